This is an optimization exercise on Yosys and OpenROAD, whose aim is small area, a short achievable clock period and few clock cycles per item, not a production implementation. At most, simulation tests tie the RTL to the original design; equivalence was not proved. The runs stand in the order in which they began. Some may have run side by side, so a run need not build on the results above it, and the first need not be the original design. The series may have gaps, and a smaller design here may also do less where the tests do not look. No functional check of the RTL was part of run 22.

==> flow/design.v <==
module rc_proto_table (
    input  wire [2:0] proto,        
    output reg  [7:0] sync_count,   
    output reg  [7:0] zero_high,
    output reg  [7:0] zero_low,
    output reg  [7:0] one_high,
    output reg  [7:0] one_low,
    output reg        inverted
);
    always @(*) begin
        case (proto)
            3'd1:    begin sync_count = 8'd31; zero_high = 8'd1; zero_low = 8'd3;  one_high = 8'd3; one_low = 8'd1; inverted = 1'b0; end
            3'd2:    begin sync_count = 8'd10; zero_high = 8'd1; zero_low = 8'd2;  one_high = 8'd2; one_low = 8'd1; inverted = 1'b0; end
            3'd3:    begin sync_count = 8'd71; zero_high = 8'd4; zero_low = 8'd11; one_high = 8'd9; one_low = 8'd6; inverted = 1'b0; end
            3'd4:    begin sync_count = 8'd6;  zero_high = 8'd1; zero_low = 8'd3;  one_high = 8'd3; one_low = 8'd1; inverted = 1'b0; end
            3'd5:    begin sync_count = 8'd14; zero_high = 8'd1; zero_low = 8'd2;  one_high = 8'd2; one_low = 8'd1; inverted = 1'b0; end
            default: begin sync_count = 8'd23; zero_high = 8'd1; zero_low = 8'd2;  one_high = 8'd2; one_low = 8'd1; inverted = 1'b1; end
        endcase
    end
endmodule
module rc_div40 (
    input  wire        clk,
    input  wire        rst,
    input  wire        start,
    input  wire [39:0] dividend,
    input  wire [7:0]  divisor,
    output reg         done,
    output wire [39:0] quotient
);
    reg [39:0] quo;
    reg [8:0]  rem;
    reg [7:0]  dvs;
    reg [5:0]  count;
    reg        running;
    wire [8:0] rem_shift = {rem[7:0], quo[39]};
    wire       fits      = rem_shift >= {1'b0, dvs};
    assign quotient = quo;
    always @(posedge clk) begin
        if (rst) begin
            running <= 1'b0;
            done    <= 1'b0;
            count   <= 6'd0;
        end else begin
            done <= 1'b0;
            if (start) begin
                quo     <= dividend;
                rem     <= 9'd0;
                dvs     <= divisor;
                count   <= 6'd40;
                running <= 1'b1;
            end else if (running) begin
                rem   <= fits ? rem_shift - {1'b0, dvs} : rem_shift;
                quo   <= {quo[38:0], fits};
                count <= count - 6'd1;
                if (count == 6'd1) begin
                    running <= 1'b0;
                    done    <= 1'b1;
                end
            end
        end
    end
endmodule
module rc_rx (
    input  wire        clk,
    input  wire        rst,
    input  wire        ev_valid,
    output wire        ev_ready,
    input  wire [15:0] ev_dt,
    input  wire        ev_edge,
    input  wire [7:0]  cfg_tol,      
    input  wire        cfg_in_en,    
    input  wire        clr_valid,    
    output reg         res_valid,
    output reg  [31:0] res_value,
    output reg  [7:0]  res_len,
    output reg  [31:0] res_unit,
    output reg  [2:0]  res_proto
);
    localparam CAP         = 67;
    localparam SEP_LIMIT   = 32'd4300;
    localparam GAP_TOL     = 32'd200;
    localparam S_IDLE      = 3'd0;
    localparam S_DIV_UNIT  = 3'd1;
    localparam S_WAIT_UNIT = 3'd2;
    localparam S_DIV_TOL   = 3'd3;
    localparam S_WAIT_TOL  = 3'd4;
    localparam S_PAIRS     = 3'd5;
    localparam S_FINISH    = 3'd6;
    reg  [2:0]  state;
    reg  [31:0] time_now;
    reg  [31:0] last_time;
    reg  [31:0] tbuf [0:CAP-1];
    reg  [6:0]  change_cnt;
    reg         repeat_cnt;
    reg  [6:0]  dec_edges;      
    reg  [31:0] dec_gap;        
    reg  [7:0]  dec_tol_pct;
    reg  [2:0]  dec_proto;
    reg  [31:0] unit;
    reg  [39:0] tol;
    reg  [6:0]  idx;
    reg  [31:0] code;
    assign ev_ready = (state == S_IDLE);
    wire accept = ev_valid && ev_ready;
    wire [31:0] time_next = time_now + {16'd0, ev_dt};
    wire [31:0] dur       = time_next - last_time;
    wire [31:0] slot0     = tbuf[0];
    wire [31:0] gap_diff  = (dur >= slot0) ? dur - slot0 : slot0 - dur;
    wire        is_gap    = dur > SEP_LIMIT;
    wire        gap_match = is_gap && (gap_diff <= GAP_TOL);
    wire        do_edge   = accept && ev_edge && cfg_in_en;
    wire        do_decode = do_edge && gap_match && repeat_cnt;
    wire [6:0]  base_cnt  = is_gap ? 7'd0 : change_cnt;
    wire        overflow  = base_cnt >= CAP;
    wire [6:0]  wr_idx    = overflow ? 7'd0 : base_cnt;
    wire        rep_next  = overflow ? 1'b0 : (is_gap ? gap_match : repeat_cnt);
    wire [7:0] p_sync, p_zh, p_zl, p_oh, p_ol;
    wire       p_inv;
    rc_proto_table u_table (
        .proto      (dec_proto),
        .sync_count (p_sync),
        .zero_high  (p_zh),
        .zero_low   (p_zl),
        .one_high   (p_oh),
        .one_low    (p_ol),
        .inverted   (p_inv)
    );
    reg         div_start;
    reg  [39:0] div_dividend;
    reg  [7:0]  div_divisor;
    wire        div_done;
    wire [39:0] div_quotient;
    rc_div40 u_div (
        .clk      (clk),
        .rst      (rst),
        .start    (div_start),
        .dividend (div_dividend),
        .divisor  (div_divisor),
        .done     (div_done),
        .quotient (div_quotient)
    );
    always @(*) begin
        div_start    = 1'b0;
        div_dividend = 40'd0;
        div_divisor  = 8'd1;
        if (state == S_DIV_UNIT) begin
            div_start    = 1'b1;
            div_dividend = {8'd0, tbuf[0]};
            div_divisor  = p_sync;
        end else if (state == S_DIV_TOL) begin
            div_start    = 1'b1;
            div_dividend = unit * dec_tol_pct;
            div_divisor  = 8'd100;
        end
    end
    wire [31:0] pair_x   = tbuf[idx];
    wire [31:0] pair_y   = tbuf[idx + 7'd1];
    wire        pair_in  = (idx + 7'd1) < dec_edges;
    wire [39:0] exp_zh = unit * p_zh;
    wire [39:0] exp_zl = unit * p_zl;
    wire [39:0] exp_oh = unit * p_oh;
    wire [39:0] exp_ol = unit * p_ol;
    function in_window;
        input [39:0] a;
        input [39:0] b;
        input [39:0] t;
        begin
            in_window = ((a >= b) ? a - b : b - a) <= t;
        end
    endfunction
    wire is_zero = in_window({8'd0, pair_x}, exp_zh, tol) && in_window({8'd0, pair_y}, exp_zl, tol);
    wire is_one  = in_window({8'd0, pair_x}, exp_oh, tol) && in_window({8'd0, pair_y}, exp_ol, tol);
    always @(posedge clk) begin
        if (rst) begin
            state       <= S_IDLE;
            time_now    <= 32'd0;
            last_time   <= 32'd0;
            tbuf[0]     <= 32'd0;
            change_cnt  <= 7'd0;
            repeat_cnt  <= 1'b0;
            res_valid   <= 1'b0;
            res_value   <= 32'd0;
            res_len     <= 8'd0;
            res_unit    <= 32'd0;
            res_proto   <= 3'd0;
            dec_proto   <= 3'd1;
        end else begin
            if (clr_valid) begin
                res_valid <= 1'b0;
                res_value <= 32'd0;
                res_len   <= 8'd0;
                res_unit  <= 32'd0;
                res_proto <= 3'd0;
            end
            case (state)
                S_IDLE: begin
                    if (accept)
                        time_now <= time_next;
                    if (do_decode) begin
                        dec_edges   <= change_cnt;
                        dec_gap     <= dur;
                        dec_tol_pct <= cfg_tol;
                        dec_proto   <= 3'd1;
                        repeat_cnt  <= 1'b0;
                        last_time   <= time_next;
                        state       <= S_DIV_UNIT;
                    end else if (do_edge) begin
                        tbuf[wr_idx] <= dur;
                        change_cnt   <= wr_idx + 7'd1;
                        repeat_cnt   <= rep_next;
                        last_time    <= time_next;
                    end
                end
                S_DIV_UNIT: state <= S_WAIT_UNIT;
                S_WAIT_UNIT: begin
                    if (div_done) begin
                        unit  <= div_quotient[31:0];
                        state <= S_DIV_TOL;
                    end
                end
                S_DIV_TOL: state <= S_WAIT_TOL;
                S_WAIT_TOL: begin
                    if (div_done) begin
                        tol   <= div_quotient;
                        idx   <= p_inv ? 7'd2 : 7'd1;
                        code  <= 32'd0;
                        state <= S_PAIRS;
                    end
                end
                S_PAIRS: begin
                    if (pair_in) begin
                        if (is_zero) begin
                            code <= {code[30:0], 1'b0};
                            idx  <= idx + 7'd2;
                        end else if (is_one) begin
                            code <= {code[30:0], 1'b1};
                            idx  <= idx + 7'd2;
                        end else if (dec_proto == 3'd6) begin
                            state <= S_FINISH;
                        end else begin
                            dec_proto <= dec_proto + 3'd1;
                            state     <= S_DIV_UNIT;
                        end
                    end else if (dec_edges > 7'd7) begin
                        res_valid <= 1'b1;
                        res_value <= code;
                        res_len   <= {1'b0, (dec_edges - 7'd1) >> 1};
                        res_unit  <= unit;
                        res_proto <= dec_proto;
                        state     <= S_FINISH;
                    end else if (dec_proto == 3'd6) begin
                        state <= S_FINISH;
                    end else begin
                        dec_proto <= dec_proto + 3'd1;
                        state     <= S_DIV_UNIT;
                    end
                end
                S_FINISH: begin
                    tbuf[0]    <= dec_gap;
                    change_cnt <= 7'd1;
                    state      <= S_IDLE;
                end
                default: state <= S_IDLE;
            endcase
        end
    end
endmodule
==> flow/run.sh <==
#!/bin/bash
# synth_recipe.tcl (not shown) runs the flow's synth.tcl, then flattens the netlist and writes it again
# the make line also repeats each setting of config.mk as NAME=value (left out here)
make -C /OpenROAD-flow-scripts/flow DESIGN_CONFIG=/design/flow/config.mk WORK_HOME=/design/flow/orfs CLKGATE_MAP_FILE= SYNTH_SCRIPT=/design/flow/synth_recipe.tcl finish
==> flow/config.mk <==
export PLATFORM = sky130hd
export DESIGN_NAME = rc_rx
export DESIGN_NICKNAME = rc_rx
export VERILOG_FILES = /design/flow/design.v
export SDC_FILE = /design/flow/constraint.sdc
export NUM_CORES = 4
export LEC_CHECK = 0
export CAP_MARGIN = 20
export CORE_MARGIN = 2
export CORE_UTILIZATION = 40
export SLEW_MARGIN = 20
==> flow/constraint.sdc <==
create_clock -name core_clock -period 20.0 [get_ports {clk}]
set_input_delay 4.0000 -clock core_clock [delete_from_list [all_inputs] [get_ports {clk}]]
set_output_delay 4.0000 -clock core_clock [all_outputs]
set_load 0.01 [all_outputs]
==> flow_summary.json, run 1 <==
{
  "status": "timing/DRC/antenna clean",
  "cap_violations": 0,
  "multi_input_area_sq_um": 77200,
  "critPathRequiredTime_ps": 20520,
  "route.detailed.drc": 0,
  "final_area_sq_um": 173000,
  "routabilityCongestion": 0.931,
  "postRouteAntennaNets": 0,
  "ys_types": 99,
  "timing.rr.start": "idx[0]$_DFFE_PP_",
  "cts-buffers-inserted": 277,
  "r2r_setup_slack_ps": 4780,
  "cts_root_buffer": "clkbuf_16",
  "yosysTopAreaCell": "edfxtp_1",
  "postCtsSetupBuffers": 0,
  "tns_ps": 0,
  "cts_max_level": 5,
  "cts_tree": "done",
  "netlist.area_leader.share_pct": 45.4,
  "tightest_slew_ps": 1230,
  "cts_num_sinks": 2526,
  "postSynthAreaPerCell_sq_um": 13.7,
  "clock_skew_ps": 82.0,
  "synthArstFlopShare_pct": 0,
  "r2r_cells": 37,
  "nFillCells": 34500,
  "ctsResizeCount": 0,
  "critical_path_class": "input pin to register",
  "die_area_sq_um": 395000,
  "grt_max_degree": 137,
  "cp-startpoint": "ev_dt[0]",
  "wl_per_cell_um": 32.7,
  "grt_pass1_wl_um": 783000,
  "antenna_found_initial": 29,
  "hold_start": "u_div.quo[32]$_DFFE_PP_",
  "crit_fanout": 32,
  "die_w_um": 628,
  "dpl_cell_area_sq_um": 164000,
  "finalNetCount": 12500,
  "overflow": 0,
  "start_util_pct": 40.1,
  "dr.pass1.iters": 6,
  "period_share_pct": 82.6,
  "setup_viol": 0,
  "ys_warn_count": 3,
  "die_y_um": 628,
  "final-hold-violation-count": 0,
  "worst_slew_margin_rel_pct": 17.9,
  "hold_buffers": 0,
  "hold_path_depth": 0,
  "mostFrequentLayoutCells": "edfxtp_1, mux4_2, inv_1",
  "clockBufferDepth": 4,
  "pin_count": 107,
  "rows": 229,
  "cpMostUsedCell": "a21oi_1",
  "synth-edff-count": 2357,
  "synth_area_leaders": "edfxtp_1, mux4_2, ha_1",
  "port_buffers": 106,
  "insertion_delay_ps": 970,
  "layout_commonest_cell": "edfxtp_1",
  "drv_slew": 0,
  "postRouteWirelength_um": 551000,
  "crit_arrival_ps": 17030,
  "path_clk_slew_ps": 60,
  "cpPeakStageDelay_ps": 820,
  "timing.fmax_mhz": 60.6,
  "core-area_sq_um": 389000,
  "worstSetupEndpointType": "register",
  "grt_pass1_vias": 106000,
  "rsz0062_at_grt": "false",
  "hold_path_class": "register to register",
  "drive_above_1_share_pct": 19.2,
  "synthFlopType": "edfxtp_1",
  "syn_inst": 11400,
  "vias": 107000,
  "finalHoldWorstSlack_ps": 453,
  "synth_area_sq_um": 156000,
  "drt_iter0_drc": 13100,
  "start_kind": "input pin",
  "fin_crit_ps": 16510,
  "area_growth_pct": 11.1,
  "dp_hpwl_um": 367000,
  "ys_ff_latch": 2526,
  "cpMaxStageDelayCell": "buf_4",
  "grt_usage_pct": 27.3,
  "vias_per_cell": 6.35,
  "holdPathEnd": "tol[32]$_DFFE_PP_",
  "yosysSeqAreaShare_pct": 47.6,
  "register_area_sq_um": 74200
}
registers in the layout, summed over array words and instances (netlist names), 6 cells and up, named ones only:
register and flops:
u_div.quo 40, time_now 32, dec_gap 32, change_cnt 7
code 32, tbuf 2144, res_value 32, res_len 8
res_unit 32, idx 7, unit 32, dec_tol_pct 8
dec_edges 7, u_div.count 6, u_div.dvs 7, tol 40
last_time 32, u_div.rem 8
routing by layer:
metal  global-route usage [%]  part of all wire, %  vias up
met2                     43.2                   46     5977
met3                     5.59                  9.6     1091
li1                         -                    -    44200
met5                        0                0.016        -
met4                     12.4                  5.2       12
met1                     36.3                   39    55800
stage by stage:
stage	utilization [%]	setup slack (ps)	cells
2_1_floorplan	-	4360	11400
3_3_place_gp	42.2	2620	16300
3_5_place_dp	42.2	2910	16300
4_1_cts	44.5	3800	16800
5_1_grt	44.6	2920	16800
6_report	44.6	3490	16800
synthesized netlist by cell type, types with 22 or more instances:
master / n
a211o_1: 25
a211oi_1: 114
a21boi_0: 22
a21o_1: 330
a21oi_1: 647
a221oi_1: 22
a22o_1: 92
a31oi_1: 45
and2_1: 278
and3_1: 57
buf_1: 122
clkbuf_1: 507
dfxtp_1: 169
edfxtp_1: 2357
fa_1: 281
ha_1: 810
inv_1: 840
mux2i_1: 121
mux4_2: 1342
nand2_1: 735
nand2b_1: 73
nand3_1: 102
nand4_1: 97
nor2_1: 411
nor2b_1: 163
nor3_1: 120
nor3b_1: 24
nor4_1: 26
o211ai_1: 36
o21a_1: 82
o21ai_0: 393
o21bai_1: 106
o31ai_1: 63
or2_2: 47
or3_1: 30
xnor2_1: 229
xor2_1: 147
how the worst max path moves through the flow:
stage / slack [ps] / endpoint / cells past startpoint
global placement: 2620 / tbuf[25][24]$_DFFE_PP_ / 40
floorplan: 4360 / dec_edges[0]$_DFFE_PP_ / 39
global route: 2920 / tbuf[25][1]$_DFFE_PP_ / 38
CTS: 3800 / tbuf[25][1]$_DFFE_PP_ / 40
finish: 3490 / tbuf[25][1]$_DFFE_PP_ / 38
detailed placement: 2910 / tbuf[25][24]$_DFFE_PP_ / 40
final cells by class:
type                            count  share of cell area, %
Clock inverter                    156                  0.895
Timing Repair Buffer              362                   1.85
Clock buffer                      341                   4.23
Sequential cell                  2526                   42.8
Inverter                          843                   1.83
Antenna cell                       11                 0.0159
Multi-Input combinational cell   7408                   44.6
Tap cell                         5197                   3.76
cells by family (layout without fill, tap and decap cells):
logic type / after synthesis / in the layout / share of synthesized area (%)
other: 2 / 43 / 0.00482
XOR/XNOR: 376 / 376 / 2.11
adder cells (fa/ha/maj): 1091 / 1091 / 10.1
AND/OR/NAND/NOR: 2233 / 2233 / 7.06
buffers and inverters: 1497 / 1702 / 3.65
multiplexers: 1481 / 1481 / 20.3
flip-flops: 2526 / 2526 / 47.6
AO/OA/AOI/OAI: 2195 / 2195 / 9.19
worst max-delay path, delay by kind of cell:
family                     cells  cell delay [ps]
adders and majority gates      4             1630
buffers and inverters          4             2110
and+or+nand+nor               13             4530
AOI/OAI and AO/OA             15             4380
xor gates and xnor gates       2              250
Testbench counts, summed over its fixed seeds: cycles 71,638, events 22,061.
Power of run 1 is not shown: the default activity estimate is doubtful for this run.
==> run 2, diff against run 1 <==
==> flow/design.v (replaced) <==
module rc_proto_table (
    input  wire [2:0] proto,        
    output reg  [7:0] sync_count,   
    output reg  [7:0] zero_high,
    output reg  [7:0] zero_low,
    output reg  [7:0] one_high,
    output reg  [7:0] one_low,
    output reg        inverted
);
    always @(*) begin
        case (proto)
            3'd1:    begin sync_count = 8'd31; zero_high = 8'd1; zero_low = 8'd3;  one_high = 8'd3; one_low = 8'd1; inverted = 1'b0; end
            3'd2:    begin sync_count = 8'd10; zero_high = 8'd1; zero_low = 8'd2;  one_high = 8'd2; one_low = 8'd1; inverted = 1'b0; end
            3'd3:    begin sync_count = 8'd71; zero_high = 8'd4; zero_low = 8'd11; one_high = 8'd9; one_low = 8'd6; inverted = 1'b0; end
            3'd4:    begin sync_count = 8'd6;  zero_high = 8'd1; zero_low = 8'd3;  one_high = 8'd3; one_low = 8'd1; inverted = 1'b0; end
            3'd5:    begin sync_count = 8'd14; zero_high = 8'd1; zero_low = 8'd2;  one_high = 8'd2; one_low = 8'd1; inverted = 1'b0; end
            default: begin sync_count = 8'd23; zero_high = 8'd1; zero_low = 8'd2;  one_high = 8'd2; one_low = 8'd1; inverted = 1'b1; end
        endcase
    end
endmodule
module rc_div40 (
    input  wire [6:0] r,
    input  wire [3:0] nib,
    input  wire [6:0] s,
    output wire [3:0] q,
    output wire [6:0] r_out
);
    wire [7:0] t3 = {r, nib[3]};
    assign q[3] = t3 >= {1'b0, s};
    wire [7:0] u3 = q[3] ? t3 - {1'b0, s} : t3;
    wire [7:0] t2 = {u3[6:0], nib[2]};
    assign q[2] = t2 >= {1'b0, s};
    wire [7:0] u2 = q[2] ? t2 - {1'b0, s} : t2;
    wire [7:0] t1 = {u2[6:0], nib[1]};
    assign q[1] = t1 >= {1'b0, s};
    wire [7:0] u1 = q[1] ? t1 - {1'b0, s} : t1;
    wire [7:0] t0 = {u1[6:0], nib[0]};
    assign q[0] = t0 >= {1'b0, s};
    wire [7:0] u0 = q[0] ? t0 - {1'b0, s} : t0;
    assign r_out = u0[6:0];
endmodule
module rc_rx (
    input  wire        clk,
    input  wire        rst,
    input  wire        ev_valid,
    output wire        ev_ready,
    input  wire [15:0] ev_dt,
    input  wire        ev_edge,
    input  wire [7:0]  cfg_tol,      
    input  wire        cfg_in_en,    
    input  wire        clr_valid,    
    output reg         res_valid,
    output reg  [31:0] res_value,
    output reg  [7:0]  res_len,
    output reg  [31:0] res_unit,
    output reg  [2:0]  res_proto
);
    localparam [1:0] DV_IDLE = 2'd0, DV_RUN = 2'd1, DV_TAIL = 2'd2, DV_DONE = 2'd3;
    localparam [1:0] SC_WAIT = 2'd0, SC_SCAN = 2'd1, SC_FAIL = 2'd2, SC_B2 = 2'd3;
    localparam [12:0] XMAX = 13'd4301;   
    integer i;
    reg         rdy;
    reg         a_v, a_e;
    reg  [15:0] a_dt;
    reg  [7:0]  a_tol;
    reg         last_e;
    assign ev_ready = rdy;
    wire accept = ev_valid & rdy;
    reg  [31:0] eacc;               
    reg  [31:0] g;                  
    reg  [12:0] tbo [0:32];         
    reg  [12:0] tbe [0:32];         
    reg  [6:0]  cnt;
    reg         rep;
    reg  [7:0]  t_cur;              
    reg         rs;                 
    wire pred = ev_edge & cfg_in_en & rep & (cnt >= 7'd7) &
                (~last_e | (ev_dt > 16'd4300));
    reg  [1:0]  dv_st;
    reg  [2:0]  dp;
    reg  [2:0]  dv_j;
    reg  [6:0]  dv_r;
    reg  [29:0] dv_u;
    reg  [3:0]  dq;
    reg         dq_v;
    reg  [7:0]  tr;
    reg  [20:0] tq;
    reg  [1:0]  sc_st;
    reg  [2:0]  sp;
    reg  [5:0]  ia, ib;
    reg  [31:0] scode;
    reg  [29:0] u_cur;
    reg  [12:0] zh_lo, zh_hi, zl_lo, zl_hi, oh_lo, oh_hi, ol_lo, ol_hi;
    wire [31:0] d         = eacc + {16'd0, a_dt};
    wire        is_gap    = d > 32'd4300;
    wire [33:0] gdiff     = {2'b00, d} - {2'b00, g} + 34'd200;
    wire        gap_match = gdiff <= 34'd400;
    wire        edge_v    = a_v & a_e;
    wire        dec_big   = edge_v & is_gap & gap_match & rep & (cnt > 7'd7);
    wire        inv       = (sp == 3'd6);
    wire [6:0]  need      = {ib, 1'b1} + {6'd0, inv} + 7'd2;          
    wire        avail     = need <= cnt;
    wire        sc_done   = (sc_st == SC_FAIL) | ((sc_st == SC_SCAN) & ~avail);
    wire        t_ok      = (a_tol == t_cur) & ~rs;
    wire        stall     = dec_big & ~(t_ok & sc_done);
    wire        consume   = a_v & ~stall;
    wire        publish   = dec_big & ~stall & (sc_st == SC_SCAN);
    wire        new_frame = edge_v & ~stall & (is_gap | (cnt >= 7'd67) | (cnt == 7'd0));
    wire        wr_slot   = edge_v & ~is_gap & (cnt < 7'd67) & (cnt != 7'd0);
    wire [7:0] p_sync, p_zh, p_zl, p_oh, p_ol;
    wire       p_inv;
    rc_proto_table u_table (
        .proto      (dp),
        .sync_count (p_sync),
        .zero_high  (p_zh),
        .zero_low   (p_zl),
        .one_high   (p_oh),
        .one_low    (p_ol),
        .inverted   (p_inv)
    );
    reg [2:0] g_top;
    always @(*) begin
        g_top = 3'd0;
        for (i = 1; i < 8; i = i + 1)
            if (g[4*i +: 4] != 4'd0) g_top = i[2:0];
    end
    wire [3:0] nib = g[{dv_j, 2'b00} +: 4];
    wire [3:0] dq_new;
    wire [6:0] dr_new;
    rc_div40 u_step (
        .r     (dv_r),
        .nib   (nib),
        .s     (p_sync[6:0]),
        .q     (dq_new),
        .r_out (dr_new)
    );
    wire [11:0] tm   = dq * t_cur;
    wire [12:0] tn   = {tr, 4'b0000} + {1'b0, tm};
    reg  [5:0]  tq2;
    reg  [6:0]  trr;
    always @(*) begin
        tq2 = 6'd0;
        trr = 7'd0;
        for (i = 0; i < 64; i = i + 1)
            if ({tn[12:5], 5'd0} >= i * 100) begin
                tq2 = i[5:0];
                trr = {tn[12:5], 5'd0} - i * 100;
            end
    end
    wire [7:0]  tr_n = {1'b0, trr} + {3'b000, tn[4:0]};
    wire        big  = |dv_u[29:19];
    wire [18:0] us   = dv_u[18:0];
    wire        tcar = tr >= 8'd100;
    wire        b2   = (sc_st == SC_B2);
    wire [3:0]  ka   = b2 ? p_oh[3:0] : p_zh[3:0];
    wire [3:0]  kb   = b2 ? p_ol[3:0] : p_zl[3:0];
    wire [22:0] va   = ((ka == 4'd9) ? {1'b0, us, 3'b000} : 23'd0) +
                       ((ka == 4'd4) ? {2'b00, us, 2'b00} : {4'b0000, us});
    wire [22:0] vb   = ((kb == 4'd11) ? {1'b0, us, 3'b000} :
                        (kb == 4'd6)  ? {2'b00, us, 2'b00} : 23'd0) +
                       {3'b000, us, 1'b0} +
                       (((kb == 4'd3) | (kb == 4'd11)) ? {4'b0000, us} : 23'd0);
    wire [24:0] a_lo = {2'b00, va} - {4'b0000, tq} - {24'd0, tcar};
    wire [24:0] a_hi = {2'b00, va} + {4'b0000, tq} + {24'd0, tcar};
    wire [24:0] b_lo = {2'b00, vb} - {4'b0000, tq} - {24'd0, tcar};
    wire [24:0] b_hi = {2'b00, vb} + {4'b0000, tq} + {24'd0, tcar};
    function [12:0] clamp_lo;
        input [24:0] v;
        begin
            if (v[24])                    clamp_lo = 13'd0;
            else if (v > 25'd4300)        clamp_lo = XMAX;
            else                          clamp_lo = v[12:0];
        end
    endfunction
    function [12:0] clamp_hi;
        input [24:0] v;
        begin
            if (v > 25'd4300)             clamp_hi = XMAX;
            else                          clamp_hi = v[12:0];
        end
    endfunction
    wire [12:0] na_lo = big ? (((ka == 4'd1) & (t_cur >= 8'd100)) ? 13'd0 : XMAX) : clamp_lo(a_lo);
    wire [12:0] na_hi = big ? XMAX : clamp_hi(a_hi);
    wire [12:0] nb_lo = big ? (((kb == 4'd2) & (t_cur >= 8'd200)) ? 13'd0 : XMAX) : clamp_lo(b_lo);
    wire [12:0] nb_hi = big ? XMAX : clamp_hi(b_hi);
    wire [12:0] rd_o = tbo[ia];
    wire [12:0] rd_e = tbe[ib];
    wire [12:0] px   = inv ? rd_e : rd_o;
    wire [12:0] py   = inv ? rd_o : rd_e;
    wire is_zero = (px >= zh_lo) & (px <= zh_hi) & (py >= zl_lo) & (py <= zl_hi);
    wire is_one  = (px >= oh_lo) & (px <= oh_hi) & (py >= ol_lo) & (py <= ol_hi);
    wire take    = (sc_st == SC_WAIT) & (dv_st == DV_DONE) & ~rs;
    wire dv_next = ~rs & (((sc_st == SC_B2)) | (take & (dp != 3'd3))) & (dp != 3'd6);
    always @(posedge clk) begin
        if (rst) begin
            rdy       <= 1'b1;
            a_v       <= 1'b0;
            a_e       <= 1'b0;
            last_e    <= 1'b1;
            eacc      <= 32'd0;
            g         <= 32'd0;
            cnt       <= 7'd0;
            rep       <= 1'b0;
            t_cur     <= 8'd0;
            rs        <= 1'b1;
            dv_st     <= DV_IDLE;
            dp        <= 3'd1;
            dq_v      <= 1'b0;
            sc_st     <= SC_WAIT;
            sp        <= 3'd1;
            res_valid <= 1'b0;
            res_value <= 32'd0;
            res_len   <= 8'd0;
            res_unit  <= 32'd0;
            res_proto <= 3'd0;
        end else begin
            if (accept) begin
                a_v    <= 1'b1;
                a_e    <= ev_edge & cfg_in_en;
                a_dt   <= ev_dt;
                a_tol  <= cfg_tol;
                last_e <= ev_edge & cfg_in_en;
            end else if (consume) begin
                a_v    <= 1'b0;
            end
            rdy <= ~(accept & pred) & ~stall;
            if (a_v & ~a_e)
                eacc <= d;
            if (edge_v & ~stall)
                eacc <= 32'd0;
            if (wr_slot) begin
                if (cnt[0])
                    tbo[cnt[6:1]] <= d[12:0];
                else
                    tbe[cnt[6:1] - 6'd1] <= d[12:0];
                cnt <= cnt + 7'd1;
            end
            rs <= 1'b0;
            if (edge_v & (a_tol != t_cur)) begin
                t_cur <= a_tol;
                rs    <= 1'b1;
            end
            if (new_frame) begin
                g   <= d;
                cnt <= 7'd1;
                rs  <= 1'b1;
                if (is_gap)
                    rep <= gap_match & ~rep;
                else
                    rep <= 1'b0;
            end
            if (publish) begin
                res_valid <= 1'b1;
                res_value <= scode;
                res_len   <= {2'b00, cnt[6:1] - ((cnt[0]) ? 6'd0 : 6'd1)};
                res_unit  <= {2'b00, u_cur};
                res_proto <= sp;
            end else if (clr_valid) begin
                res_valid <= 1'b0;
                res_value <= 32'd0;
                res_len   <= 8'd0;
                res_unit  <= 32'd0;
                res_proto <= 3'd0;
            end
            if (rs | dv_next) begin
                dv_st <= DV_RUN;
                dp    <= rs ? 3'd1 : dp + 3'd1;
                dv_j  <= g_top;
                dv_r  <= 7'd0;
                dv_u  <= 30'd0;
                dq_v  <= 1'b0;
                tr    <= 8'd0;
                tq    <= 21'd0;
            end else begin
                if (dq_v) begin
                    tr <= tr_n;
                    tq <= {tq[16:0], 4'b0000} + {15'd0, tq2};
                end
                case (dv_st)
                    DV_RUN: begin
                        dv_u <= {dv_u[25:0], dq_new};
                        dv_r <= dr_new;
                        dq   <= dq_new;
                        dq_v <= 1'b1;
                        if (dv_j == 3'd0)
                            dv_st <= DV_TAIL;
                        else
                            dv_j <= dv_j - 3'd1;
                    end
                    DV_TAIL: begin
                        dq_v  <= 1'b0;
                        dv_st <= DV_DONE;
                    end
                    DV_DONE: begin
                        if (take & (dp == 3'd6))
                            dv_st <= DV_IDLE;
                    end
                    default: ;
                endcase
            end
            if (rs) begin
                sc_st <= SC_WAIT;
                sp    <= 3'd1;
            end else begin
                case (sc_st)
                    SC_WAIT: begin
                        if (take) begin
                            zh_lo <= na_lo;  zh_hi <= na_hi;
                            zl_lo <= nb_lo;  zl_hi <= nb_hi;
                            oh_lo <= nb_lo;  oh_hi <= nb_hi;
                            ol_lo <= na_lo;  ol_hi <= na_hi;
                            u_cur <= dv_u;
                            scode <= 32'd0;
                            ia    <= p_inv ? 6'd1 : 6'd0;
                            ib    <= 6'd0;
                            sc_st <= (dp == 3'd3) ? SC_B2 : SC_SCAN;
                        end
                    end
                    SC_B2: begin
                        oh_lo <= na_lo;  oh_hi <= na_hi;
                        ol_lo <= nb_lo;  ol_hi <= nb_hi;
                        sc_st <= SC_SCAN;
                    end
                    SC_SCAN: begin
                        if (avail) begin
                            if (is_zero | is_one) begin
                                scode <= {scode[30:0], ~is_zero};
                                ia    <= ia + 6'd1;
                                ib    <= ib + 6'd1;
                            end else if (sp == 3'd6) begin
                                sc_st <= SC_FAIL;
                            end else begin
                                sp    <= sp + 3'd1;
                                sc_st <= SC_WAIT;
                            end
                        end
                    end
                    default: ;
                endcase
            end
        end
    end
endmodule
==> flow_summary.json, run 2 <==
{
  "vias_per_cell": 5.82,
  "synth_area_sq_um": 72600,
  "hold_buffers": 0,
  "fin_ws_ps": 9910,
  "cts_max_level": 4,
  "drt_iter0_drc": 5444,
  "period_share_pct": 50.5,
  "cpPeakStageDelay_ps": 710,
  "synth_area_leaders": "edfxtp_1, mux4_2, ha_1",
  "fin_crit_ps": 10090,
  "critical_path_class": "register to register",
  "postSynthAreaPerCell_sq_um": 12.0,
  "ys_types": 118,
  "final-hold-violation-count": 0,
  "drive_above_1_share_pct": 12.5,
  "synthArstFlopShare_pct": 0,
  "routabilityCongestion": 0.929,
  "crit_arrival_ps": 10610,
  "tns_ps": 0,
  "status": "timing/DRC/antenna clean",
  "tightest_slew_ps": 1070,
  "cp-startpoint": "dp[0]$_SDFFE_PP1N_",
  "antenna_found_initial": 7,
  "crit_fanout": 10,
  "core-area_sq_um": 181000,
  "cts_num_sinks": 1313,
  "grt_max_degree": 97,
  "die_w_um": 430,
  "cts_root_buffer": "clkbuf_16",
  "syn_inst": 6064,
  "ys_ff_latch": 1313,
  "yosysSeqAreaShare_pct": 51.8,
  "postRouteWirelength_um": 207000,
  "dp_hpwl_um": 143000,
  "postCtsSetupBuffers": 0,
  "synth_common_cells": "edfxtp_1, nor2_1, ha_1",
  "dp_slack_ps": 9920,
  "synthFlopType": "edfxtp_1",
  "pin_count": 107,
  "rsz0062_at_grt": "false",
  "die_area_sq_um": 185000,
  "synth-edff-count": 1133,
  "synth_most_common_cell": "edfxtp_1",
  "grt_usage_pct": 21.9,
  "critPathRequiredTime_ps": 20510,
  "grt_pass1_wl_um": 311000,
  "hold_start": "dv_u[29]$_SDFFCE_PN0P_",
  "setup_viol": 0,
  "timing.fmax_mhz": 99.1,
  "start_kind": "register",
  "yosysTopAreaCell": "edfxtp_1",
  "clock_skew_ps": 77.8,
  "path_clk_slew_ps": 60,
  "die_y_um": 430,
  "port_buffers": 102,
  "insertion_delay_ps": 830,
  "ys_warn_count": 2,
  "ctsResizeCount": 0,
  "cpMaxStageDelayCell": "a2111oi_4",
  "layout_commonest_cell": "edfxtp_1",
  "finalNetCount": 6590,
  "worst_slew_margin_rel_pct": 28.8,
  "rows": 156,
  "timing.rr.start": "dp[0]$_SDFFE_PP1N_",
  "vias": 50300,
  "mostFrequentLayoutCells": "edfxtp_1, nor2_1, ha_1",
  "hold_path_class": "register to register",
  "netlist.area_leader.share_pct": 46.8,
  "clockBufferDepth": 3,
  "cap_violations": 0,
  "wl_per_cell_um": 23.9,
  "worstSetupEndpointType": "register",
  "dr.pass1.iters": 6,
  "cts-buffers-inserted": 144,
  "drv_slew": 0,
  "area_growth_pct": 12.4,
  "overflow": 0,
  "route.detailed.drc": 0,
  "start_util_pct": 40.2,
  "cts_tree": "done",
  "grt_pass1_vias": 48400,
  "postRouteAntennaNets": 0
}
## run 2: cell count changes in the layout (fill, tap and decap cells not counted), moves of 153 or more
cell      before   now
nor2_1       357   510
a21oi_1      644   339
nand2_1      733   340
and2_1       276   102
fa_1         281    46
a21o_1       329    70
mux4_2      1342   268
inv_1        840   363
edfxtp_1    2357  1133
o21ai_0      390   218
ha_1         808   372
## run 2: layout make-up
cell class,instances,area (sq um)
fillers,16300,98900
flip-flops and latches,1313,37600
multi-input cells,4083,32700
clock buffers,180,3840
well taps,2370,2970
repair buffers,220,1920
inverters,376,1410
clock inverters,86,1160
diodes,3,7.51
## run 2: routing by layer
layer	wire, um	vias up	track usage [%]	part of all wire, %
met4	5120	2	5.93	2.5
met2	95100	1778	34.5	46
li1	-	23000	-	-
met3	13400	241	3.28	6.5
met1	93000	25200	31.7	45
met5	13	-	0	0.0063
## run 2: worst max-delay path: cells and delay by family, from the launching register on
kind | cells | cell delay, ps
buffers and inverters | 5 | 700
adder cells (fa/ha/maj) | 6 | 1690
AND/OR/NAND/NOR | 8 | 1190
multiplexers | 4 | 900
flip-flops | 1 | 380
AO/OA/AOI/OAI | 18 | 4920
## run 2: kinds of logic after synthesis
logic type | after synthesis | synth area share (%)
compound gates | 1225 | 11.3
flops | 1313 | 51.8
buf+inv | 671 | 3.58
simple gates | 1756 | 12.0
fa+ha+maj | 422 | 7.75
mux | 428 | 10.5
other cells | 1 | 0.00516
xor+xnor | 248 | 3.02
## run 2: worst paths after layout
path | end | slack, ps | cells after the start
setup / recovery | dv_r[3]$_SDFFCE_PN0P_ | 9910 | 41
hold / removal | u_cur[29]$_DFFE_PP_ | 470 | 0
setup reg to reg | dv_r[3]$_SDFFCE_PN0P_ | 9910 | 41
hold reg to reg | u_cur[29]$_DFFE_PP_ | 470 | 0
## run 2: stage by stage
step	cell area (sq um)	util (%)	hold slack, ps	cells
floorplan	72600	-	427	6067
global placement	76600	42.4	450	8361
detailed placement	76600	42.4	455	8362
CTS	81600	45.2	469	8628
global route	81700	45.2	477	8629
finish	81700	45.2	468	8631
Testbench counts for the RTL of run 2, summed over its fixed seeds: cycles 23,070, events 22,061.
Power of run 2 is not shown: the default activity estimate is doubtful for this run.
==> run 3, diff against run 2 <==
==> flow/design.v (replaced) <==
module rc_proto_table (
    input  wire [2:0] proto,        
    output reg  [7:0] sync_count,   
    output reg  [7:0] zero_high,
    output reg  [7:0] zero_low,
    output reg  [7:0] one_high,
    output reg  [7:0] one_low,
    output reg        inverted
);
    always @(*) begin
        case (proto)
            3'd1:    begin sync_count = 8'd31; zero_high = 8'd1; zero_low = 8'd3;  one_high = 8'd3; one_low = 8'd1; inverted = 1'b0; end
            3'd2:    begin sync_count = 8'd10; zero_high = 8'd1; zero_low = 8'd2;  one_high = 8'd2; one_low = 8'd1; inverted = 1'b0; end
            3'd3:    begin sync_count = 8'd71; zero_high = 8'd4; zero_low = 8'd11; one_high = 8'd9; one_low = 8'd6; inverted = 1'b0; end
            3'd4:    begin sync_count = 8'd6;  zero_high = 8'd1; zero_low = 8'd3;  one_high = 8'd3; one_low = 8'd1; inverted = 1'b0; end
            3'd5:    begin sync_count = 8'd14; zero_high = 8'd1; zero_low = 8'd2;  one_high = 8'd2; one_low = 8'd1; inverted = 1'b0; end
            default: begin sync_count = 8'd23; zero_high = 8'd1; zero_low = 8'd2;  one_high = 8'd2; one_low = 8'd1; inverted = 1'b1; end
        endcase
    end
endmodule
module rc_div40 (
    input  wire [6:0] r,
    input  wire [3:0] nib,
    input  wire [5:0] sel,       
    output wire [3:0] q,
    output wire [6:0] r_out
);
    wire [10:0] n = {r, nib};
    function [10:0] mult;
        input [5:0] sel;
        input integer j;
        begin
            mult = ({11{sel[0]}} & (j * 31)) | ({11{sel[1]}} & (j * 10)) |
                   ({11{sel[2]}} & (j * 71)) | ({11{sel[3]}} & (j * 6))  |
                   ({11{sel[4]}} & (j * 14)) | ({11{sel[5]}} & (j * 23));
        end
    endfunction
    wire [16:0] ge;
    assign ge[0]  = 1'b1;
    assign ge[16] = 1'b0;
    genvar j;
    generate
        for (j = 1; j < 16; j = j + 1) begin : g_cmp
            assign ge[j] = n >= mult(sel, j);
        end
    endgenerate
    wire [15:0] hit;             
    generate
        for (j = 0; j < 16; j = j + 1) begin : g_hit
            assign hit[j] = ge[j] & ~ge[j+1];
        end
    endgenerate
    reg [3:0] qq;
    reg [6:0] qs;
    integer k;
    always @(*) begin
        qq = 4'd0;
        qs = 7'd0;
        for (k = 0; k < 16; k = k + 1) begin
            qq = qq | ({4{hit[k]}} & k[3:0]);
            qs = qs | ({7{hit[k]}} & mult(sel, k));
        end
    end
    assign q     = qq;
    assign r_out = n[6:0] - qs;
endmodule
module rc_rx (
    input  wire        clk,
    input  wire        rst,
    input  wire        ev_valid,
    output wire        ev_ready,
    input  wire [15:0] ev_dt,
    input  wire        ev_edge,
    input  wire [7:0]  cfg_tol,      
    input  wire        cfg_in_en,    
    input  wire        clr_valid,    
    output reg         res_valid,
    output reg  [31:0] res_value,
    output reg  [7:0]  res_len,
    output reg  [31:0] res_unit,
    output reg  [2:0]  res_proto
);
    localparam [1:0] DV_IDLE = 2'd0, DV_RUN = 2'd1, DV_TAIL = 2'd2, DV_DONE = 2'd3;
    localparam [1:0] SC_WAIT = 2'd0, SC_BND = 2'd1, SC_SCAN = 2'd2, SC_FAIL = 2'd3;
    localparam [12:0] XMAX = 13'd4301;   
    integer i;
    reg         rdy;
    reg         a_v, a_e;           
    reg         a_s;                
    reg         a_f;                
    reg  [1:0]  a_ph;               
    reg  [15:0] a_dt;
    reg  [7:0]  a_tol;
    reg         a_big;              
    reg         last_e;
    reg         f_gap, f_match;     
    assign ev_ready = rdy;
    wire accept = ev_valid & rdy;
    reg  [31:0] eacc;               
    reg  [31:0] g;                  
    reg  [12:0] tbo [0:32];         
    reg  [12:0] tbe [0:32];         
    reg  [6:0]  cnt;
    reg         rep;
    reg  [7:0]  t_cur;              
    reg  [9:0]  t_x3;               
    reg         rs;                 
    wire in_big = ev_dt > 16'd4300;
    wire in_e   = ev_edge & cfg_in_en;
    wire slow   = in_e & (~last_e | (rep & (cnt >= 7'd7) & in_big));
    reg  [1:0]  dv_st;
    reg  [2:0]  dp;
    reg  [5:0]  dp_oh;              
    reg  [2:0]  dv_j;
    reg  [3:0]  nib;
    reg  [6:0]  dv_r;
    reg  [29:0] dv_u;
    reg  [9:0]  tm_lo, tm_hi;       
    reg         dq_v;
    reg  [7:0]  tr;
    reg  [20:0] tq;                 
    reg  [1:0]  tqb;
    reg  [1:0]  sc_st;
    reg  [2:0]  bk;
    reg  [3:0]  kk;
    reg  [22:0] kv;                 
    reg  [2:0]  sp;
    reg  [5:0]  ia, ib;
    reg  [31:0] scode;
    reg  [29:0] u_cur;
    reg  [20:0] tol_cur;
    reg         tol_c;
    reg  [12:0] zh_lo, zh_hi, zl_lo, zl_hi, oh_lo, oh_hi, ol_lo, ol_hi;
    wire [31:0] d_sum     = eacc + {16'd0, a_dt};
    wire [31:0] d_eff     = a_f ? eacc : {16'd0, a_dt};
    wire        dfx_gap   = d_eff > 32'd4300;
    wire [33:0] gdiff     = {2'b00, d_eff} - {2'b00, g} + 34'd200;
    wire        gap_match = gdiff <= 34'd400;
    wire        edge_v    = a_v & a_e;
    wire        inv       = (sp == 3'd6);
    wire [6:0]  need      = {ib, 1'b1} + {6'd0, inv} + 7'd2;          
    wire        avail     = need <= cnt;
    wire        sc_done   = (sc_st == SC_FAIL) | ((sc_st == SC_SCAN) & ~avail);
    wire        t_ok      = (a_tol == t_cur) & ~rs;
    wire        s_fold    = edge_v & a_s & (a_ph == 2'd0);
    wire        s_test    = edge_v & a_s & (a_ph == 2'd1);
    wire        s_act     = edge_v & a_s & (a_ph == 2'd2);
    wire        e_gap     = a_s ? f_gap : a_big;
    wire        e_match   = a_s ? f_match : gap_match;
    wire        dec_big   = s_act & f_gap & f_match & rep & (cnt > 7'd7);
    wire        stall     = s_fold | s_test | (dec_big & ~(t_ok & sc_done));
    wire        consume   = a_v & ~stall;
    wire        publish   = dec_big & ~stall & (sc_st == SC_SCAN);
    wire        act_edge  = edge_v & ~stall;
    wire        new_frame = act_edge & (e_gap | (cnt >= 7'd67) | (cnt == 7'd0));
    wire        wr_slot   = edge_v & (~a_s | (a_ph == 2'd2)) & ~e_gap &
                            (cnt < 7'd67) & (cnt != 7'd0);
    wire       take    = (sc_st == SC_WAIT) & (dv_st == DV_DONE) & ~rs;
    wire       dv_next = ~rs & take & (dp != 3'd6);
    wire       dv_init = rs | dv_next;
    wire [2:0] dp_n    = rs ? 3'd1 : dp + 3'd1;
    wire [7:0] p_sync, p_zh, p_zl, p_oh, p_ol;
    wire       p_inv;
    rc_proto_table u_tab_scan (
        .proto      (sp),
        .sync_count (p_sync),
        .zero_high  (p_zh),
        .zero_low   (p_zl),
        .one_high   (p_oh),
        .one_low    (p_ol),
        .inverted   (p_inv)
    );
    reg [2:0] g_top;
    always @(*) begin
        g_top = 3'd0;
        for (i = 1; i < 8; i = i + 1)
            if (g[4*i +: 4] != 4'd0) g_top = i[2:0];
    end
    wire [2:0] j_n   = dv_init ? g_top : dv_j - 3'd1;
    wire [3:0] nib_n = g[{j_n, 2'b00} +: 4];
    wire [3:0] dq_new;
    wire [6:0] dr_new;
    rc_div40 u_step (
        .r     (dv_r),
        .nib   (nib),
        .sel   (dp_oh),
        .q     (dq_new),
        .r_out (dr_new)
    );
    function [9:0] tmul2;            
        input [1:0] q;
        input [7:0] t;
        input [9:0] t3;
        begin
            case (q)
                2'd0:    tmul2 = 10'd0;
                2'd1:    tmul2 = {2'b00, t};
                2'd2:    tmul2 = {1'b0, t, 1'b0};
                default: tmul2 = t3;
            endcase
        end
    endfunction
    wire [12:0] tn = {1'b0, tr, 4'b0000} + {3'b000, tm_lo} + {1'b0, tm_hi, 2'b00};
    reg  [5:0]  tq2;
    reg  [6:0]  trr;
    always @(*) begin
        case (tn[12:5])
            8'd0: begin tq2 = 6'd0; trr = 7'd0; end
            8'd1: begin tq2 = 6'd0; trr = 7'd32; end
            8'd2: begin tq2 = 6'd0; trr = 7'd64; end
            8'd3: begin tq2 = 6'd0; trr = 7'd96; end
            8'd4: begin tq2 = 6'd1; trr = 7'd28; end
            8'd5: begin tq2 = 6'd1; trr = 7'd60; end
            8'd6: begin tq2 = 6'd1; trr = 7'd92; end
            8'd7: begin tq2 = 6'd2; trr = 7'd24; end
            8'd8: begin tq2 = 6'd2; trr = 7'd56; end
            8'd9: begin tq2 = 6'd2; trr = 7'd88; end
            8'd10: begin tq2 = 6'd3; trr = 7'd20; end
            8'd11: begin tq2 = 6'd3; trr = 7'd52; end
            8'd12: begin tq2 = 6'd3; trr = 7'd84; end
            8'd13: begin tq2 = 6'd4; trr = 7'd16; end
            8'd14: begin tq2 = 6'd4; trr = 7'd48; end
            8'd15: begin tq2 = 6'd4; trr = 7'd80; end
            8'd16: begin tq2 = 6'd5; trr = 7'd12; end
            8'd17: begin tq2 = 6'd5; trr = 7'd44; end
            8'd18: begin tq2 = 6'd5; trr = 7'd76; end
            8'd19: begin tq2 = 6'd6; trr = 7'd8; end
            8'd20: begin tq2 = 6'd6; trr = 7'd40; end
            8'd21: begin tq2 = 6'd6; trr = 7'd72; end
            8'd22: begin tq2 = 6'd7; trr = 7'd4; end
            8'd23: begin tq2 = 6'd7; trr = 7'd36; end
            8'd24: begin tq2 = 6'd7; trr = 7'd68; end
            8'd25: begin tq2 = 6'd8; trr = 7'd0; end
            8'd26: begin tq2 = 6'd8; trr = 7'd32; end
            8'd27: begin tq2 = 6'd8; trr = 7'd64; end
            8'd28: begin tq2 = 6'd8; trr = 7'd96; end
            8'd29: begin tq2 = 6'd9; trr = 7'd28; end
            8'd30: begin tq2 = 6'd9; trr = 7'd60; end
            8'd31: begin tq2 = 6'd9; trr = 7'd92; end
            8'd32: begin tq2 = 6'd10; trr = 7'd24; end
            8'd33: begin tq2 = 6'd10; trr = 7'd56; end
            8'd34: begin tq2 = 6'd10; trr = 7'd88; end
            8'd35: begin tq2 = 6'd11; trr = 7'd20; end
            8'd36: begin tq2 = 6'd11; trr = 7'd52; end
            8'd37: begin tq2 = 6'd11; trr = 7'd84; end
            8'd38: begin tq2 = 6'd12; trr = 7'd16; end
            8'd39: begin tq2 = 6'd12; trr = 7'd48; end
            8'd40: begin tq2 = 6'd12; trr = 7'd80; end
            8'd41: begin tq2 = 6'd13; trr = 7'd12; end
            8'd42: begin tq2 = 6'd13; trr = 7'd44; end
            8'd43: begin tq2 = 6'd13; trr = 7'd76; end
            8'd44: begin tq2 = 6'd14; trr = 7'd8; end
            8'd45: begin tq2 = 6'd14; trr = 7'd40; end
            8'd46: begin tq2 = 6'd14; trr = 7'd72; end
            8'd47: begin tq2 = 6'd15; trr = 7'd4; end
            8'd48: begin tq2 = 6'd15; trr = 7'd36; end
            8'd49: begin tq2 = 6'd15; trr = 7'd68; end
            8'd50: begin tq2 = 6'd16; trr = 7'd0; end
            8'd51: begin tq2 = 6'd16; trr = 7'd32; end
            8'd52: begin tq2 = 6'd16; trr = 7'd64; end
            8'd53: begin tq2 = 6'd16; trr = 7'd96; end
            8'd54: begin tq2 = 6'd17; trr = 7'd28; end
            8'd55: begin tq2 = 6'd17; trr = 7'd60; end
            8'd56: begin tq2 = 6'd17; trr = 7'd92; end
            8'd57: begin tq2 = 6'd18; trr = 7'd24; end
            8'd58: begin tq2 = 6'd18; trr = 7'd56; end
            8'd59: begin tq2 = 6'd18; trr = 7'd88; end
            8'd60: begin tq2 = 6'd19; trr = 7'd20; end
            8'd61: begin tq2 = 6'd19; trr = 7'd52; end
            8'd62: begin tq2 = 6'd19; trr = 7'd84; end
            8'd63: begin tq2 = 6'd20; trr = 7'd16; end
            8'd64: begin tq2 = 6'd20; trr = 7'd48; end
            8'd65: begin tq2 = 6'd20; trr = 7'd80; end
            8'd66: begin tq2 = 6'd21; trr = 7'd12; end
            8'd67: begin tq2 = 6'd21; trr = 7'd44; end
            8'd68: begin tq2 = 6'd21; trr = 7'd76; end
            8'd69: begin tq2 = 6'd22; trr = 7'd8; end
            8'd70: begin tq2 = 6'd22; trr = 7'd40; end
            8'd71: begin tq2 = 6'd22; trr = 7'd72; end
            8'd72: begin tq2 = 6'd23; trr = 7'd4; end
            8'd73: begin tq2 = 6'd23; trr = 7'd36; end
            8'd74: begin tq2 = 6'd23; trr = 7'd68; end
            8'd75: begin tq2 = 6'd24; trr = 7'd0; end
            8'd76: begin tq2 = 6'd24; trr = 7'd32; end
            8'd77: begin tq2 = 6'd24; trr = 7'd64; end
            8'd78: begin tq2 = 6'd24; trr = 7'd96; end
            8'd79: begin tq2 = 6'd25; trr = 7'd28; end
            8'd80: begin tq2 = 6'd25; trr = 7'd60; end
            8'd81: begin tq2 = 6'd25; trr = 7'd92; end
            8'd82: begin tq2 = 6'd26; trr = 7'd24; end
            8'd83: begin tq2 = 6'd26; trr = 7'd56; end
            8'd84: begin tq2 = 6'd26; trr = 7'd88; end
            8'd85: begin tq2 = 6'd27; trr = 7'd20; end
            8'd86: begin tq2 = 6'd27; trr = 7'd52; end
            8'd87: begin tq2 = 6'd27; trr = 7'd84; end
            8'd88: begin tq2 = 6'd28; trr = 7'd16; end
            8'd89: begin tq2 = 6'd28; trr = 7'd48; end
            8'd90: begin tq2 = 6'd28; trr = 7'd80; end
            8'd91: begin tq2 = 6'd29; trr = 7'd12; end
            8'd92: begin tq2 = 6'd29; trr = 7'd44; end
            8'd93: begin tq2 = 6'd29; trr = 7'd76; end
            8'd94: begin tq2 = 6'd30; trr = 7'd8; end
            8'd95: begin tq2 = 6'd30; trr = 7'd40; end
            8'd96: begin tq2 = 6'd30; trr = 7'd72; end
            8'd97: begin tq2 = 6'd31; trr = 7'd4; end
            8'd98: begin tq2 = 6'd31; trr = 7'd36; end
            8'd99: begin tq2 = 6'd31; trr = 7'd68; end
            8'd100: begin tq2 = 6'd32; trr = 7'd0; end
            8'd101: begin tq2 = 6'd32; trr = 7'd32; end
            8'd102: begin tq2 = 6'd32; trr = 7'd64; end
            8'd103: begin tq2 = 6'd32; trr = 7'd96; end
            8'd104: begin tq2 = 6'd33; trr = 7'd28; end
            8'd105: begin tq2 = 6'd33; trr = 7'd60; end
            8'd106: begin tq2 = 6'd33; trr = 7'd92; end
            8'd107: begin tq2 = 6'd34; trr = 7'd24; end
            8'd108: begin tq2 = 6'd34; trr = 7'd56; end
            8'd109: begin tq2 = 6'd34; trr = 7'd88; end
            8'd110: begin tq2 = 6'd35; trr = 7'd20; end
            8'd111: begin tq2 = 6'd35; trr = 7'd52; end
            8'd112: begin tq2 = 6'd35; trr = 7'd84; end
            8'd113: begin tq2 = 6'd36; trr = 7'd16; end
            8'd114: begin tq2 = 6'd36; trr = 7'd48; end
            8'd115: begin tq2 = 6'd36; trr = 7'd80; end
            8'd116: begin tq2 = 6'd37; trr = 7'd12; end
            8'd117: begin tq2 = 6'd37; trr = 7'd44; end
            8'd118: begin tq2 = 6'd37; trr = 7'd76; end
            8'd119: begin tq2 = 6'd38; trr = 7'd8; end
            8'd120: begin tq2 = 6'd38; trr = 7'd40; end
            8'd121: begin tq2 = 6'd38; trr = 7'd72; end
            8'd122: begin tq2 = 6'd39; trr = 7'd4; end
            8'd123: begin tq2 = 6'd39; trr = 7'd36; end
            8'd124: begin tq2 = 6'd39; trr = 7'd68; end
            8'd125: begin tq2 = 6'd40; trr = 7'd0; end
            8'd126: begin tq2 = 6'd40; trr = 7'd32; end
            8'd127: begin tq2 = 6'd40; trr = 7'd64; end
            8'd128: begin tq2 = 6'd40; trr = 7'd96; end
            8'd129: begin tq2 = 6'd41; trr = 7'd28; end
            8'd130: begin tq2 = 6'd41; trr = 7'd60; end
            8'd131: begin tq2 = 6'd41; trr = 7'd92; end
            8'd132: begin tq2 = 6'd42; trr = 7'd24; end
            8'd133: begin tq2 = 6'd42; trr = 7'd56; end
            8'd134: begin tq2 = 6'd42; trr = 7'd88; end
            8'd135: begin tq2 = 6'd43; trr = 7'd20; end
            8'd136: begin tq2 = 6'd43; trr = 7'd52; end
            8'd137: begin tq2 = 6'd43; trr = 7'd84; end
            8'd138: begin tq2 = 6'd44; trr = 7'd16; end
            8'd139: begin tq2 = 6'd44; trr = 7'd48; end
            8'd140: begin tq2 = 6'd44; trr = 7'd80; end
            8'd141: begin tq2 = 6'd45; trr = 7'd12; end
            8'd142: begin tq2 = 6'd45; trr = 7'd44; end
            8'd143: begin tq2 = 6'd45; trr = 7'd76; end
            8'd144: begin tq2 = 6'd46; trr = 7'd8; end
            8'd145: begin tq2 = 6'd46; trr = 7'd40; end
            8'd146: begin tq2 = 6'd46; trr = 7'd72; end
            8'd147: begin tq2 = 6'd47; trr = 7'd4; end
            8'd148: begin tq2 = 6'd47; trr = 7'd36; end
            8'd149: begin tq2 = 6'd47; trr = 7'd68; end
            8'd150: begin tq2 = 6'd48; trr = 7'd0; end
            8'd151: begin tq2 = 6'd48; trr = 7'd32; end
            8'd152: begin tq2 = 6'd48; trr = 7'd64; end
            8'd153: begin tq2 = 6'd48; trr = 7'd96; end
            8'd154: begin tq2 = 6'd49; trr = 7'd28; end
            8'd155: begin tq2 = 6'd49; trr = 7'd60; end
            8'd156: begin tq2 = 6'd49; trr = 7'd92; end
            8'd157: begin tq2 = 6'd50; trr = 7'd24; end
            8'd158: begin tq2 = 6'd50; trr = 7'd56; end
            8'd159: begin tq2 = 6'd50; trr = 7'd88; end
            8'd160: begin tq2 = 6'd51; trr = 7'd20; end
            8'd161: begin tq2 = 6'd51; trr = 7'd52; end
            8'd162: begin tq2 = 6'd51; trr = 7'd84; end
            8'd163: begin tq2 = 6'd52; trr = 7'd16; end
            8'd164: begin tq2 = 6'd52; trr = 7'd48; end
            8'd165: begin tq2 = 6'd52; trr = 7'd80; end
            8'd166: begin tq2 = 6'd53; trr = 7'd12; end
            8'd167: begin tq2 = 6'd53; trr = 7'd44; end
            8'd168: begin tq2 = 6'd53; trr = 7'd76; end
            8'd169: begin tq2 = 6'd54; trr = 7'd8; end
            8'd170: begin tq2 = 6'd54; trr = 7'd40; end
            8'd171: begin tq2 = 6'd54; trr = 7'd72; end
            8'd172: begin tq2 = 6'd55; trr = 7'd4; end
            8'd173: begin tq2 = 6'd55; trr = 7'd36; end
            8'd174: begin tq2 = 6'd55; trr = 7'd68; end
            8'd175: begin tq2 = 6'd56; trr = 7'd0; end
            8'd176: begin tq2 = 6'd56; trr = 7'd32; end
            8'd177: begin tq2 = 6'd56; trr = 7'd64; end
            8'd178: begin tq2 = 6'd56; trr = 7'd96; end
            8'd179: begin tq2 = 6'd57; trr = 7'd28; end
            8'd180: begin tq2 = 6'd57; trr = 7'd60; end
            8'd181: begin tq2 = 6'd57; trr = 7'd92; end
            8'd182: begin tq2 = 6'd58; trr = 7'd24; end
            8'd183: begin tq2 = 6'd58; trr = 7'd56; end
            8'd184: begin tq2 = 6'd58; trr = 7'd88; end
            8'd185: begin tq2 = 6'd59; trr = 7'd20; end
            default: begin tq2 = 6'd0; trr = 7'd0; end
        endcase
    end
    wire [7:0]  tr_n = {1'b0, trr} + {3'b000, tn[4:0]};
    wire        big  = |u_cur[29:19];
    wire [18:0] us   = u_cur[18:0];
    wire [22:0] k8   = kk[3] ? {1'b0, us, 3'b000} : kk[2] ? {2'b00, us, 2'b00} : 23'd0;
    wire [22:0] k2   = kk[1] ? {3'b000, us, 1'b0} : 23'd0;
    wire [22:0] k1   = kk[0] ? {4'b0000, us} : 23'd0;
    wire [22:0] kv_n = k8 + k2 + k1;
    wire [24:0] b_lo = {2'b00, kv} - {4'b0000, tol_cur} - {24'd0, tol_c};
    wire [24:0] b_hi = {2'b00, kv} + {4'b0000, tol_cur} + {24'd0, tol_c};
    reg  [3:0]  kb;
    always @(*) begin
        case (bk)
            3'd1:    kb = p_zh[3:0];
            3'd2:    kb = p_zl[3:0];
            3'd3:    kb = p_oh[3:0];
            default: kb = p_ol[3:0];
        endcase
    end
    wire        big_lo0 = ((kb == 4'd1) & (t_cur >= 8'd100)) | ((kb == 4'd2) & (t_cur >= 8'd200));
    wire [12:0] n_lo = big ? (big_lo0 ? 13'd0 : XMAX) :
                       b_lo[24] ? 13'd0 : (|b_lo[23:13] | (b_lo[12:0] > 13'd4300)) ? XMAX : b_lo[12:0];
    wire [12:0] n_hi = (big | (|b_hi[23:13]) | (b_hi[12:0] > 13'd4300)) ? XMAX : b_hi[12:0];
    wire        bnd_last = (sp == 3'd3) ? (bk == 3'd4) : (bk == 3'd2);
    wire [3:0]  kk_n = (bk == 3'd0) ? p_zl[3:0] : (bk == 3'd1) ? p_oh[3:0] : p_ol[3:0];
    wire [12:0] rd_o = tbo[ia];
    wire [12:0] rd_e = tbe[ib];
    wire [12:0] px   = inv ? rd_e : rd_o;
    wire [12:0] py   = inv ? rd_o : rd_e;
    wire is_zero = (px >= zh_lo) & (px <= zh_hi) & (py >= zl_lo) & (py <= zl_hi);
    wire is_one  = (px >= oh_lo) & (px <= oh_hi) & (py >= ol_lo) & (py <= ol_hi);
    wire sc_take = ~rs & (sc_st == SC_WAIT) & take;
    wire sc_bnd  = ~rs & (sc_st == SC_BND);
    wire sc_step = ~rs & (sc_st == SC_SCAN) & avail;
    always @(posedge clk) begin
        if (rst) begin
            rdy       <= 1'b1;
            a_v       <= 1'b0;
            last_e    <= 1'b1;
            eacc      <= 32'd0;
            g         <= 32'd0;
            cnt       <= 7'd0;
            rep       <= 1'b0;
            t_cur     <= 8'd0;
            t_x3      <= 10'd0;
            rs        <= 1'b1;
            dv_st     <= DV_IDLE;
            dp        <= 3'd1;
            sc_st     <= SC_WAIT;
            sp        <= 3'd1;
            res_valid <= 1'b0;
            res_value <= 32'd0;
            res_len   <= 8'd0;
            res_unit  <= 32'd0;
            res_proto <= 3'd0;
        end else begin
            if (accept)
                a_v <= 1'b1;
            else if (consume)
                a_v <= 1'b0;
            if (accept)
                last_e <= in_e;
            rdy <= ~(accept & slow) & ~(a_v & stall);
            if ((a_v & ~a_e) | s_fold)
                eacc <= d_sum;
            if (act_edge)
                eacc <= 32'd0;
            if (wr_slot)
                cnt <= cnt + 7'd1;
            rs <= 1'b0;
            if (edge_v & (a_tol != t_cur)) begin
                t_cur <= a_tol;
                t_x3  <= {2'b00, a_tol} + {1'b0, a_tol, 1'b0};
                rs    <= 1'b1;
            end
            if (new_frame) begin
                g   <= d_eff;
                cnt <= 7'd1;
                rs  <= 1'b1;
                rep <= e_gap & e_match & ~rep;
            end
            if (publish) begin
                res_valid <= 1'b1;
                res_value <= scode;
                res_len   <= {2'b00, cnt[6:1] - ((cnt[0]) ? 6'd0 : 6'd1)};
                res_unit  <= {2'b00, u_cur};
                res_proto <= sp;
            end else if (clr_valid) begin
                res_valid <= 1'b0;
                res_value <= 32'd0;
                res_len   <= 8'd0;
                res_unit  <= 32'd0;
                res_proto <= 3'd0;
            end
            if (dv_init) begin
                dv_st <= DV_RUN;
                dp    <= dp_n;
            end else begin
                case (dv_st)
                    DV_RUN:  if (dv_j == 3'd0) dv_st <= DV_TAIL;
                    DV_TAIL: dv_st <= DV_DONE;
                    DV_DONE: if (take) dv_st <= DV_IDLE;
                    default: ;
                endcase
            end
            if (rs) begin
                sc_st <= SC_WAIT;
                sp    <= 3'd1;
            end else begin
                case (sc_st)
                    SC_WAIT: if (take) sc_st <= SC_BND;
                    SC_BND:  if (bnd_last) sc_st <= SC_SCAN;
                    SC_SCAN: begin
                        if (avail & ~(is_zero | is_one)) begin
                            if (sp == 3'd6) begin
                                sc_st <= SC_FAIL;
                            end else begin
                                sp    <= sp + 3'd1;
                                sc_st <= SC_WAIT;
                            end
                        end
                    end
                    default: ;
                endcase
            end
        end
    end
    always @(posedge clk) begin
        if (accept) begin
            a_e   <= in_e;
            a_s   <= slow;
            a_f   <= ~last_e;
            a_ph  <= last_e ? 2'd1 : 2'd0;
            a_dt  <= ev_dt;
            a_tol <= cfg_tol;
            a_big <= in_big;
        end else if (s_fold | s_test) begin
            a_ph  <= a_ph + 2'd1;
        end
        if (s_test) begin
            f_gap   <= dfx_gap;
            f_match <= gap_match;
        end
        if (wr_slot) begin
            if (cnt[0])
                tbo[cnt[6:1]] <= d_eff[12:0];
            else
                tbe[cnt[6:1] - 6'd1] <= d_eff[12:0];
        end
        nib <= nib_n;
        if (dv_init) begin
            dp_oh <= {dp_n == 3'd6, dp_n == 3'd5, dp_n == 3'd4,
                      dp_n == 3'd3, dp_n == 3'd2, dp_n == 3'd1};
            dv_j  <= g_top;
            dv_r  <= 7'd0;
            dv_u  <= 30'd0;
            dq_v  <= 1'b0;
            tr    <= 8'd0;
            tq    <= 21'd0;
            tqb   <= 2'd0;
        end else begin
            if (dq_v) begin
                tr  <= tr_n;
                tq  <= {tq[16:0] + {11'd0, tqb, 4'b0000}, tq2[3:0]};
                tqb <= tq2[5:4];
            end
            dq_v <= (dv_st == DV_RUN);
            if (dv_st == DV_RUN) begin
                dv_u  <= {dv_u[25:0], dq_new};
                dv_r  <= dr_new;
                tm_lo <= tmul2(dq_new[1:0], t_cur, t_x3);
                tm_hi <= tmul2(dq_new[3:2], t_cur, t_x3);
                dv_j  <= dv_j - 3'd1;
            end
        end
        if (sc_take) begin
            u_cur   <= dv_u;
            tol_cur <= tq + {15'd0, tqb, 4'b0000};
            tol_c   <= tr >= 8'd100;
            scode   <= 32'd0;
            ia      <= p_inv ? 6'd1 : 6'd0;
            ib      <= 6'd0;
            bk      <= 3'd0;
            kk      <= p_zh[3:0];
        end
        if (sc_bnd) begin
            kv <= kv_n;
            kk <= kk_n;
            bk <= bk + 3'd1;
            case (bk)
                3'd1: begin
                    zh_lo <= n_lo;  zh_hi <= n_hi;
                    if (sp != 3'd3) begin ol_lo <= n_lo; ol_hi <= n_hi; end
                end
                3'd2: begin
                    zl_lo <= n_lo;  zl_hi <= n_hi;
                    if (sp != 3'd3) begin oh_lo <= n_lo; oh_hi <= n_hi; end
                end
                3'd3: begin oh_lo <= n_lo; oh_hi <= n_hi; end
                3'd4: begin ol_lo <= n_lo; ol_hi <= n_hi; end
                default: ;
            endcase
        end
        if (sc_step) begin
            scode <= {scode[30:0], ~is_zero};
            ia    <= ia + 6'd1;
            ib    <= ib + 6'd1;
        end
    end
endmodule
==> flow_summary.json, run 3 <==
{
  "crit_arrival_ps": 7750,
  "final-hold-violation-count": 0,
  "cts_root_buffer": "clkbuf_16",
  "busiest_layer": "met2",
  "postRouteWirelength_um": 181000,
  "critPathRequiredTime_ps": 20650,
  "ys_warn_count": 3,
  "antenna_found_initial": 5,
  "met3_usage_pct": 3.11,
  "clock_skew_ps": 24.9,
  "start_kind": "register",
  "pin_count": 107,
  "synth_common_cells": "edfxtp_1, nor2_1, ha_1",
  "netlist.area_leader.share_pct": 49.4,
  "routabilityCongestion": 0.899,
  "ctsResizeCount": 0,
  "status": "timing/DRC/antenna clean",
  "clockBufferDepth": 3,
  "dpl_cell_area_sq_um": 73700,
  "antennaDiodeCount": 0,
  "cts_max_level": 4,
  "synth_area_sq_um": 69800,
  "synth-edff-count": 1149,
  "final_util_pct": 45.3,
  "timing.fmax_mhz": 141,
  "cap_violations": 0,
  "path_clk_slew_ps": 60,
  "ys_types": 104,
  "vias": 44300,
  "cts_tree": "done",
  "die_y_um": 422,
  "met1_usage_pct": 26.4,
  "cts_num_sinks": 1409,
  "drv_slew": 0,
  "dr.pass1.iters": 6,
  "overflow": 0,
  "postCtsSetupBuffers": 0,
  "postSynthAreaPerCell_sq_um": 12.9,
  "synth_area_leaders": "edfxtp_1, mux4_2, dfxtp_1",
  "setup_viol": 0,
  "syn_inst": 5428,
  "postRouteAntennaNets": 0,
  "core-area_sq_um": 174000,
  "insertion_delay_ps": 790,
  "dp_hpwl_um": 121000,
  "wl_per_cell_um": 22.7,
  "grt_pass1_wl_um": 271000,
  "worst_slew_margin_rel_pct": 23.0,
  "grt_usage_pct": 19.9,
  "critical_path_class": "register to register",
  "drive_above_1_share_pct": 12.9,
  "rsz0062_at_grt": "false",
  "period_share_pct": 35.5,
  "grt_pass1_vias": 43400,
  "vias_per_cell": 5.55,
  "rows": 153,
  "hold_path_class": "register to register",
  "start_util_pct": 40.2,
  "area_growth_pct": 12.8,
  "yosysTopAreaCell": "edfxtp_1",
  "synthArstFlopShare_pct": 0,
  "mostFrequentLayoutCells": "edfxtp_1, nor2_1, ha_1",
  "port_buffers": 102,
  "met2_usage_pct": 33.7,
  "hold_buffers": 0,
  "finalNetCount": 5969,
  "cts-buffers-inserted": 150,
  "synth_most_common_cell": "edfxtp_1",
  "route.detailed.drc": 0,
  "grt_max_degree": 75,
  "die_area_sq_um": 178000,
  "drt_iter0_drc": 4332,
  "crit_fanout": 44,
  "fin_crit_ps": 7100,
  "ys_ff_latch": 1409,
  "yosysSeqAreaShare_pct": 56.9,
  "tightest_slew_ps": 1150,
  "worstSetupEndpointType": "register",
  "layout_commonest_cell": "edfxtp_1",
  "final_area_sq_um": 78700,
  "synthFlopType": "edfxtp_1",
  "tns_ps": 0,
  "die_w_um": 422
}
==> run 3: final timing paths <==
path                          from                   to  slack, ps  cells past startpoint
max                       register   sp[1]$_SDFFE_PP0P_      12900                     20
min          dv_u[28]$_SDFFE_PN0P_  u_cur[28]$_DFFE_PP_        430                      0
max reg2reg               register   sp[1]$_SDFFE_PP0P_      12900                     20
min reg2reg  dv_u[28]$_SDFFE_PN0P_  u_cur[28]$_DFFE_PP_        430                      0
==> run 3: per-layer routing <==
metal	vias to the layer above	share of wire, %
met1	22200	42
met3	264	5.7
met2	1244	49
li1	20600	-
met5	-	0
met4	0	2.8
==> run 3: worst max-delay path, cell delays in order (launching register included) <==
cell and delay (ps):
dfxtp_4 670, buf_4 810, buf_4 710, mux4_2 600, mux4_2 510, mux2i_1 150
nor2_1 60, a21oi_1 200, mux2i_1 200, ha_1 350, o21a_1 110, o21a_1 150
o21ai_0 140, nand2b_1 70, a21oi_1 230, o211ai_1 110, a2111oi_0 550, nor4bb_1 780
or3_1 260, nor2_1 80, mux2i_1 150
==> run 3: layout make-up <==
cell class                      count  area, sq um
Inverter                          345         1300
Tap cell                         2325         2910
Fill cell                       15600        94900
Multi-Input combinational cell   3430        28100
Timing Repair Buffer              191         1720
Clock inverter                     72          812
Clock buffer                      208         4130
Sequential cell                  1409        39700
==> run 3: cells by family (layout without fill, tap and decap cells) <==
logic type                 count (synthesis)  count (layout)  synth area share (%)
DFF                                     1409            1409                  56.9
adders and majority gates                417             417                  7.81
other                                      1               4               0.00537
muxes                                    415             415                  10.9
xor gates and xnor gates                 187             187                  2.35
buffers and inverters                    592             816                  3.23
AOI/OAI and AO/OA                        974             974                  9.07
and+or+nand+nor                         1433            1433                  9.77
==> run 3: metrics by stage <==
stage	setup WS [ps]	hold slack [ps]	instances
after floorplan	14430	408	5431
after CTS	12710	437	7976
final	12900	434	7980
after global placement	12770	416	7694
after global routing	12280	442	7980
after detailed placement	12750	418	7696
Testbench counts for the RTL of run 3, summed over its fixed seeds: cycles 23,436, events 22,061.
Power of run 3 is not shown: the default activity estimate is doubtful for this run.
==> run 4, diff against run 3 <==
--- a/flow/design.v
+++ b/flow/design.v
@@ -21,48 +21,30 @@
 module rc_div40 (
     input  wire [6:0] r,
     input  wire [3:0] nib,
-    input  wire [5:0] sel,       
+    input  wire [8:0] s1,        
+    input  wire [8:0] s2,        
+    input  wire [8:0] s3,        
     output wire [3:0] q,
     output wire [6:0] r_out
 );
-    wire [10:0] n = {r, nib};
-    function [10:0] mult;
-        input [5:0] sel;
-        input integer j;
+    function [8:0] step4;        
+        input [8:0] t;
+        input [8:0] s1, s2, s3;
+        reg   [9:0] a, b, c;
         begin
-            mult = ({11{sel[0]}} & (j * 31)) | ({11{sel[1]}} & (j * 10)) |
-                   ({11{sel[2]}} & (j * 71)) | ({11{sel[3]}} & (j * 6))  |
-                   ({11{sel[4]}} & (j * 14)) | ({11{sel[5]}} & (j * 23));
+            a = {1'b0, t} - {1'b0, s1};
+            b = {1'b0, t} - {1'b0, s2};
+            c = {1'b0, t} - {1'b0, s3};
+            if (!c[9])      step4 = {2'd3, c[6:0]};
+            else if (!b[9]) step4 = {2'd2, b[6:0]};
+            else if (!a[9]) step4 = {2'd1, a[6:0]};
+            else            step4 = {2'd0, t[6:0]};
         end
     endfunction
-    wire [16:0] ge;
-    assign ge[0]  = 1'b1;
-    assign ge[16] = 1'b0;
-    genvar j;
-    generate
-        for (j = 1; j < 16; j = j + 1) begin : g_cmp
-            assign ge[j] = n >= mult(sel, j);
-        end
-    endgenerate
-    wire [15:0] hit;             
-    generate
-        for (j = 0; j < 16; j = j + 1) begin : g_hit
-            assign hit[j] = ge[j] & ~ge[j+1];
-        end
-    endgenerate
-    reg [3:0] qq;
-    reg [6:0] qs;
-    integer k;
-    always @(*) begin
-        qq = 4'd0;
-        qs = 7'd0;
-        for (k = 0; k < 16; k = k + 1) begin
-            qq = qq | ({4{hit[k]}} & k[3:0]);
-            qs = qs | ({7{hit[k]}} & mult(sel, k));
-        end
-    end
-    assign q     = qq;
-    assign r_out = n[6:0] - qs;
+    wire [8:0] hi = step4({r, nib[3:2]}, s1, s2, s3);
+    wire [8:0] lo = step4({hi[6:0], nib[1:0]}, s1, s2, s3);
+    assign q     = {hi[8:7], lo[8:7]};
+    assign r_out = lo[6:0];
 endmodule
 module rc_rx (
     input  wire        clk,
@@ -86,13 +68,12 @@
     integer i;
     reg         rdy;
     reg         a_v, a_e;           
-    reg         a_s;                
     reg         a_f;                
     reg  [1:0]  a_ph;               
     reg  [15:0] a_dt;
     reg  [7:0]  a_tol;
     reg         a_big;              
-    reg         last_e;
+    reg         last_e;             
     reg         f_gap, f_match;     
     assign ev_ready = rdy;
     wire accept = ev_valid & rdy;
@@ -110,7 +91,8 @@
     wire slow   = in_e & (~last_e | (rep & (cnt >= 7'd7) & in_big));
     reg  [1:0]  dv_st;
     reg  [2:0]  dp;
-    reg  [5:0]  dp_oh;              
+    reg  [8:0]  ds1, ds2, ds3;      
+    reg         dv_fresh;           
     reg  [2:0]  dv_j;
     reg  [3:0]  nib;
     reg  [6:0]  dv_r;
@@ -125,40 +107,40 @@
     reg  [3:0]  kk;
     reg  [22:0] kv;                 
     reg  [2:0]  sp;
-    reg  [5:0]  ia, ib;
+    reg  [5:0]  ia, ib;             
+    reg  [6:0]  need;               
+    reg         fv;                 
+    reg  [12:0] x_r, y_r;
     reg  [31:0] scode;
     reg  [29:0] u_cur;
     reg  [20:0] tol_cur;
     reg         tol_c;
     reg  [12:0] zh_lo, zh_hi, zl_lo, zl_hi, oh_lo, oh_hi, ol_lo, ol_hi;
-    wire [31:0] d_sum     = eacc + {16'd0, a_dt};
-    wire [31:0] d_eff     = a_f ? eacc : {16'd0, a_dt};
-    wire        dfx_gap   = d_eff > 32'd4300;
-    wire [33:0] gdiff     = {2'b00, d_eff} - {2'b00, g} + 34'd200;
-    wire        gap_match = gdiff <= 34'd400;
-    wire        edge_v    = a_v & a_e;
-    wire        inv       = (sp == 3'd6);
-    wire [6:0]  need      = {ib, 1'b1} + {6'd0, inv} + 7'd2;          
-    wire        avail     = need <= cnt;
-    wire        sc_done   = (sc_st == SC_FAIL) | ((sc_st == SC_SCAN) & ~avail);
-    wire        t_ok      = (a_tol == t_cur) & ~rs;
-    wire        s_fold    = edge_v & a_s & (a_ph == 2'd0);
-    wire        s_test    = edge_v & a_s & (a_ph == 2'd1);
-    wire        s_act     = edge_v & a_s & (a_ph == 2'd2);
-    wire        e_gap     = a_s ? f_gap : a_big;
-    wire        e_match   = a_s ? f_match : gap_match;
-    wire        dec_big   = s_act & f_gap & f_match & rep & (cnt > 7'd7);
-    wire        stall     = s_fold | s_test | (dec_big & ~(t_ok & sc_done));
-    wire        consume   = a_v & ~stall;
-    wire        publish   = dec_big & ~stall & (sc_st == SC_SCAN);
-    wire        act_edge  = edge_v & ~stall;
+    wire [31:0] d_sum   = eacc + {16'd0, a_dt};
+    wire [31:0] d_eff   = a_f ? eacc : {16'd0, a_dt};
+    wire        edge_v  = a_v & a_e;
+    wire [17:0] sf      = {2'b00, a_dt} - {1'b0, g[16:0]};
+    wire        m_fast  = ~|g[31:17] & ((sf <= 18'd200) | (sf >= 18'h3FF38));
+    wire [32:0] sx      = {1'b0, eacc} - {1'b0, g};
+    wire        m_fold  = (sx <= 33'd200) | (sx >= 33'h1FFFFFF38);
+    wire        sc_avail = need <= cnt;
+    wire        sc_done  = (sc_st == SC_FAIL) | ((sc_st == SC_SCAN) & ~fv & ~sc_avail);
+    wire        t_ok     = (a_tol == t_cur) & ~rs;
+    wire        s_fold   = edge_v & a_f & (a_ph == 2'd0);
+    wire        s_test   = edge_v & a_f & (a_ph == 2'd1);
+    wire        act_ok   = ~a_f | (a_ph == 2'd2);
+    wire        e_gap    = a_f ? f_gap : a_big;
+    wire        e_match  = a_f ? f_match : m_fast;
+    wire        dec_big  = edge_v & act_ok & e_gap & e_match & rep & (cnt > 7'd7);
+    wire        stall    = s_fold | s_test | (dec_big & ~(t_ok & sc_done));
+    wire        consume  = a_v & ~stall;
+    wire        publish  = dec_big & ~stall & (sc_st == SC_SCAN);
+    wire        act_edge = edge_v & ~stall;
     wire        new_frame = act_edge & (e_gap | (cnt >= 7'd67) | (cnt == 7'd0));
-    wire        wr_slot   = edge_v & (~a_s | (a_ph == 2'd2)) & ~e_gap &
-                            (cnt < 7'd67) & (cnt != 7'd0);
-    wire       take    = (sc_st == SC_WAIT) & (dv_st == DV_DONE) & ~rs;
-    wire       dv_next = ~rs & take & (dp != 3'd6);
-    wire       dv_init = rs | dv_next;
-    wire [2:0] dp_n    = rs ? 3'd1 : dp + 3'd1;
+    wire        wr_slot  = edge_v & act_ok & ~e_gap & (cnt < 7'd67) & (cnt != 7'd0);
+    wire       take     = (sc_st == SC_WAIT) & (dv_st == DV_DONE) & ~rs;
+    wire       dv_first = (dv_st == DV_DONE);
+    wire       dv_step  = ~rs & ((dv_st == DV_RUN) | (take & (dp != 3'd6)));
     wire [7:0] p_sync, p_zh, p_zl, p_oh, p_ol;
     wire       p_inv;
     rc_proto_table u_tab_scan (
@@ -176,14 +158,14 @@
         for (i = 1; i < 8; i = i + 1)
             if (g[4*i +: 4] != 4'd0) g_top = i[2:0];
     end
-    wire [2:0] j_n   = dv_init ? g_top : dv_j - 3'd1;
-    wire [3:0] nib_n = g[{j_n, 2'b00} +: 4];
     wire [3:0] dq_new;
     wire [6:0] dr_new;
     rc_div40 u_step (
-        .r     (dv_r),
+        .r     (dv_fresh ? 7'd0 : dv_r),
         .nib   (nib),
-        .sel   (dp_oh),
+        .s1    (ds1),
+        .s2    (ds2),
+        .s3    (ds3),
         .q     (dq_new),
         .r_out (dr_new)
     );
@@ -200,6 +182,19 @@
             endcase
         end
     endfunction
+    function [26:0] smul;
+        input [2:0] p;
+        begin
+            case (p)
+                3'd1:    smul = {9'd93,  9'd62,  9'd31};
+                3'd2:    smul = {9'd30,  9'd20,  9'd10};
+                3'd3:    smul = {9'd213, 9'd142, 9'd71};
+                3'd4:    smul = {9'd18,  9'd12,  9'd6};
+                3'd5:    smul = {9'd42,  9'd28,  9'd14};
+                default: smul = {9'd69,  9'd46,  9'd23};
+            endcase
+        end
+    endfunction
     wire [12:0] tn = {1'b0, tr, 4'b0000} + {3'b000, tm_lo} + {1'b0, tm_hi, 2'b00};
     reg  [5:0]  tq2;
     reg  [6:0]  trr;
@@ -418,15 +413,15 @@
     wire [12:0] n_hi = (big | (|b_hi[23:13]) | (b_hi[12:0] > 13'd4300)) ? XMAX : b_hi[12:0];
     wire        bnd_last = (sp == 3'd3) ? (bk == 3'd4) : (bk == 3'd2);
     wire [3:0]  kk_n = (bk == 3'd0) ? p_zl[3:0] : (bk == 3'd1) ? p_oh[3:0] : p_ol[3:0];
+    wire        inv  = (sp == 3'd6);
     wire [12:0] rd_o = tbo[ia];
     wire [12:0] rd_e = tbe[ib];
-    wire [12:0] px   = inv ? rd_e : rd_o;
-    wire [12:0] py   = inv ? rd_o : rd_e;
-    wire is_zero = (px >= zh_lo) & (px <= zh_hi) & (py >= zl_lo) & (py <= zl_hi);
-    wire is_one  = (px >= oh_lo) & (px <= oh_hi) & (py >= ol_lo) & (py <= ol_hi);
-    wire sc_take = ~rs & (sc_st == SC_WAIT) & take;
-    wire sc_bnd  = ~rs & (sc_st == SC_BND);
-    wire sc_step = ~rs & (sc_st == SC_SCAN) & avail;
+    wire is_zero = (x_r >= zh_lo) & (x_r <= zh_hi) & (y_r >= zl_lo) & (y_r <= zl_hi);
+    wire is_one  = (x_r >= oh_lo) & (x_r <= oh_hi) & (y_r >= ol_lo) & (y_r <= ol_hi);
+    wire sc_fetch = ~rs & (((sc_st == SC_BND) & ~fv) | (sc_st == SC_SCAN)) & sc_avail;
+    wire sc_check = ~rs & (sc_st == SC_SCAN) & fv;
+    wire sc_take  = ~rs & take;
+    wire sc_bnd   = ~rs & (sc_st == SC_BND);
     always @(posedge clk) begin
         if (rst) begin
             rdy       <= 1'b1;
@@ -443,6 +438,7 @@
             dp        <= 3'd1;
             sc_st     <= SC_WAIT;
             sp        <= 3'd1;
+            fv        <= 1'b0;
             res_valid <= 1'b0;
             res_value <= 32'd0;
             res_len   <= 8'd0;
@@ -487,26 +483,42 @@
                 res_unit  <= 32'd0;
                 res_proto <= 3'd0;
             end
-            if (dv_init) begin
+            if (rs) begin
                 dv_st <= DV_RUN;
-                dp    <= dp_n;
+                dp    <= 3'd1;
             end else begin
                 case (dv_st)
                     DV_RUN:  if (dv_j == 3'd0) dv_st <= DV_TAIL;
                     DV_TAIL: dv_st <= DV_DONE;
-                    DV_DONE: if (take) dv_st <= DV_IDLE;
+                    DV_DONE: begin
+                        if (take) begin
+                            if (dp == 3'd6) begin
+                                dv_st <= DV_IDLE;
+                            end else begin
+                                dp    <= dp + 3'd1;
+                                dv_st <= (dv_j == 3'd0) ? DV_TAIL : DV_RUN;
+                            end
+                        end
+                    end
                     default: ;
                 endcase
             end
             if (rs) begin
                 sc_st <= SC_WAIT;
                 sp    <= 3'd1;
+                fv    <= 1'b0;
             end else begin
+                if (sc_take)
+                    fv <= 1'b0;
+                else if (sc_fetch)
+                    fv <= 1'b1;
+                else if (sc_check)
+                    fv <= 1'b0;
                 case (sc_st)
                     SC_WAIT: if (take) sc_st <= SC_BND;
                     SC_BND:  if (bnd_last) sc_st <= SC_SCAN;
                     SC_SCAN: begin
-                        if (avail & ~(is_zero | is_one)) begin
+                        if (fv & ~(is_zero | is_one)) begin
                             if (sp == 3'd6) begin
                                 sc_st <= SC_FAIL;
                             end else begin
@@ -523,9 +535,8 @@
     always @(posedge clk) begin
         if (accept) begin
             a_e   <= in_e;
-            a_s   <= slow;
             a_f   <= ~last_e;
-            a_ph  <= last_e ? 2'd1 : 2'd0;
+            a_ph  <= 2'd0;
             a_dt  <= ev_dt;
             a_tol <= cfg_tol;
             a_big <= in_big;
@@ -533,8 +544,8 @@
             a_ph  <= a_ph + 2'd1;
         end
         if (s_test) begin
-            f_gap   <= dfx_gap;
-            f_match <= gap_match;
+            f_gap   <= eacc > 32'd4300;
+            f_match <= m_fold;
         end
         if (wr_slot) begin
             if (cnt[0])
@@ -542,12 +553,14 @@
             else
                 tbe[cnt[6:1] - 6'd1] <= d_eff[12:0];
         end
-        nib <= nib_n;
-        if (dv_init) begin
-            dp_oh <= {dp_n == 3'd6, dp_n == 3'd5, dp_n == 3'd4,
-                      dp_n == 3'd3, dp_n == 3'd2, dp_n == 3'd1};
+        dv_r  <= dr_new;
+        tm_lo <= tmul2(dq_new[1:0], t_cur, t_x3);
+        tm_hi <= tmul2(dq_new[3:2], t_cur, t_x3);
+        if (rs) begin
+            {ds3, ds2, ds1} <= smul(3'd1);
+            dv_fresh <= 1'b1;
             dv_j  <= g_top;
-            dv_r  <= 7'd0;
+            nib   <= g[{g_top, 2'b00} +: 4];
             dv_u  <= 30'd0;
             dq_v  <= 1'b0;
             tr    <= 8'd0;
@@ -559,13 +572,25 @@
                 tq  <= {tq[16:0] + {11'd0, tqb, 4'b0000}, tq2[3:0]};
                 tqb <= tq2[5:4];
             end
-            dq_v <= (dv_st == DV_RUN);
-            if (dv_st == DV_RUN) begin
-                dv_u  <= {dv_u[25:0], dq_new};
-                dv_r  <= dr_new;
-                tm_lo <= tmul2(dq_new[1:0], t_cur, t_x3);
-                tm_hi <= tmul2(dq_new[3:2], t_cur, t_x3);
+            if (dv_step) begin
+                dv_u  <= {dv_first ? 26'd0 : dv_u[25:0], dq_new};
+                dv_fresh <= 1'b0;
                 dv_j  <= dv_j - 3'd1;
+                nib   <= g[{dv_j - 3'd1, 2'b00} +: 4];
+                dq_v  <= 1'b1;
+            end else begin
+                dq_v  <= 1'b0;
+            end
+            if (dv_first & dv_step) begin
+                tr    <= 8'd0;
+                tq    <= 21'd0;
+                tqb   <= 2'd0;
+            end
+            if (dv_st == DV_TAIL) begin
+                {ds3, ds2, ds1} <= smul(dp + 3'd1);
+                dv_fresh <= 1'b1;
+                dv_j  <= g_top;
+                nib   <= g[{g_top, 2'b00} +: 4];
             end
         end
         if (sc_take) begin
@@ -575,6 +600,7 @@
             scode   <= 32'd0;
             ia      <= p_inv ? 6'd1 : 6'd0;
             ib      <= 6'd0;
+            need    <= p_inv ? 7'd4 : 7'd3;
             bk      <= 3'd0;
             kk      <= p_zh[3:0];
         end
@@ -596,10 +622,14 @@
                 default: ;
             endcase
         end
-        if (sc_step) begin
-            scode <= {scode[30:0], ~is_zero};
-            ia    <= ia + 6'd1;
-            ib    <= ib + 6'd1;
+        if (sc_fetch) begin
+            x_r  <= inv ? rd_e : rd_o;
+            y_r  <= inv ? rd_o : rd_e;
+            ia   <= ia + 6'd1;
+            ib   <= ib + 6'd1;
+            need <= need + 7'd2;
         end
+        if (sc_check)
+            scode <= {scode[30:0], ~is_zero};
     end
 endmodule
==> flow_summary.json, run 4 <==
{
  "tightest_slew_ps": 1090,
  "drive_above_1_share_pct": 12.7,
  "die_w_um": 425,
  "synthArstFlopShare_pct": 0,
  "critical_path_class": "register to register",
  "synth_area_sq_um": 70700,
  "crit_arrival_ps": 6910,
  "setup_viol": 0,
  "synth-edff-count": 1157,
  "cap_violations": 0,
  "synthFlopType": "edfxtp_1",
  "pin_count": 107,
  "finalNetCount": 6003,
  "cts_max_level": 4,
  "dp_hpwl_um": 118000,
  "die_y_um": 425,
  "yosysTopAreaCell": "edfxtp_1",
  "status": "timing/DRC/antenna clean",
  "syn_inst": 5469,
  "postRouteWirelength_um": 173000,
  "clock_skew_ps": 61.2,
  "port_buffers": 102,
  "rsz0062_at_grt": "false",
  "final-hold-violation-count": 0,
  "final_util_pct": 45.3,
  "layout_commonest_cell": "edfxtp_1",
  "r2r_cells": 19,
  "mostFrequentLayoutCells": "edfxtp_1, nor2_1, nand2_1",
  "core-area_sq_um": 176000,
  "path_clk_slew_ps": 60,
  "tns_ps": 0,
  "postCtsSetupBuffers": 0,
  "dr.pass1.iters": 6,
  "cts_tree": "done",
  "critPathRequiredTime_ps": 20700,
  "route.detailed.drc": 0,
  "ctsResizeCount": 0,
  "rows": 154,
  "timing.fmax_mhz": 161,
  "grt_usage_pct": 19.1,
  "clockBufferDepth": 3,
  "grt_max_degree": 128,
  "postSynthAreaPerCell_sq_um": 12.9,
  "drv_slew": 0,
  "antennaDiodeCount": 0,
  "nFillCells": 15600,
  "start_kind": "register",
  "hold_buffers": 0,
  "crit_fanout": 15,
  "grt_pass1_vias": 43200,
  "postRouteAntennaNets": 0,
  "synth_most_common_cell": "edfxtp_1",
  "yosysSeqAreaShare_pct": 57.3,
  "cp_cell_sequence": "nor2b_1 > ha_1 > nand3b_1 > a21oi_1 > o21a_1 > o31ai_1 > nand2_1 > a21oi_1 > mux2i_1 > ha_1 > and3_1 > o21ai_0 > nand2b_1 > a21oi_1 > o311ai_0 > a221oi_2 > nor2_1 > nor2_1 > mux2i_1",
  "antenna_found_initial": 3,
  "hold_path_depth": 0,
  "hold_path_class": "register to register",
  "cts_root_buffer": "clkbuf_16",
  "cpMaxStageDelayCell": "a221oi_2",
  "synth_area_leaders": "edfxtp_1, mux4_2, dfxtp_1",
  "cts-buffers-inserted": 150,
  "worst_slew_margin_rel_pct": 27.3,
  "start_util_pct": 40.2,
  "overflow": 0,
  "routabilityCongestion": 0.882,
  "cpPeakStageDelay_ps": 710,
  "vias": 44500,
  "wl_per_cell_um": 21.5,
  "netlist.area_leader.share_pct": 49.1,
  "synth_common_cells": "edfxtp_1, nor2_1, nand2_1",
  "insertion_delay_ps": 830,
  "fin_crit_ps": 6210,
  "worstSetupEndpointType": "register",
  "period_share_pct": 31.0,
  "cts_num_sinks": 1446,
  "ys_warn_count": 3,
  "cpMostUsedCell": "a21oi_1",
  "grt_pass1_wl_um": 266000,
  "ys_ff_latch": 1446,
  "drt_iter0_drc": 3765,
  "ys_types": 102,
  "area_growth_pct": 12.7,
  "vias_per_cell": 5.53,
  "die_area_sq_um": 180000
}
## run 4: logic make-up after synthesis
group	Yosys count	synth area share, %
AND/OR/NAND/NOR	1445	9.90
buffers and inverters	569	3.15
flip-flops	1446	57.3
AO/OA/AOI/OAI	1018	9.28
adder cells (fa/ha/maj)	386	7.20
multiplexers	407	10.7
other	1	0.00530
XOR/XNOR	197	2.48
## run 4: layout make-up
cell class,instances,area [sq um],area share (%)
timing repair buffer,212,1880,2.36
inverter,320,1200,1.51
clock buffer,182,4030,5.05
tap,2340,2930,3.67
sequential,1446,40600,50.9
multi-input combinational,3457,28100,35.3
clock inverter,93,983,1.23
## run 4: final timing paths
kind                                             from                   to  slack (ps)
worst max-delay path            dv_fresh$_SDFFE_PP1P_      dv_r[0]$_DFF_P_       13790
worst min-delay path            dv_u[27]$_SDFFE_PP0P_  u_cur[27]$_DFFE_PP_         430
worst max register to register  dv_fresh$_SDFFE_PP1P_      dv_r[0]$_DFF_P_       13790
worst min register to register  dv_u[27]$_SDFFE_PP0P_  u_cur[27]$_DFFE_PP_         430
## run 4: routing by layer
layer	up-vias	wire [um]	GRT usage, %
met4	0	3200	4.42
met3	197	9510	2.62
li1	20800	-	-
met2	1215	81300	30.4
met1	22300	79400	27.7
met5	-	0	0
## run 4: worst max-delay path: cells and delay by family (launching register included)
| kind | cells | cell delay [ps] |
|---|---|---|
| flip-flops | 1 | 380 |
| multiplexers | 2 | 760 |
| AND/OR/NAND/NOR | 7 | 1840 |
| adder cells (fa/ha/maj) | 2 | 700 |
| AO/OA/AOI/OAI | 8 | 2450 |
## run 4: metrics by stage
stage	instance area (sq um)	hold WS (ps)	cells	setup WS, ps
after floorplan	70800	408	5472	14610
after global placement	74600	416	7772	13700
after detailed placement	74600	414	7773	13800
after CTS	79600	432	8048	13880
after global routing	79700	448	8050	13190
final	79700	432	8050	13790
Testbench counts for the RTL of run 4, summed over its fixed seeds: cycles 23,186, events 22,061.
Power of run 4 is not shown: the default activity estimate is doubtful for this run.
==> run 5, diff against run 4 <==
--- a/flow/design.v
+++ b/flow/design.v
@@ -99,7 +99,8 @@
     reg  [29:0] dv_u;
     reg  [9:0]  tm_lo, tm_hi;       
     reg         dq_v;
-    reg  [7:0]  tr;
+    reg  [6:0]  tra;                
+    reg  [4:0]  trb;
     reg  [20:0] tq;                 
     reg  [1:0]  tqb;
     reg  [1:0]  sc_st;
@@ -195,7 +196,8 @@
             endcase
         end
     endfunction
-    wire [12:0] tn = {1'b0, tr, 4'b0000} + {3'b000, tm_lo} + {1'b0, tm_hi, 2'b00};
+    wire [12:0] tn = {2'b00, tra, 4'b0000} + {4'b0000, trb, 4'b0000} +
+                     {3'b000, tm_lo} + {1'b0, tm_hi, 2'b00};
     reg  [5:0]  tq2;
     reg  [6:0]  trr;
     always @(*) begin
@@ -389,7 +391,6 @@
             default: begin tq2 = 6'd0; trr = 7'd0; end
         endcase
     end
-    wire [7:0]  tr_n = {1'b0, trr} + {3'b000, tn[4:0]};
     wire        big  = |u_cur[29:19];
     wire [18:0] us   = u_cur[18:0];
     wire [22:0] k8   = kk[3] ? {1'b0, us, 3'b000} : kk[2] ? {2'b00, us, 2'b00} : 23'd0;
@@ -563,12 +564,14 @@
             nib   <= g[{g_top, 2'b00} +: 4];
             dv_u  <= 30'd0;
             dq_v  <= 1'b0;
-            tr    <= 8'd0;
+            tra   <= 7'd0;
+            trb   <= 5'd0;
             tq    <= 21'd0;
             tqb   <= 2'd0;
         end else begin
             if (dq_v) begin
-                tr  <= tr_n;
+                tra <= trr;
+                trb <= tn[4:0];
                 tq  <= {tq[16:0] + {11'd0, tqb, 4'b0000}, tq2[3:0]};
                 tqb <= tq2[5:4];
             end
@@ -582,7 +585,8 @@
                 dq_v  <= 1'b0;
             end
             if (dv_first & dv_step) begin
-                tr    <= 8'd0;
+                tra   <= 7'd0;
+                trb   <= 5'd0;
                 tq    <= 21'd0;
                 tqb   <= 2'd0;
             end
@@ -596,7 +600,7 @@
         if (sc_take) begin
             u_cur   <= dv_u;
             tol_cur <= tq + {15'd0, tqb, 4'b0000};
-            tol_c   <= tr >= 8'd100;
+            tol_c   <= ({1'b0, tra} + {3'b000, trb}) >= 8'd100;
             scode   <= 32'd0;
             ia      <= p_inv ? 6'd1 : 6'd0;
             ib      <= 6'd0;
==> flow_summary.json, run 5 <==
{
  "cts-buffers-inserted": 150,
  "tightest_slew_ps": 1110,
  "critical_path_class": "register to primary output",
  "layout_commonest_cell": "edfxtp_1",
  "postSynthAreaPerCell_sq_um": 12.9,
  "worstSetupEndpointType": "primary output",
  "antenna_found_initial": 4,
  "dr.pass1.iters": 9,
  "routabilityCongestion": 0.889,
  "path_clk_slew_ps": 60,
  "start_util_pct": 40.2,
  "final_area_sq_um": 79400,
  "timing.fmax_mhz": 168,
  "synth_area_leaders": "edfxtp_1, mux4_2, dfxtp_1",
  "overflow": 0,
  "grt_max_degree": 96,
  "postCtsSetupBuffers": 0,
  "status": "timing/DRC/antenna clean",
  "postRouteAntennaNets": 0,
  "path_buf_inv": 1,
  "vias_per_cell": 5.52,
  "period_share_pct": 29.8,
  "cap_violations": 0,
  "die_area_sq_um": 180000,
  "start_kind": "register",
  "rsz0062_at_grt": "false",
  "port_buffers": 102,
  "grt_pass1_vias": 43900,
  "dpl_cell_area_sq_um": 74700,
  "netlist.area_leader.share_pct": 49.1,
  "hold_buffers": 0,
  "tns_ps": 0,
  "register_area_sq_um": 40600,
  "synth_area_sq_um": 70700,
  "die_y_um": 425,
  "synth_most_common_cell": "edfxtp_1",
  "dp_hpwl_um": 119000,
  "grt_usage_pct": 19.4,
  "syn_inst": 5477,
  "critPathRequiredTime_ps": 16000,
  "clock_skew_ps": 47.4,
  "rows": 154,
  "finalNetCount": 6014,
  "drive_above_1_share_pct": 12.1,
  "synth_common_cells": "edfxtp_1, nor2_1, a21oi_1",
  "yosysSeqAreaShare_pct": 57.3,
  "die_w_um": 425,
  "drv_slew": 0,
  "cts_tree": "done",
  "cpPeakStageDelay_ps": 610,
  "vias": 44500,
  "mostFrequentLayoutCells": "edfxtp_1, nor2_1, a21oi_1",
  "cts_num_sinks": 1447,
  "cp_cell_sequence": "clkdlybuf4s50_1",
  "wl_per_cell_um": 21.9,
  "route.detailed.drc": 0,
  "clockBufferDepth": 3,
  "hold_path_class": "register to register",
  "postRouteWirelength_um": 176000,
  "pin_count": 107,
  "insertion_delay_ps": 810,
  "multi_input_area_sq_um": 28100,
  "critical_path.top_delay_family": "buffers and inverters",
  "ys_ff_latch": 1447,
  "ys_types": 103,
  "crit_arrival_ps": 1960,
  "core-area_sq_um": 176000,
  "cpMaxStageDelayCell": "clkdlybuf4s50_1",
  "grt_pass1_wl_um": 269000,
  "final-hold-violation-count": 0,
  "crit_fanout": 2,
  "ys_warn_count": 3,
  "cts_max_level": 4,
  "drt_iter0_drc": 3590,
  "synth-edff-count": 1157,
  "fin_crit_ps": 5960,
  "ctsResizeCount": 0,
  "setup_viol": 0,
  "yosysTopAreaCell": "edfxtp_1",
  "area_growth_pct": 12.3,
  "worst_slew_margin_rel_pct": 26.1,
  "synthFlopType": "edfxtp_1",
  "cts_root_buffer": "clkbuf_16",
  "nFillCells": 15700,
  "synthArstFlopShare_pct": 0
}
-- run 5: cell families after synthesis --
logic type / count (synthesis) / synth area share (%)
AO/OA/AOI/OAI: 1040 / 9.33
XOR/XNOR: 189 / 2.35
adder cells (fa/ha/maj): 390 / 7.30
buffers and inverters: 581 / 3.17
flip-flops: 1447 / 57.3
multiplexers: 408 / 10.6
other: 1 / 0.00530
AND/OR/NAND/NOR: 1421 / 9.88
-- run 5: final cells by class --
| type | count | area share, % |
|---|---|---|
| flip-flops and latches | 1447 | 51.1 |
| clock inverters | 67 | 0.811 |
| well taps | 2340 | 3.69 |
| multi-input cells | 3452 | 35.4 |
| repair buffers | 206 | 2.30 |
| diodes | 1 | 0.00315 |
| clock buffers | 206 | 5.12 |
| inverters | 337 | 1.59 |
-- run 5: path summary, 6_finish.rpt --
check | start | endpoint | cells past startpoint | slack, ps
worst max-delay path | res_value[1]$_SDFFE_PP0P_ | res_value[1] | 1 | 14040
worst min-delay path | dv_u[26]$_SDFFE_PP0P_ | u_cur[26]$_DFFE_PP_ | 0 | 430
worst max register to register | dv_fresh$_SDFFE_PP1P_ | dv_u[0]$_SDFFE_PP0P_ | 20 | 14420
worst min register to register | dv_u[26]$_SDFFE_PP0P_ | u_cur[26]$_DFFE_PP_ | 0 | 430
-- run 5: routing by layer --
metal | GRT usage (%) | vias up | part of all wire (%)
li1 | - | 20800 | -
met1 | 26.7 | 22400 | 44
met2 | 32.2 | 1094 | 49
met3 | 2.74 | 203 | 4.7
met4 | 5.08 | 2 | 2.3
met5 | 0 | - | 0.0074
-- run 5: per-stage QoR --
| stage | std cells | util (%) | hold WS [ps] | setup slack (ps) |
|---|---|---|---|---|
| 3_3_place_gp | 7780 | 42.4 | 414 | 13630 |
| 6_report | 8056 | 45.1 | 430 | 14040 |
| 2_1_floorplan | 5480 | - | 408 | 14590 |
| 5_1_grt | 8055 | 45.1 | 443 | 13900 |
| 3_5_place_dp | 7781 | 42.4 | 416 | 13640 |
| 4_1_cts | 8054 | 45.1 | 430 | 13990 |
-- run 5: worst reg2reg max path: stages (launching register included) --
cell and delay, ps:
dfxtp_1 400, nor2b_1 300, ha_1 330, and3b_1 210
o21a_1 200, o21ai_0 210, a21boi_0 210, o21ai_0 370
nand2_1 280, a21oi_1 440, ha_1 340, and3_1 160
o21ai_0 230, nand2b_1 100, a21oi_1 260, o211ai_1 130
a221o_1 530, nor2b_1 240, or2_2 350, nor2_1 120
nor3_1 50
Testbench counts for the RTL of run 5, summed over its fixed seeds: cycles 23,186, events 22,061.
Power of run 5 is not shown: the default activity estimate is doubtful for this run.
==> run 6, diff against run 5 <==
--- a/flow/design.v
+++ b/flow/design.v
@@ -139,9 +139,12 @@
     wire        act_edge = edge_v & ~stall;
     wire        new_frame = act_edge & (e_gap | (cnt >= 7'd67) | (cnt == 7'd0));
     wire        wr_slot  = edge_v & act_ok & ~e_gap & (cnt < 7'd67) & (cnt != 7'd0);
+    wire        t_new    = edge_v & (a_tol != t_cur);
+    wire        rs_set   = new_frame | t_new;
+    wire [31:0] g_new    = new_frame ? d_eff : g;
     wire       take     = (sc_st == SC_WAIT) & (dv_st == DV_DONE) & ~rs;
     wire       dv_first = (dv_st == DV_DONE);
-    wire       dv_step  = ~rs & ((dv_st == DV_RUN) | (take & (dp != 3'd6)));
+    wire       dv_step  = (dv_st == DV_RUN) | (take & (dp != 3'd6));
     wire [7:0] p_sync, p_zh, p_zl, p_oh, p_ol;
     wire       p_inv;
     rc_proto_table u_tab_scan (
@@ -157,7 +160,7 @@
     always @(*) begin
         g_top = 3'd0;
         for (i = 1; i < 8; i = i + 1)
-            if (g[4*i +: 4] != 4'd0) g_top = i[2:0];
+            if (g_new[4*i +: 4] != 4'd0) g_top = i[2:0];
     end
     wire [3:0] dq_new;
     wire [6:0] dr_new;
@@ -460,7 +463,7 @@
             if (wr_slot)
                 cnt <= cnt + 7'd1;
             rs <= 1'b0;
-            if (edge_v & (a_tol != t_cur)) begin
+            if (t_new) begin
                 t_cur <= a_tol;
                 t_x3  <= {2'b00, a_tol} + {1'b0, a_tol, 1'b0};
                 rs    <= 1'b1;
@@ -484,7 +487,7 @@
                 res_unit  <= 32'd0;
                 res_proto <= 3'd0;
             end
-            if (rs) begin
+            if (rs_set) begin
                 dv_st <= DV_RUN;
                 dp    <= 3'd1;
             end else begin
@@ -554,14 +557,15 @@
             else
                 tbe[cnt[6:1] - 6'd1] <= d_eff[12:0];
         end
-        dv_r  <= dr_new;
+        if (dv_step | (dv_st == DV_TAIL))
+            dv_r <= dr_new;
         tm_lo <= tmul2(dq_new[1:0], t_cur, t_x3);
         tm_hi <= tmul2(dq_new[3:2], t_cur, t_x3);
-        if (rs) begin
+        if (rs_set) begin
             {ds3, ds2, ds1} <= smul(3'd1);
             dv_fresh <= 1'b1;
             dv_j  <= g_top;
-            nib   <= g[{g_top, 2'b00} +: 4];
+            nib   <= g_new[{g_top, 2'b00} +: 4];
             dv_u  <= 30'd0;
             dq_v  <= 1'b0;
             tra   <= 7'd0;
@@ -581,6 +585,12 @@
                 dv_j  <= dv_j - 3'd1;
                 nib   <= g[{dv_j - 3'd1, 2'b00} +: 4];
                 dq_v  <= 1'b1;
+                if (dv_j == 3'd0) begin
+                    {ds3, ds2, ds1} <= smul(dp + 3'd1);
+                    dv_fresh <= 1'b1;
+                    dv_j  <= g_top;
+                    nib   <= g[{g_top, 2'b00} +: 4];
+                end
             end else begin
                 dq_v  <= 1'b0;
             end
@@ -590,11 +600,10 @@
                 tq    <= 21'd0;
                 tqb   <= 2'd0;
             end
-            if (dv_st == DV_TAIL) begin
-                {ds3, ds2, ds1} <= smul(dp + 3'd1);
-                dv_fresh <= 1'b1;
-                dv_j  <= g_top;
-                nib   <= g[{g_top, 2'b00} +: 4];
+            if ((dv_st == DV_TAIL) & (dv_j != 3'd0) & ({5'd0, nib} < ds1)) begin
+                dv_fresh <= 1'b0;
+                dv_j  <= dv_j - 3'd1;
+                nib   <= g[{dv_j - 3'd1, 2'b00} +: 4];
             end
         end
         if (sc_take) begin
@@ -605,8 +614,9 @@
             ia      <= p_inv ? 6'd1 : 6'd0;
             ib      <= 6'd0;
             need    <= p_inv ? 7'd4 : 7'd3;
-            bk      <= 3'd0;
-            kk      <= p_zh[3:0];
+            kv      <= (sp == 3'd3) ? {2'b00, dv_u[18:0], 2'b00} : {4'b0000, dv_u[18:0]};
+            bk      <= 3'd1;
+            kk      <= p_zl[3:0];
         end
         if (sc_bnd) begin
             kv <= kv_n;
==> flow_summary.json, run 6 <==
{
  "drv_slew": 0,
  "dp_hpwl_um": 120000,
  "vias_per_cell": 5.54,
  "insertion_delay_ps": 810,
  "rows": 155,
  "syn_inst": 5600,
  "timing.rr.end": "dv_r[3]$_DFFE_PP_",
  "die_y_um": 427,
  "pin_count": 107,
  "synth_area_leaders": "edfxtp_1, mux4_2, dfxtp_1",
  "cap_violations": 0,
  "cts_root_buffer": "clkbuf_16",
  "final-hold-violation-count": 0,
  "timing.fmax_mhz": 164,
  "r2r_setup_slack_ps": 13900,
  "timing.critical_path.to": "dv_r[3]$_DFFE_PP_",
  "cts-buffers-inserted": 152,
  "postRouteWirelength_um": 178000,
  "vias": 45300,
  "clockBufferDepth": 3,
  "synth_common_cells": "edfxtp_1, nor2_1, a21oi_1",
  "start_kind": "register",
  "worst_slew_margin_rel_pct": 27.6,
  "die_w_um": 427,
  "cpMostUsedCell": "o21ai_0",
  "yosysSeqAreaShare_pct": 56.8,
  "core-area_sq_um": 178000,
  "r2r_cells": 18,
  "yosysTopAreaCell": "edfxtp_1",
  "clock_skew_ps": 41.3,
  "netlist.area_leader.share_pct": 48.9,
  "cts_num_sinks": 1447,
  "port_buffers": 102,
  "ctsResizeCount": 0,
  "multi_input_area_sq_um": 28700,
  "drt_iter0_drc": 3971,
  "postRouteAntennaNets": 0,
  "finalNetCount": 6120,
  "tightest_slew_ps": 1090,
  "antenna_found_initial": 3,
  "cpMaxStageDelayCell": "nor2_1",
  "crit_fanout": 26,
  "mostFrequentLayoutCells": "edfxtp_1, nor2_1, a21oi_1",
  "hold_path_class": "register to register",
  "finalHoldWorstSlack_ps": 429,
  "rsz0062_at_grt": "false",
  "ys_warn_count": 3,
  "dr.pass1.iters": 5,
  "critPathRequiredTime_ps": 20540,
  "cp_cell_sequence": "nor2b_1 > ha_1 > o21ai_0 > a21boi_0 > o21ai_0 > a21oi_1 > o21a_1 > o21ai_0 > nand2_1 > o21ai_0 > ha_1 > a21o_1 > a21oi_1 > nor2b_1 > o31a_1 > nor2_1 > o211ai_1 > a31o_2",
  "status": "timing/DRC/antenna clean",
  "die_area_sq_um": 182000,
  "synth-edff-count": 1164,
  "overflow": 0,
  "register_area_sq_um": 40600,
  "synth_area_sq_um": 71500,
  "layout_commonest_cell": "edfxtp_1",
  "grt_pass1_wl_um": 271000,
  "cts_max_level": 4,
  "grt_usage_pct": 19.4,
  "synthArstFlopShare_pct": 0,
  "tns_ps": 0,
  "crit_arrival_ps": 6640,
  "grt_pass1_vias": 44300,
  "route.detailed.drc": 0,
  "synth_most_common_cell": "edfxtp_1",
  "routabilityCongestion": 0.871,
  "path_clk_slew_ps": 60,
  "hold_buffers": 0,
  "critical_path_class": "register to register",
  "synthFlopType": "edfxtp_1",
  "timing.rr.start": "dv_fresh$_SDFFE_PP1P_",
  "drive_above_1_share_pct": 12.3,
  "cpPeakStageDelay_ps": 650,
  "setup_viol": 0,
  "ys_types": 98,
  "hold_start": "dv_u[26]$_SDFFE_PP0N_",
  "cts_tree": "done",
  "postCtsSetupBuffers": 0,
  "worstSetupEndpointType": "register",
  "cp-startpoint": "dv_fresh$_SDFFE_PP1P_",
  "area_growth_pct": 12.5,
  "grt_max_degree": 83,
  "period_share_pct": 30.5,
  "start_util_pct": 40.1,
  "ys_ff_latch": 1447,
  "nFillCells": 15900,
  "postSynthAreaPerCell_sq_um": 12.8,
  "wl_per_cell_um": 21.8,
  "fin_crit_ps": 6100
}
## run 6: area by class of cell
cell class / count / area share (%)
timing repair buffer: 209 / 2.26
multi-input combinational: 3548 / 35.7
antenna: 2 / 0.00622
sequential: 1447 / 50.6
clock inverter: 88 / 1.16
inverter: 341 / 1.59
tap: 2355 / 3.66
clock buffer: 193 / 5.09
## run 6: cell families (layout without fill, tap and decap cells)
family	count (synthesis)	after routing	synth area share (%)
AND/OR/NAND/NOR	1480	1480	10.0
flip-flops	1447	1447	56.8
AO/OA/AOI/OAI	1025	1025	9.10
buffers and inverters	608	831	3.28
multiplexers	459	459	11.2
adder cells (fa/ha/maj)	392	392	7.26
XOR/XNOR	188	188	2.30
other	1	6	0.00525
## run 6: how the worst min path moves through the flow
stage | end | slack [ps] | depth (start not counted)
after CTS | u_cur[26]$_DFFE_PP_ | 430 | 0
after detailed placement | u_cur[29]$_DFFE_PP_ | 420 | 0
after floorplan | u_cur[26]$_DFFE_PP_ | 410 | 0
final | u_cur[26]$_DFFE_PP_ | 430 | 0
after global routing | u_cur[27]$_DFFE_PP_ | 440 | 0
after global placement | u_cur[29]$_DFFE_PP_ | 410 | 0
## run 6: metal layers
metal / part of all wire (%) / track usage (%) / vias up
met2: 47 / 31.4 / 1205
met3: 5.0 / 2.51 / 250
met5: 0 / 0 / -
li1: - / - / 21200
met4: 2.7 / 5.79 / 0
met1: 45 / 27.2 / 22600
## run 6: per-stage QoR
| step | area (sq um) | util [%] | instances | setup slack, ps |
|---|---|---|---|---|
| after floorplan | 71500 | - | 5603 | 14690 |
| after detailed placement | 75400 | 42.3 | 7900 | 13980 |
| after global routing | 80400 | 45.2 | 8181 | 13390 |
| final | 80400 | 45.2 | 8183 | 13900 |
| after CTS | 80400 | 45.2 | 8181 | 13930 |
| after global placement | 75400 | 42.3 | 7900 | 13890 |
## run 6: worst max-delay path, delay by kind of cell, from the launching register on
kind | cells | cell delay (ps)
AO/OA/AOI/OAI | 12 | 3080
flip-flops | 1 | 430
AND/OR/NAND/NOR | 4 | 1670
adder cells (fa/ha/maj) | 2 | 700
Testbench counts for the RTL of run 6, summed over its fixed seeds: cycles 22,662, events 22,061.
Power of run 6 is not shown: the default activity estimate is doubtful for this run.
==> run 7, diff against run 6 <==
==> flow/flow/run.sh (new file) <==
#!/bin/bash
# The standard layout, with one change: the buffers that ORFS puts on
# every input and output port are buf_4 cells instead of the slow delay
# buffer buffer_ports picks by default. Everything else is standard.sh.
set -euo pipefail
export BUFFER_PORTS_ARGS="-buffer_cell sky130_fd_sc_hd__buf_4"
bash standard.sh > standard.log 2>&1
==> flow/standard.sh (new file) <==
#!/bin/bash
# synth_recipe.tcl (not shown) runs the flow's synth.tcl, then flattens the netlist and writes it again
# the make line also repeats each setting of config.mk as NAME=value (left out here)
make -C /OpenROAD-flow-scripts/flow DESIGN_CONFIG=/design/flow/config.mk WORK_HOME=/design/flow/orfs CLKGATE_MAP_FILE= SYNTH_SCRIPT=/design/flow/synth_recipe.tcl "${@:-finish}"
removed: flow/run.sh
==> flow_summary.json, run 7 <==
{
  "status": "timing/DRC/antenna clean",
  "synth_comb_area_leader": "multiplexers",
  "setup_viol": 0,
  "worst_slew_margin_rel_pct": 19.3,
  "drive_above_1_share_pct": 14.0,
  "synth-edff-count": 1164,
  "final_util_pct": 45.0,
  "critical_path.top_delay_family": "compound AO/OA/AOI/OAI gates",
  "netlist.area_leader.share_pct": 48.9,
  "ys_types": 98,
  "overflow": 0,
  "dr.max_layer_used": "met5",
  "cts_max_level": 4,
  "rows": 155,
  "hold_buffers": 0,
  "rsz0062_at_grt": "false",
  "cts-buffers-inserted": 150,
  "route.detailed.drc": 0,
  "vias_per_cell": 5.56,
  "synth-compound-area-share_pct": 9.10,
  "synth_common_cells": "edfxtp_1, nor2_1, a21oi_1",
  "ctsResizeCount": 0,
  "postCtsSetupBuffers": 0,
  "grt_usage_pct": 19.7,
  "synthAdderAreaFrac_pct": 7.26,
  "wl_per_cell_um": 22.1,
  "routabilityCongestion": 0.871,
  "dp_hpwl_um": 122000,
  "cpPeakStageDelay_ps": 650,
  "path_buf_inv": 0,
  "syn_inst": 5600,
  "fin_crit_ps": 6000,
  "critPathRequiredTime_ps": 20520,
  "synth_area_leaders": "edfxtp_1, mux4_2, dfxtp_1",
  "cap_violations": 0,
  "worstSetupEndpointType": "register",
  "postSynthAreaPerCell_sq_um": 12.8,
  "clock_skew_ps": 27.2,
  "ys_warn_count": 3,
  "insertion_delay_ps": 800,
  "area_growth_pct": 12.2,
  "crit_arrival_ps": 6520,
  "core-area_sq_um": 178000,
  "postRouteWirelength_um": 181000,
  "die_area_sq_um": 182000,
  "tns_ps": 0,
  "final-hold-violation-count": 0,
  "muxShareOfSynthArea_pct": 11.2,
  "start_kind": "register",
  "drv_slew": 0,
  "cpMaxStageDelayCell": "o31a_1",
  "cts_root_buffer": "clkbuf_16",
  "timing.rr.start": "dv_fresh$_SDFFE_PP1P_",
  "hold_start": "dv_u[26]$_SDFFE_PP0N_",
  "path_clk_slew_ps": 60,
  "mostFrequentLayoutCells": "edfxtp_1, nor2_1, a21oi_1",
  "period_share_pct": 30.0,
  "finalNetCount": 6123,
  "pin_count": 107,
  "cts_tree": "done",
  "postRouteAntennaNets": 0,
  "layout_commonest_cell": "edfxtp_1",
  "drt-met1-wl_um": 81100,
  "crit_fanout": 26,
  "fin_cells": 8185,
  "cp_cell_sequence": "nor2b_1 > ha_1 > o21ai_0 > a21boi_0 > o21ai_0 > a21oi_1 > o21a_1 > o21ai_0 > nand2_1 > a211oi_1 > a21oi_1 > ha_1 > a21oi_1 > nor2b_1 > o31a_1 > nor2_1 > a211oi_1 > mux2i_1 > a31oi_1",
  "start_util_pct": 40.1,
  "grt_max_degree": 120,
  "synthFlopType": "edfxtp_1",
  "yosysSeqAreaShare_pct": 56.8,
  "timing.fmax_mhz": 167,
  "synth_area_sq_um": 71500,
  "antenna_found_initial": 2,
  "vias": 45500,
  "ys_ff_latch": 1447,
  "dp.cells": 7904,
  "clockBufferDepth": 3,
  "die_w_um": 427,
  "wl_met3_um": 9550,
  "cts_num_sinks": 1447,
  "wl_met2_um": 86000,
  "cp-startpoint": "dv_fresh$_SDFFE_PP1P_",
  "grt_pass1_vias": 44300,
  "port_buffers": 102,
  "critical_path_class": "register to register",
  "die_y_um": 427,
  "hold_path_class": "register to register",
  "grt_pass1_wl_um": 274000,
  "synthArstFlopShare_pct": 0,
  "drt_iter0_drc": 4037,
  "synth_most_common_cell": "edfxtp_1",
  "yosysTopAreaCell": "edfxtp_1",
  "synthSimpleGateAreaFrac_pct": 10.0,
  "dr.pass1.iters": 7,
  "tightest_slew_ps": 1200,
  "synthXorXnorAreaFrac_pct": 2.30
}
[run 7: cell counts after synthesis]
Identical to the previous run, type by type.
[run 7: through the flow]
| step | hold WS (ps) | setup WS, ps | instance area (sq um) |
|---|---|---|---|
| 2_1_floorplan | 409 | 14690 | 71500 |
| 3_3_place_gp | 413 | 14200 | 75100 |
| 3_5_place_dp | 419 | 14000 | 75100 |
| 4_1_cts | 420 | 13990 | 80100 |
| 5_1_grt | 440 | 13460 | 80200 |
| 6_report | 433 | 14000 | 80200 |
[run 7: cell type report]
class	instances	area, sq um
Antenna cell	2	5.00
Clock buffer	187	4060
Clock inverter	91	957
Fill cell	16000	97900
Inverter	341	1280
Multi-Input combinational cell	3548	28700
Sequential cell	1447	40600
Tap cell	2355	2950
Timing Repair Buffer	214	1620
[run 7: worst paths after layout]
check / to / slack [ps] / cells after the start
worst max-delay path: dv_r[6]$_DFFE_PP_ / 14000 / 19
worst min-delay path: u_cur[26]$_DFFE_PP_ / 430 / 0
worst max register to register: dv_r[6]$_DFFE_PP_ / 14000 / 19
worst min register to register: u_cur[26]$_DFFE_PP_ / 430 / 0
[run 7: kinds of logic (layout without fill, tap and decap cells)]
logic type      after synthesis  count (layout)
xor+xnor                    188             188
other cells                   1               6
compound gates             1025            1025
flops                      1447            1447
buf+inv                     608             833
simple gates               1480            1480
fa+ha+maj                   392             392
mux                         459             459
[run 7: layer usage]
metal,GRT usage (%),vias up
li1,-,21200
met1,27.8,22800
met2,32.1,1235
met3,2.71,242
met4,4.81,4
met5,0,-
Power of run 7 is not shown: the default activity estimate is doubtful for this run.
==> run 8, diff against run 7 <==
==> flow/design.v: back to that of run 5 <==
==> flow/run.sh (new file) <==
#!/bin/bash
# synth_recipe.tcl (not shown) runs the flow's synth.tcl, then flattens the netlist and writes it again
# the make line also repeats each setting of config.mk as NAME=value (left out here)
make -C /OpenROAD-flow-scripts/flow DESIGN_CONFIG=/design/flow/config.mk WORK_HOME=/design/flow/orfs CLKGATE_MAP_FILE= SYNTH_SCRIPT=/design/flow/synth_recipe.tcl finish
--- a/flow/config.mk
+++ b/flow/config.mk
@@ -7,5 +7,5 @@
 export LEC_CHECK = 0
 export CAP_MARGIN = 20
 export CORE_MARGIN = 2
-export CORE_UTILIZATION = 40
+export CORE_UTILIZATION = 65
 export SLEW_MARGIN = 20
removed: flow/flow/run.sh
removed: flow/standard.sh
==> flow_summary.json, run 8 <==
{
  "start_kind": "register",
  "vias": 45400,
  "cp_cell_sequence": "nor2b_1 > ha_1 > and3b_1 > o21a_1 > o21a_1 > o31ai_1 > nand2_1 > a21oi_1 > mux2i_1 > mux2_2 > ha_1 > a21o_1 > a21oi_1 > o21bai_1 > nor2_1 > o211a_1 > a311oi_2 > or3_1 > nor2b_1 > or2_2 > nor2_1 > nor3_1",
  "ys_warn_count": 3,
  "core-area_sq_um": 108000,
  "hold_path_depth": 0,
  "grt_pass1_vias": 44400,
  "die_y_um": 334,
  "mostFrequentLayoutCells": "edfxtp_1, nor2_1, a21oi_1",
  "clockBufferDepth": 3,
  "yosysTopAreaCell": "edfxtp_1",
  "cpPeakStageDelay_ps": 640,
  "final-hold-violation-count": 0,
  "routabilityCongestion": 0.916,
  "crit_fanout": 12,
  "tns_ps": 0,
  "vias_per_cell": 6.38,
  "drv_slew": 0,
  "worstSetupEndpointType": "register",
  "cts_root_buffer": "clkbuf_16",
  "ys_types": 103,
  "antenna_found_initial": 4,
  "grt_pass1_wl_um": 266000,
  "pin_count": 107,
  "synth_area_sq_um": 70700,
  "cts_tree": "done",
  "drt_iter0_drc": 4694,
  "dr.pass1.iters": 7,
  "worst_slew_margin_rel_pct": 29.4,
  "cts_max_level": 4,
  "insertion_delay_ps": 770,
  "ys_ff_latch": 1447,
  "setup_viol": 0,
  "clock_skew_ps": 48.4,
  "synth_area_leaders": "edfxtp_1, mux4_2, dfxtp_1",
  "synth-edff-count": 1157,
  "rows": 121,
  "postCtsSetupBuffers": 0,
  "cp_num_cells": 22,
  "cts-buffers-inserted": 150,
  "antennaDiodeCount": 0,
  "cts_num_sinks": 1447,
  "grt_max_degree": 119,
  "drive_above_1_share_pct": 12.2,
  "ctsResizeCount": 0,
  "rsz0062_at_grt": "false",
  "area_growth_pct": 10.8,
  "crit_arrival_ps": 6610,
  "netlist.area_leader.share_pct": 49.1,
  "yosysSeqAreaShare_pct": 57.3,
  "postRouteWirelength_um": 174000,
  "critical_path.top_delay_family": "compound AO/OA/AOI/OAI gates",
  "finalNetCount": 6013,
  "synthFlopType": "edfxtp_1",
  "critical_path_class": "register to register",
  "fin_crit_ps": 5970,
  "synth_common_cells": "edfxtp_1, nor2_1, a21oi_1",
  "synthArstFlopShare_pct": 0,
  "overflow": 0,
  "hold_path_class": "register to register",
  "period_share_pct": 29.9,
  "nFillCells": 7207,
  "cap_violations": 0,
  "grt_usage_pct": 31.4,
  "path_clk_slew_ps": 60,
  "postRouteAntennaNets": 0,
  "cpMaxStageDelayCell": "a311oi_2",
  "port_buffers": 102,
  "start_util_pct": 65.3,
  "hold_buffers": 0,
  "tightest_slew_ps": 1050,
  "layout_commonest_cell": "edfxtp_1",
  "route.detailed.drc": 0,
  "r2r_cells": 22,
  "synth_most_common_cell": "edfxtp_1",
  "die_w_um": 334,
  "path_buf_inv": 0,
  "status": "timing/DRC/antenna clean",
  "timing.fmax_mhz": 167,
  "dp_hpwl_um": 114000,
  "postSynthAreaPerCell_sq_um": 12.9,
  "critPathRequiredTime_ps": 20640,
  "die_area_sq_um": 111000,
  "syn_inst": 5477,
  "wl_per_cell_um": 24.4
}
==> run 8: changes by cell type in the layout (fill, tap and decap cells not counted), moves of 47 or more <==
| cell | delta |
|---|---|
| nor2_1 | -113 |
| buf_4 | -110 |
| clkdlybuf4s50_1 | +101 |
| nand3b_1 | +97 |
| nor3b_1 | -86 |
| nand2_1 | +47 |
==> run 8: through the flow <==
stage	hold WS, ps	setup WS (ps)	instance area (sq um)	std cells	util (%)
2_1_floorplan	408	14590	70800	5480	-
3_3_place_gp	414	13720	73500	6854	67.8
3_5_place_dp	420	13810	73500	6854	67.8
4_1_cts	433	13810	78300	7126	72.3
5_1_grt	445	13640	78400	7127	72.3
6_report	434	14030	78400	7127	72.3
==> run 8: layout make-up <==
type / instances / area, sq um / share of cell area [%]
clock buffer: 196 / 4100 / 5.23
clock inverter: 76 / 762 / 0.972
inverter: 337 / 1260 / 1.61
multi-input combinational: 3452 / 28100 / 35.9
sequential: 1447 / 40600 / 51.8
tap: 1414 / 1770 / 2.26
timing repair buffer: 205 / 1800 / 2.30
==> run 8: worst register-to-register path: cells and delay by family (launching register included) <==
kind / cells / cell delay [ps]
compound gates: 9 / 2340
fa+ha+maj: 2 / 700
flops: 1 / 410
mux: 2 / 410
simple gates: 9 / 2000
==> run 8: final timing paths <==
path                            slack (ps)                   from              endpoint
worst min register to register         430  dv_u[28]$_SDFFE_PP0P_   u_cur[28]$_DFFE_PP_
worst min-delay path                   430  dv_u[28]$_SDFFE_PP0P_   u_cur[28]$_DFFE_PP_
worst max-delay path                 14030  dv_fresh$_SDFFE_PP1P_  dv_u[0]$_SDFFE_PP0P_
worst max register to register       14030  dv_fresh$_SDFFE_PP1P_  dv_u[0]$_SDFFE_PP0P_
==> run 8: layer usage <==
| layer | part of all wire [%] | up-vias | track usage [%] |
|---|---|---|---|
| met3 | 9.3 | 286 | 7.75 |
| met1 | 42 | 22400 | 44.4 |
| met4 | 2.6 | 2 | 9.22 |
| li1 | - | 20800 | - |
| met2 | 46 | 1912 | 48.7 |
| met5 | 0.0075 | - | 0 |
==> run 8: cells by family (layout without fill, tap and decap cells) <==
group | Yosys count | after routing | synth area share, %
adder cells (fa/ha/maj) | 390 | 390 | 7.30
XOR/XNOR | 189 | 189 | 2.35
buffers and inverters | 581 | 814 | 3.17
other | 1 | 4 | 0.00530
multiplexers | 408 | 408 | 10.6
flip-flops | 1447 | 1447 | 57.3
AO/OA/AOI/OAI | 1040 | 1040 | 9.33
AND/OR/NAND/NOR | 1421 | 1421 | 9.88
Testbench counts for the RTL of run 8, summed over its fixed seeds: cycles 23,186, events 22,061.
Power of run 8 is not shown: the default activity estimate is doubtful for this run.
==> run 9, diff against run 8 <==
--- a/flow/config.mk
+++ b/flow/config.mk
@@ -8,4 +8,5 @@
 export CAP_MARGIN = 20
 export CORE_MARGIN = 2
 export CORE_UTILIZATION = 65
+export CTS_BUF_LIST = sky130_fd_sc_hd__clkbuf_4
 export SLEW_MARGIN = 20
==> flow_summary.json, run 9 <==
{
  "dp_slack_ps": 13810,
  "worst_slew_margin_rel_pct": 32.0,
  "yosysSeqAreaShare_pct": 57.3,
  "setup_viol": 0,
  "netlist.area_leader.share_pct": 49.1,
  "finalNetCount": 6243,
  "final_util_pct": 72.1,
  "rows": 121,
  "ys_types": 103,
  "cp_cell_sequence": "clkdlybuf4s50_1",
  "dp_hpwl_um": 114000,
  "cpMaxStageDelayCell": "clkdlybuf4s50_1",
  "path_clk_slew_ps": 70,
  "overflow": 0,
  "layout_commonest_cell": "edfxtp_1",
  "drt_iter0_drc": 4588,
  "clockBufferDepth": 4,
  "start_kind": "register",
  "grt_pass1_wl_um": 262000,
  "synth_area_sq_um": 70700,
  "synth_area_leaders": "edfxtp_1, mux4_2, dfxtp_1",
  "drv_slew": 0,
  "timing.fmax_mhz": 162,
  "mostFrequentLayoutCells": "edfxtp_1, clkbuf_4, nor2_1",
  "wl_per_cell_um": 22.7,
  "tns_ps": 0,
  "crit_arrival_ps": 2180,
  "period_share_pct": 30.9,
  "core-area_sq_um": 108000,
  "status": "timing/DRC/antenna clean",
  "die_w_um": 334,
  "ctsResizeCount": 0,
  "synthArstFlopShare_pct": 0,
  "route.detailed.drc": 0,
  "cts_num_sinks": 1447,
  "dr.pass1.iters": 6,
  "hold_path_class": "register to register",
  "drive_above_1_share_pct": 17.6,
  "port_buffers": 102,
  "worstSetupEndpointType": "primary output",
  "synth_most_common_cell": "edfxtp_1",
  "path_buf_inv": 1,
  "critical_path.top_delay_family": "buffers and inverters",
  "antenna_found_initial": 3,
  "synthFlopType": "edfxtp_1",
  "final-hold-violation-count": 0,
  "postCtsSetupBuffers": 0,
  "crit_fanout": 2,
  "grt_pass1_vias": 45400,
  "pin_count": 107,
  "cts_max_level": 5,
  "clock_skew_ps": 116,
  "yosysTopAreaCell": "edfxtp_1",
  "vias": 46400,
  "synth-edff-count": 1157,
  "insertion_delay_ps": 1200,
  "postRouteWirelength_um": 170000,
  "die_y_um": 334,
  "postRouteAntennaNets": 0,
  "start_util_pct": 65.3,
  "area_growth_pct": 10.5,
  "rsz0062_at_grt": "false",
  "ys_warn_count": 3,
  "ys_ff_latch": 1447,
  "vias_per_cell": 6.18,
  "cts_root_buffer": "clkbuf_4",
  "cts_tree": "done",
  "critPathRequiredTime_ps": 16000,
  "hold_buffers": 0,
  "postSynthAreaPerCell_sq_um": 12.9,
  "routabilityCongestion": 0.916,
  "grt_usage_pct": 30.7,
  "cts-buffers-inserted": 378,
  "die_area_sq_um": 111000,
  "grt_max_degree": 119,
  "critical_path_class": "register to primary output",
  "fin_crit_ps": 6180,
  "syn_inst": 5477,
  "cpPeakStageDelay_ps": 580,
  "fin_ws_ps": 13820,
  "tightest_slew_ps": 1020,
  "synth_common_cells": "edfxtp_1, nor2_1, a21oi_1",
  "cap_violations": 0
}
## run 9: cell count changes in the layout (fill, tap and decap cells not counted), sizes merged
cell / delta
clkbuf: +357
clkinv: +19
diode: +7
bufinv: -5
inv: -3
buf: +2
clkinvlp: +1
## run 9: through the flow
| stage | cells | hold WS [ps] | instance area [sq um] |
|---|---|---|---|
| CTS | 7495 | 442 | 78100 |
| detailed placement | 6854 | 420 | 73500 |
| global placement | 6854 | 414 | 73500 |
| floorplan | 5480 | 408 | 70800 |
| finish | 7505 | 447 | 78200 |
| global route | 7505 | 449 | 78200 |
## run 9: cell type report
class / count / area [sq um]
Clock buffer: 553 / 4150
Clock inverter: 88 / 490
Timing Repair Buffer: 207 / 1820
Antenna cell: 7 / 17.5
Multi-Input combinational cell: 3452 / 28100
Fill cell: 7482 / 30200
Inverter: 337 / 1260
Tap cell: 1414 / 1770
Sequential cell: 1447 / 40600
## run 9: routing by layer
layer  track usage, %  share of wire (%)  vias up
met3             6.00                8.4      246
met1             45.2                 43    22700
met2             47.0                 46     1915
met5                0                  0        -
li1                 -                  -    21500
met4             9.00                2.0        0
## run 9: path summary, 6_finish.rpt
kind	from	end	slack (ps)	depth (start not counted)
hold / removal	dv_u[27]$_SDFFE_PP0P_	u_cur[27]$_DFFE_PP_	450	0
hold reg to reg	dv_u[27]$_SDFFE_PP0P_	u_cur[27]$_DFFE_PP_	450	0
setup reg to reg	dv_fresh$_SDFFE_PP1P_	dv_u[0]$_SDFFE_PP0P_	14060	22
setup / recovery	res_proto[0]$_SDFFE_PP0P_	res_proto[0]	13820	1
## run 9: cell families after synthesis
logic type / count (synthesis) / share of synthesized area [%]
DFF: 1447 / 57.3
AOI/OAI and AO/OA: 1040 / 9.33
xor gates and xnor gates: 189 / 2.35
and+or+nand+nor: 1421 / 9.88
other: 1 / 0.00530
adders and majority gates: 390 / 7.30
muxes: 408 / 10.6
buffers and inverters: 581 / 3.17
Power of run 9 is not shown: the default activity estimate is doubtful for this run.
==> run 10, diff against run 9 <==
--- a/flow/design.v
+++ b/flow/design.v
@@ -97,7 +97,7 @@
     reg  [3:0]  nib;
     reg  [6:0]  dv_r;
     reg  [29:0] dv_u;
-    reg  [9:0]  tm_lo, tm_hi;       
+    reg  [3:0]  dq;                 
     reg         dq_v;
     reg  [6:0]  tra;                
     reg  [4:0]  trb;
@@ -139,9 +139,10 @@
     wire        act_edge = edge_v & ~stall;
     wire        new_frame = act_edge & (e_gap | (cnt >= 7'd67) | (cnt == 7'd0));
     wire        wr_slot  = edge_v & act_ok & ~e_gap & (cnt < 7'd67) & (cnt != 7'd0);
+    wire        t_new    = edge_v & (a_tol != t_cur);
     wire       take     = (sc_st == SC_WAIT) & (dv_st == DV_DONE) & ~rs;
     wire       dv_first = (dv_st == DV_DONE);
-    wire       dv_step  = ~rs & ((dv_st == DV_RUN) | (take & (dp != 3'd6)));
+    wire       dv_step  = (dv_st == DV_RUN) | (take & (dp != 3'd6));
     wire [7:0] p_sync, p_zh, p_zl, p_oh, p_ol;
     wire       p_inv;
     rc_proto_table u_tab_scan (
@@ -196,6 +197,8 @@
             endcase
         end
     endfunction
+    wire [9:0]  tm_lo = tmul2(dq[1:0], t_cur, t_x3);
+    wire [9:0]  tm_hi = tmul2(dq[3:2], t_cur, t_x3);
     wire [12:0] tn = {2'b00, tra, 4'b0000} + {4'b0000, trb, 4'b0000} +
                      {3'b000, tm_lo} + {1'b0, tm_hi, 2'b00};
     reg  [5:0]  tq2;
@@ -460,7 +463,7 @@
             if (wr_slot)
                 cnt <= cnt + 7'd1;
             rs <= 1'b0;
-            if (edge_v & (a_tol != t_cur)) begin
+            if (t_new) begin
                 t_cur <= a_tol;
                 t_x3  <= {2'b00, a_tol} + {1'b0, a_tol, 1'b0};
                 rs    <= 1'b1;
@@ -554,9 +557,9 @@
             else
                 tbe[cnt[6:1] - 6'd1] <= d_eff[12:0];
         end
-        dv_r  <= dr_new;
-        tm_lo <= tmul2(dq_new[1:0], t_cur, t_x3);
-        tm_hi <= tmul2(dq_new[3:2], t_cur, t_x3);
+        if (dv_step | (dv_st == DV_TAIL))
+            dv_r <= dr_new;
+        dq    <= dq_new;
         if (rs) begin
             {ds3, ds2, ds1} <= smul(3'd1);
             dv_fresh <= 1'b1;
@@ -581,6 +584,12 @@
                 dv_j  <= dv_j - 3'd1;
                 nib   <= g[{dv_j - 3'd1, 2'b00} +: 4];
                 dq_v  <= 1'b1;
+                if (dv_j == 3'd0) begin
+                    {ds3, ds2, ds1} <= smul(dp + 3'd1);
+                    dv_fresh <= 1'b1;
+                    dv_j  <= g_top;
+                    nib   <= g[{g_top, 2'b00} +: 4];
+                end
             end else begin
                 dq_v  <= 1'b0;
             end
@@ -590,11 +599,10 @@
                 tq    <= 21'd0;
                 tqb   <= 2'd0;
             end
-            if (dv_st == DV_TAIL) begin
-                {ds3, ds2, ds1} <= smul(dp + 3'd1);
-                dv_fresh <= 1'b1;
-                dv_j  <= g_top;
-                nib   <= g[{g_top, 2'b00} +: 4];
+            if ((dv_st == DV_TAIL) & (dv_j != 3'd0) & ({5'd0, nib} < ds1)) begin
+                dv_fresh <= 1'b0;
+                dv_j  <= dv_j - 3'd1;
+                nib   <= g[{dv_j - 3'd1, 2'b00} +: 4];
             end
         end
         if (sc_take) begin
@@ -605,8 +613,9 @@
             ia      <= p_inv ? 6'd1 : 6'd0;
             ib      <= 6'd0;
             need    <= p_inv ? 7'd4 : 7'd3;
-            bk      <= 3'd0;
-            kk      <= p_zh[3:0];
+            kv      <= (sp == 3'd3) ? {2'b00, dv_u[18:0], 2'b00} : {4'b0000, dv_u[18:0]};
+            bk      <= 3'd1;
+            kk      <= p_zl[3:0];
         end
         if (sc_bnd) begin
             kv <= kv_n;
--- a/flow/config.mk
+++ b/flow/config.mk
@@ -7,6 +7,5 @@
 export LEC_CHECK = 0
 export CAP_MARGIN = 20
 export CORE_MARGIN = 2
-export CORE_UTILIZATION = 65
-export CTS_BUF_LIST = sky130_fd_sc_hd__clkbuf_4
+export CORE_UTILIZATION = 40
 export SLEW_MARGIN = 20
==> flow_summary.json, run 10 <==
{
  "status": "timing/DRC/antenna clean",
  "hold_path_class": "register to register",
  "start_util_pct": 40.3,
  "crit_fanout": 3,
  "muxShareOfSynthArea_pct": 11.3,
  "dp_hpwl_um": 121000,
  "grt_pass1_vias": 44200,
  "synthAdderAreaFrac_pct": 7.30,
  "critical_path_class": "register to primary output",
  "rsz0062_at_grt": "false",
  "synth_comb_area_leader": "multiplexers",
  "area_growth_pct": 12.2,
  "r2r_cells": 17,
  "cts_max_level": 4,
  "fin_crit_ps": 5950,
  "timing.rr.start": "dq[0]$_DFF_P_",
  "synth-compound-area-share_pct": 9.23,
  "grt_usage_pct": 19.5,
  "grt_pass1_wl_um": 272000,
  "cpPeakStageDelay_ps": 620,
  "hold_buffers": 0,
  "ctsResizeCount": 0,
  "timing.rr.end": "tra[2]$_SDFFE_PP0P_",
  "mostFrequentLayoutCells": "edfxtp_1, nor2_1, a21oi_1",
  "core-area_sq_um": 176000,
  "layout_commonest_cell": "edfxtp_1",
  "synth_common_cells": "edfxtp_1, nor2_1, a21oi_1",
  "pin_count": 107,
  "ys_types": 94,
  "cts_num_sinks": 1431,
  "nFillCells": 15800,
  "drv_slew": 0,
  "worstSetupEndpointType": "primary output",
  "cp_cell_sequence": "clkdlybuf4s50_1",
  "dr.pass1.iters": 8,
  "postSynthAreaPerCell_sq_um": 12.9,
  "synth-edff-count": 1164,
  "clockBufferDepth": 3,
  "cts-buffers-inserted": 149,
  "insertion_delay_ps": 800,
  "ys_warn_count": 3,
  "hold_path_depth": 0,
  "wl_per_cell_um": 22.0,
  "synthFlopType": "edfxtp_1",
  "die_area_sq_um": 181000,
  "tightest_slew_ps": 1040,
  "cts_root_buffer": "clkbuf_16",
  "synthArstFlopShare_pct": 0,
  "synth_area_sq_um": 71100,
  "postCtsSetupBuffers": 0,
  "cts_tree": "done",
  "final_area_sq_um": 79800,
  "synthXorXnorAreaFrac_pct": 2.41,
  "synth_most_common_cell": "edfxtp_1",
  "clock_skew_ps": 42.6,
  "timing.fmax_mhz": 168,
  "path_clk_slew_ps": 60,
  "cap_violations": 0,
  "postRouteAntennaNets": 0,
  "dpl_cell_area_sq_um": 75000,
  "syn_inst": 5527,
  "die_w_um": 426,
  "overflow": 0,
  "hold_start": "dv_u[29]$_SDFFE_PP0N_",
  "grt_max_degree": 110,
  "path_buf_inv": 1,
  "ys_ff_latch": 1431,
  "critical_path.top_delay_family": "buffers and inverters",
  "route.detailed.drc": 0,
  "antenna_found_initial": 0,
  "routabilityCongestion": 0.851,
  "netlist.area_leader.share_pct": 49.2,
  "synth_area_leaders": "edfxtp_1, mux4_2, dfxtp_1",
  "worst_slew_margin_rel_pct": 30.9,
  "yosysTopAreaCell": "edfxtp_1",
  "synthSimpleGateAreaFrac_pct": 9.70,
  "vias_per_cell": 5.61,
  "r2r_setup_slack_ps": 14310,
  "final-hold-violation-count": 0,
  "tns_ps": 0,
  "finalNetCount": 6056,
  "drt_iter0_drc": 4272,
  "port_buffers": 102,
  "period_share_pct": 29.7,
  "die_y_um": 426,
  "yosysSeqAreaShare_pct": 56.7,
  "drive_above_1_share_pct": 12.4,
  "vias": 45400,
  "critPathRequiredTime_ps": 16000,
  "setup_viol": 0,
  "holdPathEnd": "u_cur[29]$_DFFE_PP_",
  "cpMaxStageDelayCell": "clkdlybuf4s50_1",
  "crit_arrival_ps": 1950,
  "start_kind": "register",
  "postRouteWirelength_um": 178000,
  "rows": 154
}
## run 10: cell count changes in the layout (fill, tap and decap cells not counted), sizes merged, moves of 21 or more
cell    previous run  this run
a21oi            403       375
nand2            351       282
nor3b              8        74
mux2i            117       145
nand3             92       128
nand3b           102        12
dfxtp            290       267
clkbuf           553       207
clkinv            77        48
o21ai            178       157
nor2             429       477
and2              61        24
and3              42        73
## run 10: how the worst max path moves through the flow
| stage | start | end | slack [ps] | depth (start not counted) |
|---|---|---|---|---|
| after detailed placement | ev_dt[1] | rdy$_SDFF_PP1_ | 13850 | 8 |
| after global placement | ev_dt[1] | rdy$_SDFF_PP1_ | 13740 | 8 |
| after global routing | dq[0]$_DFF_P_ | tra[2]$_SDFFE_PP0P_ | 13910 | 17 |
| final | res_value[3]$_SDFFE_PP0P_ | res_value[3] | 14050 | 1 |
| after CTS | res_len[4]$_SDFFE_PP0P_ | res_len[4] | 13960 | 1 |
| after floorplan | ev_dt[1] | rdy$_SDFF_PP1_ | 14610 | 7 |
## run 10: metrics by stage
step                util [%]  instances  worst slack (ps)  hold WS [ps]
floorplan                  -       5530             14610           408
global placement        42.6       7823             13740           412
detailed placement      42.6       7823             13850           418
CTS                     45.2       8093             13960           432
global route            45.2       8093             13910           450
finish                  45.2       8095             14050           427
## run 10: routing by layer
metal  share of wire, %  vias up  track usage (%)
met3                5.5      229             2.66
met2                 46     1310             30.4
met5                  0        -                0
met4                2.4        0             5.43
li1                   -    21000                -
met1                 46    22800             28.5
## run 10: area by class of cell
class	instances	area, sq um	area share, %
Timing Repair Buffer	223	1920	2.41
Clock inverter	63	552	0.692
Multi-Input combinational cell	3484	28600	35.8
Clock buffer	207	4170	5.22
Inverter	345	1290	1.62
Sequential cell	1431	40300	50.6
Tap cell	2340	2930	3.67
Antenna cell	2	5.00	0.00628
## run 10: kinds of logic after synthesis
group	after synthesis
simple gates	1417
buf+inv	615
mux	456
xor+xnor	194
other cells	1
fa+ha+maj	392
flops	1431
compound gates	1021
Testbench counts for the RTL of run 10, summed over its fixed seeds: cycles 22,743, events 22,061.
Power of run 10 is not shown: the default activity estimate is doubtful for this run.
==> run 11, diff against run 10 <==
==> flow/flow/run.sh (new file) <==
#!/bin/bash
# The standard layout, with one change: the buffers that ORFS puts on
# every input and output port are buf_4 cells instead of the slow delay
# buffer buffer_ports picks by default. Everything else is standard.sh.
set -euo pipefail
export BUFFER_PORTS_ARGS="-buffer_cell sky130_fd_sc_hd__buf_4"
bash standard.sh > standard.log 2>&1
==> flow/standard.sh (new file) <==
#!/bin/bash
# synth_recipe.tcl (not shown) runs the flow's synth.tcl, then flattens the netlist and writes it again
# the make line also repeats each setting of config.mk as NAME=value (left out here)
make -C /OpenROAD-flow-scripts/flow DESIGN_CONFIG=/design/flow/config.mk WORK_HOME=/design/flow/orfs CLKGATE_MAP_FILE= SYNTH_SCRIPT=/design/flow/synth_recipe.tcl "${@:-finish}"
removed: flow/run.sh
==> flow_summary.json, run 11 <==
{
  "drt_iter0_drc": 4119,
  "grt_pass1_vias": 44000,
  "drv_slew": 0,
  "ctsResizeCount": 0,
  "layout_commonest_cell": "edfxtp_1",
  "drive_above_1_share_pct": 14.5,
  "synthArstFlopShare_pct": 0,
  "hold_path_class": "register to register",
  "critPathRequiredTime_ps": 20720,
  "cap_violations": 0,
  "postRouteAntennaNets": 0,
  "cts_tree": "done",
  "met2_usage_pct": 30.1,
  "wl_per_cell_um": 22.1,
  "postRouteWirelength_um": 179000,
  "fin_cells": 8114,
  "grt_usage_pct": 19.6,
  "start_util_pct": 40.3,
  "syn_inst": 5527,
  "busiest_layer": "met2",
  "antenna_found_initial": 4,
  "path_clk_slew_ps": 60,
  "cts_max_level": 4,
  "route.detailed.drc": 0,
  "clockBufferDepth": 3,
  "cts_num_sinks": 1431,
  "overflow": 0,
  "met3_usage_pct": 3.48,
  "ys_ff_latch": 1431,
  "die_w_um": 426,
  "synthFlopType": "edfxtp_1",
  "grt_max_degree": 112,
  "port_buffers": 102,
  "clock_skew_ps": 36.3,
  "timing.fmax_mhz": 176,
  "finalNetCount": 6068,
  "worst_slew_margin_rel_pct": 21.7,
  "area_growth_pct": 12.4,
  "ys_types": 94,
  "synth_area_leaders": "edfxtp_1, mux4_2, dfxtp_1",
  "tns_ps": 0,
  "die_y_um": 426,
  "vias_per_cell": 5.62,
  "met1_usage_pct": 28.5,
  "synth-edff-count": 1164,
  "postCtsSetupBuffers": 0,
  "fin_crit_ps": 5690,
  "rsz0062_at_grt": "false",
  "mostFrequentLayoutCells": "edfxtp_1, nor2_1, a21oi_1",
  "status": "timing/DRC/antenna clean",
  "synth_most_common_cell": "edfxtp_1",
  "critical_path_class": "register to register",
  "tightest_slew_ps": 1160,
  "cts_root_buffer": "clkbuf_16",
  "yosysTopAreaCell": "edfxtp_1",
  "final-hold-violation-count": 0,
  "hold_buffers": 0,
  "crit_arrival_ps": 6410,
  "postSynthAreaPerCell_sq_um": 12.9,
  "ys_warn_count": 3,
  "dr.pass1.iters": 5,
  "period_share_pct": 28.4,
  "synth_common_cells": "edfxtp_1, nor2_1, a21oi_1",
  "core-area_sq_um": 176000,
  "crit_fanout": 40,
  "grt_pass1_wl_um": 273000,
  "worstSetupEndpointType": "register",
  "netlist.area_leader.share_pct": 49.2,
  "insertion_delay_ps": 820,
  "dp.cells": 7829,
  "yosysSeqAreaShare_pct": 56.7,
  "cts-buffers-inserted": 154,
  "setup_viol": 0,
  "dp_hpwl_um": 122000,
  "routabilityCongestion": 0.891,
  "start_kind": "register",
  "vias": 45600,
  "die_area_sq_um": 181000,
  "pin_count": 107,
  "rows": 154,
  "synth_area_sq_um": 71100
}
## run 11: cell types whose count changed in the layout (fill, tap and decap cells not counted), sizes merged
cell	change
buf	+107
clkdlybuf4s50	-100
clkinv	+12
clkbuf	-8
bufinv	+6
clkinvlp	+2
diode	-1
inv	+1
## run 11: worst paths after layout
check / start / end / slack, ps / depth (start not counted)
worst max-delay path: dq[0]$_DFF_P_ / tra[5]$_SDFFE_PP0P_ / 14310 / 20
worst min-delay path: dv_u[27]$_SDFFE_PP0N_ / u_cur[27]$_DFFE_PP_ / 420 / 0
worst max register to register: dq[0]$_DFF_P_ / tra[5]$_SDFFE_PP0P_ / 14310 / 20
worst min register to register: dv_u[27]$_SDFFE_PP0N_ / u_cur[27]$_DFFE_PP_ / 420 / 0
## run 11: worst max-delay path, stage by stage (launching register included)
cell and delay [ps]:
dfxtp_1 580, nor2b_1 490, a22oi_1 210, fa_1 520, inv_1 40, ha_1 270, ha_1 160, inv_1 50
fa_1 390, nor2b_1 110, o21ai_0 90, a21boi_0 390, or2_2 700, nand2_1 240, a21boi_0 210, nor2_1 130
a21oi_1 50, mux4_2 480, o21ai_0 220, a21oi_1 110, a21oi_1 170
## run 11: cell families after synthesis
kind of cell               synth area share, %
AOI/OAI and AO/OA                         9.23
muxes                                     11.3
xor gates and xnor gates                  2.41
DFF                                       56.7
buffers and inverters                     3.34
adders and majority gates                 7.30
other                                  0.00527
and+or+nand+nor                           9.70
## run 11: area by class of cell
class,count,area (sq um)
Antenna cell,1,2.50
Timing Repair Buffer,230,1750
Multi-Input combinational cell,3484,28500
Clock inverter,84,895
Fill cell,15800,96400
Sequential cell,1431,40300
Inverter,345,1290
Clock buffer,199,4200
Tap cell,2340,2930
## run 11: per-stage QoR
step | hold slack (ps) | setup slack [ps] | util [%] | area [sq um]
5_1_grt | 440 | 13800 | 45.3 | 79900
2_1_floorplan | 408 | 14610 | - | 71100
6_report | 415 | 14310 | 45.3 | 79900
3_5_place_dp | 416 | 14230 | 42.4 | 74800
3_3_place_gp | 414 | 14150 | 42.4 | 74800
4_1_cts | 423 | 14330 | 45.3 | 79900
## run 11: layer usage
metal | up-vias | share of wire [%] | wire [um]
met3 | 222 | 6.4 | 11500
li1 | 21100 | - | -
met2 | 1397 | 45 | 81200
met4 | 2 | 2.3 | 4080
met1 | 22900 | 46 | 82200
met5 | - | 0.0061 | 11
Power of run 11 is not shown: the default activity estimate is doubtful for this run.
==> run 12, diff against run 11 <==
--- a/flow/design.v
+++ b/flow/design.v
@@ -100,9 +100,9 @@
     reg  [3:0]  dq;                 
     reg         dq_v;
     reg  [6:0]  tra;                
-    reg  [4:0]  trb;
+    reg  [6:0]  trb;
     reg  [20:0] tq;                 
-    reg  [1:0]  tqb;
+    reg  [2:0]  tqb;
     reg  [1:0]  sc_st;
     reg  [2:0]  bk;
     reg  [3:0]  kk;
@@ -115,7 +115,7 @@
     reg  [31:0] scode;
     reg  [29:0] u_cur;
     reg  [20:0] tol_cur;
-    reg         tol_c;
+    reg  [1:0]  tol_c;
     reg  [12:0] zh_lo, zh_hi, zl_lo, zl_hi, oh_lo, oh_hi, ol_lo, ol_hi;
     wire [31:0] d_sum   = eacc + {16'd0, a_dt};
     wire [31:0] d_eff   = a_f ? eacc : {16'd0, a_dt};
@@ -199,199 +199,72 @@
     endfunction
     wire [9:0]  tm_lo = tmul2(dq[1:0], t_cur, t_x3);
     wire [9:0]  tm_hi = tmul2(dq[3:2], t_cur, t_x3);
-    wire [12:0] tn = {2'b00, tra, 4'b0000} + {4'b0000, trb, 4'b0000} +
+    wire [12:0] tn = {2'b00, tra, 4'b0000} + {2'b00, trb, 4'b0000} +
                      {3'b000, tm_lo} + {1'b0, tm_hi, 2'b00};
-    reg  [5:0]  tq2;
+    reg  [6:0]  tq2;
     reg  [6:0]  trr;
     always @(*) begin
-        case (tn[12:5])
-            8'd0: begin tq2 = 6'd0; trr = 7'd0; end
-            8'd1: begin tq2 = 6'd0; trr = 7'd32; end
-            8'd2: begin tq2 = 6'd0; trr = 7'd64; end
-            8'd3: begin tq2 = 6'd0; trr = 7'd96; end
-            8'd4: begin tq2 = 6'd1; trr = 7'd28; end
-            8'd5: begin tq2 = 6'd1; trr = 7'd60; end
-            8'd6: begin tq2 = 6'd1; trr = 7'd92; end
-            8'd7: begin tq2 = 6'd2; trr = 7'd24; end
-            8'd8: begin tq2 = 6'd2; trr = 7'd56; end
-            8'd9: begin tq2 = 6'd2; trr = 7'd88; end
-            8'd10: begin tq2 = 6'd3; trr = 7'd20; end
-            8'd11: begin tq2 = 6'd3; trr = 7'd52; end
-            8'd12: begin tq2 = 6'd3; trr = 7'd84; end
-            8'd13: begin tq2 = 6'd4; trr = 7'd16; end
-            8'd14: begin tq2 = 6'd4; trr = 7'd48; end
-            8'd15: begin tq2 = 6'd4; trr = 7'd80; end
-            8'd16: begin tq2 = 6'd5; trr = 7'd12; end
-            8'd17: begin tq2 = 6'd5; trr = 7'd44; end
-            8'd18: begin tq2 = 6'd5; trr = 7'd76; end
-            8'd19: begin tq2 = 6'd6; trr = 7'd8; end
-            8'd20: begin tq2 = 6'd6; trr = 7'd40; end
-            8'd21: begin tq2 = 6'd6; trr = 7'd72; end
-            8'd22: begin tq2 = 6'd7; trr = 7'd4; end
-            8'd23: begin tq2 = 6'd7; trr = 7'd36; end
-            8'd24: begin tq2 = 6'd7; trr = 7'd68; end
-            8'd25: begin tq2 = 6'd8; trr = 7'd0; end
-            8'd26: begin tq2 = 6'd8; trr = 7'd32; end
-            8'd27: begin tq2 = 6'd8; trr = 7'd64; end
-            8'd28: begin tq2 = 6'd8; trr = 7'd96; end
-            8'd29: begin tq2 = 6'd9; trr = 7'd28; end
-            8'd30: begin tq2 = 6'd9; trr = 7'd60; end
-            8'd31: begin tq2 = 6'd9; trr = 7'd92; end
-            8'd32: begin tq2 = 6'd10; trr = 7'd24; end
-            8'd33: begin tq2 = 6'd10; trr = 7'd56; end
-            8'd34: begin tq2 = 6'd10; trr = 7'd88; end
-            8'd35: begin tq2 = 6'd11; trr = 7'd20; end
-            8'd36: begin tq2 = 6'd11; trr = 7'd52; end
-            8'd37: begin tq2 = 6'd11; trr = 7'd84; end
-            8'd38: begin tq2 = 6'd12; trr = 7'd16; end
-            8'd39: begin tq2 = 6'd12; trr = 7'd48; end
-            8'd40: begin tq2 = 6'd12; trr = 7'd80; end
-            8'd41: begin tq2 = 6'd13; trr = 7'd12; end
-            8'd42: begin tq2 = 6'd13; trr = 7'd44; end
-            8'd43: begin tq2 = 6'd13; trr = 7'd76; end
-            8'd44: begin tq2 = 6'd14; trr = 7'd8; end
-            8'd45: begin tq2 = 6'd14; trr = 7'd40; end
-            8'd46: begin tq2 = 6'd14; trr = 7'd72; end
-            8'd47: begin tq2 = 6'd15; trr = 7'd4; end
-            8'd48: begin tq2 = 6'd15; trr = 7'd36; end
-            8'd49: begin tq2 = 6'd15; trr = 7'd68; end
-            8'd50: begin tq2 = 6'd16; trr = 7'd0; end
-            8'd51: begin tq2 = 6'd16; trr = 7'd32; end
-            8'd52: begin tq2 = 6'd16; trr = 7'd64; end
-            8'd53: begin tq2 = 6'd16; trr = 7'd96; end
-            8'd54: begin tq2 = 6'd17; trr = 7'd28; end
-            8'd55: begin tq2 = 6'd17; trr = 7'd60; end
-            8'd56: begin tq2 = 6'd17; trr = 7'd92; end
-            8'd57: begin tq2 = 6'd18; trr = 7'd24; end
-            8'd58: begin tq2 = 6'd18; trr = 7'd56; end
-            8'd59: begin tq2 = 6'd18; trr = 7'd88; end
-            8'd60: begin tq2 = 6'd19; trr = 7'd20; end
-            8'd61: begin tq2 = 6'd19; trr = 7'd52; end
-            8'd62: begin tq2 = 6'd19; trr = 7'd84; end
-            8'd63: begin tq2 = 6'd20; trr = 7'd16; end
-            8'd64: begin tq2 = 6'd20; trr = 7'd48; end
-            8'd65: begin tq2 = 6'd20; trr = 7'd80; end
-            8'd66: begin tq2 = 6'd21; trr = 7'd12; end
-            8'd67: begin tq2 = 6'd21; trr = 7'd44; end
-            8'd68: begin tq2 = 6'd21; trr = 7'd76; end
-            8'd69: begin tq2 = 6'd22; trr = 7'd8; end
-            8'd70: begin tq2 = 6'd22; trr = 7'd40; end
-            8'd71: begin tq2 = 6'd22; trr = 7'd72; end
-            8'd72: begin tq2 = 6'd23; trr = 7'd4; end
-            8'd73: begin tq2 = 6'd23; trr = 7'd36; end
-            8'd74: begin tq2 = 6'd23; trr = 7'd68; end
-            8'd75: begin tq2 = 6'd24; trr = 7'd0; end
-            8'd76: begin tq2 = 6'd24; trr = 7'd32; end
-            8'd77: begin tq2 = 6'd24; trr = 7'd64; end
-            8'd78: begin tq2 = 6'd24; trr = 7'd96; end
-            8'd79: begin tq2 = 6'd25; trr = 7'd28; end
-            8'd80: begin tq2 = 6'd25; trr = 7'd60; end
-            8'd81: begin tq2 = 6'd25; trr = 7'd92; end
-            8'd82: begin tq2 = 6'd26; trr = 7'd24; end
-            8'd83: begin tq2 = 6'd26; trr = 7'd56; end
-            8'd84: begin tq2 = 6'd26; trr = 7'd88; end
-            8'd85: begin tq2 = 6'd27; trr = 7'd20; end
-            8'd86: begin tq2 = 6'd27; trr = 7'd52; end
-            8'd87: begin tq2 = 6'd27; trr = 7'd84; end
-            8'd88: begin tq2 = 6'd28; trr = 7'd16; end
-            8'd89: begin tq2 = 6'd28; trr = 7'd48; end
-            8'd90: begin tq2 = 6'd28; trr = 7'd80; end
-            8'd91: begin tq2 = 6'd29; trr = 7'd12; end
-            8'd92: begin tq2 = 6'd29; trr = 7'd44; end
-            8'd93: begin tq2 = 6'd29; trr = 7'd76; end
-            8'd94: begin tq2 = 6'd30; trr = 7'd8; end
-            8'd95: begin tq2 = 6'd30; trr = 7'd40; end
-            8'd96: begin tq2 = 6'd30; trr = 7'd72; end
-            8'd97: begin tq2 = 6'd31; trr = 7'd4; end
-            8'd98: begin tq2 = 6'd31; trr = 7'd36; end
-            8'd99: begin tq2 = 6'd31; trr = 7'd68; end
-            8'd100: begin tq2 = 6'd32; trr = 7'd0; end
-            8'd101: begin tq2 = 6'd32; trr = 7'd32; end
-            8'd102: begin tq2 = 6'd32; trr = 7'd64; end
-            8'd103: begin tq2 = 6'd32; trr = 7'd96; end
-            8'd104: begin tq2 = 6'd33; trr = 7'd28; end
-            8'd105: begin tq2 = 6'd33; trr = 7'd60; end
-            8'd106: begin tq2 = 6'd33; trr = 7'd92; end
-            8'd107: begin tq2 = 6'd34; trr = 7'd24; end
-            8'd108: begin tq2 = 6'd34; trr = 7'd56; end
-            8'd109: begin tq2 = 6'd34; trr = 7'd88; end
-            8'd110: begin tq2 = 6'd35; trr = 7'd20; end
-            8'd111: begin tq2 = 6'd35; trr = 7'd52; end
-            8'd112: begin tq2 = 6'd35; trr = 7'd84; end
-            8'd113: begin tq2 = 6'd36; trr = 7'd16; end
-            8'd114: begin tq2 = 6'd36; trr = 7'd48; end
-            8'd115: begin tq2 = 6'd36; trr = 7'd80; end
-            8'd116: begin tq2 = 6'd37; trr = 7'd12; end
-            8'd117: begin tq2 = 6'd37; trr = 7'd44; end
-            8'd118: begin tq2 = 6'd37; trr = 7'd76; end
-            8'd119: begin tq2 = 6'd38; trr = 7'd8; end
-            8'd120: begin tq2 = 6'd38; trr = 7'd40; end
-            8'd121: begin tq2 = 6'd38; trr = 7'd72; end
-            8'd122: begin tq2 = 6'd39; trr = 7'd4; end
-            8'd123: begin tq2 = 6'd39; trr = 7'd36; end
-            8'd124: begin tq2 = 6'd39; trr = 7'd68; end
-            8'd125: begin tq2 = 6'd40; trr = 7'd0; end
-            8'd126: begin tq2 = 6'd40; trr = 7'd32; end
-            8'd127: begin tq2 = 6'd40; trr = 7'd64; end
-            8'd128: begin tq2 = 6'd40; trr = 7'd96; end
-            8'd129: begin tq2 = 6'd41; trr = 7'd28; end
-            8'd130: begin tq2 = 6'd41; trr = 7'd60; end
-            8'd131: begin tq2 = 6'd41; trr = 7'd92; end
-            8'd132: begin tq2 = 6'd42; trr = 7'd24; end
-            8'd133: begin tq2 = 6'd42; trr = 7'd56; end
-            8'd134: begin tq2 = 6'd42; trr = 7'd88; end
-            8'd135: begin tq2 = 6'd43; trr = 7'd20; end
-            8'd136: begin tq2 = 6'd43; trr = 7'd52; end
-            8'd137: begin tq2 = 6'd43; trr = 7'd84; end
-            8'd138: begin tq2 = 6'd44; trr = 7'd16; end
-            8'd139: begin tq2 = 6'd44; trr = 7'd48; end
-            8'd140: begin tq2 = 6'd44; trr = 7'd80; end
-            8'd141: begin tq2 = 6'd45; trr = 7'd12; end
-            8'd142: begin tq2 = 6'd45; trr = 7'd44; end
-            8'd143: begin tq2 = 6'd45; trr = 7'd76; end
-            8'd144: begin tq2 = 6'd46; trr = 7'd8; end
-            8'd145: begin tq2 = 6'd46; trr = 7'd40; end
-            8'd146: begin tq2 = 6'd46; trr = 7'd72; end
-            8'd147: begin tq2 = 6'd47; trr = 7'd4; end
-            8'd148: begin tq2 = 6'd47; trr = 7'd36; end
-            8'd149: begin tq2 = 6'd47; trr = 7'd68; end
-            8'd150: begin tq2 = 6'd48; trr = 7'd0; end
-            8'd151: begin tq2 = 6'd48; trr = 7'd32; end
-            8'd152: begin tq2 = 6'd48; trr = 7'd64; end
-            8'd153: begin tq2 = 6'd48; trr = 7'd96; end
-            8'd154: begin tq2 = 6'd49; trr = 7'd28; end
-            8'd155: begin tq2 = 6'd49; trr = 7'd60; end
-            8'd156: begin tq2 = 6'd49; trr = 7'd92; end
-            8'd157: begin tq2 = 6'd50; trr = 7'd24; end
-            8'd158: begin tq2 = 6'd50; trr = 7'd56; end
-            8'd159: begin tq2 = 6'd50; trr = 7'd88; end
-            8'd160: begin tq2 = 6'd51; trr = 7'd20; end
-            8'd161: begin tq2 = 6'd51; trr = 7'd52; end
-            8'd162: begin tq2 = 6'd51; trr = 7'd84; end
-            8'd163: begin tq2 = 6'd52; trr = 7'd16; end
-            8'd164: begin tq2 = 6'd52; trr = 7'd48; end
-            8'd165: begin tq2 = 6'd52; trr = 7'd80; end
-            8'd166: begin tq2 = 6'd53; trr = 7'd12; end
-            8'd167: begin tq2 = 6'd53; trr = 7'd44; end
-            8'd168: begin tq2 = 6'd53; trr = 7'd76; end
-            8'd169: begin tq2 = 6'd54; trr = 7'd8; end
-            8'd170: begin tq2 = 6'd54; trr = 7'd40; end
-            8'd171: begin tq2 = 6'd54; trr = 7'd72; end
-            8'd172: begin tq2 = 6'd55; trr = 7'd4; end
-            8'd173: begin tq2 = 6'd55; trr = 7'd36; end
-            8'd174: begin tq2 = 6'd55; trr = 7'd68; end
-            8'd175: begin tq2 = 6'd56; trr = 7'd0; end
-            8'd176: begin tq2 = 6'd56; trr = 7'd32; end
-            8'd177: begin tq2 = 6'd56; trr = 7'd64; end
-            8'd178: begin tq2 = 6'd56; trr = 7'd96; end
-            8'd179: begin tq2 = 6'd57; trr = 7'd28; end
-            8'd180: begin tq2 = 6'd57; trr = 7'd60; end
-            8'd181: begin tq2 = 6'd57; trr = 7'd92; end
-            8'd182: begin tq2 = 6'd58; trr = 7'd24; end
-            8'd183: begin tq2 = 6'd58; trr = 7'd56; end
-            8'd184: begin tq2 = 6'd58; trr = 7'd88; end
-            8'd185: begin tq2 = 6'd59; trr = 7'd20; end
-            default: begin tq2 = 6'd0; trr = 7'd0; end
+        case (tn[12:7])
+            6'd0: begin tq2 = 7'd0; trr = 7'd0; end
+            6'd1: begin tq2 = 7'd1; trr = 7'd28; end
+            6'd2: begin tq2 = 7'd2; trr = 7'd56; end
+            6'd3: begin tq2 = 7'd3; trr = 7'd84; end
+            6'd4: begin tq2 = 7'd5; trr = 7'd12; end
+            6'd5: begin tq2 = 7'd6; trr = 7'd40; end
+            6'd6: begin tq2 = 7'd7; trr = 7'd68; end
+            6'd7: begin tq2 = 7'd8; trr = 7'd96; end
+            6'd8: begin tq2 = 7'd10; trr = 7'd24; end
+            6'd9: begin tq2 = 7'd11; trr = 7'd52; end
+            6'd10: begin tq2 = 7'd12; trr = 7'd80; end
+            6'd11: begin tq2 = 7'd14; trr = 7'd8; end
+            6'd12: begin tq2 = 7'd15; trr = 7'd36; end
+            6'd13: begin tq2 = 7'd16; trr = 7'd64; end
+            6'd14: begin tq2 = 7'd17; trr = 7'd92; end
+            6'd15: begin tq2 = 7'd19; trr = 7'd20; end
+            6'd16: begin tq2 = 7'd20; trr = 7'd48; end
+            6'd17: begin tq2 = 7'd21; trr = 7'd76; end
+            6'd18: begin tq2 = 7'd23; trr = 7'd4; end
+            6'd19: begin tq2 = 7'd24; trr = 7'd32; end
+            6'd20: begin tq2 = 7'd25; trr = 7'd60; end
+            6'd21: begin tq2 = 7'd26; trr = 7'd88; end
+            6'd22: begin tq2 = 7'd28; trr = 7'd16; end
+            6'd23: begin tq2 = 7'd29; trr = 7'd44; end
+            6'd24: begin tq2 = 7'd30; trr = 7'd72; end
+            6'd25: begin tq2 = 7'd32; trr = 7'd0; end
+            6'd26: begin tq2 = 7'd33; trr = 7'd28; end
+            6'd27: begin tq2 = 7'd34; trr = 7'd56; end
+            6'd28: begin tq2 = 7'd35; trr = 7'd84; end
+            6'd29: begin tq2 = 7'd37; trr = 7'd12; end
+            6'd30: begin tq2 = 7'd38; trr = 7'd40; end
+            6'd31: begin tq2 = 7'd39; trr = 7'd68; end
+            6'd32: begin tq2 = 7'd40; trr = 7'd96; end
+            6'd33: begin tq2 = 7'd42; trr = 7'd24; end
+            6'd34: begin tq2 = 7'd43; trr = 7'd52; end
+            6'd35: begin tq2 = 7'd44; trr = 7'd80; end
+            6'd36: begin tq2 = 7'd46; trr = 7'd8; end
+            6'd37: begin tq2 = 7'd47; trr = 7'd36; end
+            6'd38: begin tq2 = 7'd48; trr = 7'd64; end
+            6'd39: begin tq2 = 7'd49; trr = 7'd92; end
+            6'd40: begin tq2 = 7'd51; trr = 7'd20; end
+            6'd41: begin tq2 = 7'd52; trr = 7'd48; end
+            6'd42: begin tq2 = 7'd53; trr = 7'd76; end
+            6'd43: begin tq2 = 7'd55; trr = 7'd4; end
+            6'd44: begin tq2 = 7'd56; trr = 7'd32; end
+            6'd45: begin tq2 = 7'd57; trr = 7'd60; end
+            6'd46: begin tq2 = 7'd58; trr = 7'd88; end
+            6'd47: begin tq2 = 7'd60; trr = 7'd16; end
+            6'd48: begin tq2 = 7'd61; trr = 7'd44; end
+            6'd49: begin tq2 = 7'd62; trr = 7'd72; end
+            6'd50: begin tq2 = 7'd64; trr = 7'd0; end
+            6'd51: begin tq2 = 7'd65; trr = 7'd28; end
+            6'd52: begin tq2 = 7'd66; trr = 7'd56; end
+            6'd53: begin tq2 = 7'd67; trr = 7'd84; end
+            6'd54: begin tq2 = 7'd69; trr = 7'd12; end
+            6'd55: begin tq2 = 7'd70; trr = 7'd40; end
+            6'd56: begin tq2 = 7'd71; trr = 7'd68; end
+            6'd57: begin tq2 = 7'd72; trr = 7'd96; end
+            6'd58: begin tq2 = 7'd74; trr = 7'd24; end
+            default: begin tq2 = 7'd0; trr = 7'd0; end
         endcase
     end
     wire        big  = |u_cur[29:19];
@@ -400,8 +273,8 @@
     wire [22:0] k2   = kk[1] ? {3'b000, us, 1'b0} : 23'd0;
     wire [22:0] k1   = kk[0] ? {4'b0000, us} : 23'd0;
     wire [22:0] kv_n = k8 + k2 + k1;
-    wire [24:0] b_lo = {2'b00, kv} - {4'b0000, tol_cur} - {24'd0, tol_c};
-    wire [24:0] b_hi = {2'b00, kv} + {4'b0000, tol_cur} + {24'd0, tol_c};
+    wire [24:0] b_lo = {2'b00, kv} - {4'b0000, tol_cur} - {23'd0, tol_c};
+    wire [24:0] b_hi = {2'b00, kv} + {4'b0000, tol_cur} + {23'd0, tol_c};
     reg  [3:0]  kb;
     always @(*) begin
         case (bk)
@@ -568,15 +441,15 @@
             dv_u  <= 30'd0;
             dq_v  <= 1'b0;
             tra   <= 7'd0;
-            trb   <= 5'd0;
+            trb   <= 7'd0;
             tq    <= 21'd0;
-            tqb   <= 2'd0;
+            tqb   <= 3'd0;
         end else begin
             if (dq_v) begin
                 tra <= trr;
-                trb <= tn[4:0];
-                tq  <= {tq[16:0] + {11'd0, tqb, 4'b0000}, tq2[3:0]};
-                tqb <= tq2[5:4];
+                trb <= tn[6:0];
+                tq  <= {tq[16:0] + {10'd0, tqb, 4'b0000}, tq2[3:0]};
+                tqb <= tq2[6:4];
             end
             if (dv_step) begin
                 dv_u  <= {dv_first ? 26'd0 : dv_u[25:0], dq_new};
@@ -595,9 +468,9 @@
             end
             if (dv_first & dv_step) begin
                 tra   <= 7'd0;
-                trb   <= 5'd0;
+                trb   <= 7'd0;
                 tq    <= 21'd0;
-                tqb   <= 2'd0;
+                tqb   <= 3'd0;
             end
             if ((dv_st == DV_TAIL) & (dv_j != 3'd0) & ({5'd0, nib} < ds1)) begin
                 dv_fresh <= 1'b0;
@@ -607,8 +480,9 @@
         end
         if (sc_take) begin
             u_cur   <= dv_u;
-            tol_cur <= tq + {15'd0, tqb, 4'b0000};
-            tol_c   <= ({1'b0, tra} + {3'b000, trb}) >= 8'd100;
+            tol_cur <= tq + {14'd0, tqb, 4'b0000};
+            tol_c   <= (({1'b0, tra} + {1'b0, trb}) >= 8'd200) ? 2'd2 :
+                       (({1'b0, tra} + {1'b0, trb}) >= 8'd100) ? 2'd1 : 2'd0;
             scode   <= 32'd0;
             ia      <= p_inv ? 6'd1 : 6'd0;
             ib      <= 6'd0;
==> flow_summary.json, run 12 <==
{
  "status": "timing/DRC/antenna clean",
  "vias_per_cell": 5.45,
  "grt_usage_pct": 18.7,
  "ctsResizeCount": 0,
  "synth_area_sq_um": 70900,
  "synth-edff-count": 1165,
  "grt_max_degree": 81,
  "finalNetCount": 6020,
  "area_growth_pct": 12.4,
  "final-hold-violation-count": 0,
  "route.detailed.drc": 0,
  "ys_warn_count": 3,
  "hold_start": "dv_u[27]$_SDFFE_PP0N_",
  "rows": 154,
  "pin_count": 107,
  "final_area_sq_um": 79700,
  "hold_path_class": "register to register",
  "timing.rr.start": "dv_fresh$_SDFFE_PP1P_",
  "worst_slew_margin_rel_pct": 25.6,
  "postCtsSetupBuffers": 0,
  "cts-buffers-inserted": 148,
  "cts_root_buffer": "clkbuf_16",
  "critical_path_class": "register to register",
  "cts_num_sinks": 1435,
  "insertion_delay_ps": 820,
  "routabilityCongestion": 0.856,
  "crit_arrival_ps": 6500,
  "grt_pass1_vias": 42600,
  "start_kind": "register",
  "path_clk_slew_ps": 60,
  "dr.pass1.iters": 5,
  "drt_iter0_drc": 3463,
  "port_buffers": 102,
  "overflow": 0,
  "netlist.area_leader.share_pct": 49.4,
  "synth_area_leaders": "edfxtp_1, mux4_2, dfxtp_1",
  "start_util_pct": 40.2,
  "drv_slew": 0,
  "cpMaxStageDelayCell": "o21ai_0",
  "tns_ps": 0,
  "dpl_cell_area_sq_um": 74600,
  "rsz0062_at_grt": "false",
  "antenna_found_initial": 3,
  "syn_inst": 5434,
  "yosysTopAreaCell": "edfxtp_1",
  "die_area_sq_um": 181000,
  "wl_per_cell_um": 21.3,
  "clockBufferDepth": 3,
  "drive_above_1_share_pct": 14.5,
  "synth_most_common_cell": "edfxtp_1",
  "setup_viol": 0,
  "die_y_um": 425,
  "die_w_um": 425,
  "postSynthAreaPerCell_sq_um": 13.0,
  "layout_commonest_cell": "edfxtp_1",
  "ys_ff_latch": 1435,
  "dp_hpwl_um": 116000,
  "cpMostUsedCell": "a21oi_1",
  "hold_buffers": 0,
  "period_share_pct": 29.9,
  "vias": 43800,
  "tightest_slew_ps": 1090,
  "synthArstFlopShare_pct": 0,
  "fin_crit_ps": 5980,
  "postRouteAntennaNets": 0,
  "critPathRequiredTime_ps": 20520,
  "crit_fanout": 8,
  "antennaDiodeCount": 0,
  "cpPeakStageDelay_ps": 670,
  "yosysSeqAreaShare_pct": 57.0,
  "ys_types": 87,
  "cp_cell_sequence": "nor2b_1 > ha_1 > o21ai_0 > a21boi_0 > o21a_1 > o21ai_0 > a21oi_1 > a21oi_1 > o21ai_0 > ha_1 > and3_1 > o21ai_0 > nand2b_1 > a21oi_1 > inv_1 > a211o_1 > a21oi_1 > mux2_2 > a22oi_1 > a21oi_1",
  "cp-startpoint": "dv_fresh$_SDFFE_PP1P_",
  "cap_violations": 0,
  "cts_max_level": 4,
  "timing.fmax_mhz": 167,
  "core-area_sq_um": 176000,
  "cts_tree": "done",
  "worstSetupEndpointType": "register",
  "grt_pass1_wl_um": 262000,
  "mostFrequentLayoutCells": "edfxtp_1, nor2_1, ha_1",
  "synth_common_cells": "edfxtp_1, nor2_1, ha_1",
  "clock_skew_ps": 50.8,
  "postRouteWirelength_um": 171000,
  "synthFlopType": "edfxtp_1"
}
run 12: changes by cell type in the layout (fill, tap and decap cells not counted), moves of 22 or more:
| cell | change |
|---|---|
| ha_1 | +23 |
| a21oi_1 | -81 |
| mux2i_1 | +35 |
| nor3b_1 | -68 |
| a22oi_1 | -22 |
| and3_1 | -38 |
| nor2b_1 | +61 |
| and2_1 | +42 |
| o211ai_1 | -24 |
run 12: worst max-delay path, delay by kind of cell (launching register included):
kind	cells	cell delay (ps)
AND/OR/NAND/NOR	3	460
adder cells (fa/ha/maj)	2	760
multiplexers	1	410
buffers and inverters	1	80
flip-flops	1	510
AO/OA/AOI/OAI	13	3490
run 12: final timing paths:
kind / end / slack [ps] / depth (start not counted)
setup / recovery: dv_r[2]$_DFFE_PP_ / 14020 / 20
hold / removal: u_cur[27]$_DFFE_PP_ / 430 / 0
setup reg to reg: dv_r[2]$_DFFE_PP_ / 14020 / 20
hold reg to reg: u_cur[27]$_DFFE_PP_ / 430 / 0
run 12: per-layer routing:
layer	track usage (%)	wire length, um	share of wire [%]	vias up
met4	4.85	3450	2.0	0
met5	0	0	0	-
met3	2.44	7970	4.7	204
met1	27.1	79500	46	22000
li1	-	-	-	20500
met2	29.8	80100	47	1070
run 12: area by class of cell:
type                       count  area, sq um
clock inverter                83         1030
fill                       15800        96400
inverter                     360         1350
multi-input combinational   3417        28400
clock buffer                 191         4010
tap                         2340         2930
sequential                  1435        40400
timing repair buffer         209         1580
run 12: logic make-up after synthesis:
kind of cell,count (synthesis),synth area share [%]
buffers and inverters,585,3.16
flip-flops,1435,57.0
multiplexers,506,12.1
AND/OR/NAND/NOR,1413,9.53
adder cells (fa/ha/maj),419,7.84
AO/OA/AOI/OAI,870,7.87
other,1,0.00529
XOR/XNOR,205,2.53
run 12: stage by stage:
step                hold slack, ps  util (%)  setup WS (ps)  instances
finish                         434      45.2          14020       8035
global placement               413      42.4          13970       7760
floorplan                      408         -          14610       5437
detailed placement             419      42.4          13940       7760
global route                   445      45.2          13440       8035
CTS                            434      45.2          14130       8034
Testbench counts for the RTL of run 12, summed over its fixed seeds: cycles 22,743, events 22,061.
Power of run 12 is not shown: the default activity estimate is doubtful for this run.
==> run 13, diff against run 12 <==
==> flow/run.sh (new file) <==
#!/bin/bash
# synth_recipe.tcl (not shown) runs the flow's synth.tcl, then flattens the netlist and writes it again
# the make line also repeats each setting of config.mk as NAME=value (left out here)
make -C /OpenROAD-flow-scripts/flow DESIGN_CONFIG=/design/flow/config.mk WORK_HOME=/design/flow/orfs CLKGATE_MAP_FILE= SYNTH_SCRIPT=/design/flow/synth_recipe.tcl finish
removed: flow/flow/run.sh
removed: flow/standard.sh
==> flow_summary.json, run 13 <==
{
  "synth-edff-count": 1165,
  "ys_ff_latch": 1435,
  "yosysTopAreaCell": "edfxtp_1",
  "synth_common_cells": "edfxtp_1, nor2_1, ha_1",
  "final_area_sq_um": 79700,
  "rsz0062_at_grt": "false",
  "path_clk_slew_ps": 60,
  "postSynthAreaPerCell_sq_um": 13.0,
  "period_share_pct": 30.6,
  "tightest_slew_ps": 1090,
  "synth_area_sq_um": 70900,
  "synthArstFlopShare_pct": 0,
  "antenna_found_initial": 8,
  "grt_max_degree": 77,
  "critical_path_class": "register to register",
  "hold_start": "dv_u[27]$_SDFFE_PP0N_",
  "final-hold-violation-count": 0,
  "die_y_um": 425,
  "syn_inst": 5434,
  "postRouteWirelength_um": 171000,
  "netlist.area_leader.share_pct": 49.4,
  "cp-startpoint": "dv_fresh$_SDFFE_PP1P_",
  "timing.fmax_mhz": 163,
  "pin_count": 107,
  "ys_warn_count": 3,
  "postRouteAntennaNets": 0,
  "dp_hpwl_um": 115000,
  "crit_arrival_ps": 6640,
  "drt_iter0_drc": 3629,
  "port_buffers": 102,
  "vias_per_cell": 5.44,
  "r2r_setup_slack_ps": 13870,
  "finalNetCount": 6016,
  "routabilityCongestion": 0.867,
  "ys_types": 87,
  "yosysSeqAreaShare_pct": 57.0,
  "dpl_cell_area_sq_um": 74800,
  "grt_pass1_vias": 43100,
  "grt_pass1_wl_um": 262000,
  "clockBufferDepth": 3,
  "dr.pass1.iters": 8,
  "drive_above_1_share_pct": 12.8,
  "vias": 43700,
  "postCtsSetupBuffers": 0,
  "critPathRequiredTime_ps": 20510,
  "timing.rr.start": "dv_fresh$_SDFFE_PP1P_",
  "worstSetupEndpointType": "register",
  "status": "timing/DRC/antenna clean",
  "insertion_delay_ps": 800,
  "synthFlopType": "edfxtp_1",
  "synth_area_leaders": "edfxtp_1, mux4_2, dfxtp_1",
  "wl_per_cell_um": 21.4,
  "worst_slew_margin_rel_pct": 25.2,
  "cts_num_sinks": 1435,
  "timing.critical_path.to": "dv_r[0]$_DFFE_PP_",
  "area_growth_pct": 12.4,
  "fin_ws_ps": 13870,
  "crit_fanout": 8,
  "cts_max_level": 4,
  "route.detailed.drc": 0,
  "timing.rr.end": "dv_r[0]$_DFFE_PP_",
  "grt_usage_pct": 18.8,
  "fin_crit_ps": 6130,
  "start_kind": "register",
  "cts-buffers-inserted": 149,
  "core-area_sq_um": 176000,
  "clock_skew_ps": 28.1,
  "hold_path_class": "register to register",
  "hold_buffers": 0,
  "die_w_um": 425,
  "cap_violations": 0,
  "tns_ps": 0,
  "cts_root_buffer": "clkbuf_16",
  "rows": 154,
  "overflow": 0,
  "mostFrequentLayoutCells": "edfxtp_1, nor2_1, ha_1",
  "setup_viol": 0,
  "layout_commonest_cell": "edfxtp_1",
  "r2r_cells": 20,
  "dp_slack_ps": 13810,
  "die_area_sq_um": 181000,
  "drv_slew": 0,
  "ctsResizeCount": 0,
  "cts_tree": "done",
  "synth_most_common_cell": "edfxtp_1",
  "start_util_pct": 40.2
}
[run 13: stage by stage]
| step | hold slack [ps] | util [%] | cells |
|---|---|---|---|
| 3_3_place_gp | 412 | 42.5 | 7755 |
| 2_1_floorplan | 408 | - | 5437 |
| 5_1_grt | 440 | 45.2 | 8023 |
| 3_5_place_dp | 416 | 42.5 | 7755 |
| 4_1_cts | 424 | 45.2 | 8022 |
| 6_report | 423 | 45.2 | 8025 |
[run 13: cells by family after synthesis]
family / synth area share (%)
AO/OA/AOI/OAI: 7.87
buffers and inverters: 3.16
AND/OR/NAND/NOR: 9.53
flip-flops: 57.0
other: 0.00529
XOR/XNOR: 2.53
adder cells (fa/ha/maj): 7.84
multiplexers: 12.1
[run 13: how the worst min path moves through the flow]
| stage | end | slack, ps | depth (start not counted) |
|---|---|---|---|
| 6_report | u_cur[27]$_DFFE_PP_ | 420 | 0 |
| 5_1_grt | u_cur[26]$_DFFE_PP_ | 440 | 0 |
| 4_1_cts | u_cur[27]$_DFFE_PP_ | 420 | 0 |
| 3_5_place_dp | u_cur[27]$_DFFE_PP_ | 420 | 0 |
| 3_3_place_gp | u_cur[29]$_DFFE_PP_ | 410 | 0 |
| 2_1_floorplan | u_cur[26]$_DFFE_PP_ | 410 | 0 |
[run 13: final cells by class]
cell class / instances / area (sq um)
fillers: 15800 / 96500
flip-flops and latches: 1435 / 40400
multi-input cells: 3417 / 28400
clock buffers: 191 / 4020
well taps: 2340 / 2930
repair buffers: 204 / 1790
inverters: 360 / 1350
clock inverters: 76 / 759
diodes: 2 / 5.00
[run 13: metal layers]
metal	track usage, %	up-vias	wire (um)
li1	-	20500	-
met5	0	-	42
met4	6.03	6	4730
met1	26.5	21800	77600
met3	3.08	263	9740
met2	29.7	1110	79300
[run 13: worst max-delay path, cell delays in order (launching register included)]
cell and delay (ps):
dfxtp_1 510, nor2b_1 190, ha_1 370, o21ai_0 130, a21boi_0 300, o21a_1 170, o21ai_0 110, a21oi_1 580
a21oi_1 190, o21ai_0 700, ha_1 400, and3_1 190, o21ai_0 240, nand2b_1 100, a21oi_1 200, inv_1 80
a211o_1 220, a21oi_1 540, o21ai_0 430, nor2_1 180, a21oi_1 50
Power of run 13 is not shown: the default activity estimate is doubtful for this run.
==> run 14, diff against run 13 <==
--- a/flow/design.v
+++ b/flow/design.v
@@ -20,11 +20,11 @@
 endmodule
 module rc_div40 (
     input  wire [6:0] r,
-    input  wire [3:0] nib,
+    input  wire [2:0] nib,
     input  wire [8:0] s1,        
     input  wire [8:0] s2,        
     input  wire [8:0] s3,        
-    output wire [3:0] q,
+    output wire [2:0] q,
     output wire [6:0] r_out
 );
     function [8:0] step4;        
@@ -41,10 +41,11 @@
             else            step4 = {2'd0, t[6:0]};
         end
     endfunction
-    wire [8:0] hi = step4({r, nib[3:2]}, s1, s2, s3);
-    wire [8:0] lo = step4({hi[6:0], nib[1:0]}, s1, s2, s3);
-    assign q     = {hi[8:7], lo[8:7]};
-    assign r_out = lo[6:0];
+    wire [8:0] hi = step4({r, nib[2:1]}, s1, s2, s3);
+    wire [7:0] t0 = {hi[6:0], nib[0]};
+    wire [8:0] d0 = {1'b0, t0} - s1;
+    assign q     = {hi[8:7], ~d0[8]};
+    assign r_out = d0[8] ? t0[6:0] : d0[6:0];
 endmodule
 module rc_rx (
     input  wire        clk,
@@ -93,11 +94,11 @@
     reg  [2:0]  dp;
     reg  [8:0]  ds1, ds2, ds3;      
     reg         dv_fresh;           
-    reg  [2:0]  dv_j;
-    reg  [3:0]  nib;
+    reg  [3:0]  dv_j;               
+    reg  [2:0]  nib;
     reg  [6:0]  dv_r;
     reg  [29:0] dv_u;
-    reg  [3:0]  dq;                 
+    reg  [2:0]  dq;                 
     reg         dq_v;
     reg  [6:0]  tra;                
     reg  [6:0]  trb;
@@ -154,13 +155,21 @@
         .one_low    (p_ol),
         .inverted   (p_inv)
     );
-    reg [2:0] g_top;
+    wire [32:0] g33 = {1'b0, g};
+    reg [3:0] g_top;
     always @(*) begin
-        g_top = 3'd0;
-        for (i = 1; i < 8; i = i + 1)
-            if (g[4*i +: 4] != 4'd0) g_top = i[2:0];
+        g_top = 4'd0;
+        for (i = 1; i < 11; i = i + 1)
+            if (g33[3*i +: 3] != 3'd0) g_top = i[3:0];
     end
-    wire [3:0] dq_new;
+    function [2:0] gdig;
+        input [32:0] v;
+        input [3:0]  j;
+        begin
+            gdig = v[3*j +: 3];
+        end
+    endfunction
+    wire [2:0] dq_new;
     wire [6:0] dr_new;
     rc_div40 u_step (
         .r     (dv_fresh ? 7'd0 : dv_r),
@@ -198,73 +207,43 @@
         end
     endfunction
     wire [9:0]  tm_lo = tmul2(dq[1:0], t_cur, t_x3);
-    wire [9:0]  tm_hi = tmul2(dq[3:2], t_cur, t_x3);
-    wire [12:0] tn = {2'b00, tra, 4'b0000} + {2'b00, trb, 4'b0000} +
-                     {3'b000, tm_lo} + {1'b0, tm_hi, 2'b00};
-    reg  [6:0]  tq2;
+    wire [9:0]  tm_hi = dq[2] ? {t_cur, 2'b00} : 10'd0;
+    wire [11:0] tn = {2'b00, tra, 3'b000} + {2'b00, trb, 3'b000} +
+                     {2'b00, tm_lo} + {2'b00, tm_hi};
+    reg  [5:0]  tq2;
     reg  [6:0]  trr;
     always @(*) begin
-        case (tn[12:7])
-            6'd0: begin tq2 = 7'd0; trr = 7'd0; end
-            6'd1: begin tq2 = 7'd1; trr = 7'd28; end
-            6'd2: begin tq2 = 7'd2; trr = 7'd56; end
-            6'd3: begin tq2 = 7'd3; trr = 7'd84; end
-            6'd4: begin tq2 = 7'd5; trr = 7'd12; end
-            6'd5: begin tq2 = 7'd6; trr = 7'd40; end
-            6'd6: begin tq2 = 7'd7; trr = 7'd68; end
-            6'd7: begin tq2 = 7'd8; trr = 7'd96; end
-            6'd8: begin tq2 = 7'd10; trr = 7'd24; end
-            6'd9: begin tq2 = 7'd11; trr = 7'd52; end
-            6'd10: begin tq2 = 7'd12; trr = 7'd80; end
-            6'd11: begin tq2 = 7'd14; trr = 7'd8; end
-            6'd12: begin tq2 = 7'd15; trr = 7'd36; end
-            6'd13: begin tq2 = 7'd16; trr = 7'd64; end
-            6'd14: begin tq2 = 7'd17; trr = 7'd92; end
-            6'd15: begin tq2 = 7'd19; trr = 7'd20; end
-            6'd16: begin tq2 = 7'd20; trr = 7'd48; end
-            6'd17: begin tq2 = 7'd21; trr = 7'd76; end
-            6'd18: begin tq2 = 7'd23; trr = 7'd4; end
-            6'd19: begin tq2 = 7'd24; trr = 7'd32; end
-            6'd20: begin tq2 = 7'd25; trr = 7'd60; end
-            6'd21: begin tq2 = 7'd26; trr = 7'd88; end
-            6'd22: begin tq2 = 7'd28; trr = 7'd16; end
-            6'd23: begin tq2 = 7'd29; trr = 7'd44; end
-            6'd24: begin tq2 = 7'd30; trr = 7'd72; end
-            6'd25: begin tq2 = 7'd32; trr = 7'd0; end
-            6'd26: begin tq2 = 7'd33; trr = 7'd28; end
-            6'd27: begin tq2 = 7'd34; trr = 7'd56; end
-            6'd28: begin tq2 = 7'd35; trr = 7'd84; end
-            6'd29: begin tq2 = 7'd37; trr = 7'd12; end
-            6'd30: begin tq2 = 7'd38; trr = 7'd40; end
-            6'd31: begin tq2 = 7'd39; trr = 7'd68; end
-            6'd32: begin tq2 = 7'd40; trr = 7'd96; end
-            6'd33: begin tq2 = 7'd42; trr = 7'd24; end
-            6'd34: begin tq2 = 7'd43; trr = 7'd52; end
-            6'd35: begin tq2 = 7'd44; trr = 7'd80; end
-            6'd36: begin tq2 = 7'd46; trr = 7'd8; end
-            6'd37: begin tq2 = 7'd47; trr = 7'd36; end
-            6'd38: begin tq2 = 7'd48; trr = 7'd64; end
-            6'd39: begin tq2 = 7'd49; trr = 7'd92; end
-            6'd40: begin tq2 = 7'd51; trr = 7'd20; end
-            6'd41: begin tq2 = 7'd52; trr = 7'd48; end
-            6'd42: begin tq2 = 7'd53; trr = 7'd76; end
-            6'd43: begin tq2 = 7'd55; trr = 7'd4; end
-            6'd44: begin tq2 = 7'd56; trr = 7'd32; end
-            6'd45: begin tq2 = 7'd57; trr = 7'd60; end
-            6'd46: begin tq2 = 7'd58; trr = 7'd88; end
-            6'd47: begin tq2 = 7'd60; trr = 7'd16; end
-            6'd48: begin tq2 = 7'd61; trr = 7'd44; end
-            6'd49: begin tq2 = 7'd62; trr = 7'd72; end
-            6'd50: begin tq2 = 7'd64; trr = 7'd0; end
-            6'd51: begin tq2 = 7'd65; trr = 7'd28; end
-            6'd52: begin tq2 = 7'd66; trr = 7'd56; end
-            6'd53: begin tq2 = 7'd67; trr = 7'd84; end
-            6'd54: begin tq2 = 7'd69; trr = 7'd12; end
-            6'd55: begin tq2 = 7'd70; trr = 7'd40; end
-            6'd56: begin tq2 = 7'd71; trr = 7'd68; end
-            6'd57: begin tq2 = 7'd72; trr = 7'd96; end
-            6'd58: begin tq2 = 7'd74; trr = 7'd24; end
-            default: begin tq2 = 7'd0; trr = 7'd0; end
+        case (tn[11:7])
+            5'd0: begin tq2 = 6'd0; trr = 7'd0; end
+            5'd1: begin tq2 = 6'd1; trr = 7'd28; end
+            5'd2: begin tq2 = 6'd2; trr = 7'd56; end
+            5'd3: begin tq2 = 6'd3; trr = 7'd84; end
+            5'd4: begin tq2 = 6'd5; trr = 7'd12; end
+            5'd5: begin tq2 = 6'd6; trr = 7'd40; end
+            5'd6: begin tq2 = 6'd7; trr = 7'd68; end
+            5'd7: begin tq2 = 6'd8; trr = 7'd96; end
+            5'd8: begin tq2 = 6'd10; trr = 7'd24; end
+            5'd9: begin tq2 = 6'd11; trr = 7'd52; end
+            5'd10: begin tq2 = 6'd12; trr = 7'd80; end
+            5'd11: begin tq2 = 6'd14; trr = 7'd8; end
+            5'd12: begin tq2 = 6'd15; trr = 7'd36; end
+            5'd13: begin tq2 = 6'd16; trr = 7'd64; end
+            5'd14: begin tq2 = 6'd17; trr = 7'd92; end
+            5'd15: begin tq2 = 6'd19; trr = 7'd20; end
+            5'd16: begin tq2 = 6'd20; trr = 7'd48; end
+            5'd17: begin tq2 = 6'd21; trr = 7'd76; end
+            5'd18: begin tq2 = 6'd23; trr = 7'd4; end
+            5'd19: begin tq2 = 6'd24; trr = 7'd32; end
+            5'd20: begin tq2 = 6'd25; trr = 7'd60; end
+            5'd21: begin tq2 = 6'd26; trr = 7'd88; end
+            5'd22: begin tq2 = 6'd28; trr = 7'd16; end
+            5'd23: begin tq2 = 6'd29; trr = 7'd44; end
+            5'd24: begin tq2 = 6'd30; trr = 7'd72; end
+            5'd25: begin tq2 = 6'd32; trr = 7'd0; end
+            5'd26: begin tq2 = 6'd33; trr = 7'd28; end
+            5'd27: begin tq2 = 6'd34; trr = 7'd56; end
+            5'd28: begin tq2 = 6'd35; trr = 7'd84; end
+            default: begin tq2 = 6'd0; trr = 7'd0; end
         endcase
     end
     wire        big  = |u_cur[29:19];
@@ -365,7 +344,7 @@
                 dp    <= 3'd1;
             end else begin
                 case (dv_st)
-                    DV_RUN:  if (dv_j == 3'd0) dv_st <= DV_TAIL;
+                    DV_RUN:  if (dv_j == 4'd0) dv_st <= DV_TAIL;
                     DV_TAIL: dv_st <= DV_DONE;
                     DV_DONE: begin
                         if (take) begin
@@ -373,7 +352,7 @@
                                 dv_st <= DV_IDLE;
                             end else begin
                                 dp    <= dp + 3'd1;
-                                dv_st <= (dv_j == 3'd0) ? DV_TAIL : DV_RUN;
+                                dv_st <= (dv_j == 4'd0) ? DV_TAIL : DV_RUN;
                             end
                         end
                     end
@@ -437,7 +416,7 @@
             {ds3, ds2, ds1} <= smul(3'd1);
             dv_fresh <= 1'b1;
             dv_j  <= g_top;
-            nib   <= g[{g_top, 2'b00} +: 4];
+            nib   <= gdig(g33, g_top);
             dv_u  <= 30'd0;
             dq_v  <= 1'b0;
             tra   <= 7'd0;
@@ -448,20 +427,20 @@
             if (dq_v) begin
                 tra <= trr;
                 trb <= tn[6:0];
-                tq  <= {tq[16:0] + {10'd0, tqb, 4'b0000}, tq2[3:0]};
-                tqb <= tq2[6:4];
+                tq  <= {tq[17:0] + {12'd0, tqb, 3'b000}, tq2[2:0]};
+                tqb <= tq2[5:3];
             end
             if (dv_step) begin
-                dv_u  <= {dv_first ? 26'd0 : dv_u[25:0], dq_new};
+                dv_u  <= {dv_first ? 27'd0 : dv_u[26:0], dq_new};
                 dv_fresh <= 1'b0;
-                dv_j  <= dv_j - 3'd1;
-                nib   <= g[{dv_j - 3'd1, 2'b00} +: 4];
+                dv_j  <= dv_j - 4'd1;
+                nib   <= gdig(g33, dv_j - 4'd1);
                 dq_v  <= 1'b1;
-                if (dv_j == 3'd0) begin
+                if (dv_j == 4'd0) begin
                     {ds3, ds2, ds1} <= smul(dp + 3'd1);
                     dv_fresh <= 1'b1;
                     dv_j  <= g_top;
-                    nib   <= g[{g_top, 2'b00} +: 4];
+                    nib   <= gdig(g33, g_top);
                 end
             end else begin
                 dq_v  <= 1'b0;
@@ -472,15 +451,15 @@
                 tq    <= 21'd0;
                 tqb   <= 3'd0;
             end
-            if ((dv_st == DV_TAIL) & (dv_j != 3'd0) & ({5'd0, nib} < ds1)) begin
+            if ((dv_st == DV_TAIL) & (dv_j != 4'd0) & ({6'd0, nib} < ds1)) begin
                 dv_fresh <= 1'b0;
-                dv_j  <= dv_j - 3'd1;
-                nib   <= g[{dv_j - 3'd1, 2'b00} +: 4];
+                dv_j  <= dv_j - 4'd1;
+                nib   <= gdig(g33, dv_j - 4'd1);
             end
         end
         if (sc_take) begin
             u_cur   <= dv_u;
-            tol_cur <= tq + {14'd0, tqb, 4'b0000};
+            tol_cur <= tq + {15'd0, tqb, 3'b000};
             tol_c   <= (({1'b0, tra} + {1'b0, trb}) >= 8'd200) ? 2'd2 :
                        (({1'b0, tra} + {1'b0, trb}) >= 8'd100) ? 2'd1 : 2'd0;
             scode   <= 32'd0;
==> flow_summary.json, run 14 <==
{
  "rows": 153,
  "cts_root_buffer": "clkbuf_16",
  "ctsResizeCount": 0,
  "cp_num_cells": 1,
  "start_util_pct": 40.2,
  "drv_slew": 0,
  "timing.rr.start": "dq[0]$_DFF_P_",
  "vias": 43800,
  "start_kind": "register",
  "period_share_pct": 28.9,
  "cpMaxStageDelayCell": "clkdlybuf4s50_1",
  "dp_hpwl_um": 118000,
  "die_area_sq_um": 178000,
  "drive_above_1_share_pct": 12.8,
  "ys_types": 93,
  "core-area_sq_um": 174000,
  "vias_per_cell": 5.54,
  "cap_violations": 0,
  "area_growth_pct": 12.9,
  "synthFlopType": "edfxtp_1",
  "grt_max_degree": 141,
  "tightest_slew_ps": 1120,
  "nFillCells": 15500,
  "grt_pass1_vias": 42500,
  "ys_warn_count": 3,
  "path_clk_slew_ps": 60,
  "mostFrequentLayoutCells": "edfxtp_1, nor2_1, ha_1",
  "path_buf_inv": 1,
  "finalNetCount": 5868,
  "port_buffers": 102,
  "critical_path.top_delay_family": "buffers and inverters",
  "postCtsSetupBuffers": 0,
  "antennaDiodeCount": 0,
  "met1_usage_pct": 26.8,
  "yosysTopAreaCell": "edfxtp_1",
  "met2_usage_pct": 31.2,
  "critPathRequiredTime_ps": 16000,
  "wl_per_cell_um": 22.1,
  "cts_num_sinks": 1434,
  "critical_path_class": "register to primary output",
  "layout_commonest_cell": "edfxtp_1",
  "clockBufferDepth": 3,
  "yosysSeqAreaShare_pct": 57.7,
  "synth_most_common_cell": "edfxtp_1",
  "worstSetupEndpointType": "primary output",
  "postSynthAreaPerCell_sq_um": 13.2,
  "die_y_um": 422,
  "muxShareOfSynthArea_pct": 11.1,
  "overflow": 0,
  "met3_usage_pct": 3.12,
  "cp_cell_sequence": "clkdlybuf4s50_1",
  "drt_iter0_drc": 3895,
  "synth_area_leaders": "edfxtp_1, mux4_2, dfxtp_1",
  "cts_tree": "done",
  "route.detailed.drc": 0,
  "cts_max_level": 4,
  "postRouteAntennaNets": 0,
  "synthArstFlopShare_pct": 0,
  "routabilityCongestion": 0.872,
  "syn_inst": 5307,
  "grt_usage_pct": 19.3,
  "ys_ff_latch": 1434,
  "synth_area_sq_um": 69900,
  "setup_viol": 0,
  "hold_buffers": 0,
  "die_w_um": 422,
  "netlist.area_leader.share_pct": 50.0,
  "crit_arrival_ps": 1770,
  "status": "timing/DRC/antenna clean",
  "postRouteWirelength_um": 175000,
  "pin_count": 107,
  "tns_ps": 0,
  "synthSimpleGateAreaFrac_pct": 9.30,
  "final-hold-violation-count": 0,
  "crit_fanout": 2,
  "timing.rr.end": "tra[6]$_SDFFE_PP0P_",
  "cpPeakStageDelay_ps": 620,
  "synth_comb_area_leader": "multiplexers",
  "r2r_cells": 15,
  "synth-edff-count": 1165,
  "synth-compound-area-share_pct": 8.67,
  "dr.pass1.iters": 5,
  "busiest_layer": "met2",
  "cp-startpoint": "res_value[7]$_SDFFE_PP0P_",
  "multi_input_area_sq_um": 27400,
  "final_util_pct": 45.4,
  "cts-buffers-inserted": 153,
  "hold_path_class": "register to register",
  "insertion_delay_ps": 810,
  "synthXorXnorAreaFrac_pct": 2.37,
  "synthAdderAreaFrac_pct": 7.55,
  "register_area_sq_um": 40400,
  "timing.critical_path.to": "res_value[7]",
  "synth_common_cells": "edfxtp_1, nor2_1, ha_1",
  "timing.fmax_mhz": 173,
  "clock_skew_ps": 44.7,
  "grt_pass1_wl_um": 264000,
  "worst_slew_margin_rel_pct": 25.4,
  "fin_crit_ps": 5770,
  "antenna_found_initial": 4,
  "rsz0062_at_grt": "false",
  "r2r_setup_slack_ps": 14380
}
==> run 14: cell count changes after synthesis, moves of 22 or more <==
cell      before  now
mux2_2        53   28
a21oi_1      292  330
nor2_1       489  374
ha_1         377  355
nor2b_1      117   46
nand2_1      303  331
nand3b_1      16   76
mux2i_1      180  129
==> run 14: area by class of cell <==
type | instances | area share (%)
Clock buffer | 197 | 5.24
Clock inverter | 88 | 1.20
Inverter | 352 | 1.67
Multi-Input combinational cell | 3293 | 34.7
Sequential cell | 1434 | 51.1
Tap cell | 2325 | 3.68
Timing Repair Buffer | 207 | 2.32
==> run 14: worst min path at each step <==
stage                                startpoint                  end  depth (start not counted)
after floorplan           dv_u[27]$_SDFFE_PP0N_  u_cur[27]$_DFFE_PP_                          0
after global placement    dv_u[27]$_SDFFE_PP0N_  u_cur[27]$_DFFE_PP_                          0
after detailed placement  dv_u[27]$_SDFFE_PP0N_  u_cur[27]$_DFFE_PP_                          0
after CTS                 dv_u[27]$_SDFFE_PP0N_  u_cur[27]$_DFFE_PP_                          0
after global routing      dv_u[29]$_SDFFE_PP0N_  u_cur[29]$_DFFE_PP_                          0
final                     dv_u[27]$_SDFFE_PP0N_  u_cur[27]$_DFFE_PP_                          0
==> run 14: worst register-to-register path, cell delays in order, from the launching register on <==
cell      delay, ps
dfxtp_1         590
nor2b_1         490
a22oi_1         190
fa_1            510
inv_1            60
fa_1            530
fa_1            480
a21o_1          180
a21oi_1         240
o21bai_1        100
a21oi_1         260
xor2_1          900
nor2_1          200
o311a_1         390
a31o_2          220
a211oi_1        210
==> run 14: through the flow <==
step / hold WS [ps] / setup WS, ps / std cells / area (sq um)
after floorplan: 408 / 14610 / 5310 / 69900
after detailed placement: 420 / 13890 / 7608 / 73800
after global routing: 440 / 14030 / 7896 / 79000
final: 434 / 14230 / 7896 / 79000
after CTS: 435 / 14150 / 7893 / 78900
after global placement: 415 / 13770 / 7607 / 73800
==> run 14: logic make-up (layout without fill, tap and decap cells) <==
family	count (synthesis)	after routing
AO/OA/AOI/OAI	945	945
XOR/XNOR	189	189
adder cells (fa/ha/maj)	397	397
buffers and inverters	583	844
flip-flops	1434	1434
multiplexers	432	432
other	1	4
AND/OR/NAND/NOR	1326	1326
==> run 14: per-layer routing <==
metal / vias to the layer above / part of all wire [%] / routed length [um]
met4: 0 / 2.5 / 4420
met2: 1180 / 48 / 83500
met3: 227 / 5.6 / 9780
met1: 22100 / 44 / 77100
li1: 20300 / - / -
met5: - / 0 / 0
Testbench counts for the RTL of run 14, summed over its fixed seeds: cycles 23,064, events 22,061.
Power of run 14 is not shown: the default activity estimate is doubtful for this run.
==> run 15, diff against run 14 <==
==> flow/flow/run.sh (new file) <==
#!/bin/bash
# The standard layout, with one change: the buffers that ORFS puts on
# every input and output port are buf_4 cells instead of the slow delay
# buffer buffer_ports picks by default. Everything else is standard.sh.
set -euo pipefail
export BUFFER_PORTS_ARGS="-buffer_cell sky130_fd_sc_hd__buf_4"
bash standard.sh > standard.log 2>&1
==> flow/standard.sh (new file) <==
#!/bin/bash
# synth_recipe.tcl (not shown) runs the flow's synth.tcl, then flattens the netlist and writes it again
# the make line also repeats each setting of config.mk as NAME=value (left out here)
make -C /OpenROAD-flow-scripts/flow DESIGN_CONFIG=/design/flow/config.mk WORK_HOME=/design/flow/orfs CLKGATE_MAP_FILE= SYNTH_SCRIPT=/design/flow/synth_recipe.tcl "${@:-finish}"
removed: flow/run.sh
==> flow_summary.json, run 15 <==
{
  "start_util_pct": 40.2,
  "ys_types": 93,
  "dr.pass1.iters": 5,
  "critical_path_class": "register to register",
  "layout_commonest_cell": "edfxtp_1",
  "synth_area_leaders": "edfxtp_1, mux4_2, dfxtp_1",
  "die_y_um": 422,
  "drt_iter0_drc": 3863,
  "grt_pass1_wl_um": 264000,
  "crit_arrival_ps": 6300,
  "ys_warn_count": 3,
  "ys_ff_latch": 1434,
  "antennaDiodeCount": 0,
  "area_growth_pct": 12.1,
  "period_share_pct": 27.9,
  "yosysTopAreaCell": "edfxtp_1",
  "netlist.area_leader.share_pct": 50.0,
  "drv_slew": 0,
  "vias": 43400,
  "rsz0062_at_grt": "false",
  "grt_usage_pct": 19.2,
  "crit_fanout": 14,
  "cts_tree": "done",
  "hold_buffers": 0,
  "cap_violations": 0,
  "status": "timing/DRC/antenna clean",
  "fin_crit_ps": 5580,
  "pin_count": 107,
  "vias_per_cell": 5.51,
  "tightest_slew_ps": 1100,
  "postCtsSetupBuffers": 0,
  "worst_slew_margin_rel_pct": 26.6,
  "finalHoldWorstSlack_ps": 430,
  "cts_root_buffer": "clkbuf_16",
  "postRouteWirelength_um": 173000,
  "postSynthAreaPerCell_sq_um": 13.2,
  "hold_path_class": "register to register",
  "dp_hpwl_um": 117000,
  "route.detailed.drc": 0,
  "drive_above_1_share_pct": 14.3,
  "cts_max_level": 4,
  "synth-edff-count": 1165,
  "final-hold-violation-count": 0,
  "timing.fmax_mhz": 179,
  "synth_most_common_cell": "edfxtp_1",
  "worstSetupEndpointType": "register",
  "setup_viol": 0,
  "ctsResizeCount": 0,
  "synthFlopType": "edfxtp_1",
  "yosysSeqAreaShare_pct": 57.7,
  "insertion_delay_ps": 810,
  "wl_per_cell_um": 22.0,
  "clock_skew_ps": 39.7,
  "path_clk_slew_ps": 60,
  "critPathRequiredTime_ps": 20710,
  "syn_inst": 5307,
  "clockBufferDepth": 3,
  "cts-buffers-inserted": 152,
  "overflow": 0,
  "routabilityCongestion": 0.874,
  "cts_num_sinks": 1434,
  "grt_max_degree": 93,
  "grt_pass1_vias": 42700,
  "finalNetCount": 5856,
  "die_w_um": 422,
  "fin_cells": 7880,
  "dp.cells": 7599,
  "synth_area_sq_um": 69900,
  "die_area_sq_um": 178000,
  "tns_ps": 0,
  "synth_common_cells": "edfxtp_1, nor2_1, ha_1",
  "postRouteAntennaNets": 0,
  "port_buffers": 102,
  "antenna_found_initial": 4,
  "core-area_sq_um": 174000,
  "mostFrequentLayoutCells": "edfxtp_1, ha_1, nor2_1, inv_1, nand2_1",
  "rows": 153,
  "synthArstFlopShare_pct": 0,
  "start_kind": "register"
}
## run 15: cell count changes in the layout (fill, tap and decap cells not counted), sizes merged
cell	delta
clkdlybuf4s50	-101
buf	+90
bufinv	-5
clkbuf	+9
clkinv	-8
inv	-1
## run 15: kinds of logic (layout without fill, tap and decap cells)
family / Yosys count / count (layout) / share of synthesized area [%]
buffers and inverters: 583 / 828 / 3.25
multiplexers: 432 / 432 / 11.1
AO/OA/AOI/OAI: 945 / 945 / 8.67
AND/OR/NAND/NOR: 1326 / 1326 / 9.30
other: 1 / 4 / 0.00536
XOR/XNOR: 189 / 189 / 2.37
adder cells (fa/ha/maj): 397 / 397 / 7.55
flip-flops: 1434 / 1434 / 57.7
## run 15: final cells by class
| class | count | area (sq um) |
|---|---|---|
| multi-input combinational | 3293 | 27400 |
| clock inverter | 74 | 749 |
| clock buffer | 206 | 4090 |
| tap | 2325 | 2910 |
| timing repair buffer | 196 | 1490 |
| fill | 15600 | 95400 |
| inverter | 352 | 1320 |
| sequential | 1434 | 40400 |
## run 15: layer usage
layer,routed length (um),part of all wire [%],track usage [%],vias to the layer above
met5,0,0,0,-
met4,3740,2.2,4.95,0
met3,8660,5.0,2.47,216
met2,83400,48,31.6,1086
met1,77500,45,26.8,21900
li1,-,-,-,20200
## run 15: worst max-delay path: stages, from the launching register on
cell and delay [ps]:
dfxtp_1 570, nor2b_1 460, a22oi_1 190, fa_1 500, inv_1 50, fa_1 520, fa_1 480, a21o_1 190
a21oi_1 230, o21bai_1 100, a21oi_1 300, xor2_1 890, nor2_1 190, o311a_1 390, a31o_2 210, a211oi_1 210
## run 15: through the flow
| step | instance area [sq um] | util, % | setup slack [ps] |
|---|---|---|---|
| global route | 78400 | 45.1 | 14180 |
| floorplan | 69900 | - | 14610 |
| finish | 78400 | 45.1 | 14420 |
| detailed placement | 73500 | 42.3 | 13880 |
| global placement | 73500 | 42.3 | 13910 |
| CTS | 78300 | 45.1 | 14550 |
## run 15: path summary, 6_finish.rpt
kind,from,endpoint,slack (ps),depth (start not counted)
max reg2reg,dq[0]$_DFF_P_,tra[6]$_SDFFE_PP0P_,14420,15
min reg2reg,dv_u[29]$_SDFFE_PP0N_,u_cur[29]$_DFFE_PP_,430,0
min,dv_u[29]$_SDFFE_PP0N_,u_cur[29]$_DFFE_PP_,430,0
max,dq[0]$_DFF_P_,tra[6]$_SDFFE_PP0P_,14420,15
Power of run 15 is not shown: the default activity estimate is doubtful for this run.
==> run 16, diff against run 15 <==
--- a/flow/config.mk
+++ b/flow/config.mk
@@ -5,6 +5,7 @@
 export SDC_FILE = /design/flow/constraint.sdc
 export NUM_CORES = 4
 export LEC_CHECK = 0
+export ABC_AREA = 1
 export CAP_MARGIN = 20
 export CORE_MARGIN = 2
 export CORE_UTILIZATION = 40
==> flow_summary.json, run 16 <==
{
  "met3_usage_pct": 2.89,
  "fin_crit_ps": 5480,
  "cts-buffers-inserted": 161,
  "ys_ff_latch": 1434,
  "start_kind": "register",
  "critical_path_class": "register to primary output",
  "synth_area_sq_um": 71400,
  "hold_buffers": 0,
  "cts_root_buffer": "clkbuf_16",
  "area_growth_pct": 12.4,
  "rows": 155,
  "synthFlopType": "edfxtp_1",
  "timing.fmax_mhz": 182,
  "cts_max_level": 4,
  "pin_count": 107,
  "critPathRequiredTime_ps": 16000,
  "yosysTopAreaCell": "edfxtp_1",
  "grt_usage_pct": 21.1,
  "dr.pass1.iters": 6,
  "final-hold-violation-count": 0,
  "grt_pass1_wl_um": 300000,
  "postRouteWirelength_um": 195000,
  "vias_per_cell": 5.39,
  "synth_common_cells": "edfxtp_1, nor2_1, nand2_1",
  "grt_pass1_vias": 50900,
  "netlist.area_leader.share_pct": 49.0,
  "dp_hpwl_um": 130000,
  "mostFrequentLayoutCells": "edfxtp_1, nor2_1, nand2_1",
  "finalNetCount": 7796,
  "drt_iter0_drc": 4954,
  "rsz0062_at_grt": "false",
  "critical_path.top_delay_family": "flip-flops",
  "antenna_found_initial": 4,
  "period_share_pct": 27.4,
  "met2_usage_pct": 34.8,
  "vias": 53200,
  "port_buffers": 102,
  "status": "timing/DRC/antenna clean",
  "route.detailed.drc": 0,
  "ys_warn_count": 3,
  "die_y_um": 426,
  "cpPeakStageDelay_ps": 500,
  "cp_cell_sequence": "buf_4",
  "synth-edff-count": 1165,
  "syn_inst": 7300,
  "crit_fanout": 2,
  "drv_slew": 0,
  "die_w_um": 426,
  "core-area_sq_um": 178000,
  "nFillCells": 16700,
  "wl_per_cell_um": 19.8,
  "ys_types": 75,
  "setup_viol": 0,
  "insertion_delay_ps": 830,
  "routabilityCongestion": 0.876,
  "cts_num_sinks": 1434,
  "start_util_pct": 40.1,
  "postCtsSetupBuffers": 0,
  "clock_skew_ps": 66.5,
  "tns_ps": 0,
  "synthArstFlopShare_pct": 0,
  "drive_above_1_share_pct": 7.78,
  "cts_tree": "done",
  "synth_area_leaders": "edfxtp_1, dfxtp_1, ha_1",
  "busiest_layer": "met2",
  "layout_commonest_cell": "edfxtp_1",
  "path_buf_inv": 1,
  "path_clk_slew_ps": 60,
  "cap_violations": 0,
  "worst_slew_margin_rel_pct": 29.9,
  "crit_arrival_ps": 1480,
  "ctsResizeCount": 0,
  "postRouteAntennaNets": 0,
  "overflow": 0,
  "cpMaxStageDelayCell": "dfxtp_1",
  "die_area_sq_um": 182000,
  "grt_max_degree": 87,
  "tightest_slew_ps": 1050,
  "met1_usage_pct": 28.4,
  "synth_most_common_cell": "edfxtp_1",
  "worstSetupEndpointType": "primary output",
  "clockBufferDepth": 3,
  "postSynthAreaPerCell_sq_um": 9.78,
  "hold_path_class": "register to register",
  "yosysSeqAreaShare_pct": 56.6
}
==> run 16: cell count changes in the layout (fill, tap and decap cells not counted), moves of 64 or more <==
cell      change
o21ai_0     +686
nor2_1      +646
nand2_1     +566
inv_1       +374
mux4_2      -273
o22ai_1     +231
nand3_1     +222
mux2i_1     -129
a21oi_1      +94
xnor2_1      -70
nand3b_1     -65
a21o_1       -64
==> run 16: final cells by class <==
| cell class | count | area, sq um | share of cell area, % |
|---|---|---|---|
| clock inverters | 94 | 978 | 1.22 |
| well taps | 2355 | 2950 | 3.67 |
| diodes | 3 | 7.51 | 0.00936 |
| flip-flops and latches | 1434 | 40400 | 50.3 |
| repair buffers | 212 | 1590 | 1.98 |
| clock buffers | 209 | 4320 | 5.38 |
| inverters | 749 | 2820 | 3.52 |
| multi-input cells | 4811 | 27200 | 33.9 |
==> run 16: final timing paths <==
path / startpoint / slack (ps) / endpoint / cells after the start
setup / recovery: rdy$_SDFF_PP1_ / 14520 / ev_ready / 1
setup reg to reg: dq[1]$_DFF_P_ / 14640 / tra[2]$_SDFFE_PP0P_ / 22
hold reg to reg: dv_u[23]$_SDFFE_PP0N_ / 430 / u_cur[23]$_DFFE_PP_ / 0
hold / removal: dv_u[23]$_SDFFE_PP0N_ / 430 / u_cur[23]$_DFFE_PP_ / 0
==> run 16: logic make-up (layout without fill, tap and decap cells) <==
logic type	count (synthesis)	count (layout)	share of synthesized area, %
compound gates	1762	1762	13.8
xor+xnor	156	156	1.95
fa+ha+maj	397	397	7.40
buf+inv	1058	1264	5.70
flops	1434	1434	56.6
other cells	1	7	0.00525
simple gates	2492	2492	14.6
==> run 16: metrics by stage <==
step           utilization, %  cells  setup slack (ps)  instance area (sq um)  hold slack [ps]
2_1_floorplan               -   7303             14890                  71400              408
3_3_place_gp             42.1   9561             13940                  74900              413
3_5_place_dp             42.1   9561             13970                  74900              415
4_1_cts                  45.1   9864             14440                  80200              434
5_1_grt                  45.1   9866             14160                  80200              438
6_report                 45.1   9867             14520                  80200              433
==> run 16: per-layer routing <==
layer,routed length [um],part of all wire [%]
met1,85100,44
met2,92900,48
met3,10700,5.5
met4,6440,3.3
met5,0,0
Power of run 16 is not shown: the default activity estimate is doubtful for this run.
==> run 17, diff against run 16 <==
==> flow/config.mk (replaced) <==
export PLATFORM = sky130hd
export DESIGN_NAME = rc_rx
export DESIGN_NICKNAME = rc_rx
export VERILOG_FILES = /design/flow/design.v
export SDC_FILE = /design/flow/constraint.sdc
export NUM_CORES = 4
export LEC_CHECK = 0
export CAP_MARGIN = 80
export CORE_MARGIN = 2
export CORE_UTILIZATION = 40
export SLEW_MARGIN = 80
==> flow_summary.json, run 17 <==
{
  "route.detailed.drc": 0,
  "grt_pass1_vias": 44600,
  "hold_buffers": 0,
  "clockBufferDepth": 3,
  "antenna_found_initial": 1,
  "cts_root_buffer": "clkbuf_16",
  "cts_max_level": 4,
  "die_area_sq_um": 178000,
  "start_util_pct": 40.2,
  "layout_commonest_cell": "edfxtp_1",
  "ys_ff_latch": 1434,
  "pin_count": 107,
  "die_y_um": 422,
  "ctsResizeCount": 0,
  "synth_common_cells": "edfxtp_1, nor2_1, ha_1",
  "vias_per_cell": 5.50,
  "crit_arrival_ps": 6300,
  "grt_pass1_wl_um": 272000,
  "area_growth_pct": 20.8,
  "insertion_delay_ps": 810,
  "ys_warn_count": 3,
  "finalHoldWorstSlack_ps": 436,
  "nFillCells": 15000,
  "synth_area_sq_um": 69900,
  "tns_ps": 0,
  "grt_usage_pct": 19.7,
  "cts-buffers-inserted": 152,
  "synth_most_common_cell": "edfxtp_1",
  "grt_max_degree": 44,
  "critPathRequiredTime_ps": 20540,
  "cts_num_sinks": 1434,
  "drv_slew": 0,
  "synth_area_leaders": "edfxtp_1, mux4_2, dfxtp_1",
  "wl_per_cell_um": 21.7,
  "routabilityCongestion": 0.874,
  "postRouteAntennaNets": 0,
  "synth-edff-count": 1165,
  "clock_skew_ps": 43.8,
  "postSynthAreaPerCell_sq_um": 13.2,
  "hold_path_class": "register to register",
  "dr.pass1.iters": 6,
  "final-hold-violation-count": 0,
  "antennaDiodeCount": 0,
  "fin_crit_ps": 5760,
  "overflow": 0,
  "finalNetCount": 6150,
  "die_w_um": 422,
  "synthFlopType": "edfxtp_1",
  "rsz0062_at_grt": "false",
  "path_clk_slew_ps": 60,
  "synthArstFlopShare_pct": 0,
  "critical_path_class": "register to register",
  "start_kind": "register",
  "netlist.area_leader.share_pct": 50.0,
  "dp_hpwl_um": 130000,
  "period_share_pct": 28.8,
  "mostFrequentLayoutCells": "edfxtp_1, inv_1, ha_1",
  "drt_iter0_drc": 3900,
  "syn_inst": 5307,
  "status": "timing/DRC/antenna clean",
  "port_buffers": 102,
  "r2r_cells": 20,
  "drive_above_1_share_pct": 24.5,
  "core-area_sq_um": 174000,
  "vias": 45000,
  "postRouteWirelength_um": 177000,
  "worstSetupEndpointType": "register",
  "cts_tree": "done",
  "cap_violations": 0,
  "rows": 153,
  "hold_path_depth": 0,
  "yosysTopAreaCell": "edfxtp_1",
  "yosysSeqAreaShare_pct": 57.7,
  "timing.fmax_mhz": 174,
  "ys_types": 93,
  "setup_viol": 0,
  "postCtsSetupBuffers": 0,
  "crit_fanout": 4
}
-- run 17: cell count changes in the layout (fill, tap and decap cells not counted), moves of 58 or more --
cell	previous run	this run
o21ai_0	832	109
nor2_1	992	310
nand2_1	897	315
inv_1	720	338
mux4_2	0	273
nand3_1	340	103
o22ai_1	236	2
a21oi_1	422	280
mux2i_1	0	105
buf_2	0	92
nand3b_1	11	76
a21o_1	16	78
and2_1	2	60
-- run 17: cell families after synthesis --
family                   count (synthesis)  synth area share, %
AND/OR/NAND/NOR                       1326                 9.30
flip-flops                            1434                 57.7
AO/OA/AOI/OAI                          945                 8.67
buffers and inverters                  583                 3.25
XOR/XNOR                               189                 2.37
multiplexers                           432                 11.1
adder cells (fa/ha/maj)                397                 7.55
other                                    1              0.00536
-- run 17: area by class of cell --
cell class	instances	area [sq um]	area share [%]
Sequential cell	1434	40500	47.9
Multi-Input combinational cell	3293	30000	35.5
Timing Repair Buffer	490	4800	5.69
Clock buffer	198	4110	4.87
Tap cell	2325	2910	3.44
Inverter	352	1330	1.58
Clock inverter	81	835	0.988
-- run 17: critical path: stages, from the launching register on --
cell and delay, ps:
edfxtp_1 490, fa_1 510, ha_1 260, fa_1 470, a211oi_2 280, o21ai_0 170
a21oi_1 240, o22ai_2 170, o41ai_4 240, buf_1 190, clkdlybuf4s50_1 540, mux2i_2 90
a2111oi_4 280, nand3_1 140, nor4_1 190, nand3b_1 180, buf_4 210, clkdlybuf4s15_2 250
buf_2 160, buf_2 140, or2_2 310
-- run 17: final timing paths --
kind	startpoint	endpoint	slack [ps]
min	dv_u[28]$_SDFFE_PP0N_	u_cur[28]$_DFFE_PP_	440
max reg2reg	kv[1]$_DFFE_PP_	ol_hi[2]$_DFFE_PP_	14240
max	kv[1]$_DFFE_PP_	ol_hi[2]$_DFFE_PP_	14240
min reg2reg	dv_u[28]$_SDFFE_PP0N_	u_cur[28]$_DFFE_PP_	440
-- run 17: per-layer routing --
metal | vias up | share of wire [%] | GRT usage (%)
met5 | - | 0 | 0
met1 | 22800 | 44 | 27.3
met4 | 0 | 2.5 | 5.46
li1 | 20800 | - | -
met2 | 1099 | 49 | 32.5
met3 | 250 | 4.6 | 2.53
-- run 17: stage by stage --
stage                     setup slack, ps  cell area (sq um)  std cells  utilization, %
after floorplan                     14610              69900       5310               -
after global placement              13910              73500       7599            42.3
after detailed placement            14260              78800       7876            45.3
after CTS                           14260              83800       8155            48.2
after global routing                14100              84400       8173            48.6
final                               14240              84400       8173            48.6
Power of run 17 is not shown: the default activity estimate is doubtful for this run.
==> run 18, diff against run 17 <==
--- a/flow/design.v
+++ b/flow/design.v
@@ -70,12 +70,14 @@
     reg         rdy;
     reg         a_v, a_e;           
     reg         a_f;                
+    reg         a_s;                
     reg  [1:0]  a_ph;               
     reg  [15:0] a_dt;
     reg  [7:0]  a_tol;
     reg         a_big;              
     reg         last_e;             
-    reg         f_gap, f_match;     
+    reg         ser_c, ser_b;       
+    reg         f_le, f_ge, f_z, f_o, f_gt, f_nz;    
     assign ev_ready = rdy;
     wire accept = ev_valid & rdy;
     reg  [31:0] eacc;               
@@ -89,7 +91,7 @@
     reg         rs;                 
     wire in_big = ev_dt > 16'd4300;
     wire in_e   = ev_edge & cfg_in_en;
-    wire slow   = in_e & (~last_e | (rep & (cnt >= 7'd7) & in_big));
+    wire slow   = ~in_e | ~last_e | (rep & (cnt >= 7'd7) & in_big);
     reg  [1:0]  dv_st;
     reg  [2:0]  dp;
     reg  [8:0]  ds1, ds2, ds3;      
@@ -118,23 +120,25 @@
     reg  [20:0] tol_cur;
     reg  [1:0]  tol_c;
     reg  [12:0] zh_lo, zh_hi, zl_lo, zl_hi, oh_lo, oh_hi, ol_lo, ol_hi;
-    wire [31:0] d_sum   = eacc + {16'd0, a_dt};
     wire [31:0] d_eff   = a_f ? eacc : {16'd0, a_dt};
     wire        edge_v  = a_v & a_e;
     wire [17:0] sf      = {2'b00, a_dt} - {1'b0, g[16:0]};
     wire        m_fast  = ~|g[31:17] & ((sf <= 18'd200) | (sf >= 18'h3FF38));
-    wire [32:0] sx      = {1'b0, eacc} - {1'b0, g};
-    wire        m_fold  = (sx <= 33'd200) | (sx >= 33'h1FFFFFF38);
+    wire [8:0]  ssum    = {1'b0, eacc[7:0]} + {1'b0, a_dt[7:0]} + {8'd0, ser_c};
+    wire [7:0]  sgb     = g[{a_ph, 3'b000} +: 8];
+    wire [8:0]  sdif    = {1'b0, ssum[7:0]} - {1'b0, sgb} - {8'd0, ser_b};
+    wire        f_gap   = f_nz | f_gt;
+    wire        f_match = ser_b ? (f_o & f_ge) : (f_z & f_le);
     wire        sc_avail = need <= cnt;
     wire        sc_done  = (sc_st == SC_FAIL) | ((sc_st == SC_SCAN) & ~fv & ~sc_avail);
     wire        t_ok     = (a_tol == t_cur) & ~rs;
-    wire        s_fold   = edge_v & a_f & (a_ph == 2'd0);
-    wire        s_test   = edge_v & a_f & (a_ph == 2'd1);
-    wire        act_ok   = ~a_f | (a_ph == 2'd2);
+    wire        s_ser    = a_v & a_s;
+    wire        ser_last = s_ser & (a_ph == 2'd3);
+    wire        act_ok   = ~a_s;
     wire        e_gap    = a_f ? f_gap : a_big;
     wire        e_match  = a_f ? f_match : m_fast;
     wire        dec_big  = edge_v & act_ok & e_gap & e_match & rep & (cnt > 7'd7);
-    wire        stall    = s_fold | s_test | (dec_big & ~(t_ok & sc_done));
+    wire        stall    = (s_ser & ~(~a_e & ser_last)) | (dec_big & ~(t_ok & sc_done));
     wire        consume  = a_v & ~stall;
     wire        publish  = dec_big & ~stall & (sc_st == SC_SCAN);
     wire        act_edge = edge_v & ~stall;
@@ -308,8 +312,8 @@
             if (accept)
                 last_e <= in_e;
             rdy <= ~(accept & slow) & ~(a_v & stall);
-            if ((a_v & ~a_e) | s_fold)
-                eacc <= d_sum;
+            if (s_ser)
+                eacc <= {ssum[7:0], eacc[31:8]};
             if (act_edge)
                 eacc <= 32'd0;
             if (wr_slot)
@@ -392,16 +396,40 @@
         if (accept) begin
             a_e   <= in_e;
             a_f   <= ~last_e;
+            a_s   <= ~in_e | ~last_e;
             a_ph  <= 2'd0;
             a_dt  <= ev_dt;
             a_tol <= cfg_tol;
             a_big <= in_big;
-        end else if (s_fold | s_test) begin
+            ser_c <= 1'b0;
+            ser_b <= 1'b0;
+        end else if (s_ser) begin
             a_ph  <= a_ph + 2'd1;
-        end
-        if (s_test) begin
-            f_gap   <= eacc > 32'd4300;
-            f_match <= m_fold;
+            a_dt  <= {8'd0, a_dt[15:8]};
+            ser_c <= ssum[8];
+            ser_b <= sdif[8];
+            if (a_ph == 2'd3)
+                a_s <= 1'b0;
+            case (a_ph)
+                2'd0: begin
+                    f_le <= sdif[7:0] <= 8'd200;
+                    f_ge <= sdif[7:0] >= 8'd56;
+                    f_gt <= ssum[7:0] > 8'hCC;
+                    f_z  <= 1'b1;
+                    f_o  <= 1'b1;
+                    f_nz <= 1'b0;
+                end
+                2'd1: begin
+                    f_gt <= (ssum[7:0] > 8'h10) | ((ssum[7:0] == 8'h10) & f_gt);
+                    f_z  <= sdif[7:0] == 8'h00;
+                    f_o  <= sdif[7:0] == 8'hFF;
+                end
+                default: begin
+                    f_nz <= f_nz | (ssum[7:0] != 8'h00);
+                    f_z  <= f_z & (sdif[7:0] == 8'h00);
+                    f_o  <= f_o & (sdif[7:0] == 8'hFF);
+                end
+            endcase
         end
         if (wr_slot) begin
             if (cnt[0])
--- a/flow/config.mk
+++ b/flow/config.mk
@@ -5,7 +5,7 @@
 export SDC_FILE = /design/flow/constraint.sdc
 export NUM_CORES = 4
 export LEC_CHECK = 0
-export CAP_MARGIN = 80
+export CAP_MARGIN = 20
 export CORE_MARGIN = 2
 export CORE_UTILIZATION = 40
-export SLEW_MARGIN = 80
+export SLEW_MARGIN = 20
==> flow_summary.json, run 18 <==
{
  "status": "timing/DRC/antenna clean",
  "finalNetCount": 5662,
  "overflow": 0,
  "postRouteWirelength_um": 172000,
  "critPathRequiredTime_ps": 16000,
  "synth_most_common_cell": "edfxtp_1",
  "rows": 152,
  "cts_num_sinks": 1441,
  "path_buf_inv": 1,
  "crit_fanout": 2,
  "area_growth_pct": 12.5,
  "final-hold-violation-count": 0,
  "path_clk_slew_ps": 60,
  "routabilityCongestion": 0.849,
  "worst_slew_margin_rel_pct": 24.0,
  "synth_common_cells": "edfxtp_1, nor2_1, inv_1",
  "postCtsSetupBuffers": 0,
  "pin_count": 107,
  "vias_per_cell": 5.53,
  "period_share_pct": 28.1,
  "fin_crit_ps": 5620,
  "dp_hpwl_um": 115000,
  "hold_buffers": 0,
  "insertion_delay_ps": 800,
  "start_kind": "register",
  "worstSetupEndpointType": "primary output",
  "yosysSeqAreaShare_pct": 58.6,
  "drt_iter0_drc": 3828,
  "ys_types": 106,
  "synthArstFlopShare_pct": 0,
  "layout_commonest_cell": "edfxtp_1",
  "cts_max_level": 4,
  "netlist.area_leader.share_pct": 50.7,
  "critical_path.top_delay_family": "flip-flops",
  "cts-buffers-inserted": 151,
  "mostFrequentLayoutCells": "edfxtp_1, nor2_1, inv_1",
  "grt_max_degree": 73,
  "drive_above_1_share_pct": 15.7,
  "rsz0062_at_grt": "false",
  "antennaDiodeCount": 0,
  "cts_root_buffer": "clkbuf_16",
  "synth_area_leaders": "edfxtp_1, mux4_2, dfxtp_1",
  "start_util_pct": 40.3,
  "antenna_found_initial": 3,
  "postSynthAreaPerCell_sq_um": 13.5,
  "die_y_um": 420,
  "die_area_sq_um": 176000,
  "synth_area_sq_um": 69200,
  "port_buffers": 102,
  "cts_tree": "done",
  "grt_usage_pct": 19.4,
  "clock_skew_ps": 21.6,
  "grt_pass1_wl_um": 260000,
  "drv_slew": 0,
  "cpMaxStageDelayCell": "dfxtp_1",
  "grt_pass1_vias": 41500,
  "die_w_um": 420,
  "cp_cell_sequence": "buf_4",
  "synth-edff-count": 1170,
  "setup_viol": 0,
  "yosysTopAreaCell": "edfxtp_1",
  "nFillCells": 15100,
  "hold_path_class": "register to register",
  "ys_warn_count": 3,
  "clockBufferDepth": 3,
  "cap_violations": 0,
  "tightest_slew_ps": 1140,
  "wl_per_cell_um": 22.3,
  "critical_path_class": "register to primary output",
  "synthFlopType": "edfxtp_1",
  "syn_inst": 5132,
  "core-area_sq_um": 172000,
  "cpPeakStageDelay_ps": 610,
  "crit_arrival_ps": 1620,
  "dr.pass1.iters": 8,
  "vias": 42600,
  "timing.fmax_mhz": 178,
  "route.detailed.drc": 0,
  "postRouteAntennaNets": 0,
  "tns_ps": 0,
  "ctsResizeCount": 0,
  "ys_ff_latch": 1441
}
[run 18: changes by cell type after synthesis, moves of 27 or more]
cell | before | now
nor2b_1 | 46 | 121
nand3b_1 | 76 | 8
mux2i_1 | 129 | 190
a21oi_1 | 330 | 273
and2_1 | 63 | 28
nand2_1 | 331 | 296
ha_1 | 355 | 326
o21ai_0 | 148 | 121
[run 18: area by class of cell]
| cell class | count | area (sq um) | share of cell area, % |
|---|---|---|---|
| Sequential cell | 1441 | 40600 | 52.1 |
| Multi-Input combinational cell | 3125 | 26700 | 34.2 |
| Clock buffer | 191 | 4020 | 5.16 |
| Tap cell | 2310 | 2890 | 3.71 |
| Timing Repair Buffer | 199 | 1490 | 1.92 |
| Inverter | 343 | 1290 | 1.65 |
| Clock inverter | 86 | 936 | 1.20 |
[run 18: worst paths after layout]
kind	start	to	slack, ps	cells after the start
hold / removal	dv_u[29]$_SDFFE_PP0N_	u_cur[29]$_DFFE_PP_	430	0
setup / recovery	res_value[27]$_SDFFE_PP0P_	res_value[27]	14380	1
setup reg to reg	dv_fresh$_SDFFE_PP1P_	dv_r[3]$_DFFE_PP_	14710	15
hold reg to reg	dv_u[29]$_SDFFE_PP0N_	u_cur[29]$_DFFE_PP_	430	0
[run 18: stage by stage]
| step | worst slack, ps | hold slack (ps) | util [%] | instances | area, sq um |
|---|---|---|---|---|---|
| floorplan | 14660 | 408 | - | 5135 | 69300 |
| finish | 14380 | 431 | 45.4 | 7695 | 77900 |
| global route | 14320 | 448 | 45.4 | 7695 | 77900 |
| CTS | 14230 | 430 | 45.3 | 7695 | 77900 |
| global placement | 13960 | 414 | 42.5 | 7418 | 72900 |
| detailed placement | 13960 | 416 | 42.5 | 7418 | 72900 |
[run 18: layer usage]
layer / wire (um) / vias to the layer above / global-route usage (%)
met5: 0 / - / 0
met4: 3450 / 0 / 4.69
met3: 9100 / 221 / 2.44
met2: 83300 / 1262 / 31.9
met1: 76100 / 21500 / 27.3
li1: - / 19600 / -
[run 18: cell families after synthesis]
| family | Yosys count | synth area share (%) |
|---|---|---|
| xor+xnor | 157 | 1.99 |
| fa+ha+maj | 371 | 7.19 |
| compound gates | 802 | 7.55 |
| buf+inv | 569 | 3.18 |
| mux | 509 | 12.5 |
| other cells | 1 | 0.00542 |
| flops | 1441 | 58.6 |
| simple gates | 1282 | 9.01 |
Testbench counts for the RTL of run 18, summed over its fixed seeds: cycles 23,064, events 22,061.
Power of run 18 is not shown: the default activity estimate is doubtful for this run.
==> run 19, diff against run 18 <==
--- a/flow/design.v
+++ b/flow/design.v
@@ -100,7 +100,7 @@
     reg  [2:0]  nib;
     reg  [6:0]  dv_r;
     reg  [29:0] dv_u;
-    reg  [2:0]  dq;                 
+    reg  [9:0]  tm_lo, tm_hi;       
     reg         dq_v;
     reg  [6:0]  tra;                
     reg  [6:0]  trb;
@@ -210,8 +210,6 @@
             endcase
         end
     endfunction
-    wire [9:0]  tm_lo = tmul2(dq[1:0], t_cur, t_x3);
-    wire [9:0]  tm_hi = dq[2] ? {t_cur, 2'b00} : 10'd0;
     wire [11:0] tn = {2'b00, tra, 3'b000} + {2'b00, trb, 3'b000} +
                      {2'b00, tm_lo} + {2'b00, tm_hi};
     reg  [5:0]  tq2;
@@ -439,7 +437,8 @@
         end
         if (dv_step | (dv_st == DV_TAIL))
             dv_r <= dr_new;
-        dq    <= dq_new;
+        tm_lo <= tmul2(dq_new[1:0], t_cur, t_x3);
+        tm_hi <= dq_new[2] ? {t_cur, 2'b00} : 10'd0;
         if (rs) begin
             {ds3, ds2, ds1} <= smul(3'd1);
             dv_fresh <= 1'b1;
==> flow_summary.json, run 19 <==
{
  "dr.pass1.iters": 5,
  "synthArstFlopShare_pct": 0,
  "start_util_pct": 40.2,
  "cts_tree": "done",
  "path_clk_slew_ps": 60,
  "synth_common_cells": "edfxtp_1, nand2_1, nor2_1",
  "period_share_pct": 27.9,
  "cpPeakStageDelay_ps": 590,
  "crit_fanout": 2,
  "overflow": 0,
  "cp_num_cells": 1,
  "worstSetupEndpointType": "primary output",
  "timing.rr.start": "kv[1]$_DFFE_PP_",
  "clock_skew_ps": 30.7,
  "die_w_um": 419,
  "critical_path_class": "register to primary output",
  "grt_pass1_wl_um": 255000,
  "die_y_um": 419,
  "vias": 42100,
  "ys_warn_count": 3,
  "ctsResizeCount": 0,
  "cpMaxStageDelayCell": "dfxtp_1",
  "netlist.area_leader.share_pct": 51.1,
  "start_kind": "register",
  "timing.rr.end": "zh_hi[11]$_DFFE_PP_",
  "final-hold-violation-count": 0,
  "layout_commonest_cell": "edfxtp_1",
  "area_growth_pct": 12.2,
  "antennaDiodeCount": 0,
  "r2r_cells": 13,
  "grt_usage_pct": 19.1,
  "rows": 152,
  "cap_violations": 0,
  "synthFlopType": "edfxtp_1",
  "clockBufferDepth": 3,
  "wl_per_cell_um": 22.2,
  "cts_num_sinks": 1456,
  "path_buf_inv": 1,
  "cp_cell_sequence": "buf_4",
  "r2r_setup_slack_ps": 14760,
  "setup_viol": 0,
  "grt_max_degree": 75,
  "grt_pass1_vias": 40800,
  "dp_hpwl_um": 113000,
  "yosysTopAreaCell": "edfxtp_1",
  "mostFrequentLayoutCells": "edfxtp_1, nand2_1, a21oi_1",
  "insertion_delay_ps": 790,
  "dp.cells": 7331,
  "hold_buffers": 0,
  "syn_inst": 5109,
  "postSynthAreaPerCell_sq_um": 13.5,
  "tightest_slew_ps": 1080,
  "final_area_sq_um": 77200,
  "critPathRequiredTime_ps": 16000,
  "status": "timing/DRC/antenna clean",
  "synth_area_sq_um": 68800,
  "routabilityCongestion": 0.851,
  "worst_slew_margin_rel_pct": 27.3,
  "dpl_cell_area_sq_um": 72400,
  "drive_above_1_share_pct": 14.7,
  "postRouteWirelength_um": 169000,
  "vias_per_cell": 5.53,
  "drt_iter0_drc": 3897,
  "ys_ff_latch": 1456,
  "postCtsSetupBuffers": 0,
  "ys_types": 93,
  "timing.critical_path.to": "res_value[29]",
  "finalNetCount": 5651,
  "yosysSeqAreaShare_pct": 59.4,
  "synth-edff-count": 1170,
  "hold_path_class": "register to register",
  "synth_most_common_cell": "edfxtp_1",
  "finalHoldWorstSlack_ps": 431,
  "port_buffers": 102,
  "timing.fmax_mhz": 179,
  "cts-buffers-inserted": 150,
  "die_area_sq_um": 175000,
  "fin_cells": 7605,
  "rsz0062_at_grt": "false",
  "postRouteAntennaNets": 0,
  "route.detailed.drc": 0,
  "pin_count": 107,
  "cts_max_level": 4,
  "cts_root_buffer": "clkbuf_16",
  "tns_ps": 0,
  "fin_crit_ps": 5570,
  "cp-startpoint": "res_value[29]$_SDFFE_PP0P_",
  "critical_path.top_delay_family": "flip-flops",
  "synth_area_leaders": "edfxtp_1, mux4_2, dfxtp_1",
  "crit_arrival_ps": 1570,
  "core-area_sq_um": 171000,
  "drv_slew": 0,
  "antenna_found_initial": 4
}
==> run 19: cell types whose count changed in the layout (fill, tap and decap cells not counted), moves of 11 or more <==
cell and change:
nand2_1 +99, nor2b_1 -82, nand3b_1 +69, a21oi_1 +68, mux2i_1 -50, nor2_1 -36, nor3_1 -32, inv_1 -19
dfxtp_1 +17, mux2_2 -16, nand4_1 -16, nand2b_1 +15, nor4_1 -12, nand3_1 +11
==> run 19: layer usage <==
layer  track usage (%)  routed length [um]  up-vias  share of wire, %
met5                 0                  45        -             0.027
met4              5.32                4150        4               2.5
met3              2.91                9300      220               5.5
met2              30.6               79800     1200                47
met1              26.9               75600    21200                45
li1                  -                   -    19500                 -
==> run 19: cell type report <==
| cell class | count | area [sq um] |
|---|---|---|
| Sequential cell | 1456 | 40900 |
| Tap cell | 2233 | 2790 |
| Clock inverter | 76 | 732 |
| Timing Repair Buffer | 208 | 1560 |
| Inverter | 325 | 1220 |
| Clock buffer | 198 | 4020 |
| Fill cell | 15200 | 94000 |
| Multi-Input combinational cell | 3109 | 26000 |
==> run 19: how the worst min path moves through the flow <==
stage | start | end | slack, ps | cells past startpoint
finish | dv_u[27]$_SDFFE_PP0N_ | u_cur[27]$_DFFE_PP_ | 430 | 0
global route | dv_u[27]$_SDFFE_PP0N_ | u_cur[27]$_DFFE_PP_ | 450 | 0
CTS | dv_u[27]$_SDFFE_PP0N_ | u_cur[27]$_DFFE_PP_ | 440 | 0
detailed placement | dv_u[27]$_SDFFE_PP0N_ | u_cur[27]$_DFFE_PP_ | 420 | 0
global placement | dv_u[29]$_SDFFE_PP0N_ | u_cur[29]$_DFFE_PP_ | 410 | 0
floorplan | dv_u[27]$_SDFFE_PP0N_ | u_cur[27]$_DFFE_PP_ | 410 | 0
==> run 19: per-stage QoR <==
step | setup slack, ps | util (%)
global route | 14380 | 45.1
finish | 14430 | 45.1
global placement | 14140 | 42.3
CTS | 14370 | 45.1
detailed placement | 14110 | 42.3
floorplan | 14650 | -
==> run 19: cell families (layout without fill, tap and decap cells) <==
kind of cell,after synthesis,count (layout),share of synthesized area (%)
DFF,1456,1456,59.4
and+or+nand+nor,1289,1289,8.94
AOI/OAI and AO/OA,846,846,7.78
buffers and inverters,547,807,3.04
muxes,441,441,11.6
adders and majority gates,372,372,7.26
xor gates and xnor gates,157,157,2.00
other,1,4,0.00545
Testbench counts for the RTL of run 19, summed over its fixed seeds: cycles 23,064, events 22,061.
Power of run 19 is not shown: the default activity estimate is doubtful for this run.
==> run 20, diff against run 19 <==
--- a/flow/design.v
+++ b/flow/design.v
@@ -67,7 +67,8 @@
     localparam [1:0] SC_WAIT = 2'd0, SC_BND = 2'd1, SC_SCAN = 2'd2, SC_FAIL = 2'd3;
     localparam [12:0] XMAX = 13'd4301;   
     integer i;
-    reg         rdy;
+    reg         rdy;                
+    reg         rdy_n;              
     reg         a_v, a_e;           
     reg         a_f;                
     reg         a_s;                
@@ -79,7 +80,7 @@
     reg         ser_c, ser_b;       
     reg         f_le, f_ge, f_z, f_o, f_gt, f_nz;    
     assign ev_ready = rdy;
-    wire accept = ev_valid & rdy;
+    wire accept = ev_valid & ~rdy_n;
     reg  [31:0] eacc;               
     reg  [31:0] g;                  
     reg  [12:0] tbo [0:32];         
@@ -283,6 +284,7 @@
     always @(posedge clk) begin
         if (rst) begin
             rdy       <= 1'b1;
+            rdy_n     <= 1'b0;
             a_v       <= 1'b0;
             last_e    <= 1'b1;
             eacc      <= 32'd0;
@@ -297,11 +299,6 @@
             sc_st     <= SC_WAIT;
             sp        <= 3'd1;
             fv        <= 1'b0;
-            res_valid <= 1'b0;
-            res_value <= 32'd0;
-            res_len   <= 8'd0;
-            res_unit  <= 32'd0;
-            res_proto <= 3'd0;
         end else begin
             if (accept)
                 a_v <= 1'b1;
@@ -309,7 +306,8 @@
                 a_v <= 1'b0;
             if (accept)
                 last_e <= in_e;
-            rdy <= ~(accept & slow) & ~(a_v & stall);
+            rdy   <= ~(accept & slow) & ~(a_v & stall);
+            rdy_n <= (accept & slow) | (a_v & stall);
             if (s_ser)
                 eacc <= {ssum[7:0], eacc[31:8]};
             if (act_edge)
@@ -328,19 +326,6 @@
                 rs  <= 1'b1;
                 rep <= e_gap & e_match & ~rep;
             end
-            if (publish) begin
-                res_valid <= 1'b1;
-                res_value <= scode;
-                res_len   <= {2'b00, cnt[6:1] - ((cnt[0]) ? 6'd0 : 6'd1)};
-                res_unit  <= {2'b00, u_cur};
-                res_proto <= sp;
-            end else if (clr_valid) begin
-                res_valid <= 1'b0;
-                res_value <= 32'd0;
-                res_len   <= 8'd0;
-                res_unit  <= 32'd0;
-                res_proto <= 3'd0;
-            end
             if (rs) begin
                 dv_st <= DV_RUN;
                 dp    <= 3'd1;
@@ -390,6 +375,17 @@
             end
         end
     end
+    wire res_ld  = rst | clr_valid | publish;
+    wire res_set = publish & ~rst;
+    always @(posedge clk) begin
+        if (res_ld) begin
+            res_valid <= res_set;
+            res_value <= {32{res_set}} & scode;
+            res_len   <= {8{res_set}} & {2'b00, cnt[6:1] - ((cnt[0]) ? 6'd0 : 6'd1)};
+            res_unit  <= {32{res_set}} & {2'b00, u_cur};
+            res_proto <= {3{res_set}} & sp;
+        end
+    end
     always @(posedge clk) begin
         if (accept) begin
             a_e   <= in_e;
==> flow_summary.json, run 20 <==
{
  "status": "timing/DRC/antenna clean",
  "timing.rr.start": "dv_fresh$_SDFFE_PP1P_",
  "cts_root_buffer": "clkbuf_16",
  "path_buf_inv": 1,
  "cpPeakStageDelay_ps": 590,
  "worst_slew_margin_rel_pct": 27.5,
  "cts-buffers-inserted": 152,
  "postSynthAreaPerCell_sq_um": 13.8,
  "drive_above_1_share_pct": 15.5,
  "synth_most_common_cell": "edfxtp_1",
  "yosysTopAreaCell": "edfxtp_1",
  "synth_common_cells": "edfxtp_1, nor2_1, nand2_1",
  "hold_path_class": "register to register",
  "synth_area_sq_um": 69000,
  "area_growth_pct": 12.9,
  "antenna_found_initial": 4,
  "grt_pass1_vias": 40300,
  "synth-edff-count": 1242,
  "clockBufferDepth": 3,
  "hold_path_depth": 0,
  "route.detailed.drc": 0,
  "timing.fmax_mhz": 177,
  "cts_num_sinks": 1457,
  "final_util_pct": 45.4,
  "ys_ff_latch": 1457,
  "pin_count": 107,
  "cp_cell_sequence": "buf_4",
  "tightest_slew_ps": 1090,
  "vias": 41100,
  "ys_warn_count": 3,
  "wl_per_cell_um": 22.1,
  "dr.max_layer_used": "met5",
  "vias_per_cell": 5.43,
  "nFillCells": 15300,
  "port_buffers": 102,
  "mostFrequentLayoutCells": "edfxtp_1, nand2_1, ha_1",
  "wl_met2_um": 80900,
  "dp_hpwl_um": 114000,
  "die_y_um": 419,
  "netlist.area_leader.share_pct": 54.0,
  "start_util_pct": 40.2,
  "tns_ps": 0,
  "hold_buffers": 0,
  "wl_met3_um": 7970,
  "path_clk_slew_ps": 60,
  "cpMaxStageDelayCell": "edfxtp_1",
  "worstSetupEndpointType": "primary output",
  "postCtsSetupBuffers": 0,
  "period_share_pct": 28.2,
  "final-hold-violation-count": 0,
  "routabilityCongestion": 0.847,
  "yosysSeqAreaShare_pct": 60.3,
  "rsz0062_at_grt": "false",
  "crit_arrival_ps": 1640,
  "synthArstFlopShare_pct": 0,
  "ctsResizeCount": 0,
  "syn_inst": 4983,
  "fin_crit_ps": 5640,
  "critical_path_class": "register to primary output",
  "die_w_um": 419,
  "drt_iter0_drc": 3429,
  "grt_max_degree": 73,
  "grt_pass1_wl_um": 253000,
  "clock_skew_ps": 25.8,
  "drt-met1-wl_um": 74400,
  "cts_max_level": 4,
  "cts_tree": "done",
  "r2r_cells": 19,
  "start_kind": "register",
  "timing.rr.end": "tm_lo[3]$_DFF_P_",
  "crit_fanout": 1,
  "finalNetCount": 5542,
  "overflow": 0,
  "hold_start": "dv_u[29]$_SDFFE_PP0N_",
  "synth_area_leaders": "edfxtp_1, mux4_2, dfxtp_1",
  "dr.pass1.iters": 6,
  "holdPathEnd": "u_cur[29]$_DFFE_PP_",
  "setup_viol": 0,
  "synthFlopType": "edfxtp_1",
  "r2r_setup_slack_ps": 14890,
  "critical_path.top_delay_family": "flip-flops",
  "core-area_sq_um": 172000,
  "insertion_delay_ps": 800,
  "layout_commonest_cell": "edfxtp_1",
  "drv_slew": 0,
  "postRouteAntennaNets": 0,
  "postRouteWirelength_um": 168000,
  "grt_usage_pct": 19.0,
  "ys_types": 94,
  "critPathRequiredTime_ps": 16000,
  "rows": 152,
  "cap_violations": 0,
  "die_area_sq_um": 176000
}
-- run 20: cell types whose count changed in the layout (fill, tap and decap cells not counted), sizes merged, moves of 59 or more --
cell	change
a21oi	-81
and2	+107
dfxtp	-71
edfxtp	+72
nand2	-59
nand3b	-70
-- run 20: per-stage QoR --
step | area, sq um | hold slack [ps] | worst slack [ps] | std cells
after detailed placement | 72800 | 421 | 13730 | 7296
after global placement | 72800 | 414 | 13730 | 7296
after global routing | 77900 | 448 | 14320 | 7573
final | 77900 | 435 | 14360 | 7573
after CTS | 77800 | 435 | 14250 | 7571
after floorplan | 69000 | 408 | 13090 | 4986
-- run 20: logic make-up (layout without fill, tap and decap cells) --
| logic type | after synthesis | in the layout | share of synthesized area [%] |
|---|---|---|---|
| adder cells (fa/ha/maj) | 371 | 371 | 7.22 |
| AO/OA/AOI/OAI | 766 | 766 | 7.23 |
| buffers and inverters | 538 | 814 | 3.01 |
| XOR/XNOR | 166 | 166 | 2.11 |
| other | 1 | 5 | 0.00543 |
| flip-flops | 1457 | 1457 | 60.3 |
| multiplexers | 438 | 438 | 11.4 |
| AND/OR/NAND/NOR | 1246 | 1246 | 8.70 |
-- run 20: how the worst max path moves through the flow --
stage / from / endpoint / slack, ps / cells past startpoint
floorplan: rst / res_len[0]$_DFFE_PP_ / 13090 / 3
global placement: rst / res_unit[10]$_DFFE_PP_ / 13730 / 5
detailed placement: rst / res_value[1]$_DFFE_PP_ / 13730 / 5
CTS: res_value[17]$_DFFE_PP_ / res_value[17] / 14250 / 1
global route: res_value[17]$_DFFE_PP_ / res_value[17] / 14320 / 1
finish: res_len[4]$_DFFE_PP_ / res_len[4] / 14360 / 1
-- run 20: area by class of cell --
class                           count  area (sq um)  share of cell area [%]
Clock inverter                     72           843                    1.08
Multi-Input combinational cell   2991         25500                    32.7
Inverter                          328          1230                    1.58
Sequential cell                  1457         41600                    53.4
Antenna cell                        1          2.50                 0.00321
Tap cell                         2310          2890                    3.71
Clock buffer                      203          4210                    5.41
Timing Repair Buffer              211          1600                    2.06
-- run 20: per-layer routing --
metal / global-route usage, % / vias up
met2: 31.0 / 996
met3: 2.61 / 231
met1: 26.3 / 20800
met5: 0 / -
li1: - / 19100
met4: 5.80 / 6
Testbench counts for the RTL of run 20, summed over its fixed seeds: cycles 23,064, events 22,061.
Power of run 20 is not shown: the default activity estimate is doubtful for this run.
==> run 21, diff against run 20 <==
--- a/flow/design.v
+++ b/flow/design.v
@@ -261,8 +261,8 @@
     always @(*) begin
         case (bk)
             3'd1:    kb = p_zh[3:0];
-            3'd2:    kb = p_zl[3:0];
-            3'd3:    kb = p_oh[3:0];
+            3'd2:    kb = (sp == 3'd3) ? p_oh[3:0] : p_zl[3:0];
+            3'd3:    kb = p_zl[3:0];
             default: kb = p_ol[3:0];
         endcase
     end
@@ -271,12 +271,15 @@
                        b_lo[24] ? 13'd0 : (|b_lo[23:13] | (b_lo[12:0] > 13'd4300)) ? XMAX : b_lo[12:0];
     wire [12:0] n_hi = (big | (|b_hi[23:13]) | (b_hi[12:0] > 13'd4300)) ? XMAX : b_hi[12:0];
     wire        bnd_last = (sp == 3'd3) ? (bk == 3'd4) : (bk == 3'd2);
-    wire [3:0]  kk_n = (bk == 3'd0) ? p_zl[3:0] : (bk == 3'd1) ? p_oh[3:0] : p_ol[3:0];
+    wire [3:0]  kk_n = (bk == 3'd1) ? ((sp == 3'd3) ? p_zl[3:0] : p_oh[3:0]) : p_ol[3:0];
     wire        inv  = (sp == 3'd6);
     wire [12:0] rd_o = tbo[ia];
     wire [12:0] rd_e = tbe[ib];
-    wire is_zero = (x_r >= zh_lo) & (x_r <= zh_hi) & (y_r >= zl_lo) & (y_r <= zl_hi);
-    wire is_one  = (x_r >= oh_lo) & (x_r <= oh_hi) & (y_r >= ol_lo) & (y_r <= ol_hi);
+    wire x_zero  = (x_r >= zh_lo) & (x_r <= zh_hi);
+    wire x_one   = (x_r >= oh_lo) & (x_r <= oh_hi);
+    wire is_zero = x_zero & (y_r >= zl_lo) & (y_r <= zl_hi);
+    wire is_one  = x_one & (y_r >= ol_lo) & (y_r <= ol_hi);
+    wire x_fail  = (sp == 3'd3) & (bk >= 3'd3) & fv & ~(x_zero | x_one);
     wire sc_fetch = ~rs & (((sc_st == SC_BND) & ~fv) | (sc_st == SC_SCAN)) & sc_avail;
     wire sc_check = ~rs & (sc_st == SC_SCAN) & fv;
     wire sc_take  = ~rs & take;
@@ -359,7 +362,14 @@
                     fv <= 1'b0;
                 case (sc_st)
                     SC_WAIT: if (take) sc_st <= SC_BND;
-                    SC_BND:  if (bnd_last) sc_st <= SC_SCAN;
+                    SC_BND: begin
+                        if (x_fail) begin
+                            sp    <= sp + 3'd1;
+                            sc_st <= SC_WAIT;
+                        end else if (bnd_last) begin
+                            sc_st <= SC_SCAN;
+                        end
+                    end
                     SC_SCAN: begin
                         if (fv & ~(is_zero | is_one)) begin
                             if (sp == 3'd6) begin
@@ -387,7 +397,7 @@
         end
     end
     always @(posedge clk) begin
-        if (accept) begin
+        if (~rdy_n) begin
             a_e   <= in_e;
             a_f   <= ~last_e;
             a_s   <= ~in_e | ~last_e;
@@ -491,7 +501,7 @@
             need    <= p_inv ? 7'd4 : 7'd3;
             kv      <= (sp == 3'd3) ? {2'b00, dv_u[18:0], 2'b00} : {4'b0000, dv_u[18:0]};
             bk      <= 3'd1;
-            kk      <= p_zl[3:0];
+            kk      <= (sp == 3'd3) ? p_oh[3:0] : p_zl[3:0];
         end
         if (sc_bnd) begin
             kv <= kv_n;
@@ -503,10 +513,10 @@
                     if (sp != 3'd3) begin ol_lo <= n_lo; ol_hi <= n_hi; end
                 end
                 3'd2: begin
-                    zl_lo <= n_lo;  zl_hi <= n_hi;
-                    if (sp != 3'd3) begin oh_lo <= n_lo; oh_hi <= n_hi; end
+                    oh_lo <= n_lo;  oh_hi <= n_hi;
+                    if (sp != 3'd3) begin zl_lo <= n_lo; zl_hi <= n_hi; end
                 end
-                3'd3: begin oh_lo <= n_lo; oh_hi <= n_hi; end
+                3'd3: begin zl_lo <= n_lo; zl_hi <= n_hi; end
                 3'd4: begin ol_lo <= n_lo; ol_hi <= n_hi; end
                 default: ;
             endcase
==> flow_summary.json, run 21 <==
{
  "die_w_um": 420,
  "timing.fmax_mhz": 161,
  "cpMaxStageDelayCell": "a21oi_1",
  "antenna_found_initial": 2,
  "ys_types": 92,
  "met3_usage_pct": 2.38,
  "tns_ps": 0,
  "status": "timing/DRC/antenna clean",
  "layout_commonest_cell": "edfxtp_1",
  "grt_usage_pct": 18.5,
  "path_buf_inv": 0,
  "mostFrequentLayoutCells": "edfxtp_1, nor2_1, inv_1",
  "r2r_setup_slack_ps": 13770,
  "netlist.area_leader.share_pct": 53.9,
  "met1_usage_pct": 26.6,
  "synth_comb_area_leader": "multiplexers",
  "postCtsSetupBuffers": 0,
  "die_y_um": 420,
  "drv_slew": 0,
  "start_kind": "register",
  "path_clk_slew_ps": 60,
  "synth_area_sq_um": 69200,
  "ys_warn_count": 3,
  "hold_path_depth": 0,
  "critPathRequiredTime_ps": 20620,
  "postSynthAreaPerCell_sq_um": 13.9,
  "synthFlopType": "edfxtp_1",
  "final-hold-violation-count": 0,
  "yosysSeqAreaShare_pct": 60.1,
  "dr.pass1.iters": 6,
  "r2r_cells": 17,
  "dp_hpwl_um": 110000,
  "cp_cell_sequence": "nor2b_1 > ha_1 > and3b_1 > o21a_1 > o21a_1 > o31ai_1 > nand2_1 > a21oi_1 > mux2i_1 > ha_1 > a21o_1 > a21oi_1 > nor2_1 > o31a_1 > a2111o_1 > and2_1 > o2bb2ai_1",
  "worstSetupEndpointType": "register",
  "postRouteAntennaNets": 0,
  "clock_skew_ps": 51.5,
  "critical_path.top_delay_family": "compound AO/OA/AOI/OAI gates",
  "postRouteWirelength_um": 164000,
  "hold_buffers": 0,
  "pin_count": 107,
  "grt_pass1_wl_um": 249000,
  "drive_above_1_share_pct": 15.5,
  "wl_per_cell_um": 21.6,
  "grt_max_degree": 73,
  "synth_common_cells": "edfxtp_1, nor2_1, inv_1",
  "hold_start": "dv_u[28]$_SDFFE_PP0N_",
  "routabilityCongestion": 0.886,
  "port_buffers": 102,
  "synthXorXnorAreaFrac_pct": 1.94,
  "setup_viol": 0,
  "muxShareOfSynthArea_pct": 11.6,
  "route.detailed.drc": 0,
  "ys_ff_latch": 1457,
  "synth-edff-count": 1242,
  "syn_inst": 4995,
  "ctsResizeCount": 0,
  "worst_slew_margin_rel_pct": 24.4,
  "cts-buffers-inserted": 157,
  "synth_area_leaders": "edfxtp_1, mux4_2, dfxtp_1",
  "yosysTopAreaCell": "edfxtp_1",
  "clockBufferDepth": 3,
  "grt_pass1_vias": 40600,
  "synth-compound-area-share_pct": 7.40,
  "timing.rr.end": "tm_lo[2]$_DFF_P_",
  "critical_path_class": "register to register",
  "start_util_pct": 40.3,
  "cts_tree": "done",
  "drt_iter0_drc": 3778,
  "cap_violations": 0,
  "area_growth_pct": 12.7,
  "synthSimpleGateAreaFrac_pct": 8.69,
  "synthArstFlopShare_pct": 0,
  "vias": 41300,
  "cpPeakStageDelay_ps": 900,
  "rows": 152,
  "holdPathEnd": "u_cur[28]$_DFFE_PP_",
  "hold_path_class": "register to register",
  "insertion_delay_ps": 800,
  "core-area_sq_um": 172000,
  "busiest_layer": "met2",
  "period_share_pct": 31.1,
  "finalNetCount": 5544,
  "synthAdderAreaFrac_pct": 7.20,
  "overflow": 0,
  "tightest_slew_ps": 1120,
  "fin_crit_ps": 6230,
  "die_area_sq_um": 176000,
  "cts_num_sinks": 1457,
  "timing.rr.start": "dv_fresh$_SDFFE_PP1P_",
  "met2_usage_pct": 29.2,
  "cts_max_level": 4,
  "synth_most_common_cell": "edfxtp_1",
  "rsz0062_at_grt": "false",
  "vias_per_cell": 5.45,
  "crit_fanout": 23,
  "crit_arrival_ps": 6850,
  "cts_root_buffer": "clkbuf_16"
}
==> run 21: changes by cell type after synthesis, sizes merged, moves of 19 or more <==
cell / previous run / this run
nor3: 82 / 103
nor2: 339 / 381
nand2: 336 / 245
and2: 136 / 117
a21oi: 261 / 231
xnor2: 115 / 95
==> run 21: layout make-up <==
cell class                 count  area, sq um
inverter                     330         1240
timing repair buffer         204         1540
sequential                  1457        41600
multi-input combinational   2993        25700
tap                         2310         2890
clock buffer                 208         4290
clock inverter                76          691
fill                       15100        93700
antenna                        4         10.0
==> run 21: kinds of logic (layout without fill, tap and decap cells) <==
kind of cell,after synthesis,in the layout
flip-flops,1457,1457
XOR/XNOR,153,153
buffers and inverters,548,818
AO/OA/AOI/OAI,781,781
multiplexers,453,453
adder cells (fa/ha/maj),371,371
AND/OR/NAND/NOR,1231,1231
other,1,8
==> run 21: worst register-to-register path, stage by stage, from the launching register on <==
cell and delay [ps]:
dfxtp_1 380, nor2b_1 420, ha_1 360, and3b_1 220
o21a_1 180, o21a_1 200, o31ai_1 410, nand2_1 280
a21oi_1 900, mux2i_1 320, ha_1 320, a21o_1 170
a21oi_1 220, nor2_1 80, o31a_1 260, a2111o_1 770
and2_1 430, o2bb2ai_1 160
==> run 21: how the worst max path moves through the flow <==
stage,startpoint,endpoint,cells past startpoint
after detailed placement,dv_fresh$_SDFFE_PP1P_,tm_lo[2]$_DFF_P_,17
after global placement,rst,eacc[22]$_SDFFE_PP0P_,4
final,dv_fresh$_SDFFE_PP1P_,tm_lo[2]$_DFF_P_,17
after global routing,dv_fresh$_SDFFE_PP1P_,tm_lo[2]$_DFF_P_,17
after floorplan,a_dt[0]$_DFFE_PP_,res_len[0]$_DFFE_PP_,13
after CTS,dv_fresh$_SDFFE_PP1P_,tm_lo[2]$_DFF_P_,17
==> run 21: layer usage <==
layer / part of all wire, % / vias up
met5: 0 / -
met4: 2.4 / 0
met3: 5.3 / 233
met2: 47 / 1179
met1: 46 / 20700
li1: - / 19200
==> run 21: through the flow <==
step	worst slack, ps	instance area (sq um)	std cells	utilization (%)	hold slack, ps
global placement	13990	73000	7293	42.5	414
global route	13250	78000	7579	45.4	435
detailed placement	13860	73000	7293	42.5	416
finish	13770	78000	7582	45.4	430
floorplan	11240	69200	4998	-	408
CTS	13810	77900	7577	45.4	430
Testbench counts for the RTL of run 21, summed over its fixed seeds: cycles 23,017, events 22,061.
Power of run 21 is not shown: the default activity estimate is doubtful for this run.
==> run 22, diff against run 21 <==
--- a/flow/design.v
+++ b/flow/design.v
@@ -65,7 +65,6 @@
 );
     localparam [1:0] DV_IDLE = 2'd0, DV_RUN = 2'd1, DV_TAIL = 2'd2, DV_DONE = 2'd3;
     localparam [1:0] SC_WAIT = 2'd0, SC_BND = 2'd1, SC_SCAN = 2'd2, SC_FAIL = 2'd3;
-    localparam [12:0] XMAX = 13'd4301;   
     integer i;
     reg         rdy;                
     reg         rdy_n;              
@@ -120,7 +119,8 @@
     reg  [29:0] u_cur;
     reg  [20:0] tol_cur;
     reg  [1:0]  tol_c;
-    reg  [12:0] zh_lo, zh_hi, zl_lo, zl_hi, oh_lo, oh_hi, ol_lo, ol_hi;
+    reg  [14:0] zh_lo, zl_lo, oh_lo, ol_lo;
+    reg  [13:0] zh_hi, zl_hi, oh_hi, ol_hi;
     wire [31:0] d_eff   = a_f ? eacc : {16'd0, a_dt};
     wire        edge_v  = a_v & a_e;
     wire [17:0] sf      = {2'b00, a_dt} - {1'b0, g[16:0]};
@@ -267,18 +267,26 @@
         endcase
     end
     wire        big_lo0 = ((kb == 4'd1) & (t_cur >= 8'd100)) | ((kb == 4'd2) & (t_cur >= 8'd200));
-    wire [12:0] n_lo = big ? (big_lo0 ? 13'd0 : XMAX) :
-                       b_lo[24] ? 13'd0 : (|b_lo[23:13] | (b_lo[12:0] > 13'd4300)) ? XMAX : b_lo[12:0];
-    wire [12:0] n_hi = (big | (|b_hi[23:13]) | (b_hi[12:0] > 13'd4300)) ? XMAX : b_hi[12:0];
+    wire [14:0] n_lo = big ? {big_lo0, ~big_lo0, 13'd0} :
+                       {b_lo[24], ~b_lo[24] & (|b_lo[23:13]), b_lo[12:0]};
+    wire [13:0] n_hi = {big | (|b_hi[24:13]), b_hi[12:0]};
     wire        bnd_last = (sp == 3'd3) ? (bk == 3'd4) : (bk == 3'd2);
     wire [3:0]  kk_n = (bk == 3'd1) ? ((sp == 3'd3) ? p_zl[3:0] : p_oh[3:0]) : p_ol[3:0];
     wire        inv  = (sp == 3'd6);
     wire [12:0] rd_o = tbo[ia];
     wire [12:0] rd_e = tbe[ib];
-    wire x_zero  = (x_r >= zh_lo) & (x_r <= zh_hi);
-    wire x_one   = (x_r >= oh_lo) & (x_r <= oh_hi);
-    wire is_zero = x_zero & (y_r >= zl_lo) & (y_r <= zl_hi);
-    wire is_one  = x_one & (y_r >= ol_lo) & (y_r <= ol_hi);
+    function in_rng;
+        input [12:0] x;
+        input [14:0] lo;
+        input [13:0] hi;
+        begin
+            in_rng = (lo[14] | (~lo[13] & (x >= lo[12:0]))) & (hi[13] | (x <= hi[12:0]));
+        end
+    endfunction
+    wire x_zero  = in_rng(x_r, zh_lo, zh_hi);
+    wire x_one   = in_rng(x_r, oh_lo, oh_hi);
+    wire is_zero = x_zero & in_rng(y_r, zl_lo, zl_hi);
+    wire is_one  = x_one & in_rng(y_r, ol_lo, ol_hi);
     wire x_fail  = (sp == 3'd3) & (bk >= 3'd3) & fv & ~(x_zero | x_one);
     wire sc_fetch = ~rs & (((sc_st == SC_BND) & ~fv) | (sc_st == SC_SCAN)) & sc_avail;
     wire sc_check = ~rs & (sc_st == SC_SCAN) & fv;
--- a/flow/config.mk
+++ b/flow/config.mk
@@ -7,5 +7,5 @@
 export LEC_CHECK = 0
 export CAP_MARGIN = 20
 export CORE_MARGIN = 2
-export CORE_UTILIZATION = 40
+export CORE_UTILIZATION = 60
 export SLEW_MARGIN = 20
==> flow_summary.json, run 22 <==
{
  "final-hold-violation-count": 0,
  "cts_tree": "done",
  "synth_most_common_cell": "edfxtp_1",
  "nFillCells": 8170,
  "routabilityCongestion": 0.897,
  "synth_area_leaders": "edfxtp_1, mux4_2, dfxtp_1",
  "vias_per_cell": 6.17,
  "drive_above_1_share_pct": 15.6,
  "critPathRequiredTime_ps": 20510,
  "insertion_delay_ps": 770,
  "synthArstFlopShare_pct": 0,
  "finalNetCount": 5503,
  "fin_crit_ps": 6030,
  "r2r_cells": 17,
  "start_util_pct": 60.6,
  "crit_arrival_ps": 6540,
  "netlist.area_leader.share_pct": 54.3,
  "status": "timing/DRC/antenna clean",
  "cap_violations": 0,
  "postSynthAreaPerCell_sq_um": 14.0,
  "timing.fmax_mhz": 166,
  "core-area_sq_um": 115000,
  "cts_num_sinks": 1469,
  "die_area_sq_um": 118000,
  "dp_hpwl_um": 111000,
  "mostFrequentLayoutCells": "edfxtp_1, inv_1, ha_1",
  "start_kind": "input pin",
  "grt_usage_pct": 28.2,
  "rsz0062_at_grt": "false",
  "wl_per_cell_um": 24.5,
  "syn_inst": 4950,
  "final_util_pct": 67.2,
  "grt_pass1_wl_um": 250000,
  "ys_ff_latch": 1469,
  "synth-edff-count": 1254,
  "crit_fanout": 72,
  "critical_path_class": "input pin to register",
  "tightest_slew_ps": 1150,
  "antenna_found_initial": 5,
  "drt_iter0_drc": 4025,
  "ys_types": 95,
  "path_clk_slew_ps": 60,
  "setup_viol": 0,
  "grt_max_degree": 73,
  "clockBufferDepth": 3,
  "worst_slew_margin_rel_pct": 23.2,
  "pin_count": 107,
  "hold_buffers": 0,
  "cts_max_level": 4,
  "hold_path_depth": 0,
  "period_share_pct": 30.2,
  "port_buffers": 102,
  "die_y_um": 344,
  "drv_slew": 0,
  "vias": 41500,
  "layout_commonest_cell": "edfxtp_1",
  "die_w_um": 344,
  "synth_common_cells": "edfxtp_1, nor2_1, inv_1",
  "area_growth_pct": 10.9,
  "synthFlopType": "edfxtp_1",
  "postRouteWirelength_um": 165000,
  "synth_area_sq_um": 69400,
  "route.detailed.drc": 0,
  "postCtsSetupBuffers": 0,
  "dr.pass1.iters": 5,
  "ys_warn_count": 3,
  "worstSetupEndpointType": "register",
  "tns_ps": 0,
  "yosysTopAreaCell": "edfxtp_1",
  "ctsResizeCount": 0,
  "cts_root_buffer": "clkbuf_16",
  "clock_skew_ps": 28.3,
  "grt_pass1_vias": 40300,
  "hold_path_class": "register to register",
  "cts-buffers-inserted": 148,
  "postRouteAntennaNets": 0,
  "yosysSeqAreaShare_pct": 60.5,
  "rows": 124,
  "overflow": 0
}
-- run 22: cell families after synthesis --
kind of cell / Yosys count / synth area share [%]
AOI/OAI and AO/OA: 746 / 7.07
xor gates and xnor gates: 144 / 1.82
adders and majority gates: 371 / 7.18
buffers and inverters: 540 / 3.00
DFF: 1469 / 60.5
muxes: 500 / 12.3
other: 1 / 0.00540
and+or+nand+nor: 1179 / 8.17
-- run 22: path summary, 6_finish.rpt --
kind                         startpoint  slack [ps]                      end
setup / recovery                    rst       13970  res_value[24]$_DFFE_PP_
hold / removal    dv_u[29]$_SDFFE_PP0N_         430      u_cur[29]$_DFFE_PP_
setup reg to reg  dv_fresh$_SDFFE_PP1P_       14510        dv_r[4]$_DFFE_PP_
hold reg to reg   dv_u[29]$_SDFFE_PP0N_         430      u_cur[29]$_DFFE_PP_
-- run 22: stage by stage --
step	area, sq um	worst slack [ps]	instances	hold slack [ps]
floorplan	69400	9190	4953	408
global placement	72100	13250	6464	415
detailed placement	72100	13260	6464	424
CTS	76900	14070	6730	439
global route	76900	13810	6730	450
finish	76900	13970	6731	433
-- run 22: cell type report --
type	count	area [sq um]	area share (%)
Antenna cell	1	2.50	0.00325
Timing Repair Buffer	203	1520	1.98
Clock buffer	187	4000	5.19
Sequential cell	1469	42000	54.6
Inverter	336	1260	1.64
Tap cell	1512	1890	2.46
Multi-Input combinational cell	2944	25500	33.2
Clock inverter	79	761	0.989
-- run 22: per-layer routing --
metal / share of wire, % / track usage [%] / vias to the layer above
li1: - / - / 19000
met1: 44 / 42.6 / 20800
met4: 2.1 / 7.06 / 6
met5: 0.024 / 0 / -
met2: 46 / 42.8 / 1463
met3: 8.1 / 5.11 / 236
-- run 22: worst max-delay path: stages --
cell and delay, ps:
buf_4 550, clkinv_1 920, o211a_2 380, buf_4 300, and2_1 290
Power of run 22 is not shown: the default activity estimate is doubtful for this run.
==> run 23, diff against run 22 <==
--- a/flow/design.v
+++ b/flow/design.v
@@ -89,6 +89,7 @@
     reg  [7:0]  t_cur;              
     reg  [9:0]  t_x3;               
     reg         rs;                 
+    reg         rst_q;              
     wire in_big = ev_dt > 16'd4300;
     wire in_e   = ev_edge & cfg_in_en;
     wire slow   = ~in_e | ~last_e | (rep & (cnt >= 7'd7) & in_big);
@@ -100,7 +101,7 @@
     reg  [2:0]  nib;
     reg  [6:0]  dv_r;
     reg  [29:0] dv_u;
-    reg  [9:0]  tm_lo, tm_hi;       
+    reg  [2:0]  dq;                 
     reg         dq_v;
     reg  [6:0]  tra;                
     reg  [6:0]  trb;
@@ -211,6 +212,8 @@
             endcase
         end
     endfunction
+    wire [9:0]  tm_lo = tmul2(dq[1:0], t_cur, t_x3);
+    wire [9:0]  tm_hi = dq[2] ? {t_cur, 2'b00} : 10'd0;
     wire [11:0] tn = {2'b00, tra, 3'b000} + {2'b00, trb, 3'b000} +
                      {2'b00, tm_lo} + {2'b00, tm_hi};
     reg  [5:0]  tq2;
@@ -293,10 +296,20 @@
     wire sc_take  = ~rs & take;
     wire sc_bnd   = ~rs & (sc_st == SC_BND);
     always @(posedge clk) begin
+        rst_q <= rst;
         if (rst) begin
-            rdy       <= 1'b1;
-            rdy_n     <= 1'b0;
+            rdy       <= 1'b0;
+            rdy_n     <= 1'b1;
             a_v       <= 1'b0;
+        end else begin
+            if (accept)
+                a_v <= 1'b1;
+            else if (consume)
+                a_v <= 1'b0;
+            rdy   <= ~(accept & slow) & ~(a_v & stall);
+            rdy_n <= (accept & slow) | (a_v & stall);
+        end
+        if (rst_q) begin
             last_e    <= 1'b1;
             eacc      <= 32'd0;
             g         <= 32'd0;
@@ -312,13 +325,7 @@
             fv        <= 1'b0;
         end else begin
             if (accept)
-                a_v <= 1'b1;
-            else if (consume)
-                a_v <= 1'b0;
-            if (accept)
                 last_e <= in_e;
-            rdy   <= ~(accept & slow) & ~(a_v & stall);
-            rdy_n <= (accept & slow) | (a_v & stall);
             if (s_ser)
                 eacc <= {ssum[7:0], eacc[31:8]};
             if (act_edge)
@@ -393,8 +400,8 @@
             end
         end
     end
-    wire res_ld  = rst | clr_valid | publish;
-    wire res_set = publish & ~rst;
+    wire res_ld  = rst_q | clr_valid | publish;
+    wire res_set = publish & ~rst_q;
     always @(posedge clk) begin
         if (res_ld) begin
             res_valid <= res_set;
@@ -451,8 +458,7 @@
         end
         if (dv_step | (dv_st == DV_TAIL))
             dv_r <= dr_new;
-        tm_lo <= tmul2(dq_new[1:0], t_cur, t_x3);
-        tm_hi <= dq_new[2] ? {t_cur, 2'b00} : 10'd0;
+        dq    <= dq_new;
         if (rs) begin
             {ds3, ds2, ds1} <= smul(3'd1);
             dv_fresh <= 1'b1;
--- a/flow/config.mk
+++ b/flow/config.mk
@@ -7,5 +7,5 @@
 export LEC_CHECK = 0
 export CAP_MARGIN = 20
 export CORE_MARGIN = 2
-export CORE_UTILIZATION = 60
+export CORE_UTILIZATION = 40
 export SLEW_MARGIN = 20
==> flow_summary.json, run 23 <==
{
  "cts-buffers-inserted": 152,
  "antennaDiodeCount": 0,
  "path_clk_slew_ps": 60,
  "ctsResizeCount": 0,
  "layout_commonest_cell": "edfxtp_1",
  "timing.fmax_mhz": 175,
  "yosysTopAreaCell": "edfxtp_1",
  "start_kind": "register",
  "holdPathEnd": "u_cur[27]$_DFFE_PP_",
  "vias": 41700,
  "antenna_found_initial": 5,
  "cts_root_buffer": "clkbuf_16",
  "grt_usage_pct": 19.3,
  "wl_per_cell_um": 22.4,
  "synthFlopType": "edfxtp_1",
  "ys_types": 85,
  "synth_most_common_cell": "edfxtp_1",
  "route.detailed.drc": 0,
  "port_buffers": 102,
  "dp_hpwl_um": 115000,
  "final-hold-violation-count": 0,
  "critical_path.top_delay_family": "flip-flops",
  "synth-edff-count": 1254,
  "drv_slew": 0,
  "tightest_slew_ps": 1110,
  "wl_met2_um": 80100,
  "yosysSeqAreaShare_pct": 60.3,
  "dp_slack_ps": 14020,
  "crit_fanout": 1,
  "cts_max_level": 4,
  "postRouteWirelength_um": 171000,
  "core-area_sq_um": 172000,
  "drt-met1-wl_um": 75700,
  "postRouteAntennaNets": 0,
  "postSynthAreaPerCell_sq_um": 13.7,
  "tns_ps": 0,
  "crit_arrival_ps": 1700,
  "worstSetupEndpointType": "primary output",
  "setup_viol": 0,
  "cp_cell_sequence": "buf_4",
  "mostFrequentLayoutCells": "edfxtp_1, inv_1, ha_1",
  "syn_inst": 5035,
  "wl_met3_um": 9350,
  "hold_buffers": 0,
  "ys_ff_latch": 1455,
  "vias_per_cell": 5.48,
  "rsz0062_at_grt": "false",
  "synthArstFlopShare_pct": 0,
  "status": "timing/DRC/antenna clean",
  "cap_violations": 0,
  "timing.rr.end": "tra[2]$_SDFFE_PP0P_",
  "drt_iter0_drc": 3946,
  "grt_max_degree": 73,
  "pin_count": 107,
  "cpPeakStageDelay_ps": 710,
  "r2r_cells": 16,
  "synth_area_leaders": "edfxtp_1, mux4_2, ha_1",
  "synth_common_cells": "edfxtp_1, inv_1, nor2_1",
  "routabilityCongestion": 0.897,
  "start_util_pct": 40.3,
  "timing.rr.start": "dq[0]$_DFF_P_",
  "ys_warn_count": 3,
  "area_growth_pct": 12.7,
  "fin_crit_ps": 5700,
  "hold_start": "dv_u[27]$_SDFFE_PP0N_",
  "cpMaxStageDelayCell": "edfxtp_1",
  "die_w_um": 420,
  "postCtsSetupBuffers": 0,
  "critical_path_class": "register to primary output",
  "insertion_delay_ps": 790,
  "clockBufferDepth": 3,
  "netlist.area_leader.share_pct": 54.5,
  "clock_skew_ps": 36.4,
  "final_util_pct": 45.4,
  "hold_path_class": "register to register",
  "grt_pass1_vias": 41400,
  "overflow": 0,
  "die_y_um": 420,
  "dr.pass1.iters": 6,
  "worst_slew_margin_rel_pct": 25.5,
  "period_share_pct": 28.5,
  "dr.max_layer_used": "met4",
  "cts_tree": "done",
  "grt_pass1_wl_um": 259000,
  "critPathRequiredTime_ps": 16000,
  "path_buf_inv": 1,
  "fin_ws_ps": 14300,
  "die_area_sq_um": 176000,
  "synth_area_sq_um": 69100,
  "cts_num_sinks": 1455,
  "drive_above_1_share_pct": 16.9,
  "r2r_setup_slack_ps": 14650,
  "finalNetCount": 5597,
  "rows": 152,
  "hold_path_depth": 0
}
-- run 23: cells by family (layout without fill, tap and decap cells) --
group | Yosys count | in the layout | synth area share, %
AOI/OAI and AO/OA | 816 | 816 | 7.47
xor gates and xnor gates | 143 | 143 | 1.81
adders and majority gates | 372 | 372 | 7.22
buffers and inverters | 633 | 901 | 3.54
DFF | 1455 | 1455 | 60.3
muxes | 439 | 439 | 11.5
other | 1 | 4 | 0.00542
and+or+nand+nor | 1176 | 1176 | 8.16
-- run 23: layer usage --
layer	vias up	track usage [%]
met1	21100	27.4
met3	231	2.61
met4	0	6.83
li1	19200	-
met2	1191	30.5
met5	-	0
-- run 23: layout make-up --
class	count	area [sq um]
clock buffer	181	4050
clock inverter	83	847
fill	15100	93800
inverter	426	1600
multi-input combinational	2950	25200
sequential	1455	41700
tap	2310	2890
timing repair buffer	211	1640
-- run 23: per-stage QoR --
stage | instances | instance area [sq um] | hold WS [ps]
after floorplan | 5038 | 69100 | 408
after global placement | 7349 | 72900 | 417
after detailed placement | 7351 | 73000 | 419
after CTS | 7615 | 77900 | 433
after global routing | 7616 | 77900 | 441
final | 7616 | 77900 | 431
-- run 23: worst max-delay path by stage --
stage,startpoint,to,slack (ps),cells after the start
after global placement,ev_dt[1],rdy_n$_SDFF_PP1_,13920,8
after CTS,res_value[2]$_DFFE_PP_,res_value[2],14180,1
final,res_value[2]$_DFFE_PP_,res_value[2],14300,1
after floorplan,a_dt[4]$_DFFE_PP_,res_len[0]$_DFFE_PP_,11480,10
after detailed placement,ev_dt[1],rdy_n$_SDFF_PP1_,14020,8
after global routing,dq[0]$_DFF_P_,tra[2]$_SDFFE_PP0P_,14220,16
Testbench counts for the RTL of run 23, summed over its fixed seeds: cycles 23,025, events 22,061.
Power of run 23 is not shown: the default activity estimate is doubtful for this run.
==> run 24, diff against run 23 <==
--- a/flow/config.mk
+++ b/flow/config.mk
@@ -8,4 +8,6 @@
 export CAP_MARGIN = 20
 export CORE_MARGIN = 2
 export CORE_UTILIZATION = 40
+export CTS_CLUSTER_DIAMETER = 60
+export CTS_CLUSTER_SIZE = 30
 export SLEW_MARGIN = 20
==> flow_summary.json, run 24 <==
{
  "status": "timing/DRC/antenna clean",
  "grt_max_degree": 73,
  "r2r_cells": 13,
  "worstSetupEndpointType": "primary output",
  "rsz0062_at_grt": "false",
  "synthFlopType": "edfxtp_1",
  "die_w_um": 420,
  "ys_warn_count": 3,
  "port_buffers": 102,
  "dp_hpwl_um": 115000,
  "drt_iter0_drc": 3897,
  "postRouteWirelength_um": 169000,
  "tns_ps": 0,
  "routabilityCongestion": 0.897,
  "finalHoldWorstSlack_ps": 441,
  "critical_path_class": "register to primary output",
  "start_kind": "register",
  "grt_pass1_vias": 40900,
  "path_buf_inv": 1,
  "drive_above_1_share_pct": 16.7,
  "cts_num_sinks": 1455,
  "cts_root_buffer": "clkbuf_16",
  "vias_per_cell": 5.49,
  "vias": 41500,
  "synthArstFlopShare_pct": 0,
  "synth_area_leaders": "edfxtp_1, mux4_2, ha_1",
  "crit_arrival_ps": 1720,
  "synth_area_sq_um": 69100,
  "path_clk_slew_ps": 90,
  "die_area_sq_um": 176000,
  "crit_fanout": 2,
  "cpPeakStageDelay_ps": 710,
  "setup_viol": 0,
  "wl_per_cell_um": 22.4,
  "grt_pass1_wl_um": 256000,
  "cts_tree": "done",
  "period_share_pct": 28.6,
  "postCtsSetupBuffers": 0,
  "route.detailed.drc": 0,
  "ys_types": 85,
  "cts_max_level": 3,
  "cp_cell_sequence": "buf_4",
  "postRouteAntennaNets": 0,
  "overflow": 0,
  "cap_violations": 0,
  "syn_inst": 5035,
  "final-hold-violation-count": 0,
  "worst_slew_margin_rel_pct": 22.7,
  "postSynthAreaPerCell_sq_um": 13.7,
  "tightest_slew_ps": 1150,
  "core-area_sq_um": 172000,
  "hold_buffers": 0,
  "dr.pass1.iters": 6,
  "layout_commonest_cell": "edfxtp_1",
  "cts-buffers-inserted": 107,
  "synth-edff-count": 1254,
  "hold_path_depth": 0,
  "drv_slew": 0,
  "yosysTopAreaCell": "edfxtp_1",
  "fin_crit_ps": 5720,
  "clockBufferDepth": 3,
  "synth_common_cells": "edfxtp_1, inv_1, nor2_1",
  "timing.fmax_mhz": 175,
  "netlist.area_leader.share_pct": 54.5,
  "grt_usage_pct": 19.1,
  "area_growth_pct": 11.4,
  "yosysSeqAreaShare_pct": 60.3,
  "critPathRequiredTime_ps": 16000,
  "antenna_found_initial": 6,
  "critical_path.top_delay_family": "flip-flops",
  "die_y_um": 420,
  "insertion_delay_ps": 770,
  "hold_path_class": "register to register",
  "clock_skew_ps": 56.4,
  "synth_most_common_cell": "edfxtp_1",
  "mostFrequentLayoutCells": "edfxtp_1, inv_1, ha_1",
  "nFillCells": 15200,
  "ys_ff_latch": 1455,
  "pin_count": 107,
  "finalNetCount": 5552,
  "cpMaxStageDelayCell": "edfxtp_1",
  "ctsResizeCount": 0,
  "start_util_pct": 40.3,
  "cp_num_cells": 1,
  "rows": 152
}
## run 24: logic make-up after synthesis
logic type	share of synthesized area [%]
XOR/XNOR	1.81
other	0.00542
AO/OA/AOI/OAI	7.47
buffers and inverters	3.54
multiplexers	11.5
flip-flops	60.3
adder cells (fa/ha/maj)	7.22
AND/OR/NAND/NOR	8.16
## run 24: layout make-up
cell class                 count  area, sq um  share of cell area (%)
antenna                        2         5.00                 0.00650
clock buffer                 111         2690                    3.50
clock inverter                92         1260                    1.64
inverter                     426         1600                    2.08
multi-input combinational   2950        25200                    32.7
sequential                  1455        41700                    54.2
tap                         2310         2890                    3.75
timing repair buffer         211         1640                    2.12
## run 24: per-stage QoR
| stage | worst slack (ps) | cells | utilization (%) | instance area (sq um) |
|---|---|---|---|---|
| global placement | 13920 | 7349 | 42.5 | 72900 |
| finish | 14280 | 7557 | 44.8 | 77000 |
| CTS | 14160 | 7554 | 44.8 | 76900 |
| floorplan | 11480 | 5038 | - | 69100 |
| detailed placement | 14020 | 7351 | 42.5 | 73000 |
| global route | 14240 | 7556 | 44.8 | 77000 |
## run 24: routing by layer
layer,vias up,global-route usage (%),share of wire (%)
met2,1139,30.4,47
li1,19100,-,-
met4,0,6.21,3.0
met1,21000,27.4,45
met3,220,2.18,5.3
met5,-,0,0
## run 24: path summary, 6_finish.rpt
kind | from | to | slack (ps)
setup reg to reg | g[6]$_SDFFE_PP0P_ | res_unit[17]$_DFFE_PP_ | 14700
hold reg to reg | dv_u[29]$_SDFFE_PP0N_ | u_cur[29]$_DFFE_PP_ | 440
hold / removal | dv_u[29]$_SDFFE_PP0N_ | u_cur[29]$_DFFE_PP_ | 440
setup / recovery | res_value[2]$_DFFE_PP_ | res_value[2] | 14280
Power of run 24 is not shown: the default activity estimate is doubtful for this run.
==> run 25, diff against run 24 <==
--- a/flow/config.mk
+++ b/flow/config.mk
@@ -8,6 +8,6 @@
 export CAP_MARGIN = 20
 export CORE_MARGIN = 2
 export CORE_UTILIZATION = 40
-export CTS_CLUSTER_DIAMETER = 60
-export CTS_CLUSTER_SIZE = 30
+export CTS_CLUSTER_DIAMETER = 40
+export CTS_CLUSTER_SIZE = 40
 export SLEW_MARGIN = 20
==> flow_summary.json, run 25 <==
{
  "die_w_um": 420,
  "clock_skew_ps": 29.7,
  "cp_cell_sequence": "buf_4",
  "cap_violations": 0,
  "synth-edff-count": 1254,
  "start_util_pct": 40.3,
  "path_clk_slew_ps": 60,
  "period_share_pct": 28.7,
  "critical_path.top_delay_family": "flip-flops",
  "synth_most_common_cell": "edfxtp_1",
  "cts_num_sinks": 1455,
  "overflow": 0,
  "worst_slew_margin_rel_pct": 25.0,
  "cts-buffers-inserted": 189,
  "yosysSeqAreaShare_pct": 60.3,
  "status": "timing/DRC/antenna clean",
  "grt_pass1_vias": 41800,
  "final-hold-violation-count": 0,
  "dp_hpwl_um": 115000,
  "postCtsSetupBuffers": 0,
  "rsz0062_at_grt": "false",
  "synth_common_cells": "edfxtp_1, inv_1, nor2_1",
  "postSynthAreaPerCell_sq_um": 13.7,
  "area_growth_pct": 15.0,
  "mostFrequentLayoutCells": "edfxtp_1, inv_1, ha_1",
  "port_buffers": 102,
  "hold_path_class": "register to register",
  "drt_iter0_drc": 3991,
  "die_y_um": 420,
  "timing.rr.start": "dq[0]$_DFF_P_",
  "start_kind": "register",
  "core-area_sq_um": 172000,
  "grt_max_degree": 73,
  "dr.pass1.iters": 8,
  "layout_commonest_cell": "edfxtp_1",
  "cp-startpoint": "res_value[2]$_DFFE_PP_",
  "rows": 152,
  "insertion_delay_ps": 810,
  "drive_above_1_share_pct": 18.6,
  "antenna_found_initial": 6,
  "cpMaxStageDelayCell": "edfxtp_1",
  "fin_crit_ps": 5740,
  "postRouteWirelength_um": 171000,
  "worstSetupEndpointType": "primary output",
  "ctsResizeCount": 0,
  "cts_max_level": 4,
  "yosysTopAreaCell": "edfxtp_1",
  "nFillCells": 15000,
  "ys_types": 85,
  "critical_path_class": "register to primary output",
  "wl_per_cell_um": 22.2,
  "vias": 42100,
  "syn_inst": 5035,
  "ys_ff_latch": 1455,
  "ys_warn_count": 3,
  "netlist.area_leader.share_pct": 54.5,
  "cpPeakStageDelay_ps": 710,
  "critPathRequiredTime_ps": 16000,
  "cts_tree": "done",
  "tightest_slew_ps": 1120,
  "finalNetCount": 5634,
  "crit_arrival_ps": 1740,
  "die_area_sq_um": 176000,
  "tns_ps": 0,
  "path_buf_inv": 1,
  "timing.fmax_mhz": 174,
  "hold_start": "dv_u[27]$_SDFFE_PP0N_",
  "final_util_pct": 46.3,
  "synthFlopType": "edfxtp_1",
  "crit_fanout": 1,
  "hold_buffers": 0,
  "synthArstFlopShare_pct": 0,
  "drv_slew": 0,
  "r2r_setup_slack_ps": 14630,
  "grt_pass1_wl_um": 259000,
  "synth_area_leaders": "edfxtp_1, mux4_2, ha_1",
  "postRouteAntennaNets": 0,
  "routabilityCongestion": 0.897,
  "fin_cells": 7706,
  "route.detailed.drc": 0,
  "cts_root_buffer": "clkbuf_16",
  "grt_usage_pct": 19.4,
  "setup_viol": 0,
  "pin_count": 107,
  "synth_area_sq_um": 69100,
  "dp.cells": 7351,
  "vias_per_cell": 5.47,
  "clockBufferDepth": 3
}
[run 25: cell types whose count changed in the layout (fill, tap and decap cells not counted), moves of 6 or more]
cell        delta
inv_16         -7
inv_12         -6
clkbuf_16     +90
clkbuf_1      +13
clkinv_8       -9
clkinv_4      +12
clkinv_1      +10
inv_6         +18
clkinvlp_4    +15
[run 25: final timing paths]
path / depth (start not counted) / endpoint
worst max register to register: 16 / tra[2]$_SDFFE_PP0P_
worst max-delay path: 1 / res_value[2]
worst min-delay path: 0 / u_cur[27]$_DFFE_PP_
worst min register to register: 0 / u_cur[27]$_DFFE_PP_
[run 25: final cells by class]
cell class                      count  area [sq um]  area share (%)
Sequential cell                  1455         41700            52.5
Tap cell                         2310          2890            3.63
Timing Repair Buffer              211          1640            2.06
Clock buffer                      218          5050            6.35
Clock inverter                    135          1420            1.79
Inverter                          426          1600            2.01
Multi-Input combinational cell   2950         25200            31.7
Antenna cell                        1          2.50         0.00315
[run 25: kinds of logic (layout without fill, tap and decap cells)]
kind of cell    after synthesis  after routing  share of synthesized area (%)
compound gates              816            816                           7.47
xor+xnor                    143            143                           1.81
fa+ha+maj                   372            372                           7.22
buf+inv                     633            990                           3.54
flops                      1455           1455                           60.3
mux                         439            439                           11.5
other cells                   1              5                        0.00542
simple gates               1176           1176                           8.16
[run 25: metal layers]
layer / track usage [%] / wire [um]
met5: 0 / 13
met4: 6.85 / 5590
met3: 2.88 / 9330
met2: 30.5 / 80100
met1: 27.5 / 76200
[run 25: stage by stage]
step                      hold WS (ps)  setup slack (ps)  instance area (sq um)
after floorplan                    408             11480                  69100
after global placement             417             13920                  72900
after detailed placement           419             14020                  73000
after CTS                          432             14130                  79500
after global routing               440             14220                  79500
final                              431             14260                  79500
Power of run 25 is not shown: the default activity estimate is doubtful for this run.
==> run 26, diff against run 25 <==
--- a/flow/config.mk
+++ b/flow/config.mk
@@ -7,7 +7,7 @@
 export LEC_CHECK = 0
 export CAP_MARGIN = 20
 export CORE_MARGIN = 2
-export CORE_UTILIZATION = 40
-export CTS_CLUSTER_DIAMETER = 40
-export CTS_CLUSTER_SIZE = 40
+export CORE_UTILIZATION = 60
+export CTS_CLUSTER_DIAMETER = 60
+export CTS_CLUSTER_SIZE = 30
 export SLEW_MARGIN = 20
==> flow_summary.json, run 26 <==
{
  "status": "timing/DRC/antenna clean",
  "antenna_found_initial": 7,
  "worstSetupEndpointType": "primary output",
  "ctsResizeCount": 0,
  "fin_crit_ps": 5330,
  "setup_viol": 0,
  "cpMaxStageDelayCell": "edfxtp_1",
  "worst_slew_margin_rel_pct": 25.2,
  "cpPeakStageDelay_ps": 430,
  "synth_most_common_cell": "edfxtp_1",
  "vias": 41600,
  "core-area_sq_um": 114000,
  "grt_usage_pct": 27.8,
  "path_clk_slew_ps": 90,
  "synthArstFlopShare_pct": 0,
  "ys_warn_count": 3,
  "cap_violations": 0,
  "timing.fmax_mhz": 188,
  "postRouteAntennaNets": 0,
  "critPathRequiredTime_ps": 16000,
  "final-hold-violation-count": 0,
  "drv_slew": 0,
  "rsz0062_at_grt": "false",
  "grt_max_degree": 74,
  "layout_commonest_cell": "edfxtp_1",
  "netlist.area_leader.share_pct": 54.5,
  "period_share_pct": 26.6,
  "start_util_pct": 60.5,
  "cp_num_cells": 1,
  "port_buffers": 102,
  "pin_count": 107,
  "cts_root_buffer": "clkbuf_16",
  "tns_ps": 0,
  "ys_ff_latch": 1455,
  "dp_hpwl_um": 109000,
  "synth_area_leaders": "edfxtp_1, mux4_2, ha_1",
  "synth-edff-count": 1254,
  "die_y_um": 343,
  "path_buf_inv": 1,
  "die_w_um": 343,
  "ys_types": 85,
  "area_growth_pct": 10.5,
  "wl_per_cell_um": 24.0,
  "cts_num_sinks": 1455,
  "die_area_sq_um": 118000,
  "routabilityCongestion": 0.870,
  "r2r_cells": 16,
  "synthFlopType": "edfxtp_1",
  "rows": 124,
  "mostFrequentLayoutCells": "edfxtp_1, inv_1, ha_1",
  "postSynthAreaPerCell_sq_um": 13.7,
  "drt_iter0_drc": 4466,
  "start_kind": "register",
  "hold_path_depth": 0,
  "dr.pass1.iters": 5,
  "insertion_delay_ps": 750,
  "overflow": 0,
  "syn_inst": 5035,
  "route.detailed.drc": 0,
  "clockBufferDepth": 3,
  "yosysTopAreaCell": "edfxtp_1",
  "postRouteWirelength_um": 163000,
  "clock_skew_ps": 60.6,
  "grt_pass1_vias": 40400,
  "cts_max_level": 3,
  "critical_path.top_delay_family": "flip-flops",
  "finalNetCount": 5566,
  "nFillCells": 8185,
  "cts-buffers-inserted": 116,
  "cts_tree": "done",
  "vias_per_cell": 6.13,
  "synth_common_cells": "edfxtp_1, inv_1, nor2_1",
  "yosysSeqAreaShare_pct": 60.3,
  "postCtsSetupBuffers": 0,
  "hold_buffers": 0,
  "crit_fanout": 1,
  "drive_above_1_share_pct": 16.9,
  "synth_area_sq_um": 69100,
  "cp_cell_sequence": "buf_4",
  "crit_arrival_ps": 1330,
  "tightest_slew_ps": 1120,
  "grt_pass1_wl_um": 247000,
  "hold_path_class": "register to register",
  "critical_path_class": "register to primary output"
}
run 26: cell counts after synthesis:
Identical to the previous run, type by type.
run 26: cell families (layout without fill, tap and decap cells):
logic type	Yosys count	in the layout	synth area share, %
xor+xnor	143	143	1.81
flops	1455	1455	60.3
mux	439	439	11.5
simple gates	1176	1176	8.16
buf+inv	633	864	3.54
fa+ha+maj	372	372	7.22
other cells	1	5	0.00542
compound gates	816	816	7.47
run 26: per-stage QoR:
| step | cell area [sq um] | hold WS [ps] | worst slack (ps) | util, % | std cells |
|---|---|---|---|---|---|
| 3_5_place_dp | 72000 | 421 | 14030 | 63.0 | 6558 |
| 3_3_place_gp | 72000 | 412 | 13940 | 62.9 | 6558 |
| 6_report | 76400 | 434 | 14670 | 66.8 | 6782 |
| 4_1_cts | 76400 | 437 | 14630 | 66.8 | 6780 |
| 5_1_grt | 76400 | 446 | 14280 | 66.8 | 6781 |
| 2_1_floorplan | 69100 | 408 | 11480 | - | 5038 |
run 26: final timing paths:
| kind | start | endpoint | slack [ps] |
|---|---|---|---|
| setup / recovery | res_proto[1]$_DFFE_PP_ | res_proto[1] | 14670 |
| hold / removal | dv_u[27]$_SDFFE_PP0N_ | u_cur[27]$_DFFE_PP_ | 430 |
| setup reg to reg | dq[0]$_DFF_P_ | tra[2]$_SDFFE_PP0P_ | 14740 |
| hold reg to reg | dv_u[27]$_SDFFE_PP0N_ | u_cur[27]$_DFFE_PP_ | 430 |
run 26: routing by layer:
layer	GRT usage (%)	vias to the layer above	wire length (um)
met5	0	-	13
met4	6.44	2	3220
met3	5.03	178	13200
met2	41.5	1419	72900
met1	42.9	20800	73200
li1	-	19200	-
run 26: worst register-to-register path, delay by kind of cell, from the launching register on:
kind / cells / cell delay [ps]
DFF: 1 / 580
AOI/OAI and AO/OA: 8 / 1250
xor gates and xnor gates: 1 / 720
adders and majority gates: 3 / 1500
buffers and inverters: 1 / 50
and+or+nand+nor: 3 / 1110
run 26: final cells by class:
cell class | instances | area [sq um] | area share (%)
well taps | 1512 | 1890 | 2.48
flip-flops and latches | 1455 | 41700 | 54.6
multi-input cells | 2950 | 25200 | 33.0
clock buffers | 126 | 3030 | 3.97
repair buffers | 216 | 1650 | 2.15
inverters | 426 | 1600 | 2.09
clock inverters | 96 | 1340 | 1.76
diodes | 1 | 2.50 | 0.00328
Power of run 26 is not shown: the default activity estimate is doubtful for this run.
==> run 27, diff against run 26 <==
--- a/flow/config.mk
+++ b/flow/config.mk
@@ -8,6 +8,4 @@
 export CAP_MARGIN = 20
 export CORE_MARGIN = 2
 export CORE_UTILIZATION = 60
-export CTS_CLUSTER_DIAMETER = 60
-export CTS_CLUSTER_SIZE = 30
 export SLEW_MARGIN = 20
==> flow_summary.json, run 27 <==
{
  "synth_area_sq_um": 69100,
  "critical_path_class": "register to primary output",
  "yosysTopAreaCell": "edfxtp_1",
  "grt_usage_pct": 28.1,
  "grt_pass1_wl_um": 248000,
  "ys_types": 85,
  "critPathRequiredTime_ps": 16000,
  "ys_ff_latch": 1455,
  "antennaDiodeCount": 0,
  "tightest_slew_ps": 1090,
  "synth-edff-count": 1254,
  "crit_fanout": 1,
  "grt_pass1_vias": 40700,
  "rows": 124,
  "syn_inst": 5035,
  "timing.rr.end": "tra[2]$_SDFFE_PP0P_",
  "cts_num_sinks": 1455,
  "dr.pass1.iters": 8,
  "tns_ps": 0,
  "area_growth_pct": 11.2,
  "hold_start": "dv_u[27]$_SDFFE_PP0N_",
  "worst_slew_margin_rel_pct": 27.3,
  "clockBufferDepth": 3,
  "ys_warn_count": 3,
  "r2r_cells": 16,
  "critical_path.top_delay_family": "flip-flops",
  "postSynthAreaPerCell_sq_um": 13.7,
  "synth_most_common_cell": "edfxtp_1",
  "drive_above_1_share_pct": 16.5,
  "start_kind": "register",
  "wl_per_cell_um": 24.0,
  "ctsResizeCount": 0,
  "route.detailed.drc": 0,
  "worstSetupEndpointType": "primary output",
  "core-area_sq_um": 114000,
  "antenna_found_initial": 5,
  "cts_tree": "done",
  "timing.fmax_mhz": 187,
  "finalHoldWorstSlack_ps": 432,
  "hold_path_class": "register to register",
  "postRouteAntennaNets": 0,
  "grt_max_degree": 74,
  "crit_arrival_ps": 1350,
  "vias": 41900,
  "insertion_delay_ps": 780,
  "postRouteWirelength_um": 164000,
  "synthFlopType": "edfxtp_1",
  "r2r_setup_slack_ps": 14730,
  "cap_violations": 0,
  "finalNetCount": 5602,
  "status": "timing/DRC/antenna clean",
  "final-hold-violation-count": 0,
  "die_y_um": 343,
  "dp_hpwl_um": 109000,
  "start_util_pct": 60.5,
  "timing.rr.start": "dq[0]$_DFF_P_",
  "holdPathEnd": "u_cur[27]$_DFFE_PP_",
  "cts-buffers-inserted": 152,
  "path_clk_slew_ps": 60,
  "postCtsSetupBuffers": 0,
  "path_buf_inv": 1,
  "cts_max_level": 4,
  "routabilityCongestion": 0.870,
  "die_area_sq_um": 118000,
  "hold_path_depth": 0,
  "cp_cell_sequence": "buf_4",
  "setup_viol": 0,
  "cpPeakStageDelay_ps": 420,
  "drv_slew": 0,
  "cts_root_buffer": "clkbuf_16",
  "mostFrequentLayoutCells": "edfxtp_1, inv_1, ha_1",
  "fin_crit_ps": 5350,
  "overflow": 0,
  "synthArstFlopShare_pct": 0,
  "nFillCells": 8142,
  "die_w_um": 343,
  "cpMaxStageDelayCell": "edfxtp_1",
  "cp_num_cells": 1,
  "netlist.area_leader.share_pct": 54.5,
  "period_share_pct": 26.8,
  "pin_count": 107,
  "drt_iter0_drc": 4374,
  "port_buffers": 102,
  "vias_per_cell": 6.13,
  "rsz0062_at_grt": "false",
  "layout_commonest_cell": "edfxtp_1",
  "clock_skew_ps": 48.4,
  "hold_buffers": 0,
  "yosysSeqAreaShare_pct": 60.3,
  "synth_area_leaders": "edfxtp_1, mux4_2, ha_1",
  "synth_common_cells": "edfxtp_1, inv_1, nor2_1"
}
-- run 27: how the worst max path moves through the flow --
stage                      startpoint                    to  slack (ps)
5_1_grt                 dq[0]$_DFF_P_   tra[2]$_SDFFE_PP0P_       14260
3_5_place_dp                 ev_dt[1]      rdy_n$_SDFF_PP1_       14030
6_report       res_proto[1]$_DFFE_PP_          res_proto[1]       14650
4_1_cts        res_proto[0]$_DFFE_PP_          res_proto[0]       14590
3_3_place_gp                 ev_dt[1]      rdy_n$_SDFF_PP1_       13940
2_1_floorplan       a_dt[4]$_DFFE_PP_  res_len[0]$_DFFE_PP_       11480
-- run 27: kinds of logic after synthesis --
| logic type | Yosys count | share of synthesized area [%] |
|---|---|---|
| adder cells (fa/ha/maj) | 372 | 7.22 |
| other | 1 | 0.00542 |
| multiplexers | 439 | 11.5 |
| flip-flops | 1455 | 60.3 |
| buffers and inverters | 633 | 3.54 |
| AO/OA/AOI/OAI | 816 | 7.47 |
| XOR/XNOR | 143 | 1.81 |
| AND/OR/NAND/NOR | 1176 | 8.16 |
-- run 27: final cells by class --
class                           instances  area, sq um  area share (%)
Timing Repair Buffer                  216         1650            2.14
Clock buffer                          213         4160            5.41
Inverter                              426         1600            2.08
Clock inverter                         70          729           0.948
Tap cell                             1512         1890            2.46
Multi-Input combinational cell       2950        25200            32.7
Sequential cell                      1455        41700            54.2
-- run 27: per-layer routing --
| layer | track usage [%] | vias up | share of wire, % |
|---|---|---|---|
| li1 | - | 19200 | - |
| met1 | 42.9 | 21000 | 45 |
| met2 | 41.6 | 1473 | 45 |
| met3 | 5.60 | 243 | 8.2 |
| met4 | 7.40 | 2 | 2.3 |
| met5 | 0 | - | 0.0079 |
-- run 27: metrics by stage --
stage	instances	util, %	worst slack (ps)	cell area, sq um
6_report	6842	67.3	14650	76900
5_1_grt	6842	67.3	14260	76900
4_1_cts	6841	67.2	14590	76900
3_5_place_dp	6558	63.0	14030	72000
3_3_place_gp	6558	62.9	13940	72000
2_1_floorplan	5038	-	11480	69100
Power of run 27 is not shown: the default activity estimate is doubtful for this run.
==> run 28, diff against run 27 <==
--- a/flow/design.v
+++ b/flow/design.v
@@ -212,6 +212,15 @@
             endcase
         end
     endfunction
+    wire [26:0] sm_nxt  = smul(dp + 3'd1);
+    wire [6:0]  s_nxt   = rs ? 7'd31 : sm_nxt[6:0];
+    wire        w4      = (g_top == 4'd4);
+    wire        sk2     = w4 & ({1'b0, g[14:9]} < s_nxt);
+    wire        sk1     = w4 & ~sk2 & ({4'b0000, g[14:12]} < s_nxt);
+    wire [6:0]  r_prep  = sk2 ? {1'b0, g[14:9]} : {4'b0000, g[14:12]};
+    wire [3:0]  j_prep  = sk2 ? 4'd2 : sk1 ? 4'd3 : g_top;
+    wire [2:0]  n_prep  = sk2 ? g[8:6] : sk1 ? g[11:9] : gdig(g33, g_top);
+    wire        prep    = rs | (dv_step & (dv_j == 4'd0));
     wire [9:0]  tm_lo = tmul2(dq[1:0], t_cur, t_x3);
     wire [9:0]  tm_hi = dq[2] ? {t_cur, 2'b00} : 10'd0;
     wire [11:0] tn = {2'b00, tra, 3'b000} + {2'b00, trb, 3'b000} +
@@ -456,14 +465,16 @@
             else
                 tbe[cnt[6:1] - 6'd1] <= d_eff[12:0];
         end
-        if (dv_step | (dv_st == DV_TAIL))
+        if (prep)
+            dv_r <= r_prep;
+        else if (dv_step)
             dv_r <= dr_new;
         dq    <= dq_new;
         if (rs) begin
             {ds3, ds2, ds1} <= smul(3'd1);
-            dv_fresh <= 1'b1;
-            dv_j  <= g_top;
-            nib   <= gdig(g33, g_top);
+            dv_fresh <= ~(sk1 | sk2);
+            dv_j  <= j_prep;
+            nib   <= n_prep;
             dv_u  <= 30'd0;
             dq_v  <= 1'b0;
             tra   <= 7'd0;
@@ -484,10 +495,10 @@
                 nib   <= gdig(g33, dv_j - 4'd1);
                 dq_v  <= 1'b1;
                 if (dv_j == 4'd0) begin
-                    {ds3, ds2, ds1} <= smul(dp + 3'd1);
-                    dv_fresh <= 1'b1;
-                    dv_j  <= g_top;
-                    nib   <= gdig(g33, g_top);
+                    {ds3, ds2, ds1} <= sm_nxt;
+                    dv_fresh <= ~(sk1 | sk2);
+                    dv_j  <= j_prep;
+                    nib   <= n_prep;
                 end
             end else begin
                 dq_v  <= 1'b0;
@@ -498,11 +509,6 @@
                 tq    <= 21'd0;
                 tqb   <= 3'd0;
             end
-            if ((dv_st == DV_TAIL) & (dv_j != 4'd0) & ({6'd0, nib} < ds1)) begin
-                dv_fresh <= 1'b0;
-                dv_j  <= dv_j - 4'd1;
-                nib   <= gdig(g33, dv_j - 4'd1);
-            end
         end
         if (sc_take) begin
             u_cur   <= dv_u;
--- a/flow/config.mk
+++ b/flow/config.mk
@@ -8,4 +8,6 @@
 export CAP_MARGIN = 20
 export CORE_MARGIN = 2
 export CORE_UTILIZATION = 60
+export CTS_CLUSTER_DIAMETER = 60
+export CTS_CLUSTER_SIZE = 30
 export SLEW_MARGIN = 20
==> flow_summary.json, run 28 <==
{
  "dpl_cell_area_sq_um": 71700,
  "status": "timing/DRC/antenna clean",
  "tightest_slew_ps": 1130,
  "pin_count": 107,
  "cts_num_sinks": 1455,
  "die_y_um": 343,
  "grt_usage_pct": 27.5,
  "cp_cell_sequence": "buf_4",
  "final-hold-violation-count": 0,
  "fin_crit_ps": 5470,
  "finalHoldWorstSlack_ps": 442,
  "critical_path_class": "register to primary output",
  "grt_max_degree": 74,
  "path_clk_slew_ps": 100,
  "drv_slew": 0,
  "clockBufferDepth": 3,
  "postCtsSetupBuffers": 0,
  "syn_inst": 4917,
  "vias": 41000,
  "register_area_sq_um": 41700,
  "cpMaxStageDelayCell": "edfxtp_1",
  "rsz0062_at_grt": "false",
  "cpPeakStageDelay_ps": 530,
  "ys_warn_count": 3,
  "synthFlopType": "edfxtp_1",
  "postRouteWirelength_um": 160000,
  "rows": 124,
  "period_share_pct": 27.4,
  "final_area_sq_um": 75900,
  "tns_ps": 0,
  "overflow": 0,
  "ctsResizeCount": 0,
  "route.detailed.drc": 0,
  "postSynthAreaPerCell_sq_um": 14.0,
  "mostFrequentLayoutCells": "edfxtp_1, inv_1, nor2_1",
  "worstSetupEndpointType": "primary output",
  "cts_root_buffer": "clkbuf_16",
  "multi_input_area_sq_um": 25100,
  "start_kind": "register",
  "critical_path.top_delay_family": "flip-flops",
  "yosysSeqAreaShare_pct": 60.6,
  "grt_pass1_vias": 39600,
  "postRouteAntennaNets": 0,
  "ys_ff_latch": 1455,
  "synth_most_common_cell": "edfxtp_1",
  "critPathRequiredTime_ps": 16000,
  "setup_viol": 0,
  "crit_fanout": 1,
  "crit_arrival_ps": 1470,
  "area_growth_pct": 10.3,
  "die_area_sq_um": 117000,
  "grt_pass1_wl_um": 244000,
  "wl_per_cell_um": 24.0,
  "start_util_pct": 60.3,
  "timing.fmax_mhz": 183,
  "synthArstFlopShare_pct": 0,
  "insertion_delay_ps": 740,
  "cts_max_level": 3,
  "synth_common_cells": "edfxtp_1, nor2_1, inv_1",
  "yosysTopAreaCell": "edfxtp_1",
  "worst_slew_margin_rel_pct": 24.7,
  "hold_buffers": 0,
  "ys_types": 88,
  "antenna_found_initial": 2,
  "cts-buffers-inserted": 110,
  "hold_path_class": "register to register",
  "layout_commonest_cell": "edfxtp_1",
  "drt_iter0_drc": 4051,
  "synth_area_leaders": "edfxtp_1, mux4_2, ha_1",
  "synth-edff-count": 1255,
  "die_w_um": 343,
  "cts_tree": "done",
  "routabilityCongestion": 0.884,
  "core-area_sq_um": 114000,
  "finalNetCount": 5457,
  "path_buf_inv": 1,
  "nFillCells": 8181,
  "clock_skew_ps": 43.1,
  "netlist.area_leader.share_pct": 54.8,
  "dr.pass1.iters": 5,
  "dp_hpwl_um": 108000,
  "synth_area_sq_um": 68800,
  "drive_above_1_share_pct": 15.5,
  "cap_violations": 0,
  "vias_per_cell": 6.15,
  "port_buffers": 102
}
run 28: through the flow:
stage	instances	setup WS, ps	util, %
2_1_floorplan	4920	11700	-
3_3_place_gp	6453	13850	62.9
3_5_place_dp	6453	13880	62.9
4_1_cts	6663	14510	66.5
5_1_grt	6663	14480	66.5
6_report	6664	14530	66.5
run 28: final timing paths:
check / to / cells past startpoint / startpoint / slack (ps)
setup / recovery: res_len[4] / 1 / res_len[4]$_DFFE_PP_ / 14530
hold / removal: u_cur[27]$_DFFE_PP_ / 0 / dv_u[27]$_SDFFE_PP0N_ / 440
setup reg to reg: tra[4]$_SDFFE_PP0P_ / 16 / dq[0]$_DFF_P_ / 14890
hold reg to reg: u_cur[27]$_DFFE_PP_ / 0 / dv_u[27]$_SDFFE_PP0N_ / 440
run 28: cells by family (layout without fill, tap and decap cells):
| family | count (synthesis) | in the layout | share of synthesized area (%) |
|---|---|---|---|
| buffers and inverters | 554 | 785 | 3.06 |
| flip-flops | 1455 | 1455 | 60.6 |
| XOR/XNOR | 148 | 148 | 1.88 |
| AO/OA/AOI/OAI | 793 | 793 | 7.56 |
| other | 1 | 5 | 0.00545 |
| AND/OR/NAND/NOR | 1145 | 1145 | 7.90 |
| adder cells (fa/ha/maj) | 374 | 374 | 7.30 |
| multiplexers | 447 | 447 | 11.7 |
run 28: final cells by class:
| type | instances | share of cell area [%] |
|---|---|---|
| well taps | 1512 | 2.49 |
| clock buffers | 114 | 3.70 |
| diodes | 1 | 0.00330 |
| clock inverters | 96 | 1.78 |
| inverters | 354 | 1.75 |
| repair buffers | 221 | 2.19 |
| flip-flops and latches | 1455 | 55.0 |
| multi-input cells | 2911 | 33.1 |
run 28: routing by layer:
metal  wire length [um]  vias to the layer above  GRT usage [%]  part of all wire (%)
li1                   -                    18800              -                     -
met1              72600                    20700           42.4                    45
met2              72400                     1335           41.8                    45
met3              11700                      208           4.11                   7.3
met4               3210                        0           6.16                   2.0
met5                  0                        -              0                     0
Testbench counts for the RTL of run 28, summed over its fixed seeds: cycles 22,746, events 22,061.
Power of run 28 is not shown: the default activity estimate is doubtful for this run.
==> run 29, diff against run 28 <==
--- a/flow/design.v
+++ b/flow/design.v
@@ -300,7 +300,8 @@
     wire is_zero = x_zero & in_rng(y_r, zl_lo, zl_hi);
     wire is_one  = x_one & in_rng(y_r, ol_lo, ol_hi);
     wire x_fail  = (sp == 3'd3) & (bk >= 3'd3) & fv & ~(x_zero | x_one);
-    wire sc_fetch = ~rs & (((sc_st == SC_BND) & ~fv) | (sc_st == SC_SCAN)) & sc_avail;
+    wire sc_byp   = wr_slot & (need == cnt + 7'd1);
+    wire sc_fetch = ~rs & (((sc_st == SC_BND) & ~fv) | (sc_st == SC_SCAN)) & (sc_avail | sc_byp);
     wire sc_check = ~rs & (sc_st == SC_SCAN) & fv;
     wire sc_take  = ~rs & take;
     wire sc_bnd   = ~rs & (sc_st == SC_BND);
@@ -543,7 +544,7 @@
         end
         if (sc_fetch) begin
             x_r  <= inv ? rd_e : rd_o;
-            y_r  <= inv ? rd_o : rd_e;
+            y_r  <= sc_byp ? d_eff[12:0] : inv ? rd_o : rd_e;
             ia   <= ia + 6'd1;
             ib   <= ib + 6'd1;
             need <= need + 7'd2;
==> flow_summary.json, run 29 <==
{
  "status": "timing/DRC/antenna clean",
  "wl_per_cell_um": 24.0,
  "antenna_found_initial": 1,
  "tightest_slew_ps": 1150,
  "cp-startpoint": "res_value[3]$_DFFE_PP_",
  "clock_skew_ps": 46.1,
  "rows": 124,
  "cts_num_sinks": 1455,
  "die_w_um": 344,
  "period_share_pct": 26.5,
  "finalNetCount": 5514,
  "synth_area_leaders": "edfxtp_1, mux4_2, ha_1",
  "cts_max_level": 3,
  "yosysTopAreaCell": "edfxtp_1",
  "mostFrequentLayoutCells": "edfxtp_1, inv_1, ha_1",
  "timing.rr.end": "need[4]$_SDFFCE_PN0N_",
  "rsz0062_at_grt": "false",
  "cap_violations": 0,
  "ctsResizeCount": 0,
  "die_y_um": 344,
  "vias_per_cell": 6.14,
  "dp.cells": 6504,
  "clockBufferDepth": 3,
  "fin_cells": 6725,
  "drive_above_1_share_pct": 15.4,
  "dp_hpwl_um": 110000,
  "route.detailed.drc": 0,
  "antennaDiodeCount": 0,
  "overflow": 0,
  "cp_num_cells": 1,
  "cts_tree": "done",
  "tns_ps": 0,
  "fin_crit_ps": 5300,
  "final-hold-violation-count": 0,
  "start_util_pct": 60.6,
  "postSynthAreaPerCell_sq_um": 13.9,
  "cp_cell_sequence": "buf_4",
  "insertion_delay_ps": 750,
  "vias": 41300,
  "postRouteAntennaNets": 0,
  "drv_slew": 0,
  "synth-edff-count": 1255,
  "worstSetupEndpointType": "primary output",
  "area_growth_pct": 10.2,
  "r2r_setup_slack_ps": 14780,
  "timing.fmax_mhz": 189,
  "die_area_sq_um": 118000,
  "dr.pass1.iters": 8,
  "grt_usage_pct": 27.3,
  "synth_common_cells": "edfxtp_1, inv_1, nor2_1",
  "cts-buffers-inserted": 116,
  "critPathRequiredTime_ps": 16000,
  "hold_buffers": 0,
  "critical_path_class": "register to primary output",
  "ys_ff_latch": 1455,
  "synthFlopType": "edfxtp_1",
  "layout_commonest_cell": "edfxtp_1",
  "critical_path.top_delay_family": "flip-flops",
  "synthArstFlopShare_pct": 0,
  "setup_viol": 0,
  "r2r_cells": 13,
  "timing.critical_path.to": "res_value[3]",
  "netlist.area_leader.share_pct": 54.3,
  "start_kind": "register",
  "synth_area_sq_um": 69400,
  "ys_warn_count": 3,
  "routabilityCongestion": 0.905,
  "yosysSeqAreaShare_pct": 60.1,
  "syn_inst": 5000,
  "core-area_sq_um": 115000,
  "grt_max_degree": 80,
  "ys_types": 82,
  "cpMaxStageDelayCell": "edfxtp_1",
  "postCtsSetupBuffers": 0,
  "synth_most_common_cell": "edfxtp_1",
  "port_buffers": 102,
  "hold_path_class": "register to register",
  "cts_root_buffer": "clkbuf_16",
  "cpPeakStageDelay_ps": 410,
  "grt_pass1_wl_um": 245000,
  "crit_arrival_ps": 1300,
  "path_buf_inv": 1,
  "crit_fanout": 1,
  "worst_slew_margin_rel_pct": 21.2,
  "drt_iter0_drc": 3928,
  "grt_pass1_vias": 39600,
  "timing.rr.start": "a_f$_DFFE_PN_",
  "pin_count": 107,
  "path_clk_slew_ps": 90,
  "postRouteWirelength_um": 161000
}
## run 29: worst min path at each step
| stage | from | end | slack [ps] | cells after the start |
|---|---|---|---|---|
| after global placement | dv_u[29]$_SDFFE_PP0N_ | u_cur[29]$_DFFE_PP_ | 420 | 0 |
| after floorplan | dv_u[27]$_SDFFE_PP0N_ | u_cur[27]$_DFFE_PP_ | 410 | 0 |
| after global routing | dv_u[29]$_SDFFE_PP0N_ | u_cur[29]$_DFFE_PP_ | 460 | 0 |
| final | dv_u[29]$_SDFFE_PP0N_ | u_cur[29]$_DFFE_PP_ | 440 | 0 |
| after CTS | dv_u[29]$_SDFFE_PP0N_ | u_cur[29]$_DFFE_PP_ | 440 | 0 |
| after detailed placement | dv_u[29]$_SDFFE_PP0N_ | u_cur[29]$_DFFE_PP_ | 430 | 0 |
## run 29: through the flow
stage / hold slack, ps / worst slack [ps] / cell area, sq um / util, %
after floorplan: 409 / 11510 / 69400 / -
after global placement: 418 / 14210 / 72100 / 63.0
after detailed placement: 426 / 14120 / 72100 / 63.0
after CTS: 442 / 14620 / 76400 / 66.7
after global routing: 460 / 14330 / 76400 / 66.8
final: 440 / 14700 / 76400 / 66.8
## run 29: final cells by class
cell class / instances / area [sq um]
Sequential cell: 1455 / 41700
Inverter: 373 / 1410
Multi-Input combinational cell: 2967 / 25600
Fill cell: 8272 / 38100
Timing Repair Buffer: 198 / 1510
Tap cell: 1512 / 1890
Clock inverter: 91 / 1210
Clock buffer: 129 / 3060
## run 29: worst reg2reg max path, stage by stage (launching register included)
cell and delay [ps]:
edfxtp_1 320, buf_4 390, o21ai_0 540, nand3_1 250
a21oi_1 60, nand2_1 500, nor4_4 110, buf_4 260
inv_1 90, a211o_1 510, inv_1 80, buf_4 270
nor2_1 790, inv_1 630
## run 29: logic make-up (layout without fill, tap and decap cells)
family          Yosys count  count (layout)  synth area share, %
other cells               1               4              0.00541
mux                     452             452                 11.6
simple gates           1147            1147                 8.03
xor+xnor                156             156                 1.97
flops                  1455            1455                 60.1
buf+inv                 581             791                 3.21
compound gates          834             834                 7.84
fa+ha+maj               374             374                 7.23
## run 29: routing by layer
metal  track usage, %  vias up  wire, um
met5                0        -         0
met2             41.4     1303     73300
li1                 -    19100         -
met1             42.5    20700     73800
met4             5.82        0      3260
met3             4.00      193     10800
Testbench counts for the RTL of run 29, summed over its fixed seeds: cycles 22,687, events 22,061.
Power of run 29 is not shown: the default activity estimate is doubtful for this run.
==> run 30, diff against run 29 <==
--- a/flow/config.mk
+++ b/flow/config.mk
@@ -7,7 +7,7 @@
 export LEC_CHECK = 0
 export CAP_MARGIN = 20
 export CORE_MARGIN = 2
-export CORE_UTILIZATION = 60
+export CORE_UTILIZATION = 67
 export CTS_CLUSTER_DIAMETER = 60
 export CTS_CLUSTER_SIZE = 30
 export SLEW_MARGIN = 20
==> flow_summary.json, run 30 <==
{
  "overflow": 0,
  "critPathRequiredTime_ps": 16000,
  "postSynthAreaPerCell_sq_um": 13.9,
  "grt_pass1_vias": 40300,
  "worstSetupEndpointType": "primary output",
  "crit_arrival_ps": 1330,
  "drv_slew": 0,
  "critical_path_class": "register to primary output",
  "cp_num_cells": 1,
  "ctsResizeCount": 0,
  "postRouteAntennaNets": 0,
  "die_area_sq_um": 106000,
  "ys_types": 82,
  "start_util_pct": 67.3,
  "period_share_pct": 26.6,
  "area_growth_pct": 9.79,
  "synth-edff-count": 1255,
  "r2r_cells": 12,
  "crit_fanout": 1,
  "path_buf_inv": 1,
  "dp_slack_ps": 14190,
  "synth_common_cells": "edfxtp_1, inv_1, nor2_1",
  "cts_tree": "done",
  "synth_area_leaders": "edfxtp_1, mux4_2, ha_1",
  "fin_crit_ps": 5330,
  "ys_warn_count": 3,
  "postCtsSetupBuffers": 0,
  "yosysSeqAreaShare_pct": 60.1,
  "wl_met3_um": 11400,
  "core-area_sq_um": 103000,
  "ys_ff_latch": 1455,
  "mostFrequentLayoutCells": "edfxtp_1, inv_1, nor2_1",
  "synth_area_sq_um": 69400,
  "pin_count": 107,
  "start_kind": "register",
  "port_buffers": 102,
  "cts_num_sinks": 1455,
  "yosysTopAreaCell": "edfxtp_1",
  "cts_max_level": 3,
  "wl_met2_um": 77200,
  "hold_start": "dv_u[28]$_SDFFE_PP0N_",
  "vias_per_cell": 6.39,
  "hold_path_class": "register to register",
  "status": "timing/DRC/antenna clean",
  "finalNetCount": 5507,
  "finalHoldWorstSlack_ps": 447,
  "hold_path_depth": 0,
  "syn_inst": 5000,
  "insertion_delay_ps": 750,
  "drive_above_1_share_pct": 15.2,
  "clock_skew_ps": 61.7,
  "timing.fmax_mhz": 188,
  "synthFlopType": "edfxtp_1",
  "cpMaxStageDelayCell": "edfxtp_1",
  "vias": 42000,
  "routabilityCongestion": 0.904,
  "antenna_found_initial": 1,
  "hold_buffers": 0,
  "route.detailed.drc": 0,
  "dp.cells": 6377,
  "grt_max_degree": 81,
  "dr.pass1.iters": 6,
  "path_clk_slew_ps": 100,
  "timing.rr.start": "a_f$_DFFE_PN_",
  "die_y_um": 326,
  "timing.rr.end": "need[2]$_DFFE_PN_",
  "cp_cell_sequence": "buf_4",
  "cap_violations": 0,
  "rows": 118,
  "r2r_setup_slack_ps": 14750,
  "cts-buffers-inserted": 103,
  "drt-met1-wl_um": 70500,
  "die_w_um": 326,
  "tns_ps": 0,
  "holdPathEnd": "u_cur[28]$_DFFE_PP_",
  "tightest_slew_ps": 1190,
  "rsz0062_at_grt": "false",
  "grt_pass1_wl_um": 248000,
  "cts_root_buffer": "clkbuf_16",
  "dr.max_layer_used": "met5",
  "netlist.area_leader.share_pct": 54.3,
  "fin_cells": 6574,
  "final-hold-violation-count": 0,
  "antennaDiodeCount": 0,
  "dp_hpwl_um": 110000,
  "wl_per_cell_um": 24.8,
  "critical_path.top_delay_family": "flip-flops",
  "grt_usage_pct": 30.9,
  "setup_viol": 0,
  "postRouteWirelength_um": 163000,
  "synth_most_common_cell": "edfxtp_1",
  "clockBufferDepth": 3,
  "synthArstFlopShare_pct": 0,
  "cpPeakStageDelay_ps": 430,
  "cp-startpoint": "res_value[24]$_DFFE_PP_",
  "fin_ws_ps": 14670,
  "drt_iter0_drc": 4840,
  "layout_commonest_cell": "edfxtp_1",
  "worst_slew_margin_rel_pct": 18.4
}
run 30: area by class of cell:
class,instances,area [sq um]
flip-flops and latches,1455,41700
clock inverters,89,1510
inverters,373,1410
well taps,1380,1730
multi-input cells,2967,25600
repair buffers,204,1580
clock buffers,106,2590
fillers,6634,26900
run 30: per-stage QoR:
stage               area [sq um]  util, %
floorplan                  69400        -
global placement           71900     69.8
detailed placement         72000     69.8
CTS                        76100     73.8
global route               76200     73.9
finish                     76200     73.9
run 30: layer usage:
metal / vias up / global-route usage [%]
li1: 19000 / -
met1: 21100 / 46.2
met2: 1649 / 49.3
met3: 223 / 3.71
met4: 2 / 7.54
met5: - / 0
run 30: how the worst max path moves through the flow:
stage / endpoint
6_report: res_value[24]
5_1_grt: need[2]$_DFFE_PN_
4_1_cts: need[2]$_DFFE_PN_
3_5_place_dp: rdy_n$_SDFF_PP1_
3_3_place_gp: rdy_n$_SDFF_PP1_
2_1_floorplan: res_len[0]$_DFFE_PP_
run 30: worst register-to-register path, delay by kind of cell (launching register included):
kind                   cells  cell delay [ps]
AO/OA/AOI/OAI              3             1080
buffers and inverters      5             1770
flip-flops                 1              330
AND/OR/NAND/NOR            4             1670
run 30: kinds of logic (layout without fill, tap and decap cells):
kind of cell    after synthesis  count (layout)  synth area share [%]
flops                      1455            1455                  60.1
simple gates               1147            1147                  8.03
compound gates              834             834                  7.84
buf+inv                     581             772                  3.21
mux                         452             452                  11.6
fa+ha+maj                   374             374                  7.23
xor+xnor                    156             156                  1.97
other cells                   1               4               0.00541
Power of run 30 is not shown: the default activity estimate is doubtful for this run.
==> run 31, diff against run 30 <==
--- a/flow/design.v
+++ b/flow/design.v
@@ -66,6 +66,21 @@
     localparam [1:0] DV_IDLE = 2'd0, DV_RUN = 2'd1, DV_TAIL = 2'd2, DV_DONE = 2'd3;
     localparam [1:0] SC_WAIT = 2'd0, SC_BND = 2'd1, SC_SCAN = 2'd2, SC_FAIL = 2'd3;
     integer i;
+    function ge13;
+        input [12:0] a;
+        input [12:0] b;
+        integer j;
+        reg gt, eq;
+        begin
+            gt = 1'b0;
+            eq = 1'b1;
+            for (j = 12; j >= 0; j = j - 1) begin
+                gt = gt | (eq & a[j] & ~b[j]);
+                eq = eq & (a[j] | ~b[j]) & (~a[j] | b[j]);
+            end
+            ge13 = gt | eq;
+        end
+    endfunction
     reg         rdy;                
     reg         rdy_n;              
     reg         a_v, a_e;           
@@ -131,7 +146,7 @@
     wire [8:0]  sdif    = {1'b0, ssum[7:0]} - {1'b0, sgb} - {8'd0, ser_b};
     wire        f_gap   = f_nz | f_gt;
     wire        f_match = ser_b ? (f_o & f_ge) : (f_z & f_le);
-    wire        sc_avail = need <= cnt;
+    wire        sc_avail = ge13({6'd0, cnt}, {6'd0, need});
     wire        sc_done  = (sc_st == SC_FAIL) | ((sc_st == SC_SCAN) & ~fv & ~sc_avail);
     wire        t_ok     = (a_tol == t_cur) & ~rs;
     wire        s_ser    = a_v & a_s;
@@ -292,7 +307,7 @@
         input [14:0] lo;
         input [13:0] hi;
         begin
-            in_rng = (lo[14] | (~lo[13] & (x >= lo[12:0]))) & (hi[13] | (x <= hi[12:0]));
+            in_rng = (lo[14] | (~lo[13] & ge13(x, lo[12:0]))) & (hi[13] | ge13(hi[12:0], x));
         end
     endfunction
     wire x_zero  = in_rng(x_r, zh_lo, zh_hi);
--- a/flow/config.mk
+++ b/flow/config.mk
@@ -7,7 +7,7 @@
 export LEC_CHECK = 0
 export CAP_MARGIN = 20
 export CORE_MARGIN = 2
-export CORE_UTILIZATION = 67
+export CORE_UTILIZATION = 60
 export CTS_CLUSTER_DIAMETER = 60
 export CTS_CLUSTER_SIZE = 30
 export SLEW_MARGIN = 20
==> flow_summary.json, run 31 <==
{
  "rsz0062_at_grt": "false",
  "synthSimpleGateAreaFrac_pct": 8.16,
  "core-area_sq_um": 113000,
  "hold_buffers": 0,
  "crit_arrival_ps": 1460,
  "dpl_cell_area_sq_um": 71300,
  "clock_skew_ps": 53.5,
  "final-hold-violation-count": 0,
  "synth_common_cells": "edfxtp_1, nor2_1, inv_1",
  "die_w_um": 342,
  "ctsResizeCount": 0,
  "postRouteAntennaNets": 0,
  "nFillCells": 8052,
  "fin_crit_ps": 5460,
  "final_area_sq_um": 75300,
  "die_y_um": 342,
  "synthFlopType": "edfxtp_1",
  "path_clk_slew_ps": 70,
  "cp_cell_sequence": "buf_4",
  "timing.rr.start": "cnt[1]$_SDFFE_PP0P_",
  "status": "timing/DRC/antenna clean",
  "drive_above_1_share_pct": 16.4,
  "fin_cells": 6613,
  "cpMaxStageDelayCell": "edfxtp_1",
  "yosysSeqAreaShare_pct": 61.0,
  "r2r_setup_slack_ps": 14690,
  "synth_area_leaders": "edfxtp_1, mux4_2, dfxtp_1",
  "cts-buffers-inserted": 111,
  "start_kind": "register",
  "synthAdderAreaFrac_pct": 5.98,
  "wl_per_cell_um": 23.7,
  "vias_per_cell": 6.10,
  "critical_path_class": "register to primary output",
  "synth_most_common_cell": "edfxtp_1",
  "rows": 123,
  "critical_path.top_delay_family": "flip-flops",
  "cpPeakStageDelay_ps": 520,
  "routabilityCongestion": 0.896,
  "postRouteWirelength_um": 157000,
  "dp_hpwl_um": 106000,
  "postSynthAreaPerCell_sq_um": 14.0,
  "netlist.area_leader.share_pct": 55.1,
  "dp.cells": 6402,
  "fin_ws_ps": 14540,
  "period_share_pct": 27.3,
  "synth_area_sq_um": 68400,
  "clockBufferDepth": 3,
  "critPathRequiredTime_ps": 16000,
  "crit_fanout": 1,
  "cts_tree": "done",
  "setup_viol": 0,
  "grt_usage_pct": 27.1,
  "port_buffers": 102,
  "hold_path_class": "register to register",
  "insertion_delay_ps": 760,
  "hold_start": "dv_u[27]$_SDFFE_PP0N_",
  "finalNetCount": 5319,
  "grt_pass1_vias": 39700,
  "ys_ff_latch": 1455,
  "timing.fmax_mhz": 183,
  "vias": 40300,
  "tns_ps": 0,
  "synthArstFlopShare_pct": 0,
  "cts_num_sinks": 1455,
  "area_growth_pct": 10.1,
  "ys_warn_count": 3,
  "grt_max_degree": 73,
  "syn_inst": 4879,
  "mostFrequentLayoutCells": "edfxtp_1, nor2_1, inv_1",
  "yosysTopAreaCell": "edfxtp_1",
  "cts_max_level": 3,
  "path_buf_inv": 1,
  "worst_slew_margin_rel_pct": 19.3,
  "start_util_pct": 60.6,
  "antennaDiodeCount": 0,
  "ys_types": 104,
  "postCtsSetupBuffers": 0,
  "antenna_found_initial": 1,
  "synth-compound-area-share_pct": 8.28,
  "synth-edff-count": 1255,
  "drt_iter0_drc": 3540,
  "cts_root_buffer": "clkbuf_16",
  "pin_count": 107,
  "overflow": 0,
  "muxShareOfSynthArea_pct": 11.5,
  "cap_violations": 0,
  "layout_commonest_cell": "edfxtp_1",
  "worstSetupEndpointType": "primary output",
  "cp-startpoint": "res_len[2]$_DFFE_PP_",
  "tightest_slew_ps": 1200,
  "drv_slew": 0,
  "grt_pass1_wl_um": 240000,
  "die_area_sq_um": 117000,
  "synth_comb_area_leader": "multiplexers",
  "synthXorXnorAreaFrac_pct": 2.20,
  "route.detailed.drc": 0,
  "dr.pass1.iters": 6,
  "dp_slack_ps": 13900
}
[run 31: changes by cell type after synthesis, sizes merged, moves of 20 or more]
cell   change
a21oi     +27
a31oi     -23
nor2b     +20
nor3      +27
ha       -100
xnor2     +26
maj3      +32
inv       -66
[run 31: layer usage]
metal	vias to the layer above	global-route usage, %	wire [um]
met2	1164	43.1	74400
met5	-	0	0
met3	241	4.23	9010
met1	20200	38.8	68300
met4	0	8.44	5070
li1	18700	-	-
[run 31: path summary, 6_finish.rpt]
check                             end  cells past startpoint
hold reg to reg   u_cur[27]$_DFFE_PP_                      0
hold / removal    u_cur[27]$_DFFE_PP_                      0
setup / recovery           res_len[2]                      1
setup reg to reg             register                     12
[run 31: area by class of cell]
cell class	instances	area, sq um	share of cell area (%)
Tap cell	1500	1880	2.49
Clock inverter	93	1150	1.53
Clock buffer	117	2830	3.76
Inverter	306	1160	1.54
Sequential cell	1455	41700	55.4
Multi-Input combinational cell	2914	24800	32.9
Timing Repair Buffer	228	1760	2.34
[run 31: cell families (layout without fill, tap and decap cells)]
family / after synthesis / in the layout
flops: 1455 / 1455
simple gates: 1157 / 1157
compound gates: 840 / 840
buf+inv: 513 / 744
mux: 435 / 435
fa+ha+maj: 306 / 306
xor+xnor: 172 / 172
other cells: 1 / 4
[run 31: per-stage QoR]
step,util (%),hold slack [ps]
4_1_cts,66.7,438
2_1_floorplan,-,409
3_3_place_gp,63.1,418
5_1_grt,66.8,448
6_report,66.8,437
3_5_place_dp,63.2,417
Testbench counts for the RTL of run 31, summed over its fixed seeds: cycles 22,687, events 22,061.
Power of run 31 is not shown: the default activity estimate is doubtful for this run.
==> run 32, diff against run 31 <==
--- a/flow/design.v
+++ b/flow/design.v
@@ -315,8 +315,9 @@
     wire is_zero = x_zero & in_rng(y_r, zl_lo, zl_hi);
     wire is_one  = x_one & in_rng(y_r, ol_lo, ol_hi);
     wire x_fail  = (sp == 3'd3) & (bk >= 3'd3) & fv & ~(x_zero | x_one);
-    wire sc_byp   = wr_slot & (need == cnt + 7'd1);
-    wire sc_fetch = ~rs & (((sc_st == SC_BND) & ~fv) | (sc_st == SC_SCAN)) & (sc_avail | sc_byp);
+    wire sc_byp   = wr_slot & (cnt == need - 7'd1);
+    wire sc_load  = ~rs & (((sc_st == SC_BND) & ~fv) | (sc_st == SC_SCAN));
+    wire sc_fetch = sc_load & (sc_avail | sc_byp);
     wire sc_check = ~rs & (sc_st == SC_SCAN) & fv;
     wire sc_take  = ~rs & take;
     wire sc_bnd   = ~rs & (sc_st == SC_BND);
@@ -557,9 +558,11 @@
                 default: ;
             endcase
         end
-        if (sc_fetch) begin
+        if (sc_load) begin
             x_r  <= inv ? rd_e : rd_o;
             y_r  <= sc_byp ? d_eff[12:0] : inv ? rd_o : rd_e;
+        end
+        if (sc_fetch) begin
             ia   <= ia + 6'd1;
             ib   <= ib + 6'd1;
             need <= need + 7'd2;
==> flow_summary.json, run 32 <==
{
  "yosysSeqAreaShare_pct": 60.9,
  "finalNetCount": 5330,
  "period_share_pct": 27.6,
  "grt_usage_pct": 27.3,
  "layout_commonest_cell": "edfxtp_1",
  "routabilityCongestion": 0.896,
  "die_w_um": 342,
  "die_y_um": 342,
  "route.detailed.drc": 0,
  "crit_arrival_ps": 5950,
  "cp-startpoint": "dv_fresh$_DFFE_PP_",
  "timing.fmax_mhz": 181,
  "r2r_cells": 18,
  "synth-edff-count": 1255,
  "timing.critical_path.to": "dv_r[5]$_DFFE_PP_",
  "cpMostUsedCell": "a21oi_1",
  "port_buffers": 102,
  "antenna_found_initial": 4,
  "critical_path_class": "register to register",
  "path_clk_slew_ps": 70,
  "setup_viol": 0,
  "drt_iter0_drc": 3668,
  "cap_violations": 0,
  "status": "timing/DRC/antenna clean",
  "start_kind": "register",
  "ctsResizeCount": 0,
  "postRouteWirelength_um": 159000,
  "grt_pass1_vias": 39800,
  "critical_path.top_delay_family": "compound AO/OA/AOI/OAI gates",
  "grt_max_degree": 73,
  "tightest_slew_ps": 1130,
  "synth_area_leaders": "edfxtp_1, mux4_2, dfxtp_1",
  "worst_slew_margin_rel_pct": 24.7,
  "insertion_delay_ps": 760,
  "vias": 40800,
  "tns_ps": 0,
  "postCtsSetupBuffers": 0,
  "final-hold-violation-count": 0,
  "cts_max_level": 3,
  "synth_most_common_cell": "edfxtp_1",
  "vias_per_cell": 6.17,
  "pin_count": 107,
  "cts_tree": "done",
  "core-area_sq_um": 113000,
  "clock_skew_ps": 47.0,
  "cp_cell_sequence": "nor2b_1 > ha_1 > a21o_1 > a21oi_1 > o21ai_0 > a21oi_1 > a21boi_0 > nand2b_1 > a21oi_1 > ha_1 > a21o_1 > a21oi_1 > nor2b_1 > o41ai_1 > o221ai_2 > nand4b_1 > xnor2_1 > o21ai_0",
  "timing.rr.start": "dv_fresh$_DFFE_PP_",
  "rsz0062_at_grt": "false",
  "postRouteAntennaNets": 0,
  "drv_slew": 0,
  "wl_per_cell_um": 24.0,
  "fin_crit_ps": 5520,
  "critPathRequiredTime_ps": 20430,
  "start_util_pct": 60.7,
  "worstSetupEndpointType": "register",
  "rows": 123,
  "clockBufferDepth": 3,
  "ys_ff_latch": 1455,
  "hold_path_class": "register to register",
  "r2r_setup_slack_ps": 14480,
  "grt_pass1_wl_um": 241000,
  "cts_root_buffer": "clkbuf_16",
  "cts_num_sinks": 1455,
  "postSynthAreaPerCell_sq_um": 13.9,
  "netlist.area_leader.share_pct": 55.0,
  "syn_inst": 4930,
  "synthArstFlopShare_pct": 0,
  "synthFlopType": "edfxtp_1",
  "dp_hpwl_um": 105000,
  "drive_above_1_share_pct": 15.8,
  "dpl_cell_area_sq_um": 71200,
  "die_area_sq_um": 117000,
  "ys_warn_count": 3,
  "cts-buffers-inserted": 110,
  "path_buf_inv": 0,
  "cp_num_cells": 18,
  "synth_area_sq_um": 68500,
  "crit_fanout": 10,
  "yosysTopAreaCell": "edfxtp_1",
  "synth_common_cells": "edfxtp_1, nor2_1, inv_1",
  "mostFrequentLayoutCells": "edfxtp_1, nor2_1, inv_1",
  "cpMaxStageDelayCell": "a21oi_1",
  "area_growth_pct": 10.0,
  "cpPeakStageDelay_ps": 650,
  "hold_buffers": 0,
  "antennaDiodeCount": 0,
  "dr.pass1.iters": 5,
  "timing.rr.end": "dv_r[5]$_DFFE_PP_",
  "overflow": 0,
  "finalHoldWorstSlack_ps": 443,
  "final_area_sq_um": 75300,
  "ys_types": 93
}
## run 32: changes by cell type in the layout (fill, tap and decap cells not counted), moves of 11 or more
cell,delta
nor2_1,-32
nor2_2,+28
inv_2,-12
nand3_1,+11
nand2b_1,+13
a21oi_2,-25
xnor2_1,-21
mux2_2,+27
buf_4,-38
nand2_1,+34
## run 32: how the worst min path moves through the flow
stage                               start              endpoint  slack [ps]  depth (start not counted)
floorplan           dv_u[27]$_SDFFE_PP0N_   u_cur[27]$_DFFE_PP_         410                          0
CTS                 eacc[15]$_SDFFE_PP0P_  eacc[7]$_SDFFE_PP0P_         440                          2
global route        dv_u[29]$_SDFFE_PP0N_   u_cur[29]$_DFFE_PP_         440                          0
finish              dv_u[29]$_SDFFE_PP0N_   u_cur[29]$_DFFE_PP_         440                          0
global placement    dv_u[29]$_SDFFE_PP0N_   u_cur[29]$_DFFE_PP_         420                          0
detailed placement  dv_u[27]$_SDFFE_PP0N_   u_cur[27]$_DFFE_PP_         420                          0
## run 32: cells by family after synthesis
group | share of synthesized area (%)
AND/OR/NAND/NOR | 8.67
multiplexers | 11.7
AO/OA/AOI/OAI | 7.81
other | 0.00548
XOR/XNOR | 2.05
buffers and inverters | 2.80
flip-flops | 60.9
adder cells (fa/ha/maj) | 6.08
## run 32: metal layers
metal / global-route usage (%) / share of wire (%) / vias up
li1: - / - / 18800
met1: 39.7 / 44 / 20500
met2: 42.9 / 47 / 1296
met3: 4.92 / 7.3 / 213
met4: 6.87 / 2.4 / 2
met5: 0 / 0.0082 / -
## run 32: layout make-up
class	instances	area (sq um)
fillers	8081	37500
flip-flops and latches	1455	41700
inverters	296	1110
multi-input cells	2972	25100
clock buffers	118	2800
repair buffers	188	1440
well taps	1500	1880
clock inverters	89	1270
## run 32: stage by stage
stage | util [%] | setup WS, ps | cells
floorplan | - | 11200 | 4933
global placement | 63.1 | 14110 | 6409
detailed placement | 63.1 | 14170 | 6409
CTS | 66.7 | 14490 | 6616
global route | 66.8 | 14010 | 6618
finish | 66.8 | 14480 | 6618
Testbench counts for the RTL of run 32, summed over its fixed seeds: cycles 22,687, events 22,061.
Power of run 32 is not shown: the default activity estimate is doubtful for this run.
==> run 33, diff against run 32 <==
--- a/flow/design.v
+++ b/flow/design.v
@@ -111,7 +111,6 @@
     reg  [1:0]  dv_st;
     reg  [2:0]  dp;
     reg  [8:0]  ds1, ds2, ds3;      
-    reg         dv_fresh;           
     reg  [3:0]  dv_j;               
     reg  [2:0]  nib;
     reg  [6:0]  dv_r;
@@ -193,7 +192,7 @@
     wire [2:0] dq_new;
     wire [6:0] dr_new;
     rc_div40 u_step (
-        .r     (dv_fresh ? 7'd0 : dv_r),
+        .r     (dv_r),
         .nib   (nib),
         .s1    (ds1),
         .s2    (ds2),
@@ -232,7 +231,7 @@
     wire        w4      = (g_top == 4'd4);
     wire        sk2     = w4 & ({1'b0, g[14:9]} < s_nxt);
     wire        sk1     = w4 & ~sk2 & ({4'b0000, g[14:12]} < s_nxt);
-    wire [6:0]  r_prep  = sk2 ? {1'b0, g[14:9]} : {4'b0000, g[14:12]};
+    wire [6:0]  r_prep  = sk2 ? {1'b0, g[14:9]} : sk1 ? {4'b0000, g[14:12]} : 7'd0;
     wire [3:0]  j_prep  = sk2 ? 4'd2 : sk1 ? 4'd3 : g_top;
     wire [2:0]  n_prep  = sk2 ? g[8:6] : sk1 ? g[11:9] : gdig(g33, g_top);
     wire        prep    = rs | (dv_step & (dv_j == 4'd0));
@@ -489,7 +488,6 @@
         dq    <= dq_new;
         if (rs) begin
             {ds3, ds2, ds1} <= smul(3'd1);
-            dv_fresh <= ~(sk1 | sk2);
             dv_j  <= j_prep;
             nib   <= n_prep;
             dv_u  <= 30'd0;
@@ -507,14 +505,12 @@
             end
             if (dv_step) begin
                 dv_u  <= {dv_first ? 27'd0 : dv_u[26:0], dq_new};
-                dv_fresh <= 1'b0;
                 dv_j  <= dv_j - 4'd1;
                 nib   <= gdig(g33, dv_j - 4'd1);
                 dq_v  <= 1'b1;
                 if (dv_j == 4'd0) begin
                     {ds3, ds2, ds1} <= sm_nxt;
-                    dv_fresh <= ~(sk1 | sk2);
-                    dv_j  <= j_prep;
+                            dv_j  <= j_prep;
                     nib   <= n_prep;
                 end
             end else begin
==> flow_summary.json, run 33 <==
{
  "postRouteWirelength_um": 158000,
  "crit_arrival_ps": 1530,
  "worstSetupEndpointType": "primary output",
  "critical_path.top_delay_family": "flip-flops",
  "hold_buffers": 0,
  "r2r_cells": 19,
  "antennaDiodeCount": 0,
  "fin_crit_ps": 5530,
  "ctsResizeCount": 0,
  "drt_iter0_drc": 3554,
  "cts_num_sinks": 1454,
  "route.detailed.drc": 0,
  "cp_num_cells": 1,
  "routabilityCongestion": 0.930,
  "clock_skew_ps": 36.7,
  "dp_slack_ps": 13990,
  "die_area_sq_um": 117000,
  "status": "timing/DRC/antenna clean",
  "setup_viol": 0,
  "port_buffers": 102,
  "critical_path_class": "register to primary output",
  "path_buf_inv": 1,
  "die_w_um": 343,
  "mostFrequentLayoutCells": "edfxtp_1, nor2_1, inv_1",
  "postSynthAreaPerCell_sq_um": 14.0,
  "ys_ff_latch": 1454,
  "hold_path_depth": 0,
  "tns_ps": 0,
  "ys_warn_count": 3,
  "worst_slew_margin_rel_pct": 26.8,
  "drv_slew": 0,
  "core-area_sq_um": 114000,
  "layout_commonest_cell": "edfxtp_1",
  "timing.fmax_mhz": 181,
  "cts-buffers-inserted": 116,
  "cpPeakStageDelay_ps": 550,
  "vias": 40800,
  "pin_count": 107,
  "synthArstFlopShare_pct": 0,
  "synthFlopType": "edfxtp_1",
  "path_clk_slew_ps": 90,
  "cts_root_buffer": "clkbuf_16",
  "overflow": 0,
  "cpMaxStageDelayCell": "edfxtp_1",
  "rows": 124,
  "drive_above_1_share_pct": 16.4,
  "postCtsSetupBuffers": 0,
  "wl_per_cell_um": 23.8,
  "start_kind": "register",
  "synth_area_leaders": "edfxtp_1, mux4_2, dfxtp_1",
  "die_y_um": 343,
  "clockBufferDepth": 3,
  "fin_ws_ps": 14470,
  "hold_path_class": "register to register",
  "start_util_pct": 60.4,
  "vias_per_cell": 6.15,
  "insertion_delay_ps": 750,
  "synth_area_sq_um": 68800,
  "netlist.area_leader.share_pct": 54.7,
  "syn_inst": 4922,
  "rsz0062_at_grt": "false",
  "yosysSeqAreaShare_pct": 60.5,
  "cap_violations": 0,
  "yosysTopAreaCell": "edfxtp_1",
  "antenna_found_initial": 3,
  "dr.pass1.iters": 6,
  "ys_types": 105,
  "grt_max_degree": 87,
  "finalNetCount": 5327,
  "tightest_slew_ps": 1090,
  "period_share_pct": 27.6,
  "synth_common_cells": "edfxtp_1, nor2_1, inv_1",
  "crit_fanout": 1,
  "cp_cell_sequence": "buf_4",
  "grt_usage_pct": 27.1,
  "postRouteAntennaNets": 0,
  "area_growth_pct": 10.3,
  "grt_pass1_wl_um": 243000,
  "synth_most_common_cell": "edfxtp_1",
  "cts_max_level": 3,
  "cts_tree": "done",
  "grt_pass1_vias": 40000,
  "final-hold-violation-count": 0,
  "critPathRequiredTime_ps": 16000,
  "dp_hpwl_um": 106000,
  "synth-edff-count": 1254
}
[run 33: cell types whose count changed in the layout (fill, tap and decap cells not counted), moves of 13 or more]
cell | before | now
mux2_2 | 47 | 23
nand2_1 | 284 | 232
nand4_1 | 33 | 17
a21oi_1 | 251 | 221
o31ai_1 | 16 | 29
nor3_1 | 94 | 108
buf_4 | 186 | 199
a211o_1 | 13 | 36
nand2b_1 | 52 | 71
mux2i_1 | 129 | 152
[run 33: logic make-up (layout without fill, tap and decap cells)]
family | count (synthesis) | count (layout) | share of synthesized area (%)
flops | 1454 | 1454 | 60.5
fa+ha+maj | 309 | 309 | 5.99
other cells | 1 | 4 | 0.00545
buf+inv | 537 | 736 | 3.05
mux | 453 | 453 | 11.7
xor+xnor | 167 | 167 | 2.13
simple gates | 1157 | 1157 | 8.38
compound gates | 844 | 844 | 8.24
[run 33: worst register-to-register path, delay by kind of cell (launching register included)]
kind                       cells  cell delay, ps
AOI/OAI and AO/OA              8            2250
and+or+nand+nor                3             750
adders and majority gates      3             700
DFF                            1             470
muxes                          2             400
buffers and inverters          2             170
xor gates and xnor gates       1             130
[run 33: final cells by class]
cell class,instances,area (sq um)
flip-flops and latches,1454,41700
fillers,8147,38100
multi-input cells,2934,25200
clock buffers,121,2940
well taps,1512,1890
repair buffers,202,1540
clock inverters,101,1430
inverters,312,1180
[run 33: metal layers]
layer / up-vias / track usage [%] / share of wire (%)
met5: - / 0 / 0
met3: 226 / 3.17 / 5.5
met4: 0 / 8.26 / 3.0
met1: 20600 / 39.2 / 44
met2: 1166 / 43.7 / 48
li1: 18900 / - / -
[run 33: final timing paths]
| kind | from | end | slack [ps] |
|---|---|---|---|
| setup reg to reg | nib[2]$_DFFE_PP_ | dv_r[5]$_DFFE_PP_ | 14870 |
| hold reg to reg | dv_u[29]$_SDFFE_PP0N_ | u_cur[29]$_DFFE_PP_ | 440 |
| setup / recovery | res_len[2]$_DFFE_PP_ | res_len[2] | 14470 |
| hold / removal | dv_u[29]$_SDFFE_PP0N_ | u_cur[29]$_DFFE_PP_ | 440 |
[run 33: through the flow]
| step | hold WS (ps) | util [%] | instances | cell area (sq um) |
|---|---|---|---|---|
| after floorplan | 409 | - | 4925 | 68800 |
| after global placement | 417 | 62.6 | 6411 | 71400 |
| after detailed placement | 423 | 62.7 | 6414 | 71500 |
| after CTS | 444 | 66.6 | 6636 | 75900 |
| after global routing | 459 | 66.6 | 6636 | 75900 |
| final | 445 | 66.6 | 6636 | 75900 |
Testbench counts for the RTL of run 33, summed over its fixed seeds: cycles 22,687, events 22,061.
Power of run 33 is not shown: the default activity estimate is doubtful for this run.
==> run 34, diff against run 33 <==
--- a/flow/config.mk
+++ b/flow/config.mk
@@ -5,9 +5,9 @@
 export SDC_FILE = /design/flow/constraint.sdc
 export NUM_CORES = 4
 export LEC_CHECK = 0
-export CAP_MARGIN = 20
+export CAP_MARGIN = 0
 export CORE_MARGIN = 2
 export CORE_UTILIZATION = 60
 export CTS_CLUSTER_DIAMETER = 60
 export CTS_CLUSTER_SIZE = 30
-export SLEW_MARGIN = 20
+export SLEW_MARGIN = 0
==> flow_summary.json, run 34 <==
{
  "hold_path_class": "register to register",
  "layout_commonest_cell": "edfxtp_1",
  "dp_slack_ps": 13990,
  "postCtsSetupBuffers": 0,
  "pin_count": 107,
  "register_area_sq_um": 41700,
  "drv_slew": 0,
  "rsz0062_at_grt": "false",
  "synth-edff-count": 1254,
  "grt_usage_pct": 27.2,
  "crit_fanout": 1,
  "vias": 40800,
  "status": "timing/DRC/antenna clean",
  "dp_hpwl_um": 106000,
  "area_growth_pct": 10.3,
  "cts_max_level": 3,
  "fin_crit_ps": 5520,
  "yosysSeqAreaShare_pct": 60.5,
  "rows": 124,
  "ctsResizeCount": 0,
  "start_kind": "register",
  "worstSetupEndpointType": "primary output",
  "grt_pass1_wl_um": 243000,
  "path_clk_slew_ps": 90,
  "synth_most_common_cell": "edfxtp_1",
  "dr.pass1.iters": 7,
  "vias_per_cell": 6.14,
  "period_share_pct": 27.6,
  "yosysTopAreaCell": "edfxtp_1",
  "synthArstFlopShare_pct": 0,
  "cpPeakStageDelay_ps": 550,
  "postRouteWirelength_um": 159000,
  "die_w_um": 343,
  "final-hold-violation-count": 0,
  "setup_viol": 0,
  "tns_ps": 0,
  "ys_types": 105,
  "fin_cells": 6636,
  "crit_arrival_ps": 1520,
  "wl_per_cell_um": 23.9,
  "cap_violations": 0,
  "antenna_found_initial": 1,
  "netlist.area_leader.share_pct": 54.7,
  "synth_area_sq_um": 68800,
  "path_buf_inv": 1,
  "mostFrequentLayoutCells": "edfxtp_1, nor2_1, inv_1",
  "clock_skew_ps": 43.6,
  "ys_ff_latch": 1454,
  "insertion_delay_ps": 770,
  "synthFlopType": "edfxtp_1",
  "ys_warn_count": 3,
  "cts_tree": "done",
  "grt_max_degree": 87,
  "port_buffers": 102,
  "cts_root_buffer": "clkbuf_16",
  "grt_pass1_vias": 40100,
  "postSynthAreaPerCell_sq_um": 14.0,
  "critical_path.top_delay_family": "flip-flops",
  "antennaDiodeCount": 0,
  "dp.cells": 6411,
  "clockBufferDepth": 3,
  "start_util_pct": 60.4,
  "synth_common_cells": "edfxtp_1, nor2_1, inv_1",
  "cpMaxStageDelayCell": "edfxtp_1",
  "critPathRequiredTime_ps": 16000,
  "syn_inst": 4922,
  "postRouteAntennaNets": 0,
  "fin_ws_ps": 14480,
  "final_util_pct": 66.6,
  "tightest_slew_ps": 1290,
  "timing.fmax_mhz": 181,
  "worst_slew_margin_rel_pct": 14.1,
  "routabilityCongestion": 0.930,
  "core-area_sq_um": 114000,
  "nFillCells": 8242,
  "route.detailed.drc": 0,
  "multi_input_area_sq_um": 25200,
  "hold_buffers": 0,
  "drt_iter0_drc": 3905,
  "overflow": 0,
  "cts-buffers-inserted": 117,
  "cp_cell_sequence": "buf_4",
  "finalNetCount": 5326,
  "synth_area_leaders": "edfxtp_1, mux4_2, dfxtp_1",
  "drive_above_1_share_pct": 16.2,
  "die_area_sq_um": 117000,
  "critical_path_class": "register to primary output",
  "cts_num_sinks": 1454,
  "die_y_um": 343
}
## run 34: cell types whose count changed in the layout (fill, tap and decap cells not counted), sizes merged
cell and delta:
clkinv -6, inv +1, bufinv +1, clkbuf +4
buf -2, clkinvlp +2
## run 34: per-stage QoR
stage	area [sq um]	hold slack [ps]
global placement	71400	417
floorplan	68800	409
finish	75900	450
global route	75900	460
CTS	75900	445
detailed placement	71400	418
## run 34: cell type report
class | instances | share of cell area, %
multi-input cells | 2934 | 33.2
flip-flops and latches | 1454 | 54.9
well taps | 1512 | 2.49
clock inverters | 99 | 1.96
inverters | 312 | 1.54
repair buffers | 200 | 1.98
clock buffers | 125 | 3.94
## run 34: final timing paths
path | startpoint | end | slack [ps] | cells past startpoint
setup reg to reg | dq[0]$_DFF_P_ | tra[3]$_SDFFE_PP0P_ | 14680 | 15
hold reg to reg | dv_u[28]$_SDFFE_PP0N_ | u_cur[28]$_DFFE_PP_ | 450 | 0
hold / removal | dv_u[28]$_SDFFE_PP0N_ | u_cur[28]$_DFFE_PP_ | 450 | 0
setup / recovery | res_len[4]$_DFFE_PP_ | res_len[4] | 14480 | 1
## run 34: kinds of logic (layout without fill, tap and decap cells)
logic type / after synthesis / after routing / synth area share (%)
flops: 1454 / 1454 / 60.5
simple gates: 1157 / 1157 / 8.38
compound gates: 844 / 844 / 8.24
buf+inv: 537 / 736 / 3.05
mux: 453 / 453 / 11.7
fa+ha+maj: 309 / 309 / 5.99
xor+xnor: 167 / 167 / 2.13
other cells: 1 / 4 / 0.00545
## run 34: routing by layer
metal / vias to the layer above / track usage (%) / part of all wire (%)
li1: 18900 / - / -
met1: 20600 / 39.4 / 44
met2: 1145 / 43.6 / 48
met3: 201 / 3.36 / 5.4
met4: 0 / 7.84 / 2.6
met5: - / 0 / 0
Power of run 34 is not shown: the default activity estimate is doubtful for this run.
==> run 35, diff against run 34 <==
==> flow/config.mk (replaced) <==
export PLATFORM = sky130hd
export DESIGN_NAME = rc_rx
export DESIGN_NICKNAME = rc_rx
export VERILOG_FILES = /design/flow/design.v
export SDC_FILE = /design/flow/constraint.sdc
export NUM_CORES = 4
export LEC_CHECK = 0
export CAP_MARGIN = 20
export CORE_MARGIN = 2
export CORE_UTILIZATION = 60
export CTS_CLUSTER_DIAMETER = 55
export CTS_CLUSTER_SIZE = 35
export SLEW_MARGIN = 20
==> flow_summary.json, run 35 <==
{
  "cts_root_buffer": "clkbuf_16",
  "grt_max_degree": 87,
  "synth_area_sq_um": 68800,
  "cpPeakStageDelay_ps": 550,
  "cp_cell_sequence": "buf_4",
  "synth_common_cells": "edfxtp_1, nor2_1, inv_1",
  "path_buf_inv": 1,
  "vias_per_cell": 6.15,
  "dp.cells": 6414,
  "cts_max_level": 4,
  "rows": 124,
  "postCtsSetupBuffers": 0,
  "period_share_pct": 27.6,
  "synth_most_common_cell": "edfxtp_1",
  "netlist.area_leader.share_pct": 54.7,
  "cts_tree": "done",
  "timing.fmax_mhz": 181,
  "hold_path_class": "register to register",
  "postSynthAreaPerCell_sq_um": 14.0,
  "start_util_pct": 60.4,
  "dp_hpwl_um": 106000,
  "antenna_found_initial": 2,
  "die_y_um": 343,
  "finalNetCount": 5342,
  "cts_num_sinks": 1454,
  "critical_path_class": "register to primary output",
  "hold_path_depth": 0,
  "crit_arrival_ps": 1520,
  "syn_inst": 4922,
  "status": "timing/DRC/antenna clean",
  "synthArstFlopShare_pct": 0,
  "overflow": 0,
  "timing.rr.start": "dq[0]$_DFF_P_",
  "rsz0062_at_grt": "false",
  "synth-edff-count": 1254,
  "start_kind": "register",
  "synthFlopType": "edfxtp_1",
  "tightest_slew_ps": 1090,
  "layout_commonest_cell": "edfxtp_1",
  "die_area_sq_um": 117000,
  "critical_path.top_delay_family": "flip-flops",
  "cap_violations": 0,
  "fin_crit_ps": 5520,
  "drv_slew": 0,
  "grt_pass1_vias": 40200,
  "synth_area_leaders": "edfxtp_1, mux4_2, dfxtp_1",
  "cpMaxStageDelayCell": "edfxtp_1",
  "antennaDiodeCount": 0,
  "vias": 40900,
  "route.detailed.drc": 0,
  "final-hold-violation-count": 0,
  "yosysTopAreaCell": "edfxtp_1",
  "routabilityCongestion": 0.930,
  "tns_ps": 0,
  "worst_slew_margin_rel_pct": 26.9,
  "clock_skew_ps": 35.8,
  "critPathRequiredTime_ps": 16000,
  "insertion_delay_ps": 760,
  "crit_fanout": 1,
  "yosysSeqAreaShare_pct": 60.5,
  "drt_iter0_drc": 3619,
  "postRouteAntennaNets": 0,
  "wl_per_cell_um": 23.9,
  "area_growth_pct": 10.6,
  "dr.pass1.iters": 6,
  "core-area_sq_um": 114000,
  "cts-buffers-inserted": 131,
  "drive_above_1_share_pct": 16.5,
  "nFillCells": 8133,
  "worstSetupEndpointType": "primary output",
  "postRouteWirelength_um": 159000,
  "mostFrequentLayoutCells": "edfxtp_1, nor2_1, inv_1",
  "ys_types": 105,
  "path_clk_slew_ps": 90,
  "pin_count": 107,
  "cp-startpoint": "res_len[2]$_DFFE_PP_",
  "hold_start": "dv_u[29]$_SDFFE_PP0N_",
  "port_buffers": 102,
  "die_w_um": 343,
  "ctsResizeCount": 0,
  "r2r_cells": 15,
  "grt_pass1_wl_um": 243000,
  "grt_usage_pct": 27.3,
  "ys_ff_latch": 1454,
  "fin_cells": 6653,
  "hold_buffers": 0,
  "setup_viol": 0,
  "ys_warn_count": 3,
  "cp_num_cells": 1,
  "clockBufferDepth": 3
}
[run 35: cell counts after synthesis]
No cell type changed its count.
[run 35: cell type report]
| cell class | instances | area, sq um | area share [%] |
|---|---|---|---|
| Clock buffer | 147 | 3480 | 4.57 |
| Inverter | 312 | 1180 | 1.55 |
| Clock inverter | 92 | 1120 | 1.48 |
| Timing Repair Buffer | 202 | 1540 | 2.02 |
| Sequential cell | 1454 | 41700 | 54.7 |
| Multi-Input combinational cell | 2934 | 25200 | 33.2 |
| Tap cell | 1512 | 1890 | 2.48 |
[run 35: worst paths after layout]
kind | slack, ps | endpoint
worst min register to register | 440 | u_cur[29]$_DFFE_PP_
worst min-delay path | 440 | u_cur[29]$_DFFE_PP_
worst max-delay path | 14480 | res_len[2]
worst max register to register | 14870 | tra[3]$_SDFFE_PP0P_
[run 35: metrics by stage]
step	worst slack, ps	util (%)	area [sq um]	hold WS, ps
after detailed placement	13990	62.7	71500	423
after CTS	14470	66.7	76100	444
after global placement	13970	62.6	71400	417
after global routing	14450	66.8	76100	459
final	14480	66.8	76100	444
after floorplan	11590	-	68800	409
[run 35: cells by family after synthesis]
family / after synthesis / share of synthesized area [%]
buffers and inverters: 537 / 3.05
DFF: 1454 / 60.5
and+or+nand+nor: 1157 / 8.38
xor gates and xnor gates: 167 / 2.13
AOI/OAI and AO/OA: 844 / 8.24
adders and majority gates: 309 / 5.99
other: 1 / 0.00545
muxes: 453 / 11.7
[run 35: worst reg2reg max path: cells and delay by family, from the launching register on]
family                     cells  cell delay [ps]
adders and majority gates      3             1500
AOI/OAI and AO/OA              7             1280
xor gates and xnor gates       1              580
DFF                            1              550
and+or+nand+nor                2              540
muxes                          1              480
buffers and inverters          1               50
[run 35: per-layer routing]
metal	track usage [%]	up-vias	wire [um]
li1	-	18900	-
met1	39.2	20600	69900
met5	0	-	0
met2	43.6	1108	75800
met3	3.89	252	8140
met4	8.74	0	4950
Power of run 35 is not shown: the default activity estimate is doubtful for this run.
==> run 36, diff against run 35 <==
--- a/flow/config.mk
+++ b/flow/config.mk
@@ -8,6 +8,6 @@
 export CAP_MARGIN = 20
 export CORE_MARGIN = 2
 export CORE_UTILIZATION = 60
-export CTS_CLUSTER_DIAMETER = 55
-export CTS_CLUSTER_SIZE = 35
+export CTS_CLUSTER_DIAMETER = 70
+export CTS_CLUSTER_SIZE = 40
 export SLEW_MARGIN = 20
==> flow_summary.json, run 36 <==
{
  "worstSetupEndpointType": "primary output",
  "rows": 124,
  "synth_common_cells": "edfxtp_1, nor2_1, inv_1",
  "drive_above_1_share_pct": 15.8,
  "die_area_sq_um": 117000,
  "routabilityCongestion": 0.930,
  "finalHoldWorstSlack_ps": 455,
  "cpPeakStageDelay_ps": 550,
  "cts_max_level": 3,
  "ys_ff_latch": 1454,
  "postCtsSetupBuffers": 0,
  "dp_hpwl_um": 106000,
  "worst_slew_margin_rel_pct": 27.7,
  "critical_path.top_delay_family": "flip-flops",
  "antennaDiodeCount": 0,
  "synth-edff-count": 1254,
  "ys_warn_count": 3,
  "grt_pass1_wl_um": 243000,
  "cts_num_sinks": 1454,
  "grt_usage_pct": 27.2,
  "yosysTopAreaCell": "edfxtp_1",
  "synth_area_leaders": "edfxtp_1, mux4_2, dfxtp_1",
  "cp-startpoint": "res_len[2]$_DFFE_PP_",
  "cts-buffers-inserted": 94,
  "finalNetCount": 5305,
  "die_y_um": 343,
  "setup_viol": 0,
  "synthFlopType": "edfxtp_1",
  "vias": 40700,
  "r2r_setup_slack_ps": 14870,
  "r2r_cells": 15,
  "layout_commonest_cell": "edfxtp_1",
  "ys_types": 105,
  "insertion_delay_ps": 750,
  "synthArstFlopShare_pct": 0,
  "cp_cell_sequence": "buf_4",
  "tns_ps": 0,
  "core-area_sq_um": 114000,
  "start_kind": "register",
  "vias_per_cell": 6.17,
  "dp.cells": 6414,
  "cts_root_buffer": "clkbuf_16",
  "final-hold-violation-count": 0,
  "cts_tree": "done",
  "area_growth_pct": 9.54,
  "postRouteAntennaNets": 0,
  "overflow": 0,
  "timing.critical_path.to": "res_len[2]",
  "pin_count": 107,
  "fin_crit_ps": 5500,
  "hold_path_class": "register to register",
  "path_clk_slew_ps": 110,
  "yosysSeqAreaShare_pct": 60.5,
  "postSynthAreaPerCell_sq_um": 14.0,
  "cpMaxStageDelayCell": "edfxtp_1",
  "drt_iter0_drc": 3635,
  "timing.fmax_mhz": 182,
  "crit_arrival_ps": 1500,
  "antenna_found_initial": 3,
  "postRouteWirelength_um": 158000,
  "synth_area_sq_um": 68800,
  "grt_max_degree": 87,
  "nFillCells": 8227,
  "rsz0062_at_grt": "false",
  "critPathRequiredTime_ps": 16000,
  "hold_buffers": 0,
  "die_w_um": 343,
  "status": "timing/DRC/antenna clean",
  "netlist.area_leader.share_pct": 54.7,
  "fin_cells": 6592,
  "crit_fanout": 1,
  "dr.pass1.iters": 6,
  "wl_per_cell_um": 24.0,
  "ctsResizeCount": 0,
  "period_share_pct": 27.5,
  "route.detailed.drc": 0,
  "grt_pass1_vias": 39900,
  "clock_skew_ps": 47.7,
  "drv_slew": 0,
  "cp_num_cells": 1,
  "syn_inst": 4922,
  "start_util_pct": 60.4,
  "port_buffers": 102,
  "tightest_slew_ps": 1080,
  "cap_violations": 0,
  "timing.rr.end": "tra[3]$_SDFFE_PP0P_",
  "clockBufferDepth": 3,
  "synth_most_common_cell": "edfxtp_1",
  "path_buf_inv": 1,
  "mostFrequentLayoutCells": "edfxtp_1, nor2_1, inv_1",
  "critical_path_class": "register to primary output",
  "timing.rr.start": "dq[0]$_DFF_P_"
}
run 36: cell counts after synthesis:
No cell type changed its count.
run 36: logic make-up after synthesis:
group	after synthesis	share of synthesized area, %
flops	1454	60.5
mux	453	11.7
buf+inv	537	3.05
fa+ha+maj	309	5.99
other cells	1	0.00545
simple gates	1157	8.38
compound gates	844	8.24
xor+xnor	167	2.13
run 36: worst min path at each step:
stage | start | end | slack [ps] | depth (start not counted)
detailed placement | dv_u[29]$_SDFFE_PP0N_ | u_cur[29]$_DFFE_PP_ | 420 | 0
floorplan | dv_u[27]$_SDFFE_PP0N_ | u_cur[27]$_DFFE_PP_ | 410 | 0
finish | dv_u[29]$_SDFFE_PP0N_ | u_cur[29]$_DFFE_PP_ | 460 | 0
CTS | dv_u[29]$_SDFFE_PP0N_ | u_cur[29]$_DFFE_PP_ | 450 | 0
global route | dv_u[29]$_SDFFE_PP0N_ | u_cur[29]$_DFFE_PP_ | 470 | 0
global placement | dv_u[28]$_SDFFE_PP0N_ | u_cur[28]$_DFFE_PP_ | 420 | 0
run 36: metal layers:
| layer | vias up | GRT usage, % | wire length, um |
|---|---|---|---|
| met5 | - | 0 | 0 |
| met4 | 0 | 8.36 | 4910 |
| li1 | 18800 | - | - |
| met3 | 219 | 3.19 | 8030 |
| met2 | 1093 | 43.7 | 76000 |
| met1 | 20600 | 39.3 | 69200 |
run 36: layout make-up:
cell class | count | area [sq um] | area share, %
clock buffers | 98 | 2420 | 3.21
inverters | 312 | 1180 | 1.56
flip-flops and latches | 1454 | 41700 | 55.3
clock inverters | 80 | 1420 | 1.89
repair buffers | 202 | 1540 | 2.04
multi-input cells | 2934 | 25200 | 33.5
well taps | 1512 | 1890 | 2.51
run 36: stage by stage:
step           worst slack (ps)  cell area (sq um)  util, %
2_1_floorplan             11590              68800        -
3_3_place_gp              13970              71400     62.6
3_5_place_dp              13990              71500     62.7
4_1_cts                   14470              75400     66.1
5_1_grt                   14420              75400     66.1
6_report                  14500              75400     66.1
Power of run 36 is not shown: the default activity estimate is doubtful for this run.

[re-timing with driven ports]
The flow's constraints put no driver on any port. The routed layouts listed below were extracted and timed again, unchanged, in two steps. Step 1, drivers: a clkbuf_16 drives clk and a buf_2 each remaining input, both assumed. Step 2 times the ports against the registers' clock, not the clock port: input delays grow and output delays shrink by t, the midpoint of the rising clock arrivals with the driver on. Slacks: ideal / step 1 / step 2; pairs: ideal / step 1.
| run | t (ns) | setup slack, ns | hold WS [ns] |
|---|---|---|---|
| run 1 | 1.037 | 3.489 / 3.574 / 2.537 | 0.453 / 0.453 / 0.453 |
| run 2 | 0.869 | 9.907 / 9.907 / 9.907 | 0.468 / 0.468 / 0.468 |
| run 3 | 0.856 | 12.899 / 12.899 / 12.899 | 0.434 / 0.434 / 0.434 |
| run 4 | 0.880 | 13.790 / 13.790 / 13.790 | 0.432 / 0.432 / 0.432 |
| run 5 | 0.873 | 14.044 / 13.962 / 13.664 | 0.430 / 0.430 / 0.430 |
| run 6 | 0.874 | 13.897 / 13.897 / 13.897 | 0.429 / 0.429 / 0.429 |
| run 7 | 0.869 | 14.003 / 14.003 / 14.003 | 0.433 / 0.433 / 0.433 |
| run 8 | 0.834 | 14.026 / 14.026 / 13.774 | 0.434 / 0.434 / 0.434 |
| run 9 | 1.212 | 13.820 / 13.742 / 13.834 | 0.447 / 0.447 / 0.447 |
| run 10 | 0.859 | 14.050 / 13.974 / 13.916 | 0.427 / 0.427 / 0.427 |
| run 11 | 0.876 | 14.312 / 14.312 / 14.168 | 0.415 / 0.415 / 0.415 |
| run 12 | 0.877 | 14.020 / 14.020 / 13.907 | 0.434 / 0.434 / 0.434 |
| run 13 | 0.859 | 13.872 / 13.872 / 13.819 | 0.423 / 0.423 / 0.423 |
| run 14 | 0.873 | 14.228 / 14.146 / 13.893 | 0.434 / 0.434 / 0.434 |
| run 15 | 0.866 | 14.416 / 14.416 / 13.848 | 0.430 / 0.430 / 0.430 |
| run 16 | 0.875 | 14.517 / 14.431 / 14.216 | 0.433 / 0.433 / 0.433 |
| run 17 | 0.864 | 14.242 / 14.242 / 14.242 | 0.436 / 0.436 / 0.436 |
| run 18 | 0.859 | 14.380 / 14.305 / 13.923 | 0.431 / 0.431 / 0.431 |
| run 19 | 0.861 | 14.429 / 14.342 / 14.082 | 0.431 / 0.431 / 0.431 |
| run 20 | 0.866 | 14.364 / 14.287 / 13.953 | 0.435 / 0.435 / 0.435 |
| run 21 | 0.853 | 13.771 / 13.771 / 13.771 | 0.430 / 0.430 / 0.430 |
| run 22 | 0.829 | 13.969 / 14.020 / 13.191 | 0.433 / 0.433 / 0.433 |
| run 23 | 0.845 | 14.301 / 14.228 / 14.073 | 0.431 / 0.431 / 0.431 |
| run 24 | 0.819 | 14.282 / 14.206 / 14.095 | 0.441 / 0.441 / 0.441 |
| run 25 | 0.871 | 14.260 / 14.184 / 14.055 | 0.431 / 0.431 / 0.431 |
| run 26 | 0.783 | 14.671 / 14.598 / 14.070 | 0.434 / 0.434 / 0.434 |
| run 27 | 0.830 | 14.646 / 14.571 / 14.061 | 0.432 / 0.432 / 0.432 |
| run 28 | 0.798 | 14.527 / 14.449 / 13.937 | 0.442 / 0.442 / 0.442 |
| run 29 | 0.811 | 14.699 / 14.614 / 14.129 | 0.440 / 0.440 / 0.440 |
| run 30 | 0.797 | 14.671 / 14.593 / 14.166 | 0.447 / 0.447 / 0.447 |
| run 31 | 0.805 | 14.542 / 14.469 / 13.916 | 0.437 / 0.437 / 0.437 |
| run 32 | 0.811 | 14.480 / 14.480 / 14.149 | 0.443 / 0.443 / 0.443 |
| run 33 | 0.804 | 14.474 / 14.400 / 13.942 | 0.445 / 0.445 / 0.445 |
| run 34 | 0.814 | 14.476 / 14.402 / 13.948 | 0.450 / 0.450 / 0.450 |
| run 35 | 0.817 | 14.482 / 14.405 / 13.960 | 0.444 / 0.444 / 0.444 |
| run 36 | 0.795 | 14.504 / 14.426 / 13.941 | 0.455 / 0.455 / 0.455 |
After both steps setup and hold are still met in every run listed. The setup slack of run 1, which loses most, moves by +0.085 ns with the drivers and by -0.952 ns with both steps.
